Source: an optimization exercise on an open RTL-to-GDS flow (aim: small area, a short achievable clock period and few clock cycles). Production flows keep margins and buffers that such runs may drop. RTL that was checked went through simulation tests only; none was proved equivalent to the original. The runs stand in the order in which they began. Some may have run side by side, so a run need not build on the results above it, and the first need not be the original design. The series may have gaps, and a smaller design here may also do less where the tests do not look. For runs 5 to 12, 16, 18, 20 and 22, only the layout was checked, not whether the RTL still works.

==> design/flow/design.v <==
module wirecodec (
    input             clk,
    input             rst,
    input             cmd_valid,
    output            cmd_ready,
    input      [15:0] cmd_word,
    input      [31:0] cmd_arg,
    input      [15:0] cmd_len,
    input             din_valid,
    output            din_ready,
    input       [7:0] din_data,
    output            dout_valid,
    input             dout_ready,
    output      [7:0] dout_data,
    output            rsp_valid,
    input             rsp_ready,
    output      [3:0] rsp_status,
    output     [31:0] rsp_rval,
    output     [11:0] mem_raddr,
    input       [7:0] mem_rdata,
    output            mem_we,
    output     [11:0] mem_waddr,
    output      [7:0] mem_wdata
);
    localparam OP_NOP         = 6'h00;
    localparam OP_CFG_SET_ADDR= 6'h01;
    localparam OP_CFG_SET_PORT= 6'h02;
    localparam OP_CFG_SET_FMT = 6'h03;
    localparam OP_CFG_GET_ADDR= 6'h04;
    localparam OP_CFG_GET_PORT= 6'h05;
    localparam OP_CFG_GET_FMT = 6'h06;
    localparam OP_NEW         = 6'h08;
    localparam OP_MAKE        = 6'h09;
    localparam OP_SET_SRC     = 6'h0A;
    localparam OP_SET_DST     = 6'h0B;
    localparam OP_SET_PORT    = 6'h0C;
    localparam OP_SET_FLAGS   = 6'h0D;
    localparam OP_SET_PAYLOAD = 6'h0E;
    localparam OP_SET_FLAG    = 6'h0F;
    localparam OP_GET_SRC     = 6'h10;
    localparam OP_GET_DST     = 6'h11;
    localparam OP_GET_PORT    = 6'h12;
    localparam OP_GET_FLAGS   = 6'h13;
    localparam OP_GET_LEN     = 6'h14;
    localparam OP_GET_PAYLOAD = 6'h15;
    localparam OP_GET_FLAG    = 6'h16;
    localparam OP_GET_VALID   = 6'h17;
    localparam OP_ENCODE      = 6'h18;
    localparam OP_DECODE      = 6'h19;
    localparam OP_RX          = 6'h1A;
    localparam OP_MATCH       = 6'h1B;
    localparam OP_XBEGIN      = 6'h1C;
    localparam OP_XNEXT       = 6'h1D;
    localparam OP_XSTAT       = 6'h1E;
    localparam ST_OK      = 4'd0;
    localparam ST_EMPTY   = 4'd1;
    localparam ST_DISCARD = 4'd2;
    localparam ST_NOTHING = 4'd3;
    localparam ST_END     = 4'd4;
    localparam ST_ILLEGAL = 4'd15;
    localparam [63:0] BLANK = {8{8'h20}};
    localparam S_IDLE  = 3'd0;
    localparam S_DIN   = 3'd1;    
    localparam S_EXEC  = 3'd2;    
    localparam S_XHDR  = 3'd3;    
    localparam S_DOUT  = 3'd4;    
    localparam S_RSP   = 3'd5;    
    reg        p_valid [0:1];
    reg [63:0] p_src   [0:1];    
    reg [63:0] p_dst   [0:1];
    reg  [7:0] p_port  [0:1];
    reg  [7:0] p_flags [0:1];
    reg [10:0] p_len   [0:1];
    reg  [1:0] p_bank  [0:1];
    reg  [1:0] scr_bank;
    reg [63:0] cfg_addr;
    reg  [7:0] cfg_port;
    reg        cfg_fmt;
    reg        scan_active;
    reg [10:0] scan_off;
    reg  [2:0] state;
    reg [15:0] word;
    reg [31:0] arg;
    reg [15:0] len;        
    reg [15:0] icnt;       
    reg [159:0] stage;     
    reg  [3:0] status;
    reg [11:0] rval;
    reg [10:0] ocnt;       
    reg [10:0] otot;       
    reg        primed;     
    reg        xstep;      
    wire [5:0] op  = word[15:10];
    wire       r   = word[9];
    wire       v   = word[8];
    wire [2:0] idx = word[2:0];
    wire [5:0] in_op = cmd_word[15:10];
    wire in_uses_r   = (in_op >= OP_NEW) && (in_op <= OP_MATCH);
    wire in_uses_v   = (in_op == OP_SET_FLAG) || (in_op == OP_CFG_SET_FMT) ||
                       (in_op == OP_RX);
    wire in_uses_idx = (in_op == OP_SET_FLAG) || (in_op == OP_GET_FLAG);
    wire in_reserved = (in_op == 6'h07) || (in_op >= 6'h1F);
    wire in_illegal  = in_reserved || (cmd_word[7:3] != 5'd0) ||
                       (cmd_word[9] && !in_uses_r) ||
                       (cmd_word[8] && !in_uses_v) ||
                       ((cmd_word[2:0] != 3'd0) && !in_uses_idx);
    reg illegal;
    function [7:0] clamp8;
        input [31:0] x;
        begin
            if (x[31])             clamp8 = 8'd0;
            else if (|x[30:8])     clamp8 = 8'hFF;
            else                   clamp8 = x[7:0];
        end
    endfunction
    function [3:0] trimlen;
        input [63:0] a;
        integer k;
        begin
            trimlen = 4'd0;
            for (k = 0; k < 8; k = k + 1)
                if (a[63-8*k -: 8] != 8'h20)
                    trimlen = k[3:0] + 4'd1;
        end
    endfunction
    function [3:0] match_bits;
        input [63:0] dst;
        input  [7:0] port;
        input        valid;
        reg a, t;
        begin
            a = (dst == cfg_addr);
            t = (port == cfg_port);
            match_bits = {valid, a & t, t, a};
        end
    endfunction
    reg  [4:0] hlen;
    reg  [4:0] hoff;
    reg        has_pay;
    reg [15:0] pstart;
    always @(*) begin
        hlen = 5'd0; hoff = 5'd0; has_pay = 1'b0; pstart = 16'd0;
        if (!illegal) begin
            case (op)
                OP_NEW:         begin hlen = 5'd16; has_pay = 1'b1; pstart = 16'd16; end
                OP_MAKE:        begin hlen = 5'd8; hoff = 5'd8; has_pay = 1'b1; pstart = 16'd8; end
                OP_SET_SRC, OP_SET_DST, OP_CFG_SET_ADDR:
                                begin hlen = 5'd8; end
                OP_SET_PAYLOAD: begin has_pay = 1'b1; pstart = 16'd0; end
                OP_DECODE, OP_RX:
                                begin hlen = 5'd20; has_pay = 1'b1; pstart = 16'd20; end
                default: ;
            endcase
        end
    end
    wire [15:0] poff   = icnt - pstart;
    wire        in_pay = has_pay && (icnt >= pstart) && (poff < 16'd1024);
    wire [15:0] fl      = {stage[15:8], stage[7:0]};
    wire        parse_ok = (len >= 16'd20) && (fl <= 16'd1024) &&
                           ({1'b0, len} >= {1'b0, fl} + 17'd20);
    wire [63:0] q_dst   = parse_ok ? stage[95:32] : BLANK;
    wire  [7:0] q_port  = parse_ok ? stage[31:24] : 8'd0;
    wire  [3:0] q_match = match_bits(q_dst, q_port, parse_ok);
    wire [63:0] sel_src   = p_src[r];
    wire [63:0] sel_dst   = p_dst[r];
    wire  [7:0] sel_port  = p_port[r];
    wire  [7:0] sel_flags = p_flags[r];
    wire [10:0] sel_len   = p_len[r];
    wire        sel_valid = p_valid[r];
    wire  [1:0] sel_bank  = p_bank[r];
    wire [15:0] raw_plen = (len > pstart) ? (len - pstart) : 16'd0;
    wire [10:0] sat_plen = (raw_plen > 16'd1024) ? 11'd1024 : raw_plen[10:0];
    wire [11:0] x_end20 = {1'b0, scan_off} + 12'd20;
    wire [15:0] x_sl    = {stage[15:8], mem_rdata};
    wire [16:0] x_end   = {6'd0, scan_off} + 17'd20 + {1'b0, x_sl};
    reg        from_ram;
    reg [11:0] ram_addr;
    reg  [7:0] hdr_byte;
    reg [159:0] hdr_vec;
    always @(*) begin
        from_ram = 1'b0;
        ram_addr = 12'd0;
        hdr_vec  = {sel_src, sel_dst, sel_port, sel_flags, 5'd0, sel_len};
        hdr_byte = 8'd0;
        case (op)
            OP_ENCODE: begin
                hdr_byte = hdr_vec[159 - 8*ocnt[4:0] -: 8];
                from_ram = (ocnt >= 11'd20);
                ram_addr = {sel_bank, ocnt[9:0] - 10'd20};
            end
            OP_GET_SRC:      hdr_byte = sel_src[63 - 8*ocnt[2:0] -: 8];
            OP_GET_DST:      hdr_byte = sel_dst[63 - 8*ocnt[2:0] -: 8];
            OP_CFG_GET_ADDR: hdr_byte = cfg_addr[63 - 8*ocnt[2:0] -: 8];
            OP_GET_PAYLOAD: begin
                from_ram = 1'b1;
                ram_addr = {sel_bank, ocnt[9:0]};
            end
            OP_XNEXT: begin
                from_ram = 1'b1;
                ram_addr = {p_bank[0], scan_off[9:0] + ocnt[9:0]};
            end
            default: ;
        endcase
    end
    assign mem_raddr = (state == S_XHDR)
                     ? {p_bank[0], scan_off[9:0] + (xstep ? 10'd19 : 10'd18)}
                     : ram_addr;
    wire din_fire  = (state == S_DIN) && din_valid;
    wire dout_fire = dout_valid && dout_ready;
    assign mem_we    = (din_fire && in_pay) ||
                       (dout_fire && (op == OP_XNEXT) && (ocnt >= 11'd20));
    assign mem_waddr = (state == S_DIN) ? {scr_bank, poff[9:0]}
                                        : {scr_bank, ocnt[9:0] - 10'd20};
    assign mem_wdata = (state == S_DIN) ? din_data : mem_rdata;
    assign cmd_ready  = (state == S_IDLE) && !rst;
    assign din_ready  = (state == S_DIN);
    assign dout_valid = (state == S_DOUT) && (!from_ram || primed);
    assign dout_data  = from_ram ? mem_rdata : hdr_byte;
    assign rsp_valid  = (state == S_RSP);
    assign rsp_status = status;
    assign rsp_rval   = {20'd0, rval};
    always @(posedge clk) begin
        if (rst) begin
            state       <= S_IDLE;
            p_valid[0]  <= 1'b0;        p_valid[1] <= 1'b0;
            p_src[0]    <= BLANK;       p_src[1]   <= BLANK;
            p_dst[0]    <= BLANK;       p_dst[1]   <= BLANK;
            p_port[0]   <= 8'd0;        p_port[1]  <= 8'd0;
            p_flags[0]  <= 8'd0;        p_flags[1] <= 8'd0;
            p_len[0]    <= 11'd0;       p_len[1]   <= 11'd0;
            p_bank[0]   <= 2'd0;        p_bank[1]  <= 2'd1;
            scr_bank    <= 2'd2;
            cfg_addr    <= BLANK;
            cfg_port    <= 8'd0;
            cfg_fmt     <= 1'b0;
            scan_active <= 1'b0;
            scan_off    <= 11'd0;
            status      <= ST_OK;
            rval        <= 12'd0;
            primed      <= 1'b0;
            xstep       <= 1'b0;
        end else begin
            case (state)
            S_IDLE: begin
                if (cmd_valid) begin
                    word    <= cmd_word;
                    arg     <= cmd_arg;
                    len     <= cmd_len;
                    illegal <= in_illegal;
                    icnt    <= 16'd0;
                    stage   <= {BLANK, BLANK, 32'd0};
                    state   <= (cmd_len == 16'd0) ? S_EXEC : S_DIN;
                end
            end
            S_DIN: begin
                if (din_valid) begin
                    if (icnt[15:5] == 11'd0 && icnt[4:0] < hlen)
                        stage[159 - 8*({27'd0, hoff} + {27'd0, icnt[4:0]}) -: 8] <= din_data;
                    icnt <= icnt + 16'd1;
                    if (icnt + 16'd1 == len)
                        state <= S_EXEC;
                end
            end
            S_EXEC: begin
                status <= ST_OK;
                rval   <= 12'd0;
                ocnt   <= 11'd0;
                otot   <= 11'd0;
                primed <= 1'b0;
                state  <= S_RSP;
                if (illegal) begin
                    status <= ST_ILLEGAL;
                end else begin
                    case (op)
                    OP_CFG_SET_ADDR: cfg_addr <= stage[159:96];
                    OP_CFG_SET_PORT: cfg_port <= clamp8(arg);
                    OP_CFG_SET_FMT: begin
                        cfg_fmt     <= v;
                        scan_active <= 1'b0;
                    end
                    OP_CFG_GET_ADDR: begin
                        rval  <= {8'd0, trimlen(cfg_addr)};
                        otot  <= 11'd8;
                        state <= S_DOUT;
                    end
                    OP_CFG_GET_PORT: rval <= {4'd0, cfg_port};
                    OP_CFG_GET_FMT:  rval <= {11'd0, cfg_fmt};
                    OP_NEW, OP_MAKE: begin
                        p_src[r]   <= (op == OP_NEW) ? stage[159:96] : cfg_addr;
                        p_dst[r]   <= stage[95:32];
                        p_port[r]  <= (op == OP_NEW) ? clamp8(arg) : cfg_port;
                        p_flags[r] <= 8'd0;
                        p_len[r]   <= sat_plen;
                        p_valid[r] <= 1'b1;
                        p_bank[r]  <= scr_bank;
                        scr_bank   <= sel_bank;
                        if (!r) scan_active <= 1'b0;
                    end
                    OP_SET_SRC: begin
                        p_src[r] <= stage[159:96];
                        if (!r) scan_active <= 1'b0;
                    end
                    OP_SET_DST: begin
                        p_dst[r] <= stage[159:96];
                        if (!r) scan_active <= 1'b0;
                    end
                    OP_SET_PORT: begin
                        p_port[r] <= clamp8(arg);
                        if (!r) scan_active <= 1'b0;
                    end
                    OP_SET_FLAGS: begin
                        p_flags[r] <= clamp8(arg);
                        if (!r) scan_active <= 1'b0;
                    end
                    OP_SET_PAYLOAD: begin
                        p_len[r]  <= sat_plen;
                        p_bank[r] <= scr_bank;
                        scr_bank  <= sel_bank;
                        if (!r) scan_active <= 1'b0;
                    end
                    OP_SET_FLAG: begin
                        p_flags[r][7 - idx] <= v;
                        if (!r) scan_active <= 1'b0;
                    end
                    OP_GET_SRC: begin
                        rval  <= {8'd0, trimlen(sel_src)};
                        otot  <= 11'd8;
                        state <= S_DOUT;
                    end
                    OP_GET_DST: begin
                        rval  <= {8'd0, trimlen(sel_dst)};
                        otot  <= 11'd8;
                        state <= S_DOUT;
                    end
                    OP_GET_PORT:  rval <= {4'd0, sel_port};
                    OP_GET_FLAGS: rval <= {4'd0, sel_flags};
                    OP_GET_LEN:   rval <= {1'b0, sel_len};
                    OP_GET_PAYLOAD: begin
                        rval  <= {1'b0, sel_len};
                        otot  <= sel_len;
                        state <= (sel_len == 11'd0) ? S_RSP : S_DOUT;
                    end
                    OP_GET_FLAG:  rval <= {11'd0, sel_flags[7 - idx]};
                    OP_GET_VALID: rval <= {11'd0, sel_valid};
                    OP_ENCODE: begin
                        rval  <= {1'b0, sel_len} + 12'd20;
                        otot  <= sel_len + 11'd20;
                        state <= S_DOUT;
                    end
                    OP_DECODE, OP_RX: begin
                        if (op == OP_RX && len == 16'd0) begin
                            status <= ST_NOTHING;
                        end else if (op == OP_RX && v && !q_match[2]) begin
                            status <= ST_DISCARD;
                            rval   <= {8'd0, q_match};
                        end else begin
                            status     <= parse_ok ? ST_OK : ST_EMPTY;
                            if (op == OP_RX) rval <= {8'd0, q_match};
                            else             rval <= parse_ok ? {1'b0, fl[10:0]} : 12'd0;
                            p_valid[r] <= parse_ok;
                            p_src[r]   <= parse_ok ? stage[159:96] : BLANK;
                            p_dst[r]   <= q_dst;
                            p_port[r]  <= q_port;
                            p_flags[r] <= parse_ok ? stage[23:16] : 8'd0;
                            p_len[r]   <= parse_ok ? fl[10:0] : 11'd0;
                            p_bank[r]  <= scr_bank;
                            scr_bank   <= sel_bank;
                            if (!r) scan_active <= 1'b0;
                        end
                    end
                    OP_MATCH: rval <= {8'd0, match_bits(sel_dst, sel_port, sel_valid)};
                    OP_XBEGIN: begin
                        scan_off    <= 11'd0;
                        scan_active <= !cfg_fmt && p_flags[0][7];
                        rval        <= {11'd0, !cfg_fmt && p_flags[0][7]};
                    end
                    OP_XNEXT: begin
                        if (!scan_active) begin
                            status <= ST_END;
                        end else if (x_end20 > {1'b0, p_len[0]}) begin
                            status      <= ST_END;
                            scan_active <= 1'b0;
                        end else begin
                            xstep <= 1'b0;
                            state <= S_XHDR;
                        end
                    end
                    OP_XSTAT: rval <= {scan_off, scan_active};
                    default: ;
                    endcase
                end
            end
            S_XHDR: begin
                if (!xstep) begin
                    xstep <= 1'b1;
                end else if (!primed) begin
                    stage[15:8] <= mem_rdata;
                    primed      <= 1'b1;
                end else begin
                    stage[7:0] <= mem_rdata;
                    primed     <= 1'b0;
                    if (x_end > {6'd0, p_len[0]}) begin
                        status      <= ST_END;
                        scan_active <= 1'b0;
                        state       <= S_RSP;
                    end else begin
                        otot  <= x_sl[10:0] + 11'd20;
                        state <= S_DOUT;
                    end
                end
            end
            S_DOUT: begin
                if (from_ram && !primed) begin
                    primed <= 1'b1;
                end else if (dout_ready) begin
                    primed <= 1'b0;
                    if (op == OP_XNEXT && ocnt < 11'd20)
                        stage[159 - 8*ocnt[4:0] -: 8] <= mem_rdata;
                    ocnt <= ocnt + 11'd1;
                    if (ocnt + 11'd1 == otot) begin
                        state <= S_RSP;
                        if (op == OP_XNEXT) begin
                            p_valid[1] <= 1'b1;
                            p_src[1]   <= stage[159:96];
                            p_dst[1]   <= stage[95:32];
                            p_port[1]  <= stage[31:24];
                            p_flags[1] <= stage[23:16];
                            p_len[1]   <= otot - 11'd20;
                            p_bank[1]  <= scr_bank;
                            scr_bank   <= p_bank[1];
                            scan_off   <= scan_off + otot;
                            rval       <= {1'b0, scan_off};
                        end
                    end
                end
            end
            S_RSP: begin
                if (rsp_ready)
                    state <= S_IDLE;
            end
            default: state <= S_IDLE;
            endcase
        end
    end
endmodule
==> design/flow/run.sh <==
#!/bin/bash
# synth_recipe.tcl (not shown) runs the flow's synth.tcl, then flattens the netlist and writes it again
# the make line also repeats each setting of config.mk as NAME=value (left out here)
make -C /OpenROAD-flow-scripts/flow DESIGN_CONFIG=/design/flow/config.mk WORK_HOME=/design/flow/orfs CLKGATE_MAP_FILE= SYNTH_SCRIPT=/design/flow/synth_recipe.tcl finish
==> design/flow/config.mk <==
export PLATFORM = sky130hd
export DESIGN_NAME = wirecodec
export DESIGN_NICKNAME = wirecodec
export VERILOG_FILES = /design/flow/design.v
export SDC_FILE = /design/flow/constraint.sdc
export NUM_CORES = 4
export LEC_CHECK = 0
export CAP_MARGIN = 20
export CORE_MARGIN = 2
export CORE_UTILIZATION = 40
export SLEW_MARGIN = 20
==> design/flow/constraint.sdc <==
create_clock -name core_clock -period 8.0 [get_ports {clk}]
set_input_delay 1.6000 -clock core_clock [delete_from_list [all_inputs] [get_ports {clk}]]
set_output_delay 1.6000 -clock core_clock [all_outputs]
set_load 0.01 [all_outputs]
==> flow_summary.rst, run 1 <==
.. list-table::
   :header-rows: 1

   * - Metric
     - Value
   * - TritonCTS clock tree
     - built
   * - Setup Viol. Count Final
     - 0
   * - Number of global-route vias before repair
     - around 40000
   * - Pins Over Slew Limit
     - 0
   * - Commonest cells after routing, fill and taps aside
     - 574 x edfxtp_1, 497 x nand2_1, 422 x nor2_1, 363 x mux2i_1, 273 x a21oi_1
   * - Worst slew margin relative to its limit
     - a little under a fifth
   * - Mapped Area
     - roughly 48000 sq um
   * - Adder-cell share of the synthesized area
     - about 3.6%
   * - Final hold vios
     - 0
   * - Fraction of the mapped netlist area in compound gates
     - 19.97%
   * - Share of synthesized registers carrying an async set or reset
     - 0%
   * - Wirelength per Cell
     - around 33 um
   * - Last weighted congestion value of the routability-driven placer
     - roughly 1.1
   * - Number of enable-type register cells in the synthesized netlist
     - about 570
   * - Final HPWL from detailed placement
     - 159900 um
   * - Starting utilization of the core area
     - about 40%
   * - Number of vias per cell
     - ~6.7
   * - Filler cell count
     - roughly 11000
   * - Crit path largest cell delay
     - roughly 0.7 ns
   * - Yosys warnings
     - 1
   * - Clock buffer count from CTS
     - 82
   * - Clock transition at the registers of the reported paths
     - roughly 0.06 ns
   * - Number of buffers added on ports
     - between 100 and 150
   * - P&R area growth vs syn
     - 11.91%
   * - Total wire length
     - approximately 220000 um
   * - Post-route clock period utilization
     - just over 90%
   * - Register cell area after layout
     - just under 20000 sq um
   * - Number of design rule violations left after detail routing
     - 0
   * - Total of flip-flops plus latches after synthesis
     - 688
   * - DRT Pass-1 Iters
     - 9
   * - Family with the most delay on the worst path
     - simple AND/OR/NAND/NOR gates
   * - Clk_skew
     - 0.04287 ns
   * - Final antenna-violating net count
     - 0
   * - Mux cell area share after synthesis
     - 10.01%
   * - CTS H-tree lvls
     - 3
   * - Number of unique standard cell types used by synthesis
     - 91
   * - Final nets
     - 5236
   * - Multi-input gate area in the final layout
     - between 20000 and 30000 sq um
   * - Height of the die
     - 349.7 um
   * - Data arrival, critical path
     - between 7 and 8 ns
   * - Total Neg Setup Slack
     - 0 ns
   * - Maximum root-to-sink buffer count
     - 3
   * - Chip Width
     - between 300 and 400 um
   * - Actual transition at the worst max-transition pin
     - approximately 1.2 ns
   * - Via count
     - approximately 45000
   * - Critical-path top delay cell
     - nor2_1
   * - Gate count after technology mapping
     - 5099
   * - Fmax achieved
     - between 100 and 150 MHz
   * - Type of destination of the critical path
     - flop
   * - Number of max-cap violations
     - 0
   * - Row Count
     - approximately 130
   * - Drt first-iter violations
     - about 7000
   * - Classification of the worst-slack hold path
     - reg -> reg
   * - Min cycle time layout
     - approximately 7.3 ns
   * - Part of the Yosys area used for sequential elements
     - a little over 40%
   * - Largest net degree at the start of global routing
     - about 100
   * - Number of buffer and inverter instances along the worst setup path
     - 2
   * - Setup Fix Bufs, Post-CTS
     - 0
   * - CP required
     - around 8.4 ns
   * - Worst setup path category
     - reg -> reg
   * - Share of layout cells above drive strength 1
     - between 8 and 9%
   * - Type of origin of the critical path
     - flop
   * - Unrepaired setup endpoints after global routing
     - false
   * - Die Outline Area
     - about 120000 sq um
   * - Leading cell type in the layout, fill and taps excluded
     - edfxtp_1
   * - Most used flip-flop cell after synthesis
     - edfxtp_1
   * - Post-CTS resize count
     - 0
   * - Worst setup startpoint
     - word[15]$_DFFE_PP_
   * - Boundary Pins
     - between 150 and 200
   * - Diode count
     - 0
   * - Antenna violations before repair
     - 5
   * - Quantity of hold-fixing buffers added after cts
     - 0
   * - Ordered cell list for the critical path
     - nor2_1 > nand2_1 > inv_1 > ha_1 > inv_1 > ha_1 > o21ai_1 > xor2_1 > nand2_1 > nor2_1 > nand2_1 > ha_1 > nor4b_1 > nand3_1 > nor4_1 > a21oi_1 > or4_1 > or3_1 > or2_2 > nor2_1 > mux2i_1 > o22ai_1
   * - Outcome
     - no timing/DRC/antenna violations
   * - Wire length of the first global-routing pass
     - roughly 310000 um
   * - Main combinational cell family by area after synthesis
     - compound AO/OA/AOI/OAI gates
   * - Placeable core region
     - about 120000 sq um
   * - XOR/XNOR share of the synthesized area
     - 4.759%
   * - Tot GR Track Use
     - 34.96%
   * - Worst R2R Start
     - word[15]$_DFFE_PP_
   * - Mean cell area of the mapped netlist
     - roughly 9.4 sq um
   * - Clock insertion delay at the later pin of the skew report
     - a little over 0.7 ns
   * - Total clock sinks
     - about 700
   * - GR Overflow Total
     - 0
   * - Startpoint of the most critical hold path
     - rval[11]$_SDFFE_PP0P_
   * - Clock Tree Root
     - clkbuf_16
   * - Biggest fanout along the worst timing path
     - 10
   * - Post-synthesis simple-gate area fraction
     - 15.49%
==> flip-flops by register name, indices dropped and copies added (netlist names), 2 cells and up, named ones only <==
name      cells
len          16
ocnt         11
state         3
otot         11
p_bank        4
word         11
scan_off     11
cfg_port      8
p_valid       2
p_port       16
icnt         16
status        4
rval         12
arg          32
p_flags      16
p_dst       128
stage       160
p_len        22
scr_bank      2
cfg_addr     64
p_src       128
==> per-stage QoR <==
stage          utilization, %  setup slack (ns)  cells  hold WS [ns]  area, sq um
2_1_floorplan               -            0.2524   5118        0.4496        47870
3_3_place_gp            42.81            0.9754   6469        0.4531        50620
3_5_place_dp            42.82            0.9570   6469        0.4614        50630
4_1_cts                 45.23            0.8938   6622        0.4699        53480
5_1_grt                 45.24            0.1358   6622        0.4912        53490
6_report                45.24            0.7283   6622        0.4640        53490
==> worst register-to-register path, cell delays in order (launching register included) <==
cell      delay [ns]
edfxtp_1        0.56
nor2_1          0.64
nand2_1         0.30
inv_1           0.16
ha_1            0.22
inv_1           0.06
ha_1            0.26
o21ai_1         0.11
xor2_1          0.64
nand2_1         0.11
nor2_1          0.26
nand2_1         0.10
ha_1            0.33
nor4b_1         0.29
nand3_1         0.12
nor4_1          0.26
a21oi_1         0.10
or4_1           0.57
or3_1           0.42
or2_2           0.40
nor2_1          0.72
mux2i_1         0.28
o22ai_1         0.09
==> final timing paths <==
check	end	slack [ns]	cells past startpoint
max	stage[76]$_SDFFCE_PN0P_	0.73	22
min	rval[11]$_SDFFE_PP0P_	0.46	2
max reg2reg	stage[76]$_SDFFCE_PN0P_	0.73	22
min reg2reg	rval[11]$_SDFFE_PP0P_	0.46	2
==> cells by family after synthesis <==
family / after synthesis
other: 1
xor gates and xnor gates: 258
muxes: 444
and+or+nand+nor: 1547
AOI/OAI and AO/OA: 1398
adders and majority gates: 133
buffers and inverters: 630
DFF: 688
==> cell usage after synthesis (all sizes together) (64+ instances only) <==
master  instances  share of area, %
edfxtp        574                36
nand2         499               3.9
nor2          426               3.3
mux2i         363               7.6
clkbuf        338               2.7
a21oi         273               2.9
o21ai         232               2.4
o22ai         202               2.6
a22o          177               3.2
xnor2         170               3.1
inv           154               1.2
buf           135               1.5
ha            127               3.3
dfxtp         114               4.8
nand3         111               1.2
nor3           93              0.97
nor4           90               1.2
xor2           87               1.6
a211oi         72               1.1
nand4          71              0.96
o31ai          64               1.0
==> cell type report <==
class	count	area share (%)
clock inverters	44	1.041
repair buffers	288	4.865
flip-flops and latches	688	36.50
clock buffers	109	4.295
multi-input cells	3800	48.61
inverters	157	1.102
well taps	1536	3.593
==> metal layers <==
layer	track usage, %	vias up	wire length [um]
met5	0	-	22
met3	10.17	563	30250
met4	14.32	4	10050
met1	49.64	21930	90070
li1	-	19060	-
met2	49.38	3122	90210
Testbench counts, summed over its fixed seeds: cycles 442,632.
Power of run 1 is not shown: the default activity estimate is doubtful for this run.
==> run 2, diff against run 1 <==
==> design/flow/design.v (replaced) <==
module wirecodec (
    input             clk,
    input             rst,
    input             cmd_valid,
    output            cmd_ready,
    input      [15:0] cmd_word,
    input      [31:0] cmd_arg,
    input      [15:0] cmd_len,
    input             din_valid,
    output            din_ready,
    input       [7:0] din_data,
    output            dout_valid,
    input             dout_ready,
    output      [7:0] dout_data,
    output            rsp_valid,
    input             rsp_ready,
    output      [3:0] rsp_status,
    output     [31:0] rsp_rval,
    output     [11:0] mem_raddr,
    input       [7:0] mem_rdata,
    output            mem_we,
    output     [11:0] mem_waddr,
    output      [7:0] mem_wdata
);
    localparam OP_NOP         = 6'h00;
    localparam OP_CFG_SET_ADDR= 6'h01;
    localparam OP_CFG_SET_PORT= 6'h02;
    localparam OP_CFG_SET_FMT = 6'h03;
    localparam OP_CFG_GET_ADDR= 6'h04;
    localparam OP_CFG_GET_PORT= 6'h05;
    localparam OP_CFG_GET_FMT = 6'h06;
    localparam OP_NEW         = 6'h08;
    localparam OP_MAKE        = 6'h09;
    localparam OP_SET_SRC     = 6'h0A;
    localparam OP_SET_DST     = 6'h0B;
    localparam OP_SET_PORT    = 6'h0C;
    localparam OP_SET_FLAGS   = 6'h0D;
    localparam OP_SET_PAYLOAD = 6'h0E;
    localparam OP_SET_FLAG    = 6'h0F;
    localparam OP_GET_SRC     = 6'h10;
    localparam OP_GET_DST     = 6'h11;
    localparam OP_GET_PORT    = 6'h12;
    localparam OP_GET_FLAGS   = 6'h13;
    localparam OP_GET_LEN     = 6'h14;
    localparam OP_GET_PAYLOAD = 6'h15;
    localparam OP_GET_FLAG    = 6'h16;
    localparam OP_GET_VALID   = 6'h17;
    localparam OP_ENCODE      = 6'h18;
    localparam OP_DECODE      = 6'h19;
    localparam OP_RX          = 6'h1A;
    localparam OP_MATCH       = 6'h1B;
    localparam OP_XBEGIN      = 6'h1C;
    localparam OP_XNEXT       = 6'h1D;
    localparam OP_XSTAT       = 6'h1E;
    localparam ST_OK      = 4'd0;
    localparam ST_EMPTY   = 4'd1;
    localparam ST_DISCARD = 4'd2;
    localparam ST_NOTHING = 4'd3;
    localparam ST_END     = 4'd4;
    localparam ST_ILLEGAL = 4'd15;
    localparam S_INIT = 4'd0;     
    localparam S_IDLE = 4'd1;
    localparam S_DIN  = 4'd2;     
    localparam S_PAD  = 4'd3;     
    localparam S_HDR  = 4'd4;     
    localparam S_COPY = 4'd5;     
    localparam S_FILL = 4'd6;     
    localparam S_CMP  = 4'd7;     
    localparam S_RD1  = 4'd8;     
    localparam S_RD2  = 4'd9;
    localparam S_RDS  = 4'd10;    
    localparam S_DOUT = 4'd11;    
    localparam S_POST = 4'd12;    
    localparam S_RSP  = 4'd13;
    reg  [3:0] st;
    reg  [5:0] op;
    reg        rr, vv, ill;
    reg  [2:0] ix;
    reg [15:0] rem;        
    reg [10:0] dp;         
    reg [10:0] rp;         
    reg [11:0] tmp;        
    reg  [1:0] rs;         
    reg        infl;       
    reg        ph;         
    reg        fa_q, ft_q;   
    reg        we_r;
    reg [11:0] wa_r;
    reg  [7:0] wd_r;
    reg  [7:0] dreg;
    reg        dv;
    reg  [1:0] fs0, fs1;
    reg        v0, v1;
    reg        fmt, sact;
    reg [10:0] soff;
    reg  [3:0] stat;
    wire [1:0] scr = fs0 ^ fs1 ^ 2'b11;
    wire [1:0] fsr = rr ? fs1 : fs0;
    function [11:0] fa;
        input [1:0]  s;
        input [10:0] p;
        begin
            fa = p[10] ? {5'b11111, s, p[4:0]} : {s, p[9:0]};
        end
    endfunction
    function [7:0] clamp8;
        input [31:0] x;
        begin
            if (x[31])             clamp8 = 8'd0;
            else if (|x[30:8])     clamp8 = 8'hFF;
            else                   clamp8 = x[7:0];
        end
    endfunction
    wire [5:0] in_op = cmd_word[15:10];
    wire in_uses_r   = (in_op >= OP_NEW) && (in_op <= OP_MATCH);
    wire in_uses_v   = (in_op == OP_SET_FLAG) || (in_op == OP_CFG_SET_FMT) ||
                       (in_op == OP_RX);
    wire in_uses_idx = (in_op == OP_SET_FLAG) || (in_op == OP_GET_FLAG);
    wire in_reserved = (in_op == 6'h07) || (in_op >= 6'h1F);
    wire in_illegal  = in_reserved || (cmd_word[7:3] != 5'd0) ||
                       (cmd_word[9] && !in_uses_r) ||
                       (cmd_word[8] && !in_uses_v) ||
                       ((cmd_word[2:0] != 3'd0) && !in_uses_idx);
    wire in_r = cmd_word[9];
    wire [1:0] in_fsr = in_r ? fs1 : fs0;
    wire idle = (st == S_IDLE);
    wire [5:0] sop  = idle ? in_op : op;
    wire       sill = idle ? in_illegal : ill;
    wire [1:0] sfsr = idle ? in_fsr : fsr;
    function [10:0] din_start;
        input [5:0] o;
        begin
            case (o)
                OP_MAKE, OP_CFG_SET_ADDR, OP_SET_DST: din_start = 11'd8;
                OP_SET_PAYLOAD:                       din_start = 11'd20;
                default:                              din_start = 11'd0;
            endcase
        end
    endfunction
    wire d_writer = (op == OP_CFG_SET_ADDR) || (op == OP_NEW) || (op == OP_MAKE) ||
                    (op == OP_SET_SRC) || (op == OP_SET_DST) ||
                    (op == OP_SET_PAYLOAD) || (op == OP_DECODE) || (op == OP_RX);
    wire d_lim8  = (op == OP_SET_SRC);
    wire d_lim16 = (op == OP_SET_DST) || (op == OP_CFG_SET_ADDR);
    wire d_below = d_lim8  ? (dp < 11'd8) :
                   d_lim16 ? (dp < 11'd16) : (dp < 11'd1044);
    wire d_wen   = !ill && d_writer && d_below;
    wire [1:0] wslot = (op == OP_CFG_SET_ADDR) ? 2'd3 :
                       ((op == OP_SET_SRC) || (op == OP_SET_DST)) ? fsr : scr;
    wire d_jump  = (op == OP_NEW) || (op == OP_MAKE);
    wire [10:0] dp_inc = dp + 11'd1;
    wire [10:0] dp_adv = (d_jump && dp == 11'd15) ? 11'd20 : dp_inc;
    wire din_fire = (st == S_DIN) && din_valid;
    wire [10:0] dp_after = d_wen ? dp_adv : dp;
    reg  [1:0] ra_s;
    reg [10:0] ra_p;
    always @(*) begin
        ra_s = rs;
        ra_p = rp;
        case (st)
            S_DIN:  begin ra_s = 2'd3; ra_p = dp; end
            S_CMP:  begin if (ph) ra_s = 2'd3; end
            S_RDS:  begin
                if (dp[10:1] == 10'd0) ra_p = {10'd9, dp[0]};    
            end
            default: ;
        endcase
    end
    assign mem_raddr = fa(ra_s, ra_p);
    wire o_fire  = dv && dout_ready;
    wire o_stall = dv && !dout_ready;
    wire o_lenop = (op == OP_ENCODE) || (op == OP_XNEXT);
    reg [15:0] rem_o;
    always @(*) begin
        rem_o = rem - 16'd1;
        if (o_lenop && dp == 11'd18) rem_o = {5'd0, dreg[2:0], 8'd1};
        if (o_lenop && dp == 11'd19) rem_o = {5'd0, rem[10:8], dreg};
    end
    wire [15:0] rem_n = o_fire ? rem_o : rem;
    wire [10:0] pl      = tmp[10:0];
    wire        p_ok    = !tmp[11] && !(pl[10] && |pl[9:0]) &&
                          ({1'b0, dp} >= {1'b0, pl} + 12'd20);
    wire        c_eq    = (wd_r == mem_rdata);
    wire [16:0] x_sum = {6'd0, soff} + 17'd20 + {1'b0, rem};
    wire        x_ok  = x_sum <= {6'd0, tmp[10:0]};
    assign cmd_ready  = idle;
    assign din_ready  = (st == S_DIN);
    assign dout_valid = dv;
    assign dout_data  = dreg;
    assign rsp_valid  = (st == S_RSP);
    assign rsp_status = stat;
    assign rsp_rval   = {20'd0, tmp};
    assign mem_we     = we_r;
    assign mem_waddr  = wa_r;
    assign mem_wdata  = wd_r;
    task setup;
        input [10:0] dpa;
        input        n0;
        begin
            if (sill) begin
                st <= S_RSP;
            end else begin
                case (sop)
                OP_CFG_SET_ADDR, OP_SET_DST:
                    st <= (dpa < 11'd16) ? S_PAD : S_RSP;
                OP_SET_SRC:
                    st <= (dpa < 11'd8) ? S_PAD : S_RSP;
                OP_NEW, OP_MAKE, OP_SET_PAYLOAD: begin
                    if (dpa < 11'd16) begin
                        st <= S_PAD;
                    end else begin
                        st  <= S_HDR;
                        dp  <= (sop == OP_NEW) ? 11'd17 : 11'd18;
                        tmp <= {1'b0, dpa - 11'd20};
                    end
                end
                OP_DECODE: st <= S_POST;
                OP_RX:     st <= n0 ? S_RSP : S_POST;
                OP_MATCH: begin
                    st <= S_CMP; rs <= sfsr; rp <= 11'd8; ph <= 1'b0;
                    infl <= 1'b0; fa_q <= 1'b1;
                end
                OP_CFG_GET_ADDR, OP_GET_SRC, OP_GET_DST, OP_ENCODE: begin
                    st <= S_DOUT; dp <= 11'd0; infl <= 1'b0; dv <= 1'b0;
                    rs  <= (sop == OP_CFG_GET_ADDR) ? 2'd3 : sfsr;
                    rp  <= (sop == OP_GET_DST || sop == OP_CFG_GET_ADDR) ? 11'd8 : 11'd0;
                    rem <= (sop == OP_ENCODE) ? 16'd20 : 16'd8;
                end
                OP_GET_PORT, OP_GET_FLAGS, OP_GET_FLAG, OP_SET_FLAG,
                OP_CFG_GET_PORT, OP_XBEGIN: begin
                    st <= S_RD1;
                    rs <= (sop == OP_CFG_GET_PORT) ? 2'd3 :
                          (sop == OP_XBEGIN) ? fs0 : sfsr;
                    rp <= (sop == OP_GET_PORT || sop == OP_CFG_GET_PORT) ? 11'd16 : 11'd17;
                end
                OP_GET_LEN, OP_GET_PAYLOAD: begin
                    st <= S_RDS; rs <= sfsr; dp <= 11'd0; rp <= 11'd20;
                end
                OP_XNEXT: begin
                    if (sact) begin
                        st <= S_RDS; rs <= fs0; dp <= 11'd0; rp <= soff + 11'd38;
                    end else begin
                        st <= S_RSP;
                    end
                end
                default: st <= S_RSP;
                endcase
            end
        end
    endtask
    always @(posedge clk) begin
        we_r <= 1'b0;
        if (st == S_DIN || st == S_POST) begin
            if (we_r && wa_r[9:3] == 7'd1)  fa_q <= fa_q & c_eq;
            if (we_r && wa_r[9:0] == 10'd16) ft_q <= c_eq;
        end
        if (rst) begin
            st   <= S_INIT;
            dp   <= 11'd0;
            tmp  <= 12'd0;
            fs0  <= 2'd0;
            fs1  <= 2'd1;
            v0   <= 1'b0;
            v1   <= 1'b0;
            fmt  <= 1'b0;
            sact <= 1'b0;
            soff <= 11'd0;
            dv   <= 1'b0;
            stat <= ST_OK;
        end else begin
            case (st)
            S_INIT: begin
                we_r <= 1'b1;
                wa_r <= fa(tmp[1:0], dp);
                wd_r <= (dp < 11'd16) ? 8'h20 : 8'h00;
                dp   <= dp_inc;
                if (dp == 11'd19) begin
                    dp <= 11'd0;
                    if (tmp[1:0] == 2'd3) st <= S_IDLE;
                    tmp[1:0] <= tmp[0] ? 2'd3 : 2'd1;
                end
            end
            S_IDLE: begin
                if (cmd_valid) begin
                    op   <= in_op;
                    rr   <= in_r;
                    vv   <= cmd_word[8];
                    ix   <= cmd_word[2:0];
                    ill  <= in_illegal;
                    rem  <= cmd_len;
                    dp   <= din_start(in_op);
                    fa_q <= 1'b1;
                    ft_q <= 1'b0;
                    tmp  <= 12'd0;
                    if (in_illegal)
                        stat <= ST_ILLEGAL;
                    else if (in_op == OP_RX && cmd_len == 16'd0)
                        stat <= ST_NOTHING;
                    else if (in_op == OP_XNEXT && !sact)
                        stat <= ST_END;
                    else
                        stat <= ST_OK;
                    if (!in_illegal) begin
                        case (in_op)
                            OP_CFG_GET_FMT: tmp <= {11'd0, fmt};
                            OP_GET_VALID:   tmp <= {11'd0, in_r ? v1 : v0};
                            OP_XSTAT:       tmp <= {soff, sact};
                            OP_CFG_SET_FMT: begin fmt <= cmd_word[8]; sact <= 1'b0; end
                            default: ;
                        endcase
                        if (in_op >= OP_NEW && in_op <= OP_SET_FLAG && !in_r)
                            sact <= 1'b0;
                        if (in_op == OP_NEW || in_op == OP_MAKE) begin
                            if (in_r) v1 <= 1'b1; else v0 <= 1'b1;
                        end
                        if (in_op == OP_CFG_SET_PORT || in_op == OP_NEW ||
                            in_op == OP_MAKE || in_op == OP_SET_PORT ||
                            in_op == OP_SET_FLAGS) begin
                            we_r <= 1'b1;
                            wa_r <= fa((in_op == OP_CFG_SET_PORT) ? 2'd3 :
                                       (in_op == OP_NEW || in_op == OP_MAKE) ? scr : in_fsr,
                                       (in_op == OP_MAKE || in_op == OP_SET_FLAGS) ? 11'd17 : 11'd16);
                            wd_r <= (in_op == OP_MAKE) ? 8'd0 : clamp8(cmd_arg);
                        end
                    end
                    if (cmd_len != 16'd0)
                        st <= S_DIN;
                    else
                        setup(din_start(in_op), 1'b1);
                end
            end
            S_DIN: begin
                if (din_valid) begin
                    rem <= rem - 16'd1;
                    if (d_wen) begin
                        we_r <= 1'b1;
                        wa_r <= fa(wslot, dp);
                        wd_r <= din_data;
                        dp   <= dp_adv;
                        if (dp == 11'd18) tmp[11:8] <= {|din_data[7:3], din_data[2:0]};
                        if (dp == 11'd19) tmp[7:0]  <= din_data;
                    end
                    if (rem == 16'd1)
                        setup(dp_after, 1'b0);
                end
            end
            S_PAD: begin
                we_r <= 1'b1;
                wa_r <= fa(wslot, dp);
                wd_r <= 8'h20;
                dp   <= dp_inc;
                if (dp_inc == (d_lim8 ? 11'd8 : 11'd16)) begin
                    if (op == OP_NEW || op == OP_MAKE) begin
                        st  <= S_HDR;
                        dp  <= (op == OP_NEW) ? 11'd17 : 11'd18;
                        tmp <= 12'd0;
                    end else begin
                        st <= S_RSP;
                    end
                end
            end
            S_HDR: begin
                we_r <= 1'b1;
                wa_r <= fa(scr, dp);
                wd_r <= (dp == 11'd17) ? 8'd0 :
                        (dp == 11'd18) ? {5'd0, tmp[10:8]} : tmp[7:0];
                dp   <= dp_inc;
                if (dp == 11'd19) begin
                    tmp <= 12'd0;
                    if (op == OP_NEW) begin
                        if (rr) fs1 <= scr; else fs0 <= scr;
                        st <= S_RSP;
                    end else begin
                        st   <= S_COPY;
                        infl <= 1'b0;
                        rs   <= (op == OP_MAKE) ? 2'd3 : fsr;
                        rp   <= (op == OP_MAKE) ? 11'd8 : 11'd0;
                    end
                end
            end
            S_COPY: begin
                rp   <= rp + 11'd1;
                dp   <= rp;
                infl <= 1'b1;
                if (infl) begin
                    we_r <= 1'b1;
                    wa_r <= fa(scr, (op == OP_MAKE) ? {dp[10:4], 1'b0, dp[2:0]} : dp);
                    wd_r <= mem_rdata;
                    if (dp == ((op == OP_MAKE) ? 11'd16 : 11'd17)) begin
                        if (rr) fs1 <= scr; else fs0 <= scr;
                        st <= S_RSP;
                    end
                end
            end
            S_POST: begin
                if (p_ok) begin
                    if (op == OP_RX && vv && !(fa_q && ft_q)) begin
                        stat <= ST_DISCARD;
                        tmp  <= {8'd0, 1'b1, fa_q & ft_q, ft_q, fa_q};
                    end else begin
                        if (rr) begin fs1 <= scr; v1 <= 1'b1; end
                        else    begin fs0 <= scr; v0 <= 1'b1; sact <= 1'b0; end
                        tmp <= (op == OP_RX) ? {8'd0, 1'b1, fa_q & ft_q, ft_q, fa_q}
                                             : {1'b0, pl};
                    end
                    st <= S_RSP;
                end else begin
                    stat <= ST_EMPTY;
                    tmp  <= 12'd0;
                    dp   <= 11'd0;
                    st   <= S_FILL;
                end
            end
            S_FILL: begin
                we_r <= 1'b1;
                wa_r <= fa(scr, dp);
                wd_r <= (dp < 11'd16) ? 8'h20 : 8'h00;
                dp   <= dp_inc;
                if (dp == 11'd19) begin
                    if (op == OP_DECODE) begin
                        if (rr) begin fs1 <= scr; v1 <= 1'b0; end
                        else    begin fs0 <= scr; v0 <= 1'b0; sact <= 1'b0; end
                        st <= S_RSP;
                    end else begin
                        st <= S_CMP; rs <= scr; rp <= 11'd8; ph <= 1'b0;
                        infl <= 1'b0; fa_q <= 1'b1;
                    end
                end
            end
            S_CMP: begin
                if (!ph) begin
                    if (infl) begin
                        if (dp == 11'd16) begin
                            tmp <= {8'd0, (op == OP_MATCH) && (rr ? v1 : v0),
                                    fa_q & c_eq, c_eq, fa_q};
                            if (op == OP_RX) begin
                                if (vv && !(fa_q && c_eq)) begin
                                    stat <= ST_DISCARD;
                                end else begin
                                    if (rr) begin fs1 <= scr; v1 <= 1'b0; end
                                    else    begin fs0 <= scr; v0 <= 1'b0; sact <= 1'b0; end
                                end
                            end
                            st <= S_RSP;
                        end else begin
                            fa_q <= fa_q & c_eq;
                        end
                    end
                    ph <= 1'b1;
                end else begin
                    wd_r <= mem_rdata;
                    dp   <= rp;
                    rp   <= rp + 11'd1;
                    infl <= 1'b1;
                    ph   <= 1'b0;
                end
            end
            S_RD1: st <= S_RD2;
            S_RD2: begin
                case (op)
                    OP_GET_FLAG: tmp <= {11'd0, mem_rdata[3'd7 - ix]};
                    OP_XBEGIN: begin
                        tmp  <= {11'd0, !fmt && mem_rdata[7]};
                        sact <= !fmt && mem_rdata[7];
                        soff <= 11'd0;
                    end
                    OP_SET_FLAG: begin
                        we_r <= 1'b1;
                        wa_r <= fa(rs, 11'd17);
                        wd_r <= mem_rdata;
                        wd_r[3'd7 - ix] <= vv;
                    end
                    default: tmp <= {4'd0, mem_rdata};
                endcase
                st <= S_RSP;
            end
            S_RDS: begin
                dp <= dp_inc;
                case (dp[2:0])
                    3'd0: ;
                    3'd1: tmp[11:8] <= {1'b0, mem_rdata[2:0]};
                    3'd2: begin
                        tmp[7:0] <= mem_rdata;
                        rp <= rp + 11'd1;
                        if (op == OP_GET_LEN) begin
                            st <= S_RSP;
                        end else if (op == OP_GET_PAYLOAD) begin
                            if ({tmp[10:8], mem_rdata} == 11'd0) begin
                                st <= S_RSP;
                            end else begin
                                st   <= S_DOUT;
                                rem  <= {5'd0, tmp[10:8], mem_rdata};
                                dp   <= 11'd0;
                                infl <= 1'b1;
                                dv   <= 1'b0;
                            end
                        end
                    end
                    3'd3: begin
                        rem[15:8] <= mem_rdata;
                        rp <= soff + 11'd20;
                    end
                    3'd4: begin
                        rem[7:0] <= mem_rdata;
                        rp <= rp + 11'd1;
                    end
                    default: begin
                        if (x_ok) begin
                            st   <= S_DOUT;
                            dreg <= mem_rdata;
                            dv   <= 1'b1;
                            infl <= 1'b1;
                            rp   <= rp + 11'd1;
                            rem  <= 16'd20;
                            dp   <= 11'd0;
                            tmp  <= {1'b0, soff};
                            soff <= x_sum[10:0];
                        end else begin
                            stat <= ST_END;
                            sact <= 1'b0;
                            tmp  <= 12'd0;
                            st   <= S_RSP;
                        end
                    end
                endcase
            end
            S_DOUT: begin
                if (o_stall) begin
                    if (infl) rp <= rp - 11'd1;
                    infl <= 1'b0;
                end else begin
                    rp   <= rp + 11'd1;
                    infl <= 1'b1;
                    if (infl && rem_n != 16'd0) begin
                        dreg <= mem_rdata;
                        dv   <= 1'b1;
                    end else begin
                        dv   <= 1'b0;
                    end
                end
                if (o_fire) begin
                    dp  <= dp_inc;
                    rem <= rem_o;
                    if ((op == OP_GET_SRC || op == OP_GET_DST || op == OP_CFG_GET_ADDR) &&
                        dreg != 8'h20)
                        tmp <= {1'b0, dp_inc};
                    if (op == OP_XNEXT) begin
                        we_r <= 1'b1;
                        wa_r <= fa(scr, dp);
                        wd_r <= dreg;
                    end
                    if (rem_o == 16'd0) begin
                        st <= S_RSP;
                        if (op == OP_ENCODE) tmp <= {1'b0, dp_inc};
                        if (op == OP_XNEXT) begin fs1 <= scr; v1 <= 1'b1; end
                    end
                end
            end
            S_RSP: begin
                if (rsp_ready) st <= S_IDLE;
            end
            default: st <= S_IDLE;
            endcase
        end
    end
endmodule
==> run 2 against run 1 <==
Compared with the run above: sequential share of layout area fell by 17 points; die area fell by 70%; synthesized cell count fell by 62%; critical path type unchanged; critical endpoint is now soff[0]$_SDFFE_PP0P_; largest cell class unchanged.
==> flow_summary.rst, run 2 <==
.. list-table::
   :header-rows: 1

   * - Metric
     - Value
   * - Reg2reg end
     - soff[0]$_SDFFE_PP0P_
   * - Wirelength per Cell
     - 28.04 um (-16%)
   * - Clock buffer count from CTS
     - 17 (-79%)
   * - Register-to-Register Path Depth
     - 20 (-9.1%)
   * - Total Neg Setup Slack
     - 0 ns (unchanged)
   * - Fraction of the mapped netlist area in compound gates
     - 28.92% (+9.0 points)
   * - Post-CTS resize count
     - 0 (unchanged)
   * - Setup Fix Bufs, Post-CTS
     - 0 (unchanged)
   * - Starting utilization of the core area
     - 40.36% (-0.066 points)
   * - Clock transition at the registers of the reported paths
     - 0.07 ns (about the same)
   * - Tot GR Track Use
     - 37.50% (+2.5 points)
   * - Number of unique standard cell types used by synthesis
     - 91 (unchanged)
   * - Chip Width
     - 193.0 um (-45%)
   * - Hold Crit Endpoint
     - stat[0]$_SDFFE_PP0P_
   * - Mux cell area share after synthesis
     - 4.274% (-5.7 points)
   * - Diode count
     - 0 (unchanged)
   * - Drt first-iter violations
     - 2696 (-61%)
   * - Final antenna-violating net count
     - 0 (unchanged)
   * - P&R area growth vs syn
     - 16.76%
   * - Number of buffers added on ports
     - 146 (unchanged)
   * - Largest net degree at the start of global routing
     - 57 (-44%)
   * - Yosys warnings
     - 1 (unchanged)
   * - CTS H-tree lvls
     - 4 (+1)
   * - Biggest register
     - rem
   * - Adder-cell share of the synthesized area
     - 5.728% (+2.2 points)
   * - Commonest cells after routing, fill and taps aside
     - 209 x nor2_1, 204 x nand2_1, 165 x o21ai_0, 145 x clkdlybuf4s50_1, 128 x a21oi_1
   * - Registers with the highest flip-flop counts
     - rem (16), tmp (12), wa_r (12)
   * - Clock insertion delay at the later pin of the skew report
     - 0.46 ns (-0.25 ns)
   * - Type of origin of the critical path
     - flop
   * - Die Outline Area
     - 37240 sq um (-70%)
   * - Mean cell area of the mapped netlist
     - 7.296 sq um (-22%)
   * - Top area cells in the synthesized netlist
     - edfxtp_1 15%, dfxtp_1 7.6%, o21ai_0 5.8%
   * - XOR/XNOR share of the synthesized area
     - 5.150% (+0.39 points)
   * - Worst setup path category
     - reg -> reg
   * - Pins Over Slew Limit
     - 0 (unchanged)
   * - Area share of the largest cell type after synthesis
     - 14.93% (-21 points)
   * - CP required
     - 8.38 ns (about the same)
   * - Fmax achieved
     - 168.9 MHz (+23%)
   * - TritonCTS clock tree
     - built
   * - Row Count
     - 69 (-45%)
   * - Outcome
     - no timing/DRC/antenna violations
   * - Cell count of the worst hold path
     - 2 (unchanged)
   * - Height of the die
     - 193.0 um (-45%)
   * - Final HPWL from detailed placement
     - 53760 um (-66%)
   * - Worst slew margin relative to its limit
     - 25.32% (+6.9 points)
   * - Data arrival, critical path
     - 6.30 ns (-1.37 ns)
   * - Biggest fanout along the worst timing path
     - 12 (+2)
   * - Leading cell type by number of instances after synthesis
     - nor2_1
   * - Min cycle time layout
     - 5.922 ns (-1.350 ns)
   * - Clk_skew
     - 0.01493 ns (-0.02793 ns)
   * - Number of vias per cell
     - 6.875 (+1.9%)
   * - Wire length of the first global-routing pass
     - 103600 um (-66%)
   * - Number of max-cap violations
     - 0 (unchanged)
   * - Gate count after technology mapping
     - 1958 (-62%)
   * - Part of the Yosys area used for sequential elements
     - 22.49% (-18 points)
   * - Flip-flop count of the largest register, all copies and words added
     - 16 (-90%)
   * - Final hold vios
     - 0 (unchanged)
   * - Yosys top cell by area
     - edfxtp_1
   * - Maximum root-to-sink buffer count
     - 2 (-1)
   * - Clock Tree Root
     - clkbuf_16
   * - Total wire length
     - 70160 um (-68%)
   * - Synth top cells by count
     - 210 x nor2_1, 204 x nand2_1, 165 x o21ai_0
   * - Share of synthesized registers carrying an async set or reset
     - 0% (unchanged)
   * - Worst R2R Start
     - soff[1]$_SDFFE_PP0P_
   * - Main combinational cell family by area after synthesis
     - compound AO/OA/AOI/OAI gates
   * - Unrepaired setup endpoints after global routing
     - false
   * - Last weighted congestion value of the routability-driven placer
     - 1.122 (+6.2%)
   * - Via count
     - 17200 (-61%)
   * - GR Overflow Total
     - 0 (unchanged)
   * - Share of layout cells above drive strength 1
     - 6.418% (-2.3 points)
   * - DRT Pass-1 Iters
     - 6 (-3)
   * - Post-synthesis simple-gate area fraction
     - 26.75% (+11 points)
   * - Classification of the worst-slack hold path
     - reg -> reg
   * - Placeable core region
     - 35400 sq um (-70%)
   * - Number of global-route vias before repair
     - 15920 (-61%)
   * - Total of flip-flops plus latches after synthesis
     - 125 (-82%)
   * - Number of design rule violations left after detail routing
     - 0 (unchanged)
   * - Mapped Area
     - 14280 sq um (-70%)
   * - Post-route clock period utilization
     - 74.02% (-17 points)
   * - Actual transition at the worst max-transition pin
     - 1.112 ns (-0.1066 ns)
   * - Antenna violations before repair
     - 0 (-5)
   * - Leading cell type in the layout, fill and taps excluded
     - nor2_1
   * - Total clock sinks
     - 125 (-82%)
   * - Final nets
     - 2178 (-58%)
   * - Most used flip-flop cell after synthesis
     - edfxtp_1
   * - Register-to-register path setup slack
     - 2.08 ns (+1.35 ns)
   * - Quantity of hold-fixing buffers added after cts
     - 0 (unchanged)
   * - Setup Viol. Count Final
     - 0 (unchanged)
   * - Boundary Pins
     - 167 (unchanged)
   * - Number of enable-type register cells in the synthesized netlist
     - 71 (-88%)
   * - Startpoint of the most critical hold path
     - stat[0]$_SDFFE_PP0P_
   * - Type of destination of the critical path
     - flop
==> run 2: cell count changes in the layout (fill, tap and decap cells not counted), moves of 59 or more <==
cell       before  now
dfxtp_1       113   54
a21oi_1       273  128
mux2i_1       363   34
o22ai_1       202   21
ha_1          127   63
nor2_1        422  209
inv_1         152   61
xnor2_1       168   61
xor2_1         86   23
nand2_1       497  204
clkbuf_16      85   17
buf_4         134   46
edfxtp_1      574   71
a22o_1        177    5
==> run 2: metrics by stage <==
stage	cells	setup slack [ns]	util, %	hold WS [ns]	cell area (sq um)
5_1_grt	2502	1.767	47.12	0.4844	16680
3_3_place_gp	2469	2.243	45.33	0.4432	16050
6_report	2502	2.078	47.12	0.4563	16680
3_5_place_dp	2470	2.128	45.34	0.4501	16050
2_1_floorplan	1977	2.859	-	0.4684	14360
4_1_cts	2502	2.160	47.11	0.4587	16670
==> run 2: final cells by class <==
| class | count | area [sq um] |
|---|---|---|
| Inverter | 65 | 244.0 |
| Clock buffer | 18 | 429.2 |
| Fill cell | 3642 | 18720 |
| Multi-Input combinational cell | 1626 | 10220 |
| Timing Repair Buffer | 193 | 1805 |
| Sequential cell | 125 | 3213 |
| Clock inverter | 14 | 195.2 |
| Tap cell | 461 | 576.8 |
==> run 2: worst max path at each step <==
stage / start / endpoint / slack, ns / cells after the start
floorplan: rem[2]$_DFFE_PP_ / rp[0]$_DFFE_PP_ / 2.86 / 21
global placement: cmd_word[15] / rem[13]$_DFFE_PP_ / 2.24 / 11
detailed placement: cmd_word[15] / rem[12]$_DFFE_PP_ / 2.13 / 11
CTS: soff[1]$_SDFFE_PP0P_ / soff[0]$_SDFFE_PP0P_ / 2.16 / 20
global route: soff[1]$_SDFFE_PP0P_ / soff[0]$_SDFFE_PP0P_ / 1.77 / 20
finish: soff[1]$_SDFFE_PP0P_ / soff[0]$_SDFFE_PP0P_ / 2.08 / 20
==> run 2: per-layer routing <==
metal / GRT usage, % / share of wire, %
met5: 0 / 0
met1: 48.97 / 40
met2: 56.44 / 42
met3: 8.398 / 11
met4: 22.67 / 7.1
==> run 2: critical path, cell delays in order, from the launching register on <==
cell,delay (ns)
dfxtp_1,0.61
ha_1,0.33
ha_1,0.23
fa_1,0.42
a21oi_1,0.20
o21ai_0,0.16
a21oi_1,0.24
o21bai_1,0.10
a21oi_1,0.18
xnor2_1,0.12
ha_1,0.31
nand2_1,0.06
or2_2,0.31
o32ai_1,0.29
a2bb2oi_1,0.13
a211o_1,0.36
nor2_1,0.21
o21ai_0,0.19
nand3b_1,0.68
or3_1,0.54
a21oi_1,0.15
==> run 2: cells by family after synthesis <==
| family | after synthesis |
|---|---|
| AO/OA/AOI/OAI | 619 |
| XOR/XNOR | 84 |
| adder cells (fa/ha/maj) | 65 |
| buffers and inverters | 226 |
| flip-flops | 125 |
| multiplexers | 56 |
| other | 1 |
| AND/OR/NAND/NOR | 782 |
Testbench counts for the RTL of run 2, summed over its fixed seeds: cycles 334,954.
Power of run 2 is not shown: the default activity estimate is doubtful for this run.
==> run 3, diff against run 2 <==
--- a/design/flow/config.mk
+++ b/design/flow/config.mk
@@ -8,4 +8,5 @@
 export CAP_MARGIN = 20
 export CORE_MARGIN = 2
 export CORE_UTILIZATION = 40
+export SETUP_SLACK_MARGIN = 4.5
 export SLEW_MARGIN = 20
==> run 3 against run 2 <==
Compared with the run above: critical endpoint is now rp[3]$_DFFE_PP_; via count up 7.1%; die area unchanged; synthesized cell count unchanged; area after synthesis unchanged; global-route usage up 3.6 points; setup slack better by 1.2 ns; clock skew down 0.0022 ns; wire length up 11%; still clean; critical path depth down 9; fmax up 25%; sequential share of layout area down 2.7 points; largest cell class unchanged.
==> flow_summary.rst, run 3 <==
.. list-table::
   :header-rows: 1

   * - Metric
     - Value
   * - Boundary Pins
     - 167 (unchanged)
   * - Top area cells in the synthesized netlist
     - edfxtp_1 15%, dfxtp_1 7.6%, o21ai_0 5.8%
   * - Starting utilization of the core area
     - 40.36% (unchanged)
   * - TritonCTS clock tree
     - built
   * - Last weighted congestion value of the routability-driven placer
     - 1.030 (-8.3%)
   * - Wire length of the first global-routing pass
     - 112800 um (+8.9%)
   * - Total wire length
     - 78090 um (+11%)
   * - Tot GR Track Use
     - 41.11% (+3.6 points)
   * - Fmax achieved
     - 211.7 MHz (+25%)
   * - Total of flip-flops plus latches after synthesis
     - 125 (unchanged)
   * - Quantity of hold-fixing buffers added after cts
     - 0 (unchanged)
   * - Number of max-cap violations
     - 0 (unchanged)
   * - Number of vias per cell
     - 6.971 (+1.4%)
   * - Number of unique standard cell types used by synthesis
     - 91 (unchanged)
   * - Unrepaired setup endpoints after global routing
     - true
   * - Min cycle time layout
     - 4.724 ns (-1.198 ns)
   * - Register-to-register path setup slack
     - 3.30 ns (+1.22 ns)
   * - Antenna violations before repair
     - 3 (+3)
   * - Via count
     - 18430 (+7.1%)
   * - Final antenna-violating net count
     - 0 (unchanged)
   * - DRT Pass-1 Iters
     - 9 (+3)
   * - Clock transition at the registers of the reported paths
     - 0.07 ns (about the same)
   * - Synth top cells by count
     - 210 x nor2_1, 204 x nand2_1, 165 x o21ai_0
   * - Row Count
     - 69 (unchanged)
   * - Number of global-route vias before repair
     - 17090 (+7.4%)
   * - Mapped Area
     - 14280 sq um (unchanged)
   * - Final nets
     - 2316 (+6.3%)
   * - Part of the Yosys area used for sequential elements
     - 22.49% (unchanged)
   * - Wirelength per Cell
     - 29.54 um (+5.4%)
   * - Share of layout cells above drive strength 1
     - 25.56% (+19 points)
   * - Mean cell area of the mapped netlist
     - 7.296 sq um (unchanged)
   * - Setup Viol. Count Final
     - 0 (unchanged)
   * - Yosys top cell by area
     - edfxtp_1
   * - Number of design rule violations left after detail routing
     - 0 (unchanged)
   * - Classification of the worst-slack hold path
     - reg -> reg
   * - Flip-flop count of the largest register, all copies and words added
     - 16 (unchanged)
   * - Clock insertion delay at the later pin of the skew report
     - 0.46 ns (about the same)
   * - Total Neg Setup Slack
     - 0 ns (unchanged)
   * - Hold Crit Endpoint
     - stat[1]$_SDFFE_PP0P_
   * - Registers with the highest flip-flop counts
     - rem (16), tmp (12), wa_r (12)
   * - Area share of the largest cell type after synthesis
     - 14.93% (unchanged)
   * - Chip Width
     - 193.0 um (unchanged)
   * - Worst R2R Start
     - rem[5]$_DFFE_PP_
   * - Actual transition at the worst max-transition pin
     - 1.159 ns (+0.04684 ns)
   * - Placeable core region
     - 35400 sq um (unchanged)
   * - Leading cell type in the layout, fill and taps excluded
     - nand2_1
   * - Worst setup path category
     - in -> reg
   * - GR Overflow Total
     - 0 (unchanged)
   * - Clock Tree Root
     - clkbuf_16
   * - Biggest fanout along the worst timing path
     - 12 (unchanged)
   * - Commonest cells after routing, fill and taps aside
     - 183 x nand2_1, 182 x nor2_1, 127 x o21ai_0, 110 x clkdlybuf4s50_1, 108 x buf_4
   * - Most used flip-flop cell after synthesis
     - edfxtp_1
   * - P&R area growth vs syn
     - 39.28%
   * - Filler cell count
     - 3291 (-9.6%)
   * - Die Outline Area
     - 37240 sq um (unchanged)
   * - Share of synthesized registers carrying an async set or reset
     - 0% (unchanged)
   * - Biggest register
     - rem
   * - Number of enable-type register cells in the synthesized netlist
     - 71 (unchanged)
   * - Post-route clock period utilization
     - 59.05% (-15 points)
   * - Cell count of the worst hold path
     - 2 (unchanged)
   * - Number of buffers added on ports
     - 146 (unchanged)
   * - Drt first-iter violations
     - 2977 (+10%)
   * - Pins Over Slew Limit
     - 0 (unchanged)
   * - Worst slew margin relative to its limit
     - 22.17% (-3.1 points)
   * - Leading cell type by number of instances after synthesis
     - nor2_1
   * - Total clock sinks
     - 125 (unchanged)
   * - Type of destination of the critical path
     - flop
   * - Yosys warnings
     - 1 (unchanged)
   * - Gate count after technology mapping
     - 1958 (unchanged)
   * - Clk_skew
     - 0.01278 ns (-0.002150 ns)
   * - Type of origin of the critical path
     - input pin
   * - Final hold vios
     - 0 (unchanged)
   * - Startpoint of the most critical hold path
     - stat[1]$_SDFFE_PP0P_
   * - Height of the die
     - 193.0 um (unchanged)
   * - Outcome
     - no timing/DRC/antenna violations
   * - Clock buffer count from CTS
     - 17 (unchanged)
   * - Maximum root-to-sink buffer count
     - 2 (unchanged)
   * - Reg2reg end
     - dreg[4]$_DFFE_PP_
   * - CP required
     - 8.18 ns (-0.20 ns)
   * - Register-to-Register Path Depth
     - 18 (-10%)
   * - Data arrival, critical path
     - 4.90 ns (-1.40 ns)
   * - Largest net degree at the start of global routing
     - 58 (+1.8%)
   * - CTS H-tree lvls
     - 4 (unchanged)
   * - Final HPWL from detailed placement
     - 55620 um (+3.5%)
-- run 3: cell counts after synthesis --
Identical to the previous run, type by type.
-- run 3: layout make-up --
cell class              instances  area (sq um)  area share, %
multi-input cells            1628         11930          59.97
diodes                          3         7.507        0.03773
inverters                      65         255.2          1.283
clock inverters                15         126.4         0.6351
well taps                     461         576.8          2.899
flip-flops and latches        125          3293          16.55
clock buffers                  17         425.4          2.138
repair buffers                329          3281          16.49
-- run 3: per-layer routing --
metal	share of wire, %	GRT usage, %
met2	43	63.12
met4	7.7	25.06
met5	0.017	0
met1	37	51.75
met3	12	10.64
-- run 3: worst max-delay path by stage --
| stage | startpoint | to | slack, ns | depth (start not counted) |
|---|---|---|---|---|
| 3_3_place_gp | cmd_word[14] | rem[1]$_DFFE_PP_ | 2.61 | 10 |
| 5_1_grt | rem[5]$_DFFE_PP_ | dreg[3]$_DFFE_PP_ | 3.07 | 18 |
| 2_1_floorplan | rem[1]$_DFFE_PP_ | dreg[0]$_DFFE_PP_ | 3.53 | 19 |
| 4_1_cts | rem[1]$_DFFE_PP_ | dreg[0]$_DFFE_PP_ | 3.42 | 19 |
| 3_5_place_dp | cmd_word[12] | rem[4]$_DFFE_PP_ | 2.55 | 11 |
| 6_report | cmd_len[8] | rp[3]$_DFFE_PP_ | 3.28 | 11 |
-- run 3: cells by family (layout without fill, tap and decap cells) --
family                   after synthesis  in the layout  share of synthesized area (%)
multiplexers                          56             56                          4.274
AO/OA/AOI/OAI                        619            619                          28.92
AND/OR/NAND/NOR                      782            784                          26.75
flip-flops                           125            125                          22.49
adder cells (fa/ha/maj)               65             65                          5.728
buffers and inverters                226            426                          6.657
other                                  1             23                        0.02625
XOR/XNOR                              84             84                          5.150
-- run 3: critical path, stage by stage --
cell and delay [ns]:
clkdlybuf4s50_1 0.45, nor4_1 0.34, nand4_1 0.12, buf_4 0.25, nand2_1 0.12, nand3b_1 0.19, a311o_1 0.42, a211oi_2 0.57
o211ai_1 0.25, a221oi_4 0.36, clkbuf_16 0.22
-- run 3: timing repair --
item / in CTS / in global routing
gates resized for setup: 395 / 174
gates cloned: 7 / 2
setup buffers: 97 / 40
setup endpoints to repair: 160 / 147
pin swaps: 80 / 69
-- run 3: through the flow --
stage	hold WS (ns)	setup slack, ns	util, %	cells	cell area, sq um
after floorplan	0.4684	3.533	-	1977	14700
after global placement	0.4426	2.605	46.01	2461	16290
after detailed placement	0.4482	2.546	46.03	2462	16290
after CTS	0.4567	3.425	53.25	2598	18850
after global routing	0.4836	3.069	56.20	2641	19890
final	0.4680	3.276	56.21	2643	19900
Power of run 3 is not shown: the default activity estimate is doubtful for this run.
==> run 4, diff against run 3 <==
--- a/design/flow/config.mk
+++ b/design/flow/config.mk
@@ -5,8 +5,8 @@
 export SDC_FILE = /design/flow/constraint.sdc
 export NUM_CORES = 4
 export LEC_CHECK = 0
+export ABC_AREA = 1
 export CAP_MARGIN = 20
 export CORE_MARGIN = 2
 export CORE_UTILIZATION = 40
-export SETUP_SLACK_MARGIN = 4.5
 export SLEW_MARGIN = 20
==> run 4 against run 3 <==
Compared with the run above: area after synthesis grew 4.5%; wire length grew 1.9%; utilization shrank 8.9 points; final area shrank 13%; critical path type is now reg -> out; critical endpoint is now mem_raddr[6].
==> flow_summary.rst, run 4 <==
.. list-table::
   :header-rows: 1

   * - Metric
     - Value
   * - Outcome
     - no timing/DRC/antenna violations
   * - Total Neg Setup Slack
     - 0 ns (unchanged)
   * - Leading cell type in the layout, fill and taps excluded
     - nand2_1
   * - Row Count
     - 70 (+1.4%)
   * - Yosys top cell by area
     - nand2_1
   * - Clk_skew
     - 0.01217 ns (-0.0006112 ns)
   * - Worst setup startpoint
     - st[2]$_SDFFE_PP0P_
   * - Final antenna-violating net count
     - 0 (unchanged)
   * - Fmax achieved
     - 188.4 MHz (-11%)
   * - Data arrival, critical path
     - 3.71 ns (-1.19 ns)
   * - Clock insertion delay at the later pin of the skew report
     - 0.48 ns (+0.02 ns)
   * - Number of design rule violations left after detail routing
     - 0 (unchanged)
   * - Largest net degree at the start of global routing
     - 40 (-31%)
   * - Ordered cell list for the critical path
     - nand2_1 > nor2_2 > inv_1 > nor2_1 > nor3_1 > o21ai_0 > clkdlybuf4s50_1
   * - Boundary Pins
     - 167 (unchanged)
   * - Antenna violations before repair
     - 2 (-1)
   * - Busiest layer in global routing
     - met2
   * - TritonCTS clock tree
     - built
   * - Actual transition at the worst max-transition pin
     - 1.030 ns (-0.1286 ns)
   * - Worst R2R Start
     - soff[2]$_SDFFE_PP0P_
   * - Chip Width
     - 197.2 um (+2.2%)
   * - Crit path largest cell delay
     - 0.64 ns (+0.07 ns)
   * - Drt first-iter violations
     - 2250 (-24%)
   * - Final hold vios
     - 0 (unchanged)
   * - Share of synthesized registers carrying an async set or reset
     - 0% (unchanged)
   * - Placeable core region
     - 36700 sq um (+3.7%)
   * - Die Outline Area
     - 38870 sq um (+4.4%)
   * - Clock Tree Root
     - clkbuf_16
   * - Total clock sinks
     - 125 (unchanged)
   * - Global-route track usage on met2
     - 62.78% (-0.34 points)
   * - Unrepaired setup endpoints after global routing
     - false
   * - Biggest register
     - rem
   * - Register-to-register path setup slack
     - 2.79 ns (-0.51 ns)
   * - Via count
     - 18700 (+1.5%)
   * - Type of destination of the critical path
     - primary output
   * - Number of vias per cell
     - 6.123 (-12%)
   * - Clock buffer count from CTS
     - 17 (unchanged)
   * - Setup Fix Bufs, Post-CTS
     - 0 (-100%)
   * - Reg2reg end
     - soff[9]$_SDFFE_PP0P_
   * - Gate count after technology mapping
     - 2445 (+25%)
   * - Classification of the worst-slack hold path
     - reg -> reg
   * - Quantity of hold-fixing buffers added after cts
     - 0 (unchanged)
   * - Most used flip-flop cell after synthesis
     - edfxtp_1
   * - Share of layout cells above drive strength 1
     - 5.809% (-20 points)
   * - Post-route clock period utilization
     - 66.34% (+7.3 points)
   * - Tot GR Track Use
     - 40.85% (-0.26 points)
   * - Post-route core utilization
     - 47.26% (-8.9 points)
   * - Maximum root-to-sink buffer count
     - 2 (unchanged)
   * - Wire length of the first global-routing pass
     - 116300 um (+3.2%)
   * - Number of unique standard cell types used by synthesis
     - 69 (-24%)
   * - Part of the Yosys area used for sequential elements
     - 21.53% (-0.96 points)
   * - Type of origin of the critical path
     - flop
   * - Min cycle time layout
     - 5.307 ns (+0.5837 ns)
   * - Wirelength per Cell
     - 26.06 um (-12%)
   * - GR Overflow Total
     - 0 (unchanged)
   * - Number of max-cap violations
     - 0 (unchanged)
   * - CP required
     - 6.40 ns (-1.78 ns)
   * - Biggest fanout along the worst timing path
     - 12 (unchanged)
   * - Last weighted congestion value of the routability-driven placer
     - 1.081 (+5.0%)
   * - Worst-case hold slack
     - 0.5216 ns (+0.05361 ns)
   * - Pins Over Slew Limit
     - 0 (unchanged)
   * - DRT Pass-1 Iters
     - 5 (-4)
   * - M1 GR Usage
     - 52.46% (+0.71 points)
   * - Setup Viol. Count Final
     - 0 (unchanged)
   * - Register-to-Register Path Depth
     - 29 (+11)
   * - Total of flip-flops plus latches after synthesis
     - 125 (unchanged)
   * - Total wire length
     - 79550 um (+1.9%)
   * - Mean cell area of the mapped netlist
     - 6.104 sq um (-16%)
   * - Critical-path top delay cell
     - nor2_1
   * - Height of the die
     - 197.2 um (+2.2%)
   * - Yosys warnings
     - 1 (unchanged)
   * - Number of enable-type register cells in the synthesized netlist
     - 71 (unchanged)
   * - Commonest cells after routing, fill and taps aside
     - 596 x nand2_1, 337 x inv_1, 261 x nor2_1, 196 x nand3_1, 158 x a21oi_1
   * - Registers with the highest flip-flop counts
     - rem (16), tmp (12), wa_r (12)
   * - Area share of the largest cell type after synthesis
     - 14.99% (+0.066 points)
   * - Mapped Area
     - 14920 sq um (+4.5%)
   * - Flip-flop count of the largest register, all copies and words added
     - 16 (unchanged)
   * - CTS H-tree lvls
     - 4 (unchanged)
   * - Number of global-route vias before repair
     - 17660 (+3.3%)
   * - Starting utilization of the core area
     - 40.66% (+0.31 points)
   * - Worst slew margin relative to its limit
     - 31.26% (+9.1 points)
   * - P&R area growth vs syn
     - 16.22%
   * - Leading cell type by number of instances after synthesis
     - nand2_1
   * - Clock transition at the registers of the reported paths
     - 0.06 ns (about the same)
   * - Post-CTS resize count
     - 0 (-100%)
   * - Synth top cells by count
     - 596 x nand2_1, 337 x inv_1, 263 x nor2_1
   * - Final nets
     - 2719 (+17%)
   * - Top area cells in the synthesized netlist
     - nand2_1 15%, edfxtp_1 14%, inv_1 8.5%
   * - Number of buffers added on ports
     - 146 (unchanged)
   * - Crit path to
     - mem_raddr[6]
   * - Met3 Use GR
     - 9.988% (-0.65 points)
   * - Final HPWL from detailed placement
     - 64580 um (+16%)
   * - Worst setup path category
     - reg -> out
## run 4: cell types whose count changed after synthesis, moves of 24 or more
cell      previous run  this run
nand2_1            204       596
inv_1               61       337
nand3_1             64       196
clkbuf_1           117        35
xnor2_1             61         7
nor2_1             210       263
mux2i_1             34         2
a21oi_1            128       158
nor2b_1             26         0
xor2_1              23        47
## run 4: cells by family after synthesis
kind of cell	share of synthesized area (%)
AND/OR/NAND/NOR	38.84
AO/OA/AOI/OAI	19.03
buffers and inverters	11.86
flip-flops	21.53
adder cells (fa/ha/maj)	5.416
XOR/XNOR	3.169
multiplexers	0.1342
other	0.02513
## run 4: layout make-up
| cell class | instances | area (sq um) |
|---|---|---|
| clock buffers | 17 | 425.4 |
| well taps | 468 | 585.6 |
| multi-input cells | 1901 | 10040 |
| repair buffers | 163 | 1589 |
| fillers | 3957 | 19350 |
| diodes | 3 | 7.507 |
| clock inverters | 15 | 125.1 |
| flip-flops and latches | 125 | 3213 |
| inverters | 361 | 1355 |
## run 4: stage by stage
| stage | setup WS (ns) | instance area (sq um) | std cells |
|---|---|---|---|
| floorplan | 3.889 | 14990 | 2464 |
| global placement | 2.546 | 16760 | 3017 |
| detailed placement | 2.961 | 16780 | 3018 |
| CTS | 2.831 | 17330 | 3050 |
| global route | 2.328 | 17340 | 3050 |
| finish | 2.693 | 17340 | 3053 |
## run 4: critical path: cells and delay by family (launching register included)
kind	cells	cell delay (ns)
AOI/OAI and AO/OA	1	0.20
buffers and inverters	2	0.74
DFF	1	0.60
and+or+nand+nor	4	1.66
## run 4: worst min-delay path by stage
stage,end,startpoint,slack [ns],cells after the start
final,fs1[0]$_SDFFE_PP1P_,fs1[0]$_SDFFE_PP1P_,0.52,2
after global routing,fs1[0]$_SDFFE_PP1P_,fs1[0]$_SDFFE_PP1P_,0.55,2
after CTS,fs1[0]$_SDFFE_PP1P_,fs1[0]$_SDFFE_PP1P_,0.52,2
after detailed placement,st[1]$_SDFFE_PP0P_,st[1]$_SDFFE_PP0P_,0.51,2
after global placement,st[1]$_SDFFE_PP0P_,st[1]$_SDFFE_PP0P_,0.51,2
after floorplan,fmt$_SDFFE_PP0P_,fmt$_SDFFE_PP0P_,0.46,2
## run 4: routing by layer
metal | up-vias | share of wire, % | routed length (um)
met3 | 271 | 11 | 8637
met1 | 8750 | 39 | 31380
met2 | 1209 | 43 | 34420
met4 | 2 | 6.4 | 5091
met5 | - | 0.016 | 13
li1 | 8463 | - | -
Power of run 4 is not shown: the default activity estimate is doubtful for this run.
==> run 5, diff against run 4 <==
--- a/design/flow/design.v
+++ b/design/flow/design.v
@@ -72,9 +72,10 @@
     localparam S_DOUT = 4'd11;    
     localparam S_POST = 4'd12;    
     localparam S_RSP  = 4'd13;
+    localparam S_POST1= 4'd14;    
     reg  [3:0] st;
     reg  [5:0] op;
-    reg        rr, vv, ill;
+    reg        rr, vv;
     reg  [2:0] ix;
     reg [15:0] rem;        
     reg [10:0] dp;         
@@ -124,8 +125,8 @@
     wire in_r = cmd_word[9];
     wire [1:0] in_fsr = in_r ? fs1 : fs0;
     wire idle = (st == S_IDLE);
-    wire [5:0] sop  = idle ? in_op : op;
-    wire       sill = idle ? in_illegal : ill;
+    wire [5:0] in_opx = in_illegal ? 6'h07 : in_op;
+    wire [5:0] sop  = idle ? in_opx : op;
     wire [1:0] sfsr = idle ? in_fsr : fsr;
     function [10:0] din_start;
         input [5:0] o;
@@ -144,7 +145,7 @@
     wire d_lim16 = (op == OP_SET_DST) || (op == OP_CFG_SET_ADDR);
     wire d_below = d_lim8  ? (dp < 11'd8) :
                    d_lim16 ? (dp < 11'd16) : (dp < 11'd1044);
-    wire d_wen   = !ill && d_writer && d_below;
+    wire d_wen   = d_writer && d_below;
     wire [1:0] wslot = (op == OP_CFG_SET_ADDR) ? 2'd3 :
                        ((op == OP_SET_SRC) || (op == OP_SET_DST)) ? fsr : scr;
     wire d_jump  = (op == OP_NEW) || (op == OP_MAKE);
@@ -152,6 +153,7 @@
     wire [10:0] dp_adv = (d_jump && dp == 11'd15) ? 11'd20 : dp_inc;
     wire din_fire = (st == S_DIN) && din_valid;
     wire [10:0] dp_after = d_wen ? dp_adv : dp;
+    wire [10:0] lenv     = dp - 11'd20;       
     reg  [1:0] ra_s;
     reg [10:0] ra_p;
     always @(*) begin
@@ -161,12 +163,48 @@
             S_DIN:  begin ra_s = 2'd3; ra_p = dp; end
             S_CMP:  begin if (ph) ra_s = 2'd3; end
             S_RDS:  begin
-                if (dp[10:1] == 10'd0) ra_p = {10'd9, dp[0]};    
+                if (op == OP_XNEXT ? (dp[2:1] == 2'd1) : (dp[2:1] == 2'd0))
+                    ra_p = {10'd9, dp[0]};                       
             end
             default: ;
         endcase
     end
     assign mem_raddr = fa(ra_s, ra_p);
+    reg [7:0] wd_n;
+    always @(*) begin
+        case (st)
+            S_IDLE: wd_n = (in_op == OP_MAKE) ? 8'd0 : clamp8(cmd_arg);
+            S_DIN:  wd_n = din_data;
+            S_HDR:  wd_n = (rp[1:0] == 2'd1) ? 8'd0 :
+                           (rp[1:0] == 2'd2) ? {5'd0, lenv[10:8]} : lenv[7:0];
+            S_COPY, S_CMP: wd_n = mem_rdata;
+            S_RD2: begin
+                wd_n = mem_rdata;
+                wd_n[3'd7 - ix] = vv;
+            end
+            S_DOUT: wd_n = dreg;
+            default: wd_n = (st == S_PAD || dp < 11'd16) ? 8'h20 : 8'h00;
+        endcase
+    end
+    reg  [1:0] wa_s;
+    reg [10:0] wa_p;
+    always @(*) begin
+        wa_s = scr;
+        wa_p = dp;
+        case (st)
+            S_INIT: wa_s = tmp[1:0];
+            S_IDLE: begin
+                wa_s = (in_op == OP_CFG_SET_PORT) ? 2'd3 :
+                       (in_op == OP_NEW || in_op == OP_MAKE) ? scr : in_fsr;
+                wa_p = (in_op == OP_MAKE || in_op == OP_SET_FLAGS) ? 11'd17 : 11'd16;
+            end
+            S_DIN, S_PAD: wa_s = wslot;
+            S_HDR:  wa_p = rp;
+            S_COPY: if (op == OP_MAKE) wa_p[3] = 1'b0;
+            S_RD2:  begin wa_s = rs; wa_p = 11'd17; end
+            default: ;
+        endcase
+    end
     wire o_fire  = dv && dout_ready;
     wire o_stall = dv && !dout_ready;
     wire o_lenop = (op == OP_ENCODE) || (op == OP_XNEXT);
@@ -176,13 +214,15 @@
         if (o_lenop && dp == 11'd18) rem_o = {5'd0, dreg[2:0], 8'd1};
         if (o_lenop && dp == 11'd19) rem_o = {5'd0, rem[10:8], dreg};
     end
-    wire [15:0] rem_n = o_fire ? rem_o : rem;
+    wire o_last = (o_lenop && dp == 11'd19) ? ({rem[10:8], dreg} == 11'd0) :
+                  (!(o_lenop && dp == 11'd18) && rem == 16'd1);
+    wire o_done = o_fire && o_last;
     wire [10:0] pl      = tmp[10:0];
-    wire        p_ok    = !tmp[11] && !(pl[10] && |pl[9:0]) &&
-                          ({1'b0, dp} >= {1'b0, pl} + 12'd20);
+    wire [11:0] p_diff  = {1'b0, dp} - {1'b0, pl};
+    wire        p_ok    = !tmp[11] && !(pl[10] && |pl[9:0]) && !ph &&
+                          (rp >= 11'd20);
     wire        c_eq    = (wd_r == mem_rdata);
-    wire [16:0] x_sum = {6'd0, soff} + 17'd20 + {1'b0, rem};
-    wire        x_ok  = x_sum <= {6'd0, tmp[10:0]};
+    wire        x_ok  = !ft_q && (rem[15:11] == 5'd0) && (rem[10:0] <= tmp[10:0]);
     assign cmd_ready  = idle;
     assign din_ready  = (st == S_DIN);
     assign dout_valid = dv;
@@ -197,9 +237,7 @@
         input [10:0] dpa;
         input        n0;
         begin
-            if (sill) begin
-                st <= S_RSP;
-            end else begin
+            begin
                 case (sop)
                 OP_CFG_SET_ADDR, OP_SET_DST:
                     st <= (dpa < 11'd16) ? S_PAD : S_RSP;
@@ -210,8 +248,7 @@
                         st <= S_PAD;
                     end else begin
                         st  <= S_HDR;
-                        dp  <= (sop == OP_NEW) ? 11'd17 : 11'd18;
-                        tmp <= {1'b0, dpa - 11'd20};
+                        rp  <= (sop == OP_NEW) ? 11'd17 : 11'd18;
                     end
                 end
                 OP_DECODE: st <= S_POST;
@@ -250,6 +287,8 @@
     endtask
     always @(posedge clk) begin
         we_r <= 1'b0;
+        wa_r <= fa(wa_s, wa_p);
+        if (st != S_CMP || ph) wd_r <= wd_n;
         if (st == S_DIN || st == S_POST) begin
             if (we_r && wa_r[9:3] == 7'd1)  fa_q <= fa_q & c_eq;
             if (we_r && wa_r[9:0] == 10'd16) ft_q <= c_eq;
@@ -271,8 +310,6 @@
             case (st)
             S_INIT: begin
                 we_r <= 1'b1;
-                wa_r <= fa(tmp[1:0], dp);
-                wd_r <= (dp < 11'd16) ? 8'h20 : 8'h00;
                 dp   <= dp_inc;
                 if (dp == 11'd19) begin
                     dp <= 11'd0;
@@ -282,13 +319,12 @@
             end
             S_IDLE: begin
                 if (cmd_valid) begin
-                    op   <= in_op;
+                    op   <= in_opx;
                     rr   <= in_r;
                     vv   <= cmd_word[8];
                     ix   <= cmd_word[2:0];
-                    ill  <= in_illegal;
                     rem  <= cmd_len;
-                    dp   <= din_start(in_op);
+                    dp   <= din_start(in_opx);
                     fa_q <= 1'b1;
                     ft_q <= 1'b0;
                     tmp  <= 12'd0;
@@ -317,16 +353,12 @@
                             in_op == OP_MAKE || in_op == OP_SET_PORT ||
                             in_op == OP_SET_FLAGS) begin
                             we_r <= 1'b1;
-                            wa_r <= fa((in_op == OP_CFG_SET_PORT) ? 2'd3 :
-                                       (in_op == OP_NEW || in_op == OP_MAKE) ? scr : in_fsr,
-                                       (in_op == OP_MAKE || in_op == OP_SET_FLAGS) ? 11'd17 : 11'd16);
-                            wd_r <= (in_op == OP_MAKE) ? 8'd0 : clamp8(cmd_arg);
                         end
                     end
                     if (cmd_len != 16'd0)
                         st <= S_DIN;
                     else
-                        setup(din_start(in_op), 1'b1);
+                        setup(din_start(in_opx), 1'b1);
                 end
             end
             S_DIN: begin
@@ -334,8 +366,6 @@
                     rem <= rem - 16'd1;
                     if (d_wen) begin
                         we_r <= 1'b1;
-                        wa_r <= fa(wslot, dp);
-                        wd_r <= din_data;
                         dp   <= dp_adv;
                         if (dp == 11'd18) tmp[11:8] <= {|din_data[7:3], din_data[2:0]};
                         if (dp == 11'd19) tmp[7:0]  <= din_data;
@@ -346,14 +376,12 @@
             end
             S_PAD: begin
                 we_r <= 1'b1;
-                wa_r <= fa(wslot, dp);
-                wd_r <= 8'h20;
                 dp   <= dp_inc;
                 if (dp_inc == (d_lim8 ? 11'd8 : 11'd16)) begin
                     if (op == OP_NEW || op == OP_MAKE) begin
                         st  <= S_HDR;
-                        dp  <= (op == OP_NEW) ? 11'd17 : 11'd18;
-                        tmp <= 12'd0;
+                        rp  <= (op == OP_NEW) ? 11'd17 : 11'd18;
+                        dp  <= 11'd20;
                     end else begin
                         st <= S_RSP;
                     end
@@ -361,12 +389,8 @@
             end
             S_HDR: begin
                 we_r <= 1'b1;
-                wa_r <= fa(scr, dp);
-                wd_r <= (dp == 11'd17) ? 8'd0 :
-                        (dp == 11'd18) ? {5'd0, tmp[10:8]} : tmp[7:0];
-                dp   <= dp_inc;
-                if (dp == 11'd19) begin
-                    tmp <= 12'd0;
+                rp   <= rp + 11'd1;
+                if (rp[1:0] == 2'd3) begin
                     if (op == OP_NEW) begin
                         if (rr) fs1 <= scr; else fs0 <= scr;
                         st <= S_RSP;
@@ -384,8 +408,6 @@
                 infl <= 1'b1;
                 if (infl) begin
                     we_r <= 1'b1;
-                    wa_r <= fa(scr, (op == OP_MAKE) ? {dp[10:4], 1'b0, dp[2:0]} : dp);
-                    wd_r <= mem_rdata;
                     if (dp == ((op == OP_MAKE) ? 11'd16 : 11'd17)) begin
                         if (rr) fs1 <= scr; else fs0 <= scr;
                         st <= S_RSP;
@@ -393,6 +415,11 @@
                 end
             end
             S_POST: begin
+                rp <= p_diff[10:0];
+                ph <= p_diff[11];
+                st <= S_POST1;
+            end
+            S_POST1: begin
                 if (p_ok) begin
                     if (op == OP_RX && vv && !(fa_q && ft_q)) begin
                         stat <= ST_DISCARD;
@@ -413,8 +440,6 @@
             end
             S_FILL: begin
                 we_r <= 1'b1;
-                wa_r <= fa(scr, dp);
-                wd_r <= (dp < 11'd16) ? 8'h20 : 8'h00;
                 dp   <= dp_inc;
                 if (dp == 11'd19) begin
                     if (op == OP_DECODE) begin
@@ -448,7 +473,6 @@
                     end
                     ph <= 1'b1;
                 end else begin
-                    wd_r <= mem_rdata;
                     dp   <= rp;
                     rp   <= rp + 11'd1;
                     infl <= 1'b1;
@@ -466,9 +490,6 @@
                     end
                     OP_SET_FLAG: begin
                         we_r <= 1'b1;
-                        wa_r <= fa(rs, 11'd17);
-                        wd_r <= mem_rdata;
-                        wd_r[3'd7 - ix] <= vv;
                     end
                     default: tmp <= {4'd0, mem_rdata};
                 endcase
@@ -476,53 +497,58 @@
             end
             S_RDS: begin
                 dp <= dp_inc;
-                case (dp[2:0])
-                    3'd0: ;
-                    3'd1: tmp[11:8] <= {1'b0, mem_rdata[2:0]};
-                    3'd2: begin
+                if (op != OP_XNEXT) begin
+                    if (dp[1:0] == 2'd1) tmp[11:8] <= {1'b0, mem_rdata[2:0]};
+                    if (dp[1:0] == 2'd2) begin
                         tmp[7:0] <= mem_rdata;
                         rp <= rp + 11'd1;
-                        if (op == OP_GET_LEN) begin
+                        if (op == OP_GET_LEN || {tmp[10:8], mem_rdata} == 11'd0) begin
                             st <= S_RSP;
-                        end else if (op == OP_GET_PAYLOAD) begin
-                            if ({tmp[10:8], mem_rdata} == 11'd0) begin
-                                st <= S_RSP;
-                            end else begin
-                                st   <= S_DOUT;
-                                rem  <= {5'd0, tmp[10:8], mem_rdata};
-                                dp   <= 11'd0;
-                                infl <= 1'b1;
-                                dv   <= 1'b0;
-                            end
-                        end
-                    end
-                    3'd3: begin
-                        rem[15:8] <= mem_rdata;
-                        rp <= soff + 11'd20;
-                    end
-                    3'd4: begin
-                        rem[7:0] <= mem_rdata;
-                        rp <= rp + 11'd1;
-                    end
-                    default: begin
-                        if (x_ok) begin
+                        end else begin
                             st   <= S_DOUT;
-                            dreg <= mem_rdata;
-                            dv   <= 1'b1;
-                            infl <= 1'b1;
-                            rp   <= rp + 11'd1;
-                            rem  <= 16'd20;
+                            rem  <= {5'd0, tmp[10:8], mem_rdata};
                             dp   <= 11'd0;
-                            tmp  <= {1'b0, soff};
-                            soff <= x_sum[10:0];
-                        end else begin
-                            stat <= ST_END;
-                            sact <= 1'b0;
-                            tmp  <= 12'd0;
-                            st   <= S_RSP;
+                            infl <= 1'b1;
+                            dv   <= 1'b0;
                         end
                     end
-                endcase
+                end else begin
+                    case (dp[2:0])
+                        3'd0: rp <= rp + 11'd1;
+                        3'd1: begin
+                            rem[15:8] <= mem_rdata;
+                            ft_q <= |mem_rdata[7:3];
+                            rp <= soff + 11'd20;
+                        end
+                        3'd2: rem[7:0] <= mem_rdata;
+                        3'd3: begin
+                            tmp[11:8] <= {1'b0, mem_rdata[2:0]};
+                            rem <= rem + {5'd0, rp};
+                        end
+                        3'd4: begin
+                            tmp[7:0] <= mem_rdata;
+                            rp <= rp + 11'd1;
+                        end
+                        default: begin
+                            if (x_ok) begin
+                                st   <= S_DOUT;
+                                dreg <= mem_rdata;
+                                dv   <= 1'b1;
+                                infl <= 1'b1;
+                                rp   <= rp + 11'd1;
+                                rem  <= 16'd20;
+                                dp   <= 11'd0;
+                                tmp  <= {1'b0, soff};
+                                soff <= rem[10:0];
+                            end else begin
+                                stat <= ST_END;
+                                sact <= 1'b0;
+                                tmp  <= 12'd0;
+                                st   <= S_RSP;
+                            end
+                        end
+                    endcase
+                end
             end
             S_DOUT: begin
                 if (o_stall) begin
@@ -531,7 +557,7 @@
                 end else begin
                     rp   <= rp + 11'd1;
                     infl <= 1'b1;
-                    if (infl && rem_n != 16'd0) begin
+                    if (infl && !o_done) begin
                         dreg <= mem_rdata;
                         dv   <= 1'b1;
                     end else begin
@@ -546,10 +572,8 @@
                         tmp <= {1'b0, dp_inc};
                     if (op == OP_XNEXT) begin
                         we_r <= 1'b1;
-                        wa_r <= fa(scr, dp);
-                        wd_r <= dreg;
                     end
-                    if (rem_o == 16'd0) begin
+                    if (o_last) begin
                         st <= S_RSP;
                         if (op == OP_ENCODE) tmp <= {1'b0, dp_inc};
                         if (op == OP_XNEXT) begin fs1 <= scr; v1 <= 1'b1; end
==> run 5 against run 4 <==
Compared with the run above: utilization up 0.42 points; fmax down 2.0%; first-iteration DRC count up 4.9%; area after synthesis down 9.5%; sequential share of layout area up 0.73 points; wire length down 8.5%; clock skew about the same; synthesized cell count down 11%; critical endpoint is now mem_raddr[8]; sequential cell count down 1; worst hold slack worse by 0.014 ns.
==> flow_summary.rst, run 5 <==
.. list-table::
   :header-rows: 1

   * - Metric
     - Value
   * - Top area cells in the synthesized netlist
     - edfxtp_1 13%, nand2_1 13%, dfxtp_1 9.8%
   * - GR Overflow Total
     - 0 (unchanged)
   * - DRT Pass-1 Iters
     - 8 (+3)
   * - Worst setup startpoint
     - op[5]$_DFFE_PP_
   * - Register cell area after layout
     - 3063 sq um (-4.7%)
   * - Last weighted congestion value of the routability-driven placer
     - 1.055 (-2.4%)
   * - Gate count after technology mapping
     - 2171 (-11%)
   * - Most used flip-flop cell after synthesis
     - dfxtp_1
   * - Actual transition at the worst max-transition pin
     - 1.255 ns (+0.2252 ns)
   * - Starting utilization of the core area
     - 40.49% (-0.17 points)
   * - Number of design rule violations left after detail routing
     - 0 (unchanged)
   * - Number of buffers added on ports
     - 146 (unchanged)
   * - Register-to-register path setup slack
     - 3.33 ns (+0.54 ns)
   * - Final antenna-violating net count
     - 0 (unchanged)
   * - Height of the die
     - 187.8 um (-4.8%)
   * - Registers with the highest flip-flop counts
     - rem (16), tmp (12), wa_r (12)
   * - Wirelength per Cell
     - 26.41 um (+1.3%)
   * - Reg2reg end
     - rp[8]$_DFFE_PP_
   * - CP required
     - 6.40 ns (about the same)
   * - Min cycle time layout
     - 5.418 ns (+0.1106 ns)
   * - Share of synthesized registers carrying an async set or reset
     - 0% (unchanged)
   * - Drt first-iter violations
     - 2360 (+4.9%)
   * - Crit path to
     - mem_raddr[8]
   * - Data arrival, critical path
     - 3.82 ns (+0.11 ns)
   * - Number of vias per cell
     - 6.163 (+0.65%)
   * - Yosys top cell by area
     - edfxtp_1
   * - Die Outline Area
     - 35260 sq um (-9.3%)
   * - Number of global-route vias before repair
     - 15520 (-12%)
   * - Fmax achieved
     - 184.6 MHz (-2.0%)
   * - Worst R2R Start
     - dp[2]$_SDFFE_PP0P_
   * - Number of enable-type register cells in the synthesized netlist
     - 58 (-18%)
   * - Worst setup path category
     - reg -> out
   * - Total Neg Setup Slack
     - 0 ns (unchanged)
   * - P&R area growth vs syn
     - 17.76%
   * - Row Count
     - 67 (-4.3%)
   * - Setup Viol. Count Final
     - 0 (unchanged)
   * - Share of layout cells above drive strength 1
     - 5.293% (-0.52 points)
   * - Antenna violations before repair
     - 3 (+1)
   * - Filler cell count
     - 3614 (-8.7%)
   * - Startpoint of the most critical hold path
     - stat[3]$_SDFFE_PP0P_
   * - Final nets
     - 2433 (-11%)
   * - Final hold vios
     - 0 (unchanged)
   * - Biggest fanout along the worst timing path
     - 20 (+8)
   * - Synth top cells by count
     - 452 x nand2_1, 294 x inv_1, 242 x nor2_1
   * - Post-route clock period utilization
     - 67.72% (+1.4 points)
   * - Total clock sinks
     - 124 (-0.80%)
   * - Maximum root-to-sink buffer count
     - 2 (unchanged)
   * - Largest net degree at the start of global routing
     - 31 (-23%)
   * - Multi-input gate area in the final layout
     - 8874 sq um (-12%)
   * - Mean cell area of the mapped netlist
     - 6.223 sq um (+2.0%)
   * - Setup Fix Bufs, Post-CTS
     - 0 (unchanged)
   * - Type of origin of the critical path
     - flop
   * - Register-to-Register Path Depth
     - 16 (-45%)
   * - Flip-flop count of the largest register, all copies and words added
     - 16 (unchanged)
   * - Worst slew margin relative to its limit
     - 15.68% (-16 points)
   * - Number of max-cap violations
     - 0 (unchanged)
   * - CTS H-tree lvls
     - 4 (unchanged)
   * - Commonest cells after routing, fill and taps aside
     - 452 x nand2_1, 294 x inv_1, 241 x nor2_1, 163 x o21ai_0, 154 x a21oi_1
   * - TritonCTS clock tree
     - built
   * - Final HPWL from detailed placement
     - 59480 um (-7.9%)
   * - Wire length of the first global-routing pass
     - 104900 um (-9.8%)
   * - Type of destination of the critical path
     - primary output
   * - Pins Over Slew Limit
     - 0 (unchanged)
   * - Chip Width
     - 187.8 um (-4.8%)
   * - Total wire length
     - 72750 um (-8.5%)
   * - Via count
     - 16980 (-9.2%)
   * - Boundary Pins
     - 167 (unchanged)
   * - Tot GR Track Use
     - 40.43% (-0.41 points)
   * - Clock Tree Root
     - clkbuf_16
   * - Biggest register
     - rem
   * - Mapped Area
     - 13510 sq um (-9.5%)
   * - Unrepaired setup endpoints after global routing
     - false
   * - Post-CTS resize count
     - 0 (unchanged)
   * - Classification of the worst-slack hold path
     - reg -> reg
   * - Leading cell type by number of instances after synthesis
     - nand2_1
   * - Clk_skew
     - 0.01228 ns (+0.0001054 ns)
   * - Number of unique standard cell types used by synthesis
     - 69 (unchanged)
   * - Area share of the largest cell type after synthesis
     - 12.89% (-2.1 points)
   * - Leading cell type in the layout, fill and taps excluded
     - nand2_1
   * - Outcome
     - no timing/DRC/antenna violations
   * - Yosys warnings
     - 1 (unchanged)
   * - Part of the Yosys area used for sequential elements
     - 22.67% (+1.1 points)
   * - Placeable core region
     - 33360 sq um (-9.1%)
   * - Total of flip-flops plus latches after synthesis
     - 124 (-0.80%)
   * - Clock transition at the registers of the reported paths
     - 0.05 ns (about the same)
   * - Clock buffer count from CTS
     - 17 (unchanged)
   * - Clock insertion delay at the later pin of the skew report
     - 0.46 ns (-0.02 ns)
   * - Quantity of hold-fixing buffers added after cts
     - 0 (unchanged)
run 5: final cells by class:
type	count	area share, %
Antenna cell	2	0.03146
Clock buffer	23	2.941
Clock inverter	9	0.7392
Inverter	324	7.660
Multi-Input combinational cell	1660	55.77
Sequential cell	124	19.25
Tap cell	448	3.523
Timing Repair Buffer	165	10.08
run 5: metrics by stage:
stage          utilization [%]  setup slack, ns  instance area [sq um]  cells  hold WS, ns
2_1_floorplan                -            3.457                  13590   2191       0.4524
3_3_place_gp             45.84            2.622                  15290   2719       0.4960
3_5_place_dp             45.89            2.508                  15310   2721       0.5055
4_1_cts                  47.64            2.614                  15900   2753       0.5132
5_1_grt                  47.67            2.340                  15910   2753       0.5327
6_report                 47.69            2.582                  15910   2755       0.5078
run 5: worst min path at each step:
stage               slack, ns              endpoint  depth (start not counted)
floorplan                0.45       v0$_SDFFE_PP0P_                          2
global placement         0.50       v0$_SDFFE_PP0P_                          2
detailed placement       0.51  stat[3]$_SDFFE_PP0P_                          2
CTS                      0.51  stat[3]$_SDFFE_PP0P_                          2
global route             0.53  stat[3]$_SDFFE_PP0P_                          2
finish                   0.51  stat[3]$_SDFFE_PP0P_                          2
run 5: cell families (layout without fill, tap and decap cells):
kind of cell,after synthesis,in the layout,synth area share [%]
adders and majority gates,55,55,5.205
and+or+nand+nor,1011,1011,33.08
DFF,124,124,22.67
buffers and inverters,407,521,12.33
xor gates and xnor gates,46,46,2.982
other,1,23,0.02776
AOI/OAI and AO/OA,527,527,23.71
run 5: worst max-delay path, stage by stage (launching register included):
cell,delay (ns)
edfxtp_1,0.44
nor2_2,0.31
inv_2,0.08
nor2_2,0.17
nand2_1,0.08
buf_4,0.25
a21oi_1,0.16
o211ai_1,0.17
nand2_1,0.31
nor2_1,0.07
a21oi_1,0.52
o221ai_1,0.25
clkdlybuf4s50_1,0.54
run 5: per-layer routing:
layer	share of wire, %	vias to the layer above	track usage [%]	routed length [um]
li1	-	7649	-	-
met2	44	1148	62.66	31750
met5	0.015	-	0	11
met4	6.3	2	22.62	4595
met1	39	7950	52.30	28330
met3	11	231	8.516	8068
Power of run 5 is not shown: the default activity estimate is doubtful for this run.
==> run 6, diff against run 5 <==
--- a/design/flow/config.mk
+++ b/design/flow/config.mk
@@ -9,4 +9,5 @@
 export CAP_MARGIN = 20
 export CORE_MARGIN = 2
 export CORE_UTILIZATION = 40
+export SETUP_SLACK_MARGIN = 4.2
 export SLEW_MARGIN = 20
==> run 6 against run 5 <==
Compared with the run above: utilization up 5.8 points; fmax up 30%; clock-buffer cell count up 2; area after synthesis unchanged; highest routed layer unchanged; setup slack better by 1.3 ns; critical path depth up 2; wire length up 3.5%; critical path type unchanged; register-to-register slack better by 0.69 ns.
==> flow_summary.rst, run 6 <==
.. list-table::
   :header-rows: 1

   * - Metric
     - Value
   * - Biggest fanout along the worst timing path
     - 5 (-75%)
   * - Clk_skew
     - 0.01854 ns (+0.006262 ns)
   * - Worst R2R Start
     - st[1]$_SDFFE_PP0P_
   * - GR Overflow Total
     - 0 (unchanged)
   * - Fmax achieved
     - 240.7 MHz (+30%)
   * - Row Count
     - 67 (unchanged)
   * - Placeable core region
     - 33360 sq um (unchanged)
   * - Adder-cell share of the synthesized area
     - 5.205% (unchanged)
   * - Number of buffers added on ports
     - 146 (unchanged)
   * - Via count
     - 17770 (+4.7%)
   * - Commonest cells after routing, fill and taps aside
     - 406 x nand2_1, 277 x inv_1, 208 x nor2_1, 152 x o21ai_0, 149 x a21oi_1
   * - Largest net degree at the start of global routing
     - 35 (+13%)
   * - Most common cell on crit path
     - nor2_4
   * - Main combinational cell family by area after synthesis
     - simple AND/OR/NAND/NOR gates
   * - Critical-path top delay cell
     - edfxtp_1
   * - Post-route clock period utilization
     - 51.92% (-16 points)
   * - Type of destination of the critical path
     - primary output
   * - Total Neg Setup Slack
     - 0 ns (unchanged)
   * - Die Outline Area
     - 35260 sq um (unchanged)
   * - Type of origin of the critical path
     - flop
   * - Startpoint of the most critical hold path
     - stat[3]$_SDFFE_PP0P_
   * - Outcome
     - no timing/DRC/antenna violations
   * - Part of the Yosys area used for sequential elements
     - 22.67% (unchanged)
   * - Classification of the worst-slack hold path
     - reg -> reg
   * - Height of the die
     - 187.8 um (unchanged)
   * - Post-synthesis simple-gate area fraction
     - 33.08% (unchanged)
   * - Top area cells in the synthesized netlist
     - edfxtp_1 13%, nand2_1 13%, dfxtp_1 9.8%
   * - Number of max-cap violations
     - 0 (unchanged)
   * - Number of vias per cell
     - 6.185 (+0.35%)
   * - Placed Area
     - 15350 sq um (+0.25%)
   * - Starting utilization of the core area
     - 40.49% (unchanged)
   * - Number of global-route vias before repair
     - 16440 (+6.0%)
   * - Worst-case hold slack
     - 0.4962 ns (-0.01163 ns)
   * - Most used flip-flop cell after synthesis
     - dfxtp_1
   * - Worst slew margin relative to its limit
     - 28.71% (+13 points)
   * - Number of enable-type register cells in the synthesized netlist
     - 58 (unchanged)
   * - Crit path largest cell delay
     - 0.45 ns (-0.09 ns)
   * - Gate count after technology mapping
     - 2171 (unchanged)
   * - Wirelength per Cell
     - 26.22 um (-0.71%)
   * - Clock Tree Root
     - clkbuf_16
   * - Last weighted congestion value of the routability-driven placer
     - 1.079 (+2.3%)
   * - Total clock sinks
     - 124 (unchanged)
   * - Setup Viol. Count Final
     - 0 (unchanged)
   * - DRT Pass-1 Iters
     - 9 (+1)
   * - Total wire length
     - 75330 um (+3.5%)
   * - Maximum root-to-sink buffer count
     - 2 (unchanged)
   * - Wire length of the first global-routing pass
     - 107800 um (+2.8%)
   * - Synth top cells by count
     - 452 x nand2_1, 294 x inv_1, 242 x nor2_1
   * - Flip-flop count of the largest register, all copies and words added
     - 16 (unchanged)
   * - Clock insertion delay at the later pin of the skew report
     - 0.47 ns (about the same)
   * - Registers with the highest flip-flop counts
     - rem (16), tmp (12), wa_r (12)
   * - Area share of the largest cell type after synthesis
     - 12.89% (unchanged)
   * - Clock transition at the registers of the reported paths
     - 0.06 ns (about the same)
   * - Final HPWL from detailed placement
     - 58740 um (-1.3%)
   * - Final nets
     - 2551 (+4.8%)
   * - Yosys top cell by area
     - edfxtp_1
   * - Data arrival, critical path
     - 2.55 ns (-1.27 ns)
   * - Tot GR Track Use
     - 41.36% (+0.92 points)
   * - Mux cell area share after synthesis
     - 0% (unchanged)
   * - Mapped Area
     - 13510 sq um (unchanged)
   * - Yosys warnings
     - 1 (unchanged)
   * - Final hold vios
     - 0 (unchanged)
   * - TritonCTS clock tree
     - built
   * - Leading cell type by number of instances after synthesis
     - nand2_1
   * - Share of synthesized registers carrying an async set or reset
     - 0% (unchanged)
   * - CP required
     - 6.40 ns (about the same)
   * - Chip Width
     - 187.8 um (unchanged)
   * - Summed area of non-filler cells in the final layout
     - 17840 sq um (+12%)
   * - Min cycle time layout
     - 4.154 ns (-1.264 ns)
   * - Actual transition at the worst max-transition pin
     - 1.065 ns (-0.1898 ns)
   * - CTS H-tree lvls
     - 4 (unchanged)
   * - Total of flip-flops plus latches after synthesis
     - 124 (unchanged)
   * - Share of layout cells above drive strength 1
     - 17.38% (+12 points)
   * - Antenna violations before repair
     - 4 (+1)
   * - Fraction of the mapped netlist area in compound gates
     - 23.71% (unchanged)
   * - Quantity of hold-fixing buffers added after cts
     - 0 (unchanged)
   * - Leading cell type in the layout, fill and taps excluded
     - nand2_1
   * - P&R area growth vs syn
     - 32.05%
   * - Worst setup path category
     - reg -> out
   * - Ordered cell list for the critical path
     - nor2_4 > inv_2 > nor2_4 > nand2_4 > buf_12 > a21oi_2 > o211ai_1 > nand2_2 > nor2_4 > buf_6 > a21oi_4 > nand2_1 > o21ai_1 > buf_2
   * - Number of unique standard cell types used by synthesis
     - 69 (unchanged)
   * - Drt first-iter violations
     - 2254 (-4.5%)
   * - Worst setup startpoint
     - op[5]$_DFFE_PP_
   * - Final antenna-violating net count
     - 0 (unchanged)
   * - Pins Over Slew Limit
     - 0 (unchanged)
   * - Unrepaired setup endpoints after global routing
     - true
   * - Boundary Pins
     - 167 (unchanged)
   * - XOR/XNOR share of the synthesized area
     - 2.982% (unchanged)
   * - Biggest register
     - rem
   * - Number of design rule violations left after detail routing
     - 0 (unchanged)
   * - Mean cell area of the mapped netlist
     - 6.223 sq um (unchanged)
   * - Clock buffer count from CTS
     - 17 (unchanged)
run 6: cell counts after synthesis:
No cell type changed its count.
run 6: per-stage QoR:
step           setup WS, ns  utilization, %  cells
2_1_floorplan         4.106               -   2191
3_3_place_gp          2.446           46.00   2719
3_5_place_dp          2.393           46.00   2719
4_1_cts               3.886           50.68   2823
5_1_grt               3.763           53.46   2871
6_report              3.846           53.47   2873
run 6: worst max-delay path: cells and delay by family, from the launching register on:
family / cells / cell delay (ns)
AND/OR/NAND/NOR: 6 / 0.62
AO/OA/AOI/OAI: 4 / 0.55
flip-flops: 1 / 0.45
buffers and inverters: 4 / 0.47
run 6: final cells by class:
type                       count  area, sq um
sequential                   124         3070
clock inverter                 7        41.29
inverter                     324         1271
antenna                        2        5.005
tap                          448        560.5
fill                        3461        15520
multi-input combinational   1664         9779
timing repair buffer         278         2628
clock buffer                  25        476.7
timing repair inverter         1        8.758
run 6: path summary, 6_finish.rpt:
check	endpoint	slack, ns	depth (start not counted)
max	mem_raddr[5]	3.85	14
min	stat[3]$_SDFFE_PP0P_	0.50	2
max reg2reg	rp[10]$_DFFE_PP_	4.02	18
min reg2reg	stat[3]$_SDFFE_PP0P_	0.50	2
run 6: layer usage:
layer | part of all wire, % | vias to the layer above | track usage, %
met1 | 38 | 8366 | 52.49
met4 | 7.4 | 4 | 25.83
met2 | 43 | 1188 | 63.56
met5 | 0.032 | - | 0
li1 | - | 7919 | -
met3 | 11 | 293 | 9.414
run 6: logic make-up after synthesis:
kind of cell,Yosys count
fa+ha+maj,55
xor+xnor,46
flops,124
compound gates,527
buf+inv,407
other cells,1
simple gates,1011
run 6: repair_timing:
action	4_1_cts	5_1_grt
endpoints found under the setup margin	124	122
pin swaps	26	53
setup buffers	65	47
resized for setup	229	179
cloned	7	1
Power of run 6 is not shown: the default activity estimate is doubtful for this run.
==> run 7, diff against run 6 <==
--- a/design/flow/design.v
+++ b/design/flow/design.v
@@ -73,6 +73,7 @@
     localparam S_POST = 4'd12;    
     localparam S_RSP  = 4'd13;
     localparam S_POST1= 4'd14;    
+    localparam S_DEC  = 4'd15;    
     reg  [3:0] st;
     reg  [5:0] op;
     reg        rr, vv;
@@ -126,8 +127,6 @@
     wire [1:0] in_fsr = in_r ? fs1 : fs0;
     wire idle = (st == S_IDLE);
     wire [5:0] in_opx = in_illegal ? 6'h07 : in_op;
-    wire [5:0] sop  = idle ? in_opx : op;
-    wire [1:0] sfsr = idle ? in_fsr : fsr;
     function [10:0] din_start;
         input [5:0] o;
         begin
@@ -154,22 +153,7 @@
     wire din_fire = (st == S_DIN) && din_valid;
     wire [10:0] dp_after = d_wen ? dp_adv : dp;
     wire [10:0] lenv     = dp - 11'd20;       
-    reg  [1:0] ra_s;
-    reg [10:0] ra_p;
-    always @(*) begin
-        ra_s = rs;
-        ra_p = rp;
-        case (st)
-            S_DIN:  begin ra_s = 2'd3; ra_p = dp; end
-            S_CMP:  begin if (ph) ra_s = 2'd3; end
-            S_RDS:  begin
-                if (op == OP_XNEXT ? (dp[2:1] == 2'd1) : (dp[2:1] == 2'd0))
-                    ra_p = {10'd9, dp[0]};                       
-            end
-            default: ;
-        endcase
-    end
-    assign mem_raddr = fa(ra_s, ra_p);
+    assign mem_raddr = fa(rs, rp);
     reg [7:0] wd_n;
     always @(*) begin
         case (st)
@@ -237,8 +221,28 @@
         input [10:0] dpa;
         input        n0;
         begin
+            if (op == 6'h07)
+                stat <= ST_ILLEGAL;
+            else if (op == OP_RX && n0)
+                stat <= ST_NOTHING;
+            else if (op == OP_XNEXT && !sact)
+                stat <= ST_END;
+            else
+                stat <= ST_OK;
+            case (op)
+                OP_CFG_GET_FMT: tmp <= {11'd0, fmt};
+                OP_GET_VALID:   tmp <= {11'd0, rr ? v1 : v0};
+                OP_XSTAT:       tmp <= {soff, sact};
+                OP_CFG_SET_FMT: begin fmt <= vv; sact <= 1'b0; end
+                default: ;
+            endcase
+            if (op >= OP_NEW && op <= OP_SET_FLAG && !rr)
+                sact <= 1'b0;
+            if (op == OP_NEW || op == OP_MAKE) begin
+                if (rr) v1 <= 1'b1; else v0 <= 1'b1;
+            end
             begin
-                case (sop)
+                case (op)
                 OP_CFG_SET_ADDR, OP_SET_DST:
                     st <= (dpa < 11'd16) ? S_PAD : S_RSP;
                 OP_SET_SRC:
@@ -248,30 +252,30 @@
                         st <= S_PAD;
                     end else begin
                         st  <= S_HDR;
-                        rp  <= (sop == OP_NEW) ? 11'd17 : 11'd18;
+                        rp  <= (op == OP_NEW) ? 11'd17 : 11'd18;
                     end
                 end
                 OP_DECODE: st <= S_POST;
                 OP_RX:     st <= n0 ? S_RSP : S_POST;
                 OP_MATCH: begin
-                    st <= S_CMP; rs <= sfsr; rp <= 11'd8; ph <= 1'b0;
+                    st <= S_CMP; rs <= fsr; rp <= 11'd8; ph <= 1'b0;
                     infl <= 1'b0; fa_q <= 1'b1;
                 end
                 OP_CFG_GET_ADDR, OP_GET_SRC, OP_GET_DST, OP_ENCODE: begin
                     st <= S_DOUT; dp <= 11'd0; infl <= 1'b0; dv <= 1'b0;
-                    rs  <= (sop == OP_CFG_GET_ADDR) ? 2'd3 : sfsr;
-                    rp  <= (sop == OP_GET_DST || sop == OP_CFG_GET_ADDR) ? 11'd8 : 11'd0;
-                    rem <= (sop == OP_ENCODE) ? 16'd20 : 16'd8;
+                    rs  <= (op == OP_CFG_GET_ADDR) ? 2'd3 : fsr;
+                    rp  <= (op == OP_GET_DST || op == OP_CFG_GET_ADDR) ? 11'd8 : 11'd0;
+                    rem <= (op == OP_ENCODE) ? 16'd20 : 16'd8;
                 end
                 OP_GET_PORT, OP_GET_FLAGS, OP_GET_FLAG, OP_SET_FLAG,
                 OP_CFG_GET_PORT, OP_XBEGIN: begin
                     st <= S_RD1;
-                    rs <= (sop == OP_CFG_GET_PORT) ? 2'd3 :
-                          (sop == OP_XBEGIN) ? fs0 : sfsr;
-                    rp <= (sop == OP_GET_PORT || sop == OP_CFG_GET_PORT) ? 11'd16 : 11'd17;
+                    rs <= (op == OP_CFG_GET_PORT) ? 2'd3 :
+                          (op == OP_XBEGIN) ? fs0 : fsr;
+                    rp <= (op == OP_GET_PORT || op == OP_CFG_GET_PORT) ? 11'd16 : 11'd17;
                 end
                 OP_GET_LEN, OP_GET_PAYLOAD: begin
-                    st <= S_RDS; rs <= sfsr; dp <= 11'd0; rp <= 11'd20;
+                    st <= S_RDS; rs <= fsr; dp <= 11'd0; rp <= 11'd18;
                 end
                 OP_XNEXT: begin
                     if (sact) begin
@@ -324,49 +328,28 @@
                     vv   <= cmd_word[8];
                     ix   <= cmd_word[2:0];
                     rem  <= cmd_len;
-                    dp   <= din_start(in_opx);
+                    dp   <= din_start(in_op);
+                    rp   <= din_start(in_op);
+                    rs   <= 2'd3;
                     fa_q <= 1'b1;
                     ft_q <= 1'b0;
                     tmp  <= 12'd0;
-                    if (in_illegal)
-                        stat <= ST_ILLEGAL;
-                    else if (in_op == OP_RX && cmd_len == 16'd0)
-                        stat <= ST_NOTHING;
-                    else if (in_op == OP_XNEXT && !sact)
-                        stat <= ST_END;
-                    else
-                        stat <= ST_OK;
-                    if (!in_illegal) begin
-                        case (in_op)
-                            OP_CFG_GET_FMT: tmp <= {11'd0, fmt};
-                            OP_GET_VALID:   tmp <= {11'd0, in_r ? v1 : v0};
-                            OP_XSTAT:       tmp <= {soff, sact};
-                            OP_CFG_SET_FMT: begin fmt <= cmd_word[8]; sact <= 1'b0; end
-                            default: ;
-                        endcase
-                        if (in_op >= OP_NEW && in_op <= OP_SET_FLAG && !in_r)
-                            sact <= 1'b0;
-                        if (in_op == OP_NEW || in_op == OP_MAKE) begin
-                            if (in_r) v1 <= 1'b1; else v0 <= 1'b1;
-                        end
-                        if (in_op == OP_CFG_SET_PORT || in_op == OP_NEW ||
-                            in_op == OP_MAKE || in_op == OP_SET_PORT ||
-                            in_op == OP_SET_FLAGS) begin
-                            we_r <= 1'b1;
-                        end
-                    end
-                    if (cmd_len != 16'd0)
-                        st <= S_DIN;
-                    else
-                        setup(din_start(in_opx), 1'b1);
+                    if (!in_illegal &&
+                        (in_op == OP_CFG_SET_PORT || in_op == OP_NEW ||
+                         in_op == OP_MAKE || in_op == OP_SET_PORT ||
+                         in_op == OP_SET_FLAGS))
+                        we_r <= 1'b1;
+                    st <= (cmd_len != 16'd0) ? S_DIN : S_DEC;
                 end
             end
+            S_DEC: setup(dp, rem == 16'd0);
             S_DIN: begin
                 if (din_valid) begin
                     rem <= rem - 16'd1;
                     if (d_wen) begin
                         we_r <= 1'b1;
                         dp   <= dp_adv;
+                        rp   <= dp_adv;
                         if (dp == 11'd18) tmp[11:8] <= {|din_data[7:3], din_data[2:0]};
                         if (dp == 11'd19) tmp[7:0]  <= din_data;
                     end
@@ -472,7 +455,9 @@
                         end
                     end
                     ph <= 1'b1;
+                    rs <= 2'd3;
                 end else begin
+                    rs   <= (op == OP_MATCH) ? fsr : scr;
                     dp   <= rp;
                     rp   <= rp + 11'd1;
                     infl <= 1'b1;
@@ -497,11 +482,11 @@
             end
             S_RDS: begin
                 dp <= dp_inc;
+                rp <= rp + 11'd1;
                 if (op != OP_XNEXT) begin
                     if (dp[1:0] == 2'd1) tmp[11:8] <= {1'b0, mem_rdata[2:0]};
                     if (dp[1:0] == 2'd2) begin
                         tmp[7:0] <= mem_rdata;
-                        rp <= rp + 11'd1;
                         if (op == OP_GET_LEN || {tmp[10:8], mem_rdata} == 11'd0) begin
                             st <= S_RSP;
                         end else begin
@@ -514,20 +499,20 @@
                     end
                 end else begin
                     case (dp[2:0])
-                        3'd0: rp <= rp + 11'd1;
+                        3'd0: ;
                         3'd1: begin
                             rem[15:8] <= mem_rdata;
                             ft_q <= |mem_rdata[7:3];
-                            rp <= soff + 11'd20;
+                            rp <= 11'd18;
                         end
                         3'd2: rem[7:0] <= mem_rdata;
                         3'd3: begin
                             tmp[11:8] <= {1'b0, mem_rdata[2:0]};
-                            rem <= rem + {5'd0, rp};
+                            rp <= soff + 11'd20;
                         end
                         3'd4: begin
                             tmp[7:0] <= mem_rdata;
-                            rp <= rp + 11'd1;
+                            rem <= rem + {5'd0, rp};
                         end
                         default: begin
                             if (x_ok) begin
@@ -535,7 +520,6 @@
                                 dreg <= mem_rdata;
                                 dv   <= 1'b1;
                                 infl <= 1'b1;
-                                rp   <= rp + 11'd1;
                                 rem  <= 16'd20;
                                 dp   <= 11'd0;
                                 tmp  <= {1'b0, soff};
--- a/design/flow/config.mk
+++ b/design/flow/config.mk
@@ -9,5 +9,4 @@
 export CAP_MARGIN = 20
 export CORE_MARGIN = 2
 export CORE_UTILIZATION = 40
-export SETUP_SLACK_MARGIN = 4.2
 export SLEW_MARGIN = 20
==> run 7 against run 6 <==
Compared with the run above: still clean on timing, DRC and antenna; register-to-register slack worse by 0.32 ns; setup slack worse by 0.59 ns; die area increased by 4.3%; worst hold slack got worse by 0.021 ns; clock skew shrank 0.0062 ns; cell count grew 0.14%; fmax is 13% lower; wire length grew 11%; area after synthesis grew 4.3%; global-route usage up 3.7 points; critical endpoint is now din_ready; largest cell class unchanged.
==> flow_summary.rst, run 7 <==
.. list-table::
   :header-rows: 1

   * - Metric
     - Value
   * - Outcome
     - no timing/DRC/antenna violations
   * - CTS H-tree lvls
     - 4 (unchanged)
   * - Share of synthesized registers carrying an async set or reset
     - 0% (unchanged)
   * - TritonCTS clock tree
     - built
   * - Quantity of hold-fixing buffers added after cts
     - 0 (unchanged)
   * - DRT Pass-1 Iters
     - 8 (-1)
   * - Biggest fanout along the worst timing path
     - 43 (+38)
   * - Crit path largest cell delay
     - 0.66 ns (+0.21 ns)
   * - Startpoint of the most critical hold path
     - v0$_SDFFE_PP0P_
   * - Top area cells in the synthesized netlist
     - nand2_1 13%, edfxtp_1 12%, dfxtp_1 9.4%
   * - Total Neg Setup Slack
     - 0 ns (unchanged)
   * - Reg2reg end
     - dp[9]$_SDFFE_PP0P_
   * - Clock buffer count from CTS
     - 17 (unchanged)
   * - Actual transition at the worst max-transition pin
     - 1.138 ns (+0.07272 ns)
   * - Total clock sinks
     - 124 (unchanged)
   * - Worst slew margin relative to its limit
     - 23.43% (-5.3 points)
   * - Final HPWL from detailed placement
     - 66640 um (+13%)
   * - Clock Tree Root
     - clkbuf_16
   * - Cell count of the worst hold path
     - 2 (unchanged)
   * - Number of design rule violations left after detail routing
     - 0 (unchanged)
   * - Area share of the largest cell type after synthesis
     - 12.70% (-0.19 points)
   * - Number of vias per cell
     - 6.413 (+3.7%)
   * - Total of flip-flops plus latches after synthesis
     - 124 (unchanged)
   * - Yosys top cell by area
     - nand2_1
   * - Data arrival, critical path
     - 3.15 ns (+0.60 ns)
   * - Pins Over Slew Limit
     - 0 (unchanged)
   * - Placeable core region
     - 34630 sq um (+3.8%)
   * - Post-CTS resize count
     - 0 (-100%)
   * - Drt first-iter violations
     - 2905 (+29%)
   * - Number of unique standard cell types used by synthesis
     - 73 (+5.8%)
   * - Type of destination of the critical path
     - primary output
   * - Die Outline Area
     - 36760 sq um (+4.3%)
   * - P&R area growth vs syn
     - 17.17%
   * - Flip-flop count of the largest register, all copies and words added
     - 16 (unchanged)
   * - Wirelength per Cell
     - 29.06 um (+11%)
   * - Leading cell type in the layout, fill and taps excluded
     - nand2_1
   * - Height of the die
     - 191.7 um (+2.1%)
   * - Yosys warnings
     - 1 (unchanged)
   * - Biggest register
     - rem
   * - Register-to-Register Path Depth
     - 9 (-9)
   * - Number of enable-type register cells in the synthesized netlist
     - 58 (unchanged)
   * - Commonest cells after routing, fill and taps aside
     - 477 x nand2_1, 286 x inv_1, 242 x nor2_1, 198 x o21ai_0, 165 x a21oi_1
   * - Wire length of the first global-routing pass
     - 118900 um (+10%)
   * - Registers with the highest flip-flop counts
     - rem (16), tmp (12), wa_r (12)
   * - Mean cell area of the mapped netlist
     - 6.156 sq um (-1.1%)
   * - Clock insertion delay at the later pin of the skew report
     - 0.47 ns (about the same)
   * - Final hold vios
     - 0 (unchanged)
   * - Post-route clock period utilization
     - 59.36% (+7.4 points)
   * - Via count
     - 18450 (+3.8%)
   * - Antenna violations before repair
     - 2 (-2)
   * - Synth top cells by count
     - 477 x nand2_1, 286 x inv_1, 243 x nor2_1
   * - Setup Viol. Count Final
     - 0 (unchanged)
   * - Share of layout cells above drive strength 1
     - 5.698% (-12 points)
   * - Number of buffers added on ports
     - 146 (unchanged)
   * - Setup Fix Bufs, Post-CTS
     - 0 (-100%)
   * - CP required
     - 6.40 ns (about the same)
   * - Worst R2R Start
     - rp[3]$_DFFE_PP_
   * - Total wire length
     - 83620 um (+11%)
   * - Clock transition at the registers of the reported paths
     - 0.06 ns (about the same)
   * - Most used flip-flop cell after synthesis
     - dfxtp_1
   * - Clk_skew
     - 0.01237 ns (-0.006174 ns)
   * - Starting utilization of the core area
     - 40.71% (+0.22 points)
   * - Boundary Pins
     - 167 (unchanged)
   * - Hold Crit Endpoint
     - v0$_SDFFE_PP0P_
   * - Classification of the worst-slack hold path
     - reg -> reg
   * - Tot GR Track Use
     - 45.11% (+3.7 points)
   * - Part of the Yosys area used for sequential elements
     - 21.73% (-0.94 points)
   * - Critical-path top delay cell
     - clkdlybuf4s50_1
   * - GR Overflow Total
     - 0 (unchanged)
   * - Ordered cell list for the critical path
     - inv_2 > nor2_1 > nand2_1 > clkinv_1 > buf_4 > clkdlybuf4s50_1
   * - Worst setup path category
     - reg -> out
   * - Gate count after technology mapping
     - 2290 (+5.5%)
   * - Final nets
     - 2549 (-0.078%)
   * - Unrepaired setup endpoints after global routing
     - false
   * - Fmax achieved
     - 210.6 MHz (-13%)
   * - Min cycle time layout
     - 4.748 ns (+0.5947 ns)
   * - Mapped Area
     - 14100 sq um (+4.3%)
   * - Final antenna-violating net count
     - 0 (unchanged)
   * - Leading cell type by number of instances after synthesis
     - nand2_1
   * - Type of origin of the critical path
     - flop
   * - Row Count
     - 68 (+1.5%)
   * - Maximum root-to-sink buffer count
     - 2 (unchanged)
   * - Register cell area after layout
     - 3063 sq um (-0.24%)
   * - Filler cell count
     - 3639 (+5.1%)
   * - Largest net degree at the start of global routing
     - 44 (+26%)
   * - Multi-input gate area in the final layout
     - 9489 sq um (-3.0%)
   * - Diode count
     - 0 (-2)
   * - Chip Width
     - 191.7 um (+2.1%)
   * - Number of global-route vias before repair
     - 17200 (+4.6%)
   * - Last weighted congestion value of the routability-driven placer
     - 1.089 (+0.91%)
   * - Register-to-register path setup slack
     - 3.70 ns (-0.32 ns)
   * - Number of max-cap violations
     - 0 (unchanged)
## run 7: cell types whose count changed after synthesis, moves of 11 or more
cell,change
o22ai_1,+13
o21ai_0,+35
a21oi_1,+11
nor3_1,+15
nand2_1,+25
nand3_1,+18
## run 7: layout make-up
| type | instances | area share, % |
|---|---|---|
| multi-input cells | 1785 | 57.45 |
| well taps | 455 | 3.447 |
| repair buffers | 165 | 9.711 |
| flip-flops and latches | 124 | 18.54 |
| inverters | 316 | 7.181 |
| clock buffers | 24 | 3.265 |
| clock inverters | 8 | 0.4015 |
## run 7: per-stage QoR
stage                     hold WS, ns  util (%)  worst slack [ns]  std cells  cell area, sq um
after global routing           0.4923     47.70             3.123       2877             16520
final                          0.4747     47.70             3.252       2877             16520
after floorplan                0.4437         -             4.652       2310             14170
after global placement         0.4601     45.94             3.620       2845             15910
after detailed placement       0.4633     45.94             3.560       2845             15910
after CTS                      0.4772     47.68             3.351       2877             16510
## run 7: cells by family after synthesis
kind of cell	Yosys count	share of synthesized area, %
AOI/OAI and AO/OA	582	24.68
xor gates and xnor gates	45	2.796
adders and majority gates	54	4.899
buffers and inverters	401	11.59
DFF	124	21.73
muxes	2	0.1420
other	1	0.02660
and+or+nand+nor	1081	34.14
## run 7: critical path, delay by kind of cell, from the launching register on
family / cells / cell delay [ns]
AND/OR/NAND/NOR: 2 / 0.66
buffers and inverters: 4 / 1.53
flip-flops: 1 / 0.45
## run 7: how the worst max path moves through the flow
| stage | startpoint | end | slack, ns | depth (start not counted) |
|---|---|---|---|---|
| finish | st[1]$_SDFFE_PP0P_ | din_ready | 3.25 | 6 |
| CTS | st[1]$_SDFFE_PP0P_ | din_ready | 3.35 | 6 |
| global placement | dout_ready | dp[2]$_SDFFE_PP0P_ | 3.62 | 10 |
| detailed placement | dout_ready | dp[2]$_SDFFE_PP0P_ | 3.56 | 10 |
| floorplan | st[1]$_SDFFE_PP0P_ | din_ready | 4.65 | 7 |
| global route | st[1]$_SDFFE_PP0P_ | din_ready | 3.12 | 6 |
## run 7: metal layers
layer / track usage, % / wire, um
met2: 64.30 / 33790
met1: 57.91 / 32510
met5: 0 / 0
met4: 30.77 / 6484
met3: 13.90 / 10840
Power of run 7 is not shown: the default activity estimate is doubtful for this run.
==> run 8, diff against run 7 <==
--- a/design/flow/config.mk
+++ b/design/flow/config.mk
@@ -9,4 +9,5 @@
 export CAP_MARGIN = 20
 export CORE_MARGIN = 2
 export CORE_UTILIZATION = 40
+export SETUP_SLACK_MARGIN = 4.4
 export SLEW_MARGIN = 20
==> run 8 against run 7 <==
Compared with the run above: still clean; sequential share of layout area down 0.58 points; global-route usage increased by 0.89 points; setup slack better by 1.1 ns; final area is 3.6% higher; critical path depth increased by 4.
==> flow_summary.rst, run 8 <==
.. list-table::
   :header-rows: 1

   * - Metric
     - Value
   * - Commonest cells after routing, fill and taps aside
     - 471 x nand2_1, 274 x inv_1, 229 x nor2_1, 193 x o21ai_0, 164 x a21oi_1
   * - Fmax achieved
     - 271.2 MHz (+29%)
   * - Gate count after technology mapping
     - 2290 (unchanged)
   * - Clock Tree Root
     - clkbuf_16
   * - TritonCTS clock tree
     - built
   * - Number of max-cap violations
     - 0 (unchanged)
   * - Part of the Yosys area used for sequential elements
     - 21.73% (unchanged)
   * - Flip-flop count of the largest register, all copies and words added
     - 16 (unchanged)
   * - Number of unique standard cell types used by synthesis
     - 73 (unchanged)
   * - Clock buffer count from CTS
     - 17 (unchanged)
   * - Mean cell area of the mapped netlist
     - 6.156 sq um (unchanged)
   * - Last weighted congestion value of the routability-driven placer
     - 1.089 (unchanged)
   * - Synth top cells by count
     - 477 x nand2_1, 286 x inv_1, 243 x nor2_1
   * - Final nets
     - 2583 (+1.3%)
   * - DRT Pass-1 Iters
     - 7 (-1)
   * - Wirelength per Cell
     - 29.55 um (+1.7%)
   * - Mapped Area
     - 14100 sq um (unchanged)
   * - Number of global-route vias before repair
     - 17360 (+0.90%)
   * - Placeable core region
     - 34630 sq um (unchanged)
   * - Leading cell type in the layout, fill and taps excluded
     - nand2_1
   * - Clock transition at the registers of the reported paths
     - 0.06 ns (about the same)
   * - Number of buffers added on ports
     - 146 (unchanged)
   * - Leading cell type by number of instances after synthesis
     - nand2_1
   * - Height of the die
     - 191.7 um (unchanged)
   * - Chip Width
     - 191.7 um (unchanged)
   * - Worst setup path category
     - reg -> reg
   * - Final hold vios
     - 0 (unchanged)
   * - Share of synthesized registers carrying an async set or reset
     - 0% (unchanged)
   * - Number of design rule violations left after detail routing
     - 0 (unchanged)
   * - Biggest fanout along the worst timing path
     - 18 (-58%)
   * - Top area cells in the synthesized netlist
     - nand2_1 13%, edfxtp_1 12%, dfxtp_1 9.4%
   * - Post-route clock period utilization
     - 46.09% (-13 points)
   * - Via count
     - 19040 (+3.2%)
   * - Most used flip-flop cell after synthesis
     - dfxtp_1
   * - Ordered cell list for the critical path
     - inv_1 > nor2_2 > inv_1 > nor2_2 > inv_2 > nor2_1 > nand2_1 > a21oi_1 > a2111oi_0 > nand3_1
   * - Crit path largest cell delay
     - 0.58 ns (-0.08 ns)
   * - Unrepaired setup endpoints after global routing
     - true
   * - Tot GR Track Use
     - 46.00% (+0.89 points)
   * - CP required
     - 8.32 ns (+1.92 ns)
   * - Maximum root-to-sink buffer count
     - 2 (unchanged)
   * - Number of enable-type register cells in the synthesized netlist
     - 58 (unchanged)
   * - Type of destination of the critical path
     - flop
   * - Adder-cell share of the synthesized area
     - 4.899% (unchanged)
   * - Number of vias per cell
     - 6.537 (+1.9%)
   * - Wire length of the first global-routing pass
     - 120900 um (+1.7%)
   * - P&R area growth vs syn
     - 21.37%
   * - Min cycle time layout
     - 3.688 ns (-1.061 ns)
   * - Outcome
     - no timing/DRC/antenna violations
   * - Die Outline Area
     - 36760 sq um (unchanged)
   * - Worst-case hold slack
     - 0.4745 ns (-0.0002680 ns)
   * - Mux cell area share after synthesis
     - 0.1420% (unchanged)
   * - CTS H-tree lvls
     - 4 (unchanged)
   * - Pins Over Slew Limit
     - 0 (unchanged)
   * - Starting utilization of the core area
     - 40.71% (unchanged)
   * - Total wire length
     - 86090 um (+3.0%)
   * - Biggest register
     - rem
   * - Type of origin of the critical path
     - flop
   * - Classification of the worst-slack hold path
     - reg -> reg
   * - Total of flip-flops plus latches after synthesis
     - 124 (unchanged)
   * - Setup Viol. Count Final
     - 0 (unchanged)
   * - Main combinational cell family by area after synthesis
     - simple AND/OR/NAND/NOR gates
   * - Total clock sinks
     - 124 (unchanged)
   * - Filler cell count
     - 3607 (-0.88%)
   * - Clk_skew
     - 0.01269 ns (+0.0003249 ns)
   * - Clock insertion delay at the later pin of the skew report
     - 0.47 ns (about the same)
   * - Largest net degree at the start of global routing
     - 41 (-6.8%)
   * - Row Count
     - 68 (unchanged)
   * - Final HPWL from detailed placement
     - 66640 um (unchanged)
   * - Actual transition at the worst max-transition pin
     - 1.205 ns (+0.06719 ns)
   * - Yosys top cell by area
     - nand2_1
   * - Critical-path top delay cell
     - a21oi_1
   * - Share of layout cells above drive strength 1
     - 9.813% (+4.1 points)
   * - Fraction of the mapped netlist area in compound gates
     - 24.68% (unchanged)
   * - Total Neg Setup Slack
     - 0 ns (unchanged)
   * - Antenna violations before repair
     - 3 (+1)
   * - Quantity of hold-fixing buffers added after cts
     - 0 (unchanged)
   * - Post-route core utilization
     - 49.41% (+1.7 points)
   * - Final antenna-violating net count
     - 0 (unchanged)
   * - Yosys warnings
     - 1 (unchanged)
   * - Area share of the largest cell type after synthesis
     - 12.70% (unchanged)
   * - Drt first-iter violations
     - 3224 (+11%)
   * - XOR/XNOR share of the synthesized area
     - 2.796% (unchanged)
   * - Worst slew margin relative to its limit
     - 18.91% (-4.5 points)
   * - GR Overflow Total
     - 0 (unchanged)
   * - Boundary Pins
     - 167 (unchanged)
   * - Data arrival, critical path
     - 4.01 ns (+0.86 ns)
   * - Post-synthesis simple-gate area fraction
     - 34.14% (unchanged)
   * - Registers with the highest flip-flop counts
     - rem (16), tmp (12), wa_r (12)
run 8: cell types whose count changed in the layout (fill, tap and decap cells not counted), moves of 6 or more:
cell | previous run | this run
buf_4 | 19 | 42
nand2_1 | 477 | 471
clkdlybuf4s50_1 | 146 | 135
dfxtp_2 | 0 | 8
nor2_2 | 16 | 25
clkinvlp_4 | 3 | 12
inv_1 | 286 | 274
nand3_2 | 1 | 10
nand3_1 | 149 | 140
nor2_1 | 242 | 229
dfxtp_1 | 66 | 58
run 8: what timing repair did:
action                                  in CTS  in global routing
resized for setup                           48                 64
endpoints found under the setup margin     109                102
pin swaps                                    5                  3
setup buffers                               14                 15
cloned                                       3                  2
run 8: worst paths after layout:
check                                   startpoint                 to  slack [ns]  cells past startpoint
worst max-delay path            st[2]$_SDFFE_PP0P_  wd_r[5]$_DFFE_PN_        4.31                     10
worst min register to register     v0$_SDFFE_PP0P_    v0$_SDFFE_PP0P_        0.47                      2
worst max register to register  st[2]$_SDFFE_PP0P_  wd_r[5]$_DFFE_PN_        4.31                     10
worst min-delay path               v0$_SDFFE_PP0P_    v0$_SDFFE_PP0P_        0.47                      2
run 8: layer usage:
layer / vias to the layer above / share of wire (%) / track usage, %
li1: 8182 / - / -
met1: 8895 / 38 / 59.30
met2: 1616 / 40 / 65.55
met3: 350 / 14 / 14.03
met4: 0 / 8.2 / 31.01
met5: - / 0 / 0
run 8: worst max-delay path, delay by kind of cell, from the launching register on:
kind            cells  cell delay [ns]
simple gates        5             1.58
compound gates      2             0.79
buf+inv             3             0.71
flops               1             0.44
run 8: cell type report:
class	instances	area [sq um]	share of cell area, %
Clock inverter	8	66.31	0.3876
Inverter	316	1221	7.137
Antenna cell	2	5.005	0.02925
Timing Repair inverter	1	5.005	0.02925
Sequential cell	124	3073	17.96
Clock buffer	24	539.3	3.152
Multi-Input combinational cell	1788	9744	56.95
Tap cell	455	569.3	3.327
Timing Repair Buffer	195	1887	11.03
run 8: cells by family after synthesis:
family                   count (synthesis)
other                                    1
flip-flops                             124
buffers and inverters                  401
XOR/XNOR                                45
AND/OR/NAND/NOR                       1081
AO/OA/AOI/OAI                          582
adder cells (fa/ha/maj)                 54
multiplexers                             2
run 8: through the flow:
stage / setup WS [ns] / instances / instance area, sq um
6_report: 4.312 / 2913 / 17110
5_1_grt: 4.395 / 2911 / 17110
4_1_cts: 4.152 / 2894 / 16780
3_5_place_dp: 3.560 / 2845 / 15910
3_3_place_gp: 3.620 / 2845 / 15910
2_1_floorplan: 4.652 / 2310 / 14170
Power of run 8 is not shown: the default activity estimate is doubtful for this run.
==> run 9, diff against run 8 <==
--- a/design/flow/design.v
+++ b/design/flow/design.v
@@ -74,7 +74,7 @@
     localparam S_RSP  = 4'd13;
     localparam S_POST1= 4'd14;    
     localparam S_DEC  = 4'd15;    
-    reg  [3:0] st;
+    reg [15:0] st;         
     reg  [5:0] op;
     reg        rr, vv;
     reg  [2:0] ix;
@@ -98,6 +98,12 @@
     reg  [3:0] stat;
     wire [1:0] scr = fs0 ^ fs1 ^ 2'b11;
     wire [1:0] fsr = rr ? fs1 : fs0;
+    function [15:0] oh;
+        input [3:0] i;
+        begin
+            oh = 16'd1 << i;
+        end
+    endfunction
     function [11:0] fa;
         input [1:0]  s;
         input [10:0] p;
@@ -125,7 +131,7 @@
                        ((cmd_word[2:0] != 3'd0) && !in_uses_idx);
     wire in_r = cmd_word[9];
     wire [1:0] in_fsr = in_r ? fs1 : fs0;
-    wire idle = (st == S_IDLE);
+    wire idle = st[S_IDLE];
     wire [5:0] in_opx = in_illegal ? 6'h07 : in_op;
     function [10:0] din_start;
         input [5:0] o;
@@ -150,24 +156,24 @@
     wire d_jump  = (op == OP_NEW) || (op == OP_MAKE);
     wire [10:0] dp_inc = dp + 11'd1;
     wire [10:0] dp_adv = (d_jump && dp == 11'd15) ? 11'd20 : dp_inc;
-    wire din_fire = (st == S_DIN) && din_valid;
+    wire din_fire = st[S_DIN] && din_valid;
     wire [10:0] dp_after = d_wen ? dp_adv : dp;
     wire [10:0] lenv     = dp - 11'd20;       
     assign mem_raddr = fa(rs, rp);
     reg [7:0] wd_n;
     always @(*) begin
-        case (st)
-            S_IDLE: wd_n = (in_op == OP_MAKE) ? 8'd0 : clamp8(cmd_arg);
-            S_DIN:  wd_n = din_data;
-            S_HDR:  wd_n = (rp[1:0] == 2'd1) ? 8'd0 :
+        case (1'b1)
+            st[S_IDLE]: wd_n = (in_op == OP_MAKE) ? 8'd0 : clamp8(cmd_arg);
+            st[S_DIN]:  wd_n = din_data;
+            st[S_HDR]:  wd_n = (rp[1:0] == 2'd1) ? 8'd0 :
                            (rp[1:0] == 2'd2) ? {5'd0, lenv[10:8]} : lenv[7:0];
-            S_COPY, S_CMP: wd_n = mem_rdata;
-            S_RD2: begin
+            st[S_COPY], st[S_CMP]: wd_n = mem_rdata;
+            st[S_RD2]: begin
                 wd_n = mem_rdata;
                 wd_n[3'd7 - ix] = vv;
             end
-            S_DOUT: wd_n = dreg;
-            default: wd_n = (st == S_PAD || dp < 11'd16) ? 8'h20 : 8'h00;
+            st[S_DOUT]: wd_n = dreg;
+            default: wd_n = (st[S_PAD] || dp < 11'd16) ? 8'h20 : 8'h00;
         endcase
     end
     reg  [1:0] wa_s;
@@ -175,17 +181,17 @@
     always @(*) begin
         wa_s = scr;
         wa_p = dp;
-        case (st)
-            S_INIT: wa_s = tmp[1:0];
-            S_IDLE: begin
+        case (1'b1)
+            st[S_INIT]: wa_s = tmp[1:0];
+            st[S_IDLE]: begin
                 wa_s = (in_op == OP_CFG_SET_PORT) ? 2'd3 :
                        (in_op == OP_NEW || in_op == OP_MAKE) ? scr : in_fsr;
                 wa_p = (in_op == OP_MAKE || in_op == OP_SET_FLAGS) ? 11'd17 : 11'd16;
             end
-            S_DIN, S_PAD: wa_s = wslot;
-            S_HDR:  wa_p = rp;
-            S_COPY: if (op == OP_MAKE) wa_p[3] = 1'b0;
-            S_RD2:  begin wa_s = rs; wa_p = 11'd17; end
+            st[S_DIN], st[S_PAD]: wa_s = wslot;
+            st[S_HDR]:  wa_p = rp;
+            st[S_COPY]: if (op == OP_MAKE) wa_p[3] = 1'b0;
+            st[S_RD2]:  begin wa_s = rs; wa_p = 11'd17; end
             default: ;
         endcase
     end
@@ -208,10 +214,10 @@
     wire        c_eq    = (wd_r == mem_rdata);
     wire        x_ok  = !ft_q && (rem[15:11] == 5'd0) && (rem[10:0] <= tmp[10:0]);
     assign cmd_ready  = idle;
-    assign din_ready  = (st == S_DIN);
+    assign din_ready  = st[S_DIN];
     assign dout_valid = dv;
     assign dout_data  = dreg;
-    assign rsp_valid  = (st == S_RSP);
+    assign rsp_valid  = st[S_RSP];
     assign rsp_status = stat;
     assign rsp_rval   = {20'd0, tmp};
     assign mem_we     = we_r;
@@ -244,47 +250,47 @@
             begin
                 case (op)
                 OP_CFG_SET_ADDR, OP_SET_DST:
-                    st <= (dpa < 11'd16) ? S_PAD : S_RSP;
+                    st <= oh((dpa < 11'd16) ? S_PAD : S_RSP);
                 OP_SET_SRC:
-                    st <= (dpa < 11'd8) ? S_PAD : S_RSP;
+                    st <= oh((dpa < 11'd8) ? S_PAD : S_RSP);
                 OP_NEW, OP_MAKE, OP_SET_PAYLOAD: begin
                     if (dpa < 11'd16) begin
-                        st <= S_PAD;
+                        st <= oh(S_PAD);
                     end else begin
-                        st  <= S_HDR;
+                        st  <= oh(S_HDR);
                         rp  <= (op == OP_NEW) ? 11'd17 : 11'd18;
                     end
                 end
-                OP_DECODE: st <= S_POST;
-                OP_RX:     st <= n0 ? S_RSP : S_POST;
+                OP_DECODE: st <= oh(S_POST);
+                OP_RX:     st <= oh(n0 ? S_RSP : S_POST);
                 OP_MATCH: begin
-                    st <= S_CMP; rs <= fsr; rp <= 11'd8; ph <= 1'b0;
+                    st <= oh(S_CMP); rs <= fsr; rp <= 11'd8; ph <= 1'b0;
                     infl <= 1'b0; fa_q <= 1'b1;
                 end
                 OP_CFG_GET_ADDR, OP_GET_SRC, OP_GET_DST, OP_ENCODE: begin
-                    st <= S_DOUT; dp <= 11'd0; infl <= 1'b0; dv <= 1'b0;
+                    st <= oh(S_DOUT); dp <= 11'd0; infl <= 1'b0; dv <= 1'b0;
                     rs  <= (op == OP_CFG_GET_ADDR) ? 2'd3 : fsr;
                     rp  <= (op == OP_GET_DST || op == OP_CFG_GET_ADDR) ? 11'd8 : 11'd0;
                     rem <= (op == OP_ENCODE) ? 16'd20 : 16'd8;
                 end
                 OP_GET_PORT, OP_GET_FLAGS, OP_GET_FLAG, OP_SET_FLAG,
                 OP_CFG_GET_PORT, OP_XBEGIN: begin
-                    st <= S_RD1;
+                    st <= oh(S_RD1);
                     rs <= (op == OP_CFG_GET_PORT) ? 2'd3 :
                           (op == OP_XBEGIN) ? fs0 : fsr;
                     rp <= (op == OP_GET_PORT || op == OP_CFG_GET_PORT) ? 11'd16 : 11'd17;
                 end
                 OP_GET_LEN, OP_GET_PAYLOAD: begin
-                    st <= S_RDS; rs <= fsr; dp <= 11'd0; rp <= 11'd18;
+                    st <= oh(S_RDS); rs <= fsr; dp <= 11'd0; rp <= 11'd18;
                 end
                 OP_XNEXT: begin
                     if (sact) begin
-                        st <= S_RDS; rs <= fs0; dp <= 11'd0; rp <= soff + 11'd38;
+                        st <= oh(S_RDS); rs <= fs0; dp <= 11'd0; rp <= soff + 11'd38;
                     end else begin
-                        st <= S_RSP;
+                        st <= oh(S_RSP);
                     end
                 end
-                default: st <= S_RSP;
+                default: st <= oh(S_RSP);
                 endcase
             end
         end
@@ -292,13 +298,13 @@
     always @(posedge clk) begin
         we_r <= 1'b0;
         wa_r <= fa(wa_s, wa_p);
-        if (st != S_CMP || ph) wd_r <= wd_n;
-        if (st == S_DIN || st == S_POST) begin
+        if (!st[S_CMP] || ph) wd_r <= wd_n;
+        if (st[S_DIN] || st[S_POST]) begin
             if (we_r && wa_r[9:3] == 7'd1)  fa_q <= fa_q & c_eq;
             if (we_r && wa_r[9:0] == 10'd16) ft_q <= c_eq;
         end
         if (rst) begin
-            st   <= S_INIT;
+            st   <= oh(S_INIT);
             dp   <= 11'd0;
             tmp  <= 12'd0;
             fs0  <= 2'd0;
@@ -311,17 +317,17 @@
             dv   <= 1'b0;
             stat <= ST_OK;
         end else begin
-            case (st)
-            S_INIT: begin
+            case (1'b1)
+            st[S_INIT]: begin
                 we_r <= 1'b1;
                 dp   <= dp_inc;
                 if (dp == 11'd19) begin
                     dp <= 11'd0;
-                    if (tmp[1:0] == 2'd3) st <= S_IDLE;
+                    if (tmp[1:0] == 2'd3) st <= oh(S_IDLE);
                     tmp[1:0] <= tmp[0] ? 2'd3 : 2'd1;
                 end
             end
-            S_IDLE: begin
+            st[S_IDLE]: begin
                 if (cmd_valid) begin
                     op   <= in_opx;
                     rr   <= in_r;
@@ -339,11 +345,19 @@
                          in_op == OP_MAKE || in_op == OP_SET_PORT ||
                          in_op == OP_SET_FLAGS))
                         we_r <= 1'b1;
-                    st <= (cmd_len != 16'd0) ? S_DIN : S_DEC;
+                    st <= oh((cmd_len != 16'd0) ? S_DIN : S_DEC);
+                    if (in_op == OP_XNEXT && cmd_word[9:0] == 10'd0 &&
+                        cmd_len == 16'd0 && sact) begin
+                        st <= oh(S_RDS);
+                        stat <= ST_OK;
+                        dp <= 11'd1;
+                        rs <= fs0;
+                        rp <= rp + 11'd1;
+                    end
                 end
             end
-            S_DEC: setup(dp, rem == 16'd0);
-            S_DIN: begin
+            st[S_DEC]: setup(dp, rem == 16'd0);
+            st[S_DIN]: begin
                 if (din_valid) begin
                     rem <= rem - 16'd1;
                     if (d_wen) begin
@@ -357,35 +371,35 @@
                         setup(dp_after, 1'b0);
                 end
             end
-            S_PAD: begin
+            st[S_PAD]: begin
                 we_r <= 1'b1;
                 dp   <= dp_inc;
                 if (dp_inc == (d_lim8 ? 11'd8 : 11'd16)) begin
                     if (op == OP_NEW || op == OP_MAKE) begin
-                        st  <= S_HDR;
+                        st  <= oh(S_HDR);
                         rp  <= (op == OP_NEW) ? 11'd17 : 11'd18;
                         dp  <= 11'd20;
                     end else begin
-                        st <= S_RSP;
+                        st <= oh(S_RSP);
                     end
                 end
             end
-            S_HDR: begin
+            st[S_HDR]: begin
                 we_r <= 1'b1;
                 rp   <= rp + 11'd1;
                 if (rp[1:0] == 2'd3) begin
                     if (op == OP_NEW) begin
                         if (rr) fs1 <= scr; else fs0 <= scr;
-                        st <= S_RSP;
+                        st <= oh(S_RSP);
                     end else begin
-                        st   <= S_COPY;
+                        st   <= oh(S_COPY);
                         infl <= 1'b0;
                         rs   <= (op == OP_MAKE) ? 2'd3 : fsr;
                         rp   <= (op == OP_MAKE) ? 11'd8 : 11'd0;
                     end
                 end
             end
-            S_COPY: begin
+            st[S_COPY]: begin
                 rp   <= rp + 11'd1;
                 dp   <= rp;
                 infl <= 1'b1;
@@ -393,16 +407,16 @@
                     we_r <= 1'b1;
                     if (dp == ((op == OP_MAKE) ? 11'd16 : 11'd17)) begin
                         if (rr) fs1 <= scr; else fs0 <= scr;
-                        st <= S_RSP;
+                        st <= oh(S_RSP);
                     end
                 end
             end
-            S_POST: begin
+            st[S_POST]: begin
                 rp <= p_diff[10:0];
                 ph <= p_diff[11];
-                st <= S_POST1;
+                st <= oh(S_POST1);
             end
-            S_POST1: begin
+            st[S_POST1]: begin
                 if (p_ok) begin
                     if (op == OP_RX && vv && !(fa_q && ft_q)) begin
                         stat <= ST_DISCARD;
@@ -413,29 +427,29 @@
                         tmp <= (op == OP_RX) ? {8'd0, 1'b1, fa_q & ft_q, ft_q, fa_q}
                                              : {1'b0, pl};
                     end
-                    st <= S_RSP;
+                    st <= oh(S_RSP);
                 end else begin
                     stat <= ST_EMPTY;
                     tmp  <= 12'd0;
                     dp   <= 11'd0;
-                    st   <= S_FILL;
+                    st   <= oh(S_FILL);
                 end
             end
-            S_FILL: begin
+            st[S_FILL]: begin
                 we_r <= 1'b1;
                 dp   <= dp_inc;
                 if (dp == 11'd19) begin
                     if (op == OP_DECODE) begin
                         if (rr) begin fs1 <= scr; v1 <= 1'b0; end
                         else    begin fs0 <= scr; v0 <= 1'b0; sact <= 1'b0; end
-                        st <= S_RSP;
+                        st <= oh(S_RSP);
                     end else begin
-                        st <= S_CMP; rs <= scr; rp <= 11'd8; ph <= 1'b0;
+                        st <= oh(S_CMP); rs <= scr; rp <= 11'd8; ph <= 1'b0;
                         infl <= 1'b0; fa_q <= 1'b1;
                     end
                 end
             end
-            S_CMP: begin
+            st[S_CMP]: begin
                 if (!ph) begin
                     if (infl) begin
                         if (dp == 11'd16) begin
@@ -449,7 +463,7 @@
                                     else    begin fs0 <= scr; v0 <= 1'b0; sact <= 1'b0; end
                                 end
                             end
-                            st <= S_RSP;
+                            st <= oh(S_RSP);
                         end else begin
                             fa_q <= fa_q & c_eq;
                         end
@@ -464,8 +478,8 @@
                     ph   <= 1'b0;
                 end
             end
-            S_RD1: st <= S_RD2;
-            S_RD2: begin
+            st[S_RD1]: st <= oh(S_RD2);
+            st[S_RD2]: begin
                 case (op)
                     OP_GET_FLAG: tmp <= {11'd0, mem_rdata[3'd7 - ix]};
                     OP_XBEGIN: begin
@@ -478,9 +492,9 @@
                     end
                     default: tmp <= {4'd0, mem_rdata};
                 endcase
-                st <= S_RSP;
+                st <= oh(S_RSP);
             end
-            S_RDS: begin
+            st[S_RDS]: begin
                 dp <= dp_inc;
                 rp <= rp + 11'd1;
                 if (op != OP_XNEXT) begin
@@ -488,9 +502,9 @@
                     if (dp[1:0] == 2'd2) begin
                         tmp[7:0] <= mem_rdata;
                         if (op == OP_GET_LEN || {tmp[10:8], mem_rdata} == 11'd0) begin
-                            st <= S_RSP;
+                            st <= oh(S_RSP);
                         end else begin
-                            st   <= S_DOUT;
+                            st   <= oh(S_DOUT);
                             rem  <= {5'd0, tmp[10:8], mem_rdata};
                             dp   <= 11'd0;
                             infl <= 1'b1;
@@ -516,7 +530,7 @@
                         end
                         default: begin
                             if (x_ok) begin
-                                st   <= S_DOUT;
+                                st   <= oh(S_DOUT);
                                 dreg <= mem_rdata;
                                 dv   <= 1'b1;
                                 infl <= 1'b1;
@@ -528,13 +542,13 @@
                                 stat <= ST_END;
                                 sact <= 1'b0;
                                 tmp  <= 12'd0;
-                                st   <= S_RSP;
+                                st   <= oh(S_RSP);
                             end
                         end
                     endcase
                 end
             end
-            S_DOUT: begin
+            st[S_DOUT]: begin
                 if (o_stall) begin
                     if (infl) rp <= rp - 11'd1;
                     infl <= 1'b0;
@@ -558,16 +572,17 @@
                         we_r <= 1'b1;
                     end
                     if (o_last) begin
-                        st <= S_RSP;
+                        st <= oh(S_RSP);
                         if (op == OP_ENCODE) tmp <= {1'b0, dp_inc};
                         if (op == OP_XNEXT) begin fs1 <= scr; v1 <= 1'b1; end
                     end
                 end
             end
-            S_RSP: begin
-                if (rsp_ready) st <= S_IDLE;
+            st[S_RSP]: begin
+                rs <= fs0;
+                rp <= soff + 11'd38;
+                if (rsp_ready) st <= oh(S_IDLE);
             end
-            default: st <= S_IDLE;
             endcase
         end
     end
--- a/design/flow/config.mk
+++ b/design/flow/config.mk
@@ -9,5 +9,5 @@
 export CAP_MARGIN = 20
 export CORE_MARGIN = 2
 export CORE_UTILIZATION = 40
-export SETUP_SLACK_MARGIN = 4.4
+export SETUP_SLACK_MARGIN = 4.6
 export SLEW_MARGIN = 20
==> run 9 against run 8 <==
Compared with the run above: still clean on timing, DRC and antenna; wire length grew 34%; worst hold slack gained 0.013 ns; critical path depth shrank 2.
==> flow_summary.rst, run 9 <==
.. list-table::
   :header-rows: 1

   * - Metric
     - Value
   * - Top area cells in the synthesized netlist
     - nand2_1 15%, edfxtp_1 10%, dfxtp_1 9.3%
   * - Actual transition at the worst max-transition pin
     - 1.099 ns (-0.1065 ns)
   * - Row Count
     - 74 (+8.8%)
   * - Part of the Yosys area used for sequential elements
     - 19.74% (-2.0 points)
   * - DRT Pass-1 Iters
     - 9 (+2)
   * - Registers with the highest flip-flop counts
     - rem (16), st (16)
   * - Maximum root-to-sink buffer count
     - 2 (unchanged)
   * - Die Outline Area
     - 43480 sq um (+18%)
   * - Tot GR Track Use
     - 51.84% (+5.8 points)
   * - P&R area growth vs syn
     - 23.28%
   * - Min cycle time layout
     - 3.444 ns (-0.2431 ns)
   * - Pins Over Slew Limit
     - 0 (unchanged)
   * - Clock buffer count from CTS
     - 17 (unchanged)
   * - Yosys top cell by area
     - nand2_1
   * - Via count
     - 24340 (+28%)
   * - Number of max-cap violations
     - 0 (unchanged)
   * - Drt first-iter violations
     - 3922 (+22%)
   * - TritonCTS clock tree
     - built
   * - Leading cell type by number of instances after synthesis
     - nand2_1
   * - Chip Width
     - 208.5 um (+8.8%)
   * - Number of global-route vias before repair
     - 22780 (+31%)
   * - Clock Tree Root
     - clkbuf_16
   * - Number of design rule violations left after detail routing
     - 0 (unchanged)
   * - Setup Viol. Count Final
     - 0 (unchanged)
   * - Fmax achieved
     - 290.3 MHz (+7.1%)
   * - Mapped Area
     - 16730 sq um (+19%)
   * - GR Overflow Total
     - 0 (unchanged)
   * - Ordered cell list for the critical path
     - clkinv_2 > nor2_2 > inv_1 > o31ai_1 > nor3_1 > nand4_1 > nor2_1 > a211oi_2
   * - Post-route core utilization
     - 50.29% (+0.88 points)
   * - Area share of the largest cell type after synthesis
     - 14.51% (+1.8 points)
   * - Number of buffers added on ports
     - 146 (unchanged)
   * - Wirelength per Cell
     - 32.04 um (+8.4%)
   * - Critical-path top delay cell
     - dfxtp_1
   * - Type of origin of the critical path
     - flop
   * - Final nets
     - 3202 (+24%)
   * - Commonest cells after routing, fill and taps aside
     - 624 x nand2_1, 332 x nor2_1, 322 x inv_1, 251 x o21ai_0, 228 x a21oi_1
   * - Worst slew margin relative to its limit
     - 26.48% (+7.6 points)
   * - Final HPWL from detailed placement
     - 87290 um (+31%)
   * - Leading cell type in the layout, fill and taps excluded
     - nand2_1
   * - Wire length of the first global-routing pass
     - 160700 um (+33%)
   * - Share of layout cells above drive strength 1
     - 12.16% (+2.3 points)
   * - Gate count after technology mapping
     - 2868 (+25%)
   * - Data arrival, critical path
     - 3.89 ns (-0.12 ns)
   * - Starting utilization of the core area
     - 40.79% (+0.083 points)
   * - Number of enable-type register cells in the synthesized netlist
     - 58 (unchanged)
   * - Final hold vios
     - 0 (unchanged)
   * - Worst-case hold slack
     - 0.4875 ns (+0.01306 ns)
   * - Total wire length
     - 115700 um (+34%)
   * - Type of destination of the critical path
     - flop
   * - Synth top cells by count
     - 647 x nand2_1, 361 x nor2_1, 353 x inv_1
   * - Classification of the worst-slack hold path
     - reg -> reg
   * - Most used flip-flop cell after synthesis
     - dfxtp_1
   * - Register-to-register path setup slack
     - 4.56 ns (+0.24 ns)
   * - Total Neg Setup Slack
     - 0 ns (unchanged)
   * - Boundary Pins
     - 167 (unchanged)
   * - Number of buffer and inverter instances along the worst setup path
     - 2 (-1)
   * - Last weighted congestion value of the routability-driven placer
     - 1.147 (+5.3%)
   * - CTS H-tree lvls
     - 4 (unchanged)
   * - Share of synthesized registers carrying an async set or reset
     - 0% (unchanged)
   * - Number of unique standard cell types used by synthesis
     - 65 (-11%)
   * - Unrepaired setup endpoints after global routing
     - true
   * - Placeable core region
     - 41020 sq um (+18%)
   * - Mean cell area of the mapped netlist
     - 5.834 sq um (-5.2%)
   * - Biggest fanout along the worst timing path
     - 12 (-6)
   * - Final antenna-violating net count
     - 0 (unchanged)
   * - Outcome
     - no timing/DRC/antenna violations
   * - Clock insertion delay at the later pin of the skew report
     - 0.52 ns (+0.05 ns)
   * - Total clock sinks
     - 136 (+9.7%)
   * - Largest net degree at the start of global routing
     - 42 (+2.4%)
   * - Height of the die
     - 208.5 um (+8.8%)
   * - Total of flip-flops plus latches after synthesis
     - 136 (+9.7%)
   * - Crit path largest cell delay
     - 0.85 ns (+0.27 ns)
   * - Post-route clock period utilization
     - 43.06% (-3.0 points)
   * - Yosys warnings
     - 1 (unchanged)
   * - Number of vias per cell
     - 6.741 (+3.1%)
   * - Clock transition at the registers of the reported paths
     - 0.07 ns (about the same)
   * - Clk_skew
     - 0.01147 ns (-0.001218 ns)
   * - Family with the most delay on the worst path
     - simple AND/OR/NAND/NOR gates
   * - Antenna violations before repair
     - 4 (+1)
   * - Worst setup path category
     - reg -> reg
   * - CP required
     - 8.44 ns (+0.12 ns)
==> run 9: cell families (layout without fill, tap and decap cells) <==
logic type               after synthesis  in the layout  share of synthesized area (%)
flip-flops                           136            136                          19.74
AND/OR/NAND/NOR                     1379           1379                          35.30
buffers and inverters                501            688                          11.93
adder cells (fa/ha/maj)               54             54                          4.128
XOR/XNOR                              38             38                          1.989
AO/OA/AOI/OAI                        759            759                          26.89
other                                  1             24                        0.02241
==> run 9: cell type report <==
| cell class | instances | area (sq um) |
|---|---|---|
| Clock buffer | 18 | 429.2 |
| Clock inverter | 14 | 133.9 |
| Antenna cell | 3 | 7.507 |
| Timing Repair inverter | 1 | 5.005 |
| Timing Repair Buffer | 277 | 2501 |
| Tap cell | 532 | 665.6 |
| Multi-Input combinational cell | 2251 | 12040 |
| Inverter | 378 | 1521 |
| Fill cell | 4360 | 20390 |
| Sequential cell | 136 | 3322 |
==> run 9: what timing repair did <==
item / CTS / global route
setup buffers: 61 / 24
hold buffers: 0 / 0
pin swaps: 18 / 19
cloned: 1 / 1
setup endpoints to repair: 149 / 116
resized for setup: 121 / 110
==> run 9: routing by layer <==
metal	track usage [%]	share of wire (%)	up-vias
li1	-	-	10170
met1	60.99	35	11180
met2	74.77	40	2296
met3	20.80	15	683
met4	40.76	10	0
met5	0	0	-
==> run 9: final timing paths <==
path | depth (start not counted) | startpoint | endpoint
min | 2 | stat[2]$_SDFFE_PP0P_ | stat[2]$_SDFFE_PP0P_
min reg2reg | 2 | stat[2]$_SDFFE_PP0P_ | stat[2]$_SDFFE_PP0P_
max | 8 | st[6]$_SDFFE_PP0P_ | fs0[1]$_SDFFE_PP0P_
max reg2reg | 8 | st[6]$_SDFFE_PP0P_ | fs0[1]$_SDFFE_PP0P_
==> run 9: worst min-delay path: cells and delay by family (launching register included) <==
kind / cells / cell delay [ns]
compound gates: 1 / 0.06
simple gates: 1 / 0.06
flops: 1 / 0.32
==> run 9: per-stage QoR <==
| stage | setup WS, ns | instance area (sq um) | cells |
|---|---|---|---|
| floorplan | 4.610 | 16830 | 2888 |
| detailed placement | 3.246 | 18720 | 3487 |
| CTS | 4.594 | 20140 | 3581 |
| global route | 4.551 | 20620 | 3608 |
| global placement | 3.358 | 18720 | 3487 |
| finish | 4.556 | 20630 | 3610 |
Power of run 9 is not shown: the default activity estimate is doubtful for this run.
==> run 10, diff against run 9 <==
--- a/design/flow/design.v
+++ b/design/flow/design.v
@@ -74,7 +74,7 @@
     localparam S_RSP  = 4'd13;
     localparam S_POST1= 4'd14;    
     localparam S_DEC  = 4'd15;    
-    reg [15:0] st;         
+    reg  [3:0] st;
     reg  [5:0] op;
     reg        rr, vv;
     reg  [2:0] ix;
@@ -98,12 +98,6 @@
     reg  [3:0] stat;
     wire [1:0] scr = fs0 ^ fs1 ^ 2'b11;
     wire [1:0] fsr = rr ? fs1 : fs0;
-    function [15:0] oh;
-        input [3:0] i;
-        begin
-            oh = 16'd1 << i;
-        end
-    endfunction
     function [11:0] fa;
         input [1:0]  s;
         input [10:0] p;
@@ -131,7 +125,7 @@
                        ((cmd_word[2:0] != 3'd0) && !in_uses_idx);
     wire in_r = cmd_word[9];
     wire [1:0] in_fsr = in_r ? fs1 : fs0;
-    wire idle = st[S_IDLE];
+    wire idle = (st == S_IDLE);
     wire [5:0] in_opx = in_illegal ? 6'h07 : in_op;
     function [10:0] din_start;
         input [5:0] o;
@@ -156,24 +150,24 @@
     wire d_jump  = (op == OP_NEW) || (op == OP_MAKE);
     wire [10:0] dp_inc = dp + 11'd1;
     wire [10:0] dp_adv = (d_jump && dp == 11'd15) ? 11'd20 : dp_inc;
-    wire din_fire = st[S_DIN] && din_valid;
+    wire din_fire = (st == S_DIN) && din_valid;
     wire [10:0] dp_after = d_wen ? dp_adv : dp;
     wire [10:0] lenv     = dp - 11'd20;       
     assign mem_raddr = fa(rs, rp);
     reg [7:0] wd_n;
     always @(*) begin
-        case (1'b1)
-            st[S_IDLE]: wd_n = (in_op == OP_MAKE) ? 8'd0 : clamp8(cmd_arg);
-            st[S_DIN]:  wd_n = din_data;
-            st[S_HDR]:  wd_n = (rp[1:0] == 2'd1) ? 8'd0 :
+        case (st)
+            S_IDLE: wd_n = (in_op == OP_MAKE) ? 8'd0 : clamp8(cmd_arg);
+            S_DIN:  wd_n = din_data;
+            S_HDR:  wd_n = (rp[1:0] == 2'd1) ? 8'd0 :
                            (rp[1:0] == 2'd2) ? {5'd0, lenv[10:8]} : lenv[7:0];
-            st[S_COPY], st[S_CMP]: wd_n = mem_rdata;
-            st[S_RD2]: begin
+            S_COPY, S_CMP: wd_n = mem_rdata;
+            S_RD2: begin
                 wd_n = mem_rdata;
                 wd_n[3'd7 - ix] = vv;
             end
-            st[S_DOUT]: wd_n = dreg;
-            default: wd_n = (st[S_PAD] || dp < 11'd16) ? 8'h20 : 8'h00;
+            S_DOUT: wd_n = dreg;
+            default: wd_n = (st == S_PAD || dp < 11'd16) ? 8'h20 : 8'h00;
         endcase
     end
     reg  [1:0] wa_s;
@@ -181,17 +175,17 @@
     always @(*) begin
         wa_s = scr;
         wa_p = dp;
-        case (1'b1)
-            st[S_INIT]: wa_s = tmp[1:0];
-            st[S_IDLE]: begin
+        case (st)
+            S_INIT: wa_s = tmp[1:0];
+            S_IDLE: begin
                 wa_s = (in_op == OP_CFG_SET_PORT) ? 2'd3 :
                        (in_op == OP_NEW || in_op == OP_MAKE) ? scr : in_fsr;
                 wa_p = (in_op == OP_MAKE || in_op == OP_SET_FLAGS) ? 11'd17 : 11'd16;
             end
-            st[S_DIN], st[S_PAD]: wa_s = wslot;
-            st[S_HDR]:  wa_p = rp;
-            st[S_COPY]: if (op == OP_MAKE) wa_p[3] = 1'b0;
-            st[S_RD2]:  begin wa_s = rs; wa_p = 11'd17; end
+            S_DIN, S_PAD: wa_s = wslot;
+            S_HDR:  wa_p = rp;
+            S_COPY: if (op == OP_MAKE) wa_p[3] = 1'b0;
+            S_RD2:  begin wa_s = rs; wa_p = 11'd17; end
             default: ;
         endcase
     end
@@ -214,10 +208,10 @@
     wire        c_eq    = (wd_r == mem_rdata);
     wire        x_ok  = !ft_q && (rem[15:11] == 5'd0) && (rem[10:0] <= tmp[10:0]);
     assign cmd_ready  = idle;
-    assign din_ready  = st[S_DIN];
+    assign din_ready  = (st == S_DIN);
     assign dout_valid = dv;
     assign dout_data  = dreg;
-    assign rsp_valid  = st[S_RSP];
+    assign rsp_valid  = (st == S_RSP);
     assign rsp_status = stat;
     assign rsp_rval   = {20'd0, tmp};
     assign mem_we     = we_r;
@@ -250,47 +244,47 @@
             begin
                 case (op)
                 OP_CFG_SET_ADDR, OP_SET_DST:
-                    st <= oh((dpa < 11'd16) ? S_PAD : S_RSP);
+                    st <= (dpa < 11'd16) ? S_PAD : S_RSP;
                 OP_SET_SRC:
-                    st <= oh((dpa < 11'd8) ? S_PAD : S_RSP);
+                    st <= (dpa < 11'd8) ? S_PAD : S_RSP;
                 OP_NEW, OP_MAKE, OP_SET_PAYLOAD: begin
                     if (dpa < 11'd16) begin
-                        st <= oh(S_PAD);
+                        st <= S_PAD;
                     end else begin
-                        st  <= oh(S_HDR);
+                        st  <= S_HDR;
                         rp  <= (op == OP_NEW) ? 11'd17 : 11'd18;
                     end
                 end
-                OP_DECODE: st <= oh(S_POST);
-                OP_RX:     st <= oh(n0 ? S_RSP : S_POST);
+                OP_DECODE: st <= S_POST;
+                OP_RX:     st <= n0 ? S_RSP : S_POST;
                 OP_MATCH: begin
-                    st <= oh(S_CMP); rs <= fsr; rp <= 11'd8; ph <= 1'b0;
+                    st <= S_CMP; rs <= fsr; rp <= 11'd8; ph <= 1'b0;
                     infl <= 1'b0; fa_q <= 1'b1;
                 end
                 OP_CFG_GET_ADDR, OP_GET_SRC, OP_GET_DST, OP_ENCODE: begin
-                    st <= oh(S_DOUT); dp <= 11'd0; infl <= 1'b0; dv <= 1'b0;
+                    st <= S_DOUT; dp <= 11'd0; infl <= 1'b0; dv <= 1'b0;
                     rs  <= (op == OP_CFG_GET_ADDR) ? 2'd3 : fsr;
                     rp  <= (op == OP_GET_DST || op == OP_CFG_GET_ADDR) ? 11'd8 : 11'd0;
                     rem <= (op == OP_ENCODE) ? 16'd20 : 16'd8;
                 end
                 OP_GET_PORT, OP_GET_FLAGS, OP_GET_FLAG, OP_SET_FLAG,
                 OP_CFG_GET_PORT, OP_XBEGIN: begin
-                    st <= oh(S_RD1);
+                    st <= S_RD1;
                     rs <= (op == OP_CFG_GET_PORT) ? 2'd3 :
                           (op == OP_XBEGIN) ? fs0 : fsr;
                     rp <= (op == OP_GET_PORT || op == OP_CFG_GET_PORT) ? 11'd16 : 11'd17;
                 end
                 OP_GET_LEN, OP_GET_PAYLOAD: begin
-                    st <= oh(S_RDS); rs <= fsr; dp <= 11'd0; rp <= 11'd18;
+                    st <= S_RDS; rs <= fsr; dp <= 11'd0; rp <= 11'd18;
                 end
                 OP_XNEXT: begin
                     if (sact) begin
-                        st <= oh(S_RDS); rs <= fs0; dp <= 11'd0; rp <= soff + 11'd38;
+                        st <= S_RDS; rs <= fs0; dp <= 11'd0; rp <= soff + 11'd38;
                     end else begin
-                        st <= oh(S_RSP);
+                        st <= S_RSP;
                     end
                 end
-                default: st <= oh(S_RSP);
+                default: st <= S_RSP;
                 endcase
             end
         end
@@ -298,13 +292,13 @@
     always @(posedge clk) begin
         we_r <= 1'b0;
         wa_r <= fa(wa_s, wa_p);
-        if (!st[S_CMP] || ph) wd_r <= wd_n;
-        if (st[S_DIN] || st[S_POST]) begin
+        if (st != S_CMP || ph) wd_r <= wd_n;
+        if (st == S_DIN || st == S_POST) begin
             if (we_r && wa_r[9:3] == 7'd1)  fa_q <= fa_q & c_eq;
             if (we_r && wa_r[9:0] == 10'd16) ft_q <= c_eq;
         end
         if (rst) begin
-            st   <= oh(S_INIT);
+            st   <= S_INIT;
             dp   <= 11'd0;
             tmp  <= 12'd0;
             fs0  <= 2'd0;
@@ -317,17 +311,17 @@
             dv   <= 1'b0;
             stat <= ST_OK;
         end else begin
-            case (1'b1)
-            st[S_INIT]: begin
+            case (st)
+            S_INIT: begin
                 we_r <= 1'b1;
                 dp   <= dp_inc;
                 if (dp == 11'd19) begin
                     dp <= 11'd0;
-                    if (tmp[1:0] == 2'd3) st <= oh(S_IDLE);
+                    if (tmp[1:0] == 2'd3) st <= S_IDLE;
                     tmp[1:0] <= tmp[0] ? 2'd3 : 2'd1;
                 end
             end
-            st[S_IDLE]: begin
+            S_IDLE: begin
                 if (cmd_valid) begin
                     op   <= in_opx;
                     rr   <= in_r;
@@ -345,10 +339,10 @@
                          in_op == OP_MAKE || in_op == OP_SET_PORT ||
                          in_op == OP_SET_FLAGS))
                         we_r <= 1'b1;
-                    st <= oh((cmd_len != 16'd0) ? S_DIN : S_DEC);
+                    st <= (cmd_len != 16'd0) ? S_DIN : S_DEC;
                     if (in_op == OP_XNEXT && cmd_word[9:0] == 10'd0 &&
                         cmd_len == 16'd0 && sact) begin
-                        st <= oh(S_RDS);
+                        st <= S_RDS;
                         stat <= ST_OK;
                         dp <= 11'd1;
                         rs <= fs0;
@@ -356,8 +350,8 @@
                     end
                 end
             end
-            st[S_DEC]: setup(dp, rem == 16'd0);
-            st[S_DIN]: begin
+            S_DEC: setup(dp, rem == 16'd0);
+            S_DIN: begin
                 if (din_valid) begin
                     rem <= rem - 16'd1;
                     if (d_wen) begin
@@ -371,35 +365,35 @@
                         setup(dp_after, 1'b0);
                 end
             end
-            st[S_PAD]: begin
+            S_PAD: begin
                 we_r <= 1'b1;
                 dp   <= dp_inc;
                 if (dp_inc == (d_lim8 ? 11'd8 : 11'd16)) begin
                     if (op == OP_NEW || op == OP_MAKE) begin
-                        st  <= oh(S_HDR);
+                        st  <= S_HDR;
                         rp  <= (op == OP_NEW) ? 11'd17 : 11'd18;
                         dp  <= 11'd20;
                     end else begin
-                        st <= oh(S_RSP);
+                        st <= S_RSP;
                     end
                 end
             end
-            st[S_HDR]: begin
+            S_HDR: begin
                 we_r <= 1'b1;
                 rp   <= rp + 11'd1;
                 if (rp[1:0] == 2'd3) begin
                     if (op == OP_NEW) begin
                         if (rr) fs1 <= scr; else fs0 <= scr;
-                        st <= oh(S_RSP);
+                        st <= S_RSP;
                     end else begin
-                        st   <= oh(S_COPY);
+                        st   <= S_COPY;
                         infl <= 1'b0;
                         rs   <= (op == OP_MAKE) ? 2'd3 : fsr;
                         rp   <= (op == OP_MAKE) ? 11'd8 : 11'd0;
                     end
                 end
             end
-            st[S_COPY]: begin
+            S_COPY: begin
                 rp   <= rp + 11'd1;
                 dp   <= rp;
                 infl <= 1'b1;
@@ -407,16 +401,16 @@
                     we_r <= 1'b1;
                     if (dp == ((op == OP_MAKE) ? 11'd16 : 11'd17)) begin
                         if (rr) fs1 <= scr; else fs0 <= scr;
-                        st <= oh(S_RSP);
+                        st <= S_RSP;
                     end
                 end
             end
-            st[S_POST]: begin
+            S_POST: begin
                 rp <= p_diff[10:0];
                 ph <= p_diff[11];
-                st <= oh(S_POST1);
+                st <= S_POST1;
             end
-            st[S_POST1]: begin
+            S_POST1: begin
                 if (p_ok) begin
                     if (op == OP_RX && vv && !(fa_q && ft_q)) begin
                         stat <= ST_DISCARD;
@@ -427,29 +421,29 @@
                         tmp <= (op == OP_RX) ? {8'd0, 1'b1, fa_q & ft_q, ft_q, fa_q}
                                              : {1'b0, pl};
                     end
-                    st <= oh(S_RSP);
+                    st <= S_RSP;
                 end else begin
                     stat <= ST_EMPTY;
                     tmp  <= 12'd0;
                     dp   <= 11'd0;
-                    st   <= oh(S_FILL);
+                    st   <= S_FILL;
                 end
             end
-            st[S_FILL]: begin
+            S_FILL: begin
                 we_r <= 1'b1;
                 dp   <= dp_inc;
                 if (dp == 11'd19) begin
                     if (op == OP_DECODE) begin
                         if (rr) begin fs1 <= scr; v1 <= 1'b0; end
                         else    begin fs0 <= scr; v0 <= 1'b0; sact <= 1'b0; end
-                        st <= oh(S_RSP);
+                        st <= S_RSP;
                     end else begin
-                        st <= oh(S_CMP); rs <= scr; rp <= 11'd8; ph <= 1'b0;
+                        st <= S_CMP; rs <= scr; rp <= 11'd8; ph <= 1'b0;
                         infl <= 1'b0; fa_q <= 1'b1;
                     end
                 end
             end
-            st[S_CMP]: begin
+            S_CMP: begin
                 if (!ph) begin
                     if (infl) begin
                         if (dp == 11'd16) begin
@@ -463,7 +457,7 @@
                                     else    begin fs0 <= scr; v0 <= 1'b0; sact <= 1'b0; end
                                 end
                             end
-                            st <= oh(S_RSP);
+                            st <= S_RSP;
                         end else begin
                             fa_q <= fa_q & c_eq;
                         end
@@ -478,8 +472,8 @@
                     ph   <= 1'b0;
                 end
             end
-            st[S_RD1]: st <= oh(S_RD2);
-            st[S_RD2]: begin
+            S_RD1: st <= S_RD2;
+            S_RD2: begin
                 case (op)
                     OP_GET_FLAG: tmp <= {11'd0, mem_rdata[3'd7 - ix]};
                     OP_XBEGIN: begin
@@ -492,9 +486,9 @@
                     end
                     default: tmp <= {4'd0, mem_rdata};
                 endcase
-                st <= oh(S_RSP);
+                st <= S_RSP;
             end
-            st[S_RDS]: begin
+            S_RDS: begin
                 dp <= dp_inc;
                 rp <= rp + 11'd1;
                 if (op != OP_XNEXT) begin
@@ -502,9 +496,9 @@
                     if (dp[1:0] == 2'd2) begin
                         tmp[7:0] <= mem_rdata;
                         if (op == OP_GET_LEN || {tmp[10:8], mem_rdata} == 11'd0) begin
-                            st <= oh(S_RSP);
+                            st <= S_RSP;
                         end else begin
-                            st   <= oh(S_DOUT);
+                            st   <= S_DOUT;
                             rem  <= {5'd0, tmp[10:8], mem_rdata};
                             dp   <= 11'd0;
                             infl <= 1'b1;
@@ -530,7 +524,7 @@
                         end
                         default: begin
                             if (x_ok) begin
-                                st   <= oh(S_DOUT);
+                                st   <= S_DOUT;
                                 dreg <= mem_rdata;
                                 dv   <= 1'b1;
                                 infl <= 1'b1;
@@ -542,13 +536,13 @@
                                 stat <= ST_END;
                                 sact <= 1'b0;
                                 tmp  <= 12'd0;
-                                st   <= oh(S_RSP);
+                                st   <= S_RSP;
                             end
                         end
                     endcase
                 end
             end
-            st[S_DOUT]: begin
+            S_DOUT: begin
                 if (o_stall) begin
                     if (infl) rp <= rp - 11'd1;
                     infl <= 1'b0;
@@ -572,17 +566,18 @@
                         we_r <= 1'b1;
                     end
                     if (o_last) begin
-                        st <= oh(S_RSP);
+                        st <= S_RSP;
                         if (op == OP_ENCODE) tmp <= {1'b0, dp_inc};
                         if (op == OP_XNEXT) begin fs1 <= scr; v1 <= 1'b1; end
                     end
                 end
             end
-            st[S_RSP]: begin
+            S_RSP: begin
                 rs <= fs0;
                 rp <= soff + 11'd38;
-                if (rsp_ready) st <= oh(S_IDLE);
+                if (rsp_ready) st <= S_IDLE;
             end
+            default: st <= S_IDLE;
             endcase
         end
     end
==> run 10 against run 9 <==
Compared with the run above: utilization rose by 1.0 points; sequential share of layout area rose by 1.3 points; still clean; critical endpoint is now rp[3]$_DFFE_PP_; global-route usage fell by 5.9 points; cell count fell by 18%; non-clock buffer count fell by 9; highest routed layer unchanged; worst hold slack got worse by 0.022 ns; first-iteration DRC count fell by 24%; wire length fell by 26%; area after synthesis fell by 17%.
==> flow_summary.rst, run 10 <==
.. list-table::
   :header-rows: 1

   * - Metric
     - Value
   * - Outcome
     - no timing/DRC/antenna violations
   * - Type of destination of the critical path
     - flop
   * - TritonCTS clock tree
     - built
   * - Worst slew margin relative to its limit
     - 20.36% (-6.1 points)
   * - Biggest register
     - rem
   * - Number of unique standard cell types used by synthesis
     - 66 (+1.5%)
   * - Total wire length
     - 85280 um (-26%)
   * - Top area cells in the synthesized netlist
     - nand2_1 13%, edfxtp_1 12%, dfxtp_1 9.5%
   * - DRT Pass-1 Iters
     - 7 (-2)
   * - Clock Tree Root
     - clkbuf_16
   * - Flip-flop count of the largest register, all copies and words added
     - 16
   * - Die Outline Area
     - 36400 sq um (-16%)
   * - Post-route clock period utilization
     - 42.71% (-0.34 points)
   * - Number of vias per cell
     - 6.473 (-4.0%)
   * - CTS H-tree lvls
     - 4 (unchanged)
   * - Antenna violations before repair
     - 1 (-3)
   * - Number of buffers added on ports
     - 146 (unchanged)
   * - Worst R2R Start
     - rp[2]$_DFFE_PP_
   * - Min cycle time layout
     - 3.417 ns (-0.02735 ns)
   * - Pins Over Slew Limit
     - 0 (unchanged)
   * - Leading cell type by number of instances after synthesis
     - nand2_1
   * - Commonest cells after routing, fill and taps aside
     - 457 x nand2_1, 274 x inv_1, 218 x nor2_1, 172 x a21oi_1, 168 x o21ai_0
   * - Mean cell area of the mapped netlist
     - 6.153 sq um (+5.5%)
   * - GR Overflow Total
     - 0 (unchanged)
   * - Biggest fanout along the worst timing path
     - 9 (-3)
   * - Registers with the highest flip-flop counts
     - rem (16), tmp (12), wa_r (12)
   * - Fmax achieved
     - 292.6 MHz (+0.80%)
   * - Number of global-route vias before repair
     - 17840 (-22%)
   * - Most used flip-flop cell after synthesis
     - dfxtp_1
   * - Total clock sinks
     - 124 (-8.8%)
   * - Number of max-cap violations
     - 0 (unchanged)
   * - Worst setup path category
     - reg -> reg
   * - Leading cell type in the layout, fill and taps excluded
     - nand2_1
   * - Final antenna-violating net count
     - 0 (unchanged)
   * - Filler cell count
     - 3585 (-18%)
   * - Number of design rule violations left after detail routing
     - 0 (unchanged)
   * - Register-to-Register Path Depth
     - 10 (+2)
   * - Clock buffer count from CTS
     - 17 (unchanged)
   * - Placeable core region
     - 34460 sq um (-16%)
   * - Hold Crit Endpoint
     - v0$_SDFFE_PP0P_
   * - Area share of the largest cell type after synthesis
     - 12.67% (-1.8 points)
   * - Mapped Area
     - 13960 sq um (-17%)
   * - Startpoint of the most critical hold path
     - v0$_SDFFE_PP0P_
   * - CP required
     - 8.20 ns (-0.24 ns)
   * - Clock transition at the registers of the reported paths
     - 0.07 ns (about the same)
   * - Largest net degree at the start of global routing
     - 47 (+12%)
   * - Number of enable-type register cells in the synthesized netlist
     - 58 (unchanged)
   * - Maximum root-to-sink buffer count
     - 2 (unchanged)
   * - Reg2reg end
     - rp[3]$_DFFE_PP_
   * - Data arrival, critical path
     - 3.62 ns (-0.27 ns)
   * - Register-to-register path setup slack
     - 4.58 ns (+0.03 ns)
   * - Height of the die
     - 190.8 um (-8.5%)
   * - Yosys warnings
     - 1 (unchanged)
   * - Starting utilization of the core area
     - 40.50% (-0.29 points)
   * - Chip Width
     - 190.8 um (-8.5%)
   * - Clock insertion delay at the later pin of the skew report
     - 0.46 ns (-0.06 ns)
   * - Gate count after technology mapping
     - 2268 (-21%)
   * - Via count
     - 19180 (-21%)
   * - Actual transition at the worst max-transition pin
     - 1.182 ns (+0.08334 ns)
   * - Yosys top cell by area
     - nand2_1
   * - Share of synthesized registers carrying an async set or reset
     - 0% (unchanged)
   * - Share of layout cells above drive strength 1
     - 13.52% (+1.4 points)
   * - Total Neg Setup Slack
     - 0 ns (unchanged)
   * - Clk_skew
     - 0.01339 ns (+0.001916 ns)
   * - Part of the Yosys area used for sequential elements
     - 21.95% (+2.2 points)
   * - Final nets
     - 2634 (-18%)
   * - P&R area growth vs syn
     - 26.66%
   * - Last weighted congestion value of the routability-driven placer
     - 1.094 (-4.6%)
   * - Boundary Pins
     - 167 (unchanged)
   * - Classification of the worst-slack hold path
     - reg -> reg
   * - Quantity of hold-fixing buffers added after cts
     - 0 (unchanged)
   * - Final HPWL from detailed placement
     - 66610 um (-24%)
   * - Type of origin of the critical path
     - flop
   * - Wire length of the first global-routing pass
     - 120400 um (-25%)
   * - Setup Viol. Count Final
     - 0 (unchanged)
   * - Row Count
     - 68 (-8.1%)
   * - Final hold vios
     - 0 (unchanged)
   * - Tot GR Track Use
     - 45.96% (-5.9 points)
   * - Unrepaired setup endpoints after global routing
     - true
   * - Wirelength per Cell
     - 28.78 um (-10%)
   * - Drt first-iter violations
     - 2976 (-24%)
   * - Synth top cells by count
     - 471 x nand2_1, 301 x inv_1, 241 x nor2_1
   * - Cell count of the worst hold path
     - 2 (unchanged)
   * - Total of flip-flops plus latches after synthesis
     - 124 (-8.8%)
   * - Worst setup startpoint
     - rp[2]$_DFFE_PP_
==> run 10: cell count changes in the layout (fill, tap and decap cells not counted), sizes merged, moves of 12 or more <==
cell,previous run,this run
o221ai,34,18
nor2,378,261
nand3,174,150
nand2,655,477
dfxtp,78,66
o211ai,46,29
clkdlybuf4s50,127,109
o21ai,275,184
inv,358,312
a21oi,235,175
dlygate4sd2,4,19
==> run 10: how the worst max path moves through the flow <==
stage / endpoint / slack (ns) / depth (start not counted)
floorplan: dreg[0]$_DFFE_PP_ / 4.68 / 6
global placement: rem[10]$_DFFE_PP_ / 3.28 / 10
detailed placement: rem[9]$_DFFE_PP_ / 3.23 / 10
CTS: din_ready / 4.41 / 6
global route: rem[7]$_DFFE_PP_ / 4.54 / 13
finish: rp[3]$_DFFE_PP_ / 4.58 / 10
==> run 10: what timing repair did <==
item | in CTS | in global routing
endpoints found under the setup margin | 125 | 116
hold endpoints to repair | 0 | 0
gates cloned | 0 | 1
setup buffers | 61 | 33
gates resized for setup | 119 | 112
pin swaps | 20 | 27
==> run 10: stage by stage <==
step	setup WS, ns	cell area, sq um	util [%]	hold slack, ns	instances
finish	4.583	17680	51.30	0.4652	2963
global route	4.541	17670	51.29	0.4998	2962
CTS	4.415	17130	49.72	0.4751	2928
detailed placement	3.229	15850	46.01	0.4654	2835
global placement	3.277	15850	46.01	0.4582	2835
floorplan	4.684	14030	-	0.4437	2288
==> run 10: critical path: stages, from the launching register on <==
cell and delay, ns:
edfxtp_1 0.69, inv_1 0.28, nor3_1 0.55, xor2_1 0.45
o21ai_0 0.17, o211ai_1 0.26, o21ai_0 0.16, nor2_1 0.17
o21ai_0 0.14, a31oi_1 0.21, a21oi_2 0.08
==> run 10: logic make-up after synthesis <==
| logic type | share of synthesized area, % |
|---|---|
| other cells | 0.02687 |
| simple gates | 33.18 |
| mux | 0.07173 |
| fa+ha+maj | 4.949 |
| flops | 21.95 |
| compound gates | 24.80 |
| xor+xnor | 3.138 |
| buf+inv | 11.89 |
==> run 10: metal layers <==
metal	wire [um]	vias to the layer above	global-route usage, %	share of wire (%)
met4	6563	0	31.25	7.7
met5	0	-	0	0
met3	11900	322	13.78	14
met2	34420	1643	65.02	40
li1	-	8264	-	-
met1	32390	8950	59.65	38
==> run 10: cell type report <==
type / instances / area, sq um / share of cell area, %
repair buffers: 268 / 2395 / 13.55
diodes: 1 / 2.502 / 0.01416
clock buffers: 18 / 429.2 / 2.428
multi-input cells: 1753 / 9776 / 55.30
repair inverters: 1 / 5.005 / 0.02831
clock inverters: 14 / 115.1 / 0.6512
well taps: 455 / 569.3 / 3.221
inverters: 329 / 1305 / 7.382
flip-flops and latches: 124 / 3080 / 17.43
Power of run 10 is not shown: the default activity estimate is doubtful for this run.
==> run 11, diff against run 10 <==
--- a/design/flow/design.v
+++ b/design/flow/design.v
@@ -202,9 +202,9 @@
                   (!(o_lenop && dp == 11'd18) && rem == 16'd1);
     wire o_done = o_fire && o_last;
     wire [10:0] pl      = tmp[10:0];
-    wire [11:0] p_diff  = {1'b0, dp} - {1'b0, pl};
-    wire        p_ok    = !tmp[11] && !(pl[10] && |pl[9:0]) && !ph &&
-                          (rp >= 11'd20);
+    wire        p_cmp   = ({5'd0, pl} <= rem);
+    wire        p_ok    = !tmp[11] && !(pl[10] && |pl[9:0]) &&
+                          (dp > 11'd20 ? ph : (dp == 11'd20 && p_cmp));
     wire        c_eq    = (wd_r == mem_rdata);
     wire        x_ok  = !ft_q && (rem[15:11] == 5'd0) && (rem[10:0] <= tmp[10:0]);
     assign cmd_ready  = idle;
@@ -352,6 +352,7 @@
             end
             S_DEC: setup(dp, rem == 16'd0);
             S_DIN: begin
+                if (dp == 11'd20) ph <= p_cmp;
                 if (din_valid) begin
                     rem <= rem - 16'd1;
                     if (d_wen) begin
@@ -406,11 +407,6 @@
                 end
             end
             S_POST: begin
-                rp <= p_diff[10:0];
-                ph <= p_diff[11];
-                st <= S_POST1;
-            end
-            S_POST1: begin
                 if (p_ok) begin
                     if (op == OP_RX && vv && !(fa_q && ft_q)) begin
                         stat <= ST_DISCARD;
--- a/design/flow/config.mk
+++ b/design/flow/config.mk
@@ -9,5 +9,5 @@
 export CAP_MARGIN = 20
 export CORE_MARGIN = 2
 export CORE_UTILIZATION = 40
-export SETUP_SLACK_MARGIN = 4.6
+export SETUP_SLACK_MARGIN = 5.0
 export SLEW_MARGIN = 20
==> run 11 against run 10 <==
Compared with the run above: die area increased by 0.20%; sequential cell count unchanged; critical path depth decreased by 6; critical path type is now reg -> out.
==> flow_summary.rst, run 11 <==
.. list-table::
   :header-rows: 1

   * - Metric
     - Value
   * - Number of vias per cell
     - 6.371 (-1.6%)
   * - TritonCTS clock tree
     - built
   * - Final HPWL from detailed placement
     - 65580 um (-1.5%)
   * - CTS H-tree lvls
     - 4 (unchanged)
   * - Height of the die
     - 191.0 um (+0.10%)
   * - Drt first-iter violations
     - 2994 (+0.60%)
   * - Mapped Area
     - 13980 sq um (+0.21%)
   * - Final nets
     - 2779 (+5.5%)
   * - Setup Slack @ Placement
     - 3.600 ns (+0.3712 ns)
   * - Classification of the worst-slack hold path
     - reg -> reg
   * - Part of the Yosys area used for sequential elements
     - 21.90% (-0.045 points)
   * - Worst-case hold slack
     - 0.4826 ns (+0.01745 ns)
   * - Filler cell count
     - 3336 (-6.9%)
   * - Family with the most delay on the worst path
     - flip-flops
   * - Total of flip-flops plus latches after synthesis
     - 124 (unchanged)
   * - Placeable core region
     - 34460 sq um (unchanged)
   * - GR Overflow Total
     - 0 (unchanged)
   * - Clk_skew
     - 0.01767 ns (+0.004277 ns)
   * - Antenna violations before repair
     - 0 (-1)
   * - Min cycle time layout
     - 3.169 ns (-0.2479 ns)
   * - Worst setup startpoint
     - rp[10]$_DFFE_PP_
   * - Total wire length
     - 87610 um (+2.7%)
   * - Quantity of hold-fixing buffers added after cts
     - 0 (unchanged)
   * - Most common cell on crit path
     - buf_6
   * - Leading cell type in the layout, fill and taps excluded
     - nand2_1
   * - Setup Viol. Count Final
     - 0 (unchanged)
   * - Wirelength per Cell
     - 28.18 um (-2.1%)
   * - Top area cells in the synthesized netlist
     - nand2_1 15%, edfxtp_1 12%, dfxtp_1 9.4%
   * - Ordered cell list for the critical path
     - buf_6 > buf_6 > or2_4 > buf_6
   * - Number of buffers added on ports
     - 146 (unchanged)
   * - Leading cell type by number of instances after synthesis
     - nand2_1
   * - Die Outline Area
     - 36470 sq um (+0.20%)
   * - Most used flip-flop cell after synthesis
     - dfxtp_1
   * - Actual transition at the worst max-transition pin
     - 0.8756 ns (-0.3065 ns)
   * - Cell count of the worst hold path
     - 2 (unchanged)
   * - Last weighted congestion value of the routability-driven placer
     - 1.111 (+1.5%)
   * - Crit path largest cell delay
     - 0.45 ns (-0.24 ns)
   * - Registers with the highest flip-flop counts
     - rem (16), tmp (12), wa_r (12)
   * - Mean cell area of the mapped netlist
     - 6.020 sq um (-2.2%)
   * - P&R area growth vs syn
     - 42.05%
   * - Clock Tree Root
     - clkbuf_16
   * - Unrepaired setup endpoints after global routing
     - true
   * - CP Depth
     - 4 (-6)
   * - Row Count
     - 68 (unchanged)
   * - Reg2reg end
     - rp[4]$_DFFE_PP_
   * - Type of destination of the critical path
     - primary output
   * - Biggest fanout along the worst timing path
     - 5 (-4)
   * - Worst path setup slack after routing
     - 4.831 ns (+0.2479 ns)
   * - Total clock sinks
     - 124 (unchanged)
   * - Critical-path top delay cell
     - edfxtp_1
   * - Starting utilization of the core area
     - 40.58% (+0.084 points)
   * - Data arrival, critical path
     - 1.57 ns (-2.05 ns)
   * - Outcome
     - no timing/DRC/antenna violations
   * - Gate count after technology mapping
     - 2323 (+2.4%)
   * - Boundary Pins
     - 167 (unchanged)
   * - Clock buffer count from CTS
     - 17 (unchanged)
   * - Crit path to
     - mem_raddr[10]
   * - Total Neg Setup Slack
     - 0 ns (unchanged)
   * - Maximum root-to-sink buffer count
     - 2 (unchanged)
   * - Number of unique standard cell types used by synthesis
     - 65 (-1.5%)
   * - Synth top cells by count
     - 546 x nand2_1, 309 x inv_1, 244 x nor2_1
   * - Number of enable-type register cells in the synthesized netlist
     - 58 (unchanged)
   * - Wire length of the first global-routing pass
     - 122600 um (+1.8%)
   * - Flip-flop count of the largest register, all copies and words added
     - 16 (unchanged)
   * - Chip Width
     - 191.0 um (+0.10%)
   * - Pins Over Slew Limit
     - 0 (unchanged)
   * - Clock transition at the registers of the reported paths
     - 0.07 ns (about the same)
   * - Commonest cells after routing, fill and taps aside
     - 471 x nand2_1, 255 x inv_1, 197 x nor2_1, 184 x buf_4, 157 x o21ai_0
   * - Final hold vios
     - 0 (unchanged)
   * - Share of layout cells above drive strength 1
     - 24.94% (+11 points)
   * - Register-to-Register Path Depth
     - 19 (+9)
   * - Biggest register
     - rem
   * - Fmax achieved
     - 315.5 MHz (+7.8%)
   * - Worst slew margin relative to its limit
     - 41.01% (+21 points)
   * - Via count
     - 19810 (+3.3%)
   * - DRT Pass-1 Iters
     - 8 (+1)
   * - Worst R2R Start
     - op[1]$_SDFFCE_PP1P_
   * - Yosys top cell by area
     - nand2_1
   * - Number of design rule violations left after detail routing
     - 0 (unchanged)
   * - Share of synthesized registers carrying an async set or reset
     - 0% (unchanged)
   * - Clock insertion delay at the later pin of the skew report
     - 0.48 ns (+0.02 ns)
   * - Post-route clock period utilization
     - 39.62% (-3.1 points)
   * - Yosys warnings
     - 1 (unchanged)
   * - Worst setup path category
     - reg -> out
   * - CP required
     - 6.40 ns (-1.80 ns)
   * - Largest net degree at the start of global routing
     - 32 (-32%)
   * - Final antenna-violating net count
     - 0 (unchanged)
   * - Tot GR Track Use
     - 46.61% (+0.66 points)
   * - Area share of the largest cell type after synthesis
     - 14.66% (+2.0 points)
   * - Number of global-route vias before repair
     - 18320 (+2.7%)
   * - Diode count
     - 0 (-1)
   * - Number of buffer and inverter instances along the worst setup path
     - 3 (+2)
   * - Register-to-register path setup slack
     - 4.92 ns (+0.34 ns)
   * - Type of origin of the critical path
     - flop
   * - Number of max-cap violations
     - 0 (unchanged)
-- run 11: per-layer routing --
layer	track usage, %	share of wire (%)	vias to the layer above
met5	0	0	-
met1	58.40	37	9262
met3	12.80	13	402
met2	69.09	41	1598
li1	-	-	8546
met4	32.44	8.6	0
-- run 11: cell type report --
cell class | instances | area [sq um] | share of cell area (%)
clock buffers | 19 | 454.2 | 2.286
clock inverters | 13 | 138.9 | 0.6991
inverters | 324 | 1334 | 6.714
multi-input cells | 1805 | 10920 | 54.96
flip-flops and latches | 124 | 3142 | 15.82
well taps | 455 | 569.3 | 2.866
repair buffers | 367 | 3297 | 16.60
repair inverters | 2 | 12.51 | 0.06298
-- run 11: how the worst min path moves through the flow --
stage                                from  slack, ns               to
after detailed placement  v0$_SDFFE_PP0P_       0.46  v0$_SDFFE_PP0P_
after global routing      v1$_SDFFE_PP0P_       0.50  v1$_SDFFE_PP0P_
final                     v1$_SDFFE_PP0P_       0.48  v1$_SDFFE_PP0P_
after floorplan           v0$_SDFFE_PP0P_       0.44  v0$_SDFFE_PP0P_
after CTS                 v0$_SDFFE_PP0P_       0.48  v0$_SDFFE_PP0P_
after global placement    v0$_SDFFE_PP0P_       0.45  v0$_SDFFE_PP0P_
-- run 11: logic make-up (layout without fill, tap and decap cells) --
kind of cell | after synthesis | in the layout | share of synthesized area [%]
AND/OR/NAND/NOR | 1137 | 1137 | 34.90
AO/OA/AOI/OAI | 538 | 538 | 22.89
multiplexers | 2 | 2 | 0.1432
other | 1 | 21 | 0.02682
flip-flops | 124 | 124 | 21.90
buffers and inverters | 414 | 725 | 11.99
XOR/XNOR | 55 | 55 | 3.445
adder cells (fa/ha/maj) | 52 | 52 | 4.706
-- run 11: timing repair --
action                     in CTS  in global routing
cloned                          4                  0
setup buffers                 126                 70
pin swaps                      68                 80
setup endpoints to repair     175                148
gates resized for setup       475                287
hold endpoints to repair        0                  0
-- run 11: worst reg2reg max path, delay by kind of cell (launching register included) --
| kind | cells | cell delay (ns) |
|---|---|---|
| and+or+nand+nor | 13 | 1.58 |
| DFF | 1 | 0.57 |
| buffers and inverters | 4 | 0.56 |
| AOI/OAI and AO/OA | 2 | 0.13 |
-- run 11: per-stage QoR --
stage               std cells  util, %  cell area, sq um
finish                   3109    57.65             19870
global route             3109    57.65             19870
CTS                      3039    53.78             18530
detailed placement       2877    46.17             15910
global placement         2877    46.17             15910
floorplan                2343        -             14200
Power of run 11 is not shown: the default activity estimate is doubtful for this run.
==> run 12, diff against run 11 <==
--- a/design/flow/config.mk
+++ b/design/flow/config.mk
@@ -9,5 +9,5 @@
 export CAP_MARGIN = 20
 export CORE_MARGIN = 2
 export CORE_UTILIZATION = 40
-export SETUP_SLACK_MARGIN = 5.0
+export SETUP_SLACK_MARGIN = 4.6
 export SLEW_MARGIN = 20
==> run 12 against run 11 <==
Compared with the run above: wire length shrank 5.1%; final area shrank 12%; fmax shrank 7.2%; cell count shrank 5.0%; still clean on timing, DRC and antenna; utilization shrank 6.6 points; clock skew grew 0.00091 ns; synthesized cell count is the same.
==> flow_summary.rst, run 12 <==
.. list-table::
   :header-rows: 1

   * - Metric
     - Value
   * - Outcome
     - no timing/DRC/antenna violations
   * - Chip Width
     - 191.0 um (unchanged)
   * - Wire length of the first global-routing pass
     - 118700 um (-3.2%)
   * - Row Count
     - 68 (unchanged)
   * - Total of flip-flops plus latches after synthesis
     - 124 (unchanged)
   * - Final HPWL from detailed placement
     - 64850 um (-1.1%)
   * - Top area cells in the synthesized netlist
     - nand2_1 15%, edfxtp_1 12%, dfxtp_1 9.4%
   * - Largest net degree at the start of global routing
     - 32 (unchanged)
   * - Final nets
     - 2623 (-5.6%)
   * - Biggest fanout along the worst timing path
     - 5 (unchanged)
   * - Number of enable-type register cells in the synthesized netlist
     - 58 (unchanged)
   * - Type of origin of the critical path
     - input pin
   * - Total wire length
     - 83160 um (-5.1%)
   * - Share of synthesized registers carrying an async set or reset
     - 0% (unchanged)
   * - TritonCTS clock tree
     - built
   * - Registers with the highest flip-flop counts
     - rem (16), tmp (12), wa_r (12)
   * - Part of the Yosys area used for sequential elements
     - 21.90% (unchanged)
   * - Placed Area
     - 15800 sq um (-0.68%)
   * - DRT Pass-1 Iters
     - 6 (-2)
   * - Area share of the largest cell type after synthesis
     - 14.66% (unchanged)
   * - Type of destination of the critical path
     - flop
   * - Final hold vios
     - 0 (unchanged)
   * - Number of global-route vias before repair
     - 17490 (-4.5%)
   * - GR Overflow Total
     - 0 (unchanged)
   * - Commonest cells after routing, fill and taps aside
     - 517 x nand2_1, 277 x inv_1, 212 x nor2_1, 172 x o21ai_0, 158 x nand3_1
   * - Clock transition at the registers of the reported paths
     - 0.07 ns (about the same)
   * - Setup Viol. Count Final
     - 0 (unchanged)
   * - Filler cell count
     - 3671 (+10%)
   * - Worst R2R Start
     - st[3]$_SDFFE_PP0P_
   * - Adder-cell share of the synthesized area
     - 4.706% (unchanged)
   * - Biggest register
     - rem
   * - Drt first-iter violations
     - 2999 (+0.17%)
   * - Data arrival, critical path
     - 3.66 ns (+2.09 ns)
   * - Yosys top cell by area
     - nand2_1
   * - Unrepaired setup endpoints after global routing
     - true
   * - Fraction of the mapped netlist area in compound gates
     - 22.89% (unchanged)
   * - Actual transition at the worst max-transition pin
     - 1.088 ns (+0.2121 ns)
   * - Classification of the worst-slack hold path
     - reg -> reg
   * - Final antenna-violating net count
     - 0 (unchanged)
   * - Placeable core region
     - 34460 sq um (unchanged)
   * - Height of the die
     - 191.0 um (unchanged)
   * - Total Neg Setup Slack
     - 0 ns (unchanged)
   * - Worst path setup slack after routing
     - 4.584 ns (-0.2467 ns)
   * - Worst slew margin relative to its limit
     - 26.82% (-14 points)
   * - Register-to-Register Path Depth
     - 12 (-7)
   * - Cell count of the worst hold path
     - 2 (unchanged)
   * - CTS H-tree lvls
     - 4 (unchanged)
   * - Via count
     - 19020 (-4.0%)
   * - Boundary Pins
     - 167 (unchanged)
   * - Min cycle time layout
     - 3.416 ns (+0.2467 ns)
   * - Post-synthesis simple-gate area fraction
     - 34.90% (unchanged)
   * - Synth top cells by count
     - 546 x nand2_1, 309 x inv_1, 244 x nor2_1
   * - Share of layout cells above drive strength 1
     - 11.57% (-13 points)
   * - Tot GR Track Use
     - 44.96% (-1.7 points)
   * - Clock buffer count from CTS
     - 17 (unchanged)
   * - Hold Crit Endpoint
     - v1$_SDFFE_PP0P_
   * - Die Outline Area
     - 36470 sq um (unchanged)
   * - Last weighted congestion value of the routability-driven placer
     - 1.118 (+0.59%)
   * - Yosys warnings
     - 1 (unchanged)
   * - Total clock sinks
     - 124 (unchanged)
   * - XOR/XNOR share of the synthesized area
     - 3.445% (unchanged)
   * - Mean cell area of the mapped netlist
     - 6.020 sq um (unchanged)
   * - Startpoint of the most critical hold path
     - v1$_SDFFE_PP0P_
   * - Clock Tree Root
     - clkbuf_16
   * - Worst-case hold slack
     - 0.4864 ns (+0.003720 ns)
   * - Setup Slack @ Placement
     - 3.223 ns (-0.3770 ns)
   * - Leading cell type in the layout, fill and taps excluded
     - nand2_1
   * - Summed area of non-filler cells in the final layout
     - 17580 sq um (-12%)
   * - Number of unique standard cell types used by synthesis
     - 65 (unchanged)
   * - Wirelength per Cell
     - 28.15 um (-0.10%)
   * - Main combinational cell family by area after synthesis
     - simple AND/OR/NAND/NOR gates
   * - Number of vias per cell
     - 6.437 (+1.0%)
   * - Clock insertion delay at the later pin of the skew report
     - 0.47 ns (about the same)
   * - P&R area growth vs syn
     - 25.71%
   * - Mapped Area
     - 13980 sq um (unchanged)
   * - Number of max-cap violations
     - 0 (unchanged)
   * - Quantity of hold-fixing buffers added after cts
     - 0 (unchanged)
   * - Number of design rule violations left after detail routing
     - 0 (unchanged)
   * - Reg2reg end
     - rem[13]$_DFFE_PP_
   * - Pins Over Slew Limit
     - 0 (unchanged)
   * - Most used flip-flop cell after synthesis
     - dfxtp_1
   * - Worst setup path category
     - in -> reg
   * - Maximum root-to-sink buffer count
     - 2 (unchanged)
   * - Mux cell area share after synthesis
     - 0.1432% (unchanged)
   * - CP required
     - 8.25 ns (+1.85 ns)
   * - Clk_skew
     - 0.01858 ns (+0.0009129 ns)
   * - Number of buffers added on ports
     - 146 (unchanged)
   * - Leading cell type by number of instances after synthesis
     - nand2_1
   * - Gate count after technology mapping
     - 2323 (unchanged)
   * - Flip-flop count of the largest register, all copies and words added
     - 16 (unchanged)
   * - Starting utilization of the core area
     - 40.58% (unchanged)
   * - Register-to-register path setup slack
     - 4.67 ns (-0.25 ns)
   * - Antenna violations before repair
     - 3 (+3)
   * - Post-route clock period utilization
     - 42.70% (+3.1 points)
   * - Fmax achieved
     - 292.8 MHz (-7.2%)
run 12: cell counts after synthesis:
No cell type changed its count.
run 12: worst max path at each step:
stage,start,end,slack [ns],cells after the start
2_1_floorplan,mem_rdata[7],fs0[1]$_SDFFE_PP0P_,4.71,11
3_3_place_gp,cmd_len[7],stat[3]$_SDFFE_PP0P_,3.25,13
3_5_place_dp,cmd_len[2],stat[3]$_SDFFE_PP0P_,3.22,13
4_1_cts,cmd_len[2],stat[3]$_SDFFE_PP0P_,4.56,13
5_1_grt,cmd_word[15],st[2]$_SDFFE_PP0P_,4.52,12
6_report,cmd_word[12],rp[7]$_DFFE_PP_,4.58,8
run 12: kinds of logic (layout without fill, tap and decap cells):
kind of cell / Yosys count / after routing
xor+xnor: 55 / 55
flops: 124 / 124
fa+ha+maj: 52 / 52
simple gates: 1137 / 1137
compound gates: 538 / 538
buf+inv: 414 / 569
mux: 2 / 2
other cells: 1 / 22
run 12: metal layers:
| layer | wire length, um | GRT usage [%] | up-vias |
|---|---|---|---|
| li1 | - | - | 8242 |
| met1 | 31700 | 56.94 | 8923 |
| met2 | 34480 | 66.03 | 1493 |
| met3 | 10510 | 12.30 | 353 |
| met4 | 6435 | 31.07 | 4 |
| met5 | 27 | 0 | - |
run 12: worst max-delay path, cell delays in order:
cell and delay, ns:
clkdlybuf4s50_1 0.54, nand2_1 0.13, inv_1 0.17, nand3_1 0.17, nor3_1 0.32, nand3_2 0.18, buf_12 0.18, o311ai_2 0.37
run 12: final cells by class:
class                   count  area, sq um  area share (%)
diodes                      1        2.502         0.01423
clock buffers              19        442.9           2.519
clock inverters            13        152.6          0.8683
inverters                 324         1261           7.174
multi-input cells        1805         9980           56.76
flip-flops and latches    124         3085           17.55
well taps                 455        569.3           3.238
repair buffers            212         2079           11.83
repair inverters            1        7.507         0.04270
run 12: repair_timing:
item	in CTS	in global routing
hold endpoints to repair	0	0
endpoints found under the setup margin	126	116
pin swaps	10	33
resized for setup	127	141
setup buffers	25	20
cloned	0	1
run 12: metrics by stage:
step	cells	util [%]
floorplan	2343	-
global placement	2875	45.86
detailed placement	2875	45.86
CTS	2932	49.21
global route	2953	51.01
finish	2954	51.02
Power of run 12 is not shown: the default activity estimate is doubtful for this run.
==> run 13, diff against run 12 <==
--- a/design/flow/design.v
+++ b/design/flow/design.v
@@ -206,7 +206,7 @@
     wire        p_ok    = !tmp[11] && !(pl[10] && |pl[9:0]) &&
                           (dp > 11'd20 ? ph : (dp == 11'd20 && p_cmp));
     wire        c_eq    = (wd_r == mem_rdata);
-    wire        x_ok  = !ft_q && (rem[15:11] == 5'd0) && (rem[10:0] <= tmp[10:0]);
+    wire        x_ok  = !ft_q && !rem[11] && (rem[10:0] <= tmp[10:0]);
     assign cmd_ready  = idle;
     assign din_ready  = (st == S_DIN);
     assign dout_valid = dv;
@@ -505,7 +505,7 @@
                     case (dp[2:0])
                         3'd0: ;
                         3'd1: begin
-                            rem[15:8] <= mem_rdata;
+                            rem[15:8] <= {5'd0, mem_rdata[2:0]};
                             ft_q <= |mem_rdata[7:3];
                             rp <= 11'd18;
                         end
@@ -516,7 +516,7 @@
                         end
                         3'd4: begin
                             tmp[7:0] <= mem_rdata;
-                            rem <= rem + {5'd0, rp};
+                            rem <= {4'd0, rem[11:0] + {1'b0, rp}};
                         end
                         default: begin
                             if (x_ok) begin
==> design/flow/flow/run.sh (new file) <==
#!/bin/bash
# Standard ORFS layout (standard.sh), with the port buffers made from
# sky130_fd_sc_hd__buf_2 instead of the resizer's default choice.
set -euo pipefail
export BUFFER_PORTS_ARGS="-buffer_cell sky130_fd_sc_hd__buf_2"
bash standard.sh > standard_flow.log 2>&1
==> design/flow/standard.sh (new file) <==
#!/bin/bash
# synth_recipe.tcl (not shown) runs the flow's synth.tcl, then flattens the netlist and writes it again
# the make line also repeats each setting of config.mk as NAME=value (left out here)
make -C /OpenROAD-flow-scripts/flow DESIGN_CONFIG=/design/flow/config.mk WORK_HOME=/design/flow/orfs CLKGATE_MAP_FILE= SYNTH_SCRIPT=/design/flow/synth_recipe.tcl "${@:-finish}"
removed: design/flow/run.sh
==> run 13 against run 12 <==
Compared with the run above: synthesized cell count shrank 5.2%; final area shrank 7.5%; setup slack gained 0.052 ns; cell count shrank 3.9%; critical endpoint is now din_ready; largest cell class unchanged; highest routed layer is now met4.
==> flow_summary.rst, run 13 <==
.. list-table::
   :header-rows: 1

   * - Metric
     - Value
   * - Outcome
     - no timing/DRC/antenna violations
   * - Registers with the highest flip-flop counts
     - rem (16), tmp (12), wa_r (12)
   * - Tot GR Track Use
     - 43.89% (-1.1 points)
   * - Number of enable-type register cells in the synthesized netlist
     - 58 (unchanged)
   * - Fraction of the mapped netlist area in compound gates
     - 23.69% (+0.81 points)
   * - Unrepaired setup endpoints after global routing
     - true
   * - Yosys top cell by area
     - edfxtp_1
   * - Total of flip-flops plus latches after synthesis
     - 124 (unchanged)
   * - Row Count
     - 68 (unchanged)
   * - Min cycle time layout
     - 3.364 ns (-0.05198 ns)
   * - Flip-flop count of the largest register, all copies and words added
     - 16 (unchanged)
   * - Boundary Pins
     - 167 (unchanged)
   * - Most used flip-flop cell after synthesis
     - dfxtp_1
   * - Area share of the largest cell type after synthesis
     - 12.56% (-2.1 points)
   * - Mean cell area of the mapped netlist
     - 6.292 sq um (+4.5%)
   * - P&R area growth vs syn
     - 17.30%
   * - Clock Tree Root
     - clkbuf_16
   * - Drt first-iter violations
     - 2519 (-16%)
   * - Main combinational cell family by area after synthesis
     - simple AND/OR/NAND/NOR gates
   * - CP required
     - 6.40 ns (-1.85 ns)
   * - Die Outline Area
     - 36160 sq um (-0.86%)
   * - Adder-cell share of the synthesized area
     - 4.838% (+0.13 points)
   * - Met3 Use GR
     - 9.334% (-3.0 points)
   * - Chip Width
     - 190.2 um (-0.43%)
   * - Wirelength per Cell
     - 28.68 um (+1.9%)
   * - Number of global-route vias before repair
     - 16530 (-5.5%)
   * - Type of destination of the critical path
     - primary output
   * - Summed area of non-filler cells in the final layout
     - 16260 sq um (-7.5%)
   * - Placeable core region
     - 34370 sq um (-0.25%)
   * - Antenna violations before repair
     - 0 (-3)
   * - Mux cell area share after synthesis
     - 0.07221% (-0.071 points)
   * - DRT Pass-1 Iters
     - 8 (+2)
   * - Final HPWL from detailed placement
     - 64540 um (-0.48%)
   * - Maximum root-to-sink buffer count
     - 2 (unchanged)
   * - Post-route clock period utilization
     - 42.05% (-0.65 points)
   * - Total clock sinks
     - 124 (unchanged)
   * - XOR/XNOR share of the synthesized area
     - 3.601% (+0.16 points)
   * - Final hold vios
     - 0 (unchanged)
   * - Setup Viol. Count Final
     - 0 (unchanged)
   * - Fmax achieved
     - 297.3 MHz (+1.5%)
   * - Largest net degree at the start of global routing
     - 39 (+22%)
   * - Post-route core utilization
     - 47.31% (-3.7 points)
   * - Multi-input gate area in the final layout
     - 9485 sq um (-5.0%)
   * - Quantity of hold-fixing buffers added after cts
     - 0 (unchanged)
   * - Share of synthesized registers carrying an async set or reset
     - 0% (unchanged)
   * - Type of origin of the critical path
     - flop
   * - Clock insertion delay at the later pin of the skew report
     - 0.45 ns (-0.02 ns)
   * - Commonest cells after routing, fill and taps aside
     - 415 x nand2_1, 292 x inv_1, 220 x nor2_1, 149 x o21ai_0, 145 x buf_2
   * - Number of vias per cell
     - 6.355 (-1.3%)
   * - Clock transition at the registers of the reported paths
     - 0.06 ns (about the same)
   * - Number of buffers added on ports
     - 146 (unchanged)
   * - Clock buffer count from CTS
     - 17 (unchanged)
   * - Via count
     - 18040 (-5.1%)
   * - Number of design rule violations left after detail routing
     - 0 (unchanged)
   * - Starting utilization of the core area
     - 40.33% (-0.26 points)
   * - Classification of the worst-slack hold path
     - reg -> reg
   * - M1 GR Usage
     - 56.66% (-0.28 points)
   * - Wire length of the first global-routing pass
     - 114400 um (-3.6%)
   * - Worst slew margin relative to its limit
     - 18.96% (-7.9 points)
   * - Final antenna-violating net count
     - 0 (unchanged)
   * - Worst-case hold slack
     - 0.4479 ns (-0.03847 ns)
   * - GR Overflow Total
     - 0 (unchanged)
   * - Global-route track usage on met2
     - 67.63% (+1.6 points)
   * - Leading cell type by number of instances after synthesis
     - nand2_1
   * - Actual transition at the worst max-transition pin
     - 1.197 ns (+0.1089 ns)
   * - Part of the Yosys area used for sequential elements
     - 22.10% (+0.19 points)
   * - Height of the die
     - 190.2 um (-0.43%)
   * - Biggest fanout along the worst timing path
     - 38 (+33)
   * - Register cell area after layout
     - 3078 sq um (-0.24%)
   * - CTS H-tree lvls
     - 4 (unchanged)
   * - Pins Over Slew Limit
     - 0 (unchanged)
   * - Post-synthesis simple-gate area fraction
     - 33.32% (-1.6 points)
   * - Yosys warnings
     - 1 (unchanged)
   * - Filler cell count
     - 3738 (+1.8%)
   * - Clk_skew
     - 0.008697 ns (-0.009882 ns)
   * - Biggest register
     - rem
   * - Last weighted congestion value of the routability-driven placer
     - 1.081 (-3.2%)
   * - Mapped Area
     - 13860 sq um (-0.88%)
   * - Total wire length
     - 81410 um (-2.1%)
   * - Number of max-cap violations
     - 0 (unchanged)
   * - Final nets
     - 2505 (-4.5%)
   * - TritonCTS clock tree
     - built
   * - Synth top cells by count
     - 422 x nand2_1, 301 x inv_1, 235 x nor2_1
   * - Total Neg Setup Slack
     - 0 ns (unchanged)
   * - Share of layout cells above drive strength 1
     - 17.02% (+5.5 points)
   * - Number of unique standard cell types used by synthesis
     - 71 (+9.2%)
   * - Gate count after technology mapping
     - 2203 (-5.2%)
   * - Leading cell type in the layout, fill and taps excluded
     - nand2_1
   * - Placed Area
     - 14930 sq um (-5.5%)
   * - Busiest layer in global routing
     - met2
   * - Top area cells in the synthesized netlist
     - edfxtp_1 13%, nand2_1 11%, dfxtp_1 9.5%
   * - Worst setup path category
     - reg -> out
   * - Data arrival, critical path
     - 1.76 ns (-1.90 ns)
[run 13: cell families after synthesis]
group	after synthesis
and+or+nand+nor	1014
AOI/OAI and AO/OA	534
buffers and inverters	419
DFF	124
xor gates and xnor gates	57
adders and majority gates	53
other	1
muxes	1
[run 13: repair_timing]
action | CTS | global route
gates cloned | 0 | 3
pin swaps | 2 | 10
endpoints found under the setup margin | 89 | 103
gates resized for setup | 24 | 69
setup buffers | 6 | 35
endpoints found under the hold margin | 0 | 0
[run 13: final cells by class]
class                   instances  share of cell area [%]
multi-input cells            1683                   58.33
flip-flops and latches        124                   18.93
inverters                     338                   7.956
repair buffers                202                   7.295
well taps                     455                   3.501
clock buffers                  19                   2.724
clock inverters                13                   1.185
diodes                          5                 0.07695
[run 13: final timing paths]
path / startpoint / end / slack, ns / depth (start not counted)
worst max register to register: rem[1]$_DFFE_PP_ / st[0]$_SDFFE_PP0P_ / 4.65 / 17
worst max-delay path: st[2]$_SDFFE_PP0P_ / din_ready / 4.64 / 5
worst min-delay path: v0$_SDFFE_PP0P_ / v0$_SDFFE_PP0P_ / 0.45 / 2
worst min register to register: v0$_SDFFE_PP0P_ / v0$_SDFFE_PP0P_ / 0.45 / 2
[run 13: stage by stage]
| step | setup slack, ns | cells |
|---|---|---|
| floorplan | 4.770 | 2223 |
| global placement | 3.828 | 2758 |
| global route | 4.557 | 2834 |
| finish | 4.636 | 2839 |
| CTS | 4.538 | 2796 |
| detailed placement | 3.798 | 2758 |
[run 13: metal layers]
layer / share of wire, % / up-vias
met5: 0 / -
met4: 6.6 / 0
met3: 11 / 273
met2: 43 / 1282
met1: 39 / 8607
li1: - / 7880
[run 13: critical path: stages, from the launching register on]
cell	delay [ns]
dfxtp_1	0.39
nor2_1	0.15
nand2_1	0.13
nor2_2	0.16
buf_12	0.27
buf_2	0.19
Testbench counts for the RTL of run 13, summed over its fixed seeds: cycles 337,368.
Power of run 13 is not shown: the default activity estimate is doubtful for this run.
==> run 14, diff against run 13 <==
==> design/flow/run.sh (new file) <==
#!/bin/bash
# synth_recipe.tcl (not shown) runs the flow's synth.tcl, then flattens the netlist and writes it again
# the make line also repeats each setting of config.mk as NAME=value (left out here)
make -C /OpenROAD-flow-scripts/flow DESIGN_CONFIG=/design/flow/config.mk WORK_HOME=/design/flow/orfs CLKGATE_MAP_FILE= SYNTH_SCRIPT=/design/flow/synth_recipe.tcl finish
removed: design/flow/flow/run.sh
removed: design/flow/standard.sh
==> run 14 against run 13 <==
Compared with the run above: global-route usage decreased by 0.16 points; clock-buffer cell count increased by 1; synthesized cell count unchanged; first-iteration DRC count decreased by 0.91%; setup slack got worse by 0.063 ns; wire length decreased by 1.0%; critical path depth increased by 9; sequential share of layout area decreased by 1.1 points; area after synthesis unchanged; largest cell class unchanged; highest routed layer unchanged.
==> flow_summary.rst, run 14 <==
.. list-table::
   :header-rows: 1

   * - Metric
     - Value
   * - Clk_skew
     - 0.01273 ns (+0.004036 ns)
   * - Register cell area after layout
     - 3085 sq um (+0.24%)
   * - Final HPWL from detailed placement
     - 63910 um (-0.97%)
   * - DRT Pass-1 Iters
     - 7 (-1)
   * - Data arrival, critical path
     - 3.58 ns (+1.82 ns)
   * - Biggest fanout along the worst timing path
     - 6 (-84%)
   * - Hold Crit Endpoint
     - v0$_SDFFE_PP0P_
   * - Worst slew margin relative to its limit
     - 17.19% (-1.8 points)
   * - Unrepaired setup endpoints after global routing
     - true
   * - Clock buffer count from CTS
     - 17 (unchanged)
   * - Area share of the largest cell type after synthesis
     - 12.56% (unchanged)
   * - Row Count
     - 68 (unchanged)
   * - Wirelength per Cell
     - 28.27 um (-1.4%)
   * - Total wire length
     - 80590 um (-1.0%)
   * - Commonest cells after routing, fill and taps aside
     - 408 x nand2_1, 282 x inv_1, 208 x nor2_1, 144 x o21ai_0, 136 x nand3_1
   * - Final nets
     - 2522 (+0.68%)
   * - Number of design rule violations left after detail routing
     - 0 (unchanged)
   * - Maximum root-to-sink buffer count
     - 2 (unchanged)
   * - Clock Tree Root
     - clkbuf_16
   * - Mean cell area of the mapped netlist
     - 6.292 sq um (unchanged)
   * - Register-to-register path setup slack
     - 4.57 ns (-0.08 ns)
   * - Pins Over Slew Limit
     - 0 (unchanged)
   * - Actual transition at the worst max-transition pin
     - 1.223 ns (+0.02613 ns)
   * - Outcome
     - no timing/DRC/antenna violations
   * - TritonCTS clock tree
     - built
   * - Chip Width
     - 190.2 um (unchanged)
   * - Via count
     - 18090 (+0.25%)
   * - Worst path setup slack after routing
     - 4.573 ns (-0.06340 ns)
   * - Leading cell type in the layout, fill and taps excluded
     - nand2_1
   * - Number of enable-type register cells in the synthesized netlist
     - 58 (unchanged)
   * - Final hold vios
     - 0 (unchanged)
   * - Multi-input gate area in the final layout
     - 9668 sq um (+1.9%)
   * - Quantity of hold-fixing buffers added after cts
     - 0 (unchanged)
   * - Yosys top cell by area
     - edfxtp_1
   * - Placeable core region
     - 34370 sq um (unchanged)
   * - Post-route clock period utilization
     - 42.84% (+0.79 points)
   * - Startpoint of the most critical hold path
     - v0$_SDFFE_PP0P_
   * - Type of origin of the critical path
     - flop
   * - Setup Viol. Count Final
     - 0 (unchanged)
   * - Largest net degree at the start of global routing
     - 28 (-28%)
   * - Diode count
     - 0 (-5)
   * - Type of destination of the critical path
     - flop
   * - Worst setup path category
     - reg -> reg
   * - Clock transition at the registers of the reported paths
     - 0.07 ns (about the same)
   * - Placed Cells
     - 2763 (+0.18%)
   * - Worst R2R Start
     - op[1]$_SDFFCE_PP1P_
   * - Total clock sinks
     - 124 (unchanged)
   * - GR Overflow Total
     - 0 (unchanged)
   * - Number of global-route vias before repair
     - 16730 (+1.2%)
   * - Mapped Area
     - 13860 sq um (unchanged)
   * - Total Neg Setup Slack
     - 0 ns (unchanged)
   * - Most used flip-flop cell after synthesis
     - dfxtp_1
   * - Register-to-Register Path Depth
     - 14 (-3)
   * - Number of vias per cell
     - 6.344 (-0.17%)
   * - Share of synthesized registers carrying an async set or reset
     - 0% (unchanged)
   * - Final antenna-violating net count
     - 0 (unchanged)
   * - Number of unique standard cell types used by synthesis
     - 71 (unchanged)
   * - Registers with the highest flip-flop counts
     - rem (16), tmp (12), wa_r (12)
   * - CP required
     - 8.15 ns (+1.75 ns)
   * - Total of flip-flops plus latches after synthesis
     - 124 (unchanged)
   * - Wire length of the first global-routing pass
     - 114100 um (-0.28%)
   * - Biggest register
     - rem
   * - Starting utilization of the core area
     - 40.33% (unchanged)
   * - Tot GR Track Use
     - 43.72% (-0.16 points)
   * - Flip-flop count of the largest register, all copies and words added
     - 16 (unchanged)
   * - Fmax achieved
     - 291.8 MHz (-1.8%)
   * - Number of buffers added on ports
     - 146 (unchanged)
   * - P&R area growth vs syn
     - 24.91%
   * - Drt first-iter violations
     - 2496 (-0.91%)
   * - Reg2reg end
     - rs[1]$_DFFE_PP_
   * - Setup Slack @ Placement
     - 3.575 ns (-0.2225 ns)
   * - Number of standard cells in the final layout excluding fillers
     - 2851 (+0.42%)
   * - Min cycle time layout
     - 3.427 ns (+0.06340 ns)
   * - Height of the die
     - 190.2 um (unchanged)
   * - Share of layout cells above drive strength 1
     - 13.94% (-3.1 points)
   * - Filler cell count
     - 3621 (-3.1%)
   * - Last weighted congestion value of the routability-driven placer
     - 1.069 (-1.2%)
   * - Top area cells in the synthesized netlist
     - edfxtp_1 13%, nand2_1 11%, dfxtp_1 9.5%
   * - Classification of the worst-slack hold path
     - reg -> reg
   * - Die Outline Area
     - 36160 sq um (unchanged)
   * - Cell count of the worst hold path
     - 2 (unchanged)
   * - Gate count after technology mapping
     - 2203 (unchanged)
   * - Number of max-cap violations
     - 0 (unchanged)
   * - Clock insertion delay at the later pin of the skew report
     - 0.46 ns (about the same)
   * - Boundary Pins
     - 167 (unchanged)
   * - Leading cell type by number of instances after synthesis
     - nand2_1
   * - Part of the Yosys area used for sequential elements
     - 22.10% (unchanged)
   * - Yosys warnings
     - 1 (unchanged)
   * - Synth top cells by count
     - 422 x nand2_1, 301 x inv_1, 235 x nor2_1
   * - CTS H-tree lvls
     - 4 (unchanged)
   * - Antenna violations before repair
     - 0 (unchanged)
## run 14: cell types whose count changed in the layout (fill, tap and decap cells not counted), sizes merged, moves of 2 or more
cell,change
diode,-5
inv,+2
clkbuf,+3
clkinv,-2
dlygate4sd2,+15
dlymetal6s2s,+8
clkdlybuf4s50,+117
clkdlybuf4s15,+2
buf,-126
## run 14: cell families after synthesis
group / share of synthesized area [%]
AOI/OAI and AO/OA: 23.69
muxes: 0.07221
other: 0.02705
adders and majority gates: 4.838
DFF: 22.10
and+or+nand+nor: 33.32
buffers and inverters: 12.36
xor gates and xnor gates: 3.601
## run 14: cell type report
type / count / area share, %
Clock buffer: 20 / 2.760
Clock inverter: 12 / 0.8093
Inverter: 338 / 7.508
Multi-Input combinational cell: 1681 / 55.83
Sequential cell: 124 / 17.82
Tap cell: 455 / 3.288
Timing Repair Buffer: 221 / 11.98
## run 14: worst max path at each step
| stage | start | end | slack, ns |
|---|---|---|---|
| after floorplan | mem_rdata[7] | dp[9]$_SDFFE_PP0P_ | 4.77 |
| after global placement | rst | ph$_DFFE_PP_ | 3.22 |
| after detailed placement | mem_rdata[7] | dp[6]$_SDFFE_PP0P_ | 3.58 |
| after CTS | dout_ready | rp[10]$_DFFE_PP_ | 4.59 |
| after global routing | op[1]$_SDFFCE_PP1P_ | rp[4]$_DFFE_PP_ | 4.55 |
| final | op[1]$_SDFFCE_PP1P_ | rs[1]$_DFFE_PP_ | 4.57 |
## run 14: metrics by stage
| step | utilization [%] | cell area [sq um] | hold slack (ns) |
|---|---|---|---|
| global placement | 45.65 | 15690 | 0.4345 |
| finish | 50.37 | 17320 | 0.4463 |
| CTS | 48.58 | 16700 | 0.4420 |
| global route | 50.37 | 17320 | 0.4717 |
| detailed placement | 45.67 | 15700 | 0.4339 |
| floorplan | - | 13950 | 0.4176 |
## run 14: metal layers
metal | GRT usage [%] | vias to the layer above | share of wire (%)
li1 | - | 7919 | -
met1 | 56.88 | 8591 | 39
met2 | 66.16 | 1297 | 42
met3 | 10.02 | 280 | 11
met4 | 25.58 | 0 | 7.1
met5 | 0 | - | 0
## run 14: critical path: stages, from the launching register on
cell and delay, ns:
edfxtp_1 0.50, inv_2 0.17, nor2_4 0.08, buf_4 0.15
nand3_1 0.11, nand2_1 0.08, inv_1 0.10, nand3_1 0.21
inv_1 0.25, nand3_2 0.18, inv_1 0.11, nand3_1 0.26
o2111ai_1 0.17, nor2_1 0.06, o311ai_0 0.69
## run 14: what timing repair did
| action | 4_1_cts | 5_1_grt |
|---|---|---|
| resized for setup | 100 | 107 |
| setup buffers | 20 | 34 |
| setup endpoints to repair | 112 | 104 |
| cloned | 1 | 1 |
| pin swaps | 17 | 32 |
Power of run 14 is not shown: the default activity estimate is doubtful for this run.
==> run 15, diff against run 14 <==
--- a/design/flow/design.v
+++ b/design/flow/design.v
@@ -146,7 +146,8 @@
                    d_lim16 ? (dp < 11'd16) : (dp < 11'd1044);
     wire d_wen   = d_writer && d_below;
     wire [1:0] wslot = (op == OP_CFG_SET_ADDR) ? 2'd3 :
-                       ((op == OP_SET_SRC) || (op == OP_SET_DST)) ? fsr : scr;
+                       ((op == OP_SET_SRC) || (op == OP_SET_DST) ||
+                        (op == OP_SET_PAYLOAD)) ? fsr : scr;
     wire d_jump  = (op == OP_NEW) || (op == OP_MAKE);
     wire [10:0] dp_inc = dp + 11'd1;
     wire [10:0] dp_adv = (d_jump && dp == 11'd15) ? 11'd20 : dp_inc;
@@ -183,8 +184,8 @@
                 wa_p = (in_op == OP_MAKE || in_op == OP_SET_FLAGS) ? 11'd17 : 11'd16;
             end
             S_DIN, S_PAD: wa_s = wslot;
-            S_HDR:  wa_p = rp;
-            S_COPY: if (op == OP_MAKE) wa_p[3] = 1'b0;
+            S_HDR:  begin wa_s = wslot; wa_p = rp; end
+            S_COPY: wa_p[3] = 1'b0;
             S_RD2:  begin wa_s = rs; wa_p = 11'd17; end
             default: ;
         endcase
@@ -383,14 +384,16 @@
                 we_r <= 1'b1;
                 rp   <= rp + 11'd1;
                 if (rp[1:0] == 2'd3) begin
-                    if (op == OP_NEW) begin
-                        if (rr) fs1 <= scr; else fs0 <= scr;
-                        st <= S_RSP;
-                    end else begin
+                    if (op == OP_MAKE) begin
                         st   <= S_COPY;
                         infl <= 1'b0;
-                        rs   <= (op == OP_MAKE) ? 2'd3 : fsr;
-                        rp   <= (op == OP_MAKE) ? 11'd8 : 11'd0;
+                        rs   <= 2'd3;
+                        rp   <= 11'd8;
+                    end else begin
+                        if (op == OP_NEW) begin
+                            if (rr) fs1 <= scr; else fs0 <= scr;
+                        end
+                        st <= S_RSP;
                     end
                 end
             end
@@ -400,7 +403,7 @@
                 infl <= 1'b1;
                 if (infl) begin
                     we_r <= 1'b1;
-                    if (dp == ((op == OP_MAKE) ? 11'd16 : 11'd17)) begin
+                    if (dp == 11'd16) begin
                         if (rr) fs1 <= scr; else fs0 <= scr;
                         st <= S_RSP;
                     end
==> design/flow/flow/run.sh (new file) <==
#!/bin/bash
# Standard ORFS layout (standard.sh), with the port buffers made from
# sky130_fd_sc_hd__buf_2 instead of the resizer's default choice.
set -euo pipefail
export BUFFER_PORTS_ARGS="-buffer_cell sky130_fd_sc_hd__buf_2"
bash standard.sh > standard_flow.log 2>&1
==> design/flow/standard.sh (new file) <==
#!/bin/bash
# synth_recipe.tcl (not shown) runs the flow's synth.tcl, then flattens the netlist and writes it again
# the make line also repeats each setting of config.mk as NAME=value (left out here)
make -C /OpenROAD-flow-scripts/flow DESIGN_CONFIG=/design/flow/config.mk WORK_HOME=/design/flow/orfs CLKGATE_MAP_FILE= SYNTH_SCRIPT=/design/flow/synth_recipe.tcl "${@:-finish}"
removed: design/flow/run.sh
==> run 15 against run 14 <==
Compared with the run above: non-clock buffer count down 11; global-route usage up 2.6 points; synthesized cell count up 3.1%; first-iteration DRC count up 17%; fmax down 0.57%; final area down 5.9%; sequential cell count unchanged; setup slack worse by 0.020 ns.
==> flow_summary.rst, run 15 <==
.. list-table::
   :header-rows: 1

   * - Metric
     - Value
   * - Summed area of non-filler cells in the final layout
     - 16300 sq um (-5.9%)
   * - Antenna violations before repair
     - 2 (+2)
   * - Share of synthesized registers carrying an async set or reset
     - 0% (unchanged)
   * - Yosys top cell by area
     - nand2_1
   * - Final HPWL from detailed placement
     - 66870 um (+4.6%)
   * - Number of global-route vias before repair
     - 17240 (+3.1%)
   * - P&R area growth vs syn
     - 17.72%
   * - Part of the Yosys area used for sequential elements
     - 22.12% (+0.026 points)
   * - Worst setup path category
     - reg -> reg
   * - Last weighted congestion value of the routability-driven placer
     - 1.149 (+7.6%)
   * - Row Count
     - 68 (unchanged)
   * - Classification of the worst-slack hold path
     - reg -> reg
   * - Placed Area
     - 14970 sq um (-4.6%)
   * - Data arrival, critical path
     - 3.64 ns (+0.06 ns)
   * - Post-route clock period utilization
     - 43.09% (+0.25 points)
   * - CTS H-tree lvls
     - 4 (unchanged)
   * - Final nets
     - 2581 (+2.3%)
   * - Number of unique standard cell types used by synthesis
     - 67 (-5.6%)
   * - Total wire length
     - 85620 um (+6.2%)
   * - Type of origin of the critical path
     - flop
   * - Top area cells in the synthesized netlist
     - nand2_1 14%, edfxtp_1 13%, dfxtp_1 9.5%
   * - Commonest cells after routing, fill and taps aside
     - 501 x nand2_1, 290 x inv_1, 249 x nor2_1, 150 x o21ai_0, 146 x nand3_1
   * - Actual transition at the worst max-transition pin
     - 1.126 ns (-0.09655 ns)
   * - Wirelength per Cell
     - 29.41 um (+4.1%)
   * - Largest net degree at the start of global routing
     - 34 (+21%)
   * - Maximum root-to-sink buffer count
     - 2 (unchanged)
   * - Type of destination of the critical path
     - flop
   * - CP required
     - 8.19 ns (+0.04 ns)
   * - Total clock sinks
     - 124 (unchanged)
   * - Filler cell count
     - 3641 (+0.55%)
   * - Flip-flop count of the largest register, all copies and words added
     - 16 (unchanged)
   * - Gate count after technology mapping
     - 2272 (+3.1%)
   * - Most common cell on crit path
     - nand2_1
   * - Clock buffer count from CTS
     - 17 (unchanged)
   * - Clock Tree Root
     - clkbuf_16
   * - Die Outline Area
     - 36120 sq um (-0.12%)
   * - Crit path largest cell delay
     - 0.53 ns (-0.16 ns)
   * - Final hold vios
     - 0 (unchanged)
   * - Number of vias per cell
     - 6.434 (+1.4%)
   * - Placed Cells
     - 2836 (+2.6%)
   * - Placeable core region
     - 34290 sq um (-0.25%)
   * - Number of design rule violations left after detail routing
     - 0 (unchanged)
   * - Via count
     - 18730 (+3.5%)
   * - Ordered cell list for the critical path
     - nand2_1 > inv_2 > nand3_1 > nand2_2 > nand2_1 > nand3_4 > nand3_2 > nand2_1 > nand2_2 > nor2_4 > nand2_2 > nand2_1 > a21oi_1 > o21ai_0 > nand3b_1
   * - Leading cell type in the layout, fill and taps excluded
     - nand2_1
   * - Total of flip-flops plus latches after synthesis
     - 124 (unchanged)
   * - Drt first-iter violations
     - 2929 (+17%)
   * - Setup Viol. Count Final
     - 0 (unchanged)
   * - Starting utilization of the core area
     - 40.38% (+0.053 points)
   * - Synth top cells by count
     - 510 x nand2_1, 305 x inv_1, 267 x nor2_1
   * - Clock insertion delay at the later pin of the skew report
     - 0.48 ns (+0.02 ns)
   * - GR Overflow Total
     - 0 (unchanged)
   * - Fmax achieved
     - 290.1 MHz (-0.57%)
   * - DRT Pass-1 Iters
     - 7 (unchanged)
   * - Share of layout cells above drive strength 1
     - 15.60% (+1.7 points)
   * - Mapped Area
     - 13850 sq um (-0.12%)
   * - Leading cell type by number of instances after synthesis
     - nand2_1
   * - Critical-path top delay cell
     - edfxtp_1
   * - Chip Width
     - 190.1 um (about the same)
   * - Clk_skew
     - 0.01880 ns (+0.006070 ns)
   * - Biggest register
     - rem
   * - Unrepaired setup endpoints after global routing
     - true
   * - Clock transition at the registers of the reported paths
     - 0.06 ns (about the same)
   * - Tot GR Track Use
     - 46.37% (+2.6 points)
   * - Boundary Pins
     - 167 (unchanged)
   * - Number of buffers added on ports
     - 146 (unchanged)
   * - Height of the die
     - 190.1 um (about the same)
   * - Mean cell area of the mapped netlist
     - 6.094 sq um (-3.2%)
   * - Outcome
     - no timing/DRC/antenna violations
   * - Number of standard cells in the final layout excluding fillers
     - 2911 (+2.1%)
   * - Worst slew margin relative to its limit
     - 24.23% (+7.0 points)
   * - Min cycle time layout
     - 3.447 ns (+0.01973 ns)
   * - TritonCTS clock tree
     - built
   * - Most used flip-flop cell after synthesis
     - dfxtp_1
   * - Pins Over Slew Limit
     - 0 (unchanged)
   * - Wire length of the first global-routing pass
     - 119500 um (+4.7%)
   * - Area share of the largest cell type after synthesis
     - 13.83% (+1.3 points)
   * - Total Neg Setup Slack
     - 0 ns (unchanged)
   * - Biggest fanout along the worst timing path
     - 9 (+3)
   * - Number of max-cap violations
     - 0 (unchanged)
   * - Final antenna-violating net count
     - 0 (unchanged)
   * - Number of enable-type register cells in the synthesized netlist
     - 58 (unchanged)
   * - Registers with the highest flip-flop counts
     - rem (16), tmp (12), wa_r (12)
   * - Yosys warnings
     - 1 (unchanged)
-- run 15: routing by layer --
layer  share of wire [%]  GRT usage, %
met5               0.018             0
met4                  10         38.49
met3                  12         10.87
met2                  42         70.20
met1                  36         55.79
-- run 15: path summary, 6_finish.rpt --
| path | startpoint | to | slack (ns) | depth (start not counted) |
|---|---|---|---|---|
| setup / recovery | op[1]$_SDFFCE_PP1P_ | rp[4]$_DFFE_PP_ | 4.55 | 15 |
| hold / removal | v0$_SDFFE_PP0P_ | v0$_SDFFE_PP0P_ | 0.47 | 2 |
| setup reg to reg | op[1]$_SDFFCE_PP1P_ | rp[4]$_DFFE_PP_ | 4.55 | 15 |
| hold reg to reg | v0$_SDFFE_PP0P_ | v0$_SDFFE_PP0P_ | 0.47 | 2 |
-- run 15: area by class of cell --
type,instances,area [sq um],share of cell area [%]
Multi-Input combinational cell,1755,9413,57.75
Sequential cell,124,3078,18.88
Inverter,334,1328,8.145
Timing Repair Buffer,210,1297,7.960
Tap cell,455,569.3,3.493
Clock buffer,19,454.2,2.787
Clock inverter,13,157.7,0.9672
Antenna cell,1,2.502,0.01535
-- run 15: cells by family after synthesis --
family,after synthesis,synth area share [%]
compound gates,515,22.58
xor+xnor,46,2.910
fa+ha+maj,53,4.844
buf+inv,413,12.20
flops,124,22.12
mux,2,0.1446
other cells,1,0.02708
simple gates,1118,35.17
-- run 15: repair_timing --
action | in CTS | in global routing
hold buffers | 0 | 0
cloned | 1 | 1
pin swaps | 2 | 9
resized for setup | 50 | 60
setup buffers | 10 | 30
setup endpoints to repair | 106 | 104
-- run 15: per-stage QoR --
stage	worst slack [ns]	utilization (%)	hold WS, ns
floorplan	4.631	-	0.4304
global placement	3.927	43.65	0.4461
detailed placement	4.066	43.65	0.4572
CTS	4.541	46.22	0.4670
global route	4.542	47.53	0.4830
finish	4.553	47.54	0.4745
-- run 15: worst max-delay path: cells and delay by family (launching register included) --
kind / cells / cell delay (ns)
compound gates: 2 / 0.23
flops: 1 / 0.53
simple gates: 12 / 2.22
buf+inv: 1 / 0.17
Testbench counts for the RTL of run 15, summed over its fixed seeds: cycles 337,368.
Power of run 15 is not shown: the default activity estimate is doubtful for this run.
==> run 16, diff against run 15 <==
--- a/design/flow/design.v
+++ b/design/flow/design.v
@@ -86,6 +86,8 @@
     reg        infl;       
     reg        ph;         
     reg        fa_q, ft_q;   
+    reg        r1;         
+    reg        shrt;       
     reg        we_r;
     reg [11:0] wa_r;
     reg  [7:0] wd_r;
@@ -245,11 +247,11 @@
             begin
                 case (op)
                 OP_CFG_SET_ADDR, OP_SET_DST:
-                    st <= (dpa < 11'd16) ? S_PAD : S_RSP;
+                    st <= shrt ? S_PAD : S_RSP;
                 OP_SET_SRC:
-                    st <= (dpa < 11'd8) ? S_PAD : S_RSP;
+                    st <= shrt ? S_PAD : S_RSP;
                 OP_NEW, OP_MAKE, OP_SET_PAYLOAD: begin
-                    if (dpa < 11'd16) begin
+                    if (shrt && op != OP_SET_PAYLOAD) begin
                         st <= S_PAD;
                     end else begin
                         st  <= S_HDR;
@@ -329,6 +331,8 @@
                     vv   <= cmd_word[8];
                     ix   <= cmd_word[2:0];
                     rem  <= cmd_len;
+                    r1   <= (cmd_len == 16'd1);
+                    shrt <= (cmd_len < ((in_op == OP_NEW) ? 16'd16 : 16'd8));
                     dp   <= din_start(in_op);
                     rp   <= din_start(in_op);
                     rs   <= 2'd3;
@@ -356,14 +360,15 @@
                 if (dp == 11'd20) ph <= p_cmp;
                 if (din_valid) begin
                     rem <= rem - 16'd1;
+                    r1  <= (rem == 16'd2);
+                    rp  <= dp_adv;
                     if (d_wen) begin
                         we_r <= 1'b1;
                         dp   <= dp_adv;
-                        rp   <= dp_adv;
                         if (dp == 11'd18) tmp[11:8] <= {|din_data[7:3], din_data[2:0]};
                         if (dp == 11'd19) tmp[7:0]  <= din_data;
                     end
-                    if (rem == 16'd1)
+                    if (r1)
                         setup(dp_after, 1'b0);
                 end
             end
==> run 16 against run 15 <==
Compared with the run above: still clean; clock skew is 0.0039 ns lower; die area is 4.1% higher; via count is 3.1% higher; global-route usage is 1.4 points lower; critical endpoint is now rem[10]$_DFFE_PP_.
==> flow_summary.rst, run 16 <==
.. list-table::
   :header-rows: 1

   * - Metric
     - Value
   * - Number of vias per cell
     - 6.343 (-1.4%)
   * - Ordered cell list for the critical path
     - inv_1 > nand2_1 > nor2_1 > nand3_1 > nor3_4 > nand2_1 > nor2_1 > nor3_1 > nand4_1 > inv_1
   * - Number of enable-type register cells in the synthesized netlist
     - 60 (+3.4%)
   * - Post-route core utilization
     - 46.77% (-0.77 points)
   * - Total of flip-flops plus latches after synthesis
     - 126 (+1.6%)
   * - Fmax achieved
     - 292.2 MHz (+0.74%)
   * - Register-to-register path setup slack
     - 4.58 ns (+0.03 ns)
   * - Total clock sinks
     - 126 (+1.6%)
   * - Commonest cells after routing, fill and taps aside
     - 623 x nand2_1, 309 x inv_1, 267 x nor2_1, 191 x nand3_1, 165 x o21ai_0
   * - Worst R2R Start
     - dp[5]$_SDFFE_PP0P_
   * - Yosys top cell by area
     - nand2_1
   * - Starting utilization of the core area
     - 40.55% (+0.17 points)
   * - Maximum root-to-sink buffer count
     - 2 (unchanged)
   * - Most used flip-flop cell after synthesis
     - dfxtp_1
   * - Number of buffers added on ports
     - 146 (unchanged)
   * - Critical-path top delay cell
     - nor2_1
   * - Number of global-route vias before repair
     - 17810 (+3.3%)
   * - Drt first-iter violations
     - 3375 (+15%)
   * - Tot GR Track Use
     - 44.96% (-1.4 points)
   * - Total wire length
     - 87170 um (+1.8%)
   * - Placeable core region
     - 35570 sq um (+3.7%)
   * - Total Neg Setup Slack
     - 0 ns (unchanged)
   * - Quantity of hold-fixing buffers added after cts
     - 0 (unchanged)
   * - Number of design rule violations left after detail routing
     - 0 (unchanged)
   * - Mapped Area
     - 14420 sq um (+4.2%)
   * - Pins Over Slew Limit
     - 0 (unchanged)
   * - GR Overflow Total
     - 0 (unchanged)
   * - Clock insertion delay at the later pin of the skew report
     - 0.48 ns (about the same)
   * - Synth top cells by count
     - 632 x nand2_1, 317 x inv_1, 278 x nor2_1
   * - Wirelength per Cell
     - 28.63 um (-2.7%)
   * - Registers with the highest flip-flop counts
     - rem (16), tmp (12), wa_r (12)
   * - Height of the die
     - 193.9 um (+2.0%)
   * - Clock buffer count from CTS
     - 17 (unchanged)
   * - Register-to-Register Path Depth
     - 10 (-5)
   * - Final hold vios
     - 0 (unchanged)
   * - Via count
     - 19310 (+3.1%)
   * - Classification of the worst-slack hold path
     - reg -> reg
   * - Share of layout cells above drive strength 1
     - 12.85% (-2.7 points)
   * - Leading cell type by number of instances after synthesis
     - nand2_1
   * - TritonCTS clock tree
     - built
   * - DRT Pass-1 Iters
     - 6 (-1)
   * - Antenna violations before repair
     - 2 (unchanged)
   * - Clock transition at the registers of the reported paths
     - 0.06 ns (about the same)
   * - Number of unique standard cell types used by synthesis
     - 65 (-3.0%)
   * - Type of destination of the critical path
     - flop
   * - Share of synthesized registers carrying an async set or reset
     - 0% (unchanged)
   * - Worst-case hold slack
     - 0.4715 ns (-0.003042 ns)
   * - Yosys warnings
     - 1 (unchanged)
   * - CP required
     - 8.21 ns (+0.02 ns)
   * - Mean cell area of the mapped netlist
     - 5.972 sq um (-2.0%)
   * - Chip Width
     - 193.9 um (+2.0%)
   * - Worst setup path category
     - reg -> reg
   * - Final antenna-violating net count
     - 0 (unchanged)
   * - Final HPWL from detailed placement
     - 70090 um (+4.8%)
   * - Last weighted congestion value of the routability-driven placer
     - 1.122 (-2.4%)
   * - Leading cell type in the layout, fill and taps excluded
     - nand2_1
   * - Gate count after technology mapping
     - 2415 (+6.3%)
   * - Biggest fanout along the worst timing path
     - 9 (unchanged)
   * - Actual transition at the worst max-transition pin
     - 0.9237 ns (-0.2025 ns)
   * - Filler cell count
     - 3882 (+6.6%)
   * - Hold Crit Endpoint
     - stat[1]$_SDFFE_PP0P_
   * - Clk_skew
     - 0.01490 ns (-0.003899 ns)
   * - Outcome
     - no timing/DRC/antenna violations
   * - Boundary Pins
     - 167 (unchanged)
   * - Min cycle time layout
     - 3.422 ns (-0.02521 ns)
   * - Part of the Yosys area used for sequential elements
     - 21.65% (-0.47 points)
   * - Unrepaired setup endpoints after global routing
     - true
   * - Type of origin of the critical path
     - flop
   * - Area share of the largest cell type after synthesis
     - 16.45% (+2.6 points)
   * - Data arrival, critical path
     - 3.63 ns (about the same)
   * - CTS H-tree lvls
     - 4 (unchanged)
   * - Post-route clock period utilization
     - 42.77% (-0.32 points)
   * - Flip-flop count of the largest register, all copies and words added
     - 16 (unchanged)
   * - Worst slew margin relative to its limit
     - 38.19% (+14 points)
   * - Largest net degree at the start of global routing
     - 33 (-2.9%)
   * - Row Count
     - 69 (+1.5%)
   * - Setup Viol. Count Final
     - 0 (unchanged)
   * - Cell count of the worst hold path
     - 2 (unchanged)
   * - P&R area growth vs syn
     - 15.35%
   * - Clock Tree Root
     - clkbuf_16
   * - Startpoint of the most critical hold path
     - stat[1]$_SDFFE_PP0P_
   * - Top area cells in the synthesized netlist
     - nand2_1 16%, edfxtp_1 12%, dfxtp_1 9.2%
   * - Final nets
     - 2710 (+5.0%)
   * - Number of max-cap violations
     - 0 (unchanged)
   * - Die Outline Area
     - 37590 sq um (+4.1%)
   * - Biggest register
     - rem
   * - Crit path largest cell delay
     - 0.49 ns (-0.04 ns)
   * - Reg2reg end
     - rem[10]$_DFFE_PP_
   * - Wire length of the first global-routing pass
     - 123300 um (+3.2%)
==> run 16: changes by cell type after synthesis, sizes merged, moves of 7 or more <==
cell / change
clkbuf: -12
nor2: +7
inv: +9
a221oi: -10
buf: +20
a31oi: -12
a22oi: +15
nand4: +14
nand2: +115
o41ai: -8
clkinv: -12
nand3: +40
a21oi: -37
a2111oi: -7
==> run 16: layout make-up <==
type | count | area [sq um] | share of cell area [%]
clock buffers | 18 | 439.2 | 2.640
flip-flops and latches | 126 | 3128 | 18.80
clock inverters | 14 | 142.6 | 0.8574
diodes | 1 | 2.502 | 0.01504
inverters | 331 | 1272 | 7.649
repair buffers | 203 | 1229 | 7.386
well taps | 461 | 576.8 | 3.467
multi-input cells | 1891 | 9846 | 59.18
==> run 16: what timing repair did <==
action	4_1_cts	5_1_grt
pin swaps	3	3
resized for setup	27	34
gates cloned	1	0
endpoints found under the setup margin	100	99
setup buffers	6	25
==> run 16: logic make-up after synthesis <==
kind of cell / count (synthesis) / synth area share (%)
AND/OR/NAND/NOR: 1300 / 39.06
flip-flops: 126 / 21.65
XOR/XNOR: 46 / 2.793
buffers and inverters: 418 / 11.89
other: 1 / 0.02600
AO/OA/AOI/OAI: 470 / 19.85
adder cells (fa/ha/maj): 54 / 4.737
==> run 16: how the worst max path moves through the flow <==
stage | startpoint | end | slack (ns) | cells past startpoint
3_3_place_gp | st[0]$_SDFFE_PP0P_ | rem[7]$_DFFE_PP_ | 4.00 | 12
5_1_grt | st[3]$_SDFFE_PP0P_ | infl$_DFFE_PP_ | 4.57 | 12
2_1_floorplan | dout_ready | rp[0]$_DFFE_PP_ | 4.70 | 6
3_5_place_dp | st[0]$_SDFFE_PP0P_ | rem[4]$_DFFE_PP_ | 4.01 | 12
4_1_cts | st[3]$_SDFFE_PP0P_ | din_ready | 4.60 | 6
6_report | dp[5]$_SDFFE_PP0P_ | rem[10]$_DFFE_PP_ | 4.58 | 10
==> run 16: critical path, delay by kind of cell (launching register included) <==
kind / cells / cell delay [ns]
DFF: 1 / 0.46
and+or+nand+nor: 8 / 2.15
buffers and inverters: 2 / 0.53
==> run 16: metal layers <==
layer | routed length, um | GRT usage [%] | up-vias | share of wire [%]
met5 | 104 | 1.788 | - | 0.12
met2 | 35520 | 65.33 | 1536 | 41
met4 | 6405 | 27.36 | 4 | 7.3
met1 | 33140 | 58.34 | 8985 | 38
met3 | 11990 | 13.39 | 348 | 14
li1 | - | - | 8440 | -
==> run 16: metrics by stage <==
step	std cells	setup WS, ns	instance area [sq um]
final	3045	4.578	16640
after global routing	3044	4.569	16630
after CTS	3019	4.601	16320
after detailed placement	2980	4.009	15550
after global placement	2980	4.002	15540
after floorplan	2435	4.697	14500
Power of run 16 is not shown: the default activity estimate is doubtful for this run.
==> run 17, diff against run 16 <==
--- a/design/flow/design.v
+++ b/design/flow/design.v
@@ -86,8 +86,6 @@
     reg        infl;       
     reg        ph;         
     reg        fa_q, ft_q;   
-    reg        r1;         
-    reg        shrt;       
     reg        we_r;
     reg [11:0] wa_r;
     reg  [7:0] wd_r;
@@ -247,11 +245,11 @@
             begin
                 case (op)
                 OP_CFG_SET_ADDR, OP_SET_DST:
-                    st <= shrt ? S_PAD : S_RSP;
+                    st <= (dpa < 11'd16) ? S_PAD : S_RSP;
                 OP_SET_SRC:
-                    st <= shrt ? S_PAD : S_RSP;
+                    st <= (dpa < 11'd8) ? S_PAD : S_RSP;
                 OP_NEW, OP_MAKE, OP_SET_PAYLOAD: begin
-                    if (shrt && op != OP_SET_PAYLOAD) begin
+                    if (dpa < 11'd16) begin
                         st <= S_PAD;
                     end else begin
                         st  <= S_HDR;
@@ -331,8 +329,6 @@
                     vv   <= cmd_word[8];
                     ix   <= cmd_word[2:0];
                     rem  <= cmd_len;
-                    r1   <= (cmd_len == 16'd1);
-                    shrt <= (cmd_len < ((in_op == OP_NEW) ? 16'd16 : 16'd8));
                     dp   <= din_start(in_op);
                     rp   <= din_start(in_op);
                     rs   <= 2'd3;
@@ -360,15 +356,14 @@
                 if (dp == 11'd20) ph <= p_cmp;
                 if (din_valid) begin
                     rem <= rem - 16'd1;
-                    r1  <= (rem == 16'd2);
-                    rp  <= dp_adv;
                     if (d_wen) begin
                         we_r <= 1'b1;
                         dp   <= dp_adv;
+                        rp   <= dp_adv;
                         if (dp == 11'd18) tmp[11:8] <= {|din_data[7:3], din_data[2:0]};
                         if (dp == 11'd19) tmp[7:0]  <= din_data;
                     end
-                    if (r1)
+                    if (rem == 16'd1)
                         setup(dp_after, 1'b0);
                 end
             end
==> design/flow/flow/run.sh (replaced) <==
#!/bin/bash
# Standard ORFS layout (standard.sh) with two changes:
#  - the port buffers are sky130_fd_sc_hd__buf_2 cells;
#  - ABC maps the combinational logic with flow/abc_area.script (Yosys's own
#    default ABC mapping script) in place of ORFS's abc_area.script.
# Everything else, the synthesis with its registers included, is ORFS's.
set -euo pipefail
rm -rf orfs_scripts
cp -r "$FLOW_HOME/scripts" orfs_scripts
cp flow/abc_area.script orfs_scripts/abc_area.script
export SCRIPTS_DIR="$PWD/orfs_scripts"
export BUFFER_PORTS_ARGS="-buffer_cell sky130_fd_sc_hd__buf_2"
bash standard.sh > standard_flow.log 2>&1
==> design/flow/flow/abc_area.script (new file) <==
strash
&get -n
&fraig -x
&put
scorr
dc2
dretime
strash
&get -n
&dch -f
&nf
&put
==> run 17 against run 16 <==
Compared with the run above: critical path depth rose by 5; critical path type unchanged; setup slack got worse by 0.13 ns; cell count fell by 19%; wire length fell by 11%.
==> flow_summary.rst, run 17 <==
.. list-table::
   :header-rows: 1

   * - Metric
     - Value
   * - DRT Pass-1 Iters
     - 7 (+1)
   * - Number of vias per cell
     - 6.971 (+9.9%)
   * - Row Count
     - 64 (-7.2%)
   * - Quantity of hold-fixing buffers added after cts
     - 0 (unchanged)
   * - Ordered cell list for the critical path
     - or4_4 > nor4b_4 > o32ai_4 > a21oi_4 > buf_12 > buf_16 > nand2_4 > o21a_1 > nor4_4 > buf_6 > nor3_4 > a211oi_2 > nor2_1 > o21ai_1 > nand3_1
   * - Register-to-Register Path Depth
     - 15 (+5)
   * - Last weighted congestion value of the routability-driven placer
     - 1.096 (-2.4%)
   * - Type of origin of the critical path
     - flop
   * - Number of global-route vias before repair
     - 15490 (-13%)
   * - Biggest register
     - rem
   * - Number of enable-type register cells in the synthesized netlist
     - 58 (-3.3%)
   * - Top area cells in the synthesized netlist
     - edfxtp_1 14%, dfxtp_1 11%, nor2_1 6.1%
   * - Gate count after technology mapping
     - 1681 (-30%)
   * - Biggest fanout along the worst timing path
     - 7 (-2)
   * - Worst path setup slack after routing
     - 4.451 ns (-0.1269 ns)
   * - Reg2reg end
     - rp[0]$_DFFE_PP_
   * - Data arrival, critical path
     - 3.76 ns (+0.13 ns)
   * - Unrepaired setup endpoints after global routing
     - true
   * - Number of standard cells in the final layout excluding fillers
     - 2456 (-19%)
   * - Clock buffer count from CTS
     - 17 (unchanged)
   * - Register-to-register path setup slack
     - 4.45 ns (-0.13 ns)
   * - Hold Crit Endpoint
     - v1$_SDFFE_PP0P_
   * - Placed Cells
     - 2258 (-24%)
   * - Clock insertion delay at the later pin of the skew report
     - 0.46 ns (-0.02 ns)
   * - Chip Width
     - 179.0 um (-7.7%)
   * - Detail Route met2 WL
     - 32370 um (-8.9%)
   * - Critical-path top delay cell
     - or4_4
   * - Min cycle time layout
     - 3.549 ns (+0.1269 ns)
   * - Total of flip-flops plus latches after synthesis
     - 124 (-1.6%)
   * - Wirelength per Cell
     - 31.56 um (+10%)
   * - Total clock sinks
     - 124 (-1.6%)
   * - Worst slew margin relative to its limit
     - 23.88% (-14 points)
   * - Post-Route M1 WL
     - 27920 um (-16%)
   * - Starting utilization of the core area
     - 40.38% (-0.17 points)
   * - Yosys top cell by area
     - edfxtp_1
   * - Registers with the highest flip-flop counts
     - rem (16), tmp (12), wa_r (12)
   * - Final nets
     - 2184 (-19%)
   * - Largest net degree at the start of global routing
     - 48 (+45%)
   * - P&R area growth vs syn
     - 42.92%
   * - Type of destination of the critical path
     - flop
   * - Maximum root-to-sink buffer count
     - 2 (unchanged)
   * - TritonCTS clock tree
     - built
   * - Antenna violations before repair
     - 5 (+3)
   * - Number of unique standard cell types used by synthesis
     - 70 (+7.7%)
   * - Commonest cells after routing, fill and taps aside
     - 176 x nor2_1, 174 x nand2_1, 166 x buf_4, 134 x buf_2, 126 x a21oi_1
   * - Startpoint of the most critical hold path
     - v1$_SDFFE_PP0P_
   * - Die Outline Area
     - 32060 sq um (-15%)
   * - Clock transition at the registers of the reported paths
     - 0.07 ns (about the same)
   * - Part of the Yosys area used for sequential elements
     - 24.99% (+3.3 points)
   * - Number of max-cap violations
     - 0 (unchanged)
   * - Leading cell type by number of instances after synthesis
     - nor2_1
   * - Area share of the largest cell type after synthesis
     - 14.21% (-2.2 points)
   * - Tot GR Track Use
     - 46.46% (+1.5 points)
   * - Outcome
     - no timing/DRC/antenna violations
   * - Post-route clock period utilization
     - 44.36% (+1.6 points)
   * - Height of the die
     - 179.0 um (-7.7%)
   * - Pins Over Slew Limit
     - 0 (unchanged)
   * - Mean cell area of the mapped netlist
     - 7.291 sq um (+22%)
   * - Fmax achieved
     - 281.8 MHz (-3.6%)
   * - Most used flip-flop cell after synthesis
     - dfxtp_1
   * - Placeable core region
     - 30350 sq um (-15%)
   * - Boundary Pins
     - 167 (unchanged)
   * - Share of synthesized registers carrying an async set or reset
     - 0% (unchanged)
   * - Setup Viol. Count Final
     - 0 (unchanged)
   * - Worst setup path category
     - reg -> reg
   * - Actual transition at the worst max-transition pin
     - 1.131 ns (+0.2076 ns)
   * - Cell count of the worst hold path
     - 2 (unchanged)
   * - Number of buffers added on ports
     - 146 (unchanged)
   * - Total wire length
     - 77500 um (-11%)
   * - Drt first-iter violations
     - 2519 (-25%)
   * - Final HPWL from detailed placement
     - 55480 um (-21%)
   * - Via count
     - 17120 (-11%)
   * - Final hold vios
     - 0 (unchanged)
   * - Number of design rule violations left after detail routing
     - 0 (unchanged)
   * - GR Overflow Total
     - 0 (unchanged)
   * - Yosys warnings
     - 1 (unchanged)
   * - Clock Tree Root
     - clkbuf_16
   * - Classification of the worst-slack hold path
     - reg -> reg
   * - CP required
     - 8.21 ns (about the same)
   * - Flip-flop count of the largest register, all copies and words added
     - 16 (unchanged)
   * - Synth top cells by count
     - 200 x nor2_1, 193 x nand2_1, 149 x o21ai_0
   * - Worst R2R Start
     - dp[9]$_SDFFE_PP0P_
   * - Top layer in use
     - met5
   * - Share of layout cells above drive strength 1
     - 30.86% (+18 points)
   * - CTS H-tree lvls
     - 4 (unchanged)
   * - Final antenna-violating net count
     - 0 (unchanged)
   * - Crit path largest cell delay
     - 0.61 ns (+0.12 ns)
   * - Mapped Area
     - 12260 sq um (-15%)
   * - Leading cell type in the layout, fill and taps excluded
     - nor2_1
   * - Routed wire length on met3
     - 9962 um (-17%)
   * - Setup Slack @ Placement
     - 3.410 ns (-0.5988 ns)
   * - Total Neg Setup Slack
     - 0 ns (unchanged)
   * - Clk_skew
     - 0.01389 ns (-0.001017 ns)
   * - Wire length of the first global-routing pass
     - 106500 um (-14%)
run 17: per-layer routing:
| metal | vias to the layer above | GRT usage, % |
|---|---|---|
| met5 | - | 0 |
| li1 | 7203 | - |
| met2 | 1432 | 70.05 |
| met1 | 8041 | 55.72 |
| met4 | 6 | 32.38 |
| met3 | 440 | 15.18 |
run 17: area by class of cell:
type	instances	area, sq um
sequential	124	3120
clock inverter	14	145.1
antenna	2	5.005
clock buffer	18	429.2
fill	2900	12830
multi-input combinational	1494	10430
inverter	62	286.5
tap	396	495.5
timing repair buffer	346	2605
run 17: how the worst max path moves through the flow:
| stage | from | to | slack, ns | depth (start not counted) |
|---|---|---|---|---|
| 6_report | dp[9]$_SDFFE_PP0P_ | rp[0]$_DFFE_PP_ | 4.45 | 15 |
| 5_1_grt | op[4]$_SDFFCE_PP0P_ | rp[0]$_DFFE_PP_ | 4.33 | 15 |
| 2_1_floorplan | op[1]$_SDFFCE_PP1P_ | st[2]$_SDFFE_PP0P_ | 4.35 | 11 |
| 4_1_cts | st[2]$_SDFFE_PP0P_ | din_ready | 4.44 | 6 |
| 3_3_place_gp | cmd_word[1] | stat[0]$_SDFFE_PP0P_ | 3.41 | 11 |
| 3_5_place_dp | cmd_word[1] | stat[0]$_SDFFE_PP0P_ | 3.41 | 11 |
run 17: metrics by stage:
step	area [sq um]	utilization, %	hold WS (ns)
CTS	16020	52.79	0.4892
floorplan	12510	-	0.4416
global placement	13870	45.71	0.4665
detailed placement	13870	45.71	0.4795
finish	17520	57.71	0.4798
global route	17510	57.70	0.5050
run 17: what timing repair did:
item                       in CTS  in global routing
pin swaps                      49                 64
resized for setup             202                215
setup endpoints to repair     138                110
setup buffers                  91                 65
hold endpoints to repair        0                  0
gates cloned                    5                  3
run 17: logic make-up (layout without fill, tap and decap cells):
kind of cell	Yosys count	in the layout	share of synthesized area, %
simple gates	778	781	30.88
buf+inv	87	440	3.430
fa+ha+maj	53	53	5.472
flops	124	124	24.99
other cells	1	23	0.03060
xor+xnor	60	60	4.288
compound gates	553	554	28.81
mux	25	25	2.093
run 17: critical path: cells and delay by family (launching register included):
kind	cells	cell delay [ns]
AO/OA/AOI/OAI	5	0.92
buffers and inverters	3	0.46
AND/OR/NAND/NOR	7	1.54
flip-flops	1	0.39
Testbench counts for the RTL of run 17, summed over its fixed seeds: cycles 337,368.
Power of run 17 is not shown: the default activity estimate is doubtful for this run.
==> run 18, diff against run 17 <==
--- a/design/flow/design.v
+++ b/design/flow/design.v
@@ -86,6 +86,8 @@
     reg        infl;       
     reg        ph;         
     reg        fa_q, ft_q;   
+    reg        r1;         
+    reg        shrt;       
     reg        we_r;
     reg [11:0] wa_r;
     reg  [7:0] wd_r;
@@ -245,11 +247,11 @@
             begin
                 case (op)
                 OP_CFG_SET_ADDR, OP_SET_DST:
-                    st <= (dpa < 11'd16) ? S_PAD : S_RSP;
+                    st <= shrt ? S_PAD : S_RSP;
                 OP_SET_SRC:
-                    st <= (dpa < 11'd8) ? S_PAD : S_RSP;
+                    st <= shrt ? S_PAD : S_RSP;
                 OP_NEW, OP_MAKE, OP_SET_PAYLOAD: begin
-                    if (dpa < 11'd16) begin
+                    if (shrt && op != OP_SET_PAYLOAD) begin
                         st <= S_PAD;
                     end else begin
                         st  <= S_HDR;
@@ -329,6 +331,8 @@
                     vv   <= cmd_word[8];
                     ix   <= cmd_word[2:0];
                     rem  <= cmd_len;
+                    r1   <= (cmd_len == 16'd1);
+                    shrt <= (cmd_len < ((in_op == OP_NEW) ? 16'd16 : 16'd8));
                     dp   <= din_start(in_op);
                     rp   <= din_start(in_op);
                     rs   <= 2'd3;
@@ -356,14 +360,15 @@
                 if (dp == 11'd20) ph <= p_cmp;
                 if (din_valid) begin
                     rem <= rem - 16'd1;
+                    r1  <= (rem == 16'd2);
+                    rp  <= dp_adv;
                     if (d_wen) begin
                         we_r <= 1'b1;
                         dp   <= dp_adv;
-                        rp   <= dp_adv;
                         if (dp == 11'd18) tmp[11:8] <= {|din_data[7:3], din_data[2:0]};
                         if (dp == 11'd19) tmp[7:0]  <= din_data;
                     end
-                    if (rem == 16'd1)
+                    if (r1)
                         setup(dp_after, 1'b0);
                 end
             end
==> design/flow/flow/run.sh (replaced) <==
#!/bin/bash
# Standard ORFS layout (standard.sh), with the port buffers made from
# sky130_fd_sc_hd__buf_2 instead of the resizer's default choice.
set -euo pipefail
export BUFFER_PORTS_ARGS="-buffer_cell sky130_fd_sc_hd__buf_2"
bash standard.sh > standard_flow.log 2>&1
--- a/design/flow/config.mk
+++ b/design/flow/config.mk
@@ -9,5 +9,8 @@
 export CAP_MARGIN = 20
 export CORE_MARGIN = 2
 export CORE_UTILIZATION = 40
+export CTS_BUF_LIST = sky130_fd_sc_hd__clkbuf_4 sky130_fd_sc_hd__clkbuf_8
+export CTS_CLUSTER_DIAMETER = 80
+export CTS_CLUSTER_SIZE = 30
 export SETUP_SLACK_MARGIN = 4.6
 export SLEW_MARGIN = 20
removed: design/flow/flow/abc_area.script
==> run 18 against run 17 <==
Compared with the run above: still clean; wire length rose by 12%; sequential cell count increased by 2; cell count is 24% higher; clock-buffer cell count is the same; worst hold slack lost 0.0044 ns; fmax is 3.4% higher; non-clock buffer count down 142; critical path type unchanged.
==> flow_summary.rst, run 18 <==
.. list-table::
   :header-rows: 1

   * - Metric
     - Value
   * - Mean cell area of the mapped netlist
     - 5.972 sq um (-18%)
   * - Final HPWL from detailed placement
     - 70090 um (+26%)
   * - TritonCTS clock tree
     - built
   * - M1 GR Usage
     - 57.85% (+2.1 points)
   * - Outcome
     - no timing/DRC/antenna violations
   * - Total wire length
     - 87010 um (+12%)
   * - Share of synthesized registers carrying an async set or reset
     - 0% (unchanged)
   * - Number of standard cells in the final layout excluding fillers
     - 3047 (+24%)
   * - Number of unique standard cell types used by synthesis
     - 65 (-7.1%)
   * - Total of flip-flops plus latches after synthesis
     - 126 (+1.6%)
   * - Total Neg Setup Slack
     - 0 ns (unchanged)
   * - Type of destination of the critical path
     - flop
   * - Area share of the largest cell type after synthesis
     - 16.45% (+2.2 points)
   * - Maximum root-to-sink buffer count
     - 2 (unchanged)
   * - Commonest cells after routing, fill and taps aside
     - 622 x nand2_1, 311 x inv_1, 272 x nor2_1, 190 x nand3_1, 165 x o21ai_0
   * - Final hold vios
     - 0 (unchanged)
   * - Type of origin of the critical path
     - flop
   * - Flip-flop count of the largest register, all copies and words added
     - 16 (unchanged)
   * - Clock Tree Root
     - clkbuf_8
   * - Starting utilization of the core area
     - 40.55% (+0.17 points)
   * - Share of layout cells above drive strength 1
     - 12.85% (-18 points)
   * - Registers with the highest flip-flop counts
     - rem (16), tmp (12), wa_r (12)
   * - Startpoint of the most critical hold path
     - stat[1]$_SDFFE_PP0P_
   * - Boundary Pins
     - 167 (unchanged)
   * - Final nets
     - 2711 (+24%)
   * - Worst setup path category
     - reg -> reg
   * - Final antenna-violating net count
     - 0 (unchanged)
   * - Largest net degree at the start of global routing
     - 33 (-31%)
   * - Number of buffers added on ports
     - 146 (unchanged)
   * - Yosys top cell by area
     - nand2_1
   * - Worst slew margin relative to its limit
     - 35.88% (+12 points)
   * - Critical-path top delay cell
     - edfxtp_1
   * - Drt first-iter violations
     - 3217 (+28%)
   * - Unrepaired setup endpoints after global routing
     - true
   * - Gate count after technology mapping
     - 2415 (+44%)
   * - Data arrival, critical path
     - 3.69 ns (-0.07 ns)
   * - DRT Pass-1 Iters
     - 9 (+2)
   * - Antenna violations before repair
     - 3 (-2)
   * - Clock transition at the registers of the reported paths
     - 0.09 ns (+0.02 ns)
   * - Quantity of hold-fixing buffers added after cts
     - 0 (unchanged)
   * - Clock buffer count from CTS
     - 17 (unchanged)
   * - Number of global-route vias before repair
     - 17820 (+15%)
   * - Worst R2R Start
     - op[2]$_SDFFCE_PP1P_
   * - CP required
     - 8.25 ns (+0.04 ns)
   * - Post-route clock period utilization
     - 42.92% (-1.4 points)
   * - Number of max-cap violations
     - 0 (unchanged)
   * - Clk_skew
     - 0.01841 ns (+0.004528 ns)
   * - GR Overflow Total
     - 0 (unchanged)
   * - Actual transition at the worst max-transition pin
     - 0.9583 ns (-0.1731 ns)
   * - Number of vias per cell
     - 6.347 (-9.0%)
   * - Number of design rule violations left after detail routing
     - 0 (unchanged)
   * - Top area cells in the synthesized netlist
     - nand2_1 16%, edfxtp_1 12%, dfxtp_1 9.2%
   * - Leading cell type by number of instances after synthesis
     - nand2_1
   * - Placeable core region
     - 35570 sq um (+17%)
   * - Most common cell on crit path
     - nand2_1
   * - Number of enable-type register cells in the synthesized netlist
     - 60 (+3.4%)
   * - Tot GR Track Use
     - 44.84% (-1.6 points)
   * - Die Outline Area
     - 37590 sq um (+17%)
   * - Height of the die
     - 193.9 um (+8.3%)
   * - Total clock sinks
     - 126 (+1.6%)
   * - Setup Viol. Count Final
     - 0 (unchanged)
   * - Synth top cells by count
     - 632 x nand2_1, 317 x inv_1, 278 x nor2_1
   * - Reg2reg end
     - dreg[0]$_DFFE_PP_
   * - CTS H-tree lvls
     - 4 (unchanged)
   * - Leading cell type in the layout, fill and taps excluded
     - nand2_1
   * - Placed Cells
     - 2980 (+32%)
   * - P&R area growth vs syn
     - 14.09%
   * - Mapped Area
     - 14420 sq um (+18%)
   * - Ordered cell list for the critical path
     - inv_2 > nand2_1 > nor2_2 > nand2_4 > nand2_4 > nand2_1 > nand4_1 > nand2_1 > buf_4 > a31oi_1 > nor2_1 > a211oi_2 > buf_4
   * - Global-route track usage on met2
     - 64.62% (-5.4 points)
   * - Hold Crit Endpoint
     - stat[1]$_SDFFE_PP0P_
   * - Met3 Use GR
     - 14.18% (-1.0 points)
   * - Yosys warnings
     - 1 (unchanged)
   * - Crit path largest cell delay
     - 0.48 ns (-0.13 ns)
   * - Chip Width
     - 193.9 um (+8.3%)
   * - Biggest register
     - rem
   * - Clock insertion delay at the later pin of the skew report
     - 0.54 ns (+0.08 ns)
   * - Classification of the worst-slack hold path
     - reg -> reg
   * - Row Count
     - 69 (+7.8%)
   * - Wire length of the first global-routing pass
     - 123200 um (+16%)
   * - Min cycle time layout
     - 3.433 ns (-0.1154 ns)
   * - Biggest fanout along the worst timing path
     - 23 (+16)
   * - Cell count of the worst hold path
     - 2 (unchanged)
   * - Pins Over Slew Limit
     - 0 (unchanged)
   * - Register-to-register path setup slack
     - 4.57 ns (+0.12 ns)
   * - Wirelength per Cell
     - 28.56 um (-9.5%)
   * - Via count
     - 19340 (+13%)
   * - Register-to-Register Path Depth
     - 13 (-2)
   * - Last weighted congestion value of the routability-driven placer
     - 1.122 (+2.4%)
   * - Busiest layer in global routing
     - met2
   * - Fmax achieved
     - 291.3 MHz (+3.4%)
   * - Most used flip-flop cell after synthesis
     - dfxtp_1
   * - Part of the Yosys area used for sequential elements
     - 21.65% (-3.3 points)
## run 18: cell types whose count changed in the layout (fill, tap and decap cells not counted), sizes merged, moves of 51 or more
cell	delta
nand3	+116
nand2	+447
nor2	+90
clkinv	-51
buf	-136
inv	+319
## run 18: metal layers
| metal | up-vias | wire (um) |
|---|---|---|
| met5 | - | 10 |
| met1 | 8978 | 32890 |
| met2 | 1609 | 35360 |
| li1 | 8426 | - |
| met3 | 323 | 12300 |
| met4 | 2 | 6449 |
## run 18: worst max-delay path, delay by kind of cell (launching register included)
family	cells	cell delay, ns
AND/OR/NAND/NOR	8	1.43
flip-flops	1	0.48
buffers and inverters	3	0.58
AO/OA/AOI/OAI	2	0.66
## run 18: worst max-delay path by stage
| stage | from | end | slack, ns |
|---|---|---|---|
| after floorplan | dout_ready | rp[0]$_DFFE_PP_ | 4.70 |
| final | op[2]$_SDFFCE_PP1P_ | dreg[0]$_DFFE_PP_ | 4.57 |
| after CTS | dp[2]$_SDFFE_PP0P_ | fs1[0]$_SDFFE_PP1P_ | 4.60 |
| after global routing | op[2]$_SDFFCE_PP1P_ | dreg[7]$_DFFE_PP_ | 4.54 |
| after detailed placement | st[0]$_SDFFE_PP0P_ | rem[4]$_DFFE_PP_ | 4.01 |
| after global placement | st[0]$_SDFFE_PP0P_ | rem[7]$_DFFE_PP_ | 4.00 |
## run 18: final cells by class
type / count / area (sq um)
fill: 3909 / 19110
timing repair buffer: 204 / 1241
inverter: 331 / 1272
antenna: 2 / 5.005
clock buffer: 18 / 247.7
clock inverter: 14 / 142.6
multi-input combinational: 1891 / 9833
sequential: 126 / 3136
tap: 461 / 576.8
## run 18: cells by family after synthesis
group                    Yosys count  share of synthesized area [%]
AO/OA/AOI/OAI                    470                          19.85
AND/OR/NAND/NOR                 1300                          39.06
XOR/XNOR                          46                          2.793
other                              1                        0.02600
adder cells (fa/ha/maj)           54                          4.737
flip-flops                       126                          21.65
buffers and inverters            418                          11.89
## run 18: per-stage QoR
step           setup slack [ns]  util (%)  hold slack [ns]  instance area [sq um]
3_3_place_gp              4.002     43.69           0.4530                  15540
5_1_grt                   4.542     46.25           0.4997                  16450
6_report                  4.567     46.26           0.4754                  16450
4_1_cts                   4.599     45.38           0.4738                  16140
2_1_floorplan             4.697         -           0.4406                  14500
3_5_place_dp              4.009     43.71           0.4548                  15550
## run 18: what timing repair did
action,4_1_cts,5_1_grt
setup buffers,7,25
pin swaps,4,4
resized for setup,29,31
endpoints found under the setup margin,102,100
cloned,1,0
Power of run 18 is not shown: the default activity estimate is doubtful for this run.
==> run 19, diff against run 18 <==
--- a/design/flow/design.v
+++ b/design/flow/design.v
@@ -86,8 +86,6 @@
     reg        infl;       
     reg        ph;         
     reg        fa_q, ft_q;   
-    reg        r1;         
-    reg        shrt;       
     reg        we_r;
     reg [11:0] wa_r;
     reg  [7:0] wd_r;
@@ -247,11 +245,11 @@
             begin
                 case (op)
                 OP_CFG_SET_ADDR, OP_SET_DST:
-                    st <= shrt ? S_PAD : S_RSP;
+                    st <= (dpa < 11'd16) ? S_PAD : S_RSP;
                 OP_SET_SRC:
-                    st <= shrt ? S_PAD : S_RSP;
+                    st <= (dpa < 11'd8) ? S_PAD : S_RSP;
                 OP_NEW, OP_MAKE, OP_SET_PAYLOAD: begin
-                    if (shrt && op != OP_SET_PAYLOAD) begin
+                    if (dpa < 11'd16) begin
                         st <= S_PAD;
                     end else begin
                         st  <= S_HDR;
@@ -331,8 +329,6 @@
                     vv   <= cmd_word[8];
                     ix   <= cmd_word[2:0];
                     rem  <= cmd_len;
-                    r1   <= (cmd_len == 16'd1);
-                    shrt <= (cmd_len < ((in_op == OP_NEW) ? 16'd16 : 16'd8));
                     dp   <= din_start(in_op);
                     rp   <= din_start(in_op);
                     rs   <= 2'd3;
@@ -360,15 +356,14 @@
                 if (dp == 11'd20) ph <= p_cmp;
                 if (din_valid) begin
                     rem <= rem - 16'd1;
-                    r1  <= (rem == 16'd2);
-                    rp  <= dp_adv;
                     if (d_wen) begin
                         we_r <= 1'b1;
                         dp   <= dp_adv;
+                        rp   <= dp_adv;
                         if (dp == 11'd18) tmp[11:8] <= {|din_data[7:3], din_data[2:0]};
                         if (dp == 11'd19) tmp[7:0]  <= din_data;
                     end
-                    if (r1)
+                    if (rem == 16'd1)
                         setup(dp_after, 1'b0);
                 end
             end
--- a/design/flow/config.mk
+++ b/design/flow/config.mk
@@ -9,8 +9,6 @@
 export CAP_MARGIN = 20
 export CORE_MARGIN = 2
 export CORE_UTILIZATION = 40
-export CTS_BUF_LIST = sky130_fd_sc_hd__clkbuf_4 sky130_fd_sc_hd__clkbuf_8
-export CTS_CLUSTER_DIAMETER = 80
-export CTS_CLUSTER_SIZE = 30
 export SETUP_SLACK_MARGIN = 4.6
 export SLEW_MARGIN = 20
+export TNS_END_PERCENT = 0
==> run 19 against run 18 <==
Compared with the run above: clock-buffer cell count grew 1; cell count down 5.0%; fmax fell by 4.5%; register-to-register slack lost 0.16 ns; setup slack got worse by 0.16 ns; via count down 4.1%; first-iteration DRC count shrank 10%; wire length fell by 1.6%; critical path depth down 5; die area fell by 3.9%; final area shrank 1.8%; critical path type unchanged.
==> flow_summary.rst, run 19 <==
.. list-table::
   :header-rows: 1

   * - Metric
     - Value
   * - Largest net degree at the start of global routing
     - 34 (+3.0%)
   * - DRT Pass-1 Iters
     - 7 (-2)
   * - GR Overflow Total
     - 0 (unchanged)
   * - Last weighted congestion value of the routability-driven placer
     - 1.149 (+2.4%)
   * - Drt first-iter violations
     - 2888 (-10%)
   * - XOR/XNOR share of the synthesized area
     - 2.910% (+0.12 points)
   * - Antenna violations before repair
     - 1 (-2)
   * - Critical-path top delay cell
     - clkinv_1
   * - Number of buffer and inverter instances along the worst setup path
     - 2 (-1)
   * - Clock buffer count from CTS
     - 17 (unchanged)
   * - Gate count after technology mapping
     - 2272 (-5.9%)
   * - Ordered cell list for the critical path
     - clkinv_1 > nor4_1 > nand3_1 > nor2_1 > nand2_1 > inv_1 > nand2_1 > nand3_1
   * - Final nets
     - 2566 (-5.3%)
   * - Share of synthesized registers carrying an async set or reset
     - 0% (unchanged)
   * - Clock Tree Root
     - clkbuf_16
   * - Register cell area after layout
     - 3078 sq um (-1.8%)
   * - Biggest fanout along the worst timing path
     - 18 (-22%)
   * - Area share of the largest cell type after synthesis
     - 13.83% (-2.6 points)
   * - Chip Width
     - 190.1 um (-2.0%)
   * - Final HPWL from detailed placement
     - 66870 um (-4.6%)
   * - Share of layout cells above drive strength 1
     - 14.71% (+1.9 points)
   * - Final hold vios
     - 0 (unchanged)
   * - Min cycle time layout
     - 3.596 ns (+0.1627 ns)
   * - Quantity of hold-fixing buffers added after cts
     - 0 (unchanged)
   * - CP required
     - 8.32 ns (+0.07 ns)
   * - Total clock sinks
     - 124 (-1.6%)
   * - Crit path largest cell delay
     - 0.85 ns (+0.37 ns)
   * - Clock insertion delay at the later pin of the skew report
     - 0.47 ns (-0.07 ns)
   * - Die Outline Area
     - 36120 sq um (-3.9%)
   * - Adder-cell share of the synthesized area
     - 4.844% (+0.11 points)
   * - Wire length of the first global-routing pass
     - 119400 um (-3.0%)
   * - Worst slew margin relative to its limit
     - 19.96% (-16 points)
   * - Total wire length
     - 85590 um (-1.6%)
   * - Number of buffers added on ports
     - 146 (unchanged)
   * - Yosys top cell by area
     - nand2_1
   * - Clk_skew
     - 0.02165 ns (+0.003231 ns)
   * - Classification of the worst-slack hold path
     - reg -> reg
   * - Part of the Yosys area used for sequential elements
     - 22.12% (+0.47 points)
   * - Number of vias per cell
     - 6.404 (+0.90%)
   * - Filler cell count
     - 3662 (-6.3%)
   * - Number of max-cap violations
     - 0 (unchanged)
   * - Mapped Area
     - 13850 sq um (-4.0%)
   * - Via count
     - 18550 (-4.1%)
   * - Height of the die
     - 190.1 um (-2.0%)
   * - Maximum root-to-sink buffer count
     - 2 (unchanged)
   * - Data arrival, critical path
     - 3.92 ns (+0.23 ns)
   * - Leading cell type in the layout, fill and taps excluded
     - nand2_1
   * - Setup Viol. Count Final
     - 0 (unchanged)
   * - Mean cell area of the mapped netlist
     - 6.094 sq um (+2.0%)
   * - Number of global-route vias before repair
     - 17140 (-3.9%)
   * - Wirelength per Cell
     - 29.56 um (+3.5%)
   * - Synth top cells by count
     - 510 x nand2_1, 305 x inv_1, 267 x nor2_1
   * - TritonCTS clock tree
     - built
   * - Type of origin of the critical path
     - flop
   * - Register-to-register path setup slack
     - 4.40 ns (-0.16 ns)
   * - Number of unique standard cell types used by synthesis
     - 67 (+3.1%)
   * - Post-synthesis simple-gate area fraction
     - 35.17% (-3.9 points)
   * - Fraction of the mapped netlist area in compound gates
     - 22.58% (+2.7 points)
   * - Biggest register
     - rem
   * - Number of design rule violations left after detail routing
     - 0 (unchanged)
   * - Actual transition at the worst max-transition pin
     - 1.190 ns (+0.2313 ns)
   * - Registers with the highest flip-flop counts
     - rem (16), tmp (12), wa_r (12)
   * - Type of destination of the critical path
     - flop
   * - Pins Over Slew Limit
     - 0 (unchanged)
   * - Most used flip-flop cell after synthesis
     - dfxtp_1
   * - Outcome
     - no timing/DRC/antenna violations
   * - Unrepaired setup endpoints after global routing
     - true
   * - Yosys warnings
     - 1 (unchanged)
   * - Commonest cells after routing, fill and taps aside
     - 504 x nand2_1, 292 x inv_1, 250 x nor2_1, 151 x o21ai_0, 147 x nand3_1
   * - Worst setup path category
     - reg -> reg
   * - Mux cell area share after synthesis
     - 0.1446% (+0.14 points)
   * - Row Count
     - 68 (-1.4%)
   * - Main combinational cell family by area after synthesis
     - simple AND/OR/NAND/NOR gates
   * - Final antenna-violating net count
     - 0 (unchanged)
   * - P&R area growth vs syn
     - 16.75%
   * - Post-route clock period utilization
     - 44.95% (+2.0 points)
   * - Family with the most delay on the worst path
     - simple AND/OR/NAND/NOR gates
   * - Fmax achieved
     - 278.1 MHz (-4.5%)
   * - Clock transition at the registers of the reported paths
     - 0.07 ns (-0.02 ns)
   * - Total of flip-flops plus latches after synthesis
     - 124 (-1.6%)
   * - Starting utilization of the core area
     - 40.38% (-0.17 points)
   * - Leading cell type by number of instances after synthesis
     - nand2_1
   * - Number of enable-type register cells in the synthesized netlist
     - 58 (-3.3%)
   * - Tot GR Track Use
     - 46.41% (+1.6 points)
   * - Multi-input gate area in the final layout
     - 9400 sq um (-4.4%)
   * - CTS H-tree lvls
     - 4 (unchanged)
   * - Flip-flop count of the largest register, all copies and words added
     - 16 (unchanged)
   * - Placeable core region
     - 34290 sq um (-3.6%)
   * - Boundary Pins
     - 167 (unchanged)
   * - Total Neg Setup Slack
     - 0 ns (unchanged)
   * - Top area cells in the synthesized netlist
     - nand2_1 14%, edfxtp_1 13%, dfxtp_1 9.5%
==> run 19: changes by cell type in the layout (fill, tap and decap cells not counted), moves of 10 or more <==
cell	change
a22oi_1	-15
nand4_1	-14
a31oi_1	+13
buf_4	-10
inv_1	-19
nand2_1	-118
clkbuf_16	+19
a21oi_1	+35
nor2_2	+14
clkbuf_8	-18
o21ai_0	-14
a221oi_1	+10
nor2_1	-22
nand3_1	-43
==> run 19: per-layer routing <==
layer	global-route usage, %	vias to the layer above	share of wire, %
met5	0	-	0
met4	38.10	0	10
met3	10.68	408	12
met2	70.04	1506	41
met1	56.30	8608	36
li1	-	8024	-
==> run 19: metrics by stage <==
| stage | instance area (sq um) | worst slack [ns] | cells | hold slack [ns] | util, % |
|---|---|---|---|---|---|
| floorplan | 13930 | 4.631 | 2292 | 0.4304 | - |
| global placement | 14970 | 3.927 | 2836 | 0.4461 | 43.65 |
| detailed placement | 14970 | 4.066 | 2836 | 0.4572 | 43.65 |
| CTS | 15740 | 4.522 | 2874 | 0.4670 | 45.92 |
| global route | 16160 | 4.501 | 2895 | 0.4842 | 47.14 |
| finish | 16160 | 4.404 | 2896 | 0.4729 | 47.14 |
==> run 19: timing repair <==
| item | 4_1_cts | 5_1_grt |
|---|---|---|
| pin swaps | 1 | 7 |
| resized for setup | 31 | 69 |
| cloned | 1 | 1 |
| setup buffers | 5 | 20 |
| endpoints found under the setup margin | 106 | 113 |
==> run 19: area by class of cell <==
type                       count  area share [%]
multi-input combinational   1755           58.15
sequential                   124           19.04
inverter                     334           8.166
timing repair buffer         195           7.315
tap                          455           3.522
clock buffer                  19           2.810
clock inverter                13          0.9753
antenna                        1         0.01548
==> run 19: worst paths after layout <==
| check | from | to | depth (start not counted) |
|---|---|---|---|
| worst min-delay path | v0$_SDFFE_PP0P_ | v0$_SDFFE_PP0P_ | 2 |
| worst max-delay path | sact$_SDFFE_PP0P_ | rp[9]$_DFFE_PP_ | 8 |
| worst min register to register | v0$_SDFFE_PP0P_ | v0$_SDFFE_PP0P_ | 2 |
| worst max register to register | sact$_SDFFE_PP0P_ | rp[9]$_DFFE_PP_ | 8 |
==> run 19: cell families (layout without fill, tap and decap cells) <==
kind of cell / after synthesis / after routing
buffers and inverters: 413 / 561
other: 1 / 22
adder cells (fa/ha/maj): 53 / 53
multiplexers: 2 / 2
AO/OA/AOI/OAI: 515 / 515
flip-flops: 124 / 124
XOR/XNOR: 46 / 46
AND/OR/NAND/NOR: 1118 / 1118
==> run 19: worst min-delay path, cell delays in order, from the launching register on <==
cell and delay [ns]:
dfxtp_1 0.31, nand2_1 0.06, a21oi_1 0.05
Testbench counts for the RTL of run 19, summed over its fixed seeds: cycles 337,368.
Power of run 19 is not shown: the default activity estimate is doubtful for this run.
==> run 20, diff against run 19 <==
--- a/design/flow/design.v
+++ b/design/flow/design.v
@@ -137,6 +137,21 @@
             endcase
         end
     endfunction
+    function [10:0] first_rp;
+        input [5:0] o;
+        begin
+            case (o)
+                OP_MAKE, OP_CFG_SET_ADDR, OP_SET_DST, OP_GET_DST,
+                OP_CFG_GET_ADDR, OP_MATCH:              first_rp = 11'd8;
+                OP_SET_PAYLOAD:                         first_rp = 11'd20;
+                OP_GET_PORT, OP_CFG_GET_PORT:           first_rp = 11'd16;
+                OP_GET_FLAGS, OP_GET_FLAG, OP_SET_FLAG,
+                OP_XBEGIN:                              first_rp = 11'd17;
+                OP_GET_LEN, OP_GET_PAYLOAD:             first_rp = 11'd18;
+                default:                                first_rp = 11'd0;
+            endcase
+        end
+    endfunction
     wire d_writer = (op == OP_CFG_SET_ADDR) || (op == OP_NEW) || (op == OP_MAKE) ||
                     (op == OP_SET_SRC) || (op == OP_SET_DST) ||
                     (op == OP_SET_PAYLOAD) || (op == OP_DECODE) || (op == OP_RX);
@@ -259,24 +274,42 @@
                 OP_DECODE: st <= S_POST;
                 OP_RX:     st <= n0 ? S_RSP : S_POST;
                 OP_MATCH: begin
-                    st <= S_CMP; rs <= fsr; rp <= 11'd8; ph <= 1'b0;
-                    infl <= 1'b0; fa_q <= 1'b1;
+                    st <= S_CMP; infl <= 1'b0; fa_q <= 1'b1;
+                    if (n0) begin
+                        rs <= 2'd3; ph <= 1'b1;
+                    end else begin
+                        rs <= fsr; rp <= 11'd8; ph <= 1'b0;
+                    end
                 end
                 OP_CFG_GET_ADDR, OP_GET_SRC, OP_GET_DST, OP_ENCODE: begin
-                    st <= S_DOUT; dp <= 11'd0; infl <= 1'b0; dv <= 1'b0;
-                    rs  <= (op == OP_CFG_GET_ADDR) ? 2'd3 : fsr;
-                    rp  <= (op == OP_GET_DST || op == OP_CFG_GET_ADDR) ? 11'd8 : 11'd0;
+                    st <= S_DOUT; dp <= 11'd0; dv <= 1'b0;
                     rem <= (op == OP_ENCODE) ? 16'd20 : 16'd8;
+                    if (n0) begin
+                        infl <= 1'b1; rp <= rp + 11'd1;
+                    end else begin
+                        infl <= 1'b0;
+                        rs  <= (op == OP_CFG_GET_ADDR) ? 2'd3 : fsr;
+                        rp  <= (op == OP_GET_DST || op == OP_CFG_GET_ADDR) ? 11'd8 : 11'd0;
+                    end
                 end
                 OP_GET_PORT, OP_GET_FLAGS, OP_GET_FLAG, OP_SET_FLAG,
                 OP_CFG_GET_PORT, OP_XBEGIN: begin
-                    st <= S_RD1;
-                    rs <= (op == OP_CFG_GET_PORT) ? 2'd3 :
-                          (op == OP_XBEGIN) ? fs0 : fsr;
-                    rp <= (op == OP_GET_PORT || op == OP_CFG_GET_PORT) ? 11'd16 : 11'd17;
+                    if (n0) begin
+                        st <= S_RD2;
+                    end else begin
+                        st <= S_RD1;
+                        rs <= (op == OP_CFG_GET_PORT) ? 2'd3 :
+                              (op == OP_XBEGIN) ? fs0 : fsr;
+                        rp <= (op == OP_GET_PORT || op == OP_CFG_GET_PORT) ? 11'd16 : 11'd17;
+                    end
                 end
                 OP_GET_LEN, OP_GET_PAYLOAD: begin
-                    st <= S_RDS; rs <= fsr; dp <= 11'd0; rp <= 11'd18;
+                    st <= S_RDS;
+                    if (n0) begin
+                        dp <= 11'd1; rp <= rp + 11'd1;
+                    end else begin
+                        rs <= fsr; dp <= 11'd0; rp <= 11'd18;
+                    end
                 end
                 OP_XNEXT: begin
                     if (sact) begin
@@ -330,8 +363,10 @@
                     ix   <= cmd_word[2:0];
                     rem  <= cmd_len;
                     dp   <= din_start(in_op);
-                    rp   <= din_start(in_op);
-                    rs   <= 2'd3;
+                    rp   <= first_rp(in_op);
+                    rs   <= (in_op == OP_XBEGIN) ? fs0 :
+                            (in_op >= OP_SET_FLAG && in_op <= OP_MATCH &&
+                             in_op != OP_DECODE && in_op != OP_RX) ? in_fsr : 2'd3;
                     fa_q <= 1'b1;
                     ft_q <= 1'b0;
                     tmp  <= 12'd0;
--- a/design/flow/config.mk
+++ b/design/flow/config.mk
@@ -11,4 +11,3 @@
 export CORE_UTILIZATION = 40
 export SETUP_SLACK_MARGIN = 4.6
 export SLEW_MARGIN = 20
-export TNS_END_PERCENT = 0
==> run 20 against run 19 <==
Compared with the run above: sequential share of layout area decreased by 0.95 points; final area increased by 5.3%; die area increased by 3.4%; clock skew decreased by 0.0084 ns; first-iteration DRC count increased by 7.1%; clock-buffer cell count decreased by 1; worst hold slack got worse by 0.0024 ns; still clean on timing, DRC and antenna.
==> flow_summary.rst, run 20 <==
.. list-table::
   :header-rows: 1

   * - Metric
     - Value
   * - Outcome
     - no timing/DRC/antenna violations
   * - Final hold vios
     - 0 (unchanged)
   * - Global-route track usage on met2
     - 69.34% (-0.71 points)
   * - Fmax achieved
     - 292.1 MHz (+5.0%)
   * - DRT Pass-1 Iters
     - 6 (-1)
   * - Clock Tree Root
     - clkbuf_16
   * - Share of layout cells above drive strength 1
     - 17.57% (+2.9 points)
   * - Largest net degree at the start of global routing
     - 38 (+12%)
   * - Type of origin of the critical path
     - flop
   * - P&R area growth vs syn
     - 18.85%
   * - GR Overflow Total
     - 0 (unchanged)
   * - Mean cell area of the mapped netlist
     - 6.118 sq um (+0.39%)
   * - Drt first-iter violations
     - 3093 (+7.1%)
   * - CTS H-tree lvls
     - 4 (unchanged)
   * - Actual transition at the worst max-transition pin
     - 1.095 ns (-0.09461 ns)
   * - Number of global-route vias before repair
     - 17950 (+4.8%)
   * - Most used flip-flop cell after synthesis
     - dfxtp_1
   * - Clock transition at the registers of the reported paths
     - 0.07 ns (about the same)
   * - Wire length of the first global-routing pass
     - 124400 um (+4.2%)
   * - Number of max-cap violations
     - 0 (unchanged)
   * - Number of vias per cell
     - 6.543 (+2.2%)
   * - Synth top cells by count
     - 520 x nand2_1, 277 x inv_1, 249 x nor2_1
   * - Quantity of hold-fixing buffers added after cts
     - 0 (unchanged)
   * - Clock buffer count from CTS
     - 17 (unchanged)
   * - Wirelength per Cell
     - 29.55 um (about the same)
   * - M1 GR Usage
     - 56.51% (+0.21 points)
   * - Number of design rule violations left after detail routing
     - 0 (unchanged)
   * - Total of flip-flops plus latches after synthesis
     - 124 (unchanged)
   * - Leading cell type by number of instances after synthesis
     - nand2_1
   * - Setup Viol. Count Final
     - 0 (unchanged)
   * - Yosys warnings
     - 1 (unchanged)
   * - Yosys top cell by area
     - nand2_1
   * - Data arrival, critical path
     - 3.83 ns (-0.09 ns)
   * - Type of destination of the critical path
     - flop
   * - Gate count after technology mapping
     - 2342 (+3.1%)
   * - Tot GR Track Use
     - 45.58% (-0.83 points)
   * - Unrepaired setup endpoints after global routing
     - true
   * - Last weighted congestion value of the routability-driven placer
     - 1.058 (-7.9%)
   * - Post-route clock period utilization
     - 42.80% (-2.2 points)
   * - Worst slew margin relative to its limit
     - 26.23% (+6.3 points)
   * - Commonest cells after routing, fill and taps aside
     - 502 x nand2_1, 258 x inv_1, 228 x nor2_1, 173 x o21ai_0, 157 x nand3_1
   * - Crit path largest cell delay
     - 0.53 ns (-0.32 ns)
   * - Total Neg Setup Slack
     - 0 ns (unchanged)
   * - Final antenna-violating net count
     - 0 (unchanged)
   * - Via count
     - 19630 (+5.8%)
   * - Row Count
     - 69 (+1.5%)
   * - Filler cell count
     - 3810 (+4.0%)
   * - Biggest register
     - rem
   * - Mapped Area
     - 14330 sq um (+3.5%)
   * - Met3 Use GR
     - 12.85% (+2.2 points)
   * - Pins Over Slew Limit
     - 0 (unchanged)
   * - Post-route core utilization
     - 48.11% (+0.97 points)
   * - Placeable core region
     - 35400 sq um (+3.2%)
   * - TritonCTS clock tree
     - built
   * - Critical-path top delay cell
     - edfxtp_1
   * - Number of unique standard cell types used by synthesis
     - 73 (+9.0%)
   * - Number of buffers added on ports
     - 146 (unchanged)
   * - Die Outline Area
     - 37350 sq um (+3.4%)
   * - Ordered cell list for the critical path
     - inv_1 > ha_1 > inv_1 > nor3_1 > nand2_2 > nand2_4 > nand2_1 > nor3_1 > nand3_1 > nand3b_2 > a21oi_2 > nand2_1 > a21oi_1
   * - Clock insertion delay at the later pin of the skew report
     - 0.48 ns (about the same)
   * - Top area cells in the synthesized netlist
     - nand2_1 14%, edfxtp_1 12%, dfxtp_1 9.2%
   * - Maximum root-to-sink buffer count
     - 2 (unchanged)
   * - Worst setup path category
     - reg -> reg
   * - Part of the Yosys area used for sequential elements
     - 21.38% (-0.74 points)
   * - Share of synthesized registers carrying an async set or reset
     - 0% (unchanged)
   * - Antenna violations before repair
     - 1 (unchanged)
   * - Busiest layer in global routing
     - met2
   * - Number of enable-type register cells in the synthesized netlist
     - 58 (unchanged)
   * - Clk_skew
     - 0.01329 ns (-0.008351 ns)
   * - Registers with the highest flip-flop counts
     - rem (16), tmp (12), wa_r (12)
   * - Final nets
     - 2664 (+3.8%)
   * - CP required
     - 8.40 ns (+0.08 ns)
   * - Chip Width
     - 193.3 um (+1.7%)
   * - Total clock sinks
     - 124 (unchanged)
   * - Total wire length
     - 88660 um (+3.6%)
   * - Area share of the largest cell type after synthesis
     - 13.62% (-0.20 points)
   * - Height of the die
     - 193.3 um (+1.7%)
   * - Final HPWL from detailed placement
     - 69210 um (+3.5%)
   * - Biggest fanout along the worst timing path
     - 8 (-10)
   * - Min cycle time layout
     - 3.424 ns (-0.1721 ns)
   * - Starting utilization of the core area
     - 40.48% (+0.096 points)
   * - Classification of the worst-slack hold path
     - reg -> reg
   * - Boundary Pins
     - 167 (unchanged)
   * - Leading cell type in the layout, fill and taps excluded
     - nand2_1
   * - Flip-flop count of the largest register, all copies and words added
     - 16 (unchanged)
-- run 20: changes by cell type in the layout (fill, tap and decap cells not counted), moves of 10 or more --
| cell | change |
|---|---|
| nor2_4 | +10 |
| o21ai_0 | +22 |
| nand3_1 | +10 |
| nor2_1 | -22 |
| inv_1 | -34 |
| nand2_2 | +10 |
| inv_2 | +18 |
| buf_4 | +29 |
-- run 20: final timing paths --
path | startpoint | end | slack, ns | depth (start not counted)
max | rem[1]$_DFFE_PP_ | st[2]$_SDFFE_PP0P_ | 4.58 | 13
min | soff[9]$_SDFFE_PP0P_ | soff[9]$_SDFFE_PP0P_ | 0.47 | 2
max reg2reg | rem[1]$_DFFE_PP_ | st[2]$_SDFFE_PP0P_ | 4.58 | 13
min reg2reg | soff[9]$_SDFFE_PP0P_ | soff[9]$_SDFFE_PP0P_ | 0.47 | 2
-- run 20: critical path, delay by kind of cell (launching register included) --
kind | cells | cell delay, ns
and+or+nand+nor | 8 | 1.90
adders and majority gates | 1 | 0.20
DFF | 1 | 0.53
buffers and inverters | 2 | 0.34
AOI/OAI and AO/OA | 2 | 0.35
-- run 20: layout make-up --
class	instances	area, sq um	area share (%)
multi-input cells	1838	10080	59.21
clock buffers	18	439.2	2.579
clock inverters	14	145.1	0.8523
repair inverters	1	5.005	0.02939
flip-flops and latches	124	3080	18.09
inverters	318	1260	7.399
repair buffers	225	1438	8.442
well taps	461	576.8	3.387
diodes	1	2.502	0.01470
-- run 20: metrics by stage --
step	cells	setup WS, ns	hold slack [ns]	area [sq um]
after global routing	2999	4.500	0.4988	17030
after CTS	2967	4.588	0.4750	16490
after floorplan	2362	4.633	0.4403	14410
after global placement	2912	2.974	0.4545	15490
final	3000	4.576	0.4705	17030
after detailed placement	2912	3.063	0.4652	15490
-- run 20: metal layers --
| layer | vias to the layer above | routed length [um] |
|---|---|---|
| li1 | 8402 | - |
| met1 | 9242 | 32470 |
| met2 | 1590 | 37170 |
| met3 | 393 | 11640 |
| met4 | 2 | 7380 |
| met5 | - | 9 |
-- run 20: cell families (layout without fill, tap and decap cells) --
logic type	Yosys count	after routing	synth area share (%)
DFF	124	124	21.38
muxes	1	1	0.06987
other	1	22	0.02617
xor gates and xnor gates	56	56	3.423
and+or+nand+nor	1139	1140	35.19
adders and majority gates	53	53	4.681
AOI/OAI and AO/OA	567	567	23.92
buffers and inverters	401	576	11.31
-- run 20: what timing repair did --
| item | 4_1_cts | 5_1_grt |
|---|---|---|
| cloned | 2 | 1 |
| resized for setup | 64 | 78 |
| pin swaps | 4 | 10 |
| endpoints found under the setup margin | 113 | 114 |
| setup buffers | 21 | 31 |
Power of run 20 is not shown: the default activity estimate is doubtful for this run.
==> run 21, diff against run 20 <==
==> design/flow/design.v: back to that of run 15 <==
--- a/design/flow/config.mk
+++ b/design/flow/config.mk
@@ -9,5 +9,5 @@
 export CAP_MARGIN = 20
 export CORE_MARGIN = 2
 export CORE_UTILIZATION = 40
-export SETUP_SLACK_MARGIN = 4.6
+export SETUP_SLACK_MARGIN = 4.8
 export SLEW_MARGIN = 20
==> run 21 against run 20 <==
Compared with the run above: clock skew grew 0.0033 ns; sequential cell count unchanged; non-clock buffer count increased by 52; worst hold slack worse by 0.0057 ns; synthesized cell count is 3.0% lower; still clean on timing, DRC and antenna; fmax rose by 7.8%; utilization grew 2.4 points; cell count is 0.70% lower; critical path depth fell by 10; critical endpoint is now mem_raddr[9]; first-iteration DRC count is 5.9% lower.
==> flow_summary.rst, run 21 <==
.. list-table::
   :header-rows: 1

   * - Metric
     - Value
   * - Clk_skew
     - 0.01657 ns (+0.003275 ns)
   * - Yosys warnings
     - 1 (unchanged)
   * - Total clock sinks
     - 124 (unchanged)
   * - Area share of the largest cell type after synthesis
     - 13.83% (+0.20 points)
   * - Type of destination of the critical path
     - primary output
   * - Final HPWL from detailed placement
     - 67910 um (-1.9%)
   * - Share of synthesized registers carrying an async set or reset
     - 0% (unchanged)
   * - Boundary Pins
     - 167 (unchanged)
   * - Number of global-route vias before repair
     - 17830 (-0.71%)
   * - Filler cell count
     - 3604 (-5.4%)
   * - Number of enable-type register cells in the synthesized netlist
     - 58 (unchanged)
   * - Pins Over Slew Limit
     - 0 (unchanged)
   * - Ordered cell list for the critical path
     - clkinvlp_4 > nand2_1 > buf_2
   * - Placed Area
     - 14990 sq um (-3.3%)
   * - Via count
     - 19160 (-2.4%)
   * - Wirelength per Cell
     - 29.70 um (+0.48%)
   * - Drt first-iter violations
     - 2910 (-5.9%)
   * - Final hold vios
     - 0 (unchanged)
   * - Number of unique standard cell types used by synthesis
     - 67 (-8.2%)
   * - Top area cells in the synthesized netlist
     - nand2_1 14%, edfxtp_1 13%, dfxtp_1 9.5%
   * - Wire length of the first global-routing pass
     - 122700 um (-1.4%)
   * - Height of the die
     - 190.1 um (-1.7%)
   * - Chip Width
     - 190.1 um (-1.7%)
   * - Setup Viol. Count Final
     - 0 (unchanged)
   * - CP required
     - 6.40 ns (-2.00 ns)
   * - Family with the most delay on the worst path
     - flip-flops
   * - Final nets
     - 2649 (-0.56%)
   * - Data arrival, critical path
     - 1.58 ns (-2.25 ns)
   * - Fmax achieved
     - 314.8 MHz (+7.8%)
   * - Min cycle time layout
     - 3.177 ns (-0.2472 ns)
   * - Actual transition at the worst max-transition pin
     - 1.033 ns (-0.06213 ns)
   * - Row Count
     - 68 (-1.4%)
   * - Worst slew margin relative to its limit
     - 30.89% (+4.7 points)
   * - Summed area of non-filler cells in the final layout
     - 17330 sq um (+1.8%)
   * - Critical-path top delay cell
     - edfxtp_1
   * - Type of origin of the critical path
     - flop
   * - Final antenna-violating net count
     - 0 (unchanged)
   * - Number of buffer and inverter instances along the worst setup path
     - 2 (unchanged)
   * - Leading cell type in the layout, fill and taps excluded
     - nand2_1
   * - Most used flip-flop cell after synthesis
     - dfxtp_1
   * - Placeable core region
     - 34290 sq um (-3.1%)
   * - TritonCTS clock tree
     - built
   * - Total wire length
     - 88460 um (-0.22%)
   * - Number of buffers added on ports
     - 146 (unchanged)
   * - Number of design rule violations left after detail routing
     - 0 (unchanged)
   * - Largest net degree at the start of global routing
     - 34 (-11%)
   * - Total Neg Setup Slack
     - 0 ns (unchanged)
   * - Outcome
     - no timing/DRC/antenna violations
   * - Worst path setup slack after routing
     - 4.823 ns (+0.2472 ns)
   * - CTS H-tree lvls
     - 4 (unchanged)
   * - Biggest fanout along the worst timing path
     - 6 (-2)
   * - Biggest register
     - rem
   * - Flip-flop count of the largest register, all copies and words added
     - 16 (unchanged)
   * - Antenna violations before repair
     - 1 (unchanged)
   * - Clock Tree Root
     - clkbuf_16
   * - Maximum root-to-sink buffer count
     - 2 (unchanged)
   * - Share of layout cells above drive strength 1
     - 21.44% (+3.9 points)
   * - Post-route clock period utilization
     - 39.71% (-3.1 points)
   * - Starting utilization of the core area
     - 40.38% (-0.096 points)
   * - Gate count after technology mapping
     - 2272 (-3.0%)
   * - Total of flip-flops plus latches after synthesis
     - 124 (unchanged)
   * - Classification of the worst-slack hold path
     - reg -> reg
   * - Clock insertion delay at the later pin of the skew report
     - 0.48 ns (about the same)
   * - Quantity of hold-fixing buffers added after cts
     - 0 (unchanged)
   * - Last weighted congestion value of the routability-driven placer
     - 1.089 (+2.9%)
   * - Unrepaired setup endpoints after global routing
     - true
   * - Yosys top cell by area
     - nand2_1
   * - Tot GR Track Use
     - 47.81% (+2.2 points)
   * - Commonest cells after routing, fill and taps aside
     - 470 x nand2_1, 271 x inv_1, 235 x nor2_1, 147 x o21ai_0, 144 x a21oi_1
   * - Mapped Area
     - 13850 sq um (-3.4%)
   * - Crit path largest cell delay
     - 0.51 ns (-0.02 ns)
   * - Die Outline Area
     - 36120 sq um (-3.3%)
   * - Mean cell area of the mapped netlist
     - 6.094 sq um (-0.38%)
   * - Synth top cells by count
     - 510 x nand2_1, 305 x inv_1, 267 x nor2_1
   * - Register-to-register path setup slack
     - 4.82 ns (+0.25 ns)
   * - P&R area growth vs syn
     - 25.17%
   * - Part of the Yosys area used for sequential elements
     - 22.12% (+0.74 points)
   * - Leading cell type by number of instances after synthesis
     - nand2_1
   * - GR Overflow Total
     - 0 (unchanged)
   * - Registers with the highest flip-flop counts
     - rem (16), tmp (12), wa_r (12)
   * - DRT Pass-1 Iters
     - 8 (+2)
   * - Clock transition at the registers of the reported paths
     - 0.07 ns (about the same)
   * - Number of vias per cell
     - 6.431 (-1.7%)
   * - Setup Slack @ Placement
     - 3.967 ns (+0.9043 ns)
   * - Number of max-cap violations
     - 0 (unchanged)
   * - Worst setup path category
     - reg -> out
   * - Clock buffer count from CTS
     - 17 (unchanged)
[run 21: changes by cell type in the layout (fill, tap and decap cells not counted), moves of 9 or more]
cell / change
inv_1: +13
nand2_1: -32
o21ai_0: -26
nand3_1: -15
nand2_2: +20
buf_4: +45
nor3_1: -11
a21oi_1: -9
[run 21: repair_timing]
item / 4_1_cts / 5_1_grt
gates resized for setup: 127 / 129
pin swaps: 18 / 25
gates cloned: 2 / 1
setup buffers: 45 / 61
endpoints found under the setup margin: 122 / 117
[run 21: path summary, 6_finish.rpt]
| kind | startpoint | end | cells after the start |
|---|---|---|---|
| worst min-delay path | v0$_SDFFE_PP0P_ | v0$_SDFFE_PP0P_ | 2 |
| worst max register to register | st[2]$_SDFFE_PP0P_ | rem[10]$_DFFE_PP_ | 9 |
| worst min register to register | v0$_SDFFE_PP0P_ | v0$_SDFFE_PP0P_ | 2 |
| worst max-delay path | rp[9]$_DFFE_PP_ | mem_raddr[9] | 3 |
[run 21: area by class of cell]
type	count	area (sq um)	area share, %
Antenna cell	1	2.502	0.01444
Timing Repair Buffer	277	1923	11.10
Multi-Input combinational cell	1755	9821	56.67
Inverter	334	1360	7.848
Clock buffer	18	439.2	2.534
Timing Repair inverter	1	7.507	0.04332
Tap cell	455	569.3	3.285
Sequential cell	124	3088	17.82
Clock inverter	14	120.1	0.6931
[run 21: per-layer routing]
metal	global-route usage, %	up-vias	part of all wire, %
met5	0	-	0
met4	42.43	0	11
met3	13.39	493	12
met2	71.91	1624	41
met1	55.52	8836	36
li1	-	8204	-
[run 21: cells by family (layout without fill, tap and decap cells)]
family | Yosys count | in the layout | synth area share (%)
and+or+nand+nor | 1118 | 1118 | 35.17
AOI/OAI and AO/OA | 515 | 515 | 22.58
buffers and inverters | 413 | 644 | 12.20
DFF | 124 | 124 | 22.12
adders and majority gates | 53 | 53 | 4.844
xor gates and xnor gates | 46 | 46 | 2.910
muxes | 2 | 2 | 0.1446
other | 1 | 22 | 0.02708
[run 21: worst min-delay path, stage by stage, from the launching register on]
cell and delay (ns):
dfxtp_1 0.31, nand2_1 0.06, a21oi_1 0.05
[run 21: through the flow]
| step | utilization, % | hold WS (ns) | instances |
|---|---|---|---|
| after global routing | 50.54 | 0.4840 | 2978 |
| final | 50.54 | 0.4648 | 2979 |
| after CTS | 47.96 | 0.4631 | 2916 |
| after detailed placement | 43.71 | 0.4531 | 2837 |
| after global placement | 43.71 | 0.4468 | 2837 |
| after floorplan | - | 0.4304 | 2292 |
Testbench counts for the RTL of run 21, summed over its fixed seeds: cycles 337,368.
Power of run 21 is not shown: the default activity estimate is doubtful for this run.
==> run 22, diff against run 21 <==
--- a/design/flow/design.v
+++ b/design/flow/design.v
@@ -74,7 +74,7 @@
     localparam S_RSP  = 4'd13;
     localparam S_POST1= 4'd14;    
     localparam S_DEC  = 4'd15;    
-    reg  [3:0] st;
+    reg [15:0] st;         
     reg  [5:0] op;
     reg        rr, vv;
     reg  [2:0] ix;
@@ -98,6 +98,12 @@
     reg  [3:0] stat;
     wire [1:0] scr = fs0 ^ fs1 ^ 2'b11;
     wire [1:0] fsr = rr ? fs1 : fs0;
+    function [15:0] oh;
+        input [3:0] i;
+        begin
+            oh = 16'd1 << i;
+        end
+    endfunction
     function [11:0] fa;
         input [1:0]  s;
         input [10:0] p;
@@ -125,7 +131,7 @@
                        ((cmd_word[2:0] != 3'd0) && !in_uses_idx);
     wire in_r = cmd_word[9];
     wire [1:0] in_fsr = in_r ? fs1 : fs0;
-    wire idle = (st == S_IDLE);
+    wire idle = st[S_IDLE];
     wire [5:0] in_opx = in_illegal ? 6'h07 : in_op;
     function [10:0] din_start;
         input [5:0] o;
@@ -151,24 +157,24 @@
     wire d_jump  = (op == OP_NEW) || (op == OP_MAKE);
     wire [10:0] dp_inc = dp + 11'd1;
     wire [10:0] dp_adv = (d_jump && dp == 11'd15) ? 11'd20 : dp_inc;
-    wire din_fire = (st == S_DIN) && din_valid;
+    wire din_fire = st[S_DIN] && din_valid;
     wire [10:0] dp_after = d_wen ? dp_adv : dp;
     wire [10:0] lenv     = dp - 11'd20;       
     assign mem_raddr = fa(rs, rp);
     reg [7:0] wd_n;
     always @(*) begin
-        case (st)
-            S_IDLE: wd_n = (in_op == OP_MAKE) ? 8'd0 : clamp8(cmd_arg);
-            S_DIN:  wd_n = din_data;
-            S_HDR:  wd_n = (rp[1:0] == 2'd1) ? 8'd0 :
+        case (1'b1)
+            st[S_IDLE]: wd_n = (in_op == OP_MAKE) ? 8'd0 : clamp8(cmd_arg);
+            st[S_DIN]:  wd_n = din_data;
+            st[S_HDR]:  wd_n = (rp[1:0] == 2'd1) ? 8'd0 :
                            (rp[1:0] == 2'd2) ? {5'd0, lenv[10:8]} : lenv[7:0];
-            S_COPY, S_CMP: wd_n = mem_rdata;
-            S_RD2: begin
+            st[S_COPY], st[S_CMP]: wd_n = mem_rdata;
+            st[S_RD2]: begin
                 wd_n = mem_rdata;
                 wd_n[3'd7 - ix] = vv;
             end
-            S_DOUT: wd_n = dreg;
-            default: wd_n = (st == S_PAD || dp < 11'd16) ? 8'h20 : 8'h00;
+            st[S_DOUT]: wd_n = dreg;
+            default: wd_n = (st[S_PAD] || dp < 11'd16) ? 8'h20 : 8'h00;
         endcase
     end
     reg  [1:0] wa_s;
@@ -176,17 +182,17 @@
     always @(*) begin
         wa_s = scr;
         wa_p = dp;
-        case (st)
-            S_INIT: wa_s = tmp[1:0];
-            S_IDLE: begin
+        case (1'b1)
+            st[S_INIT]: wa_s = tmp[1:0];
+            st[S_IDLE]: begin
                 wa_s = (in_op == OP_CFG_SET_PORT) ? 2'd3 :
                        (in_op == OP_NEW || in_op == OP_MAKE) ? scr : in_fsr;
                 wa_p = (in_op == OP_MAKE || in_op == OP_SET_FLAGS) ? 11'd17 : 11'd16;
             end
-            S_DIN, S_PAD: wa_s = wslot;
-            S_HDR:  begin wa_s = wslot; wa_p = rp; end
-            S_COPY: wa_p[3] = 1'b0;
-            S_RD2:  begin wa_s = rs; wa_p = 11'd17; end
+            st[S_DIN], st[S_PAD]: wa_s = wslot;
+            st[S_HDR]:  begin wa_s = wslot; wa_p = rp; end
+            st[S_COPY]: wa_p[3] = 1'b0;
+            st[S_RD2]:  begin wa_s = rs; wa_p = 11'd17; end
             default: ;
         endcase
     end
@@ -209,10 +215,10 @@
     wire        c_eq    = (wd_r == mem_rdata);
     wire        x_ok  = !ft_q && !rem[11] && (rem[10:0] <= tmp[10:0]);
     assign cmd_ready  = idle;
-    assign din_ready  = (st == S_DIN);
+    assign din_ready  = st[S_DIN];
     assign dout_valid = dv;
     assign dout_data  = dreg;
-    assign rsp_valid  = (st == S_RSP);
+    assign rsp_valid  = st[S_RSP];
     assign rsp_status = stat;
     assign rsp_rval   = {20'd0, tmp};
     assign mem_we     = we_r;
@@ -245,47 +251,47 @@
             begin
                 case (op)
                 OP_CFG_SET_ADDR, OP_SET_DST:
-                    st <= (dpa < 11'd16) ? S_PAD : S_RSP;
+                    st <= oh((dpa < 11'd16) ? S_PAD : S_RSP);
                 OP_SET_SRC:
-                    st <= (dpa < 11'd8) ? S_PAD : S_RSP;
+                    st <= oh((dpa < 11'd8) ? S_PAD : S_RSP);
                 OP_NEW, OP_MAKE, OP_SET_PAYLOAD: begin
                     if (dpa < 11'd16) begin
-                        st <= S_PAD;
+                        st <= oh(S_PAD);
                     end else begin
-                        st  <= S_HDR;
+                        st  <= oh(S_HDR);
                         rp  <= (op == OP_NEW) ? 11'd17 : 11'd18;
                     end
                 end
-                OP_DECODE: st <= S_POST;
-                OP_RX:     st <= n0 ? S_RSP : S_POST;
+                OP_DECODE: st <= oh(S_POST);
+                OP_RX:     st <= oh(n0 ? S_RSP : S_POST);
                 OP_MATCH: begin
-                    st <= S_CMP; rs <= fsr; rp <= 11'd8; ph <= 1'b0;
+                    st <= oh(S_CMP); rs <= fsr; rp <= 11'd8; ph <= 1'b0;
                     infl <= 1'b0; fa_q <= 1'b1;
                 end
                 OP_CFG_GET_ADDR, OP_GET_SRC, OP_GET_DST, OP_ENCODE: begin
-                    st <= S_DOUT; dp <= 11'd0; infl <= 1'b0; dv <= 1'b0;
+                    st <= oh(S_DOUT); dp <= 11'd0; infl <= 1'b0; dv <= 1'b0;
                     rs  <= (op == OP_CFG_GET_ADDR) ? 2'd3 : fsr;
                     rp  <= (op == OP_GET_DST || op == OP_CFG_GET_ADDR) ? 11'd8 : 11'd0;
                     rem <= (op == OP_ENCODE) ? 16'd20 : 16'd8;
                 end
                 OP_GET_PORT, OP_GET_FLAGS, OP_GET_FLAG, OP_SET_FLAG,
                 OP_CFG_GET_PORT, OP_XBEGIN: begin
-                    st <= S_RD1;
+                    st <= oh(S_RD1);
                     rs <= (op == OP_CFG_GET_PORT) ? 2'd3 :
                           (op == OP_XBEGIN) ? fs0 : fsr;
                     rp <= (op == OP_GET_PORT || op == OP_CFG_GET_PORT) ? 11'd16 : 11'd17;
                 end
                 OP_GET_LEN, OP_GET_PAYLOAD: begin
-                    st <= S_RDS; rs <= fsr; dp <= 11'd0; rp <= 11'd18;
+                    st <= oh(S_RDS); rs <= fsr; dp <= 11'd0; rp <= 11'd18;
                 end
                 OP_XNEXT: begin
                     if (sact) begin
-                        st <= S_RDS; rs <= fs0; dp <= 11'd0; rp <= soff + 11'd38;
+                        st <= oh(S_RDS); rs <= fs0; dp <= 11'd0; rp <= soff + 11'd38;
                     end else begin
-                        st <= S_RSP;
+                        st <= oh(S_RSP);
                     end
                 end
-                default: st <= S_RSP;
+                default: st <= oh(S_RSP);
                 endcase
             end
         end
@@ -293,13 +299,13 @@
     always @(posedge clk) begin
         we_r <= 1'b0;
         wa_r <= fa(wa_s, wa_p);
-        if (st != S_CMP || ph) wd_r <= wd_n;
-        if (st == S_DIN || st == S_POST) begin
+        if (!st[S_CMP] || ph) wd_r <= wd_n;
+        if (st[S_DIN] || st[S_POST]) begin
             if (we_r && wa_r[9:3] == 7'd1)  fa_q <= fa_q & c_eq;
             if (we_r && wa_r[9:0] == 10'd16) ft_q <= c_eq;
         end
         if (rst) begin
-            st   <= S_INIT;
+            st   <= oh(S_INIT);
             dp   <= 11'd0;
             tmp  <= 12'd0;
             fs0  <= 2'd0;
@@ -312,17 +318,17 @@
             dv   <= 1'b0;
             stat <= ST_OK;
         end else begin
-            case (st)
-            S_INIT: begin
+            unique case (1'b1)
+            st[S_INIT]: begin
                 we_r <= 1'b1;
                 dp   <= dp_inc;
                 if (dp == 11'd19) begin
                     dp <= 11'd0;
-                    if (tmp[1:0] == 2'd3) st <= S_IDLE;
+                    if (tmp[1:0] == 2'd3) st <= oh(S_IDLE);
                     tmp[1:0] <= tmp[0] ? 2'd3 : 2'd1;
                 end
             end
-            S_IDLE: begin
+            st[S_IDLE]: begin
                 if (cmd_valid) begin
                     op   <= in_opx;
                     rr   <= in_r;
@@ -340,10 +346,10 @@
                          in_op == OP_MAKE || in_op == OP_SET_PORT ||
                          in_op == OP_SET_FLAGS))
                         we_r <= 1'b1;
-                    st <= (cmd_len != 16'd0) ? S_DIN : S_DEC;
+                    st <= oh((cmd_len != 16'd0) ? S_DIN : S_DEC);
                     if (in_op == OP_XNEXT && cmd_word[9:0] == 10'd0 &&
                         cmd_len == 16'd0 && sact) begin
-                        st <= S_RDS;
+                        st <= oh(S_RDS);
                         stat <= ST_OK;
                         dp <= 11'd1;
                         rs <= fs0;
@@ -351,8 +357,8 @@
                     end
                 end
             end
-            S_DEC: setup(dp, rem == 16'd0);
-            S_DIN: begin
+            st[S_DEC]: setup(dp, rem == 16'd0);
+            st[S_DIN]: begin
                 if (dp == 11'd20) ph <= p_cmp;
                 if (din_valid) begin
                     rem <= rem - 16'd1;
@@ -367,25 +373,25 @@
                         setup(dp_after, 1'b0);
                 end
             end
-            S_PAD: begin
+            st[S_PAD]: begin
                 we_r <= 1'b1;
                 dp   <= dp_inc;
                 if (dp_inc == (d_lim8 ? 11'd8 : 11'd16)) begin
                     if (op == OP_NEW || op == OP_MAKE) begin
-                        st  <= S_HDR;
+                        st  <= oh(S_HDR);
                         rp  <= (op == OP_NEW) ? 11'd17 : 11'd18;
                         dp  <= 11'd20;
                     end else begin
-                        st <= S_RSP;
+                        st <= oh(S_RSP);
                     end
                 end
             end
-            S_HDR: begin
+            st[S_HDR]: begin
                 we_r <= 1'b1;
                 rp   <= rp + 11'd1;
                 if (rp[1:0] == 2'd3) begin
                     if (op == OP_MAKE) begin
-                        st   <= S_COPY;
+                        st   <= oh(S_COPY);
                         infl <= 1'b0;
                         rs   <= 2'd3;
                         rp   <= 11'd8;
@@ -393,11 +399,11 @@
                         if (op == OP_NEW) begin
                             if (rr) fs1 <= scr; else fs0 <= scr;
                         end
-                        st <= S_RSP;
+                        st <= oh(S_RSP);
                     end
                 end
             end
-            S_COPY: begin
+            st[S_COPY]: begin
                 rp   <= rp + 11'd1;
                 dp   <= rp;
                 infl <= 1'b1;
@@ -405,11 +411,11 @@
                     we_r <= 1'b1;
                     if (dp == 11'd16) begin
                         if (rr) fs1 <= scr; else fs0 <= scr;
-                        st <= S_RSP;
+                        st <= oh(S_RSP);
                     end
                 end
             end
-            S_POST: begin
+            st[S_POST]: begin
                 if (p_ok) begin
                     if (op == OP_RX && vv && !(fa_q && ft_q)) begin
                         stat <= ST_DISCARD;
@@ -420,29 +426,29 @@
                         tmp <= (op == OP_RX) ? {8'd0, 1'b1, fa_q & ft_q, ft_q, fa_q}
                                              : {1'b0, pl};
                     end
-                    st <= S_RSP;
+                    st <= oh(S_RSP);
                 end else begin
                     stat <= ST_EMPTY;
                     tmp  <= 12'd0;
                     dp   <= 11'd0;
-                    st   <= S_FILL;
+                    st   <= oh(S_FILL);
                 end
             end
-            S_FILL: begin
+            st[S_FILL]: begin
                 we_r <= 1'b1;
                 dp   <= dp_inc;
                 if (dp == 11'd19) begin
                     if (op == OP_DECODE) begin
                         if (rr) begin fs1 <= scr; v1 <= 1'b0; end
                         else    begin fs0 <= scr; v0 <= 1'b0; sact <= 1'b0; end
-                        st <= S_RSP;
+                        st <= oh(S_RSP);
                     end else begin
-                        st <= S_CMP; rs <= scr; rp <= 11'd8; ph <= 1'b0;
+                        st <= oh(S_CMP); rs <= scr; rp <= 11'd8; ph <= 1'b0;
                         infl <= 1'b0; fa_q <= 1'b1;
                     end
                 end
             end
-            S_CMP: begin
+            st[S_CMP]: begin
                 if (!ph) begin
                     if (infl) begin
                         if (dp == 11'd16) begin
@@ -456,7 +462,7 @@
                                     else    begin fs0 <= scr; v0 <= 1'b0; sact <= 1'b0; end
                                 end
                             end
-                            st <= S_RSP;
+                            st <= oh(S_RSP);
                         end else begin
                             fa_q <= fa_q & c_eq;
                         end
@@ -471,8 +477,8 @@
                     ph   <= 1'b0;
                 end
             end
-            S_RD1: st <= S_RD2;
-            S_RD2: begin
+            st[S_RD1]: st <= oh(S_RD2);
+            st[S_RD2]: begin
                 case (op)
                     OP_GET_FLAG: tmp <= {11'd0, mem_rdata[3'd7 - ix]};
                     OP_XBEGIN: begin
@@ -485,9 +491,9 @@
                     end
                     default: tmp <= {4'd0, mem_rdata};
                 endcase
-                st <= S_RSP;
+                st <= oh(S_RSP);
             end
-            S_RDS: begin
+            st[S_RDS]: begin
                 dp <= dp_inc;
                 rp <= rp + 11'd1;
                 if (op != OP_XNEXT) begin
@@ -495,9 +501,9 @@
                     if (dp[1:0] == 2'd2) begin
                         tmp[7:0] <= mem_rdata;
                         if (op == OP_GET_LEN || {tmp[10:8], mem_rdata} == 11'd0) begin
-                            st <= S_RSP;
+                            st <= oh(S_RSP);
                         end else begin
-                            st   <= S_DOUT;
+                            st   <= oh(S_DOUT);
                             rem  <= {5'd0, tmp[10:8], mem_rdata};
                             dp   <= 11'd0;
                             infl <= 1'b1;
@@ -523,7 +529,7 @@
                         end
                         default: begin
                             if (x_ok) begin
-                                st   <= S_DOUT;
+                                st   <= oh(S_DOUT);
                                 dreg <= mem_rdata;
                                 dv   <= 1'b1;
                                 infl <= 1'b1;
@@ -535,13 +541,13 @@
                                 stat <= ST_END;
                                 sact <= 1'b0;
                                 tmp  <= 12'd0;
-                                st   <= S_RSP;
+                                st   <= oh(S_RSP);
                             end
                         end
                     endcase
                 end
             end
-            S_DOUT: begin
+            st[S_DOUT]: begin
                 if (o_stall) begin
                     if (infl) rp <= rp - 11'd1;
                     infl <= 1'b0;
@@ -565,18 +571,17 @@
                         we_r <= 1'b1;
                     end
                     if (o_last) begin
-                        st <= S_RSP;
+                        st <= oh(S_RSP);
                         if (op == OP_ENCODE) tmp <= {1'b0, dp_inc};
                         if (op == OP_XNEXT) begin fs1 <= scr; v1 <= 1'b1; end
                     end
                 end
             end
-            S_RSP: begin
+            st[S_RSP]: begin
                 rs <= fs0;
                 rp <= soff + 11'd38;
-                if (rsp_ready) st <= S_IDLE;
+                if (rsp_ready) st <= oh(S_IDLE);
             end
-            default: st <= S_IDLE;
             endcase
         end
     end
--- a/design/flow/config.mk
+++ b/design/flow/config.mk
@@ -9,5 +9,5 @@
 export CAP_MARGIN = 20
 export CORE_MARGIN = 2
 export CORE_UTILIZATION = 40
-export SETUP_SLACK_MARGIN = 4.8
+export SETUP_SLACK_MARGIN = 4.6
 export SLEW_MARGIN = 20
==> run 22 against run 21 <==
Compared with the run above: still clean on timing, DRC and antenna; critical path depth grew 4; via count shrank 1.8%; sequential share of layout area grew 2.0 points; sequential cell count grew 11; first-iteration DRC count shrank 11%; fmax shrank 9.0%; global-route usage shrank 4.9 points; area after synthesis grew 5.4%; setup slack lost 0.32 ns; final area shrank 4.5%.
==> flow_summary.rst, run 22 <==
.. list-table::
   :header-rows: 1

   * - Metric
     - Value
   * - Post-route clock period utilization
     - 43.65% (+3.9 points)
   * - Commonest cells after routing, fill and taps aside
     - 512 x nand2_1, 279 x inv_1, 239 x nor2_1, 215 x o21ai_0, 191 x nand3_1
   * - Boundary Pins
     - 167 (unchanged)
   * - Final hold vios
     - 0 (unchanged)
   * - Die Outline Area
     - 38030 sq um (+5.3%)
   * - Number of vias per cell
     - 6.321 (-1.7%)
   * - Number of unique standard cell types used by synthesis
     - 71 (+6.0%)
   * - Flip-flop count of the largest register, all copies and words added
     - 16 (unchanged)
   * - Worst setup path category
     - in -> reg
   * - Data arrival, critical path
     - 3.66 ns (+2.08 ns)
   * - Number of max-cap violations
     - 0 (unchanged)
   * - Biggest register
     - rem
   * - Number of buffer and inverter instances along the worst setup path
     - 1 (-1)
   * - Number of global-route vias before repair
     - 17390 (-2.4%)
   * - Ordered cell list for the critical path
     - buf_2 > nor2_1 > nand2_1 > o21ai_0 > nor2_1 > o21ai_0 > o21ai_0
   * - Pins Over Slew Limit
     - 0 (unchanged)
   * - Number of design rule violations left after detail routing
     - 0 (unchanged)
   * - Wirelength per Cell
     - 28.07 um (-5.5%)
   * - Final HPWL from detailed placement
     - 67140 um (-1.1%)
   * - Most common cell on crit path
     - o21ai_0
   * - Total clock sinks
     - 135 (+8.9%)
   * - Share of layout cells above drive strength 1
     - 14.44% (-7.0 points)
   * - Main combinational cell family by area after synthesis
     - simple AND/OR/NAND/NOR gates
   * - Mux cell area share after synthesis
     - 0% (-0.14 points)
   * - Drt first-iter violations
     - 2586 (-11%)
   * - Number of enable-type register cells in the synthesized netlist
     - 58 (unchanged)
   * - Actual transition at the worst max-transition pin
     - 1.268 ns (+0.2351 ns)
   * - Wire length of the first global-routing pass
     - 119100 um (-3.0%)
   * - Placeable core region
     - 35740 sq um (+4.2%)
   * - Classification of the worst-slack hold path
     - reg -> reg
   * - Leading cell type in the layout, fill and taps excluded
     - nand2_1
   * - Register-to-Register Path Depth
     - 14 (+5)
   * - Unrepaired setup endpoints after global routing
     - true
   * - Total wire length
     - 83560 um (-5.5%)
   * - Top area cells in the synthesized netlist
     - nand2_1 13%, edfxtp_1 12%, dfxtp_1 11%
   * - Height of the die
     - 195 um (+2.6%)
   * - Adder-cell share of the synthesized area
     - 4.596% (-0.25 points)
   * - Filler cell count
     - 3934 (+9.2%)
   * - Largest net degree at the start of global routing
     - 44 (+29%)
   * - Gate count after technology mapping
     - 2369 (+4.3%)
   * - DRT Pass-1 Iters
     - 6 (-2)
   * - Maximum root-to-sink buffer count
     - 2 (unchanged)
   * - Fmax achieved
     - 286.4 MHz (-9.0%)
   * - Final antenna-violating net count
     - 0 (unchanged)
   * - Mean cell area of the mapped netlist
     - 6.160 sq um (+1.1%)
   * - Outcome
     - no timing/DRC/antenna violations
   * - Type of destination of the critical path
     - flop
   * - Cell count of the worst hold path
     - 2 (unchanged)
   * - Biggest fanout along the worst timing path
     - 8 (+2)
   * - Min cycle time layout
     - 3.492 ns (+0.3150 ns)
   * - Leading cell type by number of instances after synthesis
     - nand2_1
   * - Via count
     - 18820 (-1.8%)
   * - Crit path largest cell delay
     - 0.91 ns (+0.40 ns)
   * - Synth top cells by count
     - 516 x nand2_1, 290 x inv_1, 244 x nor2_1
   * - XOR/XNOR share of the synthesized area
     - 2.701% (-0.21 points)
   * - Registers with the highest flip-flop counts
     - rem (16), st (15)
   * - CTS H-tree lvls
     - 4 (unchanged)
   * - Chip Width
     - 195 um (+2.6%)
   * - Clock buffer count from CTS
     - 17 (unchanged)
   * - Fraction of the mapped netlist area in compound gates
     - 21.57% (-1.0 points)
   * - Total of flip-flops plus latches after synthesis
     - 135 (+8.9%)
   * - Yosys warnings
     - 1 (unchanged)
   * - Critical-path top delay cell
     - o21ai_0
   * - Mapped Area
     - 14590 sq um (+5.4%)
   * - Clock transition at the registers of the reported paths
     - 0.06 ns (about the same)
   * - Worst slew margin relative to its limit
     - 14.82% (-16 points)
   * - Antenna violations before repair
     - 1 (unchanged)
   * - Row Count
     - 69 (+1.5%)
   * - Clk_skew
     - 0.01582 ns (-0.0007444 ns)
   * - Family with the most delay on the worst path
     - compound AO/OA/AOI/OAI gates
   * - Clock Tree Root
     - clkbuf_16
   * - Clock insertion delay at the later pin of the skew report
     - 0.47 ns (about the same)
   * - Area share of the largest cell type after synthesis
     - 13.27% (-0.55 points)
   * - TritonCTS clock tree
     - built
   * - Type of origin of the critical path
     - input pin
   * - Share of synthesized registers carrying an async set or reset
     - 0% (unchanged)
   * - GR Overflow Total
     - 0 (unchanged)
   * - Yosys top cell by area
     - nand2_1
   * - Post-synthesis simple-gate area fraction
     - 36.59% (+1.4 points)
   * - Number of buffers added on ports
     - 146 (unchanged)
   * - CP required
     - 8.16 ns (+1.76 ns)
   * - Total Neg Setup Slack
     - 0 ns (unchanged)
   * - Starting utilization of the core area
     - 40.83% (+0.45 points)
   * - Last weighted congestion value of the routability-driven placer
     - 1.081 (-0.77%)
   * - Setup Viol. Count Final
     - 0 (unchanged)
   * - P&R area growth vs syn
     - 13.38%
   * - CP Depth
     - 7 (+4)
   * - Part of the Yosys area used for sequential elements
     - 22.50% (+0.38 points)
   * - Most used flip-flop cell after synthesis
     - dfxtp_1
   * - Final nets
     - 2640 (-0.34%)
   * - Tot GR Track Use
     - 42.87% (-4.9 points)
==> run 22: cell count changes in the layout (fill, tap and decap cells not counted), moves of 9 or more <==
cell | before | now
nor3_1 | 52 | 67
nand2_1 | 470 | 512
buf_4 | 117 | 48
a22oi_1 | 3 | 16
nand2_2 | 47 | 25
o22ai_1 | 40 | 30
dfxtp_1 | 54 | 74
nor2_4 | 23 | 9
o21ai_1 | 18 | 7
buf_6 | 9 | 0
a21oi_1 | 144 | 124
nand3_1 | 142 | 191
o21ai_0 | 147 | 215
==> run 22: per-stage QoR <==
stage / worst slack [ns] / util [%] / cells / instance area, sq um / hold WS (ns)
2_1_floorplan: 4.730 / - / 2389 / 14670 / 0.4031
3_3_place_gp: 3.528 / 43.54 / 2913 / 15560 / 0.4476
3_5_place_dp: 3.445 / 43.54 / 2913 / 15560 / 0.4457
4_1_cts: 4.580 / 45.49 / 2953 / 16260 / 0.4539
5_1_grt: 4.552 / 46.28 / 2975 / 16540 / 0.4946
6_report: 4.508 / 46.29 / 2977 / 16540 / 0.4520
==> run 22: final cells by class <==
cell class	instances	area (sq um)	share of cell area (%)
multi-input cells	1834	9768	59.04
clock buffers	21	483.0	2.919
repair buffers	194	1091	6.595
inverters	317	1234	7.457
flip-flops and latches	135	3287	19.87
repair inverters	2	15.01	0.09075
diodes	2	5.005	0.03025
clock inverters	11	85.08	0.5143
well taps	461	576.8	3.486
==> run 22: repair_timing <==
action,in CTS,in global routing
setup endpoints to repair,71,95
gates resized for setup,17,32
pin swaps,1,2
setup buffers,8,20
hold buffers,0,0
cloned,0,2
==> run 22: worst reg2reg max path, cell delays in order (launching register included) <==
cell and delay, ns:
edfxtp_1 0.49, inv_1 0.21, ha_1 0.22, nand3_1 0.08, nor2_1 0.07, nand2_2 0.29, clkinvlp_4 0.31, nand2_1 0.23
inv_1 0.17, o21ai_0 0.24, nand2_1 0.12, a311oi_1 0.33, o211ai_1 0.18, o21ai_0 0.11, inv_1 0.07
==> run 22: cells by family after synthesis <==
group,after synthesis
buffers and inverters,420
adders and majority gates,53
and+or+nand+nor,1186
other,1
DFF,135
AOI/OAI and AO/OA,529
xor gates and xnor gates,45
==> run 22: final timing paths <==
check | start | endpoint | slack, ns
hold reg to reg | v0$_SDFFE_PP0P_ | v0$_SDFFE_PP0P_ | 0.45
setup reg to reg | rem[1]$_DFFE_PP_ | rem[4]$_DFFE_PP_ | 4.63
hold / removal | v0$_SDFFE_PP0P_ | v0$_SDFFE_PP0P_ | 0.45
setup / recovery | cmd_word[15] | wd_r[5]$_DFFE_PN_ | 4.51
==> run 22: per-layer routing <==
layer | wire (um) | track usage (%) | up-vias | share of wire [%]
met5 | 13 | 0 | - | 0.016
met2 | 35110 | 63.68 | 1331 | 42
met4 | 5265 | 24.60 | 2 | 6.3
met3 | 10140 | 10.38 | 268 | 12
li1 | - | - | 8304 | -
met1 | 33030 | 56.70 | 8912 | 40
Power of run 22 is not shown: the default activity estimate is doubtful for this run.
==> run 23, diff against run 22 <==
==> design/flow/design.v: back to that of run 15 <==
--- a/design/flow/config.mk
+++ b/design/flow/config.mk
@@ -5,9 +5,9 @@
 export SDC_FILE = /design/flow/constraint.sdc
 export NUM_CORES = 4
 export LEC_CHECK = 0
-export ABC_AREA = 1
+export ABC_AREA = 0
 export CAP_MARGIN = 20
 export CORE_MARGIN = 2
 export CORE_UTILIZATION = 40
-export SETUP_SLACK_MARGIN = 4.6
+export SETUP_SLACK_MARGIN = 4.8
 export SLEW_MARGIN = 20
==> run 23 against run 22 <==
Compared with the run above: cell count down 14%; critical endpoint is now stat[1]$_SDFFE_PP0P_; utilization increased by 5.8 points; global-route usage grew 1.6 points; critical path depth rose by 3; sequential cell count shrank 11; register-to-register slack lost 0.12 ns; wire length is 2.3% lower; final area rose by 5.6%; fmax shrank 0.71%; non-clock buffer count rose by 121.
==> flow_summary.rst, run 23 <==
.. list-table::
   :header-rows: 1

   * - Metric
     - Value
   * - Outcome
     - no timing/DRC/antenna violations
   * - Actual transition at the worst max-transition pin
     - 1.026 ns (-0.2422 ns)
   * - Fraction of the mapped netlist area in compound gates
     - 30.97% (+9.4 points)
   * - Flip-flop count of the largest register, all copies and words added
     - 16 (unchanged)
   * - Placeable core region
     - 33530 sq um (-6.2%)
   * - Startpoint of the most critical hold path
     - stat[3]$_SDFFE_PP0P_
   * - Total Neg Setup Slack
     - 0 ns (unchanged)
   * - Antenna violations before repair
     - 3 (+2)
   * - Worst setup path category
     - in -> reg
   * - Largest net degree at the start of global routing
     - 44 (unchanged)
   * - Post-synthesis simple-gate area fraction
     - 27.34% (-9.3 points)
   * - Clock Tree Root
     - clkbuf_16
   * - Mapped Area
     - 13610 sq um (-6.7%)
   * - Wirelength per Cell
     - 31.72 um (+13%)
   * - Reg2reg end
     - stat[1]$_SDFFE_PP0P_
   * - Tot GR Track Use
     - 44.50% (+1.6 points)
   * - Clock buffer count from CTS
     - 17 (unchanged)
   * - Via count
     - 17580 (-6.6%)
   * - Starting utilization of the core area
     - 40.59% (-0.24 points)
   * - Height of the die
     - 188.5 um (-3.4%)
   * - Final nets
     - 2248 (-15%)
   * - Hold Crit Endpoint
     - stat[3]$_SDFFE_PP0P_
   * - Number of design rule violations left after detail routing
     - 0 (unchanged)
   * - Type of destination of the critical path
     - flop
   * - Number of enable-type register cells in the synthesized netlist
     - 58 (unchanged)
   * - Worst slew margin relative to its limit
     - 30.90% (+16 points)
   * - Worst path setup slack after routing
     - 4.483 ns (-0.02484 ns)
   * - Registers with the highest flip-flop counts
     - rem (16), tmp (12), wa_r (12)
   * - Number of unique standard cell types used by synthesis
     - 92 (+30%)
   * - Mean cell area of the mapped netlist
     - 7.111 sq um (+15%)
   * - Data arrival, critical path
     - 3.91 ns (+0.25 ns)
   * - Final HPWL from detailed placement
     - 60510 um (-9.9%)
   * - Register-to-register path setup slack
     - 4.51 ns (-0.12 ns)
   * - Classification of the worst-slack hold path
     - reg -> reg
   * - Clock transition at the registers of the reported paths
     - 0.06 ns (about the same)
   * - Gate count after technology mapping
     - 1914 (-19%)
   * - TritonCTS clock tree
     - built
   * - Last weighted congestion value of the routability-driven placer
     - 1.052 (-2.6%)
   * - Fmax achieved
     - 284.4 MHz (-0.71%)
   * - Cell count of the worst hold path
     - 2 (unchanged)
   * - Share of synthesized registers carrying an async set or reset
     - 0% (unchanged)
   * - CP required
     - 8.40 ns (+0.24 ns)
   * - Total wire length
     - 81620 um (-2.3%)
   * - Register-to-Register Path Depth
     - 13 (-1)
   * - Synth top cells by count
     - 209 x nand2_1, 200 x nor2_1, 182 x a21oi_1
   * - Total clock sinks
     - 124 (-8.1%)
   * - Biggest register
     - rem
   * - DRT Pass-1 Iters
     - 8 (+2)
   * - Adder-cell share of the synthesized area
     - 4.927% (+0.33 points)
   * - Clk_skew
     - 0.01248 ns (-0.003347 ns)
   * - Row Count
     - 67 (-2.9%)
   * - Number of max-cap violations
     - 0 (unchanged)
   * - Number of global-route vias before repair
     - 16360 (-5.9%)
   * - Share of layout cells above drive strength 1
     - 26.67% (+12 points)
   * - Min cycle time layout
     - 3.517 ns (+0.02484 ns)
   * - Post-route clock period utilization
     - 43.96% (+0.31 points)
   * - Most used flip-flop cell after synthesis
     - dfxtp_1
   * - Drt first-iter violations
     - 2636 (+1.9%)
   * - Post-route core utilization
     - 52.10% (+5.8 points)
   * - Commonest cells after routing, fill and taps aside
     - 197 x nand2_1, 183 x nor2_1, 163 x a21oi_1, 149 x buf_4, 137 x o21ai_0
   * - Maximum root-to-sink buffer count
     - 2 (unchanged)
   * - Leading cell type by number of instances after synthesis
     - nand2_1
   * - Die Outline Area
     - 35520 sq um (-6.6%)
   * - Main combinational cell family by area after synthesis
     - compound AO/OA/AOI/OAI gates
   * - Biggest fanout along the worst timing path
     - 4 (-4)
   * - Boundary Pins
     - 167 (unchanged)
   * - CTS H-tree lvls
     - 4 (unchanged)
   * - Final hold vios
     - 0 (unchanged)
   * - Top area cells in the synthesized netlist
     - edfxtp_1 13%, dfxtp_1 9.7%, a21oi_1 6.7%
   * - Pins Over Slew Limit
     - 0 (unchanged)
   * - Chip Width
     - 188.5 um (-3.4%)
   * - Yosys top cell by area
     - edfxtp_1
   * - Final antenna-violating net count
     - 0 (unchanged)
   * - Number of vias per cell
     - 6.833 (+8.1%)
   * - Number of buffers added on ports
     - 146 (unchanged)
   * - Area share of the largest cell type after synthesis
     - 12.80% (-0.48 points)
   * - Total of flip-flops plus latches after synthesis
     - 124 (-8.1%)
   * - Mux cell area share after synthesis
     - 2.519% (+2.5 points)
   * - Unrepaired setup endpoints after global routing
     - true
   * - Type of origin of the critical path
     - input pin
   * - P&R area growth vs syn
     - 28.36%
   * - GR Overflow Total
     - 0 (unchanged)
   * - Wire length of the first global-routing pass
     - 115200 um (-3.3%)
   * - XOR/XNOR share of the synthesized area
     - 4.762% (+2.1 points)
   * - Setup Slack @ Placement
     - 3.494 ns (+0.04905 ns)
   * - Yosys warnings
     - 1 (unchanged)
   * - Clock insertion delay at the later pin of the skew report
     - 0.47 ns (about the same)
   * - Part of the Yosys area used for sequential elements
     - 22.50% (about the same)
   * - Worst R2R Start
     - tmp[10]$_SDFFE_PP0P_
   * - Leading cell type in the layout, fill and taps excluded
     - nand2_1
   * - Setup Viol. Count Final
     - 0 (unchanged)
==> run 23: cells by family after synthesis <==
logic type | Yosys count
AOI/OAI and AO/OA | 646
xor gates and xnor gates | 74
adders and majority gates | 53
buffers and inverters | 219
DFF | 124
muxes | 31
other | 1
and+or+nand+nor | 766
==> run 23: cell type report <==
cell class | count | area [sq um]
fill | 3422 | 16060
multi-input combinational | 1591 | 10670
sequential | 124 | 3118
timing repair buffer | 315 | 2295
tap | 448 | 560.5
clock buffer | 22 | 506.7
inverter | 60 | 241.5
clock inverter | 10 | 76.32
antenna | 3 | 7.507
==> run 23: through the flow <==
stage | std cells | hold WS [ns] | area, sq um
5_1_grt | 2570 | 0.4895 | 17460
2_1_floorplan | 1934 | 0.4805 | 13810
6_report | 2573 | 0.4771 | 17470
4_1_cts | 2512 | 0.4783 | 16570
3_3_place_gp | 2416 | 0.4443 | 14700
3_5_place_dp | 2416 | 0.4643 | 14700
==> run 23: worst max-delay path by stage <==
stage                         from                    to  cells past startpoint  slack, ns
2_1_floorplan         cmd_word[11]  stat[3]$_SDFFE_PP0P_                      9       4.24
3_3_place_gp   op[3]$_SDFFCE_PP0P_       rp[6]$_DFFE_PP_                     10       3.56
3_5_place_dp   op[3]$_SDFFCE_PP0P_   tmp[2]$_SDFFE_PP0P_                      9       3.49
4_1_cts                cmd_word[1]  stat[3]$_SDFFE_PP0P_                      9       4.55
5_1_grt                cmd_word[1]  stat[3]$_SDFFE_PP0P_                      9       4.45
6_report               cmd_word[0]  stat[1]$_SDFFE_PP0P_                     10       4.48
==> run 23: worst max-delay path, stage by stage <==
cell and delay, ns:
buf_2 0.11, or3_4 0.38, or2_4 0.26, nor3_4 0.23, and3_4 0.26, o21ai_4 0.08
a2111o_1 0.49, buf_4 0.18, a31o_4 0.21, a21oi_2 0.11
==> run 23: repair_timing <==
| action | 4_1_cts | 5_1_grt |
|---|---|---|
| pin swaps | 27 | 42 |
| gates cloned | 3 | 0 |
| hold buffers | 0 | 0 |
| gates resized for setup | 180 | 108 |
| endpoints found under the setup margin | 145 | 112 |
| hold endpoints to repair | 0 | 0 |
| setup buffers | 61 | 58 |
==> run 23: layer usage <==
metal | share of wire, % | global-route usage, % | up-vias
met5 | 0.015 | 0 | -
met2 | 42 | 66.91 | 1354
li1 | - | - | 7503
met1 | 37 | 54.97 | 8366
met3 | 12 | 13.32 | 357
met4 | 7.9 | 29.60 | 2
Testbench counts for the RTL of run 23, summed over its fixed seeds: cycles 337,368.
Power of run 23 is not shown: the default activity estimate is doubtful for this run.

-- afterwards: timing with drivers on the ports --
No port has a modelled driver above. Below, the same layouts with a new extraction and two added sets of constraints. Step 1: set_driving_cell puts a clkbuf_16 on clk and a buf_2 on each other input, an assumption about the parent block. Step 2 times the ports against the registers' clock, not the clock port: input delays grow and output delays shrink by t, the midpoint of the rising clock arrivals with the driver on. Three values: no drivers, after step 1, after step 2; two values: the first two.
run	t (ns)	setup slack, ns	clock arrival spread, ns	worst register clock-pin slew, ns	worst slew at a driven data input, ns
run 1	0.756	0.728 / 0.728 / 0.728	0.042 / 0.043	0.07 / 0.07	0.05
run 2	0.506	2.078 / 2.078 / 1.951	0.015 / 0.015	0.07 / 0.07	0.05
run 3	0.506	3.276 / 3.304 / 2.799	0.012 / 0.013	0.07 / 0.07	0.07
run 4	0.532	2.693 / 2.637 / 2.786	0.013 / 0.012	0.07 / 0.07	0.05
run 5	0.505	2.582 / 2.532 / 2.313	0.012 / 0.012	0.07 / 0.07	0.05
run 6	0.512	3.846 / 3.791 / 3.634	0.018 / 0.018	0.07 / 0.07	0.06
run 7	0.526	3.252 / 3.189 / 3.411	0.012 / 0.012	0.07 / 0.07	0.06
run 8	0.528	4.312 / 4.312 / 3.966	0.013 / 0.013	0.07 / 0.07	0.06
run 9	0.579	4.556 / 4.510 / 4.032	0.011 / 0.011	0.07 / 0.07	0.05
run 10	0.511	4.583 / 4.553 / 4.143	0.014 / 0.014	0.07 / 0.07	0.06
run 11	0.525	4.831 / 4.773 / 4.429	0.018 / 0.018	0.07 / 0.07	0.07
run 12	0.516	4.584 / 4.575 / 4.100	0.018 / 0.018	0.08 / 0.08	0.05
run 13	0.502	4.636 / 4.581 / 4.223	0.009 / 0.008	0.06 / 0.06	0.04
run 14	0.512	4.573 / 4.573 / 4.207	0.013 / 0.013	0.07 / 0.07	0.06
run 15	0.524	4.553 / 4.553 / 4.136	0.019 / 0.019	0.07 / 0.07	0.06
run 16	0.534	4.578 / 4.518 / 4.131	0.016 / 0.015	0.07 / 0.07	0.04
run 17	0.511	4.451 / 4.451 / 4.104	0.014 / 0.014	0.07 / 0.07	0.04
run 18	0.593	4.567 / 4.543 / 4.094	0.019 / 0.019	0.10 / 0.10	0.04
run 19	0.520	4.404 / 4.404 / 4.018	0.022 / 0.022	0.08 / 0.08	0.06
run 20	0.526	4.576 / 4.557 / 4.186	0.014 / 0.013	0.07 / 0.07	0.05
run 21	0.532	4.823 / 4.762 / 4.364	0.017 / 0.017	0.08 / 0.08	0.06
run 22	0.515	4.508 / 4.546 / 4.031	0.016 / 0.016	0.07 / 0.07	0.04
run 23	0.517	4.483 / 4.504 / 3.987	0.012 / 0.012	0.07 / 0.07	0.06
After both steps every run listed still meets setup and hold. For run 9, which loses most, drivers alone change the setup slack by -0.046 ns; drivers and shift together by -0.524 ns.
